From an optimization exercise on the open Yosys and OpenROAD flow, aimed at small area, a short achievable clock period and few clock cycles; shortcuts taken in it are not production practice.
RTL that was checked went through simulation tests only; none was proved equivalent to the original.
The runs stand in the order in which they began. Some may have run side by side, so a run need not build on the results above it, and the first need not be the original design.
Not every run is shown, and edits may drop behaviour that the tests do not exercise.
Only the layout flow was run in runs 2 to 4, 8, 10 and 17 to 20; the RTL was not checked for function there.
Power is estimated from default activity; no workload was simulated.

==> flow/design.v <==
module barker_xcorr (
    input  wire               clk,
    input  wire               rst,           
    input  wire [3:0]         cfg_hdr,       
    input  wire [1:0]         cfg_mod,       
    input  wire [17:0]        cfg_trig,      
    input  wire [15:0]        cfg_hitcap,    
    input  wire               in_valid,
    output wire               in_ready,
    input  wire               in_last,
    input  wire signed [7:0]  in_re,
    input  wire signed [7:0]  in_im,
    output reg                hr_valid,
    output reg  [16:0]        hr_idx,
    output reg  signed [17:0] hr_val,
    output reg                hi_valid,
    output reg  [16:0]        hi_idx,
    output reg  signed [17:0] hi_val,
    output reg                done,
    output reg  [15:0]        nhr,
    output reg  [15:0]        nhi,
    output reg                hitovf,
    output reg                desync
);
    localparam [1:0] S_RUN  = 2'd0,
                     S_TAIL = 2'd1,
                     S_FIN  = 2'd2;
    localparam [12:0] POS13 = 13'b1111100110101;
    localparam [12:0] POS11 = 13'b0011100010010;
    localparam [12:0] POS7  = 13'b0000001110010;
    localparam [12:0] USE13 = 13'b1111111111111;
    localparam [12:0] USE11 = 13'b0011111111111;
    localparam [12:0] USE7  = 13'b0000001111111;
    reg  [1:0]        state;
    reg  [3:0]        tail_left;
    reg  [16:0]       lag_cnt;
    reg  signed [7:0] win_re [0:12];
    reg  signed [7:0] win_im [0:12];
    reg               win_valid;
    reg               win_final;
    reg  [16:0]       win_idx;
    reg  [15:0]       cnt_r, cnt_i;
    reg               ovf;
    reg  [3:0]        hdr_q;
    reg  [1:0]        mod_q;
    reg  [17:0]       trig_q;
    reg  [15:0]       hitcap_q;
    always @(posedge clk) begin
        hdr_q    <= cfg_hdr;
        mod_q    <= cfg_mod;
        trig_q   <= cfg_trig;
        hitcap_q <= cfg_hitcap;
    end
    integer k;
    assign in_ready = (state == S_RUN);
    wire accept = in_valid && in_ready;
    reg [12:0] tap_use, tap_pos;
    always @* begin
        case (hdr_q)
            4'd13:   begin tap_use = USE13; tap_pos = POS13; end
            4'd11:   begin tap_use = USE11; tap_pos = POS11; end
            default: begin tap_use = USE7;  tap_pos = POS7;  end
        endcase
    end
    reg signed [12:0] sum_re, sum_im;
    always @* begin
        sum_re = 13'sd0;
        sum_im = 13'sd0;
        for (k = 0; k < 13; k = k + 1) begin
            if (tap_use[k]) begin
                if (tap_pos[k]) begin
                    sum_re = sum_re + {{5{win_re[k][7]}}, win_re[k]};
                    sum_im = sum_im + {{5{win_im[k][7]}}, win_im[k]};
                end else begin
                    sum_re = sum_re - {{5{win_re[k][7]}}, win_re[k]};
                    sum_im = sum_im - {{5{win_im[k][7]}}, win_im[k]};
                end
            end
        end
    end
    wire signed [17:0] scale  = (mod_q == 2'd0) ? 18'sd11 : 18'sd30;
    wire signed [17:0] c_re   = sum_re * scale;
    wire signed [17:0] c_im   = (mod_q == 2'd2) ? 18'sd0 : sum_im * scale;
    wire        [17:0] mag_re = c_re[17] ? -c_re : c_re;
    wire        [17:0] mag_im = c_im[17] ? -c_im : c_im;
    wire trig_re = win_valid && (mag_re >= trig_q);
    wire trig_im = win_valid && (mag_im >= trig_q);
    wire rec_re  = trig_re && (cnt_r < hitcap_q);
    wire rec_im  = trig_im && (cnt_i < hitcap_q);
    wire drop    = (trig_re && !rec_re) || (trig_im && !rec_im);
    wire [15:0] cnt_r_nx = cnt_r + {15'd0, rec_re};
    wire [15:0] cnt_i_nx = cnt_i + {15'd0, rec_im};
    always @(posedge clk) begin
        if (rst) begin
            state     <= S_RUN;
            tail_left <= 4'd0;
            lag_cnt   <= 17'd0;
            win_valid <= 1'b0;
            win_final <= 1'b0;
            win_idx   <= 17'd0;
            cnt_r     <= 16'd0;
            cnt_i     <= 16'd0;
            ovf       <= 1'b0;
            hr_valid  <= 1'b0;
            hr_idx    <= 17'd0;
            hr_val    <= 18'sd0;
            hi_valid  <= 1'b0;
            hi_idx    <= 17'd0;
            hi_val    <= 18'sd0;
            done      <= 1'b0;
            nhr       <= 16'd0;
            nhi       <= 16'd0;
            hitovf    <= 1'b0;
            desync    <= 1'b0;
            for (k = 0; k < 13; k = k + 1) begin
                win_re[k] <= 8'sd0;
                win_im[k] <= 8'sd0;
            end
        end else begin
            win_valid <= 1'b0;
            win_final <= 1'b0;
            case (state)
                S_RUN: begin
                    if (accept) begin
                        for (k = 12; k > 0; k = k - 1) begin
                            win_re[k] <= win_re[k-1];
                            win_im[k] <= win_im[k-1];
                        end
                        win_re[0] <= in_re;
                        win_im[0] <= in_im;
                        win_valid <= 1'b1;
                        win_idx   <= lag_cnt;
                        lag_cnt   <= lag_cnt + 17'd1;
                        if (in_last) begin
                            state     <= S_TAIL;
                            tail_left <= cfg_hdr - 4'd1;
                        end
                    end
                end
                S_TAIL: begin
                    for (k = 12; k > 0; k = k - 1) begin
                        win_re[k] <= win_re[k-1];
                        win_im[k] <= win_im[k-1];
                    end
                    win_re[0] <= 8'sd0;
                    win_im[0] <= 8'sd0;
                    win_valid <= 1'b1;
                    win_idx   <= lag_cnt;
                    lag_cnt   <= lag_cnt + 17'd1;
                    tail_left <= tail_left - 4'd1;
                    if (tail_left == 4'd1) begin
                        win_final <= 1'b1;
                        state     <= S_FIN;
                    end
                end
                default: begin
                    for (k = 0; k < 13; k = k + 1) begin
                        win_re[k] <= 8'sd0;
                        win_im[k] <= 8'sd0;
                    end
                    lag_cnt <= 17'd0;
                    state   <= S_RUN;
                end
            endcase
            hr_valid <= rec_re;
            hr_idx   <= win_idx;
            hr_val   <= c_re;
            hi_valid <= rec_im;
            hi_idx   <= win_idx;
            hi_val   <= c_im;
            done <= win_valid && win_final;
            if (win_valid && win_final) begin
                nhr    <= cnt_r_nx;
                nhi    <= cnt_i_nx;
                hitovf <= ovf || drop;
                desync <= (mod_q != 2'd2) && (cnt_r_nx != cnt_i_nx);
                cnt_r  <= 16'd0;
                cnt_i  <= 16'd0;
                ovf    <= 1'b0;
            end else begin
                cnt_r  <= cnt_r_nx;
                cnt_i  <= cnt_i_nx;
                ovf    <= ovf || drop;
            end
        end
    end
endmodule
==> flow/run.sh <==
#!/bin/bash
# synth_recipe.tcl (not shown) runs the flow's synth.tcl, then flattens the netlist and writes it again
# the make line also repeats each setting of config.mk as NAME=value (left out here)
make -C /OpenROAD-flow-scripts/flow DESIGN_CONFIG=/design/flow/config.mk WORK_HOME=/design/flow/orfs CLKGATE_MAP_FILE= SYNTH_SCRIPT=/design/flow/synth_recipe.tcl finish
==> flow/config.mk <==
export PLATFORM = sky130hd
export DESIGN_NAME = barker_xcorr
export DESIGN_NICKNAME = barker_xcorr
export VERILOG_FILES = /design/flow/design.v
export SDC_FILE = /design/flow/constraint.sdc
export NUM_CORES = 4
export LEC_CHECK = 0
export CAP_MARGIN = 20
export CORE_MARGIN = 2
export CORE_UTILIZATION = 40
export SLEW_MARGIN = 20
==> flow/constraint.sdc <==
create_clock -name core_clock -period 22.0 [get_ports {clk}]
set_input_delay 4.4000 -clock core_clock [delete_from_list [all_inputs] [get_ports {clk}]]
set_output_delay 4.4000 -clock core_clock [all_outputs]
set_load 0.01 [all_outputs]
==> summary.md, run 1 <==
| Metric | Value |
|---|---|
| Antenna violations before repair | `3` |
| Cell area after synthesis | `36300 sq um` |
| Main flop type after synthesis | `sky130_fd_sc_hd__dfxtp_1` |
| Number of endpoints failing setup at the final stage | `0` |
| Clock-pin slew on the worst setup and hold paths | `70 ps` |
| Proportion of register bits with asynchronous set or reset after synthesis | `0` |
| Vert. Die Dim | `305 um` |
| Run status | `timing/DRC/antenna clean` |
| Core occupancy in the finished layout | `0.451` |
| Worst clock skew | `52.0 ps` |
| Fraction of the mapped netlist area in simple logic gates | `0.170` |
| Core area | `89900 sq um` |
| WL/cell | `15.4 um` |
| Multiplexer share of the synthesized area | `0.0152` |
| Number of remaining DRC errors | `0` |
| Worst min path class | `reg -> reg` |
| Maximum buffer depth of the clock tree | `3` |
| Hold Fails Final Rpt | `0` |
| EDFF count, synth | `0` |
| Launching element type of the critical path | `register` |
| Mapped Avg Cell Area | `7.88 sq um` |
| Worst-Margin Slew | `1030 ps` |
| Cell Rows | `110` |
| Period Utilization, post-route | `0.918` |
| Slew Limit Headroom | `0.310` |
| TritonCTS clock tree | `done` |
| Number of nets in the finished design | `5256` |
| Overflow after GRT | `0` |
| Unrepaired setup endpoints after global routing | `no` |
| Total Negative Setup Slacks | `0 ps` |
| Number of sinks on the clock net | `413` |
| Min Tclk post-route | `20200 ps` |
| Fraction of final layout cells with drive strength greater than 1 | `0.0386` |
| Adder and majority gate portion of the synthesized area | `0.208` |
| Ant. Diodes | `0` |
| Initial cell density of the core | `0.403` |
| Wire length of the first global-routing pass | `151 mm` |
| Overall track demand over capacity in global routing | `0.193` |
| Layout Area Growth over Synthesis | `11.8%` |
| Initial DRT Pass Iterations | `8` |
| Fmax achieved | `0.0495 GHz` |
| Number of global-route vias before repair | `30000` |
| Final count of pins violating max slew | `0` |
| Post-synthesis cell type count | `86` |
| Placement-stage worst setup slack | `1860 ps` |
| Area fraction in compound gates after synthesis | `0.195` |
| Half-perimeter wire length after placement | `69.5 mm` |
| Critical-path top delay cell | `sky130_fd_sc_hd__a2111oi_0` |
| Type of the worst setup path | `reg -> reg` |
| Register area share after synthesis | `0.228` |
| Clk Latency, worst-skew pair | `630 ps` |
| Post-CTS repair timing setup buffer count | `0` |
| Post-synthesis instance total | `4603` |
| Boundary Pins | `168` |
| Ys Warns | `3` |
| Die area | `93100 sq um` |
| Highest net fanout along the worst path | `30` |
| Die Span X | `305 um` |
| Per-cell via count in the routed design | `5.19` |
| Synthesis-stage register bit count | `413` |
| Total clock buffers created by CTS | `49` |
| Port bufs | `167` |
| Longest individual stage delay on the worst path | `610 ps` |
| Most frequent cell on the critical path | `sky130_fd_sc_hd__ha_1` |
| Post-cts repair resize count | `0` |
| Kind of capture point of the worst setup path | `register` |
| Cell at the root of the clock tree | `sky130_fd_sc_hd__clkbuf_16` |
| Via count of the routed design | `30400` |
| Post-synthesis net count | `5210` |
| XOR/XNOR share of the synthesized area | `0.129` |
| Number of levels the H-tree was split into | `2` |
| Iteration-0 DRC Markers | `1497` |
| Pin count of the biggest net entering global routing | `195` |
| Cts hold-fix bufs | `0` |
| Main combinational cell family by area after synthesis | `adder cells` |
| Placer's final routability congestion estimate | `0.853` |
| Required time of the critical path | `22520 ps` |
| Maxcap violations | `0` |
| Filler instances | `9028` |
| Antenna-violating nets left | `0` |
| Critical path data arrival time | `20720 ps` |
| Routed WL | `90.5 mm` |
| Slack of the critical path | `1800 ps` |
## sequential cells by signal, indices dropped and copies added (netlist names), 2 cells and up
name	cells
trig_q	18
hr_val	18
win_idx	17
win_im	104
nhi	16
mod_q	2
hdr_q	4
cnt_i	16
win_re	104
lag_cnt	17
nhr	16
hi_idx	17
hitcap_q	16
tail_left	4
hi_val	18
cnt_r	16
state	2
## layer usage
metal,share of wire,track usage,up-vias,routed length [um]
li1,-,-,15800,-
met1,0.48,0.255,14100,43100
met2,0.48,0.340,397,43200
met4,0.015,0.0387,0,1390
met3,0.032,0.0191,86,2880
met5,0,0,-,0
## Yosys cell counts, types with 12 or more instances
library cell	number	area, sq um
sky130_fd_sc_hd__a211oi_1	12	90.1
sky130_fd_sc_hd__a21o_1	131	983
sky130_fd_sc_hd__a21oi_1	509	2550
sky130_fd_sc_hd__a31oi_1	26	163
sky130_fd_sc_hd__and2_1	36	225
sky130_fd_sc_hd__and3_1	26	163
sky130_fd_sc_hd__buf_1	26	97.6
sky130_fd_sc_hd__buf_4	17	128
sky130_fd_sc_hd__clkbuf_1	146	548
sky130_fd_sc_hd__dfxtp_1	413	8270
sky130_fd_sc_hd__fa_1	91	1820
sky130_fd_sc_hd__ha_1	456	5710
sky130_fd_sc_hd__inv_1	320	1200
sky130_fd_sc_hd__mux2_2	31	349
sky130_fd_sc_hd__mux2i_1	20	200
sky130_fd_sc_hd__nand2_1	632	2370
sky130_fd_sc_hd__nand2b_1	46	288
sky130_fd_sc_hd__nand3_1	48	240
sky130_fd_sc_hd__nand4_1	19	119
sky130_fd_sc_hd__nor2_1	339	1270
sky130_fd_sc_hd__nor2b_1	50	313
sky130_fd_sc_hd__nor3_1	92	460
sky130_fd_sc_hd__nor4_1	15	93.8
sky130_fd_sc_hd__o21a_1	35	263
sky130_fd_sc_hd__o21ai_0	226	1130
sky130_fd_sc_hd__o21bai_1	85	638
sky130_fd_sc_hd__o22a_1	17	149
sky130_fd_sc_hd__o31ai_1	31	233
sky130_fd_sc_hd__o41ai_1	12	105
sky130_fd_sc_hd__or2_2	13	81.3
sky130_fd_sc_hd__or3_1	33	206
sky130_fd_sc_hd__xnor2_1	329	2880
sky130_fd_sc_hd__xor2_1	180	1580
## through the flow
step / hold slack (ps) / instance area [sq um] / cells
2_1_floorplan: 445 / 36300 / 4603
3_3_place_gp: 439 / 38800 / 5774
3_5_place_dp: 443 / 38800 / 5774
4_1_cts: 460 / 40500 / 5862
5_1_grt: 477 / 40500 / 5862
6_report: 457 / 40500 / 5862
## worst paths after layout
path | startpoint | end | slack [ps] | depth (start not counted)
setup reg to reg | hdr_q[2] | desync | 1800 | 86
setup / recovery | hdr_q[2] | desync | 1800 | 86
hold / removal | nhi[9] | nhi[9] | 460 | 2
hold reg to reg | nhi[9] | nhi[9] | 460 | 2
## area by class of cell
| type | count | area (sq um) | share of cell area |
|---|---|---|---|
| inverters | 321 | 1200 | 0.0297 |
| flip-flops and latches | 413 | 8270 | 0.204 |
| repair buffers | 187 | 1830 | 0.0451 |
| clock buffers | 63 | 1380 | 0.0340 |
| well taps | 1176 | 1470 | 0.0363 |
| clock inverters | 25 | 345 | 0.00852 |
| multi-input cells | 3677 | 26000 | 0.642 |
## critical path: cells and delay by family, from the launching register on
family,cells,cell delay [ps]
AND/OR/NAND/NOR,18,3120
XOR/XNOR,12,2360
flip-flops,1,450
buffers and inverters,8,840
AO/OA/AOI/OAI,28,5490
adder cells (fa/ha/maj),19,7410
multiplexers,1,400
## cell families after synthesis
| logic type | after synthesis |
|---|---|
| AO/OA/AOI/OAI | 1174 |
| XOR/XNOR | 519 |
| buffers and inverters | 513 |
| multiplexers | 51 |
| adder cells (fa/ha/maj) | 547 |
| AND/OR/NAND/NOR | 1386 |
| flip-flops | 413 |
## cells in the final DEF (no fill, tap or decap), drive strengths merged, types with 10 or more instances in the layout
master	Yosys	routed
o22a	17	17
nor3	95	95
clkbuf	146	63
o21ai	230	230
o21a	35	35
a21oi	509	509
or3	33	33
mux2i	20	20
a2111oi	10	10
and2	36	36
a21o	131	131
xor2	181	181
nor2	341	341
inv	321	324
a31oi	27	27
and3	26	26
dfxtp	413	413
o31ai	31	31
nand4	19	19
nand3	48	48
o41ai	12	12
buf	46	21
nor2b	50	50
nand2	633	633
or2	14	14
ha	456	456
clkinv	0	12
nor4	16	16
mux2	31	31
fa	91	91
clkdlybuf4s50	0	166
xnor2	331	331
nand2b	46	46
o21bai	85	85
a211oi	12	12
Testbench counts, summed over its fixed seeds: cycles 20,874.
Power of run 1 is not shown: the default activity estimate is doubtful for this run.
==> inputs of run 2 (changes only) <==
==> flow/design.v (replaced) <==
module barker_xcorr (
    input  wire               clk,
    input  wire               rst,           
    input  wire [3:0]         cfg_hdr,       
    input  wire [1:0]         cfg_mod,       
    input  wire [17:0]        cfg_trig,      
    input  wire [15:0]        cfg_hitcap,    
    input  wire               in_valid,
    output reg                in_ready,
    input  wire               in_last,
    input  wire signed [7:0]  in_re,
    input  wire signed [7:0]  in_im,
    output reg                hr_valid,
    output wire [16:0]        hr_idx,
    output reg  signed [17:0] hr_val,
    output reg                hi_valid,
    output wire [16:0]        hi_idx,
    output reg  signed [17:0] hi_val,
    output reg                done,
    output wire [15:0]        nhr,
    output wire [15:0]        nhi,
    output wire               hitovf,
    output reg                desync
);
    integer k;
    reg        h3, h2;           
    reg        mod0, mod2;
    reg [17:0] trig_q;
    reg [15:0] cap_q;
    always @(posedge clk) begin
        h3     <= cfg_hdr[3];
        h2     <= cfg_hdr[2];
        mod0   <= (cfg_mod == 2'd0);
        mod2   <= cfg_mod[1];
        trig_q <= cfg_trig;
        cap_q  <= cfg_hitcap;
    end
    wire is7  = !h3;
    wire is11 = !h2;
    wire is13 = h3 & h2;
    wire [3:0] m_minus1 = is13 ? 4'd12 : (is11 ? 4'd10 : 4'd6);
    reg [7:0] rre [0:12];
    reg [7:0] rim [0:12];
    reg        inframe;    
    reg        tail;       
    reg [3:0]  z;          
    reg [3:0]  r;          
    wire accept = in_valid & in_ready;
    wire [7:0] w0_re = accept ? in_re : (inframe ? rre[12] : 8'd0);
    wire [7:0] w0_im = accept ? in_im : (inframe ? rim[12] : 8'd0);
    always @(posedge clk) begin
        rre[0] <= w0_re;
        rim[0] <= w0_im;
        for (k = 1; k < 13; k = k + 1) begin
            rre[k] <= rre[k-1];
            rim[k] <= rim[k-1];
        end
    end
    wire [3:0] z_inc   = (z == 4'd15) ? 4'd15 : z + 4'd1;
    wire       tail_end = tail & (z_inc == m_minus1);
    wire       inframe_nx = accept ? !in_last : inframe;
    wire       tail_nx    = accept ? in_last  : (tail & !tail_end);
    wire [3:0] z_nx       = accept ? 4'd0 : (inframe ? z : z_inc);
    wire [3:0] r_nx       = (accept | !inframe) ? 4'd0 : ((r == 4'd12) ? 4'd0 : r + 4'd1);
    reg v1, fin1, first1;
    always @(posedge clk) begin
        if (rst) begin
            inframe  <= 1'b0;
            tail     <= 1'b0;
            z        <= 4'd0;
            r        <= 4'd0;
            in_ready <= 1'b0;
            v1       <= 1'b0;
            fin1     <= 1'b0;
            first1   <= 1'b0;
        end else begin
            inframe  <= inframe_nx;
            tail     <= tail_nx;
            z        <= z_nx;
            r        <= r_nx;
            in_ready <= !tail_nx & (inframe_nx ? (r_nx == 4'd0) : (z_nx >= 4'd12));
            v1       <= accept | tail;
            fin1     <= tail_end;
            first1   <= accept & !inframe;
        end
    end
    wire n0 = !is13;           
    wire n1 = is13;
    wire n5 = is11;
    wire n6 = !is7;
    wire e7 = !is7;            
    wire e11 = is13;           
    function [7:0] bias;       
        input [7:0] x;
        bias = {~x[7], x[6:0]};
    endfunction
    wire [11:0] kconst = is13 ? 12'd2436 : (is11 ? 12'd2694 : 12'd3203);
    function [11:0] tree;
        input [103:0] t;       
        input n0, n1, n5, n6, e7, e11;
        input [11:0] kc;
        reg [7:0] u0, u1, u2, u3, u4, u5, u6, u7, u8, u9, u10, u11, u12;
        begin
            u0  = bias(t[  0 +: 8] ^ {8{n0}});
            u1  = bias(t[  8 +: 8] ^ {8{n1}});
            u2  = bias(t[ 16 +: 8] ^ {8{n0}});
            u3  = bias(~t[ 24 +: 8]);
            u4  = bias(t[ 32 +: 8]);
            u5  = bias(t[ 40 +: 8] ^ {8{n5}});
            u6  = bias(t[ 48 +: 8] ^ {8{n6}});
            u7  = bias(~t[ 56 +: 8]) & {8{e7}};
            u8  = bias(t[ 64 +: 8]) & {8{e7}};
            u9  = bias(t[ 72 +: 8]) & {8{e7}};
            u10 = bias(t[ 80 +: 8]) & {8{e7}};
            u11 = bias(t[ 88 +: 8]) & {8{e11}};
            u12 = bias(t[ 96 +: 8]) & {8{e11}};
            tree = u0 + u1 + u2 + u3 + u4 + u5 + u6 + u7 + u8 + u9 + u10 + u11 + u12 + kc;
        end
    endfunction
    wire [103:0] tre, tim;
    genvar g;
    generate
        for (g = 0; g < 13; g = g + 1) begin : g_taps
            assign tre[8*g +: 8] = rre[g];
            assign tim[8*g +: 8] = rim[g];
        end
    endgenerate
    wire [11:0] sum_re = tree(tre, n0, n1, n5, n6, e7, e11, kconst);
    wire [11:0] sum_im = tree(tim, n0, n1, n5, n6, e7, e11, kconst);
    reg [11:0] s_re, s_im;
    reg        v2, fin2, first2;
    always @(posedge clk) begin
        s_re <= sum_re;
        s_im <= sum_im & {12{!mod2}};
        if (rst) begin
            v2     <= 1'b0;
            fin2   <= 1'b0;
            first2 <= 1'b0;
        end else begin
            v2     <= v1;
            fin2   <= v1 & fin1;
            first2 <= first1;
        end
    end
    function [17:0] scale;
        input [11:0] s;
        input m0;
        reg [17:0] se, a, b, c;
        begin
            se = {{6{s[11]}}, s};
            a  = m0 ? (se << 3) : (se << 5);
            b  = (se << 1) ^ {18{!m0}};
            c  = m0 ? se : 18'd1;
            scale = a + b + c;
        end
    endfunction
    function hit;
        input [17:0] c;
        input sgn;
        input [17:0] t;
        reg [18:0] d;
        begin
            d = {1'b0, c ^ {18{sgn}}} + {1'b0, ~t} + {18'd0, sgn} + 19'd1;
            hit = d[18];
        end
    endfunction
    wire [17:0] c_re = scale(s_re, mod0);
    wire [17:0] c_im = scale(s_im, mod0);
    wire trig_re = hit(c_re, s_re[11], trig_q);
    wire trig_im = hit(c_im, s_im[11], trig_q);
    reg  [15:0] cnt_r, cnt_i;
    reg         ovf;
    reg  [16:0] idx;
    reg         fin3;
    wire [15:0] base_r = first2 ? 16'd0 : cnt_r;
    wire [15:0] base_i = first2 ? 16'd0 : cnt_i;
    wire lt_r = base_r < cap_q;
    wire lt_i = base_i < cap_q;
    wire rec_re = trig_re & lt_r;
    wire rec_im = trig_im & lt_i;
    wire drop   = (trig_re & !lt_r) | (trig_im & !lt_i);
    always @(posedge clk) begin
        hr_val <= c_re;
        hi_val <= c_im;
        if (v2) begin
            cnt_r <= base_r + {15'd0, rec_re};
            cnt_i <= base_i + {15'd0, rec_im};
            ovf   <= (!first2 & ovf) | drop;
            idx   <= first2 ? 17'd0 : idx + 17'd1;
        end
        desync <= !mod2 & (cnt_r != cnt_i);
        if (rst) begin
            hr_valid <= 1'b0;
            hi_valid <= 1'b0;
            fin3     <= 1'b0;
            done     <= 1'b0;
        end else begin
            hr_valid <= v2 & rec_re;
            hi_valid <= v2 & rec_im;
            fin3     <= v2 & fin2;
            done     <= fin3;
        end
    end
    assign hr_idx = idx;
    assign hi_idx = idx;
    assign nhr    = cnt_r;
    assign nhi    = cnt_i;
    assign hitovf = ovf;
endmodule
==> summary.md, run 2 <==
| Metric | Value |
|---|---|
| Post-cts repair resize count | `0` |
| Maximum buffer depth of the clock tree | `3` |
| Cell area after synthesis | `22200 sq um` |
| Multiplexer share of the synthesized area | `0.0123` |
| Regs by FF count | `rim: 104 flops, rre: 104 flops` |
| Most common cell after layout, fill and taps aside | `sky130_fd_sc_hd__dfxtp_1` |
| Layout Area Growth over Synthesis | `17.0%` |
| Highest net fanout along the worst path | `14` |
| Area share of the leading cell type in the synthesized netlist | `0.296` |
| Post-CTS repair timing setup buffer count | `0` |
| Hold Fails Final Rpt | `0` |
| Top cells by count, synth | `sky130_fd_sc_hd__dfxtp_1 (328), sky130_fd_sc_hd__inv_1 (260), sky130_fd_sc_hd__ha_1 (242), sky130_fd_sc_hd__fa_1 (196), sky130_fd_sc_hd__xnor2_1 (144)` |
| Sequential cell area | `8070 sq um` |
| Global routing usage on met2 | `0.265` |
| Worst-Margin Slew | `1110 ps` |
| Post-synthesis cell type count | `68` |
| Clk Latency, worst-skew pair | `570 ps` |
| Number of cells traversed by the worst hold path | `0` |
| Register area share after synthesis | `0.363` |
| Number of sinks on the clock net | `378` |
| EDFF count, synth | `50` |
| Cell Rows | `86` |
| Maxcap violations | `0` |
| Worst clock skew | `20.1 ps` |
| Cell class contributing the biggest share of worst-path delay | `adder cells` |
| Worst R2R Setup Slack | `14080 ps` |
| Area fraction in compound gates after synthesis | `0.0574` |
| Wire length of the first global-routing pass | `73.8 mm` |
| Run status | `timing/DRC/antenna clean` |
| Main flop type after synthesis | `sky130_fd_sc_hd__dfxtp_1` |
| Post-Layout Cell Count | `2976` |
| Cell at the root of the clock tree | `sky130_fd_sc_hd__clkbuf_16` |
| Min Tclk post-route | `7920 ps` |
| Post-synthesis instance total | `2040` |
| Slew Limit Headroom | `0.258` |
| TritonCTS clock tree | `done` |
| Unrepaired setup endpoints after global routing | `no` |
| Total clock buffers created by CTS | `44` |
| Fraction of final layout cells with drive strength greater than 1 | `0.0467` |
| Leading cell types by total area after synthesis | `sky130_fd_sc_hd__dfxtp_1 (30%), sky130_fd_sc_hd__fa_1 (18%), sky130_fd_sc_hd__ha_1 (14%)` |
| Placer's final routability congestion estimate | `0.816` |
| Fraction of met1 tracks used by global routing | `0.218` |
| WHS Endpoint | `rim[4][0]` |
| Clock-pin slew on the worst setup and hold paths | `60 ps` |
| Final count of pins violating max slew | `0` |
| Die area | `57400 sq um` |
| Period Utilization, post-route | `0.360` |
| Antenna violations before repair | `0` |
| Filler instances | `5037` |
| Half-perimeter wire length after placement | `34.3 mm` |
| WL/cell | `15.2 um` |
| M3 GR Usage | `0.0217` |
| Hold path startpoint | `rim[3][0]` |
| Ant. Diodes | `0` |
| Longest individual stage delay on the worst path | `620 ps` |
| Number of global-route vias before repair | `14600` |
| Number of remaining DRC errors | `0` |
| Worst min path class | `reg -> reg` |
| Iteration-0 DRC Markers | `501` |
| Type of the worst setup path | `reg -> reg` |
| Mapped Avg Cell Area | `10.9 sq um` |
| Worst Reg-to-Reg Cells | `28` |
| Required time of the critical path | `22310 ps` |
| Total Negative Setup Slacks | `0 ps` |
| Per-cell via count in the routed design | `4.69` |
| Area of combinational cells with multiple inputs | `12800 sq um` |
| Initial cell density of the core | `0.404` |
| Launching element type of the critical path | `register` |
| Die Span X | `240 um` |
| Fraction of the mapped netlist area in simple logic gates | `0.107` |
| Commonest cells after routing, fill and taps aside | `sky130_fd_sc_hd__dfxtp_1 (324), sky130_fd_sc_hd__inv_1 (260), sky130_fd_sc_hd__ha_1 (242)` |
| GR peak layer | `met2` |
| Adder and majority gate portion of the synthesized area | `0.313` |
| Initial DRT Pass Iterations | `5` |
| Worst path buffer plus inverter count | `3` |
| Vert. Die Dim | `240 um` |
| Critical path data arrival time | `8230 ps` |
| Post-synthesis net count | `2538` |
| Core area | `55000 sq um` |
| Kind of capture point of the worst setup path | `register` |
| Number of endpoints failing setup at the final stage | `0` |
| Routed WL | `45.1 mm` |
| Overall track demand over capacity in global routing | `0.161` |
| Port bufs | `165` |
| Post-synthesis cell type with the largest combined area | `sky130_fd_sc_hd__dfxtp_1` |
| Antenna-violating nets left | `0` |
| Fmax achieved | `0.126 GHz` |
| Number of nets in the finished design | `2692` |
| Most frequent cell on the critical path | `sky130_fd_sc_hd__ha_1` |
| Synthesis-stage register bit count | `378` |
| Overflow after GRT | `0` |
| Pin count of the biggest net entering global routing | `63` |
| Cts hold-fix bufs | `0` |
| Number of levels the H-tree was split into | `2` |
| Boundary Pins | `168` |
| Endpoint of the lowest-slack register-to-register path | `cnt_r[12]` |
| Startpoint of the most critical register-to-register path | `s_re[11]` |
| Via count of the routed design | `14000` |
| Main combinational cell family by area after synthesis | `adder cells` |
| Ys Warns | `3` |
| XOR/XNOR share of the synthesized area | `0.0885` |
| Critical-path top delay cell | `sky130_fd_sc_hd__dfxtp_1` |
| Proportion of register bits with asynchronous set or reset after synthesis | `0` |
| Top-count cell post-synth | `sky130_fd_sc_hd__dfxtp_1` |
| Placed Instances | `2896` |
## run 2: cell count changes after synthesis, sizes merged, moves of 61 or more
cell / before / now
a21o: 131 / 32
a21oi: 509 / 55
clkbuf: 146 / 28
dfxtp: 413 / 328
fa: 91 / 196
ha: 456 / 242
inv: 321 / 260
nand2: 633 / 107
nor2: 341 / 104
nor3: 95 / 20
o21ai: 230 / 44
o21bai: 85 / 3
xnor2: 331 / 146
xor2: 181 / 63
## run 2: logic make-up (layout without fill, tap and decap cells)
group	after synthesis	in the layout
simple gates	467	467
fa+ha+maj	438	438
flops	378	378
buf+inv	328	516
xor+xnor	214	214
compound gates	188	188
mux	27	27
## run 2: per-stage QoR
stage / hold WS (ps) / util / setup WS, ps / cell area, sq um
after global placement: 326 / 0.446 / 14140 / 24500
after floorplan: 323 / - / 14870 / 22200
after detailed placement: 330 / 0.446 / 14110 / 24500
after global routing: 347 / 0.472 / 13370 / 26000
after CTS: 344 / 0.472 / 14060 / 26000
final: 336 / 0.472 / 14080 / 26000
## run 2: cell type report
class                      count  share of cell area
clock buffer                  64              0.0489
inverter                     262              0.0379
multi-input combinational   1334               0.494
sequential                   378               0.311
tap                          748              0.0360
timing repair buffer         174              0.0662
clock inverter                16             0.00621
## run 2: how the worst max path moves through the flow
stage / cells after the start / end / start / slack [ps]
6_report: 28 / cnt_r[12] / s_re[11] / 14080
5_1_grt: 29 / cnt_r[12] / s_re[11] / 13370
4_1_cts: 28 / cnt_r[12] / s_re[11] / 14060
3_5_place_dp: 23 / s_im[10] / h2 / 14110
3_3_place_gp: 28 / cnt_r[12] / s_re[11] / 14140
2_1_floorplan: 28 / cnt_r[12] / mod0 / 14870
## run 2: per-layer routing
metal	vias to the layer above	wire, um	part of all wire
met5	-	0	0
met4	0	1120	0.025
met3	77	1490	0.033
met2	193	20900	0.46
met1	6743	21600	0.48
li1	6940	-	-
Power of run 2 is not shown: the default activity estimate is doubtful for this run.
==> inputs of run 3 (changes only) <==
==> flow/flow/run.sh (new file) <==
#!/bin/bash
# Standard ORFS layout; repair_timing aims for 16.5 ns of setup slack.
set -euo pipefail
bash standard.sh SETUP_SLACK_MARGIN=16.5 finish > standard_flow.log 2>&1
==> flow/standard.sh (new file) <==
#!/bin/bash
# synth_recipe.tcl (not shown) runs the flow's synth.tcl, then flattens the netlist and writes it again
# the make line also repeats each setting of config.mk as NAME=value (left out here)
make -C /OpenROAD-flow-scripts/flow DESIGN_CONFIG=/design/flow/config.mk WORK_HOME=/design/flow/orfs CLKGATE_MAP_FILE= SYNTH_SCRIPT=/design/flow/synth_recipe.tcl "${@:-finish}"
removed: flow/run.sh
==> summary.md, run 3 <==
| Metric | Value |
|---|---|
| Run status | `timing/DRC/antenna clean` |
| Longest individual stage delay on the worst path | `550 ps` |
| Proportion of register bits with asynchronous set or reset after synthesis | `0` |
| Vert. Die Dim | `240 um` |
| EDFF count, synth | `50` |
| Main flop type after synthesis | `sky130_fd_sc_hd__dfxtp_1` |
| CP Launch Point | `mod0` |
| Number of remaining DRC errors | `0` |
| Via count of the routed design | `15100` |
| Hold Fails Final Rpt | `0` |
| Worst R2R Setup Slack | `15710 ps` |
| Layout Area Growth over Synthesis | `32.6%` |
| WL/cell | `16.9 um` |
| Post-synthesis net count | `2538` |
| WHS Endpoint | `rre[5][2]` |
| TritonCTS clock tree | `done` |
| Most common cell after layout, fill and taps aside | `sky130_fd_sc_hd__dfxtp_1` |
| Mapped Avg Cell Area | `10.9 sq um` |
| Post-synthesis cell type count | `68` |
| Iteration-0 DRC Markers | `601` |
| Slew Limit Headroom | `0.429` |
| Clock-pin slew on the worst setup and hold paths | `70 ps` |
| Total Negative Setup Slacks | `0 ps` |
| Endpoint of the lowest-slack register-to-register path | `cnt_r[15]` |
| Period Utilization, post-route | `0.286` |
| Worst clock skew | `12.7 ps` |
| Post-synthesis cell type with the largest combined area | `sky130_fd_sc_hd__dfxtp_1` |
| Total clock buffers created by CTS | `45` |
| Ys Warns | `3` |
| Final count of pins violating max slew | `0` |
| Top-count cell post-synth | `sky130_fd_sc_hd__dfxtp_1` |
| Required time of the critical path | `22290 ps` |
| Per-cell via count in the routed design | `4.74` |
| Cell Rows | `86` |
| Maximum buffer depth of the clock tree | `3` |
| Initial cell density of the core | `0.404` |
| Boundary Pins | `168` |
| Number of levels the H-tree was split into | `2` |
| Initial DRT Pass Iterations | `4` |
| Fmax achieved | `0.159 GHz` |
| Number of endpoints failing setup at the final stage | `0` |
| Most frequent cell on the critical path | `sky130_fd_sc_hd__ha_4` |
| Cts hold-fix bufs | `0` |
| Worst Reg-to-Reg Cells | `32` |
| Highest net fanout along the worst path | `5` |
| Unrepaired setup endpoints after global routing | `yes` |
| Number of global-route vias before repair | `15800` |
| Number of sinks on the clock net | `378` |
| Die area | `57400 sq um` |
| Number of nets in the finished design | `2909` |
| Worst min path class | `reg -> reg` |
| Synthesis-stage register bit count | `378` |
| Worst-Margin Slew | `855 ps` |
| Pin count of the biggest net entering global routing | `63` |
| Hold path startpoint | `rre[4][2]` |
| Number of cells traversed by the worst hold path | `0` |
| Top cells by count, synth | `sky130_fd_sc_hd__dfxtp_1 (328), sky130_fd_sc_hd__inv_1 (260), sky130_fd_sc_hd__ha_1 (242), sky130_fd_sc_hd__fa_1 (196), sky130_fd_sc_hd__xnor2_1 (144)` |
| Maxcap violations | `0` |
| Die Span X | `240 um` |
| Filler instances | `4688` |
| Commonest cells after routing, fill and taps aside | `sky130_fd_sc_hd__dfxtp_1 (314), sky130_fd_sc_hd__inv_1 (237), sky130_fd_sc_hd__fa_1 (184)` |
| Cell at the root of the clock tree | `sky130_fd_sc_hd__clkbuf_16` |
| Area share of the leading cell type in the synthesized netlist | `0.296` |
| Post-synthesis instance total | `2040` |
| Routed WL | `53.9 mm` |
| Antenna-violating nets left | `0` |
| Startpoint of the most critical register-to-register path | `mod0` |
| Leading cell types by total area after synthesis | `sky130_fd_sc_hd__dfxtp_1 (30%), sky130_fd_sc_hd__fa_1 (18%), sky130_fd_sc_hd__ha_1 (14%)` |
| Fraction of final layout cells with drive strength greater than 1 | `0.269` |
| Type of the worst setup path | `reg -> reg` |
| Clk Latency, worst-skew pair | `570 ps` |
| Min Tclk post-route | `6290 ps` |
| Register area share after synthesis | `0.363` |
| Launching element type of the critical path | `register` |
| Core area | `55000 sq um` |
| Regs by FF count | `rim: 104 flops, rre: 104 flops` |
| Critical-path top delay cell | `sky130_fd_sc_hd__fa_1` |
| Kind of capture point of the worst setup path | `register` |
| Ant. Diodes | `0` |
| Cell area after synthesis | `22200 sq um` |
| Port bufs | `165` |
| Antenna violations before repair | `0` |
| Wire length of the first global-routing pass | `83.2 mm` |
| Overflow after GRT | `0` |
| Critical path data arrival time | `6580 ps` |
| Overall track demand over capacity in global routing | `0.185` |
| Half-perimeter wire length after placement | `34.7 mm` |
| Placer's final routability congestion estimate | `0.822` |
run 3: cell counts after synthesis:
No cell type changed its count.
run 3: cell families after synthesis:
group | count (synthesis) | share of synthesized area
adders and majority gates | 438 | 0.313
xor gates and xnor gates | 214 | 0.0885
muxes | 27 | 0.0123
AOI/OAI and AO/OA | 188 | 0.0574
and+or+nand+nor | 467 | 0.107
buffers and inverters | 328 | 0.0590
DFF | 378 | 0.363
run 3: final cells by class:
type	instances	area [sq um]	area share
clock buffers	54	1220	0.0415
clock inverters	30	338	0.0115
inverters	262	1030	0.0350
multi-input cells	1335	14400	0.490
flip-flops and latches	378	8100	0.275
well taps	748	936	0.0318
repair buffers	387	3350	0.114
repair inverters	2	46.3	0.00157
run 3: critical path, delay by kind of cell (launching register included):
kind                     cells  cell delay [ps]
AO/OA/AOI/OAI               10             1810
flip-flops                   1              380
buffers and inverters        6              670
AND/OR/NAND/NOR              7              990
XOR/XNOR                     3              520
adder cells (fa/ha/maj)      6             1600
run 3: stage by stage:
step / std cells / instance area [sq um] / util / hold slack [ps] / worst slack (ps)
final: 3196 / 29500 / 0.536 / 341 / 15710
after global routing: 3196 / 29500 / 0.536 / 351 / 15450
after CTS: 3108 / 28000 / 0.510 / 346 / 15660
after detailed placement: 2894 / 24800 / 0.450 / 330 / 14640
after global placement: 2894 / 24800 / 0.450 / 326 / 14650
after floorplan: 2040 / 22600 / - / 323 / 16020
run 3: worst max path at each step:
stage	endpoint
after floorplan	cnt_i[15]
after global placement	cnt_r[15]
after detailed placement	cnt_r[12]
after CTS	cnt_i[15]
after global routing	cnt_r[14]
final	cnt_r[15]
run 3: timing repair:
item / in CTS / in global routing
setup endpoints to repair: 171 / 120
cloned: 8 / 2
setup buffers: 122 / 86
pin swaps: 101 / 136
resized for setup: 609 / 140
run 3: routing by layer:
metal | share of wire | vias up | GRT usage
li1 | - | 7384 | -
met1 | 0.44 | 7420 | 0.234
met2 | 0.50 | 260 | 0.322
met3 | 0.040 | 84 | 0.0318
met4 | 0.027 | 0 | 0.0557
met5 | 0 | - | 0
Power of run 3 is not shown: the default activity estimate is doubtful for this run.
==> inputs of run 4 (changes only) <==
==> flow/flow/run.sh (replaced) <==
#!/bin/bash
# Standard ORFS layout; repair_timing aims for 15 ns of setup slack.
set -euo pipefail
bash standard.sh SETUP_SLACK_MARGIN=15 finish > standard_flow.log 2>&1
==> summary.md, run 4 <==
| Metric | Value |
|---|---|
| Number of endpoints failing setup at the final stage | `0` |
| EDFF count, synth | `50` |
| Maxcap violations | `0` |
| Placed Instance Area | `24500 sq um` |
| Number of remaining DRC errors | `0` |
| Worst min path class | `reg -> reg` |
| Layout Area Growth over Synthesis | `20.0%` |
| Number of sinks on the clock net | `378` |
| Total Negative Setup Slacks | `0 ps` |
| Top cells by count, synth | `sky130_fd_sc_hd__dfxtp_1 (328), sky130_fd_sc_hd__inv_1 (260), sky130_fd_sc_hd__ha_1 (242), sky130_fd_sc_hd__fa_1 (196), sky130_fd_sc_hd__xnor2_1 (144)` |
| Main flop type after synthesis | `sky130_fd_sc_hd__dfxtp_1` |
| Overflow after GRT | `0` |
| Global routing usage on met2 | `0.272` |
| Cells along the critical path | `buf_12 > nand2_1 > buf_6 > inv_16 > buf_16 > nand2_1 > fa_1 > fa_1 > inv_1 > fa_1 > fa_1 > fa_1 > inv_1 > fa_1 > inv_1 > fa_1 > a21o_1 > a21oi_1 > o21bai_1 > a21oi_2 > o21ai_1 > or4_1 > nand3_1` |
| Most frequent cell on the critical path | `sky130_fd_sc_hd__fa_1` |
| TritonCTS clock tree | `done` |
| Final count of pins violating max slew | `0` |
| Most common cell after layout, fill and taps aside | `sky130_fd_sc_hd__dfxtp_1` |
| GR peak layer | `met2` |
| Ant. Diodes | `0` |
| Initial DRT Pass Iterations | `5` |
| Slew Limit Headroom | `0.269` |
| Antenna-violating nets left | `0` |
| Clk Latency, worst-skew pair | `570 ps` |
| Critical-path top delay cell | `sky130_fd_sc_hd__fa_1` |
| Slack of the critical path | `15310 ps` |
| Number of cells traversed by the worst hold path | `0` |
| Fraction of final layout cells with drive strength greater than 1 | `0.0717` |
| Core occupancy in the finished layout | `0.485` |
| Required time of the critical path | `22470 ps` |
| Placer's final routability congestion estimate | `0.831` |
| Die Span X | `240 um` |
| Fraction of met1 tracks used by global routing | `0.215` |
| Synthesis-stage register bit count | `378` |
| Launching element type of the critical path | `register` |
| Number of global-route vias before repair | `14400` |
| Leading cell types by total area after synthesis | `sky130_fd_sc_hd__dfxtp_1 (30%), sky130_fd_sc_hd__fa_1 (18%), sky130_fd_sc_hd__ha_1 (14%)` |
| Run status | `timing/DRC/antenna clean` |
| Type of the worst setup path | `reg -> reg` |
| Post-synthesis net count | `2538` |
| Cts hold-fix bufs | `0` |
| Via count of the routed design | `14000` |
| Routed WL | `47.0 mm` |
| Iteration-0 DRC Markers | `550` |
| Clock-pin slew on the worst setup and hold paths | `60 ps` |
| WL/cell | `15.7 um` |
| M3 GR Usage | `0.0282` |
| Number of levels the H-tree was split into | `2` |
| Worst clock skew | `13.8 ps` |
| Initial cell density of the core | `0.404` |
| CP Launch Point | `h2` |
| Mapped Avg Cell Area | `10.9 sq um` |
| Placement-stage worst setup slack | `14140 ps` |
| Proportion of register bits with asynchronous set or reset after synthesis | `0` |
| Hold path startpoint | `rre[9][6]` |
| Unrepaired setup endpoints after global routing | `no` |
| Overall track demand over capacity in global routing | `0.161` |
| Post-synthesis cell type with the largest combined area | `sky130_fd_sc_hd__dfxtp_1` |
| Boundary Pins | `168` |
| Cell Rows | `86` |
| Post-synthesis instance total | `2040` |
| Vert. Die Dim | `240 um` |
| Cell at the root of the clock tree | `sky130_fd_sc_hd__clkbuf_16` |
| Regs by FF count | `rim: 104 flops, rre: 104 flops` |
| Antenna violations before repair | `0` |
| Per-cell via count in the routed design | `4.69` |
| Post-synthesis cell type count | `68` |
| Hold Fails Final Rpt | `0` |
| Pin count of the biggest net entering global routing | `63` |
| Die area | `57400 sq um` |
| Startpoint of the most critical register-to-register path | `h2` |
| Longest individual stage delay on the worst path | `550 ps` |
| Cell area after synthesis | `22200 sq um` |
| Worst Reg-to-Reg Cells | `23` |
| Worst-Margin Slew | `1090 ps` |
| Core area | `55000 sq um` |
| Highest net fanout along the worst path | `21` |
| Min Tclk post-route | `6690 ps` |
| Commonest cells after routing, fill and taps aside | `sky130_fd_sc_hd__dfxtp_1 (321), sky130_fd_sc_hd__inv_1 (258), sky130_fd_sc_hd__ha_1 (237)` |
| Wire length of the first global-routing pass | `73.7 mm` |
| Area share of the leading cell type in the synthesized netlist | `0.296` |
| Period Utilization, post-route | `0.304` |
| Top-count cell post-synth | `sky130_fd_sc_hd__dfxtp_1` |
| Fmax achieved | `0.149 GHz` |
| Final Cell Area | `26700 sq um` |
| Critical path data arrival time | `7160 ps` |
| Kind of capture point of the worst setup path | `register` |
| Port bufs | `165` |
| Number of nets in the finished design | `2710` |
| Register area share after synthesis | `0.363` |
| Maximum buffer depth of the clock tree | `3` |
| Total clock buffers created by CTS | `44` |
| Ys Warns | `3` |
| Half-perimeter wire length after placement | `34.4 mm` |
==> run 4: cell families after synthesis <==
kind of cell | Yosys count | share of synthesized area
and+or+nand+nor | 467 | 0.107
adders and majority gates | 438 | 0.313
DFF | 378 | 0.363
buffers and inverters | 328 | 0.0590
xor gates and xnor gates | 214 | 0.0885
AOI/OAI and AO/OA | 188 | 0.0574
muxes | 27 | 0.0123
==> run 4: final timing paths <==
kind,to,slack (ps)
setup reg to reg,s_re[11],15310
hold / removal,rre[10][6],340
setup / recovery,s_re[11],15310
hold reg to reg,rre[10][6],340
==> run 4: timing repair <==
item,4_1_cts,5_1_grt
setup endpoints to repair,31,15
pin swaps,0,14
setup buffers,2,11
resized for setup,22,49
gates cloned,1,4
endpoints found under the hold margin,0,0
==> run 4: final cells by class <==
cell class	instances	area, sq um
clock buffer	59	1290
clock inverter	21	268
fill	4988	28300
inverter	262	1010
multi-input combinational	1334	13100
sequential	378	8090
tap	748	936
timing repair buffer	192	2000
==> run 4: per-layer routing <==
layer	wire, um	share of wire
met4	775	0.016
met5	0	0
met3	1820	0.039
met1	21800	0.46
met2	22600	0.48
==> run 4: worst max-delay path, delay by kind of cell, from the launching register on <==
kind	cells	cell delay [ps]
flops	1	400
compound gates	5	880
simple gates	4	750
buf+inv	7	950
fa+ha+maj	7	3580
==> run 4: per-stage QoR <==
stage	cells	hold WS, ps
CTS	2979	336
finish	2994	342
detailed placement	2896	331
global route	2994	344
floorplan	2040	323
global placement	2896	327
Power of run 4 is not shown: the default activity estimate is doubtful for this run.
==> inputs of run 5 (changes only) <==
--- a/flow/design.v
+++ b/flow/design.v
@@ -25,3 +25,3 @@
     integer k;
-    reg        h3, h2;           
+    reg        is13, is11, h3;
     reg        mod0, mod2;
@@ -29,5 +29,8 @@
     reg [15:0] cap_q;
-    always @(posedge clk) begin
+    reg [3:0]  z_last;         
+    always @(posedge clk) begin
+        is13   <= cfg_hdr[3] & cfg_hdr[2];
+        is11   <= !cfg_hdr[2];
         h3     <= cfg_hdr[3];
-        h2     <= cfg_hdr[2];
+        z_last <= {cfg_hdr[3], !cfg_hdr[3], cfg_hdr[3] & cfg_hdr[2], 1'b1};    
         mod0   <= (cfg_mod == 2'd0);
@@ -37,6 +40,2 @@
     end
-    wire is7  = !h3;
-    wire is11 = !h2;
-    wire is13 = h3 & h2;
-    wire [3:0] m_minus1 = is13 ? 4'd12 : (is11 ? 4'd10 : 4'd6);
     reg [7:0] rre [0:12];
@@ -58,8 +57,7 @@
     end
-    wire [3:0] z_inc   = (z == 4'd15) ? 4'd15 : z + 4'd1;
-    wire       tail_end = tail & (z_inc == m_minus1);
-    wire       inframe_nx = accept ? !in_last : inframe;
-    wire       tail_nx    = accept ? in_last  : (tail & !tail_end);
-    wire [3:0] z_nx       = accept ? 4'd0 : (inframe ? z : z_inc);
-    wire [3:0] r_nx       = (accept | !inframe) ? 4'd0 : ((r == 4'd12) ? 4'd0 : r + 4'd1);
+    wire       tail_end = tail & (z == z_last);
+    wire       tail_h   = tail & !tail_end;
+    wire [3:0] z_h      = inframe ? z : ((z == 4'd15) ? 4'd15 : z + 4'd1);
+    wire [3:0] r_h      = inframe ? ((r == 4'd12) ? 4'd0 : r + 4'd1) : 4'd0;
+    wire       rdy_h    = !tail_h & (inframe ? (r_h == 4'd0) : (z_h >= 4'd12));
     reg v1, fin1, first1;
@@ -76,7 +74,7 @@
         end else begin
-            inframe  <= inframe_nx;
-            tail     <= tail_nx;
-            z        <= z_nx;
-            r        <= r_nx;
-            in_ready <= !tail_nx & (inframe_nx ? (r_nx == 4'd0) : (z_nx >= 4'd12));
+            inframe  <= accept ? !in_last : inframe;
+            tail     <= accept ? in_last  : tail_h;
+            z        <= accept ? 4'd0     : z_h;
+            r        <= accept ? 4'd0     : r_h;
+            in_ready <= accept ? !in_last : rdy_h;
             v1       <= accept | tail;
@@ -89,4 +87,4 @@
     wire n5 = is11;
-    wire n6 = !is7;
-    wire e7 = !is7;            
+    wire n6 = h3;
+    wire e7 = h3;              
     wire e11 = is13;           
@@ -166,6 +164,19 @@
     endfunction
-    wire [17:0] c_re = scale(s_re, mod0);
-    wire [17:0] c_im = scale(s_im, mod0);
-    wire trig_re = hit(c_re, s_re[11], trig_q);
-    wire trig_im = hit(c_im, s_im[11], trig_q);
+    reg [17:0] cq_re, cq_im;
+    reg        v3, fin3, first3;
+    always @(posedge clk) begin
+        cq_re <= scale(s_re, mod0);
+        cq_im <= scale(s_im, mod0);
+        if (rst) begin
+            v3     <= 1'b0;
+            fin3   <= 1'b0;
+            first3 <= 1'b0;
+        end else begin
+            v3     <= v2;
+            fin3   <= v2 & fin2;
+            first3 <= first2;
+        end
+    end
+    wire trig_re = hit(cq_re, cq_re[17], trig_q);
+    wire trig_im = hit(cq_im, cq_im[17], trig_q);
     reg  [15:0] cnt_r, cnt_i;
@@ -173,5 +184,5 @@
     reg  [16:0] idx;
-    reg         fin3;
-    wire [15:0] base_r = first2 ? 16'd0 : cnt_r;
-    wire [15:0] base_i = first2 ? 16'd0 : cnt_i;
+    reg         fin4;
+    wire [15:0] base_r = first3 ? 16'd0 : cnt_r;
+    wire [15:0] base_i = first3 ? 16'd0 : cnt_i;
     wire lt_r = base_r < cap_q;
@@ -182,9 +193,9 @@
     always @(posedge clk) begin
-        hr_val <= c_re;
-        hi_val <= c_im;
-        if (v2) begin
+        hr_val <= cq_re;
+        hi_val <= cq_im;
+        if (v3) begin
             cnt_r <= base_r + {15'd0, rec_re};
             cnt_i <= base_i + {15'd0, rec_im};
-            ovf   <= (!first2 & ovf) | drop;
-            idx   <= first2 ? 17'd0 : idx + 17'd1;
+            ovf   <= (!first3 & ovf) | drop;
+            idx   <= first3 ? 17'd0 : idx + 17'd1;
         end
@@ -194,9 +205,9 @@
             hi_valid <= 1'b0;
-            fin3     <= 1'b0;
+            fin4     <= 1'b0;
             done     <= 1'b0;
         end else begin
-            hr_valid <= v2 & rec_re;
-            hi_valid <= v2 & rec_im;
-            fin3     <= v2 & fin2;
-            done     <= fin3;
+            hr_valid <= v3 & rec_re;
+            hi_valid <= v3 & rec_im;
+            fin4     <= v3 & fin3;
+            done     <= fin4;
         end
==> flow/flow/run.sh (replaced) <==
#!/bin/bash
# Standard ORFS layout; repair_timing aims for extra setup slack so that
# the achieved period is short. Everything else is the standard flow.
set -euo pipefail
bash standard.sh SETUP_SLACK_MARGIN=16.5 finish > standard_flow.log 2>&1
==> summary.md, run 5 <==
| Metric | Value |
|---|---|
| Highest net fanout along the worst path | `4` |
| Placer's final routability congestion estimate | `0.835` |
| WL/cell | `15.3 um` |
| Post-synthesis cell type with the largest combined area | `sky130_fd_sc_hd__dfxtp_1` |
| Number of remaining DRC errors | `0` |
| Worst min path class | `reg -> reg` |
| Fmax achieved | `0.177 GHz` |
| Period Utilization, post-route | `0.257` |
| Critical path data arrival time | `1260 ps` |
| Port bufs | `165` |
| Fraction of the mapped netlist area in simple logic gates | `0.0947` |
| Initial DRT Pass Iterations | `6` |
| Ys Warns | `3` |
| Slew Limit Headroom | `0.331` |
| XOR/XNOR share of the synthesized area | `0.0844` |
| Tightest hold margin | `322 ps` |
| Post-Layout Cell Count | `3130` |
| Iteration-0 DRC Markers | `483` |
| Top-count cell post-synth | `sky130_fd_sc_hd__dfxtp_1` |
| Longest individual stage delay on the worst path | `490 ps` |
| Run status | `timing/DRC/antenna clean` |
| Vert. Die Dim | `242 um` |
| Pwr per Cell Area | `134 nW/um^2` |
| Maxcap violations | `0` |
| Number of levels the H-tree was split into | `2` |
| Layout Area Growth over Synthesis | `21.6%` |
| Wire length of the first global-routing pass | `77.3 mm` |
| Overflow after GRT | `0` |
| Worst clock skew | `38.4 ps` |
| Filler instances | `5078` |
| Number of sinks on the clock net | `419` |
| Proportion of register bits with asynchronous set or reset after synthesis | `0` |
| Maximum buffer depth of the clock tree | `3` |
| Cell class contributing the biggest share of worst-path delay | `flip-flops` |
| Placed Instances | `2940` |
| Post-synthesis net count | `2559` |
| Area share of the leading cell type in the synthesized netlist | `0.325` |
| Antenna violations before repair | `0` |
| Via count of the routed design | `14300` |
| Total Negative Setup Slacks | `0 ps` |
| Worst path buffer plus inverter count | `1` |
| Fraction of final layout cells with drive strength greater than 1 | `0.163` |
| Adder and majority gate portion of the synthesized area | `0.304` |
| Clock-pin slew on the worst setup and hold paths | `60 ps` |
| Half-perimeter wire length after placement | `33.9 mm` |
| Worst-Margin Slew | `1000 ps` |
| Post-synthesis cell type count | `58` |
| Cell at the root of the clock tree | `sky130_fd_sc_hd__clkbuf_16` |
| Cells along the critical path | `buf_2` |
| Top cells by count, synth | `sky130_fd_sc_hd__dfxtp_1 (369), sky130_fd_sc_hd__inv_1 (303), sky130_fd_sc_hd__ha_1 (228), sky130_fd_sc_hd__fa_1 (202), sky130_fd_sc_hd__xor2_1 (121)` |
| Hold Fails Final Rpt | `0` |
| Multiplexer share of the synthesized area | `0.0112` |
| Ant. Diodes | `0` |
| Commonest cells after routing, fill and taps aside | `sky130_fd_sc_hd__dfxtp_1 (355), sky130_fd_sc_hd__inv_1 (296), sky130_fd_sc_hd__ha_1 (219)` |
| Routed WL | `47.8 mm` |
| Core area | `56300 sq um` |
| Post-synthesis instance total | `2069` |
| Initial cell density of the core | `0.404` |
| EDFF count, synth | `50` |
| Mapped Avg Cell Area | `11.0 sq um` |
| Launching element type of the critical path | `register` |
| Total chip power | `3710 uW` |
| Leading cell types by total area after synthesis | `sky130_fd_sc_hd__dfxtp_1 (33%), sky130_fd_sc_hd__fa_1 (18%), sky130_fd_sc_hd__ha_1 (13%)` |
| Min Tclk post-route | `5660 ps` |
| Number of nets in the finished design | `2829` |
| Regs by FF count | `rim: 104 flops, rre: 104 flops` |
| Boundary Pins | `168` |
| Clk Latency, worst-skew pair | `600 ps` |
| TritonCTS clock tree | `done` |
| Kind of capture point of the worst setup path | `output port` |
| Main combinational cell family by area after synthesis | `adder cells` |
| Number of endpoints failing setup at the final stage | `0` |
| Per-cell via count in the routed design | `4.56` |
| Antenna-violating nets left | `0` |
| Final Cell Area | `27600 sq um` |
| Overall track demand over capacity in global routing | `0.163` |
| Register area share after synthesis | `0.391` |
| Synthesis-stage register bit count | `419` |
| Pin count of the biggest net entering global routing | `64` |
| Required time of the critical path | `17600 ps` |
| Die area | `58700 sq um` |
| Type of the worst setup path | `reg -> out` |
| Critical-path top delay cell | `sky130_fd_sc_hd__edfxtp_1` |
| Placed Instance Area | `25100 sq um` |
| Total clock buffers created by CTS | `46` |
| Number of global-route vias before repair | `15100` |
| Unrepaired setup endpoints after global routing | `yes` |
| Area fraction in compound gates after synthesis | `0.0521` |
| Leakage power | `0.0126 uW` |
| Worst vdd rail ir drop | `96.7 uV` |
| Final count of pins violating max slew | `0` |
| Die Span X | `242 um` |
| Main flop type after synthesis | `sky130_fd_sc_hd__dfxtp_1` |
| Cell Rows | `87` |
| Cell area after synthesis | `22700 sq um` |
| Most common cell after layout, fill and taps aside | `sky130_fd_sc_hd__dfxtp_1` |
run 5: cell count changes in the layout (fill, tap and decap cells not counted), sizes merged, moves of 22 or more:
cell	change
dfxtp	+41
inv	+46
xnor2	-48
buf	+196
clkdlybuf4s50	-109
xor2	+58
and2	-22
run 5: layout make-up:
type	count	area [sq um]	share of cell area
Clock inverter	20	139	0.00503
Clock buffer	63	1310	0.0473
Tap cell	756	946	0.0343
Multi-Input combinational cell	1289	12800	0.465
Inverter	303	1140	0.0413
Timing Repair Buffer	280	2340	0.0847
Sequential cell	419	8910	0.323
run 5: worst paths after layout:
check             from          to  slack (ps)  cells after the start
max           cnt_i[8]      nhi[8]       16340                      1
min          rim[9][6]  rim[10][6]         320                      0
min reg2reg  rim[9][6]  rim[10][6]         320                      0
max reg2reg  z_last[1]    s_re[11]       16400                     19
run 5: routing by layer:
metal / global-route usage / share of wire
met1: 0.202 / 0.44
met2: 0.289 / 0.51
met3: 0.0291 / 0.034
met4: 0.0450 / 0.020
met5: 0 / 0
run 5: what timing repair did:
| action | 4_1_cts | 5_1_grt |
|---|---|---|
| endpoints found under the hold margin | 0 | 0 |
| pin swaps | 43 | 49 |
| endpoints found under the setup margin | 132 | 81 |
| resized for setup | 502 | 55 |
| setup buffers | 79 | 22 |
| gates cloned | 4 | 2 |
| hold buffers | 0 | 0 |
run 5: metrics by stage:
| step | setup WS, ps | utilization |
|---|---|---|
| 4_1_cts | 16290 | 0.481 |
| 3_5_place_dp | 15260 | 0.447 |
| 6_report | 16340 | 0.491 |
| 3_3_place_gp | 15350 | 0.447 |
| 2_1_floorplan | 16510 | - |
| 5_1_grt | 16170 | 0.491 |
run 5: cells by family after synthesis:
group	Yosys count
AOI/OAI and AO/OA	181
DFF	419
muxes	25
buffers and inverters	361
xor gates and xnor gates	219
and+or+nand+nor	434
adders and majority gates	430
run 5: power breakdown:
group / internal (uW) / switching, uW / leakage, uW / total [uW]
registers: 890 / 67.0 / 0.00347 / 957
clock network: 418 / 322 / 0.000717 / 739
logic: 993 / 1020 / 0.00838 / 2020
total: 2300 / 1410 / 0.0126 / 3710
Testbench counts for the RTL of run 5, summed over its fixed seeds: cycles 21,228.
==> inputs of run 6 (changes only) <==
==> flow/flow/run.sh (replaced) <==
#!/bin/bash
# Standard ORFS layout with: port buffers of buf_2; clkbuf_8 clock tree with
# larger clusters; denser core; repair_timing aiming for extra setup slack.
set -euo pipefail
bash standard.sh SETUP_SLACK_MARGIN=16.5 'BUFFER_PORTS_ARGS=-buffer_cell sky130_fd_sc_hd__buf_2' \
  CTS_BUF_LIST=sky130_fd_sc_hd__clkbuf_8 CTS_CLUSTER_SIZE=30 CORE_UTILIZATION=55 finish > standard_flow.log 2>&1
==> summary.md, run 6 <==
| Metric | Value |
|---|---|
| Run status | `timing/DRC/antenna clean` |
| Antenna-violating nets left | `0` |
| Main flop type after synthesis | `sky130_fd_sc_hd__dfxtp_1` |
| Type of the worst setup path | `reg -> out` |
| Port bufs | `165` |
| Area share of the leading cell type in the synthesized netlist | `0.325` |
| Worst clock skew | `24.5 ps` |
| Overflow after GRT | `0` |
| Post-synthesis cell type with the largest combined area | `sky130_fd_sc_hd__dfxtp_1` |
| Cell class contributing the biggest share of worst-path delay | `flip-flops` |
| Die Span X | `207 um` |
| Post-synthesis instance total | `2069` |
| TritonCTS clock tree | `done` |
| Number of remaining DRC errors | `0` |
| Post-synthesis cell type count | `58` |
| Proportion of register bits with asynchronous set or reset after synthesis | `0` |
| Top-count cell post-synth | `sky130_fd_sc_hd__dfxtp_1` |
| Most common cell after layout, fill and taps aside | `sky130_fd_sc_hd__dfxtp_1` |
| Number of endpoints failing setup at the final stage | `0` |
| EDFF count, synth | `50` |
| Wire length of the first global-routing pass | `74.5 mm` |
| Maxcap violations | `0` |
| Fmax achieved | `0.176 GHz` |
| WL/cell | `15.4 um` |
| Min Tclk post-route | `5670 ps` |
| Clock-pin slew on the worst setup and hold paths | `60 ps` |
| Leakage power | `0.0127 uW` |
| Switching Power | `1370 uW` |
| Layout Area Growth over Synthesis | `18.9%` |
| Routed WL | `45.7 mm` |
| Number of global-route vias before repair | `15000` |
| Die area | `42900 sq um` |
| Highest net fanout along the worst path | `3` |
| Total Negative Setup Slacks | `0 ps` |
| Worst min path class | `reg -> reg` |
| Leading cell types by total area after synthesis | `sky130_fd_sc_hd__dfxtp_1 (33%), sky130_fd_sc_hd__fa_1 (18%), sky130_fd_sc_hd__ha_1 (13%)` |
| Launching element type of the critical path | `register` |
| Cell Rows | `74` |
| Period Utilization, post-route | `0.258` |
| Synthesis-stage register bit count | `419` |
| Multiplexer share of the synthesized area | `0.0112` |
| XOR/XNOR share of the synthesized area | `0.0844` |
| Worst-Margin Slew | `1010 ps` |
| Number of sinks on the clock net | `419` |
| Final count of pins violating max slew | `0` |
| Mapped Avg Cell Area | `11.0 sq um` |
| Fraction of final layout cells with drive strength greater than 1 | `0.198` |
| Via count of the routed design | `14400` |
| Area fraction in compound gates after synthesis | `0.0521` |
| Critical path data arrival time | `1270 ps` |
| Longest individual stage delay on the worst path | `460 ps` |
| Cts hold-fix bufs | `0` |
| Placer's final routability congestion estimate | `0.803` |
| Clk Latency, worst-skew pair | `630 ps` |
| Number of levels the H-tree was split into | `3` |
| Overall track demand over capacity in global routing | `0.215` |
| Pwr per Cell Area | `133 nW/um^2` |
| Regs by FF count | `rim: 104 flops, rre: 104 flops` |
| Switching share of power | `0.383` |
| Pin count of the biggest net entering global routing | `64` |
| Ys Warns | `3` |
| Unrepaired setup endpoints after global routing | `yes` |
| Number of nets in the finished design | `2860` |
| Main combinational cell family by area after synthesis | `adder cells` |
| Part of the power in the clock network | `0.201` |
| Combinational cell fraction of total power | `0.531` |
| Initial cell density of the core | `0.556` |
| Register area share after synthesis | `0.391` |
| Slew Limit Headroom | `0.327` |
| Per-cell via count in the routed design | `4.86` |
| Total chip power | `3580 uW` |
| Core area | `40800 sq um` |
| Adder and majority gate portion of the synthesized area | `0.304` |
| Critical-path top delay cell | `sky130_fd_sc_hd__edfxtp_1` |
| Hold Fails Final Rpt | `0` |
| Sequential share of power | `0.268` |
| Cell area after synthesis | `22700 sq um` |
| Iteration-0 DRC Markers | `503` |
| Cell-internal power | `2210 uW` |
| Kind of capture point of the worst setup path | `output port` |
| Cells along the critical path | `buf_2` |
| Ant. Diodes | `0` |
| Cell at the root of the clock tree | `sky130_fd_sc_hd__clkbuf_8` |
| Initial DRT Pass Iterations | `5` |
| Fraction of the mapped netlist area in simple logic gates | `0.0947` |
| Worst path buffer plus inverter count | `1` |
| Total clock buffers created by CTS | `73` |
| Boundary Pins | `168` |
| Antenna violations before repair | `0` |
| Core occupancy in the finished layout | `0.661` |
| Top cells by count, synth | `sky130_fd_sc_hd__dfxtp_1 (369), sky130_fd_sc_hd__inv_1 (303), sky130_fd_sc_hd__ha_1 (228), sky130_fd_sc_hd__fa_1 (202), sky130_fd_sc_hd__xor2_1 (121)` |
| Worst vdd rail ir drop | `101 uV` |
| Required time of the critical path | `17600 ps` |
| Vert. Die Dim | `207 um` |
| Post-synthesis net count | `2559` |
| Maximum buffer depth of the clock tree | `3` |
| Commonest cells after routing, fill and taps aside | `sky130_fd_sc_hd__dfxtp_1 (349), sky130_fd_sc_hd__inv_1 (318), sky130_fd_sc_hd__ha_1 (221)` |
| Half-perimeter wire length after placement | `32.3 mm` |
## run 6: cell counts after synthesis
No cell type changed its count.
## run 6: cell type report
cell class	count	area [sq um]
multi-input cells	1289	12700
well taps	532	666
flip-flops and latches	419	8920
fillers	3260	13800
inverters	303	1140
clock buffers	85	1170
clock inverters	46	320
repair buffers	284	2040
## run 6: power by group through the flow
| stage | registers [uW] | clock network [uW] | logic, uW |
|---|---|---|---|
| final | 961 | 719 | 1900 |
| after global routing | 974 | 772 | 2170 |
| after CTS | 961 | 739 | 1800 |
| after detailed placement | 978 | 0 | 1710 |
| after global placement | 977 | 0 | 1670 |
| after floorplan | 960 | 0 | 1350 |
## run 6: worst paths after layout
kind | start | to | slack (ps) | depth (start not counted)
setup / recovery | idx[8] | hr_idx[8] | 16330 | 1
hold / removal | rim[3][6] | rim[4][6] | 340 | 0
setup reg to reg | z_last[1] | s_re[11] | 16370 | 19
hold reg to reg | rim[3][6] | rim[4][6] | 340 | 0
## run 6: kinds of logic after synthesis
kind of cell    after synthesis
fa+ha+maj                   430
mux                          25
simple gates                434
xor+xnor                    219
compound gates              181
flops                       419
buf+inv                     361
## run 6: what timing repair did
action	CTS	global route
endpoints found under the setup margin	105	95
cloned	3	1
pin swaps	27	15
setup buffers	75	30
resized for setup	57	60
## run 6: metrics by stage
stage	setup slack [ps]	cell area, sq um	cells	hold WS [ps]
5_1_grt	16190	27000	2958	348
3_3_place_gp	15550	24000	2718	327
2_1_floorplan	16510	22800	2069	323
3_5_place_dp	15400	24000	2718	333
4_1_cts	16240	26500	2927	346
6_report	16330	27000	2958	340
## run 6: per-layer routing
metal  up-vias  share of wire  wire [um]  global-route usage
met2       208           0.48      22000               0.359
met1      6850           0.46      21100               0.285
met4         0          0.027       1220              0.0791
met5         -              0          0                   0
li1       7232              -          -                   -
met3        84          0.028       1300              0.0348
==> inputs of run 7 (changes only) <==
==> flow/flow/run.sh (replaced) <==
#!/bin/bash
# Standard ORFS layout with: port buffers of buf_2; repair_timing aiming for
# extra setup slack so that the achieved period is short.
set -euo pipefail
bash standard.sh SETUP_SLACK_MARGIN=16.5 'BUFFER_PORTS_ARGS=-buffer_cell sky130_fd_sc_hd__buf_2' finish > standard_flow.log 2>&1
==> summary.md, run 7 <==
| Metric | Value |
|---|---|
| Switching Power | `1350 uW` |
| Regs by FF count | `rim: 104 flops, rre: 104 flops` |
| Critical-path top delay cell | `sky130_fd_sc_hd__edfxtp_1` |
| Critical path data arrival time | `1250 ps` |
| Sequential share of power | `0.266` |
| Highest net fanout along the worst path | `5` |
| Maximum buffer depth of the clock tree | `3` |
| Ant. Diodes | `0` |
| Required time of the critical path | `17600 ps` |
| Maxcap violations | `0` |
| Boundary Pins | `168` |
| Worst-Margin Slew | `1020 ps` |
| Pwr per Cell Area | `133 nW/um^2` |
| Post-Layout Cell Count | `3141` |
| Ys Warns | `3` |
| Cells along the critical path | `buf_6` |
| WL/cell | `14.8 um` |
| Cts hold-fix bufs | `0` |
| Core area | `56300 sq um` |
| Top-count cell post-synth | `sky130_fd_sc_hd__dfxtp_1` |
| Number of endpoints failing setup at the final stage | `0` |
| Number of remaining DRC errors | `0` |
| Per-cell via count in the routed design | `4.57` |
| Post-synthesis net count | `2559` |
| Total clock buffers created by CTS | `45` |
| Clock-pin slew on the worst setup and hold paths | `60 ps` |
| Mapped Avg Cell Area | `11.0 sq um` |
| Min Tclk post-route | `5650 ps` |
| Routed WL | `46.6 mm` |
| Worst R2R Setup Slack | `16390 ps` |
| Fmax achieved | `0.177 GHz` |
| Longest individual stage delay on the worst path | `490 ps` |
| Cell-internal power | `2250 uW` |
| Placer's final routability congestion estimate | `0.831` |
| Worst clock skew | `25.0 ps` |
| Clk Latency, worst-skew pair | `590 ps` |
| Part of the power in the clock network | `0.212` |
| Antenna violations before repair | `1` |
| Leakage power | `0.0126 uW` |
| Cell area after synthesis | `22700 sq um` |
| Via count of the routed design | `14400` |
| Synthesis-stage register bit count | `419` |
| Pin count of the biggest net entering global routing | `64` |
| Kind of capture point of the worst setup path | `output port` |
| Run status | `timing/DRC/antenna clean` |
| Launching element type of the critical path | `register` |
| Initial cell density of the core | `0.404` |
| Iteration-0 DRC Markers | `520` |
| Placement-stage worst setup slack | `15270 ps` |
| Combinational cell fraction of total power | `0.522` |
| Final count of pins violating max slew | `0` |
| Fraction of final layout cells with drive strength greater than 1 | `0.180` |
| Cell class contributing the biggest share of worst-path delay | `flip-flops` |
| Die area | `58700 sq um` |
| Die Span X | `242 um` |
| Number of levels the H-tree was split into | `2` |
| Tightest hold margin | `337 ps` |
| Port bufs | `165` |
| Placed Instances | `2940` |
| Overflow after GRT | `0` |
| Cell Rows | `87` |
| Worst path buffer plus inverter count | `1` |
| Type of the worst setup path | `reg -> out` |
| Layout Area Growth over Synthesis | `19.5%` |
| Worst min path class | `reg -> reg` |
| Antenna-violating nets left | `0` |
| Most common cell after layout, fill and taps aside | `sky130_fd_sc_hd__dfxtp_1` |
| Switching share of power | `0.376` |
| Half-perimeter wire length after placement | `33.6 mm` |
| EDFF count, synth | `50` |
| Register area share after synthesis | `0.391` |
| Slack of the critical path | `16350 ps` |
| Number of global-route vias before repair | `15200` |
| Post-synthesis instance total | `2069` |
| Number of nets in the finished design | `2843` |
| Total Negative Setup Slacks | `0 ps` |
| Leading cell types by total area after synthesis | `sky130_fd_sc_hd__dfxtp_1 (33%), sky130_fd_sc_hd__fa_1 (18%), sky130_fd_sc_hd__ha_1 (13%)` |
| Overall track demand over capacity in global routing | `0.160` |
| Main flop type after synthesis | `sky130_fd_sc_hd__dfxtp_1` |
| Hold Fails Final Rpt | `0` |
| Commonest cells after routing, fill and taps aside | `sky130_fd_sc_hd__dfxtp_1 (359), sky130_fd_sc_hd__inv_1 (297), sky130_fd_sc_hd__ha_1 (225)` |
| Post-synthesis cell type count | `58` |
| TritonCTS clock tree | `done` |
| Vert. Die Dim | `242 um` |
| Area share of the leading cell type in the synthesized netlist | `0.325` |
| Proportion of register bits with asynchronous set or reset after synthesis | `0` |
| Initial DRT Pass Iterations | `5` |
| Number of sinks on the clock net | `419` |
| Post-synthesis cell type with the largest combined area | `sky130_fd_sc_hd__dfxtp_1` |
| Wire length of the first global-routing pass | `76.1 mm` |
| Period Utilization, post-route | `0.257` |
| Unrepaired setup endpoints after global routing | `yes` |
| Worst vdd rail ir drop | `78.9 uV` |
| Top cells by count, synth | `sky130_fd_sc_hd__dfxtp_1 (369), sky130_fd_sc_hd__inv_1 (303), sky130_fd_sc_hd__ha_1 (228), sky130_fd_sc_hd__fa_1 (202), sky130_fd_sc_hd__xor2_1 (121)` |
| Slew Limit Headroom | `0.317` |
| Cell at the root of the clock tree | `sky130_fd_sc_hd__clkbuf_16` |
[run 7: cell counts after synthesis]
No cell type changed its count.
[run 7: timing repair]
item,CTS,global route
setup buffers,73,43
pin swaps,36,34
cloned,5,0
setup endpoints to repair,90,78
gates resized for setup,42,26
[run 7: path summary, 6_finish.rpt]
kind         startpoint          to  cells after the start
max            cnt_i[6]      nhi[6]                      1
min           rim[9][6]  rim[10][6]                      0
min reg2reg   rim[9][6]  rim[10][6]                      0
max reg2reg   z_last[1]    s_im[10]                     19
[run 7: cells by family after synthesis]
kind of cell	share of synthesized area
flops	0.391
mux	0.0112
compound gates	0.0521
fa+ha+maj	0.304
simple gates	0.0947
buf+inv	0.0626
xor+xnor	0.0844
[run 7: cell type report]
cell class | instances | area [sq um]
Fill cell | 5124 | 29100
Multi-Input combinational cell | 1289 | 12600
Sequential cell | 419 | 8910
Timing Repair Buffer | 295 | 2040
Clock buffer | 59 | 1290
Inverter | 303 | 1140
Tap cell | 756 | 946
Clock inverter | 20 | 216
[run 7: layer usage]
layer,part of all wire,vias to the layer above,track usage,wire (um)
met5,0.00028,-,0,13
met4,0.030,2,0.0599,1410
met3,0.036,80,0.0243,1670
met2,0.50,210,0.284,23300
met1,0.43,6870,0.196,20200
li1,-,7201,-,-
[run 7: worst register-to-register path, stage by stage (launching register included)]
cell                        delay, ps
sky130_fd_sc_hd__dfxtp_4          390
sky130_fd_sc_hd__buf_4            160
sky130_fd_sc_hd__buf_12           140
sky130_fd_sc_hd__xor2_2           180
sky130_fd_sc_hd__fa_1             480
sky130_fd_sc_hd__fa_1             570
sky130_fd_sc_hd__fa_1             440
sky130_fd_sc_hd__fa_1             510
sky130_fd_sc_hd__inv_1             50
sky130_fd_sc_hd__fa_1             460
sky130_fd_sc_hd__fa_1             560
sky130_fd_sc_hd__inv_2             50
sky130_fd_sc_hd__ha_1             290
sky130_fd_sc_hd__a21oi_2          190
sky130_fd_sc_hd__o21ai_2           80
sky130_fd_sc_hd__a2111oi_2        340
sky130_fd_sc_hd__or3_1            180
sky130_fd_sc_hd__o21ai_1           90
sky130_fd_sc_hd__xnor2_1          270
sky130_fd_sc_hd__nor2_1            70
[run 7: power groups by stage]
stage	clock network [uW]	registers (uW)	logic, uW
6_report	764	958	1880
5_1_grt	815	970	2160
4_1_cts	786	962	1800
3_5_place_dp	0	979	1720
3_3_place_gp	0	976	1670
2_1_floorplan	0	960	1350
[run 7: stage by stage]
step / power, uW / utilization / cell area (sq um)
global placement: 2640 / 0.432 / 24300
CTS: 3550 / 0.474 / 26700
global route: 3940 / 0.482 / 27100
detailed placement: 2700 / 0.432 / 24300
finish: 3600 / 0.482 / 27100
floorplan: 2310 / - / 22800
==> inputs of run 8 (changes only) <==
--- a/flow/design.v
+++ b/flow/design.v
@@ -25,2 +25,3 @@
     integer k;
+    genvar  g;
     reg        is13, is11, h3;
@@ -90,39 +91,422 @@
     wire e11 = is13;           
-    function [7:0] bias;       
-        input [7:0] x;
-        bias = {~x[7], x[6:0]};
-    endfunction
-    wire [11:0] kconst = is13 ? 12'd2436 : (is11 ? 12'd2694 : 12'd3203);
-    function [11:0] tree;
-        input [103:0] t;       
-        input n0, n1, n5, n6, e7, e11;
-        input [11:0] kc;
-        reg [7:0] u0, u1, u2, u3, u4, u5, u6, u7, u8, u9, u10, u11, u12;
-        begin
-            u0  = bias(t[  0 +: 8] ^ {8{n0}});
-            u1  = bias(t[  8 +: 8] ^ {8{n1}});
-            u2  = bias(t[ 16 +: 8] ^ {8{n0}});
-            u3  = bias(~t[ 24 +: 8]);
-            u4  = bias(t[ 32 +: 8]);
-            u5  = bias(t[ 40 +: 8] ^ {8{n5}});
-            u6  = bias(t[ 48 +: 8] ^ {8{n6}});
-            u7  = bias(~t[ 56 +: 8]) & {8{e7}};
-            u8  = bias(t[ 64 +: 8]) & {8{e7}};
-            u9  = bias(t[ 72 +: 8]) & {8{e7}};
-            u10 = bias(t[ 80 +: 8]) & {8{e7}};
-            u11 = bias(t[ 88 +: 8]) & {8{e11}};
-            u12 = bias(t[ 96 +: 8]) & {8{e11}};
-            tree = u0 + u1 + u2 + u3 + u4 + u5 + u6 + u7 + u8 + u9 + u10 + u11 + u12 + kc;
-        end
-    endfunction
-    wire [103:0] tre, tim;
-    genvar g;
-    generate
-        for (g = 0; g < 13; g = g + 1) begin : g_taps
-            assign tre[8*g +: 8] = rre[g];
-            assign tim[8*g +: 8] = rim[g];
-        end
-    endgenerate
-    wire [11:0] sum_re = tree(tre, n0, n1, n5, n6, e7, e11, kconst);
-    wire [11:0] sum_im = tree(tim, n0, n1, n5, n6, e7, e11, kconst);
+    wire kb0 = !h3, kb1 = !is13, kb2 = h3, kb8 = is13, kb9 = is11, kb10 = !h3;
+    wire [11:0] sum_re, sum_im;
+    wire tre_1, tre_2, tre_3, tre_4, tre_5, tre_6, tre_7, tre_8, tre_9, tre_10, tre_11, tre_12, tre_13, tre_14, tre_15, tre_16, tre_17, tre_18, tre_19, tre_20, tre_21, tre_22, tre_23, tre_24, tre_25, tre_26, tre_27, tre_28, tre_29, tre_30, tre_31, tre_32, tre_33, tre_34, tre_35, tre_36, tre_37, tre_38, tre_39, tre_40, tre_41, tre_42, tre_43, tre_44, tre_45, tre_46, tre_47, tre_48, tre_49, tre_50, tre_51, tre_52, tre_53, tre_54, tre_55, tre_56, tre_57, tre_58, tre_59, tre_60, tre_61, tre_62, tre_63, tre_64, tre_65, tre_66, tre_67, tre_68, tre_69, tre_70, tre_71, tre_72, tre_73, tre_74, tre_75, tre_76, tre_77, tre_78, tre_79, tre_80, tre_81, tre_82, tre_83, tre_84, tre_85, tre_86, tre_87, tre_88, tre_89, tre_90, tre_91, tre_92, tre_93, tre_94, tre_95, tre_96, tre_97, tre_98, tre_99, tre_100, tre_101, tre_102, tre_103, tre_104, tre_105, tre_106, tre_107, tre_108, tre_109, tre_110, tre_111, tre_112, tre_113, tre_114, tre_115, tre_116, tre_117, tre_118, tre_119, tre_120, tre_121, tre_122, tre_123, tre_124, tre_125, tre_126, tre_127, tre_128, tre_129, tre_130, tre_131, tre_132, tre_133, tre_134, tre_135, tre_136, tre_137, tre_138, tre_139, tre_140, tre_141, tre_142, tre_143, tre_144, tre_145, tre_146, tre_147, tre_148, tre_149, tre_150, tre_151, tre_152, tre_153, tre_154, tre_155, tre_156, tre_157, tre_158, tre_159, tre_160, tre_161, tre_162, tre_163, tre_164, tre_165, tre_166, tre_167, tre_168, tre_169, tre_170, tre_171, tre_172, tre_173, tre_174, tre_175, tre_176, tre_177, tre_178, tre_179, tre_180, tre_181, tre_182, tre_183, tre_184, tre_185, tre_186, tre_187, tre_188, tre_189, tre_190, tre_191, tre_192, tre_193, tre_194, tre_195, tre_196, tre_197, tre_198, tre_199, tre_200, tre_201, tre_202, tre_203, tre_204, tre_205, tre_206, tre_207, tre_208, tre_209, tre_210, tre_211, tre_212, tre_213, tre_214, tre_215, tre_216, tre_217, tre_218, tre_219, tre_220, tre_221, tre_222, tre_223, tre_224, tre_225, tre_226, tre_227, tre_228, tre_229, tre_230, tre_231, tre_232, tre_233, tre_234, tre_235, tre_236, tre_237, tre_238, tre_239, tre_240, tre_241, tre_242, tre_243, tre_244, tre_245, tre_246, tre_247, tre_248, tre_249, tre_250, tre_251, tre_252, tre_253, tre_254, tre_255, tre_256, tre_257, tre_258, tre_259, tre_260, tre_261, tre_262, tre_263, tre_264, tre_265, tre_266, tre_267, tre_268, tre_269, tre_270, tre_271, tre_272, tre_273, tre_274, tre_275, tre_276, tre_277, tre_278, tre_279, tre_280, tre_281, tre_282, tre_283, tre_284, tre_285, tre_286, tre_287, tre_288, tre_289, tre_290, tre_291, tre_292, tre_293, tre_294, tre_295, tre_296, tre_297, tre_298, tre_299, tre_300, tre_301, tre_302, tre_303, tre_304, tre_305, tre_306;
+    assign tre_1 = rre[0][0] ^ n0;
+    assign tre_2 = rre[0][1] ^ n0;
+    assign tre_3 = rre[0][2] ^ n0;
+    assign tre_4 = rre[0][3] ^ n0;
+    assign tre_5 = rre[0][4] ^ n0;
+    assign tre_6 = rre[0][5] ^ n0;
+    assign tre_7 = rre[0][6] ^ n0;
+    assign tre_8 = ~(rre[0][7] ^ n0);
+    assign tre_9 = rre[1][0] ^ n1;
+    assign tre_10 = rre[1][1] ^ n1;
+    assign tre_11 = rre[1][2] ^ n1;
+    assign tre_12 = rre[1][3] ^ n1;
+    assign tre_13 = rre[1][4] ^ n1;
+    assign tre_14 = rre[1][5] ^ n1;
+    assign tre_15 = rre[1][6] ^ n1;
+    assign tre_16 = ~(rre[1][7] ^ n1);
+    assign tre_17 = rre[2][0] ^ n0;
+    assign tre_18 = rre[2][1] ^ n0;
+    assign tre_19 = rre[2][2] ^ n0;
+    assign tre_20 = rre[2][3] ^ n0;
+    assign tre_21 = rre[2][4] ^ n0;
+    assign tre_22 = rre[2][5] ^ n0;
+    assign tre_23 = rre[2][6] ^ n0;
+    assign tre_24 = ~(rre[2][7] ^ n0);
+    assign tre_25 = ~rre[3][0];
+    assign tre_26 = ~rre[3][1];
+    assign tre_27 = ~rre[3][2];
+    assign tre_28 = ~rre[3][3];
+    assign tre_29 = ~rre[3][4];
+    assign tre_30 = ~rre[3][5];
+    assign tre_31 = ~rre[3][6];
+    assign tre_32 = rre[3][7];
+    assign tre_33 = rre[4][0];
+    assign tre_34 = rre[4][1];
+    assign tre_35 = rre[4][2];
+    assign tre_36 = rre[4][3];
+    assign tre_37 = rre[4][4];
+    assign tre_38 = rre[4][5];
+    assign tre_39 = rre[4][6];
+    assign tre_40 = ~rre[4][7];
+    assign tre_41 = rre[5][0] ^ n5;
+    assign tre_42 = rre[5][1] ^ n5;
+    assign tre_43 = rre[5][2] ^ n5;
+    assign tre_44 = rre[5][3] ^ n5;
+    assign tre_45 = rre[5][4] ^ n5;
+    assign tre_46 = rre[5][5] ^ n5;
+    assign tre_47 = rre[5][6] ^ n5;
+    assign tre_48 = ~(rre[5][7] ^ n5);
+    assign tre_49 = rre[6][0] ^ n6;
+    assign tre_50 = rre[6][1] ^ n6;
+    assign tre_51 = rre[6][2] ^ n6;
+    assign tre_52 = rre[6][3] ^ n6;
+    assign tre_53 = rre[6][4] ^ n6;
+    assign tre_54 = rre[6][5] ^ n6;
+    assign tre_55 = rre[6][6] ^ n6;
+    assign tre_56 = ~(rre[6][7] ^ n6);
+    assign tre_57 = (~rre[7][0]) & e7;
+    assign tre_58 = (~rre[7][1]) & e7;
+    assign tre_59 = (~rre[7][2]) & e7;
+    assign tre_60 = (~rre[7][3]) & e7;
+    assign tre_61 = (~rre[7][4]) & e7;
+    assign tre_62 = (~rre[7][5]) & e7;
+    assign tre_63 = (~rre[7][6]) & e7;
+    assign tre_64 = (rre[7][7]) & e7;
+    assign tre_65 = (rre[8][0]) & e7;
+    assign tre_66 = (rre[8][1]) & e7;
+    assign tre_67 = (rre[8][2]) & e7;
+    assign tre_68 = (rre[8][3]) & e7;
+    assign tre_69 = (rre[8][4]) & e7;
+    assign tre_70 = (rre[8][5]) & e7;
+    assign tre_71 = (rre[8][6]) & e7;
+    assign tre_72 = (~rre[8][7]) & e7;
+    assign tre_73 = (rre[9][0]) & e7;
+    assign tre_74 = (rre[9][1]) & e7;
+    assign tre_75 = (rre[9][2]) & e7;
+    assign tre_76 = (rre[9][3]) & e7;
+    assign tre_77 = (rre[9][4]) & e7;
+    assign tre_78 = (rre[9][5]) & e7;
+    assign tre_79 = (rre[9][6]) & e7;
+    assign tre_80 = (~rre[9][7]) & e7;
+    assign tre_81 = (rre[10][0]) & e7;
+    assign tre_82 = (rre[10][1]) & e7;
+    assign tre_83 = (rre[10][2]) & e7;
+    assign tre_84 = (rre[10][3]) & e7;
+    assign tre_85 = (rre[10][4]) & e7;
+    assign tre_86 = (rre[10][5]) & e7;
+    assign tre_87 = (rre[10][6]) & e7;
+    assign tre_88 = (~rre[10][7]) & e7;
+    assign tre_89 = (rre[11][0]) & e11;
+    assign tre_90 = (rre[11][1]) & e11;
+    assign tre_91 = (rre[11][2]) & e11;
+    assign tre_92 = (rre[11][3]) & e11;
+    assign tre_93 = (rre[11][4]) & e11;
+    assign tre_94 = (rre[11][5]) & e11;
+    assign tre_95 = (rre[11][6]) & e11;
+    assign tre_96 = (~rre[11][7]) & e11;
+    assign tre_97 = (rre[12][0]) & e11;
+    assign tre_98 = (rre[12][1]) & e11;
+    assign tre_99 = (rre[12][2]) & e11;
+    assign tre_100 = (rre[12][3]) & e11;
+    assign tre_101 = (rre[12][4]) & e11;
+    assign tre_102 = (rre[12][5]) & e11;
+    assign tre_103 = (rre[12][6]) & e11;
+    assign tre_104 = (~rre[12][7]) & e11;
+    ha u_tre_105 (.a(tre_1), .b(tre_9), .s(tre_105), .co(tre_106));
+    fa u_tre_107 (.a(tre_2), .b(tre_10), .c(tre_18), .s(tre_107), .co(tre_108));
+    fa u_tre_109 (.a(tre_3), .b(tre_11), .c(tre_19), .s(tre_109), .co(tre_110));
+    ha u_tre_111 (.a(tre_4), .b(tre_12), .s(tre_111), .co(tre_112));
+    ha u_tre_113 (.a(tre_5), .b(tre_13), .s(tre_113), .co(tre_114));
+    ha u_tre_115 (.a(tre_6), .b(tre_14), .s(tre_115), .co(tre_116));
+    ha u_tre_117 (.a(tre_7), .b(tre_15), .s(tre_117), .co(tre_118));
+    ha u_tre_119 (.a(tre_8), .b(tre_16), .s(tre_119), .co(tre_120));
+    fa u_tre_121 (.a(tre_105), .b(tre_17), .c(tre_25), .s(tre_121), .co(tre_122));
+    fa u_tre_123 (.a(tre_33), .b(tre_41), .c(tre_49), .s(tre_123), .co(tre_124));
+    fa u_tre_125 (.a(tre_106), .b(tre_107), .c(tre_26), .s(tre_125), .co(tre_126));
+    fa u_tre_127 (.a(tre_34), .b(tre_42), .c(tre_50), .s(tre_127), .co(tre_128));
+    fa u_tre_129 (.a(tre_58), .b(tre_66), .c(tre_74), .s(tre_129), .co(tre_130));
+    fa u_tre_131 (.a(tre_108), .b(tre_109), .c(tre_27), .s(tre_131), .co(tre_132));
+    fa u_tre_133 (.a(tre_35), .b(tre_43), .c(tre_51), .s(tre_133), .co(tre_134));
+    fa u_tre_135 (.a(tre_59), .b(tre_67), .c(tre_75), .s(tre_135), .co(tre_136));
+    ha u_tre_137 (.a(tre_83), .b(tre_91), .s(tre_137), .co(tre_138));
+    fa u_tre_139 (.a(tre_110), .b(tre_111), .c(tre_20), .s(tre_139), .co(tre_140));
+    fa u_tre_141 (.a(tre_28), .b(tre_36), .c(tre_44), .s(tre_141), .co(tre_142));
+    fa u_tre_143 (.a(tre_52), .b(tre_60), .c(tre_68), .s(tre_143), .co(tre_144));
+    fa u_tre_145 (.a(tre_76), .b(tre_84), .c(tre_92), .s(tre_145), .co(tre_146));
+    fa u_tre_147 (.a(tre_112), .b(tre_113), .c(tre_21), .s(tre_147), .co(tre_148));
+    fa u_tre_149 (.a(tre_29), .b(tre_37), .c(tre_45), .s(tre_149), .co(tre_150));
+    fa u_tre_151 (.a(tre_53), .b(tre_61), .c(tre_69), .s(tre_151), .co(tre_152));
+    fa u_tre_153 (.a(tre_77), .b(tre_85), .c(tre_93), .s(tre_153), .co(tre_154));
+    fa u_tre_155 (.a(tre_114), .b(tre_115), .c(tre_22), .s(tre_155), .co(tre_156));
+    fa u_tre_157 (.a(tre_30), .b(tre_38), .c(tre_46), .s(tre_157), .co(tre_158));
+    fa u_tre_159 (.a(tre_54), .b(tre_62), .c(tre_70), .s(tre_159), .co(tre_160));
+    fa u_tre_161 (.a(tre_78), .b(tre_86), .c(tre_94), .s(tre_161), .co(tre_162));
+    fa u_tre_163 (.a(tre_116), .b(tre_117), .c(tre_23), .s(tre_163), .co(tre_164));
+    fa u_tre_165 (.a(tre_31), .b(tre_39), .c(tre_47), .s(tre_165), .co(tre_166));
+    fa u_tre_167 (.a(tre_55), .b(tre_63), .c(tre_71), .s(tre_167), .co(tre_168));
+    fa u_tre_169 (.a(tre_79), .b(tre_87), .c(tre_95), .s(tre_169), .co(tre_170));
+    fa u_tre_171 (.a(tre_118), .b(tre_119), .c(tre_24), .s(tre_171), .co(tre_172));
+    fa u_tre_173 (.a(tre_32), .b(tre_40), .c(tre_48), .s(tre_173), .co(tre_174));
+    fa u_tre_175 (.a(tre_56), .b(tre_64), .c(tre_72), .s(tre_175), .co(tre_176));
+    fa u_tre_177 (.a(tre_80), .b(tre_88), .c(tre_96), .s(tre_177), .co(tre_178));
+    fa u_tre_179 (.a(tre_121), .b(tre_123), .c(tre_57), .s(tre_179), .co(tre_180));
+    ha u_tre_181 (.a(tre_65), .b(tre_73), .s(tre_181), .co(tre_182));
+    fa u_tre_183 (.a(tre_122), .b(tre_124), .c(tre_125), .s(tre_183), .co(tre_184));
+    fa u_tre_185 (.a(tre_127), .b(tre_129), .c(tre_82), .s(tre_185), .co(tre_186));
+    ha u_tre_187 (.a(tre_90), .b(tre_98), .s(tre_187), .co(tre_188));
+    fa u_tre_189 (.a(tre_126), .b(tre_128), .c(tre_130), .s(tre_189), .co(tre_190));
+    fa u_tre_191 (.a(tre_131), .b(tre_133), .c(tre_135), .s(tre_191), .co(tre_192));
+    fa u_tre_193 (.a(tre_137), .b(tre_99), .c(kb2), .s(tre_193), .co(tre_194));
+    fa u_tre_195 (.a(tre_132), .b(tre_134), .c(tre_136), .s(tre_195), .co(tre_196));
+    fa u_tre_197 (.a(tre_138), .b(tre_139), .c(tre_141), .s(tre_197), .co(tre_198));
+    fa u_tre_199 (.a(tre_143), .b(tre_145), .c(tre_100), .s(tre_199), .co(tre_200));
+    fa u_tre_201 (.a(tre_140), .b(tre_142), .c(tre_144), .s(tre_201), .co(tre_202));
+    fa u_tre_203 (.a(tre_146), .b(tre_147), .c(tre_149), .s(tre_203), .co(tre_204));
+    fa u_tre_205 (.a(tre_151), .b(tre_153), .c(tre_101), .s(tre_205), .co(tre_206));
+    fa u_tre_207 (.a(tre_148), .b(tre_150), .c(tre_152), .s(tre_207), .co(tre_208));
+    fa u_tre_209 (.a(tre_154), .b(tre_155), .c(tre_157), .s(tre_209), .co(tre_210));
+    fa u_tre_211 (.a(tre_159), .b(tre_161), .c(tre_102), .s(tre_211), .co(tre_212));
+    fa u_tre_213 (.a(tre_156), .b(tre_158), .c(tre_160), .s(tre_213), .co(tre_214));
+    fa u_tre_215 (.a(tre_162), .b(tre_163), .c(tre_165), .s(tre_215), .co(tre_216));
+    fa u_tre_217 (.a(tre_167), .b(tre_169), .c(tre_103), .s(tre_217), .co(tre_218));
+    fa u_tre_219 (.a(tre_164), .b(tre_166), .c(tre_168), .s(tre_219), .co(tre_220));
+    fa u_tre_221 (.a(tre_170), .b(tre_171), .c(tre_173), .s(tre_221), .co(tre_222));
+    fa u_tre_223 (.a(tre_175), .b(tre_177), .c(tre_104), .s(tre_223), .co(tre_224));
+    fa u_tre_225 (.a(tre_172), .b(tre_174), .c(tre_176), .s(tre_225), .co(tre_226));
+    ha u_tre_227 (.a(tre_178), .b(tre_120), .s(tre_227), .co(tre_228));
+    fa u_tre_229 (.a(tre_179), .b(tre_181), .c(tre_81), .s(tre_229), .co(tre_230));
+    fa u_tre_231 (.a(tre_180), .b(tre_182), .c(tre_183), .s(tre_231), .co(tre_232));
+    ha u_tre_233 (.a(tre_185), .b(tre_187), .s(tre_233), .co(tre_234));
+    fa u_tre_235 (.a(tre_184), .b(tre_186), .c(tre_188), .s(tre_235), .co(tre_236));
+    fa u_tre_237 (.a(tre_189), .b(tre_191), .c(tre_193), .s(tre_237), .co(tre_238));
+    fa u_tre_239 (.a(tre_190), .b(tre_192), .c(tre_194), .s(tre_239), .co(tre_240));
+    fa u_tre_241 (.a(tre_195), .b(tre_197), .c(tre_199), .s(tre_241), .co(tre_242));
+    fa u_tre_243 (.a(tre_196), .b(tre_198), .c(tre_200), .s(tre_243), .co(tre_244));
+    fa u_tre_245 (.a(tre_201), .b(tre_203), .c(tre_205), .s(tre_245), .co(tre_246));
+    fa u_tre_247 (.a(tre_202), .b(tre_204), .c(tre_206), .s(tre_247), .co(tre_248));
+    fa u_tre_249 (.a(tre_207), .b(tre_209), .c(tre_211), .s(tre_249), .co(tre_250));
+    fa u_tre_251 (.a(tre_208), .b(tre_210), .c(tre_212), .s(tre_251), .co(tre_252));
+    fa u_tre_253 (.a(tre_213), .b(tre_215), .c(tre_217), .s(tre_253), .co(tre_254));
+    fa u_tre_255 (.a(tre_214), .b(tre_216), .c(tre_218), .s(tre_255), .co(tre_256));
+    fa u_tre_257 (.a(tre_219), .b(tre_221), .c(tre_223), .s(tre_257), .co(tre_258));
+    fa u_tre_259 (.a(tre_220), .b(tre_222), .c(tre_224), .s(tre_259), .co(tre_260));
+    fa u_tre_261 (.a(tre_225), .b(tre_227), .c(kb8), .s(tre_261), .co(tre_262));
+    ha u_tre_263 (.a(tre_226), .b(tre_228), .s(tre_263), .co(tre_264));
+    ha u_tre_265 (.a(tre_229), .b(tre_89), .s(tre_265), .co(tre_266));
+    fa u_tre_267 (.a(tre_230), .b(tre_231), .c(tre_233), .s(tre_267), .co(tre_268));
+    fa u_tre_269 (.a(tre_232), .b(tre_234), .c(tre_235), .s(tre_269), .co(tre_270));
+    fa u_tre_271 (.a(tre_236), .b(tre_238), .c(tre_239), .s(tre_271), .co(tre_272));
+    fa u_tre_273 (.a(tre_240), .b(tre_242), .c(tre_243), .s(tre_273), .co(tre_274));
+    fa u_tre_275 (.a(tre_244), .b(tre_246), .c(tre_247), .s(tre_275), .co(tre_276));
+    fa u_tre_277 (.a(tre_248), .b(tre_250), .c(tre_251), .s(tre_277), .co(tre_278));
+    fa u_tre_279 (.a(tre_252), .b(tre_254), .c(tre_255), .s(tre_279), .co(tre_280));
+    fa u_tre_281 (.a(tre_256), .b(tre_258), .c(tre_259), .s(tre_281), .co(tre_282));
+    fa u_tre_283 (.a(tre_260), .b(tre_262), .c(tre_263), .s(tre_283), .co(tre_284));
+    ha u_tre_285 (.a(tre_265), .b(tre_97), .s(tre_285), .co(tre_286));
+    fa u_tre_287 (.a(tre_266), .b(tre_267), .c(kb1), .s(tre_287), .co(tre_288));
+    fa u_tre_289 (.a(tre_268), .b(tre_269), .c(tre_237), .s(tre_289), .co(tre_290));
+    fa u_tre_291 (.a(tre_270), .b(tre_271), .c(tre_241), .s(tre_291), .co(tre_292));
+    fa u_tre_293 (.a(tre_272), .b(tre_273), .c(tre_245), .s(tre_293), .co(tre_294));
+    fa u_tre_295 (.a(tre_274), .b(tre_275), .c(tre_249), .s(tre_295), .co(tre_296));
+    fa u_tre_297 (.a(tre_276), .b(tre_277), .c(tre_253), .s(tre_297), .co(tre_298));
+    fa u_tre_299 (.a(tre_278), .b(tre_279), .c(tre_257), .s(tre_299), .co(tre_300));
+    fa u_tre_301 (.a(tre_280), .b(tre_281), .c(tre_261), .s(tre_301), .co(tre_302));
+    fa u_tre_303 (.a(tre_282), .b(tre_283), .c(kb9), .s(tre_303), .co(tre_304));
+    fa u_tre_305 (.a(tre_284), .b(tre_264), .c(kb10), .s(tre_305), .co(tre_306));
+    wire [11:0] sum_re_raw = {tre_306, tre_304, tre_302, tre_300, tre_298, tre_296, tre_294, tre_292, tre_290, tre_288, tre_286, tre_285}
+        + {1'b0, tre_305, tre_303, tre_301, tre_299, tre_297, tre_295, tre_293, tre_291, tre_289, tre_287, kb0} + 12'd128;
+    assign sum_re = sum_re_raw ^ 12'h800;
+    wire tim_1, tim_2, tim_3, tim_4, tim_5, tim_6, tim_7, tim_8, tim_9, tim_10, tim_11, tim_12, tim_13, tim_14, tim_15, tim_16, tim_17, tim_18, tim_19, tim_20, tim_21, tim_22, tim_23, tim_24, tim_25, tim_26, tim_27, tim_28, tim_29, tim_30, tim_31, tim_32, tim_33, tim_34, tim_35, tim_36, tim_37, tim_38, tim_39, tim_40, tim_41, tim_42, tim_43, tim_44, tim_45, tim_46, tim_47, tim_48, tim_49, tim_50, tim_51, tim_52, tim_53, tim_54, tim_55, tim_56, tim_57, tim_58, tim_59, tim_60, tim_61, tim_62, tim_63, tim_64, tim_65, tim_66, tim_67, tim_68, tim_69, tim_70, tim_71, tim_72, tim_73, tim_74, tim_75, tim_76, tim_77, tim_78, tim_79, tim_80, tim_81, tim_82, tim_83, tim_84, tim_85, tim_86, tim_87, tim_88, tim_89, tim_90, tim_91, tim_92, tim_93, tim_94, tim_95, tim_96, tim_97, tim_98, tim_99, tim_100, tim_101, tim_102, tim_103, tim_104, tim_105, tim_106, tim_107, tim_108, tim_109, tim_110, tim_111, tim_112, tim_113, tim_114, tim_115, tim_116, tim_117, tim_118, tim_119, tim_120, tim_121, tim_122, tim_123, tim_124, tim_125, tim_126, tim_127, tim_128, tim_129, tim_130, tim_131, tim_132, tim_133, tim_134, tim_135, tim_136, tim_137, tim_138, tim_139, tim_140, tim_141, tim_142, tim_143, tim_144, tim_145, tim_146, tim_147, tim_148, tim_149, tim_150, tim_151, tim_152, tim_153, tim_154, tim_155, tim_156, tim_157, tim_158, tim_159, tim_160, tim_161, tim_162, tim_163, tim_164, tim_165, tim_166, tim_167, tim_168, tim_169, tim_170, tim_171, tim_172, tim_173, tim_174, tim_175, tim_176, tim_177, tim_178, tim_179, tim_180, tim_181, tim_182, tim_183, tim_184, tim_185, tim_186, tim_187, tim_188, tim_189, tim_190, tim_191, tim_192, tim_193, tim_194, tim_195, tim_196, tim_197, tim_198, tim_199, tim_200, tim_201, tim_202, tim_203, tim_204, tim_205, tim_206, tim_207, tim_208, tim_209, tim_210, tim_211, tim_212, tim_213, tim_214, tim_215, tim_216, tim_217, tim_218, tim_219, tim_220, tim_221, tim_222, tim_223, tim_224, tim_225, tim_226, tim_227, tim_228, tim_229, tim_230, tim_231, tim_232, tim_233, tim_234, tim_235, tim_236, tim_237, tim_238, tim_239, tim_240, tim_241, tim_242, tim_243, tim_244, tim_245, tim_246, tim_247, tim_248, tim_249, tim_250, tim_251, tim_252, tim_253, tim_254, tim_255, tim_256, tim_257, tim_258, tim_259, tim_260, tim_261, tim_262, tim_263, tim_264, tim_265, tim_266, tim_267, tim_268, tim_269, tim_270, tim_271, tim_272, tim_273, tim_274, tim_275, tim_276, tim_277, tim_278, tim_279, tim_280, tim_281, tim_282, tim_283, tim_284, tim_285, tim_286, tim_287, tim_288, tim_289, tim_290, tim_291, tim_292, tim_293, tim_294, tim_295, tim_296, tim_297, tim_298, tim_299, tim_300, tim_301, tim_302, tim_303, tim_304, tim_305, tim_306;
+    assign tim_1 = rim[0][0] ^ n0;
+    assign tim_2 = rim[0][1] ^ n0;
+    assign tim_3 = rim[0][2] ^ n0;
+    assign tim_4 = rim[0][3] ^ n0;
+    assign tim_5 = rim[0][4] ^ n0;
+    assign tim_6 = rim[0][5] ^ n0;
+    assign tim_7 = rim[0][6] ^ n0;
+    assign tim_8 = ~(rim[0][7] ^ n0);
+    assign tim_9 = rim[1][0] ^ n1;
+    assign tim_10 = rim[1][1] ^ n1;
+    assign tim_11 = rim[1][2] ^ n1;
+    assign tim_12 = rim[1][3] ^ n1;
+    assign tim_13 = rim[1][4] ^ n1;
+    assign tim_14 = rim[1][5] ^ n1;
+    assign tim_15 = rim[1][6] ^ n1;
+    assign tim_16 = ~(rim[1][7] ^ n1);
+    assign tim_17 = rim[2][0] ^ n0;
+    assign tim_18 = rim[2][1] ^ n0;
+    assign tim_19 = rim[2][2] ^ n0;
+    assign tim_20 = rim[2][3] ^ n0;
+    assign tim_21 = rim[2][4] ^ n0;
+    assign tim_22 = rim[2][5] ^ n0;
+    assign tim_23 = rim[2][6] ^ n0;
+    assign tim_24 = ~(rim[2][7] ^ n0);
+    assign tim_25 = ~rim[3][0];
+    assign tim_26 = ~rim[3][1];
+    assign tim_27 = ~rim[3][2];
+    assign tim_28 = ~rim[3][3];
+    assign tim_29 = ~rim[3][4];
+    assign tim_30 = ~rim[3][5];
+    assign tim_31 = ~rim[3][6];
+    assign tim_32 = rim[3][7];
+    assign tim_33 = rim[4][0];
+    assign tim_34 = rim[4][1];
+    assign tim_35 = rim[4][2];
+    assign tim_36 = rim[4][3];
+    assign tim_37 = rim[4][4];
+    assign tim_38 = rim[4][5];
+    assign tim_39 = rim[4][6];
+    assign tim_40 = ~rim[4][7];
+    assign tim_41 = rim[5][0] ^ n5;
+    assign tim_42 = rim[5][1] ^ n5;
+    assign tim_43 = rim[5][2] ^ n5;
+    assign tim_44 = rim[5][3] ^ n5;
+    assign tim_45 = rim[5][4] ^ n5;
+    assign tim_46 = rim[5][5] ^ n5;
+    assign tim_47 = rim[5][6] ^ n5;
+    assign tim_48 = ~(rim[5][7] ^ n5);
+    assign tim_49 = rim[6][0] ^ n6;
+    assign tim_50 = rim[6][1] ^ n6;
+    assign tim_51 = rim[6][2] ^ n6;
+    assign tim_52 = rim[6][3] ^ n6;
+    assign tim_53 = rim[6][4] ^ n6;
+    assign tim_54 = rim[6][5] ^ n6;
+    assign tim_55 = rim[6][6] ^ n6;
+    assign tim_56 = ~(rim[6][7] ^ n6);
+    assign tim_57 = (~rim[7][0]) & e7;
+    assign tim_58 = (~rim[7][1]) & e7;
+    assign tim_59 = (~rim[7][2]) & e7;
+    assign tim_60 = (~rim[7][3]) & e7;
+    assign tim_61 = (~rim[7][4]) & e7;
+    assign tim_62 = (~rim[7][5]) & e7;
+    assign tim_63 = (~rim[7][6]) & e7;
+    assign tim_64 = (rim[7][7]) & e7;
+    assign tim_65 = (rim[8][0]) & e7;
+    assign tim_66 = (rim[8][1]) & e7;
+    assign tim_67 = (rim[8][2]) & e7;
+    assign tim_68 = (rim[8][3]) & e7;
+    assign tim_69 = (rim[8][4]) & e7;
+    assign tim_70 = (rim[8][5]) & e7;
+    assign tim_71 = (rim[8][6]) & e7;
+    assign tim_72 = (~rim[8][7]) & e7;
+    assign tim_73 = (rim[9][0]) & e7;
+    assign tim_74 = (rim[9][1]) & e7;
+    assign tim_75 = (rim[9][2]) & e7;
+    assign tim_76 = (rim[9][3]) & e7;
+    assign tim_77 = (rim[9][4]) & e7;
+    assign tim_78 = (rim[9][5]) & e7;
+    assign tim_79 = (rim[9][6]) & e7;
+    assign tim_80 = (~rim[9][7]) & e7;
+    assign tim_81 = (rim[10][0]) & e7;
+    assign tim_82 = (rim[10][1]) & e7;
+    assign tim_83 = (rim[10][2]) & e7;
+    assign tim_84 = (rim[10][3]) & e7;
+    assign tim_85 = (rim[10][4]) & e7;
+    assign tim_86 = (rim[10][5]) & e7;
+    assign tim_87 = (rim[10][6]) & e7;
+    assign tim_88 = (~rim[10][7]) & e7;
+    assign tim_89 = (rim[11][0]) & e11;
+    assign tim_90 = (rim[11][1]) & e11;
+    assign tim_91 = (rim[11][2]) & e11;
+    assign tim_92 = (rim[11][3]) & e11;
+    assign tim_93 = (rim[11][4]) & e11;
+    assign tim_94 = (rim[11][5]) & e11;
+    assign tim_95 = (rim[11][6]) & e11;
+    assign tim_96 = (~rim[11][7]) & e11;
+    assign tim_97 = (rim[12][0]) & e11;
+    assign tim_98 = (rim[12][1]) & e11;
+    assign tim_99 = (rim[12][2]) & e11;
+    assign tim_100 = (rim[12][3]) & e11;
+    assign tim_101 = (rim[12][4]) & e11;
+    assign tim_102 = (rim[12][5]) & e11;
+    assign tim_103 = (rim[12][6]) & e11;
+    assign tim_104 = (~rim[12][7]) & e11;
+    ha u_tim_105 (.a(tim_1), .b(tim_9), .s(tim_105), .co(tim_106));
+    fa u_tim_107 (.a(tim_2), .b(tim_10), .c(tim_18), .s(tim_107), .co(tim_108));
+    fa u_tim_109 (.a(tim_3), .b(tim_11), .c(tim_19), .s(tim_109), .co(tim_110));
+    ha u_tim_111 (.a(tim_4), .b(tim_12), .s(tim_111), .co(tim_112));
+    ha u_tim_113 (.a(tim_5), .b(tim_13), .s(tim_113), .co(tim_114));
+    ha u_tim_115 (.a(tim_6), .b(tim_14), .s(tim_115), .co(tim_116));
+    ha u_tim_117 (.a(tim_7), .b(tim_15), .s(tim_117), .co(tim_118));
+    ha u_tim_119 (.a(tim_8), .b(tim_16), .s(tim_119), .co(tim_120));
+    fa u_tim_121 (.a(tim_105), .b(tim_17), .c(tim_25), .s(tim_121), .co(tim_122));
+    fa u_tim_123 (.a(tim_33), .b(tim_41), .c(tim_49), .s(tim_123), .co(tim_124));
+    fa u_tim_125 (.a(tim_106), .b(tim_107), .c(tim_26), .s(tim_125), .co(tim_126));
+    fa u_tim_127 (.a(tim_34), .b(tim_42), .c(tim_50), .s(tim_127), .co(tim_128));
+    fa u_tim_129 (.a(tim_58), .b(tim_66), .c(tim_74), .s(tim_129), .co(tim_130));
+    fa u_tim_131 (.a(tim_108), .b(tim_109), .c(tim_27), .s(tim_131), .co(tim_132));
+    fa u_tim_133 (.a(tim_35), .b(tim_43), .c(tim_51), .s(tim_133), .co(tim_134));
+    fa u_tim_135 (.a(tim_59), .b(tim_67), .c(tim_75), .s(tim_135), .co(tim_136));
+    ha u_tim_137 (.a(tim_83), .b(tim_91), .s(tim_137), .co(tim_138));
+    fa u_tim_139 (.a(tim_110), .b(tim_111), .c(tim_20), .s(tim_139), .co(tim_140));
+    fa u_tim_141 (.a(tim_28), .b(tim_36), .c(tim_44), .s(tim_141), .co(tim_142));
+    fa u_tim_143 (.a(tim_52), .b(tim_60), .c(tim_68), .s(tim_143), .co(tim_144));
+    fa u_tim_145 (.a(tim_76), .b(tim_84), .c(tim_92), .s(tim_145), .co(tim_146));
+    fa u_tim_147 (.a(tim_112), .b(tim_113), .c(tim_21), .s(tim_147), .co(tim_148));
+    fa u_tim_149 (.a(tim_29), .b(tim_37), .c(tim_45), .s(tim_149), .co(tim_150));
+    fa u_tim_151 (.a(tim_53), .b(tim_61), .c(tim_69), .s(tim_151), .co(tim_152));
+    fa u_tim_153 (.a(tim_77), .b(tim_85), .c(tim_93), .s(tim_153), .co(tim_154));
+    fa u_tim_155 (.a(tim_114), .b(tim_115), .c(tim_22), .s(tim_155), .co(tim_156));
+    fa u_tim_157 (.a(tim_30), .b(tim_38), .c(tim_46), .s(tim_157), .co(tim_158));
+    fa u_tim_159 (.a(tim_54), .b(tim_62), .c(tim_70), .s(tim_159), .co(tim_160));
+    fa u_tim_161 (.a(tim_78), .b(tim_86), .c(tim_94), .s(tim_161), .co(tim_162));
+    fa u_tim_163 (.a(tim_116), .b(tim_117), .c(tim_23), .s(tim_163), .co(tim_164));
+    fa u_tim_165 (.a(tim_31), .b(tim_39), .c(tim_47), .s(tim_165), .co(tim_166));
+    fa u_tim_167 (.a(tim_55), .b(tim_63), .c(tim_71), .s(tim_167), .co(tim_168));
+    fa u_tim_169 (.a(tim_79), .b(tim_87), .c(tim_95), .s(tim_169), .co(tim_170));
+    fa u_tim_171 (.a(tim_118), .b(tim_119), .c(tim_24), .s(tim_171), .co(tim_172));
+    fa u_tim_173 (.a(tim_32), .b(tim_40), .c(tim_48), .s(tim_173), .co(tim_174));
+    fa u_tim_175 (.a(tim_56), .b(tim_64), .c(tim_72), .s(tim_175), .co(tim_176));
+    fa u_tim_177 (.a(tim_80), .b(tim_88), .c(tim_96), .s(tim_177), .co(tim_178));
+    fa u_tim_179 (.a(tim_121), .b(tim_123), .c(tim_57), .s(tim_179), .co(tim_180));
+    ha u_tim_181 (.a(tim_65), .b(tim_73), .s(tim_181), .co(tim_182));
+    fa u_tim_183 (.a(tim_122), .b(tim_124), .c(tim_125), .s(tim_183), .co(tim_184));
+    fa u_tim_185 (.a(tim_127), .b(tim_129), .c(tim_82), .s(tim_185), .co(tim_186));
+    ha u_tim_187 (.a(tim_90), .b(tim_98), .s(tim_187), .co(tim_188));
+    fa u_tim_189 (.a(tim_126), .b(tim_128), .c(tim_130), .s(tim_189), .co(tim_190));
+    fa u_tim_191 (.a(tim_131), .b(tim_133), .c(tim_135), .s(tim_191), .co(tim_192));
+    fa u_tim_193 (.a(tim_137), .b(tim_99), .c(kb2), .s(tim_193), .co(tim_194));
+    fa u_tim_195 (.a(tim_132), .b(tim_134), .c(tim_136), .s(tim_195), .co(tim_196));
+    fa u_tim_197 (.a(tim_138), .b(tim_139), .c(tim_141), .s(tim_197), .co(tim_198));
+    fa u_tim_199 (.a(tim_143), .b(tim_145), .c(tim_100), .s(tim_199), .co(tim_200));
+    fa u_tim_201 (.a(tim_140), .b(tim_142), .c(tim_144), .s(tim_201), .co(tim_202));
+    fa u_tim_203 (.a(tim_146), .b(tim_147), .c(tim_149), .s(tim_203), .co(tim_204));
+    fa u_tim_205 (.a(tim_151), .b(tim_153), .c(tim_101), .s(tim_205), .co(tim_206));
+    fa u_tim_207 (.a(tim_148), .b(tim_150), .c(tim_152), .s(tim_207), .co(tim_208));
+    fa u_tim_209 (.a(tim_154), .b(tim_155), .c(tim_157), .s(tim_209), .co(tim_210));
+    fa u_tim_211 (.a(tim_159), .b(tim_161), .c(tim_102), .s(tim_211), .co(tim_212));
+    fa u_tim_213 (.a(tim_156), .b(tim_158), .c(tim_160), .s(tim_213), .co(tim_214));
+    fa u_tim_215 (.a(tim_162), .b(tim_163), .c(tim_165), .s(tim_215), .co(tim_216));
+    fa u_tim_217 (.a(tim_167), .b(tim_169), .c(tim_103), .s(tim_217), .co(tim_218));
+    fa u_tim_219 (.a(tim_164), .b(tim_166), .c(tim_168), .s(tim_219), .co(tim_220));
+    fa u_tim_221 (.a(tim_170), .b(tim_171), .c(tim_173), .s(tim_221), .co(tim_222));
+    fa u_tim_223 (.a(tim_175), .b(tim_177), .c(tim_104), .s(tim_223), .co(tim_224));
+    fa u_tim_225 (.a(tim_172), .b(tim_174), .c(tim_176), .s(tim_225), .co(tim_226));
+    ha u_tim_227 (.a(tim_178), .b(tim_120), .s(tim_227), .co(tim_228));
+    fa u_tim_229 (.a(tim_179), .b(tim_181), .c(tim_81), .s(tim_229), .co(tim_230));
+    fa u_tim_231 (.a(tim_180), .b(tim_182), .c(tim_183), .s(tim_231), .co(tim_232));
+    ha u_tim_233 (.a(tim_185), .b(tim_187), .s(tim_233), .co(tim_234));
+    fa u_tim_235 (.a(tim_184), .b(tim_186), .c(tim_188), .s(tim_235), .co(tim_236));
+    fa u_tim_237 (.a(tim_189), .b(tim_191), .c(tim_193), .s(tim_237), .co(tim_238));
+    fa u_tim_239 (.a(tim_190), .b(tim_192), .c(tim_194), .s(tim_239), .co(tim_240));
+    fa u_tim_241 (.a(tim_195), .b(tim_197), .c(tim_199), .s(tim_241), .co(tim_242));
+    fa u_tim_243 (.a(tim_196), .b(tim_198), .c(tim_200), .s(tim_243), .co(tim_244));
+    fa u_tim_245 (.a(tim_201), .b(tim_203), .c(tim_205), .s(tim_245), .co(tim_246));
+    fa u_tim_247 (.a(tim_202), .b(tim_204), .c(tim_206), .s(tim_247), .co(tim_248));
+    fa u_tim_249 (.a(tim_207), .b(tim_209), .c(tim_211), .s(tim_249), .co(tim_250));
+    fa u_tim_251 (.a(tim_208), .b(tim_210), .c(tim_212), .s(tim_251), .co(tim_252));
+    fa u_tim_253 (.a(tim_213), .b(tim_215), .c(tim_217), .s(tim_253), .co(tim_254));
+    fa u_tim_255 (.a(tim_214), .b(tim_216), .c(tim_218), .s(tim_255), .co(tim_256));
+    fa u_tim_257 (.a(tim_219), .b(tim_221), .c(tim_223), .s(tim_257), .co(tim_258));
+    fa u_tim_259 (.a(tim_220), .b(tim_222), .c(tim_224), .s(tim_259), .co(tim_260));
+    fa u_tim_261 (.a(tim_225), .b(tim_227), .c(kb8), .s(tim_261), .co(tim_262));
+    ha u_tim_263 (.a(tim_226), .b(tim_228), .s(tim_263), .co(tim_264));
+    ha u_tim_265 (.a(tim_229), .b(tim_89), .s(tim_265), .co(tim_266));
+    fa u_tim_267 (.a(tim_230), .b(tim_231), .c(tim_233), .s(tim_267), .co(tim_268));
+    fa u_tim_269 (.a(tim_232), .b(tim_234), .c(tim_235), .s(tim_269), .co(tim_270));
+    fa u_tim_271 (.a(tim_236), .b(tim_238), .c(tim_239), .s(tim_271), .co(tim_272));
+    fa u_tim_273 (.a(tim_240), .b(tim_242), .c(tim_243), .s(tim_273), .co(tim_274));
+    fa u_tim_275 (.a(tim_244), .b(tim_246), .c(tim_247), .s(tim_275), .co(tim_276));
+    fa u_tim_277 (.a(tim_248), .b(tim_250), .c(tim_251), .s(tim_277), .co(tim_278));
+    fa u_tim_279 (.a(tim_252), .b(tim_254), .c(tim_255), .s(tim_279), .co(tim_280));
+    fa u_tim_281 (.a(tim_256), .b(tim_258), .c(tim_259), .s(tim_281), .co(tim_282));
+    fa u_tim_283 (.a(tim_260), .b(tim_262), .c(tim_263), .s(tim_283), .co(tim_284));
+    ha u_tim_285 (.a(tim_265), .b(tim_97), .s(tim_285), .co(tim_286));
+    fa u_tim_287 (.a(tim_266), .b(tim_267), .c(kb1), .s(tim_287), .co(tim_288));
+    fa u_tim_289 (.a(tim_268), .b(tim_269), .c(tim_237), .s(tim_289), .co(tim_290));
+    fa u_tim_291 (.a(tim_270), .b(tim_271), .c(tim_241), .s(tim_291), .co(tim_292));
+    fa u_tim_293 (.a(tim_272), .b(tim_273), .c(tim_245), .s(tim_293), .co(tim_294));
+    fa u_tim_295 (.a(tim_274), .b(tim_275), .c(tim_249), .s(tim_295), .co(tim_296));
+    fa u_tim_297 (.a(tim_276), .b(tim_277), .c(tim_253), .s(tim_297), .co(tim_298));
+    fa u_tim_299 (.a(tim_278), .b(tim_279), .c(tim_257), .s(tim_299), .co(tim_300));
+    fa u_tim_301 (.a(tim_280), .b(tim_281), .c(tim_261), .s(tim_301), .co(tim_302));
+    fa u_tim_303 (.a(tim_282), .b(tim_283), .c(kb9), .s(tim_303), .co(tim_304));
+    fa u_tim_305 (.a(tim_284), .b(tim_264), .c(kb10), .s(tim_305), .co(tim_306));
+    wire [11:0] sum_im_raw = {tim_306, tim_304, tim_302, tim_300, tim_298, tim_296, tim_294, tim_292, tim_290, tim_288, tim_286, tim_285}
+        + {1'b0, tim_305, tim_303, tim_301, tim_299, tim_297, tim_295, tim_293, tim_291, tim_289, tim_287, kb0} + 12'd128;
+    assign sum_im = sum_im_raw ^ 12'h800;
     reg [11:0] s_re, s_im;
@@ -142,14 +526,147 @@
     end
-    function [17:0] scale;
-        input [11:0] s;
-        input m0;
-        reg [17:0] se, a, b, c;
-        begin
-            se = {{6{s[11]}}, s};
-            a  = m0 ? (se << 3) : (se << 5);
-            b  = (se << 1) ^ {18{!m0}};
-            c  = m0 ? se : 18'd1;
-            scale = a + b + c;
-        end
-    endfunction
+    wire [17:0] c_re, c_im;
+    wire cre_1, cre_2, cre_3, cre_4, cre_5, cre_6, cre_7, cre_8, cre_9, cre_10, cre_11, cre_12, cre_13, cre_14, cre_15, cre_16, cre_17, cre_18, cre_19, cre_20, cre_21, cre_22, cre_23, cre_24, cre_25, cre_26, cre_27, cre_28, cre_29, cre_30, cre_31, cre_32, cre_33, cre_34, cre_35, cre_36, cre_37, cre_38, cre_39, cre_40, cre_41, cre_42, cre_43, cre_44, cre_45, cre_46, cre_47, cre_48, cre_49, cre_50, cre_51, cre_52, cre_53, cre_54, cre_55, cre_56, cre_57, cre_58, cre_59, cre_60, cre_61, cre_62, cre_63, cre_64, cre_65, cre_66, cre_67, cre_68, cre_69, cre_70, cre_71, cre_72, cre_73, cre_74, cre_75, cre_76, cre_77, cre_78, cre_79, cre_80, cre_81, cre_82, cre_83, cre_84, cre_85, cre_86, cre_87;
+    assign cre_1 = ~mod0;
+    assign cre_2 = ~mod0 | s_re[0];
+    assign cre_3 = s_re[0] ^ ~mod0;
+    assign cre_4 = mod0 & s_re[1];
+    assign cre_5 = s_re[1] ^ ~mod0;
+    assign cre_6 = mod0 & s_re[2];
+    assign cre_7 = mod0 & s_re[0];
+    assign cre_8 = s_re[2] ^ ~mod0;
+    assign cre_9 = mod0 & s_re[3];
+    assign cre_10 = mod0 & s_re[1];
+    assign cre_11 = s_re[3] ^ ~mod0;
+    assign cre_12 = mod0 & s_re[4];
+    assign cre_13 = mod0 ? s_re[2] : s_re[0];
+    assign cre_14 = s_re[4] ^ ~mod0;
+    assign cre_15 = mod0 & s_re[5];
+    assign cre_16 = mod0 ? s_re[3] : s_re[1];
+    assign cre_17 = s_re[5] ^ ~mod0;
+    assign cre_18 = mod0 & s_re[6];
+    assign cre_19 = mod0 ? s_re[4] : s_re[2];
+    assign cre_20 = s_re[6] ^ ~mod0;
+    assign cre_21 = mod0 & s_re[7];
+    assign cre_22 = mod0 ? s_re[5] : s_re[3];
+    assign cre_23 = s_re[7] ^ ~mod0;
+    assign cre_24 = mod0 & s_re[8];
+    assign cre_25 = mod0 ? s_re[6] : s_re[4];
+    assign cre_26 = s_re[8] ^ ~mod0;
+    assign cre_27 = mod0 & s_re[9];
+    assign cre_28 = mod0 ? s_re[7] : s_re[5];
+    assign cre_29 = s_re[9] ^ ~mod0;
+    assign cre_30 = mod0 & s_re[10];
+    assign cre_31 = mod0 ? s_re[8] : s_re[6];
+    assign cre_32 = s_re[10] ^ ~mod0;
+    assign cre_33 = mod0 & s_re[11];
+    assign cre_34 = mod0 ? s_re[9] : s_re[7];
+    assign cre_35 = s_re[11] ^ ~mod0;
+    assign cre_36 = mod0 & s_re[11];
+    assign cre_37 = mod0 ? s_re[10] : s_re[8];
+    assign cre_38 = s_re[11] ^ ~mod0;
+    assign cre_39 = mod0 & s_re[11];
+    assign cre_40 = mod0 ? s_re[11] : s_re[9];
+    assign cre_41 = s_re[11] ^ ~mod0;
+    assign cre_42 = mod0 & s_re[11];
+    assign cre_43 = mod0 ? s_re[11] : s_re[10];
+    assign cre_44 = s_re[11] ^ ~mod0;
+    assign cre_45 = mod0 & s_re[11];
+    assign cre_46 = mod0 ? s_re[11] : s_re[11];
+    assign cre_47 = s_re[11] ^ ~mod0;
+    assign cre_48 = mod0 & s_re[11];
+    assign cre_49 = mod0 ? s_re[11] : s_re[11];
+    assign cre_50 = s_re[11] ^ ~mod0;
+    assign cre_51 = mod0 & s_re[11];
+    ha u_cre_52 (.a(cre_1), .b(cre_2), .s(cre_52), .co(cre_53));
+    ha u_cre_54 (.a(cre_3), .b(cre_4), .s(cre_54), .co(cre_55));
+    ha u_cre_56 (.a(cre_5), .b(cre_6), .s(cre_56), .co(cre_57));
+    fa u_cre_58 (.a(cre_7), .b(cre_8), .c(cre_9), .s(cre_58), .co(cre_59));
+    fa u_cre_60 (.a(cre_10), .b(cre_11), .c(cre_12), .s(cre_60), .co(cre_61));
+    fa u_cre_62 (.a(cre_13), .b(cre_14), .c(cre_15), .s(cre_62), .co(cre_63));
+    fa u_cre_64 (.a(cre_16), .b(cre_17), .c(cre_18), .s(cre_64), .co(cre_65));
+    fa u_cre_66 (.a(cre_19), .b(cre_20), .c(cre_21), .s(cre_66), .co(cre_67));
+    fa u_cre_68 (.a(cre_22), .b(cre_23), .c(cre_24), .s(cre_68), .co(cre_69));
+    fa u_cre_70 (.a(cre_25), .b(cre_26), .c(cre_27), .s(cre_70), .co(cre_71));
+    fa u_cre_72 (.a(cre_28), .b(cre_29), .c(cre_30), .s(cre_72), .co(cre_73));
+    fa u_cre_74 (.a(cre_31), .b(cre_32), .c(cre_33), .s(cre_74), .co(cre_75));
+    fa u_cre_76 (.a(cre_34), .b(cre_35), .c(cre_36), .s(cre_76), .co(cre_77));
+    fa u_cre_78 (.a(cre_37), .b(cre_38), .c(cre_39), .s(cre_78), .co(cre_79));
+    fa u_cre_80 (.a(cre_40), .b(cre_41), .c(cre_42), .s(cre_80), .co(cre_81));
+    fa u_cre_82 (.a(cre_43), .b(cre_44), .c(cre_45), .s(cre_82), .co(cre_83));
+    fa u_cre_84 (.a(cre_46), .b(cre_47), .c(cre_48), .s(cre_84), .co(cre_85));
+    fa u_cre_86 (.a(cre_49), .b(cre_50), .c(cre_51), .s(cre_86), .co(cre_87));
+    assign c_re = {cre_86, cre_84, cre_82, cre_80, cre_78, cre_76, cre_74, cre_72, cre_70, cre_68, cre_66, cre_64, cre_62, cre_60, cre_58, cre_56, cre_54, cre_52}
+        + {cre_85, cre_83, cre_81, cre_79, cre_77, cre_75, cre_73, cre_71, cre_69, cre_67, cre_65, cre_63, cre_61, cre_59, cre_57, cre_55, cre_53, 1'b0};
+    wire cim_1, cim_2, cim_3, cim_4, cim_5, cim_6, cim_7, cim_8, cim_9, cim_10, cim_11, cim_12, cim_13, cim_14, cim_15, cim_16, cim_17, cim_18, cim_19, cim_20, cim_21, cim_22, cim_23, cim_24, cim_25, cim_26, cim_27, cim_28, cim_29, cim_30, cim_31, cim_32, cim_33, cim_34, cim_35, cim_36, cim_37, cim_38, cim_39, cim_40, cim_41, cim_42, cim_43, cim_44, cim_45, cim_46, cim_47, cim_48, cim_49, cim_50, cim_51, cim_52, cim_53, cim_54, cim_55, cim_56, cim_57, cim_58, cim_59, cim_60, cim_61, cim_62, cim_63, cim_64, cim_65, cim_66, cim_67, cim_68, cim_69, cim_70, cim_71, cim_72, cim_73, cim_74, cim_75, cim_76, cim_77, cim_78, cim_79, cim_80, cim_81, cim_82, cim_83, cim_84, cim_85, cim_86, cim_87;
+    assign cim_1 = ~mod0;
+    assign cim_2 = ~mod0 | s_im[0];
+    assign cim_3 = s_im[0] ^ ~mod0;
+    assign cim_4 = mod0 & s_im[1];
+    assign cim_5 = s_im[1] ^ ~mod0;
+    assign cim_6 = mod0 & s_im[2];
+    assign cim_7 = mod0 & s_im[0];
+    assign cim_8 = s_im[2] ^ ~mod0;
+    assign cim_9 = mod0 & s_im[3];
+    assign cim_10 = mod0 & s_im[1];
+    assign cim_11 = s_im[3] ^ ~mod0;
+    assign cim_12 = mod0 & s_im[4];
+    assign cim_13 = mod0 ? s_im[2] : s_im[0];
+    assign cim_14 = s_im[4] ^ ~mod0;
+    assign cim_15 = mod0 & s_im[5];
+    assign cim_16 = mod0 ? s_im[3] : s_im[1];
+    assign cim_17 = s_im[5] ^ ~mod0;
+    assign cim_18 = mod0 & s_im[6];
+    assign cim_19 = mod0 ? s_im[4] : s_im[2];
+    assign cim_20 = s_im[6] ^ ~mod0;
+    assign cim_21 = mod0 & s_im[7];
+    assign cim_22 = mod0 ? s_im[5] : s_im[3];
+    assign cim_23 = s_im[7] ^ ~mod0;
+    assign cim_24 = mod0 & s_im[8];
+    assign cim_25 = mod0 ? s_im[6] : s_im[4];
+    assign cim_26 = s_im[8] ^ ~mod0;
+    assign cim_27 = mod0 & s_im[9];
+    assign cim_28 = mod0 ? s_im[7] : s_im[5];
+    assign cim_29 = s_im[9] ^ ~mod0;
+    assign cim_30 = mod0 & s_im[10];
+    assign cim_31 = mod0 ? s_im[8] : s_im[6];
+    assign cim_32 = s_im[10] ^ ~mod0;
+    assign cim_33 = mod0 & s_im[11];
+    assign cim_34 = mod0 ? s_im[9] : s_im[7];
+    assign cim_35 = s_im[11] ^ ~mod0;
+    assign cim_36 = mod0 & s_im[11];
+    assign cim_37 = mod0 ? s_im[10] : s_im[8];
+    assign cim_38 = s_im[11] ^ ~mod0;
+    assign cim_39 = mod0 & s_im[11];
+    assign cim_40 = mod0 ? s_im[11] : s_im[9];
+    assign cim_41 = s_im[11] ^ ~mod0;
+    assign cim_42 = mod0 & s_im[11];
+    assign cim_43 = mod0 ? s_im[11] : s_im[10];
+    assign cim_44 = s_im[11] ^ ~mod0;
+    assign cim_45 = mod0 & s_im[11];
+    assign cim_46 = mod0 ? s_im[11] : s_im[11];
+    assign cim_47 = s_im[11] ^ ~mod0;
+    assign cim_48 = mod0 & s_im[11];
+    assign cim_49 = mod0 ? s_im[11] : s_im[11];
+    assign cim_50 = s_im[11] ^ ~mod0;
+    assign cim_51 = mod0 & s_im[11];
+    ha u_cim_52 (.a(cim_1), .b(cim_2), .s(cim_52), .co(cim_53));
+    ha u_cim_54 (.a(cim_3), .b(cim_4), .s(cim_54), .co(cim_55));
+    ha u_cim_56 (.a(cim_5), .b(cim_6), .s(cim_56), .co(cim_57));
+    fa u_cim_58 (.a(cim_7), .b(cim_8), .c(cim_9), .s(cim_58), .co(cim_59));
+    fa u_cim_60 (.a(cim_10), .b(cim_11), .c(cim_12), .s(cim_60), .co(cim_61));
+    fa u_cim_62 (.a(cim_13), .b(cim_14), .c(cim_15), .s(cim_62), .co(cim_63));
+    fa u_cim_64 (.a(cim_16), .b(cim_17), .c(cim_18), .s(cim_64), .co(cim_65));
+    fa u_cim_66 (.a(cim_19), .b(cim_20), .c(cim_21), .s(cim_66), .co(cim_67));
+    fa u_cim_68 (.a(cim_22), .b(cim_23), .c(cim_24), .s(cim_68), .co(cim_69));
+    fa u_cim_70 (.a(cim_25), .b(cim_26), .c(cim_27), .s(cim_70), .co(cim_71));
+    fa u_cim_72 (.a(cim_28), .b(cim_29), .c(cim_30), .s(cim_72), .co(cim_73));
+    fa u_cim_74 (.a(cim_31), .b(cim_32), .c(cim_33), .s(cim_74), .co(cim_75));
+    fa u_cim_76 (.a(cim_34), .b(cim_35), .c(cim_36), .s(cim_76), .co(cim_77));
+    fa u_cim_78 (.a(cim_37), .b(cim_38), .c(cim_39), .s(cim_78), .co(cim_79));
+    fa u_cim_80 (.a(cim_40), .b(cim_41), .c(cim_42), .s(cim_80), .co(cim_81));
+    fa u_cim_82 (.a(cim_43), .b(cim_44), .c(cim_45), .s(cim_82), .co(cim_83));
+    fa u_cim_84 (.a(cim_46), .b(cim_47), .c(cim_48), .s(cim_84), .co(cim_85));
+    fa u_cim_86 (.a(cim_49), .b(cim_50), .c(cim_51), .s(cim_86), .co(cim_87));
+    assign c_im = {cim_86, cim_84, cim_82, cim_80, cim_78, cim_76, cim_74, cim_72, cim_70, cim_68, cim_66, cim_64, cim_62, cim_60, cim_58, cim_56, cim_54, cim_52}
+        + {cim_85, cim_83, cim_81, cim_79, cim_77, cim_75, cim_73, cim_71, cim_69, cim_67, cim_65, cim_63, cim_61, cim_59, cim_57, cim_55, cim_53, 1'b0};
     function hit;
@@ -167,4 +684,4 @@
     always @(posedge clk) begin
-        cq_re <= scale(s_re, mod0);
-        cq_im <= scale(s_im, mod0);
+        cq_re <= c_re;
+        cq_im <= c_im;
         if (rst) begin
@@ -182,2 +699,3 @@
     reg  [15:0] cnt_r, cnt_i;
+    reg         room_r, room_i;    
     reg         ovf;
@@ -185,6 +703,24 @@
     reg         fin4;
+    wire        capnz  = |cap_q;
     wire [15:0] base_r = first3 ? 16'd0 : cnt_r;
     wire [15:0] base_i = first3 ? 16'd0 : cnt_i;
-    wire lt_r = base_r < cap_q;
-    wire lt_i = base_i < cap_q;
+    wire [15:0] inc_r, inc_i;
+    wire [16:0] inc_x;
+    wire [16:0] cr_r, cr_i, cr_x;      
+    assign inc_r[0] = !base_r[0];
+    assign inc_i[0] = !base_i[0];
+    assign inc_x[0] = !idx[0];
+    assign cr_r[0]  = base_r[0];
+    assign cr_i[0]  = base_i[0];
+    assign cr_x[0]  = idx[0];
+    generate
+        for (g = 1; g < 16; g = g + 1) begin : g_inc
+            ha u_r (.a(base_r[g]), .b(cr_r[g-1]), .s(inc_r[g]), .co(cr_r[g]));
+            ha u_i (.a(base_i[g]), .b(cr_i[g-1]), .s(inc_i[g]), .co(cr_i[g]));
+            ha u_x (.a(idx[g]),    .b(cr_x[g-1]), .s(inc_x[g]), .co(cr_x[g]));
+        end
+    endgenerate
+    assign inc_x[16] = idx[16] ^ cr_x[15];
+    wire lt_r   = first3 ? capnz : room_r;
+    wire lt_i   = first3 ? capnz : room_i;
     wire rec_re = trig_re & lt_r;
@@ -196,6 +732,8 @@
         if (v3) begin
-            cnt_r <= base_r + {15'd0, rec_re};
-            cnt_i <= base_i + {15'd0, rec_im};
-            ovf   <= (!first3 & ovf) | drop;
-            idx   <= first3 ? 17'd0 : idx + 17'd1;
+            cnt_r  <= rec_re ? inc_r : base_r;
+            cnt_i  <= rec_im ? inc_i : base_i;
+            room_r <= rec_re ? (inc_r != cap_q) : lt_r;
+            room_i <= rec_im ? (inc_i != cap_q) : lt_i;
+            ovf    <= (!first3 & ovf) | drop;
+            idx    <= first3 ? 17'd0 : inc_x;
         end
@@ -220 +758,20 @@
 endmodule
+module fa (
+    input  wire a,
+    input  wire b,
+    input  wire c,
+    output wire s,
+    output wire co
+);
+    assign s  = a ^ b ^ c;
+    assign co = (a & b) | (a & c) | (b & c);
+endmodule
+module ha (
+    input  wire a,
+    input  wire b,
+    output wire s,
+    output wire co
+);
+    assign s  = a ^ b;
+    assign co = a & b;
+endmodule
==> flow/flow/run.sh (replaced) <==
#!/bin/bash
# Standard ORFS layout (standard synthesis) with: port buffers of buf_2;
# a clock tree of larger clusters without dummy loads; repair_timing aiming
# for extra setup slack so that the achieved period is short.
set -euo pipefail
bash standard.sh SETUP_SLACK_MARGIN=16.5 'BUFFER_PORTS_ARGS=-buffer_cell sky130_fd_sc_hd__buf_2' \
  'CTS_ARGS=-sink_clustering_enable -repair_clock_nets -sink_clustering_size 30 -sink_clustering_max_diameter 200 -buf_list sky130_fd_sc_hd__clkbuf_16 -sink_buffer_max_cap_derate 1.0 -dont_use_dummy_load' \
  finish > standard_flow.log 2>&1
--- a/flow/config.mk
+++ b/flow/config.mk
@@ -11 +11,2 @@
 export SLEW_MARGIN = 20
+export SYNTH_HIERARCHICAL = 1
==> summary.md, run 8 <==
| Metric | Value |
|---|---|
| Run status | `timing/DRC/antenna clean` |
| Antenna-violating nets left | `0` |
| Boundary Pins | `168` |
| Cell at the root of the clock tree | `sky130_fd_sc_hd__clkbuf_16` |
| Worst R2R Setup Slack | `16090 ps` |
| Die area | `58200 sq um` |
| Register area share after synthesis | `0.398` |
| Min Tclk post-route | `5910 ps` |
| Combinational cell fraction of total power | `0.627` |
| Number of sinks on the clock net | `421` |
| Clock-pin slew on the worst setup and hold paths | `110 ps` |
| Worst Reg-to-Reg Cells | `17` |
| Worst vdd rail ir drop | `122 uV` |
| Sequential share of power | `0.269` |
| Half-perimeter wire length after placement | `33.4 mm` |
| Launching element type of the critical path | `register` |
| Number of global-route vias before repair | `14300` |
| Worst clock skew | `71.1 ps` |
| Leakage power | `0.0113 uW` |
| Number of remaining DRC errors | `0` |
| Cts hold-fix bufs | `0` |
| Maximum buffer depth of the clock tree | `3` |
| Layout Area Growth over Synthesis | `13.7%` |
| Part of the power in the clock network | `0.103` |
| Initial cell density of the core | `0.406` |
| Critical path data arrival time | `6340 ps` |
| Placer's final routability congestion estimate | `0.873` |
| Proportion of register bits with asynchronous set or reset after synthesis | `0` |
| Top-count cell post-synth | `sky130_fd_sc_hd__dfxtp_1` |
| Highest net fanout along the worst path | `11` |
| Synthesis-stage register bit count | `421` |
| Pwr per Cell Area | `143 nW/um^2` |
| Switching share of power | `0.415` |
| Number of cells traversed by the worst hold path | `0` |
| Cell-internal power | `2140 uW` |
| Routed WL | `45.1 mm` |
| Regs by FF count | `rim: 104 flops, rre: 104 flops` |
| Antenna violations before repair | `0` |
| Wire length of the first global-routing pass | `73.3 mm` |
| Commonest cells after routing, fill and taps aside | `sky130_fd_sc_hd__dfxtp_1 (359), sky130_fd_sc_hd__ha_1 (238), sky130_fd_sc_hd__fa_1 (193)` |
| Kind of capture point of the worst setup path | `register` |
| Post-synthesis cell type count | `63` |
| Clk Latency, worst-skew pair | `570 ps` |
| Unrepaired setup endpoints after global routing | `yes` |
| Main flop type after synthesis | `sky130_fd_sc_hd__dfxtp_1` |
| Initial DRT Pass Iterations | `5` |
| Total clock buffers created by CTS | `18` |
| Maxcap violations | `0` |
| Vert. Die Dim | `241 um` |
| Final count of pins violating max slew | `0` |
| Overflow after GRT | `0` |
| TritonCTS clock tree | `done` |
| Type of the worst setup path | `reg -> reg` |
| Fmax achieved | `0.169 GHz` |
| Post-synthesis net count | `2387` |
| GR peak layer | `met2` |
| Number of levels the H-tree was split into | `1` |
| Top cells by count, synth | `sky130_fd_sc_hd__dfxtp_1 (369), sky130_fd_sc_hd__ha_1 (250), sky130_fd_sc_hd__fa_1 (208), sky130_fd_sc_hd__xnor2_1 (106), sky130_fd_sc_hd__xor2_1 (105)` |
| Total Negative Setup Slacks | `0 ps` |
| Ys Warns | `9` |
| Core area | `55400 sq um` |
| Iteration-0 DRC Markers | `512` |
| WL/cell | `16.0 um` |
| Fraction of met1 tracks used by global routing | `0.207` |
| Post-synthesis instance total | `1869` |
| Overall track demand over capacity in global routing | `0.158` |
| Cell area after synthesis | `22500 sq um` |
| Post-synthesis cell type with the largest combined area | `sky130_fd_sc_hd__dfxtp_1` |
| Per-cell via count in the routed design | `4.74` |
| Leading cell types by total area after synthesis | `sky130_fd_sc_hd__dfxtp_1 (33%), sky130_fd_sc_hd__fa_1 (18%), sky130_fd_sc_hd__ha_1 (14%)` |
| Pin count of the biggest net entering global routing | `56` |
| Worst-Margin Slew | `1040 ps` |
| Core occupancy in the finished layout | `0.462` |
| Ant. Diodes | `0` |
| Number of nets in the finished design | `2597` |
| Via count of the routed design | `13400` |
| Cell Rows | `86` |
| Period Utilization, post-route | `0.268` |
| Area share of the leading cell type in the synthesized netlist | `0.328` |
| Fraction of final layout cells with drive strength greater than 1 | `0.182` |
| Mapped Avg Cell Area | `12.0 sq um` |
| Slew Limit Headroom | `0.306` |
| Worst min path class | `reg -> reg` |
| Required time of the critical path | `22440 ps` |
| Switching Power | `1520 uW` |
| Global routing usage on met2 | `0.276` |
| Hold Fails Final Rpt | `0` |
| Number of endpoints failing setup at the final stage | `0` |
| Die Span X | `241 um` |
| M3 GR Usage | `0.0171` |
| Most common cell after layout, fill and taps aside | `sky130_fd_sc_hd__dfxtp_1` |
| Port bufs | `165` |
| EDFF count, synth | `52` |
-- run 8: changes by cell type in the layout (fill, tap and decap cells not counted), sizes merged, moves of 28 or more --
cell    before  now
buf        290  256
clkbuf      60   18
and2        23   75
mux2         3   31
inv        303   99
nand2      119   71
-- run 8: worst max-delay path, cell delays in order, from the launching register on --
cell and delay [ps]:
sky130_fd_sc_hd__dfxtp_4 370, sky130_fd_sc_hd__buf_12 150, sky130_fd_sc_hd__xor2_2 180, sky130_fd_sc_hd__fa_1 520, sky130_fd_sc_hd__fa_1 430, sky130_fd_sc_hd__fa_1 520
sky130_fd_sc_hd__fa_1 430, sky130_fd_sc_hd__fa_1 540, sky130_fd_sc_hd__fa_1 430, sky130_fd_sc_hd__ha_1 290, sky130_fd_sc_hd__ha_2 200, sky130_fd_sc_hd__fa_2 350
sky130_fd_sc_hd__a21oi_2 140, sky130_fd_sc_hd__nor2b_1 60, sky130_fd_sc_hd__o31a_1 260, sky130_fd_sc_hd__or4_4 420, sky130_fd_sc_hd__a2111o_1 430, sky130_fd_sc_hd__o211ai_2 110
-- run 8: layout make-up --
type | instances | area [sq um]
Multi-Input combinational cell | 1281 | 13200
Sequential cell | 421 | 8970
Fill cell | 4989 | 29800
Tap cell | 748 | 936
Clock buffer | 18 | 450
Inverter | 99 | 372
Timing Repair Buffer | 258 | 1690
-- run 8: power by group through the flow --
stage / logic [uW] / clock network, uW / registers (uW)
5_1_grt: 2590 / 422 / 997
2_1_floorplan: 1590 / 0 / 981
3_5_place_dp: 2030 / 0 / 1000
3_3_place_gp: 1980 / 0 / 1000
4_1_cts: 2220 / 398 / 987
6_report: 2290 / 378 / 984
-- run 8: layer usage --
metal	vias to the layer above	wire length, um
met5	-	0
li1	6618	-
met4	0	1130
met2	200	21900
met1	6513	20700
met3	49	1360
-- run 8: repair_timing --
item / in CTS / in global routing
pin swaps: 22 / 7
setup buffers: 67 / 16
gates resized for setup: 59 / 21
endpoints found under the setup margin: 87 / 77
cloned: 2 / 0
endpoints found under the hold margin: 0 / 0
-- run 8: path summary, 6_finish.rpt --
check,startpoint,to
hold / removal,rim[11][3],rim[12][3]
hold reg to reg,rim[11][3],rim[12][3]
setup reg to reg,z_last[1],s_re[11]
setup / recovery,z_last[1],s_re[11]
-- run 8: per-module statistics from Yosys, one instance, submodules excluded --
module / times used / flops+latches
ha: 79 / 0
fa: 204 / 0
barker_xcorr: 1 / 421
-- run 8: logic make-up (layout without fill, tap and decap cells) --
logic type               count (synthesis)  in the layout  share of synthesized area
AND/OR/NAND/NOR                        399            399                     0.0914
AO/OA/AOI/OAI                          179            179                     0.0538
XOR/XNOR                               211            211                     0.0821
buffers and inverters                  167            375                     0.0330
flip-flops                             421            421                      0.398
multiplexers                            34             34                     0.0182
adder cells (fa/ha/maj)                458            458                      0.324
-- run 8: metrics by stage --
stage	instances	power (uW)	worst slack, ps	hold WS [ps]	cell area (sq um)
2_1_floorplan	1869	2570	16090	323	22600
3_3_place_gp	2722	2980	15250	327	24000
5_1_grt	2825	4010	15950	265	25600
3_5_place_dp	2722	3030	15260	329	24000
4_1_cts	2809	3600	16080	264	25400
6_report	2825	3660	16090	268	25600
==> inputs of run 9 (changes only) <==
==> flow/design.v (replaced) <==
module barker_xcorr (
    input  wire               clk,
    input  wire               rst,           
    input  wire [3:0]         cfg_hdr,       
    input  wire [1:0]         cfg_mod,       
    input  wire [17:0]        cfg_trig,      
    input  wire [15:0]        cfg_hitcap,    
    input  wire               in_valid,
    output reg                in_ready,
    input  wire               in_last,
    input  wire signed [7:0]  in_re,
    input  wire signed [7:0]  in_im,
    output reg                hr_valid,
    output wire [16:0]        hr_idx,
    output reg  signed [17:0] hr_val,
    output reg                hi_valid,
    output wire [16:0]        hi_idx,
    output reg  signed [17:0] hi_val,
    output reg                done,
    output wire [15:0]        nhr,
    output wire [15:0]        nhi,
    output wire               hitovf,
    output reg                desync
);
    integer k;
    genvar  g;
    reg        is13, is11, h3;
    reg        mod0, mod2;
    reg [17:0] trig_q;
    reg [15:0] cap_q;
    reg [3:0]  z_last;         
    always @(posedge clk) begin
        is13   <= cfg_hdr[3] & cfg_hdr[2];
        is11   <= !cfg_hdr[2];
        h3     <= cfg_hdr[3];
        z_last <= {cfg_hdr[3], !cfg_hdr[3], cfg_hdr[3] & cfg_hdr[2], 1'b1};    
        mod0   <= (cfg_mod == 2'd0);
        mod2   <= cfg_mod[1];
        trig_q <= cfg_trig;
        cap_q  <= cfg_hitcap;
    end
    reg [7:0] rre [0:12];
    reg [7:0] rim [0:12];
    reg        inframe;    
    reg        tail;       
    reg [3:0]  z;          
    reg [3:0]  r;          
    wire accept = in_valid & in_ready;
    wire [7:0] w0_re = accept ? in_re : (inframe ? rre[12] : 8'd0);
    wire [7:0] w0_im = accept ? in_im : (inframe ? rim[12] : 8'd0);
    always @(posedge clk) begin
        rre[0] <= w0_re;
        rim[0] <= w0_im;
        for (k = 1; k < 13; k = k + 1) begin
            rre[k] <= rre[k-1];
            rim[k] <= rim[k-1];
        end
    end
    wire       tail_end = tail & (z == z_last);
    wire       tail_h   = tail & !tail_end;
    wire [3:0] z_h      = inframe ? z : ((z == 4'd15) ? 4'd15 : z + 4'd1);
    wire [3:0] r_h      = inframe ? ((r == 4'd12) ? 4'd0 : r + 4'd1) : 4'd0;
    wire       rdy_h    = !tail_h & (inframe ? (r_h == 4'd0) : (z_h >= 4'd12));
    reg v1, fin1, first1;
    always @(posedge clk) begin
        if (rst) begin
            inframe  <= 1'b0;
            tail     <= 1'b0;
            z        <= 4'd0;
            r        <= 4'd0;
            in_ready <= 1'b0;
            v1       <= 1'b0;
            fin1     <= 1'b0;
            first1   <= 1'b0;
        end else begin
            inframe  <= accept ? !in_last : inframe;
            tail     <= accept ? in_last  : tail_h;
            z        <= accept ? 4'd0     : z_h;
            r        <= accept ? 4'd0     : r_h;
            in_ready <= accept ? !in_last : rdy_h;
            v1       <= accept | tail;
            fin1     <= tail_end;
            first1   <= accept & !inframe;
        end
    end
    wire n0 = !is13;           
    wire n1 = is13;
    wire n5 = is11;
    wire n6 = h3;
    wire e7 = h3;              
    wire e11 = is13;           
    wire kb0 = !h3, kb1 = !is13, kb2 = h3, kb8 = !is13, kb9 = h3, kb10 = !h3;
    wire [11:0] sum_re, sum_im;
    wire tre_1, tre_2, tre_3, tre_4, tre_5, tre_6, tre_7, tre_8, tre_9, tre_10, tre_11, tre_12, tre_13, tre_14, tre_15, tre_16, tre_17, tre_18, tre_19, tre_20, tre_21, tre_22, tre_23, tre_24, tre_25, tre_26, tre_27, tre_28, tre_29, tre_30, tre_31, tre_32, tre_33, tre_34, tre_35, tre_36, tre_37, tre_38, tre_39, tre_40, tre_41, tre_42, tre_43, tre_44, tre_45, tre_46, tre_47, tre_48, tre_49, tre_50, tre_51, tre_52, tre_53, tre_54, tre_55, tre_56, tre_57, tre_58, tre_59, tre_60, tre_61, tre_62, tre_63, tre_64, tre_65, tre_66, tre_67, tre_68, tre_69, tre_70, tre_71, tre_72, tre_73, tre_74, tre_75, tre_76, tre_77, tre_78, tre_79, tre_80, tre_81, tre_82, tre_83, tre_84, tre_85, tre_86, tre_87, tre_88, tre_89, tre_90, tre_91, tre_92, tre_93, tre_94, tre_95, tre_96, tre_97, tre_98, tre_99, tre_100, tre_101, tre_102, tre_103, tre_104, tre_105, tre_106, tre_107, tre_108, tre_109, tre_110, tre_111, tre_112, tre_113, tre_114, tre_115, tre_116, tre_117, tre_118, tre_119, tre_120, tre_121, tre_122, tre_123, tre_124, tre_125, tre_126, tre_127, tre_128, tre_129, tre_130, tre_131, tre_132, tre_133, tre_134, tre_135, tre_136, tre_137, tre_138, tre_139, tre_140, tre_141, tre_142, tre_143, tre_144, tre_145, tre_146, tre_147, tre_148, tre_149, tre_150, tre_151, tre_152, tre_153, tre_154, tre_155, tre_156, tre_157, tre_158, tre_159, tre_160, tre_161, tre_162, tre_163, tre_164, tre_165, tre_166, tre_167, tre_168, tre_169, tre_170, tre_171, tre_172, tre_173, tre_174, tre_175, tre_176, tre_177, tre_178, tre_179, tre_180, tre_181, tre_182, tre_183, tre_184, tre_185, tre_186, tre_187, tre_188, tre_189, tre_190, tre_191, tre_192, tre_193, tre_194, tre_195, tre_196, tre_197, tre_198, tre_199, tre_200, tre_201, tre_202, tre_203, tre_204, tre_205, tre_206, tre_207, tre_208, tre_209, tre_210, tre_211, tre_212, tre_213, tre_214, tre_215, tre_216, tre_217, tre_218, tre_219, tre_220, tre_221, tre_222, tre_223, tre_224, tre_225, tre_226, tre_227, tre_228, tre_229, tre_230, tre_231, tre_232, tre_233, tre_234, tre_235, tre_236, tre_237, tre_238, tre_239, tre_240, tre_241, tre_242, tre_243, tre_244, tre_245, tre_246, tre_247, tre_248, tre_249, tre_250, tre_251, tre_252, tre_253, tre_254, tre_255, tre_256, tre_257, tre_258, tre_259, tre_260, tre_261, tre_262, tre_263, tre_264, tre_265, tre_266, tre_267, tre_268, tre_269, tre_270, tre_271, tre_272, tre_273, tre_274, tre_275, tre_276, tre_277, tre_278, tre_279, tre_280, tre_281, tre_282, tre_283, tre_284, tre_285, tre_286, tre_287, tre_288, tre_289, tre_290, tre_291, tre_292, tre_293, tre_294;
    assign tre_1 = rre[0][0] ^ n0;
    assign tre_2 = rre[0][1] ^ n0;
    assign tre_3 = rre[0][2] ^ n0;
    assign tre_4 = rre[0][3] ^ n0;
    assign tre_5 = rre[0][4] ^ n0;
    assign tre_6 = rre[0][5] ^ n0;
    assign tre_7 = rre[0][6] ^ n0;
    assign tre_8 = ~(rre[0][7] ^ n0);
    assign tre_9 = rre[1][0] ^ n1;
    assign tre_10 = rre[1][1] ^ n1;
    assign tre_11 = rre[1][2] ^ n1;
    assign tre_12 = rre[1][3] ^ n1;
    assign tre_13 = rre[1][4] ^ n1;
    assign tre_14 = rre[1][5] ^ n1;
    assign tre_15 = rre[1][6] ^ n1;
    assign tre_16 = ~(rre[1][7] ^ n1);
    assign tre_17 = rre[2][0] ^ n0;
    assign tre_18 = rre[2][1] ^ n0;
    assign tre_19 = rre[2][2] ^ n0;
    assign tre_20 = rre[2][3] ^ n0;
    assign tre_21 = rre[2][4] ^ n0;
    assign tre_22 = rre[2][5] ^ n0;
    assign tre_23 = rre[2][6] ^ n0;
    assign tre_24 = ~(rre[2][7] ^ n0);
    assign tre_25 = ~rre[3][0];
    assign tre_26 = ~rre[3][1];
    assign tre_27 = ~rre[3][2];
    assign tre_28 = ~rre[3][3];
    assign tre_29 = ~rre[3][4];
    assign tre_30 = ~rre[3][5];
    assign tre_31 = ~rre[3][6];
    assign tre_32 = rre[3][7];
    assign tre_33 = rre[4][0];
    assign tre_34 = rre[4][1];
    assign tre_35 = rre[4][2];
    assign tre_36 = rre[4][3];
    assign tre_37 = rre[4][4];
    assign tre_38 = rre[4][5];
    assign tre_39 = rre[4][6];
    assign tre_40 = rre[4][7];
    assign tre_41 = rre[5][0] ^ n5;
    assign tre_42 = rre[5][1] ^ n5;
    assign tre_43 = rre[5][2] ^ n5;
    assign tre_44 = rre[5][3] ^ n5;
    assign tre_45 = rre[5][4] ^ n5;
    assign tre_46 = rre[5][5] ^ n5;
    assign tre_47 = rre[5][6] ^ n5;
    assign tre_48 = ~(rre[5][7] ^ n5);
    assign tre_49 = rre[6][0] ^ n6;
    assign tre_50 = rre[6][1] ^ n6;
    assign tre_51 = rre[6][2] ^ n6;
    assign tre_52 = rre[6][3] ^ n6;
    assign tre_53 = rre[6][4] ^ n6;
    assign tre_54 = rre[6][5] ^ n6;
    assign tre_55 = rre[6][6] ^ n6;
    assign tre_56 = ~(rre[6][7] ^ n6);
    assign tre_57 = (~rre[7][0]) & e7;
    assign tre_58 = (~rre[7][1]) & e7;
    assign tre_59 = (~rre[7][2]) & e7;
    assign tre_60 = (~rre[7][3]) & e7;
    assign tre_61 = (~rre[7][4]) & e7;
    assign tre_62 = (~rre[7][5]) & e7;
    assign tre_63 = (~rre[7][6]) & e7;
    assign tre_64 = (rre[7][7]) & e7;
    assign tre_65 = (rre[8][0]) & e7;
    assign tre_66 = (rre[8][1]) & e7;
    assign tre_67 = (rre[8][2]) & e7;
    assign tre_68 = (rre[8][3]) & e7;
    assign tre_69 = (rre[8][4]) & e7;
    assign tre_70 = (rre[8][5]) & e7;
    assign tre_71 = (rre[8][6]) & e7;
    assign tre_72 = (~rre[8][7]) & e7;
    assign tre_73 = (rre[9][0]) & e7;
    assign tre_74 = (rre[9][1]) & e7;
    assign tre_75 = (rre[9][2]) & e7;
    assign tre_76 = (rre[9][3]) & e7;
    assign tre_77 = (rre[9][4]) & e7;
    assign tre_78 = (rre[9][5]) & e7;
    assign tre_79 = (rre[9][6]) & e7;
    assign tre_80 = (~rre[9][7]) & e7;
    assign tre_81 = (rre[10][0]) & e7;
    assign tre_82 = (rre[10][1]) & e7;
    assign tre_83 = (rre[10][2]) & e7;
    assign tre_84 = (rre[10][3]) & e7;
    assign tre_85 = (rre[10][4]) & e7;
    assign tre_86 = (rre[10][5]) & e7;
    assign tre_87 = (rre[10][6]) & e7;
    assign tre_88 = (~rre[10][7]) & e7;
    assign tre_89 = (rre[11][0]) & e11;
    assign tre_90 = (rre[11][1]) & e11;
    assign tre_91 = (rre[11][2]) & e11;
    assign tre_92 = (rre[11][3]) & e11;
    assign tre_93 = (rre[11][4]) & e11;
    assign tre_94 = (rre[11][5]) & e11;
    assign tre_95 = (rre[11][6]) & e11;
    assign tre_96 = (~rre[11][7]) & e11;
    assign tre_97 = (rre[12][0]) & e11;
    assign tre_98 = (rre[12][1]) & e11;
    assign tre_99 = (rre[12][2]) & e11;
    assign tre_100 = (rre[12][3]) & e11;
    assign tre_101 = (rre[12][4]) & e11;
    assign tre_102 = (rre[12][5]) & e11;
    assign tre_103 = (rre[12][6]) & e11;
    assign tre_104 = (~rre[12][7]) & e11;
    fa u_tre_105 (.a(tre_1), .b(tre_9), .c(tre_17), .s(tre_105), .co(tre_106));
    fa u_tre_107 (.a(tre_25), .b(tre_33), .c(tre_41), .s(tre_107), .co(tre_108));
    fa u_tre_109 (.a(tre_2), .b(tre_10), .c(tre_18), .s(tre_109), .co(tre_110));
    fa u_tre_111 (.a(tre_26), .b(tre_34), .c(tre_42), .s(tre_111), .co(tre_112));
    fa u_tre_113 (.a(tre_50), .b(tre_58), .c(tre_66), .s(tre_113), .co(tre_114));
    fa u_tre_115 (.a(tre_3), .b(tre_11), .c(tre_19), .s(tre_115), .co(tre_116));
    fa u_tre_117 (.a(tre_27), .b(tre_35), .c(tre_43), .s(tre_117), .co(tre_118));
    fa u_tre_119 (.a(tre_51), .b(tre_59), .c(tre_67), .s(tre_119), .co(tre_120));
    fa u_tre_121 (.a(tre_75), .b(tre_83), .c(kb2), .s(tre_121), .co(tre_122));
    fa u_tre_123 (.a(tre_4), .b(tre_12), .c(tre_20), .s(tre_123), .co(tre_124));
    fa u_tre_125 (.a(tre_28), .b(tre_36), .c(tre_44), .s(tre_125), .co(tre_126));
    fa u_tre_127 (.a(tre_52), .b(tre_60), .c(tre_68), .s(tre_127), .co(tre_128));
    fa u_tre_129 (.a(tre_76), .b(tre_84), .c(tre_92), .s(tre_129), .co(tre_130));
    fa u_tre_131 (.a(tre_5), .b(tre_13), .c(tre_21), .s(tre_131), .co(tre_132));
    fa u_tre_133 (.a(tre_29), .b(tre_37), .c(tre_45), .s(tre_133), .co(tre_134));
    fa u_tre_135 (.a(tre_53), .b(tre_61), .c(tre_69), .s(tre_135), .co(tre_136));
    fa u_tre_137 (.a(tre_77), .b(tre_85), .c(tre_93), .s(tre_137), .co(tre_138));
    fa u_tre_139 (.a(tre_6), .b(tre_14), .c(tre_22), .s(tre_139), .co(tre_140));
    fa u_tre_141 (.a(tre_30), .b(tre_38), .c(tre_46), .s(tre_141), .co(tre_142));
    fa u_tre_143 (.a(tre_54), .b(tre_62), .c(tre_70), .s(tre_143), .co(tre_144));
    fa u_tre_145 (.a(tre_78), .b(tre_86), .c(tre_94), .s(tre_145), .co(tre_146));
    fa u_tre_147 (.a(tre_7), .b(tre_15), .c(tre_23), .s(tre_147), .co(tre_148));
    fa u_tre_149 (.a(tre_31), .b(tre_39), .c(tre_47), .s(tre_149), .co(tre_150));
    fa u_tre_151 (.a(tre_55), .b(tre_63), .c(tre_71), .s(tre_151), .co(tre_152));
    fa u_tre_153 (.a(tre_79), .b(tre_87), .c(tre_95), .s(tre_153), .co(tre_154));
    fa u_tre_155 (.a(tre_8), .b(tre_16), .c(tre_24), .s(tre_155), .co(tre_156));
    fa u_tre_157 (.a(tre_32), .b(tre_40), .c(tre_48), .s(tre_157), .co(tre_158));
    fa u_tre_159 (.a(tre_56), .b(tre_64), .c(tre_72), .s(tre_159), .co(tre_160));
    fa u_tre_161 (.a(tre_80), .b(tre_88), .c(tre_96), .s(tre_161), .co(tre_162));
    fa u_tre_163 (.a(tre_105), .b(tre_107), .c(tre_49), .s(tre_163), .co(tre_164));
    fa u_tre_165 (.a(tre_57), .b(tre_65), .c(kb0), .s(tre_165), .co(tre_166));
    fa u_tre_167 (.a(tre_106), .b(tre_108), .c(tre_109), .s(tre_167), .co(tre_168));
    fa u_tre_169 (.a(tre_111), .b(tre_113), .c(tre_74), .s(tre_169), .co(tre_170));
    fa u_tre_171 (.a(tre_82), .b(tre_90), .c(kb1), .s(tre_171), .co(tre_172));
    fa u_tre_173 (.a(tre_110), .b(tre_112), .c(tre_114), .s(tre_173), .co(tre_174));
    fa u_tre_175 (.a(tre_115), .b(tre_117), .c(tre_119), .s(tre_175), .co(tre_176));
    fa u_tre_177 (.a(tre_121), .b(tre_91), .c(tre_99), .s(tre_177), .co(tre_178));
    fa u_tre_179 (.a(tre_116), .b(tre_118), .c(tre_120), .s(tre_179), .co(tre_180));
    fa u_tre_181 (.a(tre_122), .b(tre_123), .c(tre_125), .s(tre_181), .co(tre_182));
    fa u_tre_183 (.a(tre_127), .b(tre_129), .c(tre_100), .s(tre_183), .co(tre_184));
    fa u_tre_185 (.a(tre_124), .b(tre_126), .c(tre_128), .s(tre_185), .co(tre_186));
    fa u_tre_187 (.a(tre_130), .b(tre_131), .c(tre_133), .s(tre_187), .co(tre_188));
    fa u_tre_189 (.a(tre_135), .b(tre_137), .c(tre_101), .s(tre_189), .co(tre_190));
    fa u_tre_191 (.a(tre_132), .b(tre_134), .c(tre_136), .s(tre_191), .co(tre_192));
    fa u_tre_193 (.a(tre_138), .b(tre_139), .c(tre_141), .s(tre_193), .co(tre_194));
    fa u_tre_195 (.a(tre_143), .b(tre_145), .c(tre_102), .s(tre_195), .co(tre_196));
    fa u_tre_197 (.a(tre_140), .b(tre_142), .c(tre_144), .s(tre_197), .co(tre_198));
    fa u_tre_199 (.a(tre_146), .b(tre_147), .c(tre_149), .s(tre_199), .co(tre_200));
    fa u_tre_201 (.a(tre_151), .b(tre_153), .c(tre_103), .s(tre_201), .co(tre_202));
    fa u_tre_203 (.a(tre_148), .b(tre_150), .c(tre_152), .s(tre_203), .co(tre_204));
    fa u_tre_205 (.a(tre_154), .b(tre_155), .c(tre_157), .s(tre_205), .co(tre_206));
    fa u_tre_207 (.a(tre_159), .b(tre_161), .c(tre_104), .s(tre_207), .co(tre_208));
    fa u_tre_209 (.a(tre_156), .b(tre_158), .c(tre_160), .s(tre_209), .co(tre_210));
    ha u_tre_211 (.a(tre_162), .b(rre[4][7]), .s(tre_211), .co(tre_212));
    fa u_tre_213 (.a(tre_163), .b(tre_165), .c(tre_73), .s(tre_213), .co(tre_214));
    fa u_tre_215 (.a(tre_164), .b(tre_166), .c(tre_167), .s(tre_215), .co(tre_216));
    ha u_tre_217 (.a(tre_169), .b(tre_171), .s(tre_217), .co(tre_218));
    fa u_tre_219 (.a(tre_168), .b(tre_170), .c(tre_172), .s(tre_219), .co(tre_220));
    fa u_tre_221 (.a(tre_173), .b(tre_175), .c(tre_177), .s(tre_221), .co(tre_222));
    fa u_tre_223 (.a(tre_174), .b(tre_176), .c(tre_178), .s(tre_223), .co(tre_224));
    fa u_tre_225 (.a(tre_179), .b(tre_181), .c(tre_183), .s(tre_225), .co(tre_226));
    fa u_tre_227 (.a(tre_180), .b(tre_182), .c(tre_184), .s(tre_227), .co(tre_228));
    fa u_tre_229 (.a(tre_185), .b(tre_187), .c(tre_189), .s(tre_229), .co(tre_230));
    fa u_tre_231 (.a(tre_186), .b(tre_188), .c(tre_190), .s(tre_231), .co(tre_232));
    fa u_tre_233 (.a(tre_191), .b(tre_193), .c(tre_195), .s(tre_233), .co(tre_234));
    fa u_tre_235 (.a(tre_192), .b(tre_194), .c(tre_196), .s(tre_235), .co(tre_236));
    fa u_tre_237 (.a(tre_197), .b(tre_199), .c(tre_201), .s(tre_237), .co(tre_238));
    fa u_tre_239 (.a(tre_198), .b(tre_200), .c(tre_202), .s(tre_239), .co(tre_240));
    fa u_tre_241 (.a(tre_203), .b(tre_205), .c(tre_207), .s(tre_241), .co(tre_242));
    fa u_tre_243 (.a(tre_204), .b(tre_206), .c(tre_208), .s(tre_243), .co(tre_244));
    fa u_tre_245 (.a(tre_209), .b(tre_211), .c(kb8), .s(tre_245), .co(tre_246));
    fa u_tre_247 (.a(tre_210), .b(tre_212), .c(rre[4][7]), .s(tre_247), .co(tre_248));
    ha u_tre_249 (.a(tre_213), .b(tre_81), .s(tre_249), .co(tre_250));
    fa u_tre_251 (.a(tre_214), .b(tre_215), .c(tre_217), .s(tre_251), .co(tre_252));
    fa u_tre_253 (.a(tre_216), .b(tre_218), .c(tre_219), .s(tre_253), .co(tre_254));
    fa u_tre_255 (.a(tre_220), .b(tre_222), .c(tre_223), .s(tre_255), .co(tre_256));
    fa u_tre_257 (.a(tre_224), .b(tre_226), .c(tre_227), .s(tre_257), .co(tre_258));
    fa u_tre_259 (.a(tre_228), .b(tre_230), .c(tre_231), .s(tre_259), .co(tre_260));
    fa u_tre_261 (.a(tre_232), .b(tre_234), .c(tre_235), .s(tre_261), .co(tre_262));
    fa u_tre_263 (.a(tre_236), .b(tre_238), .c(tre_239), .s(tre_263), .co(tre_264));
    fa u_tre_265 (.a(tre_240), .b(tre_242), .c(tre_243), .s(tre_265), .co(tre_266));
    fa u_tre_267 (.a(tre_244), .b(tre_246), .c(tre_247), .s(tre_267), .co(tre_268));
    ha u_tre_269 (.a(tre_248), .b(rre[4][7]), .s(tre_269), .co(tre_270));
    ha u_tre_271 (.a(tre_249), .b(tre_89), .s(tre_271), .co(tre_272));
    fa u_tre_273 (.a(tre_250), .b(tre_251), .c(tre_98), .s(tre_273), .co(tre_274));
    fa u_tre_275 (.a(tre_252), .b(tre_253), .c(tre_221), .s(tre_275), .co(tre_276));
    fa u_tre_277 (.a(tre_254), .b(tre_255), .c(tre_225), .s(tre_277), .co(tre_278));
    fa u_tre_279 (.a(tre_256), .b(tre_257), .c(tre_229), .s(tre_279), .co(tre_280));
    fa u_tre_281 (.a(tre_258), .b(tre_259), .c(tre_233), .s(tre_281), .co(tre_282));
    fa u_tre_283 (.a(tre_260), .b(tre_261), .c(tre_237), .s(tre_283), .co(tre_284));
    fa u_tre_285 (.a(tre_262), .b(tre_263), .c(tre_241), .s(tre_285), .co(tre_286));
    fa u_tre_287 (.a(tre_264), .b(tre_265), .c(tre_245), .s(tre_287), .co(tre_288));
    fa u_tre_289 (.a(tre_266), .b(tre_267), .c(kb9), .s(tre_289), .co(tre_290));
    fa u_tre_291 (.a(tre_268), .b(tre_269), .c(kb10), .s(tre_291), .co(tre_292));
    ha u_tre_293 (.a(tre_270), .b(rre[4][7]), .s(tre_293), .co(tre_294));
    wire [11:0] sum_re_raw = {tre_292, tre_290, tre_288, tre_286, tre_284, tre_282, tre_280, tre_278, tre_276, tre_274, tre_272, tre_271}
        + {tre_293, tre_291, tre_289, tre_287, tre_285, tre_283, tre_281, tre_279, tre_277, tre_275, tre_273, tre_97};
    assign sum_re = sum_re_raw ^ 12'h800;
    wire tim_1, tim_2, tim_3, tim_4, tim_5, tim_6, tim_7, tim_8, tim_9, tim_10, tim_11, tim_12, tim_13, tim_14, tim_15, tim_16, tim_17, tim_18, tim_19, tim_20, tim_21, tim_22, tim_23, tim_24, tim_25, tim_26, tim_27, tim_28, tim_29, tim_30, tim_31, tim_32, tim_33, tim_34, tim_35, tim_36, tim_37, tim_38, tim_39, tim_40, tim_41, tim_42, tim_43, tim_44, tim_45, tim_46, tim_47, tim_48, tim_49, tim_50, tim_51, tim_52, tim_53, tim_54, tim_55, tim_56, tim_57, tim_58, tim_59, tim_60, tim_61, tim_62, tim_63, tim_64, tim_65, tim_66, tim_67, tim_68, tim_69, tim_70, tim_71, tim_72, tim_73, tim_74, tim_75, tim_76, tim_77, tim_78, tim_79, tim_80, tim_81, tim_82, tim_83, tim_84, tim_85, tim_86, tim_87, tim_88, tim_89, tim_90, tim_91, tim_92, tim_93, tim_94, tim_95, tim_96, tim_97, tim_98, tim_99, tim_100, tim_101, tim_102, tim_103, tim_104, tim_105, tim_106, tim_107, tim_108, tim_109, tim_110, tim_111, tim_112, tim_113, tim_114, tim_115, tim_116, tim_117, tim_118, tim_119, tim_120, tim_121, tim_122, tim_123, tim_124, tim_125, tim_126, tim_127, tim_128, tim_129, tim_130, tim_131, tim_132, tim_133, tim_134, tim_135, tim_136, tim_137, tim_138, tim_139, tim_140, tim_141, tim_142, tim_143, tim_144, tim_145, tim_146, tim_147, tim_148, tim_149, tim_150, tim_151, tim_152, tim_153, tim_154, tim_155, tim_156, tim_157, tim_158, tim_159, tim_160, tim_161, tim_162, tim_163, tim_164, tim_165, tim_166, tim_167, tim_168, tim_169, tim_170, tim_171, tim_172, tim_173, tim_174, tim_175, tim_176, tim_177, tim_178, tim_179, tim_180, tim_181, tim_182, tim_183, tim_184, tim_185, tim_186, tim_187, tim_188, tim_189, tim_190, tim_191, tim_192, tim_193, tim_194, tim_195, tim_196, tim_197, tim_198, tim_199, tim_200, tim_201, tim_202, tim_203, tim_204, tim_205, tim_206, tim_207, tim_208, tim_209, tim_210, tim_211, tim_212, tim_213, tim_214, tim_215, tim_216, tim_217, tim_218, tim_219, tim_220, tim_221, tim_222, tim_223, tim_224, tim_225, tim_226, tim_227, tim_228, tim_229, tim_230, tim_231, tim_232, tim_233, tim_234, tim_235, tim_236, tim_237, tim_238, tim_239, tim_240, tim_241, tim_242, tim_243, tim_244, tim_245, tim_246, tim_247, tim_248, tim_249, tim_250, tim_251, tim_252, tim_253, tim_254, tim_255, tim_256, tim_257, tim_258, tim_259, tim_260, tim_261, tim_262, tim_263, tim_264, tim_265, tim_266, tim_267, tim_268, tim_269, tim_270, tim_271, tim_272, tim_273, tim_274, tim_275, tim_276, tim_277, tim_278, tim_279, tim_280, tim_281, tim_282, tim_283, tim_284, tim_285, tim_286, tim_287, tim_288, tim_289, tim_290, tim_291, tim_292, tim_293, tim_294;
    assign tim_1 = rim[0][0] ^ n0;
    assign tim_2 = rim[0][1] ^ n0;
    assign tim_3 = rim[0][2] ^ n0;
    assign tim_4 = rim[0][3] ^ n0;
    assign tim_5 = rim[0][4] ^ n0;
    assign tim_6 = rim[0][5] ^ n0;
    assign tim_7 = rim[0][6] ^ n0;
    assign tim_8 = ~(rim[0][7] ^ n0);
    assign tim_9 = rim[1][0] ^ n1;
    assign tim_10 = rim[1][1] ^ n1;
    assign tim_11 = rim[1][2] ^ n1;
    assign tim_12 = rim[1][3] ^ n1;
    assign tim_13 = rim[1][4] ^ n1;
    assign tim_14 = rim[1][5] ^ n1;
    assign tim_15 = rim[1][6] ^ n1;
    assign tim_16 = ~(rim[1][7] ^ n1);
    assign tim_17 = rim[2][0] ^ n0;
    assign tim_18 = rim[2][1] ^ n0;
    assign tim_19 = rim[2][2] ^ n0;
    assign tim_20 = rim[2][3] ^ n0;
    assign tim_21 = rim[2][4] ^ n0;
    assign tim_22 = rim[2][5] ^ n0;
    assign tim_23 = rim[2][6] ^ n0;
    assign tim_24 = ~(rim[2][7] ^ n0);
    assign tim_25 = ~rim[3][0];
    assign tim_26 = ~rim[3][1];
    assign tim_27 = ~rim[3][2];
    assign tim_28 = ~rim[3][3];
    assign tim_29 = ~rim[3][4];
    assign tim_30 = ~rim[3][5];
    assign tim_31 = ~rim[3][6];
    assign tim_32 = rim[3][7];
    assign tim_33 = rim[4][0];
    assign tim_34 = rim[4][1];
    assign tim_35 = rim[4][2];
    assign tim_36 = rim[4][3];
    assign tim_37 = rim[4][4];
    assign tim_38 = rim[4][5];
    assign tim_39 = rim[4][6];
    assign tim_40 = rim[4][7];
    assign tim_41 = rim[5][0] ^ n5;
    assign tim_42 = rim[5][1] ^ n5;
    assign tim_43 = rim[5][2] ^ n5;
    assign tim_44 = rim[5][3] ^ n5;
    assign tim_45 = rim[5][4] ^ n5;
    assign tim_46 = rim[5][5] ^ n5;
    assign tim_47 = rim[5][6] ^ n5;
    assign tim_48 = ~(rim[5][7] ^ n5);
    assign tim_49 = rim[6][0] ^ n6;
    assign tim_50 = rim[6][1] ^ n6;
    assign tim_51 = rim[6][2] ^ n6;
    assign tim_52 = rim[6][3] ^ n6;
    assign tim_53 = rim[6][4] ^ n6;
    assign tim_54 = rim[6][5] ^ n6;
    assign tim_55 = rim[6][6] ^ n6;
    assign tim_56 = ~(rim[6][7] ^ n6);
    assign tim_57 = (~rim[7][0]) & e7;
    assign tim_58 = (~rim[7][1]) & e7;
    assign tim_59 = (~rim[7][2]) & e7;
    assign tim_60 = (~rim[7][3]) & e7;
    assign tim_61 = (~rim[7][4]) & e7;
    assign tim_62 = (~rim[7][5]) & e7;
    assign tim_63 = (~rim[7][6]) & e7;
    assign tim_64 = (rim[7][7]) & e7;
    assign tim_65 = (rim[8][0]) & e7;
    assign tim_66 = (rim[8][1]) & e7;
    assign tim_67 = (rim[8][2]) & e7;
    assign tim_68 = (rim[8][3]) & e7;
    assign tim_69 = (rim[8][4]) & e7;
    assign tim_70 = (rim[8][5]) & e7;
    assign tim_71 = (rim[8][6]) & e7;
    assign tim_72 = (~rim[8][7]) & e7;
    assign tim_73 = (rim[9][0]) & e7;
    assign tim_74 = (rim[9][1]) & e7;
    assign tim_75 = (rim[9][2]) & e7;
    assign tim_76 = (rim[9][3]) & e7;
    assign tim_77 = (rim[9][4]) & e7;
    assign tim_78 = (rim[9][5]) & e7;
    assign tim_79 = (rim[9][6]) & e7;
    assign tim_80 = (~rim[9][7]) & e7;
    assign tim_81 = (rim[10][0]) & e7;
    assign tim_82 = (rim[10][1]) & e7;
    assign tim_83 = (rim[10][2]) & e7;
    assign tim_84 = (rim[10][3]) & e7;
    assign tim_85 = (rim[10][4]) & e7;
    assign tim_86 = (rim[10][5]) & e7;
    assign tim_87 = (rim[10][6]) & e7;
    assign tim_88 = (~rim[10][7]) & e7;
    assign tim_89 = (rim[11][0]) & e11;
    assign tim_90 = (rim[11][1]) & e11;
    assign tim_91 = (rim[11][2]) & e11;
    assign tim_92 = (rim[11][3]) & e11;
    assign tim_93 = (rim[11][4]) & e11;
    assign tim_94 = (rim[11][5]) & e11;
    assign tim_95 = (rim[11][6]) & e11;
    assign tim_96 = (~rim[11][7]) & e11;
    assign tim_97 = (rim[12][0]) & e11;
    assign tim_98 = (rim[12][1]) & e11;
    assign tim_99 = (rim[12][2]) & e11;
    assign tim_100 = (rim[12][3]) & e11;
    assign tim_101 = (rim[12][4]) & e11;
    assign tim_102 = (rim[12][5]) & e11;
    assign tim_103 = (rim[12][6]) & e11;
    assign tim_104 = (~rim[12][7]) & e11;
    fa u_tim_105 (.a(tim_1), .b(tim_9), .c(tim_17), .s(tim_105), .co(tim_106));
    fa u_tim_107 (.a(tim_25), .b(tim_33), .c(tim_41), .s(tim_107), .co(tim_108));
    fa u_tim_109 (.a(tim_2), .b(tim_10), .c(tim_18), .s(tim_109), .co(tim_110));
    fa u_tim_111 (.a(tim_26), .b(tim_34), .c(tim_42), .s(tim_111), .co(tim_112));
    fa u_tim_113 (.a(tim_50), .b(tim_58), .c(tim_66), .s(tim_113), .co(tim_114));
    fa u_tim_115 (.a(tim_3), .b(tim_11), .c(tim_19), .s(tim_115), .co(tim_116));
    fa u_tim_117 (.a(tim_27), .b(tim_35), .c(tim_43), .s(tim_117), .co(tim_118));
    fa u_tim_119 (.a(tim_51), .b(tim_59), .c(tim_67), .s(tim_119), .co(tim_120));
    fa u_tim_121 (.a(tim_75), .b(tim_83), .c(kb2), .s(tim_121), .co(tim_122));
    fa u_tim_123 (.a(tim_4), .b(tim_12), .c(tim_20), .s(tim_123), .co(tim_124));
    fa u_tim_125 (.a(tim_28), .b(tim_36), .c(tim_44), .s(tim_125), .co(tim_126));
    fa u_tim_127 (.a(tim_52), .b(tim_60), .c(tim_68), .s(tim_127), .co(tim_128));
    fa u_tim_129 (.a(tim_76), .b(tim_84), .c(tim_92), .s(tim_129), .co(tim_130));
    fa u_tim_131 (.a(tim_5), .b(tim_13), .c(tim_21), .s(tim_131), .co(tim_132));
    fa u_tim_133 (.a(tim_29), .b(tim_37), .c(tim_45), .s(tim_133), .co(tim_134));
    fa u_tim_135 (.a(tim_53), .b(tim_61), .c(tim_69), .s(tim_135), .co(tim_136));
    fa u_tim_137 (.a(tim_77), .b(tim_85), .c(tim_93), .s(tim_137), .co(tim_138));
    fa u_tim_139 (.a(tim_6), .b(tim_14), .c(tim_22), .s(tim_139), .co(tim_140));
    fa u_tim_141 (.a(tim_30), .b(tim_38), .c(tim_46), .s(tim_141), .co(tim_142));
    fa u_tim_143 (.a(tim_54), .b(tim_62), .c(tim_70), .s(tim_143), .co(tim_144));
    fa u_tim_145 (.a(tim_78), .b(tim_86), .c(tim_94), .s(tim_145), .co(tim_146));
    fa u_tim_147 (.a(tim_7), .b(tim_15), .c(tim_23), .s(tim_147), .co(tim_148));
    fa u_tim_149 (.a(tim_31), .b(tim_39), .c(tim_47), .s(tim_149), .co(tim_150));
    fa u_tim_151 (.a(tim_55), .b(tim_63), .c(tim_71), .s(tim_151), .co(tim_152));
    fa u_tim_153 (.a(tim_79), .b(tim_87), .c(tim_95), .s(tim_153), .co(tim_154));
    fa u_tim_155 (.a(tim_8), .b(tim_16), .c(tim_24), .s(tim_155), .co(tim_156));
    fa u_tim_157 (.a(tim_32), .b(tim_40), .c(tim_48), .s(tim_157), .co(tim_158));
    fa u_tim_159 (.a(tim_56), .b(tim_64), .c(tim_72), .s(tim_159), .co(tim_160));
    fa u_tim_161 (.a(tim_80), .b(tim_88), .c(tim_96), .s(tim_161), .co(tim_162));
    fa u_tim_163 (.a(tim_105), .b(tim_107), .c(tim_49), .s(tim_163), .co(tim_164));
    fa u_tim_165 (.a(tim_57), .b(tim_65), .c(kb0), .s(tim_165), .co(tim_166));
    fa u_tim_167 (.a(tim_106), .b(tim_108), .c(tim_109), .s(tim_167), .co(tim_168));
    fa u_tim_169 (.a(tim_111), .b(tim_113), .c(tim_74), .s(tim_169), .co(tim_170));
    fa u_tim_171 (.a(tim_82), .b(tim_90), .c(kb1), .s(tim_171), .co(tim_172));
    fa u_tim_173 (.a(tim_110), .b(tim_112), .c(tim_114), .s(tim_173), .co(tim_174));
    fa u_tim_175 (.a(tim_115), .b(tim_117), .c(tim_119), .s(tim_175), .co(tim_176));
    fa u_tim_177 (.a(tim_121), .b(tim_91), .c(tim_99), .s(tim_177), .co(tim_178));
    fa u_tim_179 (.a(tim_116), .b(tim_118), .c(tim_120), .s(tim_179), .co(tim_180));
    fa u_tim_181 (.a(tim_122), .b(tim_123), .c(tim_125), .s(tim_181), .co(tim_182));
    fa u_tim_183 (.a(tim_127), .b(tim_129), .c(tim_100), .s(tim_183), .co(tim_184));
    fa u_tim_185 (.a(tim_124), .b(tim_126), .c(tim_128), .s(tim_185), .co(tim_186));
    fa u_tim_187 (.a(tim_130), .b(tim_131), .c(tim_133), .s(tim_187), .co(tim_188));
    fa u_tim_189 (.a(tim_135), .b(tim_137), .c(tim_101), .s(tim_189), .co(tim_190));
    fa u_tim_191 (.a(tim_132), .b(tim_134), .c(tim_136), .s(tim_191), .co(tim_192));
    fa u_tim_193 (.a(tim_138), .b(tim_139), .c(tim_141), .s(tim_193), .co(tim_194));
    fa u_tim_195 (.a(tim_143), .b(tim_145), .c(tim_102), .s(tim_195), .co(tim_196));
    fa u_tim_197 (.a(tim_140), .b(tim_142), .c(tim_144), .s(tim_197), .co(tim_198));
    fa u_tim_199 (.a(tim_146), .b(tim_147), .c(tim_149), .s(tim_199), .co(tim_200));
    fa u_tim_201 (.a(tim_151), .b(tim_153), .c(tim_103), .s(tim_201), .co(tim_202));
    fa u_tim_203 (.a(tim_148), .b(tim_150), .c(tim_152), .s(tim_203), .co(tim_204));
    fa u_tim_205 (.a(tim_154), .b(tim_155), .c(tim_157), .s(tim_205), .co(tim_206));
    fa u_tim_207 (.a(tim_159), .b(tim_161), .c(tim_104), .s(tim_207), .co(tim_208));
    fa u_tim_209 (.a(tim_156), .b(tim_158), .c(tim_160), .s(tim_209), .co(tim_210));
    ha u_tim_211 (.a(tim_162), .b(rim[4][7]), .s(tim_211), .co(tim_212));
    fa u_tim_213 (.a(tim_163), .b(tim_165), .c(tim_73), .s(tim_213), .co(tim_214));
    fa u_tim_215 (.a(tim_164), .b(tim_166), .c(tim_167), .s(tim_215), .co(tim_216));
    ha u_tim_217 (.a(tim_169), .b(tim_171), .s(tim_217), .co(tim_218));
    fa u_tim_219 (.a(tim_168), .b(tim_170), .c(tim_172), .s(tim_219), .co(tim_220));
    fa u_tim_221 (.a(tim_173), .b(tim_175), .c(tim_177), .s(tim_221), .co(tim_222));
    fa u_tim_223 (.a(tim_174), .b(tim_176), .c(tim_178), .s(tim_223), .co(tim_224));
    fa u_tim_225 (.a(tim_179), .b(tim_181), .c(tim_183), .s(tim_225), .co(tim_226));
    fa u_tim_227 (.a(tim_180), .b(tim_182), .c(tim_184), .s(tim_227), .co(tim_228));
    fa u_tim_229 (.a(tim_185), .b(tim_187), .c(tim_189), .s(tim_229), .co(tim_230));
    fa u_tim_231 (.a(tim_186), .b(tim_188), .c(tim_190), .s(tim_231), .co(tim_232));
    fa u_tim_233 (.a(tim_191), .b(tim_193), .c(tim_195), .s(tim_233), .co(tim_234));
    fa u_tim_235 (.a(tim_192), .b(tim_194), .c(tim_196), .s(tim_235), .co(tim_236));
    fa u_tim_237 (.a(tim_197), .b(tim_199), .c(tim_201), .s(tim_237), .co(tim_238));
    fa u_tim_239 (.a(tim_198), .b(tim_200), .c(tim_202), .s(tim_239), .co(tim_240));
    fa u_tim_241 (.a(tim_203), .b(tim_205), .c(tim_207), .s(tim_241), .co(tim_242));
    fa u_tim_243 (.a(tim_204), .b(tim_206), .c(tim_208), .s(tim_243), .co(tim_244));
    fa u_tim_245 (.a(tim_209), .b(tim_211), .c(kb8), .s(tim_245), .co(tim_246));
    fa u_tim_247 (.a(tim_210), .b(tim_212), .c(rim[4][7]), .s(tim_247), .co(tim_248));
    ha u_tim_249 (.a(tim_213), .b(tim_81), .s(tim_249), .co(tim_250));
    fa u_tim_251 (.a(tim_214), .b(tim_215), .c(tim_217), .s(tim_251), .co(tim_252));
    fa u_tim_253 (.a(tim_216), .b(tim_218), .c(tim_219), .s(tim_253), .co(tim_254));
    fa u_tim_255 (.a(tim_220), .b(tim_222), .c(tim_223), .s(tim_255), .co(tim_256));
    fa u_tim_257 (.a(tim_224), .b(tim_226), .c(tim_227), .s(tim_257), .co(tim_258));
    fa u_tim_259 (.a(tim_228), .b(tim_230), .c(tim_231), .s(tim_259), .co(tim_260));
    fa u_tim_261 (.a(tim_232), .b(tim_234), .c(tim_235), .s(tim_261), .co(tim_262));
    fa u_tim_263 (.a(tim_236), .b(tim_238), .c(tim_239), .s(tim_263), .co(tim_264));
    fa u_tim_265 (.a(tim_240), .b(tim_242), .c(tim_243), .s(tim_265), .co(tim_266));
    fa u_tim_267 (.a(tim_244), .b(tim_246), .c(tim_247), .s(tim_267), .co(tim_268));
    ha u_tim_269 (.a(tim_248), .b(rim[4][7]), .s(tim_269), .co(tim_270));
    ha u_tim_271 (.a(tim_249), .b(tim_89), .s(tim_271), .co(tim_272));
    fa u_tim_273 (.a(tim_250), .b(tim_251), .c(tim_98), .s(tim_273), .co(tim_274));
    fa u_tim_275 (.a(tim_252), .b(tim_253), .c(tim_221), .s(tim_275), .co(tim_276));
    fa u_tim_277 (.a(tim_254), .b(tim_255), .c(tim_225), .s(tim_277), .co(tim_278));
    fa u_tim_279 (.a(tim_256), .b(tim_257), .c(tim_229), .s(tim_279), .co(tim_280));
    fa u_tim_281 (.a(tim_258), .b(tim_259), .c(tim_233), .s(tim_281), .co(tim_282));
    fa u_tim_283 (.a(tim_260), .b(tim_261), .c(tim_237), .s(tim_283), .co(tim_284));
    fa u_tim_285 (.a(tim_262), .b(tim_263), .c(tim_241), .s(tim_285), .co(tim_286));
    fa u_tim_287 (.a(tim_264), .b(tim_265), .c(tim_245), .s(tim_287), .co(tim_288));
    fa u_tim_289 (.a(tim_266), .b(tim_267), .c(kb9), .s(tim_289), .co(tim_290));
    fa u_tim_291 (.a(tim_268), .b(tim_269), .c(kb10), .s(tim_291), .co(tim_292));
    ha u_tim_293 (.a(tim_270), .b(rim[4][7]), .s(tim_293), .co(tim_294));
    wire [11:0] sum_im_raw = {tim_292, tim_290, tim_288, tim_286, tim_284, tim_282, tim_280, tim_278, tim_276, tim_274, tim_272, tim_271}
        + {tim_293, tim_291, tim_289, tim_287, tim_285, tim_283, tim_281, tim_279, tim_277, tim_275, tim_273, tim_97};
    assign sum_im = sum_im_raw ^ 12'h800;
    reg [11:0] s_re, s_im;
    reg        v2, fin2, first2;
    always @(posedge clk) begin
        s_re <= sum_re;
        s_im <= sum_im & {12{!mod2}};
        if (rst) begin
            v2     <= 1'b0;
            fin2   <= 1'b0;
            first2 <= 1'b0;
        end else begin
            v2     <= v1;
            fin2   <= v1 & fin1;
            first2 <= first1;
        end
    end
    wire [17:0] c_re, c_im;
    wire cre_1, cre_2, cre_3, cre_4, cre_5, cre_6, cre_7, cre_8, cre_9, cre_10, cre_11, cre_12, cre_13, cre_14, cre_15, cre_16, cre_17, cre_18, cre_19, cre_20, cre_21, cre_22, cre_23, cre_24, cre_25, cre_26, cre_27, cre_28, cre_29, cre_30, cre_31, cre_32, cre_33, cre_34, cre_35, cre_36, cre_37, cre_38, cre_39, cre_40, cre_41, cre_42, cre_43, cre_44, cre_45, cre_46, cre_47, cre_48, cre_49, cre_50, cre_51, cre_52, cre_53, cre_54, cre_55, cre_56, cre_57, cre_58, cre_59, cre_60, cre_61, cre_62, cre_63, cre_64, cre_65, cre_66, cre_67, cre_68, cre_69, cre_70, cre_71, cre_72, cre_73, cre_74, cre_75, cre_76, cre_77, cre_78, cre_79, cre_80, cre_81, cre_82, cre_83, cre_84, cre_85, cre_86, cre_87, cre_88, cre_89, cre_90, cre_91, cre_92, cre_93, cre_94, cre_95, cre_96, cre_97, cre_98, cre_99, cre_100, cre_101, cre_102, cre_103, cre_104, cre_105, cre_106, cre_107, cre_108, cre_109, cre_110, cre_111, cre_112, cre_113, cre_114, cre_115, cre_116, cre_117, cre_118, cre_119, cre_120, cre_121, cre_122, cre_123, cre_124, cre_125, cre_126, cre_127, cre_128, cre_129, cre_130, cre_131, cre_132, cre_133, cre_134, cre_135, cre_136, cre_137, cre_138, cre_139, cre_140, cre_141, cre_142, cre_143, cre_144, cre_145, cre_146, cre_147, cre_148, cre_149, cre_150, cre_151, cre_152, cre_153, cre_154, cre_155, cre_156, cre_157, cre_158, cre_159, cre_160, cre_161, cre_162, cre_163, cre_164, cre_165, cre_166, cre_167, cre_168, cre_169, cre_170, cre_171, cre_172, cre_173, cre_174, cre_175, cre_176, cre_177, cre_178, cre_179, cre_180, cre_181, cre_182, cre_183, cre_184, cre_185, cre_186, cre_187, cre_188, cre_189, cre_190, cre_191, cre_192, cre_193, cre_194;
    assign cre_1 = ~mod0;
    assign cre_2 = ~mod0 | s_re[0];
    assign cre_3 = s_re[0] ^ ~mod0;
    assign cre_4 = mod0 & s_re[1];
    assign cre_5 = s_re[1] ^ ~mod0;
    assign cre_6 = mod0 & s_re[2];
    assign cre_7 = mod0 & s_re[0];
    assign cre_8 = s_re[2] ^ ~mod0;
    assign cre_9 = mod0 & s_re[3];
    assign cre_10 = mod0 & s_re[1];
    assign cre_11 = s_re[3] ^ ~mod0;
    assign cre_12 = mod0 & s_re[4];
    assign cre_13 = mod0 ? s_re[2] : s_re[0];
    assign cre_14 = s_re[4] ^ ~mod0;
    assign cre_15 = mod0 & s_re[5];
    assign cre_16 = mod0 ? s_re[3] : s_re[1];
    assign cre_17 = s_re[5] ^ ~mod0;
    assign cre_18 = mod0 & s_re[6];
    assign cre_19 = mod0 ? s_re[4] : s_re[2];
    assign cre_20 = s_re[6] ^ ~mod0;
    assign cre_21 = mod0 & s_re[7];
    assign cre_22 = mod0 ? s_re[5] : s_re[3];
    assign cre_23 = s_re[7] ^ ~mod0;
    assign cre_24 = mod0 & s_re[8];
    assign cre_25 = mod0 ? s_re[6] : s_re[4];
    assign cre_26 = s_re[8] ^ ~mod0;
    assign cre_27 = mod0 & s_re[9];
    assign cre_28 = mod0 ? s_re[7] : s_re[5];
    assign cre_29 = s_re[9] ^ ~mod0;
    assign cre_30 = mod0 & s_re[10];
    assign cre_31 = mod0 ? s_re[8] : s_re[6];
    assign cre_32 = s_re[10] ^ ~mod0;
    assign cre_33 = mod0 & s_re[11];
    assign cre_34 = mod0 ? s_re[9] : s_re[7];
    assign cre_35 = s_re[11] ^ ~mod0;
    assign cre_36 = mod0 & s_re[11];
    assign cre_37 = mod0 ? s_re[10] : s_re[8];
    assign cre_38 = s_re[11] ^ ~mod0;
    assign cre_39 = mod0 & s_re[11];
    assign cre_40 = mod0 ? s_re[11] : s_re[9];
    assign cre_41 = s_re[11] ^ ~mod0;
    assign cre_42 = mod0 & s_re[11];
    assign cre_43 = mod0 ? s_re[11] : s_re[10];
    assign cre_44 = s_re[11] ^ ~mod0;
    assign cre_45 = mod0 & s_re[11];
    assign cre_46 = mod0 ? s_re[11] : s_re[11];
    assign cre_47 = s_re[11] ^ ~mod0;
    assign cre_48 = mod0 & s_re[11];
    assign cre_49 = mod0 ? s_re[11] : s_re[11];
    assign cre_50 = s_re[11] ^ ~mod0;
    assign cre_51 = mod0 & s_re[11];
    ha u_cre_52 (.a(cre_1), .b(cre_2), .s(cre_52), .co(cre_53));
    ha u_cre_54 (.a(cre_3), .b(cre_4), .s(cre_54), .co(cre_55));
    ha u_cre_56 (.a(cre_5), .b(cre_6), .s(cre_56), .co(cre_57));
    fa u_cre_58 (.a(cre_7), .b(cre_8), .c(cre_9), .s(cre_58), .co(cre_59));
    fa u_cre_60 (.a(cre_10), .b(cre_11), .c(cre_12), .s(cre_60), .co(cre_61));
    fa u_cre_62 (.a(cre_13), .b(cre_14), .c(cre_15), .s(cre_62), .co(cre_63));
    fa u_cre_64 (.a(cre_16), .b(cre_17), .c(cre_18), .s(cre_64), .co(cre_65));
    fa u_cre_66 (.a(cre_19), .b(cre_20), .c(cre_21), .s(cre_66), .co(cre_67));
    fa u_cre_68 (.a(cre_22), .b(cre_23), .c(cre_24), .s(cre_68), .co(cre_69));
    fa u_cre_70 (.a(cre_25), .b(cre_26), .c(cre_27), .s(cre_70), .co(cre_71));
    fa u_cre_72 (.a(cre_28), .b(cre_29), .c(cre_30), .s(cre_72), .co(cre_73));
    fa u_cre_74 (.a(cre_31), .b(cre_32), .c(cre_33), .s(cre_74), .co(cre_75));
    fa u_cre_76 (.a(cre_34), .b(cre_35), .c(cre_36), .s(cre_76), .co(cre_77));
    fa u_cre_78 (.a(cre_37), .b(cre_38), .c(cre_39), .s(cre_78), .co(cre_79));
    fa u_cre_80 (.a(cre_40), .b(cre_41), .c(cre_42), .s(cre_80), .co(cre_81));
    fa u_cre_82 (.a(cre_43), .b(cre_44), .c(cre_45), .s(cre_82), .co(cre_83));
    fa u_cre_84 (.a(cre_46), .b(cre_47), .c(cre_48), .s(cre_84), .co(cre_85));
    fa u_cre_86 (.a(cre_49), .b(cre_50), .c(cre_51), .s(cre_86), .co(cre_87));
    ha u_cre_88 (.a(cre_54), .b(cre_53), .s(cre_88), .co(cre_89));
    ha u_cre_90 (.a(cre_56), .b(cre_55), .s(cre_90), .co(cre_91));
    ha u_cre_92 (.a(cre_58), .b(cre_57), .s(cre_92), .co(cre_93));
    ha u_cre_94 (.a(cre_60), .b(cre_59), .s(cre_94), .co(cre_95));
    ha u_cre_96 (.a(cre_62), .b(cre_61), .s(cre_96), .co(cre_97));
    ha u_cre_98 (.a(cre_64), .b(cre_63), .s(cre_98), .co(cre_99));
    ha u_cre_100 (.a(cre_66), .b(cre_65), .s(cre_100), .co(cre_101));
    ha u_cre_102 (.a(cre_68), .b(cre_67), .s(cre_102), .co(cre_103));
    ha u_cre_104 (.a(cre_70), .b(cre_69), .s(cre_104), .co(cre_105));
    ha u_cre_106 (.a(cre_72), .b(cre_71), .s(cre_106), .co(cre_107));
    ha u_cre_108 (.a(cre_74), .b(cre_73), .s(cre_108), .co(cre_109));
    ha u_cre_110 (.a(cre_76), .b(cre_75), .s(cre_110), .co(cre_111));
    ha u_cre_112 (.a(cre_78), .b(cre_77), .s(cre_112), .co(cre_113));
    ha u_cre_114 (.a(cre_80), .b(cre_79), .s(cre_114), .co(cre_115));
    ha u_cre_116 (.a(cre_82), .b(cre_81), .s(cre_116), .co(cre_117));
    ha u_cre_118 (.a(cre_84), .b(cre_83), .s(cre_118), .co(cre_119));
    ha u_cre_120 (.a(cre_86), .b(cre_85), .s(cre_120), .co(cre_121));
    assign cre_122 = cre_88 & cre_52;
    assign cre_123 = cre_93 | (cre_92 & cre_91);
    assign cre_124 = cre_92 & cre_90;
    assign cre_125 = cre_97 | (cre_96 & cre_95);
    assign cre_126 = cre_96 & cre_94;
    assign cre_127 = cre_101 | (cre_100 & cre_99);
    assign cre_128 = cre_100 & cre_98;
    assign cre_129 = cre_105 | (cre_104 & cre_103);
    assign cre_130 = cre_104 & cre_102;
    assign cre_131 = cre_109 | (cre_108 & cre_107);
    assign cre_132 = cre_108 & cre_106;
    assign cre_133 = cre_113 | (cre_112 & cre_111);
    assign cre_134 = cre_112 & cre_110;
    assign cre_135 = cre_117 | (cre_116 & cre_115);
    assign cre_136 = cre_116 & cre_114;
    assign cre_137 = cre_121 | (cre_120 & cre_119);
    assign cre_138 = cre_120 & cre_118;
    assign cre_139 = cre_123 | (cre_124 & cre_89);
    assign cre_140 = cre_124 & cre_122;
    assign cre_141 = cre_127 | (cre_128 & cre_125);
    assign cre_142 = cre_128 & cre_126;
    assign cre_143 = cre_131 | (cre_132 & cre_129);
    assign cre_144 = cre_132 & cre_130;
    assign cre_145 = cre_135 | (cre_136 & cre_133);
    assign cre_146 = cre_136 & cre_134;
    assign cre_147 = cre_141 | (cre_142 & cre_139);
    assign cre_148 = cre_142 & cre_140;
    assign cre_149 = cre_145 | (cre_146 & cre_143);
    assign cre_150 = cre_146 & cre_144;
    assign cre_151 = cre_149 | (cre_150 & cre_147);
    assign cre_152 = cre_150 & cre_148;
    assign cre_153 = cre_143 | (cre_144 & cre_147);
    assign cre_154 = cre_144 & cre_148;
    assign cre_155 = cre_125 | (cre_126 & cre_139);
    assign cre_156 = cre_126 & cre_140;
    assign cre_157 = cre_129 | (cre_130 & cre_147);
    assign cre_158 = cre_130 & cre_148;
    assign cre_159 = cre_133 | (cre_134 & cre_153);
    assign cre_160 = cre_134 & cre_154;
    assign cre_161 = cre_137 | (cre_138 & cre_151);
    assign cre_162 = cre_138 & cre_152;
    assign cre_163 = cre_91 | (cre_90 & cre_89);
    assign cre_164 = cre_90 & cre_122;
    assign cre_165 = cre_95 | (cre_94 & cre_139);
    assign cre_166 = cre_94 & cre_140;
    assign cre_167 = cre_99 | (cre_98 & cre_155);
    assign cre_168 = cre_98 & cre_156;
    assign cre_169 = cre_103 | (cre_102 & cre_147);
    assign cre_170 = cre_102 & cre_148;
    assign cre_171 = cre_107 | (cre_106 & cre_157);
    assign cre_172 = cre_106 & cre_158;
    assign cre_173 = cre_111 | (cre_110 & cre_153);
    assign cre_174 = cre_110 & cre_154;
    assign cre_175 = cre_115 | (cre_114 & cre_159);
    assign cre_176 = cre_114 & cre_160;
    assign cre_177 = cre_119 | (cre_118 & cre_151);
    assign cre_178 = cre_118 & cre_152;
    assign cre_179 = cre_90 ^ cre_89;
    assign cre_180 = cre_92 ^ cre_163;
    assign cre_181 = cre_94 ^ cre_139;
    assign cre_182 = cre_96 ^ cre_165;
    assign cre_183 = cre_98 ^ cre_155;
    assign cre_184 = cre_100 ^ cre_167;
    assign cre_185 = cre_102 ^ cre_147;
    assign cre_186 = cre_104 ^ cre_169;
    assign cre_187 = cre_106 ^ cre_157;
    assign cre_188 = cre_108 ^ cre_171;
    assign cre_189 = cre_110 ^ cre_153;
    assign cre_190 = cre_112 ^ cre_173;
    assign cre_191 = cre_114 ^ cre_159;
    assign cre_192 = cre_116 ^ cre_175;
    assign cre_193 = cre_118 ^ cre_151;
    assign cre_194 = cre_120 ^ cre_177;
    assign c_re = {cre_194, cre_193, cre_192, cre_191, cre_190, cre_189, cre_188, cre_187, cre_186, cre_185, cre_184, cre_183, cre_182, cre_181, cre_180, cre_179, cre_88, cre_52};
    wire cim_1, cim_2, cim_3, cim_4, cim_5, cim_6, cim_7, cim_8, cim_9, cim_10, cim_11, cim_12, cim_13, cim_14, cim_15, cim_16, cim_17, cim_18, cim_19, cim_20, cim_21, cim_22, cim_23, cim_24, cim_25, cim_26, cim_27, cim_28, cim_29, cim_30, cim_31, cim_32, cim_33, cim_34, cim_35, cim_36, cim_37, cim_38, cim_39, cim_40, cim_41, cim_42, cim_43, cim_44, cim_45, cim_46, cim_47, cim_48, cim_49, cim_50, cim_51, cim_52, cim_53, cim_54, cim_55, cim_56, cim_57, cim_58, cim_59, cim_60, cim_61, cim_62, cim_63, cim_64, cim_65, cim_66, cim_67, cim_68, cim_69, cim_70, cim_71, cim_72, cim_73, cim_74, cim_75, cim_76, cim_77, cim_78, cim_79, cim_80, cim_81, cim_82, cim_83, cim_84, cim_85, cim_86, cim_87, cim_88, cim_89, cim_90, cim_91, cim_92, cim_93, cim_94, cim_95, cim_96, cim_97, cim_98, cim_99, cim_100, cim_101, cim_102, cim_103, cim_104, cim_105, cim_106, cim_107, cim_108, cim_109, cim_110, cim_111, cim_112, cim_113, cim_114, cim_115, cim_116, cim_117, cim_118, cim_119, cim_120, cim_121, cim_122, cim_123, cim_124, cim_125, cim_126, cim_127, cim_128, cim_129, cim_130, cim_131, cim_132, cim_133, cim_134, cim_135, cim_136, cim_137, cim_138, cim_139, cim_140, cim_141, cim_142, cim_143, cim_144, cim_145, cim_146, cim_147, cim_148, cim_149, cim_150, cim_151, cim_152, cim_153, cim_154, cim_155, cim_156, cim_157, cim_158, cim_159, cim_160, cim_161, cim_162, cim_163, cim_164, cim_165, cim_166, cim_167, cim_168, cim_169, cim_170, cim_171, cim_172, cim_173, cim_174, cim_175, cim_176, cim_177, cim_178, cim_179, cim_180, cim_181, cim_182, cim_183, cim_184, cim_185, cim_186, cim_187, cim_188, cim_189, cim_190, cim_191, cim_192, cim_193, cim_194;
    assign cim_1 = ~mod0;
    assign cim_2 = ~mod0 | s_im[0];
    assign cim_3 = s_im[0] ^ ~mod0;
    assign cim_4 = mod0 & s_im[1];
    assign cim_5 = s_im[1] ^ ~mod0;
    assign cim_6 = mod0 & s_im[2];
    assign cim_7 = mod0 & s_im[0];
    assign cim_8 = s_im[2] ^ ~mod0;
    assign cim_9 = mod0 & s_im[3];
    assign cim_10 = mod0 & s_im[1];
    assign cim_11 = s_im[3] ^ ~mod0;
    assign cim_12 = mod0 & s_im[4];
    assign cim_13 = mod0 ? s_im[2] : s_im[0];
    assign cim_14 = s_im[4] ^ ~mod0;
    assign cim_15 = mod0 & s_im[5];
    assign cim_16 = mod0 ? s_im[3] : s_im[1];
    assign cim_17 = s_im[5] ^ ~mod0;
    assign cim_18 = mod0 & s_im[6];
    assign cim_19 = mod0 ? s_im[4] : s_im[2];
    assign cim_20 = s_im[6] ^ ~mod0;
    assign cim_21 = mod0 & s_im[7];
    assign cim_22 = mod0 ? s_im[5] : s_im[3];
    assign cim_23 = s_im[7] ^ ~mod0;
    assign cim_24 = mod0 & s_im[8];
    assign cim_25 = mod0 ? s_im[6] : s_im[4];
    assign cim_26 = s_im[8] ^ ~mod0;
    assign cim_27 = mod0 & s_im[9];
    assign cim_28 = mod0 ? s_im[7] : s_im[5];
    assign cim_29 = s_im[9] ^ ~mod0;
    assign cim_30 = mod0 & s_im[10];
    assign cim_31 = mod0 ? s_im[8] : s_im[6];
    assign cim_32 = s_im[10] ^ ~mod0;
    assign cim_33 = mod0 & s_im[11];
    assign cim_34 = mod0 ? s_im[9] : s_im[7];
    assign cim_35 = s_im[11] ^ ~mod0;
    assign cim_36 = mod0 & s_im[11];
    assign cim_37 = mod0 ? s_im[10] : s_im[8];
    assign cim_38 = s_im[11] ^ ~mod0;
    assign cim_39 = mod0 & s_im[11];
    assign cim_40 = mod0 ? s_im[11] : s_im[9];
    assign cim_41 = s_im[11] ^ ~mod0;
    assign cim_42 = mod0 & s_im[11];
    assign cim_43 = mod0 ? s_im[11] : s_im[10];
    assign cim_44 = s_im[11] ^ ~mod0;
    assign cim_45 = mod0 & s_im[11];
    assign cim_46 = mod0 ? s_im[11] : s_im[11];
    assign cim_47 = s_im[11] ^ ~mod0;
    assign cim_48 = mod0 & s_im[11];
    assign cim_49 = mod0 ? s_im[11] : s_im[11];
    assign cim_50 = s_im[11] ^ ~mod0;
    assign cim_51 = mod0 & s_im[11];
    ha u_cim_52 (.a(cim_1), .b(cim_2), .s(cim_52), .co(cim_53));
    ha u_cim_54 (.a(cim_3), .b(cim_4), .s(cim_54), .co(cim_55));
    ha u_cim_56 (.a(cim_5), .b(cim_6), .s(cim_56), .co(cim_57));
    fa u_cim_58 (.a(cim_7), .b(cim_8), .c(cim_9), .s(cim_58), .co(cim_59));
    fa u_cim_60 (.a(cim_10), .b(cim_11), .c(cim_12), .s(cim_60), .co(cim_61));
    fa u_cim_62 (.a(cim_13), .b(cim_14), .c(cim_15), .s(cim_62), .co(cim_63));
    fa u_cim_64 (.a(cim_16), .b(cim_17), .c(cim_18), .s(cim_64), .co(cim_65));
    fa u_cim_66 (.a(cim_19), .b(cim_20), .c(cim_21), .s(cim_66), .co(cim_67));
    fa u_cim_68 (.a(cim_22), .b(cim_23), .c(cim_24), .s(cim_68), .co(cim_69));
    fa u_cim_70 (.a(cim_25), .b(cim_26), .c(cim_27), .s(cim_70), .co(cim_71));
    fa u_cim_72 (.a(cim_28), .b(cim_29), .c(cim_30), .s(cim_72), .co(cim_73));
    fa u_cim_74 (.a(cim_31), .b(cim_32), .c(cim_33), .s(cim_74), .co(cim_75));
    fa u_cim_76 (.a(cim_34), .b(cim_35), .c(cim_36), .s(cim_76), .co(cim_77));
    fa u_cim_78 (.a(cim_37), .b(cim_38), .c(cim_39), .s(cim_78), .co(cim_79));
    fa u_cim_80 (.a(cim_40), .b(cim_41), .c(cim_42), .s(cim_80), .co(cim_81));
    fa u_cim_82 (.a(cim_43), .b(cim_44), .c(cim_45), .s(cim_82), .co(cim_83));
    fa u_cim_84 (.a(cim_46), .b(cim_47), .c(cim_48), .s(cim_84), .co(cim_85));
    fa u_cim_86 (.a(cim_49), .b(cim_50), .c(cim_51), .s(cim_86), .co(cim_87));
    ha u_cim_88 (.a(cim_54), .b(cim_53), .s(cim_88), .co(cim_89));
    ha u_cim_90 (.a(cim_56), .b(cim_55), .s(cim_90), .co(cim_91));
    ha u_cim_92 (.a(cim_58), .b(cim_57), .s(cim_92), .co(cim_93));
    ha u_cim_94 (.a(cim_60), .b(cim_59), .s(cim_94), .co(cim_95));
    ha u_cim_96 (.a(cim_62), .b(cim_61), .s(cim_96), .co(cim_97));
    ha u_cim_98 (.a(cim_64), .b(cim_63), .s(cim_98), .co(cim_99));
    ha u_cim_100 (.a(cim_66), .b(cim_65), .s(cim_100), .co(cim_101));
    ha u_cim_102 (.a(cim_68), .b(cim_67), .s(cim_102), .co(cim_103));
    ha u_cim_104 (.a(cim_70), .b(cim_69), .s(cim_104), .co(cim_105));
    ha u_cim_106 (.a(cim_72), .b(cim_71), .s(cim_106), .co(cim_107));
    ha u_cim_108 (.a(cim_74), .b(cim_73), .s(cim_108), .co(cim_109));
    ha u_cim_110 (.a(cim_76), .b(cim_75), .s(cim_110), .co(cim_111));
    ha u_cim_112 (.a(cim_78), .b(cim_77), .s(cim_112), .co(cim_113));
    ha u_cim_114 (.a(cim_80), .b(cim_79), .s(cim_114), .co(cim_115));
    ha u_cim_116 (.a(cim_82), .b(cim_81), .s(cim_116), .co(cim_117));
    ha u_cim_118 (.a(cim_84), .b(cim_83), .s(cim_118), .co(cim_119));
    ha u_cim_120 (.a(cim_86), .b(cim_85), .s(cim_120), .co(cim_121));
    assign cim_122 = cim_88 & cim_52;
    assign cim_123 = cim_93 | (cim_92 & cim_91);
    assign cim_124 = cim_92 & cim_90;
    assign cim_125 = cim_97 | (cim_96 & cim_95);
    assign cim_126 = cim_96 & cim_94;
    assign cim_127 = cim_101 | (cim_100 & cim_99);
    assign cim_128 = cim_100 & cim_98;
    assign cim_129 = cim_105 | (cim_104 & cim_103);
    assign cim_130 = cim_104 & cim_102;
    assign cim_131 = cim_109 | (cim_108 & cim_107);
    assign cim_132 = cim_108 & cim_106;
    assign cim_133 = cim_113 | (cim_112 & cim_111);
    assign cim_134 = cim_112 & cim_110;
    assign cim_135 = cim_117 | (cim_116 & cim_115);
    assign cim_136 = cim_116 & cim_114;
    assign cim_137 = cim_121 | (cim_120 & cim_119);
    assign cim_138 = cim_120 & cim_118;
    assign cim_139 = cim_123 | (cim_124 & cim_89);
    assign cim_140 = cim_124 & cim_122;
    assign cim_141 = cim_127 | (cim_128 & cim_125);
    assign cim_142 = cim_128 & cim_126;
    assign cim_143 = cim_131 | (cim_132 & cim_129);
    assign cim_144 = cim_132 & cim_130;
    assign cim_145 = cim_135 | (cim_136 & cim_133);
    assign cim_146 = cim_136 & cim_134;
    assign cim_147 = cim_141 | (cim_142 & cim_139);
    assign cim_148 = cim_142 & cim_140;
    assign cim_149 = cim_145 | (cim_146 & cim_143);
    assign cim_150 = cim_146 & cim_144;
    assign cim_151 = cim_149 | (cim_150 & cim_147);
    assign cim_152 = cim_150 & cim_148;
    assign cim_153 = cim_143 | (cim_144 & cim_147);
    assign cim_154 = cim_144 & cim_148;
    assign cim_155 = cim_125 | (cim_126 & cim_139);
    assign cim_156 = cim_126 & cim_140;
    assign cim_157 = cim_129 | (cim_130 & cim_147);
    assign cim_158 = cim_130 & cim_148;
    assign cim_159 = cim_133 | (cim_134 & cim_153);
    assign cim_160 = cim_134 & cim_154;
    assign cim_161 = cim_137 | (cim_138 & cim_151);
    assign cim_162 = cim_138 & cim_152;
    assign cim_163 = cim_91 | (cim_90 & cim_89);
    assign cim_164 = cim_90 & cim_122;
    assign cim_165 = cim_95 | (cim_94 & cim_139);
    assign cim_166 = cim_94 & cim_140;
    assign cim_167 = cim_99 | (cim_98 & cim_155);
    assign cim_168 = cim_98 & cim_156;
    assign cim_169 = cim_103 | (cim_102 & cim_147);
    assign cim_170 = cim_102 & cim_148;
    assign cim_171 = cim_107 | (cim_106 & cim_157);
    assign cim_172 = cim_106 & cim_158;
    assign cim_173 = cim_111 | (cim_110 & cim_153);
    assign cim_174 = cim_110 & cim_154;
    assign cim_175 = cim_115 | (cim_114 & cim_159);
    assign cim_176 = cim_114 & cim_160;
    assign cim_177 = cim_119 | (cim_118 & cim_151);
    assign cim_178 = cim_118 & cim_152;
    assign cim_179 = cim_90 ^ cim_89;
    assign cim_180 = cim_92 ^ cim_163;
    assign cim_181 = cim_94 ^ cim_139;
    assign cim_182 = cim_96 ^ cim_165;
    assign cim_183 = cim_98 ^ cim_155;
    assign cim_184 = cim_100 ^ cim_167;
    assign cim_185 = cim_102 ^ cim_147;
    assign cim_186 = cim_104 ^ cim_169;
    assign cim_187 = cim_106 ^ cim_157;
    assign cim_188 = cim_108 ^ cim_171;
    assign cim_189 = cim_110 ^ cim_153;
    assign cim_190 = cim_112 ^ cim_173;
    assign cim_191 = cim_114 ^ cim_159;
    assign cim_192 = cim_116 ^ cim_175;
    assign cim_193 = cim_118 ^ cim_151;
    assign cim_194 = cim_120 ^ cim_177;
    assign c_im = {cim_194, cim_193, cim_192, cim_191, cim_190, cim_189, cim_188, cim_187, cim_186, cim_185, cim_184, cim_183, cim_182, cim_181, cim_180, cim_179, cim_88, cim_52};
    function hit;
        input [17:0] c;
        input sgn;
        input [17:0] t;
        reg [18:0] d;
        begin
            d = {1'b0, c ^ {18{sgn}}} + {1'b0, ~t} + {18'd0, sgn} + 19'd1;
            hit = d[18];
        end
    endfunction
    reg [17:0] cq_re, cq_im;
    reg        v3, fin3, first3;
    always @(posedge clk) begin
        cq_re <= c_re;
        cq_im <= c_im;
        if (rst) begin
            v3     <= 1'b0;
            fin3   <= 1'b0;
            first3 <= 1'b0;
        end else begin
            v3     <= v2;
            fin3   <= v2 & fin2;
            first3 <= first2;
        end
    end
    wire trig_re = hit(cq_re, cq_re[17], trig_q);
    wire trig_im = hit(cq_im, cq_im[17], trig_q);
    reg  [15:0] cnt_r, cnt_i;
    reg         room_r, room_i;    
    reg         ovf;
    reg  [16:0] idx;
    wire        capnz  = |cap_q;
    wire [15:0] base_r = first3 ? 16'd0 : cnt_r;
    wire [15:0] base_i = first3 ? 16'd0 : cnt_i;
    wire [15:0] inc_r, inc_i;
    wire [16:0] inc_x;
    wire [16:0] cr_r, cr_i, cr_x;      
    assign inc_r[0] = !base_r[0];
    assign inc_i[0] = !base_i[0];
    assign inc_x[0] = idx[0] ^ v3;
    assign cr_r[0]  = base_r[0];
    assign cr_i[0]  = base_i[0];
    assign cr_x[0]  = idx[0] & v3;
    generate
        for (g = 1; g < 16; g = g + 1) begin : g_inc
            ha u_r (.a(base_r[g]), .b(cr_r[g-1]), .s(inc_r[g]), .co(cr_r[g]));
            ha u_i (.a(base_i[g]), .b(cr_i[g-1]), .s(inc_i[g]), .co(cr_i[g]));
            ha u_x (.a(idx[g]),    .b(cr_x[g-1]), .s(inc_x[g]), .co(cr_x[g]));
        end
    endgenerate
    assign inc_x[16] = idx[16] ^ cr_x[15];
    wire lt_r   = first3 ? capnz : room_r;
    wire lt_i   = first3 ? capnz : room_i;
    wire rec_re = trig_re & lt_r;
    wire rec_im = trig_im & lt_i;
    wire drop   = (trig_re & !lt_r) | (trig_im & !lt_i);
    wire [15:0] cnt_r_nx = rec_re ? inc_r : base_r;
    wire [15:0] cnt_i_nx = rec_im ? inc_i : base_i;
    always @(posedge clk) begin
        hr_val <= cq_re;
        hi_val <= cq_im;
        if (v3) begin
            cnt_r  <= cnt_r_nx;
            cnt_i  <= cnt_i_nx;
            room_r <= rec_re ? (inc_r != cap_q) : lt_r;
            room_i <= rec_im ? (inc_i != cap_q) : lt_i;
        end
        idx    <= (v3 & first3) ? 17'd0 : inc_x;
        ovf    <= (ovf & !(v3 & first3)) | (v3 & drop);
        desync <= !mod2 & (cnt_r_nx != cnt_i_nx);
        if (rst) begin
            hr_valid <= 1'b0;
            hi_valid <= 1'b0;
            done     <= 1'b0;
        end else begin
            hr_valid <= v3 & rec_re;
            hi_valid <= v3 & rec_im;
            done     <= v3 & fin3;
        end
    end
    assign hr_idx = idx;
    assign hi_idx = idx;
    assign nhr    = cnt_r;
    assign nhi    = cnt_i;
    assign hitovf = ovf;
endmodule
module fa (
    input  wire a,
    input  wire b,
    input  wire c,
    output wire s,
    output wire co
);
    assign s  = a ^ b ^ c;
    assign co = (a & b) | (a & c) | (b & c);
endmodule
module ha (
    input  wire a,
    input  wire b,
    output wire s,
    output wire co
);
    assign s  = a ^ b;
    assign co = a & b;
endmodule
==> flow/flow/run.sh (replaced) <==
#!/bin/bash
# Standard ORFS layout (standard synthesis) with: port buffers of buf_2;
# a clock tree of larger clusters without dummy loads; repair_timing aiming
# for extra setup slack so that the achieved period is short.
set -euo pipefail
bash standard.sh SETUP_SLACK_MARGIN=16.5 'BUFFER_PORTS_ARGS=-buffer_cell sky130_fd_sc_hd__buf_2' \
  'CTS_ARGS=-sink_clustering_enable -repair_clock_nets -sink_clustering_size 20 -sink_clustering_max_diameter 150 -buf_list sky130_fd_sc_hd__clkbuf_16 -sink_buffer_max_cap_derate 1.0 -dont_use_dummy_load' \
  finish > standard_flow.log 2>&1
==> summary.md, run 9 <==
| Metric | Value |
|---|---|
| Total Negative Setup Slacks | `0 ps` |
| Pin count of the biggest net entering global routing | `54` |
| Top-count cell post-synth | `sky130_fd_sc_hd__dfxtp_1` |
| Area share of the leading cell type in the synthesized netlist | `0.360` |
| Leading cell types by total area after synthesis | `sky130_fd_sc_hd__dfxtp_1 (36%), sky130_fd_sc_hd__fa_1 (20%), sky130_fd_sc_hd__ha_1 (14%)` |
| Clk Latency, worst-skew pair | `560 ps` |
| Worst path buffer plus inverter count | `1` |
| Hold Fails Final Rpt | `0` |
| Number of cells traversed by the worst hold path | `0` |
| Longest individual stage delay on the worst path | `440 ps` |
| Total chip power | `2910 uW` |
| Ant. Diodes | `0` |
| Mapped Avg Cell Area | `12.4 sq um` |
| Commonest cells after routing, fill and taps aside | `sky130_fd_sc_hd__dfxtp_1 (370), sky130_fd_sc_hd__ha_1 (233), sky130_fd_sc_hd__fa_1 (208)` |
| Worst min path class | `reg -> reg` |
| Kind of capture point of the worst setup path | `output port` |
| Layout Area Growth over Synthesis | `11.3%` |
| Die Span X | `236 um` |
| Combinational cell fraction of total power | `0.519` |
| Switching Power | `1110 uW` |
| Proportion of register bits with asynchronous set or reset after synthesis | `0` |
| Antenna violations before repair | `0` |
| Routed WL | `41.1 mm` |
| Ys Warns | `11` |
| Regs by FF count | `rim: 104 flops, rre: 104 flops` |
| Maxcap violations | `0` |
| Worst vdd rail ir drop | `74.0 uV` |
| Highest net fanout along the worst path | `2` |
| Number of global-route vias before repair | `12700` |
| Launching element type of the critical path | `register` |
| Via count of the routed design | `11900` |
| Half-perimeter wire length after placement | `30.5 mm` |
| Cell class contributing the biggest share of worst-path delay | `flip-flops` |
| Sequential share of power | `0.332` |
| Post-synthesis cell type with the largest combined area | `sky130_fd_sc_hd__dfxtp_1` |
| Unrepaired setup endpoints after global routing | `yes` |
| Boundary Pins | `168` |
| Clock-pin slew on the worst setup and hold paths | `90 ps` |
| Critical-path top delay cell | `sky130_fd_sc_hd__edfxtp_1` |
| Post-synthesis instance total | `1724` |
| Post-synthesis net count | `2227` |
| Wire length of the first global-routing pass | `66.0 mm` |
| Total clock buffers created by CTS | `24` |
| Number of sinks on the clock net | `420` |
| Cell count along the critical path | `1` |
| Top cells by count, synth | `sky130_fd_sc_hd__dfxtp_1 (386), sky130_fd_sc_hd__ha_1 (233), sky130_fd_sc_hd__fa_1 (210), sky130_fd_sc_hd__xor2_1 (117), sky130_fd_sc_hd__and2_1 (93)` |
| Per-cell via count in the routed design | `4.65` |
| Leakage power | `0.0110 uW` |
| Type of the worst setup path | `reg -> out` |
| Initial DRT Pass Iterations | `5` |
| Register area share after synthesis | `0.408` |
| Cell-internal power | `1810 uW` |
| Number of levels the H-tree was split into | `1` |
| Period Utilization, post-route | `0.253` |
| Cell area after synthesis | `21400 sq um` |
| Most common cell after layout, fill and taps aside | `sky130_fd_sc_hd__dfxtp_1` |
| Cell at the root of the clock tree | `sky130_fd_sc_hd__clkbuf_16` |
| Worst Reg-to-Reg Cells | `19` |
| Switching share of power | `0.380` |
| Required time of the critical path | `17600 ps` |
| Die area | `55500 sq um` |
| Final count of pins violating max slew | `0` |
| Cells along the critical path | `buf_2` |
| Vert. Die Dim | `236 um` |
| Pwr per Cell Area | `122 nW/um^2` |
| Worst clock skew | `25.6 ps` |
| Number of endpoints failing setup at the final stage | `0` |
| Post-synthesis cell type count | `56` |
| Antenna-violating nets left | `0` |
| Fmax achieved | `0.180 GHz` |
| Number of nets in the finished design | `2383` |
| Part of the power in the clock network | `0.149` |
| Overall track demand over capacity in global routing | `0.148` |
| Run status | `timing/DRC/antenna clean` |
| Critical path data arrival time | `1160 ps` |
| Cell Rows | `84` |
| Core area | `52800 sq um` |
| Maximum buffer depth of the clock tree | `3` |
| Initial cell density of the core | `0.407` |
| Min Tclk post-route | `5560 ps` |
| Main flop type after synthesis | `sky130_fd_sc_hd__dfxtp_1` |
| Number of remaining DRC errors | `0` |
| Slew Limit Headroom | `0.302` |
| Synthesis-stage register bit count | `420` |
| Fraction of final layout cells with drive strength greater than 1 | `0.159` |
| WL/cell | `16.0 um` |
| Worst-Margin Slew | `1040 ps` |
| Iteration-0 DRC Markers | `405` |
| TritonCTS clock tree | `done` |
| Overflow after GRT | `0` |
| Placer's final routability congestion estimate | `0.814` |
| EDFF count, synth | `34` |
| Port bufs | `165` |
run 9: changes by cell type in the layout (fill, tap and decap cells not counted), sizes merged, moves of 18 or more:
cell | before | now
edfxtp | 52 | 34
xnor2 | 106 | 88
a21oi | 60 | 41
and2 | 75 | 93
nor2 | 92 | 74
nor2b | 60 | 41
buf | 256 | 188
run 9: metal layers:
layer  vias to the layer above  wire [um]  track usage  part of all wire
li1                       5912          -            -                 -
met1                      5838      19000        0.193              0.46
met2                       156      20200        0.261              0.49
met3                        30       1390       0.0208             0.034
met4                         0        513       0.0282             0.012
met5                         -          0            0                 0
run 9: per-stage QoR:
| step | utilization | cell area (sq um) | instances | hold WS [ps] | worst slack [ps] |
|---|---|---|---|---|---|
| 2_1_floorplan | - | 21500 | 1724 | 324 | 16530 |
| 3_3_place_gp | 0.434 | 22900 | 2525 | 326 | 15690 |
| 3_5_place_dp | 0.434 | 22900 | 2525 | 331 | 15640 |
| 4_1_cts | 0.450 | 23700 | 2563 | 337 | 16400 |
| 5_1_grt | 0.452 | 23900 | 2566 | 346 | 16400 |
| 6_report | 0.452 | 23900 | 2566 | 341 | 16440 |
run 9: area by class of cell:
class	count	area, sq um
sequential	420	8770
clock buffer	24	601
fill	4808	28900
inverter	90	342
tap	688	861
timing repair buffer	192	1200
multi-input combinational	1152	12100
run 9: worst paths after layout:
path | start | end | slack, ps
setup reg to reg | z_last[3] | s_im[11] | 16720
hold reg to reg | rre[9][5] | rre[10][5] | 340
setup / recovery | cnt_r[2] | nhr[2] | 16440
hold / removal | rre[9][5] | rre[10][5] | 340
run 9: timing repair:
action	CTS	global route
pin swaps	4	8
resized for setup	17	35
hold buffers	0	0
cloned	3	1
setup endpoints to repair	51	52
setup buffers	11	2
run 9: cells by family (layout without fill, tap and decap cells):
family,Yosys count,in the layout,share of synthesized area
DFF,420,420,0.408
and+or+nand+nor,340,340,0.0843
adders and majority gates,443,443,0.332
xor gates and xnor gates,205,205,0.0837
AOI/OAI and AO/OA,117,117,0.0343
muxes,47,47,0.0264
buffers and inverters,152,306,0.0315
run 9: worst register-to-register path: cells and delay by family (launching register included):
| kind | cells | cell delay (ps) |
|---|---|---|
| buffers and inverters | 4 | 550 |
| AO/OA/AOI/OAI | 6 | 940 |
| flip-flops | 1 | 380 |
| XOR/XNOR | 2 | 480 |
| adder cells (fa/ha/maj) | 6 | 2740 |
| AND/OR/NAND/NOR | 1 | 80 |
run 9: per-module statistics from Yosys, one instance, submodules excluded:
module / cells inside / area [sq um] / times used / flops+latches
barker_xcorr: 1419 / 16100 / 1 / 420
fa: 1 / 20.0 / 208 / 0
ha: 1 / 12.5 / 97 / 0
run 9: power groups by stage:
stage	clock network (uW)	registers, uW	logic [uW]
floorplan	0	969	1150
global placement	0	987	1450
detailed placement	0	989	1470
CTS	455	970	1500
global route	480	980	1740
finish	434	968	1510
Testbench counts for the RTL of run 9, summed over its fixed seeds: cycles 21,174.
==> inputs of run 10 (changes only) <==
--- a/flow/design.v
+++ b/flow/design.v
@@ -869,4 +869,5 @@
     wire        capnz  = |cap_q;
-    wire [15:0] base_r = first3 ? 16'd0 : cnt_r;
-    wire [15:0] base_i = first3 ? 16'd0 : cnt_i;
+    wire        clr    = v3 & first3;
+    wire [15:0] base_r = clr ? 16'd0 : cnt_r;
+    wire [15:0] base_i = clr ? 16'd0 : cnt_i;
     wire [15:0] inc_r, inc_i;
@@ -893,4 +894,6 @@
     wire drop   = (trig_re & !lt_r) | (trig_im & !lt_i);
-    wire [15:0] cnt_r_nx = rec_re ? inc_r : base_r;
-    wire [15:0] cnt_i_nx = rec_im ? inc_i : base_i;
+    wire [15:0] run_r = {cr_r[14:0], 1'b1};
+    wire [15:0] run_i = {cr_i[14:0], 1'b1};
+    wire [15:0] cnt_r_nx = base_r ^ (run_r & {16{v3 & rec_re}});
+    wire [15:0] cnt_i_nx = base_i ^ (run_i & {16{v3 & rec_im}});
     always @(posedge clk) begin
@@ -898,5 +901,5 @@
         hi_val <= cq_im;
+        cnt_r <= cnt_r_nx;
+        cnt_i <= cnt_i_nx;
         if (v3) begin
-            cnt_r  <= cnt_r_nx;
-            cnt_i  <= cnt_i_nx;
             room_r <= rec_re ? (inc_r != cap_q) : lt_r;
==> flow/flow/run.sh (replaced) <==
#!/bin/bash
# Standard ORFS layout (standard synthesis) with: port buffers of buf_2;
# a clock tree of clkbuf_16 without sink clustering or dummy loads;
# repair_timing aiming for extra setup slack so that the achieved period is short.
set -euo pipefail
bash standard.sh SETUP_SLACK_MARGIN=16.5 'BUFFER_PORTS_ARGS=-buffer_cell sky130_fd_sc_hd__buf_2' \
  'CTS_ARGS=-repair_clock_nets -buf_list sky130_fd_sc_hd__clkbuf_16 -dont_use_dummy_load' \
  finish > standard_flow.log 2>&1
==> summary.md, run 10 <==
| Metric | Value |
|---|---|
| Cell Rows | `84` |
| Initial DRT Pass Iterations | `5` |
| Fraction of final layout cells with drive strength greater than 1 | `0.186` |
| Placer's final routability congestion estimate | `0.841` |
| Antenna violations before repair | `0` |
| Wire length of the first global-routing pass | `70.9 mm` |
| Main combinational cell family by area after synthesis | `adder cells` |
| Pin count of the biggest net entering global routing | `55` |
| Final count of pins violating max slew | `0` |
| Core occupancy in the finished layout | `0.477` |
| Clock-pin slew on the worst setup and hold paths | `90 ps` |
| Cell class contributing the biggest share of worst-path delay | `flip-flops` |
| WL/cell | `15.9 um` |
| Pwr per Cell Area | `122 nW/um^2` |
| Kind of capture point of the worst setup path | `output port` |
| Proportion of register bits with asynchronous set or reset after synthesis | `0` |
| Total clock buffers created by CTS | `49` |
| Register area share after synthesis | `0.393` |
| Clk Latency, worst-skew pair | `630 ps` |
| Fraction of the mapped netlist area in simple logic gates | `0.0934` |
| Overflow after GRT | `0` |
| Cells along the critical path | `buf_6` |
| Top-count cell post-synth | `sky130_fd_sc_hd__dfxtp_1` |
| Via count of the routed design | `12700` |
| Port bufs | `165` |
| Leakage power | `0.0117 uW` |
| Worst min path class | `reg -> reg` |
| Regs by FF count | `rim: 104 flops, rre: 104 flops` |
| Die area | `55400 sq um` |
| XOR/XNOR share of the synthesized area | `0.0911` |
| Number of remaining DRC errors | `0` |
| Longest individual stage delay on the worst path | `360 ps` |
| Number of sinks on the clock net | `420` |
| Worst clock skew | `39.0 ps` |
| Min Tclk post-route | `5490 ps` |
| Routed WL | `42.8 mm` |
| Synthesis-stage register bit count | `420` |
| Top cells by count, synth | `sky130_fd_sc_hd__dfxtp_1 (418), sky130_fd_sc_hd__ha_1 (234), sky130_fd_sc_hd__fa_1 (210), sky130_fd_sc_hd__xnor2_1 (123), sky130_fd_sc_hd__and2_1 (108)` |
| Area share of the leading cell type in the synthesized netlist | `0.390` |
| Hold Fails Final Rpt | `0` |
| Antenna-violating nets left | `0` |
| Commonest cells after routing, fill and taps aside | `sky130_fd_sc_hd__dfxtp_1 (345), sky130_fd_sc_hd__ha_1 (232), sky130_fd_sc_hd__fa_1 (209)` |
| Launching element type of the critical path | `register` |
| Unrepaired setup endpoints after global routing | `yes` |
| Critical path data arrival time | `1090 ps` |
| Main flop type after synthesis | `sky130_fd_sc_hd__dfxtp_1` |
| Period Utilization, post-route | `0.250` |
| Core area | `52800 sq um` |
| Total Negative Setup Slacks | `0 ps` |
| Boundary Pins | `168` |
| Highest net fanout along the worst path | `3` |
| Vert. Die Dim | `235 um` |
| Half-perimeter wire length after placement | `32.3 mm` |
| Most common cell after layout, fill and taps aside | `sky130_fd_sc_hd__dfxtp_1` |
| Run status | `timing/DRC/antenna clean` |
| Cell at the root of the clock tree | `sky130_fd_sc_hd__clkbuf_16` |
| Area fraction in compound gates after synthesis | `0.0469` |
| Number of nets in the finished design | `2515` |
| Post-synthesis cell type count | `59` |
| Number of global-route vias before repair | `14100` |
| Critical-path top delay cell | `sky130_fd_sc_hd__dfxtp_4` |
| Adder and majority gate portion of the synthesized area | `0.333` |
| Fmax achieved | `0.182 GHz` |
| Ys Warns | `11` |
| Post-synthesis cell type with the largest combined area | `sky130_fd_sc_hd__dfxtp_1` |
| EDFF count, synth | `2` |
| Leading cell types by total area after synthesis | `sky130_fd_sc_hd__dfxtp_1 (39%), sky130_fd_sc_hd__fa_1 (20%), sky130_fd_sc_hd__ha_1 (14%)` |
| Die Span X | `235 um` |
| TritonCTS clock tree | `done` |
| Number of endpoints failing setup at the final stage | `0` |
| Per-cell via count in the routed design | `4.71` |
| Mapped Avg Cell Area | `11.8 sq um` |
| Post-synthesis instance total | `1815` |
| Type of the worst setup path | `reg -> out` |
| Maximum buffer depth of the clock tree | `3` |
| Initial cell density of the core | `0.406` |
| Overall track demand over capacity in global routing | `0.161` |
| Maxcap violations | `0` |
| Iteration-0 DRC Markers | `514` |
| Worst vdd rail ir drop | `84.6 uV` |
| Slew Limit Headroom | `0.271` |
| Post-synthesis net count | `2319` |
| Worst path buffer plus inverter count | `1` |
| Number of levels the H-tree was split into | `5` |
| Layout Area Growth over Synthesis | `17.5%` |
| Required time of the critical path | `17600 ps` |
| Cell area after synthesis | `21400 sq um` |
| Multiplexer share of the synthesized area | `0.00934` |
| Ant. Diodes | `0` |
| Worst-Margin Slew | `1090 ps` |
[run 10: cell count changes after synthesis, sizes merged, moves of 30 or more]
cell    previous run  this run
xnor2             88       123
nor2b             41         9
dfxtp            386       418
nand2             60        92
mux2              46        16
edfxtp            34         2
[run 10: metal layers]
layer  global-route usage  wire [um]  up-vias
met3               0.0387       1340       48
met2                0.274      21000      188
met1                0.201      19500     6157
li1                     -          -     6303
met4               0.0560        958        0
met5                    0          0        -
[run 10: report_power, final]
group          internal, uW  switching, uW  total [uW]
clock network           389            273         662
logic                   685            762        1450
registers               879           79.5         958
total                  1950           1120        3070
[run 10: cell type report]
class	instances	area, sq um
Timing Repair Buffer	208	1720
Sequential cell	420	8540
Multi-Input combinational cell	1225	12400
Fill cell	4709	27600
Inverter	107	405
Tap cell	688	861
Clock buffer	49	1230
[run 10: repair_timing]
item                                    CTS  global route
setup buffers                            20            10
pin swaps                                 0             7
gates resized for setup                 117            74
hold buffers                              0             0
gates cloned                              1             2
endpoints found under the setup margin   85           102
[run 10: cells by family after synthesis]
| family | after synthesis |
|---|---|
| adder cells (fa/ha/maj) | 444 |
| flip-flops | 420 |
| AND/OR/NAND/NOR | 387 |
| XOR/XNOR | 223 |
| buffers and inverters | 170 |
| AO/OA/AOI/OAI | 153 |
| multiplexers | 18 |
[run 10: metrics by stage]
stage	hold WS [ps]	total power, uW	std cells	cell area (sq um)	setup slack [ps]
after floorplan	324	2020	1815	21500	16520
after global placement	326	2330	2615	22900	15860
after detailed placement	329	2370	2615	22900	15830
after CTS	322	3060	2685	24800	16460
after global routing	324	3360	2697	25200	16450
final	318	3070	2697	25200	16510
[run 10: worst paths after layout]
path / endpoint / start / cells after the start / slack, ps
min reg2reg: rim[4][3] / rim[3][3] / 0 / 320
max reg2reg: s_im[11] / z_last[1] / 17 / 16700
min: rim[4][3] / rim[3][3] / 0 / 320
max: hr_idx[0] / idx[0] / 1 / 16510
[run 10: per-module statistics from Yosys, one instance, submodules excluded]
module | flip-flops and latches | times used
ha | 0 | 97
fa | 0 | 208
barker_xcorr | 420 | 1
==> inputs of run 11 (changes only) <==
--- a/flow/design.v
+++ b/flow/design.v
@@ -28,4 +28,5 @@
     reg        mod0, mod2;
-    reg [17:0] trig_q;
-    reg [15:0] cap_q;
+    reg [15:0] trig_q;         
+    reg        trig_big;
+    reg        capnz;          
     reg [3:0]  z_last;         
@@ -38,4 +39,5 @@
         mod2   <= cfg_mod[1];
-        trig_q <= cfg_trig;
-        cap_q  <= cfg_hitcap;
+        trig_q   <= cfg_trig[15:0];
+        trig_big <= |cfg_trig[17:16];
+        capnz  <= |cfg_hitcap;
     end
@@ -514,4 +516,4 @@
     end
-    wire [17:0] c_re, c_im;
-    wire cre_1, cre_2, cre_3, cre_4, cre_5, cre_6, cre_7, cre_8, cre_9, cre_10, cre_11, cre_12, cre_13, cre_14, cre_15, cre_16, cre_17, cre_18, cre_19, cre_20, cre_21, cre_22, cre_23, cre_24, cre_25, cre_26, cre_27, cre_28, cre_29, cre_30, cre_31, cre_32, cre_33, cre_34, cre_35, cre_36, cre_37, cre_38, cre_39, cre_40, cre_41, cre_42, cre_43, cre_44, cre_45, cre_46, cre_47, cre_48, cre_49, cre_50, cre_51, cre_52, cre_53, cre_54, cre_55, cre_56, cre_57, cre_58, cre_59, cre_60, cre_61, cre_62, cre_63, cre_64, cre_65, cre_66, cre_67, cre_68, cre_69, cre_70, cre_71, cre_72, cre_73, cre_74, cre_75, cre_76, cre_77, cre_78, cre_79, cre_80, cre_81, cre_82, cre_83, cre_84, cre_85, cre_86, cre_87, cre_88, cre_89, cre_90, cre_91, cre_92, cre_93, cre_94, cre_95, cre_96, cre_97, cre_98, cre_99, cre_100, cre_101, cre_102, cre_103, cre_104, cre_105, cre_106, cre_107, cre_108, cre_109, cre_110, cre_111, cre_112, cre_113, cre_114, cre_115, cre_116, cre_117, cre_118, cre_119, cre_120, cre_121, cre_122, cre_123, cre_124, cre_125, cre_126, cre_127, cre_128, cre_129, cre_130, cre_131, cre_132, cre_133, cre_134, cre_135, cre_136, cre_137, cre_138, cre_139, cre_140, cre_141, cre_142, cre_143, cre_144, cre_145, cre_146, cre_147, cre_148, cre_149, cre_150, cre_151, cre_152, cre_153, cre_154, cre_155, cre_156, cre_157, cre_158, cre_159, cre_160, cre_161, cre_162, cre_163, cre_164, cre_165, cre_166, cre_167, cre_168, cre_169, cre_170, cre_171, cre_172, cre_173, cre_174, cre_175, cre_176, cre_177, cre_178, cre_179, cre_180, cre_181, cre_182, cre_183, cre_184, cre_185, cre_186, cre_187, cre_188, cre_189, cre_190, cre_191, cre_192, cre_193, cre_194;
+    wire [16:0] c_re, c_im;
+    wire cre_1, cre_2, cre_3, cre_4, cre_5, cre_6, cre_7, cre_8, cre_9, cre_10, cre_11, cre_12, cre_13, cre_14, cre_15, cre_16, cre_17, cre_18, cre_19, cre_20, cre_21, cre_22, cre_23, cre_24, cre_25, cre_26, cre_27, cre_28, cre_29, cre_30, cre_31, cre_32, cre_33, cre_34, cre_35, cre_36, cre_37, cre_38, cre_39, cre_40, cre_41, cre_42, cre_43, cre_44, cre_45, cre_46, cre_47, cre_48, cre_49, cre_50, cre_51, cre_52, cre_53, cre_54, cre_55, cre_56, cre_57, cre_58, cre_59, cre_60, cre_61, cre_62, cre_63, cre_64, cre_65, cre_66, cre_67, cre_68, cre_69, cre_70, cre_71, cre_72, cre_73, cre_74, cre_75, cre_76, cre_77, cre_78, cre_79, cre_80, cre_81, cre_82, cre_83, cre_84, cre_85, cre_86, cre_87, cre_88, cre_89, cre_90, cre_91, cre_92, cre_93, cre_94, cre_95, cre_96, cre_97, cre_98, cre_99, cre_100, cre_101, cre_102, cre_103, cre_104, cre_105, cre_106, cre_107, cre_108, cre_109, cre_110, cre_111, cre_112, cre_113, cre_114, cre_115, cre_116, cre_117, cre_118, cre_119, cre_120, cre_121, cre_122, cre_123, cre_124, cre_125, cre_126, cre_127, cre_128, cre_129, cre_130, cre_131, cre_132, cre_133, cre_134, cre_135, cre_136, cre_137, cre_138, cre_139, cre_140, cre_141, cre_142, cre_143, cre_144, cre_145, cre_146, cre_147, cre_148, cre_149, cre_150, cre_151, cre_152, cre_153, cre_154, cre_155, cre_156, cre_157, cre_158, cre_159, cre_160, cre_161, cre_162, cre_163, cre_164, cre_165, cre_166, cre_167, cre_168, cre_169, cre_170, cre_171, cre_172, cre_173, cre_174, cre_175, cre_176, cre_177, cre_178, cre_179, cre_180, cre_181, cre_182;
     assign cre_1 = ~mod0;
@@ -564,115 +566,105 @@
     assign cre_48 = mod0 & s_re[11];
-    assign cre_49 = mod0 ? s_re[11] : s_re[11];
-    assign cre_50 = s_re[11] ^ ~mod0;
-    assign cre_51 = mod0 & s_re[11];
-    ha u_cre_52 (.a(cre_1), .b(cre_2), .s(cre_52), .co(cre_53));
-    ha u_cre_54 (.a(cre_3), .b(cre_4), .s(cre_54), .co(cre_55));
-    ha u_cre_56 (.a(cre_5), .b(cre_6), .s(cre_56), .co(cre_57));
-    fa u_cre_58 (.a(cre_7), .b(cre_8), .c(cre_9), .s(cre_58), .co(cre_59));
-    fa u_cre_60 (.a(cre_10), .b(cre_11), .c(cre_12), .s(cre_60), .co(cre_61));
-    fa u_cre_62 (.a(cre_13), .b(cre_14), .c(cre_15), .s(cre_62), .co(cre_63));
-    fa u_cre_64 (.a(cre_16), .b(cre_17), .c(cre_18), .s(cre_64), .co(cre_65));
-    fa u_cre_66 (.a(cre_19), .b(cre_20), .c(cre_21), .s(cre_66), .co(cre_67));
-    fa u_cre_68 (.a(cre_22), .b(cre_23), .c(cre_24), .s(cre_68), .co(cre_69));
-    fa u_cre_70 (.a(cre_25), .b(cre_26), .c(cre_27), .s(cre_70), .co(cre_71));
-    fa u_cre_72 (.a(cre_28), .b(cre_29), .c(cre_30), .s(cre_72), .co(cre_73));
-    fa u_cre_74 (.a(cre_31), .b(cre_32), .c(cre_33), .s(cre_74), .co(cre_75));
-    fa u_cre_76 (.a(cre_34), .b(cre_35), .c(cre_36), .s(cre_76), .co(cre_77));
-    fa u_cre_78 (.a(cre_37), .b(cre_38), .c(cre_39), .s(cre_78), .co(cre_79));
-    fa u_cre_80 (.a(cre_40), .b(cre_41), .c(cre_42), .s(cre_80), .co(cre_81));
-    fa u_cre_82 (.a(cre_43), .b(cre_44), .c(cre_45), .s(cre_82), .co(cre_83));
-    fa u_cre_84 (.a(cre_46), .b(cre_47), .c(cre_48), .s(cre_84), .co(cre_85));
-    fa u_cre_86 (.a(cre_49), .b(cre_50), .c(cre_51), .s(cre_86), .co(cre_87));
-    ha u_cre_88 (.a(cre_54), .b(cre_53), .s(cre_88), .co(cre_89));
-    ha u_cre_90 (.a(cre_56), .b(cre_55), .s(cre_90), .co(cre_91));
-    ha u_cre_92 (.a(cre_58), .b(cre_57), .s(cre_92), .co(cre_93));
-    ha u_cre_94 (.a(cre_60), .b(cre_59), .s(cre_94), .co(cre_95));
-    ha u_cre_96 (.a(cre_62), .b(cre_61), .s(cre_96), .co(cre_97));
-    ha u_cre_98 (.a(cre_64), .b(cre_63), .s(cre_98), .co(cre_99));
-    ha u_cre_100 (.a(cre_66), .b(cre_65), .s(cre_100), .co(cre_101));
-    ha u_cre_102 (.a(cre_68), .b(cre_67), .s(cre_102), .co(cre_103));
-    ha u_cre_104 (.a(cre_70), .b(cre_69), .s(cre_104), .co(cre_105));
-    ha u_cre_106 (.a(cre_72), .b(cre_71), .s(cre_106), .co(cre_107));
-    ha u_cre_108 (.a(cre_74), .b(cre_73), .s(cre_108), .co(cre_109));
-    ha u_cre_110 (.a(cre_76), .b(cre_75), .s(cre_110), .co(cre_111));
-    ha u_cre_112 (.a(cre_78), .b(cre_77), .s(cre_112), .co(cre_113));
-    ha u_cre_114 (.a(cre_80), .b(cre_79), .s(cre_114), .co(cre_115));
-    ha u_cre_116 (.a(cre_82), .b(cre_81), .s(cre_116), .co(cre_117));
-    ha u_cre_118 (.a(cre_84), .b(cre_83), .s(cre_118), .co(cre_119));
-    ha u_cre_120 (.a(cre_86), .b(cre_85), .s(cre_120), .co(cre_121));
-    assign cre_122 = cre_88 & cre_52;
-    assign cre_123 = cre_93 | (cre_92 & cre_91);
-    assign cre_124 = cre_92 & cre_90;
-    assign cre_125 = cre_97 | (cre_96 & cre_95);
-    assign cre_126 = cre_96 & cre_94;
-    assign cre_127 = cre_101 | (cre_100 & cre_99);
-    assign cre_128 = cre_100 & cre_98;
-    assign cre_129 = cre_105 | (cre_104 & cre_103);
-    assign cre_130 = cre_104 & cre_102;
-    assign cre_131 = cre_109 | (cre_108 & cre_107);
-    assign cre_132 = cre_108 & cre_106;
-    assign cre_133 = cre_113 | (cre_112 & cre_111);
-    assign cre_134 = cre_112 & cre_110;
-    assign cre_135 = cre_117 | (cre_116 & cre_115);
-    assign cre_136 = cre_116 & cre_114;
-    assign cre_137 = cre_121 | (cre_120 & cre_119);
-    assign cre_138 = cre_120 & cre_118;
-    assign cre_139 = cre_123 | (cre_124 & cre_89);
-    assign cre_140 = cre_124 & cre_122;
-    assign cre_141 = cre_127 | (cre_128 & cre_125);
-    assign cre_142 = cre_128 & cre_126;
-    assign cre_143 = cre_131 | (cre_132 & cre_129);
-    assign cre_144 = cre_132 & cre_130;
-    assign cre_145 = cre_135 | (cre_136 & cre_133);
-    assign cre_146 = cre_136 & cre_134;
-    assign cre_147 = cre_141 | (cre_142 & cre_139);
-    assign cre_148 = cre_142 & cre_140;
-    assign cre_149 = cre_145 | (cre_146 & cre_143);
-    assign cre_150 = cre_146 & cre_144;
-    assign cre_151 = cre_149 | (cre_150 & cre_147);
-    assign cre_152 = cre_150 & cre_148;
-    assign cre_153 = cre_143 | (cre_144 & cre_147);
-    assign cre_154 = cre_144 & cre_148;
-    assign cre_155 = cre_125 | (cre_126 & cre_139);
-    assign cre_156 = cre_126 & cre_140;
-    assign cre_157 = cre_129 | (cre_130 & cre_147);
-    assign cre_158 = cre_130 & cre_148;
-    assign cre_159 = cre_133 | (cre_134 & cre_153);
-    assign cre_160 = cre_134 & cre_154;
-    assign cre_161 = cre_137 | (cre_138 & cre_151);
-    assign cre_162 = cre_138 & cre_152;
-    assign cre_163 = cre_91 | (cre_90 & cre_89);
-    assign cre_164 = cre_90 & cre_122;
-    assign cre_165 = cre_95 | (cre_94 & cre_139);
-    assign cre_166 = cre_94 & cre_140;
-    assign cre_167 = cre_99 | (cre_98 & cre_155);
-    assign cre_168 = cre_98 & cre_156;
-    assign cre_169 = cre_103 | (cre_102 & cre_147);
-    assign cre_170 = cre_102 & cre_148;
-    assign cre_171 = cre_107 | (cre_106 & cre_157);
-    assign cre_172 = cre_106 & cre_158;
-    assign cre_173 = cre_111 | (cre_110 & cre_153);
-    assign cre_174 = cre_110 & cre_154;
-    assign cre_175 = cre_115 | (cre_114 & cre_159);
-    assign cre_176 = cre_114 & cre_160;
-    assign cre_177 = cre_119 | (cre_118 & cre_151);
-    assign cre_178 = cre_118 & cre_152;
-    assign cre_179 = cre_90 ^ cre_89;
-    assign cre_180 = cre_92 ^ cre_163;
-    assign cre_181 = cre_94 ^ cre_139;
-    assign cre_182 = cre_96 ^ cre_165;
-    assign cre_183 = cre_98 ^ cre_155;
-    assign cre_184 = cre_100 ^ cre_167;
-    assign cre_185 = cre_102 ^ cre_147;
-    assign cre_186 = cre_104 ^ cre_169;
-    assign cre_187 = cre_106 ^ cre_157;
-    assign cre_188 = cre_108 ^ cre_171;
-    assign cre_189 = cre_110 ^ cre_153;
-    assign cre_190 = cre_112 ^ cre_173;
-    assign cre_191 = cre_114 ^ cre_159;
-    assign cre_192 = cre_116 ^ cre_175;
-    assign cre_193 = cre_118 ^ cre_151;
-    assign cre_194 = cre_120 ^ cre_177;
-    assign c_re = {cre_194, cre_193, cre_192, cre_191, cre_190, cre_189, cre_188, cre_187, cre_186, cre_185, cre_184, cre_183, cre_182, cre_181, cre_180, cre_179, cre_88, cre_52};
-    wire cim_1, cim_2, cim_3, cim_4, cim_5, cim_6, cim_7, cim_8, cim_9, cim_10, cim_11, cim_12, cim_13, cim_14, cim_15, cim_16, cim_17, cim_18, cim_19, cim_20, cim_21, cim_22, cim_23, cim_24, cim_25, cim_26, cim_27, cim_28, cim_29, cim_30, cim_31, cim_32, cim_33, cim_34, cim_35, cim_36, cim_37, cim_38, cim_39, cim_40, cim_41, cim_42, cim_43, cim_44, cim_45, cim_46, cim_47, cim_48, cim_49, cim_50, cim_51, cim_52, cim_53, cim_54, cim_55, cim_56, cim_57, cim_58, cim_59, cim_60, cim_61, cim_62, cim_63, cim_64, cim_65, cim_66, cim_67, cim_68, cim_69, cim_70, cim_71, cim_72, cim_73, cim_74, cim_75, cim_76, cim_77, cim_78, cim_79, cim_80, cim_81, cim_82, cim_83, cim_84, cim_85, cim_86, cim_87, cim_88, cim_89, cim_90, cim_91, cim_92, cim_93, cim_94, cim_95, cim_96, cim_97, cim_98, cim_99, cim_100, cim_101, cim_102, cim_103, cim_104, cim_105, cim_106, cim_107, cim_108, cim_109, cim_110, cim_111, cim_112, cim_113, cim_114, cim_115, cim_116, cim_117, cim_118, cim_119, cim_120, cim_121, cim_122, cim_123, cim_124, cim_125, cim_126, cim_127, cim_128, cim_129, cim_130, cim_131, cim_132, cim_133, cim_134, cim_135, cim_136, cim_137, cim_138, cim_139, cim_140, cim_141, cim_142, cim_143, cim_144, cim_145, cim_146, cim_147, cim_148, cim_149, cim_150, cim_151, cim_152, cim_153, cim_154, cim_155, cim_156, cim_157, cim_158, cim_159, cim_160, cim_161, cim_162, cim_163, cim_164, cim_165, cim_166, cim_167, cim_168, cim_169, cim_170, cim_171, cim_172, cim_173, cim_174, cim_175, cim_176, cim_177, cim_178, cim_179, cim_180, cim_181, cim_182, cim_183, cim_184, cim_185, cim_186, cim_187, cim_188, cim_189, cim_190, cim_191, cim_192, cim_193, cim_194;
+    ha u_cre_49 (.a(cre_1), .b(cre_2), .s(cre_49), .co(cre_50));
+    ha u_cre_51 (.a(cre_3), .b(cre_4), .s(cre_51), .co(cre_52));
+    ha u_cre_53 (.a(cre_5), .b(cre_6), .s(cre_53), .co(cre_54));
+    fa u_cre_55 (.a(cre_7), .b(cre_8), .c(cre_9), .s(cre_55), .co(cre_56));
+    fa u_cre_57 (.a(cre_10), .b(cre_11), .c(cre_12), .s(cre_57), .co(cre_58));
+    fa u_cre_59 (.a(cre_13), .b(cre_14), .c(cre_15), .s(cre_59), .co(cre_60));
+    fa u_cre_61 (.a(cre_16), .b(cre_17), .c(cre_18), .s(cre_61), .co(cre_62));
+    fa u_cre_63 (.a(cre_19), .b(cre_20), .c(cre_21), .s(cre_63), .co(cre_64));
+    fa u_cre_65 (.a(cre_22), .b(cre_23), .c(cre_24), .s(cre_65), .co(cre_66));
+    fa u_cre_67 (.a(cre_25), .b(cre_26), .c(cre_27), .s(cre_67), .co(cre_68));
+    fa u_cre_69 (.a(cre_28), .b(cre_29), .c(cre_30), .s(cre_69), .co(cre_70));
+    fa u_cre_71 (.a(cre_31), .b(cre_32), .c(cre_33), .s(cre_71), .co(cre_72));
+    fa u_cre_73 (.a(cre_34), .b(cre_35), .c(cre_36), .s(cre_73), .co(cre_74));
+    fa u_cre_75 (.a(cre_37), .b(cre_38), .c(cre_39), .s(cre_75), .co(cre_76));
+    fa u_cre_77 (.a(cre_40), .b(cre_41), .c(cre_42), .s(cre_77), .co(cre_78));
+    fa u_cre_79 (.a(cre_43), .b(cre_44), .c(cre_45), .s(cre_79), .co(cre_80));
+    fa u_cre_81 (.a(cre_46), .b(cre_47), .c(cre_48), .s(cre_81), .co(cre_82));
+    ha u_cre_83 (.a(cre_51), .b(cre_50), .s(cre_83), .co(cre_84));
+    ha u_cre_85 (.a(cre_53), .b(cre_52), .s(cre_85), .co(cre_86));
+    ha u_cre_87 (.a(cre_55), .b(cre_54), .s(cre_87), .co(cre_88));
+    ha u_cre_89 (.a(cre_57), .b(cre_56), .s(cre_89), .co(cre_90));
+    ha u_cre_91 (.a(cre_59), .b(cre_58), .s(cre_91), .co(cre_92));
+    ha u_cre_93 (.a(cre_61), .b(cre_60), .s(cre_93), .co(cre_94));
+    ha u_cre_95 (.a(cre_63), .b(cre_62), .s(cre_95), .co(cre_96));
+    ha u_cre_97 (.a(cre_65), .b(cre_64), .s(cre_97), .co(cre_98));
+    ha u_cre_99 (.a(cre_67), .b(cre_66), .s(cre_99), .co(cre_100));
+    ha u_cre_101 (.a(cre_69), .b(cre_68), .s(cre_101), .co(cre_102));
+    ha u_cre_103 (.a(cre_71), .b(cre_70), .s(cre_103), .co(cre_104));
+    ha u_cre_105 (.a(cre_73), .b(cre_72), .s(cre_105), .co(cre_106));
+    ha u_cre_107 (.a(cre_75), .b(cre_74), .s(cre_107), .co(cre_108));
+    ha u_cre_109 (.a(cre_77), .b(cre_76), .s(cre_109), .co(cre_110));
+    ha u_cre_111 (.a(cre_79), .b(cre_78), .s(cre_111), .co(cre_112));
+    ha u_cre_113 (.a(cre_81), .b(cre_80), .s(cre_113), .co(cre_114));
+    assign cre_115 = cre_83 & cre_49;
+    assign cre_116 = cre_88 | (cre_87 & cre_86);
+    assign cre_117 = cre_87 & cre_85;
+    assign cre_118 = cre_92 | (cre_91 & cre_90);
+    assign cre_119 = cre_91 & cre_89;
+    assign cre_120 = cre_96 | (cre_95 & cre_94);
+    assign cre_121 = cre_95 & cre_93;
+    assign cre_122 = cre_100 | (cre_99 & cre_98);
+    assign cre_123 = cre_99 & cre_97;
+    assign cre_124 = cre_104 | (cre_103 & cre_102);
+    assign cre_125 = cre_103 & cre_101;
+    assign cre_126 = cre_108 | (cre_107 & cre_106);
+    assign cre_127 = cre_107 & cre_105;
+    assign cre_128 = cre_112 | (cre_111 & cre_110);
+    assign cre_129 = cre_111 & cre_109;
+    assign cre_130 = cre_116 | (cre_117 & cre_84);
+    assign cre_131 = cre_117 & cre_115;
+    assign cre_132 = cre_120 | (cre_121 & cre_118);
+    assign cre_133 = cre_121 & cre_119;
+    assign cre_134 = cre_124 | (cre_125 & cre_122);
+    assign cre_135 = cre_125 & cre_123;
+    assign cre_136 = cre_128 | (cre_129 & cre_126);
+    assign cre_137 = cre_129 & cre_127;
+    assign cre_138 = cre_132 | (cre_133 & cre_130);
+    assign cre_139 = cre_133 & cre_131;
+    assign cre_140 = cre_136 | (cre_137 & cre_134);
+    assign cre_141 = cre_137 & cre_135;
+    assign cre_142 = cre_140 | (cre_141 & cre_138);
+    assign cre_143 = cre_141 & cre_139;
+    assign cre_144 = cre_134 | (cre_135 & cre_138);
+    assign cre_145 = cre_135 & cre_139;
+    assign cre_146 = cre_118 | (cre_119 & cre_130);
+    assign cre_147 = cre_119 & cre_131;
+    assign cre_148 = cre_122 | (cre_123 & cre_138);
+    assign cre_149 = cre_123 & cre_139;
+    assign cre_150 = cre_126 | (cre_127 & cre_144);
+    assign cre_151 = cre_127 & cre_145;
+    assign cre_152 = cre_86 | (cre_85 & cre_84);
+    assign cre_153 = cre_85 & cre_115;
+    assign cre_154 = cre_90 | (cre_89 & cre_130);
+    assign cre_155 = cre_89 & cre_131;
+    assign cre_156 = cre_94 | (cre_93 & cre_146);
+    assign cre_157 = cre_93 & cre_147;
+    assign cre_158 = cre_98 | (cre_97 & cre_138);
+    assign cre_159 = cre_97 & cre_139;
+    assign cre_160 = cre_102 | (cre_101 & cre_148);
+    assign cre_161 = cre_101 & cre_149;
+    assign cre_162 = cre_106 | (cre_105 & cre_144);
+    assign cre_163 = cre_105 & cre_145;
+    assign cre_164 = cre_110 | (cre_109 & cre_150);
+    assign cre_165 = cre_109 & cre_151;
+    assign cre_166 = cre_114 | (cre_113 & cre_142);
+    assign cre_167 = cre_113 & cre_143;
+    assign cre_168 = cre_85 ^ cre_84;
+    assign cre_169 = cre_87 ^ cre_152;
+    assign cre_170 = cre_89 ^ cre_130;
+    assign cre_171 = cre_91 ^ cre_154;
+    assign cre_172 = cre_93 ^ cre_146;
+    assign cre_173 = cre_95 ^ cre_156;
+    assign cre_174 = cre_97 ^ cre_138;
+    assign cre_175 = cre_99 ^ cre_158;
+    assign cre_176 = cre_101 ^ cre_148;
+    assign cre_177 = cre_103 ^ cre_160;
+    assign cre_178 = cre_105 ^ cre_144;
+    assign cre_179 = cre_107 ^ cre_162;
+    assign cre_180 = cre_109 ^ cre_150;
+    assign cre_181 = cre_111 ^ cre_164;
+    assign cre_182 = cre_113 ^ cre_142;
+    assign c_re = {cre_182, cre_181, cre_180, cre_179, cre_178, cre_177, cre_176, cre_175, cre_174, cre_173, cre_172, cre_171, cre_170, cre_169, cre_168, cre_83, cre_49};
+    wire cim_1, cim_2, cim_3, cim_4, cim_5, cim_6, cim_7, cim_8, cim_9, cim_10, cim_11, cim_12, cim_13, cim_14, cim_15, cim_16, cim_17, cim_18, cim_19, cim_20, cim_21, cim_22, cim_23, cim_24, cim_25, cim_26, cim_27, cim_28, cim_29, cim_30, cim_31, cim_32, cim_33, cim_34, cim_35, cim_36, cim_37, cim_38, cim_39, cim_40, cim_41, cim_42, cim_43, cim_44, cim_45, cim_46, cim_47, cim_48, cim_49, cim_50, cim_51, cim_52, cim_53, cim_54, cim_55, cim_56, cim_57, cim_58, cim_59, cim_60, cim_61, cim_62, cim_63, cim_64, cim_65, cim_66, cim_67, cim_68, cim_69, cim_70, cim_71, cim_72, cim_73, cim_74, cim_75, cim_76, cim_77, cim_78, cim_79, cim_80, cim_81, cim_82, cim_83, cim_84, cim_85, cim_86, cim_87, cim_88, cim_89, cim_90, cim_91, cim_92, cim_93, cim_94, cim_95, cim_96, cim_97, cim_98, cim_99, cim_100, cim_101, cim_102, cim_103, cim_104, cim_105, cim_106, cim_107, cim_108, cim_109, cim_110, cim_111, cim_112, cim_113, cim_114, cim_115, cim_116, cim_117, cim_118, cim_119, cim_120, cim_121, cim_122, cim_123, cim_124, cim_125, cim_126, cim_127, cim_128, cim_129, cim_130, cim_131, cim_132, cim_133, cim_134, cim_135, cim_136, cim_137, cim_138, cim_139, cim_140, cim_141, cim_142, cim_143, cim_144, cim_145, cim_146, cim_147, cim_148, cim_149, cim_150, cim_151, cim_152, cim_153, cim_154, cim_155, cim_156, cim_157, cim_158, cim_159, cim_160, cim_161, cim_162, cim_163, cim_164, cim_165, cim_166, cim_167, cim_168, cim_169, cim_170, cim_171, cim_172, cim_173, cim_174, cim_175, cim_176, cim_177, cim_178, cim_179, cim_180, cim_181, cim_182;
     assign cim_1 = ~mod0;
@@ -725,125 +717,115 @@
     assign cim_48 = mod0 & s_im[11];
-    assign cim_49 = mod0 ? s_im[11] : s_im[11];
-    assign cim_50 = s_im[11] ^ ~mod0;
-    assign cim_51 = mod0 & s_im[11];
-    ha u_cim_52 (.a(cim_1), .b(cim_2), .s(cim_52), .co(cim_53));
-    ha u_cim_54 (.a(cim_3), .b(cim_4), .s(cim_54), .co(cim_55));
-    ha u_cim_56 (.a(cim_5), .b(cim_6), .s(cim_56), .co(cim_57));
-    fa u_cim_58 (.a(cim_7), .b(cim_8), .c(cim_9), .s(cim_58), .co(cim_59));
-    fa u_cim_60 (.a(cim_10), .b(cim_11), .c(cim_12), .s(cim_60), .co(cim_61));
-    fa u_cim_62 (.a(cim_13), .b(cim_14), .c(cim_15), .s(cim_62), .co(cim_63));
-    fa u_cim_64 (.a(cim_16), .b(cim_17), .c(cim_18), .s(cim_64), .co(cim_65));
-    fa u_cim_66 (.a(cim_19), .b(cim_20), .c(cim_21), .s(cim_66), .co(cim_67));
-    fa u_cim_68 (.a(cim_22), .b(cim_23), .c(cim_24), .s(cim_68), .co(cim_69));
-    fa u_cim_70 (.a(cim_25), .b(cim_26), .c(cim_27), .s(cim_70), .co(cim_71));
-    fa u_cim_72 (.a(cim_28), .b(cim_29), .c(cim_30), .s(cim_72), .co(cim_73));
-    fa u_cim_74 (.a(cim_31), .b(cim_32), .c(cim_33), .s(cim_74), .co(cim_75));
-    fa u_cim_76 (.a(cim_34), .b(cim_35), .c(cim_36), .s(cim_76), .co(cim_77));
-    fa u_cim_78 (.a(cim_37), .b(cim_38), .c(cim_39), .s(cim_78), .co(cim_79));
-    fa u_cim_80 (.a(cim_40), .b(cim_41), .c(cim_42), .s(cim_80), .co(cim_81));
-    fa u_cim_82 (.a(cim_43), .b(cim_44), .c(cim_45), .s(cim_82), .co(cim_83));
-    fa u_cim_84 (.a(cim_46), .b(cim_47), .c(cim_48), .s(cim_84), .co(cim_85));
-    fa u_cim_86 (.a(cim_49), .b(cim_50), .c(cim_51), .s(cim_86), .co(cim_87));
-    ha u_cim_88 (.a(cim_54), .b(cim_53), .s(cim_88), .co(cim_89));
-    ha u_cim_90 (.a(cim_56), .b(cim_55), .s(cim_90), .co(cim_91));
-    ha u_cim_92 (.a(cim_58), .b(cim_57), .s(cim_92), .co(cim_93));
-    ha u_cim_94 (.a(cim_60), .b(cim_59), .s(cim_94), .co(cim_95));
-    ha u_cim_96 (.a(cim_62), .b(cim_61), .s(cim_96), .co(cim_97));
-    ha u_cim_98 (.a(cim_64), .b(cim_63), .s(cim_98), .co(cim_99));
-    ha u_cim_100 (.a(cim_66), .b(cim_65), .s(cim_100), .co(cim_101));
-    ha u_cim_102 (.a(cim_68), .b(cim_67), .s(cim_102), .co(cim_103));
-    ha u_cim_104 (.a(cim_70), .b(cim_69), .s(cim_104), .co(cim_105));
-    ha u_cim_106 (.a(cim_72), .b(cim_71), .s(cim_106), .co(cim_107));
-    ha u_cim_108 (.a(cim_74), .b(cim_73), .s(cim_108), .co(cim_109));
-    ha u_cim_110 (.a(cim_76), .b(cim_75), .s(cim_110), .co(cim_111));
-    ha u_cim_112 (.a(cim_78), .b(cim_77), .s(cim_112), .co(cim_113));
-    ha u_cim_114 (.a(cim_80), .b(cim_79), .s(cim_114), .co(cim_115));
-    ha u_cim_116 (.a(cim_82), .b(cim_81), .s(cim_116), .co(cim_117));
-    ha u_cim_118 (.a(cim_84), .b(cim_83), .s(cim_118), .co(cim_119));
-    ha u_cim_120 (.a(cim_86), .b(cim_85), .s(cim_120), .co(cim_121));
-    assign cim_122 = cim_88 & cim_52;
-    assign cim_123 = cim_93 | (cim_92 & cim_91);
-    assign cim_124 = cim_92 & cim_90;
-    assign cim_125 = cim_97 | (cim_96 & cim_95);
-    assign cim_126 = cim_96 & cim_94;
-    assign cim_127 = cim_101 | (cim_100 & cim_99);
-    assign cim_128 = cim_100 & cim_98;
-    assign cim_129 = cim_105 | (cim_104 & cim_103);
-    assign cim_130 = cim_104 & cim_102;
-    assign cim_131 = cim_109 | (cim_108 & cim_107);
-    assign cim_132 = cim_108 & cim_106;
-    assign cim_133 = cim_113 | (cim_112 & cim_111);
-    assign cim_134 = cim_112 & cim_110;
-    assign cim_135 = cim_117 | (cim_116 & cim_115);
-    assign cim_136 = cim_116 & cim_114;
-    assign cim_137 = cim_121 | (cim_120 & cim_119);
-    assign cim_138 = cim_120 & cim_118;
-    assign cim_139 = cim_123 | (cim_124 & cim_89);
-    assign cim_140 = cim_124 & cim_122;
-    assign cim_141 = cim_127 | (cim_128 & cim_125);
-    assign cim_142 = cim_128 & cim_126;
-    assign cim_143 = cim_131 | (cim_132 & cim_129);
-    assign cim_144 = cim_132 & cim_130;
-    assign cim_145 = cim_135 | (cim_136 & cim_133);
-    assign cim_146 = cim_136 & cim_134;
-    assign cim_147 = cim_141 | (cim_142 & cim_139);
-    assign cim_148 = cim_142 & cim_140;
-    assign cim_149 = cim_145 | (cim_146 & cim_143);
-    assign cim_150 = cim_146 & cim_144;
-    assign cim_151 = cim_149 | (cim_150 & cim_147);
-    assign cim_152 = cim_150 & cim_148;
-    assign cim_153 = cim_143 | (cim_144 & cim_147);
-    assign cim_154 = cim_144 & cim_148;
-    assign cim_155 = cim_125 | (cim_126 & cim_139);
-    assign cim_156 = cim_126 & cim_140;
-    assign cim_157 = cim_129 | (cim_130 & cim_147);
-    assign cim_158 = cim_130 & cim_148;
-    assign cim_159 = cim_133 | (cim_134 & cim_153);
-    assign cim_160 = cim_134 & cim_154;
-    assign cim_161 = cim_137 | (cim_138 & cim_151);
-    assign cim_162 = cim_138 & cim_152;
-    assign cim_163 = cim_91 | (cim_90 & cim_89);
-    assign cim_164 = cim_90 & cim_122;
-    assign cim_165 = cim_95 | (cim_94 & cim_139);
-    assign cim_166 = cim_94 & cim_140;
-    assign cim_167 = cim_99 | (cim_98 & cim_155);
-    assign cim_168 = cim_98 & cim_156;
-    assign cim_169 = cim_103 | (cim_102 & cim_147);
-    assign cim_170 = cim_102 & cim_148;
-    assign cim_171 = cim_107 | (cim_106 & cim_157);
-    assign cim_172 = cim_106 & cim_158;
-    assign cim_173 = cim_111 | (cim_110 & cim_153);
-    assign cim_174 = cim_110 & cim_154;
-    assign cim_175 = cim_115 | (cim_114 & cim_159);
-    assign cim_176 = cim_114 & cim_160;
-    assign cim_177 = cim_119 | (cim_118 & cim_151);
-    assign cim_178 = cim_118 & cim_152;
-    assign cim_179 = cim_90 ^ cim_89;
-    assign cim_180 = cim_92 ^ cim_163;
-    assign cim_181 = cim_94 ^ cim_139;
-    assign cim_182 = cim_96 ^ cim_165;
-    assign cim_183 = cim_98 ^ cim_155;
-    assign cim_184 = cim_100 ^ cim_167;
-    assign cim_185 = cim_102 ^ cim_147;
-    assign cim_186 = cim_104 ^ cim_169;
-    assign cim_187 = cim_106 ^ cim_157;
-    assign cim_188 = cim_108 ^ cim_171;
-    assign cim_189 = cim_110 ^ cim_153;
-    assign cim_190 = cim_112 ^ cim_173;
-    assign cim_191 = cim_114 ^ cim_159;
-    assign cim_192 = cim_116 ^ cim_175;
-    assign cim_193 = cim_118 ^ cim_151;
-    assign cim_194 = cim_120 ^ cim_177;
-    assign c_im = {cim_194, cim_193, cim_192, cim_191, cim_190, cim_189, cim_188, cim_187, cim_186, cim_185, cim_184, cim_183, cim_182, cim_181, cim_180, cim_179, cim_88, cim_52};
+    ha u_cim_49 (.a(cim_1), .b(cim_2), .s(cim_49), .co(cim_50));
+    ha u_cim_51 (.a(cim_3), .b(cim_4), .s(cim_51), .co(cim_52));
+    ha u_cim_53 (.a(cim_5), .b(cim_6), .s(cim_53), .co(cim_54));
+    fa u_cim_55 (.a(cim_7), .b(cim_8), .c(cim_9), .s(cim_55), .co(cim_56));
+    fa u_cim_57 (.a(cim_10), .b(cim_11), .c(cim_12), .s(cim_57), .co(cim_58));
+    fa u_cim_59 (.a(cim_13), .b(cim_14), .c(cim_15), .s(cim_59), .co(cim_60));
+    fa u_cim_61 (.a(cim_16), .b(cim_17), .c(cim_18), .s(cim_61), .co(cim_62));
+    fa u_cim_63 (.a(cim_19), .b(cim_20), .c(cim_21), .s(cim_63), .co(cim_64));
+    fa u_cim_65 (.a(cim_22), .b(cim_23), .c(cim_24), .s(cim_65), .co(cim_66));
+    fa u_cim_67 (.a(cim_25), .b(cim_26), .c(cim_27), .s(cim_67), .co(cim_68));
+    fa u_cim_69 (.a(cim_28), .b(cim_29), .c(cim_30), .s(cim_69), .co(cim_70));
+    fa u_cim_71 (.a(cim_31), .b(cim_32), .c(cim_33), .s(cim_71), .co(cim_72));
+    fa u_cim_73 (.a(cim_34), .b(cim_35), .c(cim_36), .s(cim_73), .co(cim_74));
+    fa u_cim_75 (.a(cim_37), .b(cim_38), .c(cim_39), .s(cim_75), .co(cim_76));
+    fa u_cim_77 (.a(cim_40), .b(cim_41), .c(cim_42), .s(cim_77), .co(cim_78));
+    fa u_cim_79 (.a(cim_43), .b(cim_44), .c(cim_45), .s(cim_79), .co(cim_80));
+    fa u_cim_81 (.a(cim_46), .b(cim_47), .c(cim_48), .s(cim_81), .co(cim_82));
+    ha u_cim_83 (.a(cim_51), .b(cim_50), .s(cim_83), .co(cim_84));
+    ha u_cim_85 (.a(cim_53), .b(cim_52), .s(cim_85), .co(cim_86));
+    ha u_cim_87 (.a(cim_55), .b(cim_54), .s(cim_87), .co(cim_88));
+    ha u_cim_89 (.a(cim_57), .b(cim_56), .s(cim_89), .co(cim_90));
+    ha u_cim_91 (.a(cim_59), .b(cim_58), .s(cim_91), .co(cim_92));
+    ha u_cim_93 (.a(cim_61), .b(cim_60), .s(cim_93), .co(cim_94));
+    ha u_cim_95 (.a(cim_63), .b(cim_62), .s(cim_95), .co(cim_96));
+    ha u_cim_97 (.a(cim_65), .b(cim_64), .s(cim_97), .co(cim_98));
+    ha u_cim_99 (.a(cim_67), .b(cim_66), .s(cim_99), .co(cim_100));
+    ha u_cim_101 (.a(cim_69), .b(cim_68), .s(cim_101), .co(cim_102));
+    ha u_cim_103 (.a(cim_71), .b(cim_70), .s(cim_103), .co(cim_104));
+    ha u_cim_105 (.a(cim_73), .b(cim_72), .s(cim_105), .co(cim_106));
+    ha u_cim_107 (.a(cim_75), .b(cim_74), .s(cim_107), .co(cim_108));
+    ha u_cim_109 (.a(cim_77), .b(cim_76), .s(cim_109), .co(cim_110));
+    ha u_cim_111 (.a(cim_79), .b(cim_78), .s(cim_111), .co(cim_112));
+    ha u_cim_113 (.a(cim_81), .b(cim_80), .s(cim_113), .co(cim_114));
+    assign cim_115 = cim_83 & cim_49;
+    assign cim_116 = cim_88 | (cim_87 & cim_86);
+    assign cim_117 = cim_87 & cim_85;
+    assign cim_118 = cim_92 | (cim_91 & cim_90);
+    assign cim_119 = cim_91 & cim_89;
+    assign cim_120 = cim_96 | (cim_95 & cim_94);
+    assign cim_121 = cim_95 & cim_93;
+    assign cim_122 = cim_100 | (cim_99 & cim_98);
+    assign cim_123 = cim_99 & cim_97;
+    assign cim_124 = cim_104 | (cim_103 & cim_102);
+    assign cim_125 = cim_103 & cim_101;
+    assign cim_126 = cim_108 | (cim_107 & cim_106);
+    assign cim_127 = cim_107 & cim_105;
+    assign cim_128 = cim_112 | (cim_111 & cim_110);
+    assign cim_129 = cim_111 & cim_109;
+    assign cim_130 = cim_116 | (cim_117 & cim_84);
+    assign cim_131 = cim_117 & cim_115;
+    assign cim_132 = cim_120 | (cim_121 & cim_118);
+    assign cim_133 = cim_121 & cim_119;
+    assign cim_134 = cim_124 | (cim_125 & cim_122);
+    assign cim_135 = cim_125 & cim_123;
+    assign cim_136 = cim_128 | (cim_129 & cim_126);
+    assign cim_137 = cim_129 & cim_127;
+    assign cim_138 = cim_132 | (cim_133 & cim_130);
+    assign cim_139 = cim_133 & cim_131;
+    assign cim_140 = cim_136 | (cim_137 & cim_134);
+    assign cim_141 = cim_137 & cim_135;
+    assign cim_142 = cim_140 | (cim_141 & cim_138);
+    assign cim_143 = cim_141 & cim_139;
+    assign cim_144 = cim_134 | (cim_135 & cim_138);
+    assign cim_145 = cim_135 & cim_139;
+    assign cim_146 = cim_118 | (cim_119 & cim_130);
+    assign cim_147 = cim_119 & cim_131;
+    assign cim_148 = cim_122 | (cim_123 & cim_138);
+    assign cim_149 = cim_123 & cim_139;
+    assign cim_150 = cim_126 | (cim_127 & cim_144);
+    assign cim_151 = cim_127 & cim_145;
+    assign cim_152 = cim_86 | (cim_85 & cim_84);
+    assign cim_153 = cim_85 & cim_115;
+    assign cim_154 = cim_90 | (cim_89 & cim_130);
+    assign cim_155 = cim_89 & cim_131;
+    assign cim_156 = cim_94 | (cim_93 & cim_146);
+    assign cim_157 = cim_93 & cim_147;
+    assign cim_158 = cim_98 | (cim_97 & cim_138);
+    assign cim_159 = cim_97 & cim_139;
+    assign cim_160 = cim_102 | (cim_101 & cim_148);
+    assign cim_161 = cim_101 & cim_149;
+    assign cim_162 = cim_106 | (cim_105 & cim_144);
+    assign cim_163 = cim_105 & cim_145;
+    assign cim_164 = cim_110 | (cim_109 & cim_150);
+    assign cim_165 = cim_109 & cim_151;
+    assign cim_166 = cim_114 | (cim_113 & cim_142);
+    assign cim_167 = cim_113 & cim_143;
+    assign cim_168 = cim_85 ^ cim_84;
+    assign cim_169 = cim_87 ^ cim_152;
+    assign cim_170 = cim_89 ^ cim_130;
+    assign cim_171 = cim_91 ^ cim_154;
+    assign cim_172 = cim_93 ^ cim_146;
+    assign cim_173 = cim_95 ^ cim_156;
+    assign cim_174 = cim_97 ^ cim_138;
+    assign cim_175 = cim_99 ^ cim_158;
+    assign cim_176 = cim_101 ^ cim_148;
+    assign cim_177 = cim_103 ^ cim_160;
+    assign cim_178 = cim_105 ^ cim_144;
+    assign cim_179 = cim_107 ^ cim_162;
+    assign cim_180 = cim_109 ^ cim_150;
+    assign cim_181 = cim_111 ^ cim_164;
+    assign cim_182 = cim_113 ^ cim_142;
+    assign c_im = {cim_182, cim_181, cim_180, cim_179, cim_178, cim_177, cim_176, cim_175, cim_174, cim_173, cim_172, cim_171, cim_170, cim_169, cim_168, cim_83, cim_49};
     function hit;
-        input [17:0] c;
+        input [15:0] c;
         input sgn;
-        input [17:0] t;
-        reg [18:0] d;
+        input [15:0] t;
+        reg [16:0] d;
         begin
-            d = {1'b0, c ^ {18{sgn}}} + {1'b0, ~t} + {18'd0, sgn} + 19'd1;
-            hit = d[18];
+            d = {1'b0, c ^ {16{sgn}}} + {1'b0, ~t} + {16'd0, sgn} + 17'd1;
+            hit = d[16];
         end
     endfunction
-    reg [17:0] cq_re, cq_im;
+    reg [16:0] cq_re, cq_im;
     reg        v3, fin3, first3;
@@ -862,4 +844,4 @@
     end
-    wire trig_re = hit(cq_re, cq_re[17], trig_q);
-    wire trig_im = hit(cq_im, cq_im[17], trig_q);
+    wire trig_re = !trig_big & hit(cq_re[15:0], cq_re[16], trig_q);
+    wire trig_im = !trig_big & hit(cq_im[15:0], cq_im[16], trig_q);
     reg  [15:0] cnt_r, cnt_i;
@@ -868,3 +850,2 @@
     reg  [16:0] idx;
-    wire        capnz  = |cap_q;
     wire        clr    = v3 & first3;
@@ -899,4 +880,4 @@
     always @(posedge clk) begin
-        hr_val <= cq_re;
-        hi_val <= cq_im;
+        hr_val <= {cq_re[16], cq_re};
+        hi_val <= {cq_im[16], cq_im};
         cnt_r <= cnt_r_nx;
@@ -904,4 +885,4 @@
         if (v3) begin
-            room_r <= rec_re ? (inc_r != cap_q) : lt_r;
-            room_i <= rec_im ? (inc_i != cap_q) : lt_i;
+            room_r <= rec_re ? (inc_r != cfg_hitcap) : lt_r;
+            room_i <= rec_im ? (inc_i != cfg_hitcap) : lt_i;
         end
==> flow/flow/run.sh (replaced) <==
#!/bin/bash
# Standard ORFS layout (standard synthesis) with: port buffers of buf_2;
# a clock tree of larger clusters without dummy loads; repair_timing aiming
# for extra setup slack so that the achieved period is short.
set -euo pipefail
bash standard.sh SETUP_SLACK_MARGIN=16.5 'BUFFER_PORTS_ARGS=-buffer_cell sky130_fd_sc_hd__buf_2' \
  'CTS_ARGS=-sink_clustering_enable -repair_clock_nets -sink_clustering_size 20 -sink_clustering_max_diameter 150 -buf_list sky130_fd_sc_hd__clkbuf_16 -sink_buffer_max_cap_derate 1.0 -dont_use_dummy_load' \
  finish > standard_flow.log 2>&1
--- a/flow/config.mk
+++ b/flow/config.mk
@@ -9,3 +9,3 @@
 export CORE_MARGIN = 2
-export CORE_UTILIZATION = 40
+export CORE_UTILIZATION = 60
 export SLEW_MARGIN = 20
==> summary.md, run 11 <==
| Metric | Value |
|---|---|
| Worst R2R Setup Slack | `16660 ps` |
| Worst Reg-to-Reg Cells | `19` |
| Unrepaired setup endpoints after global routing | `yes` |
| Met1 Wirelength | `17.8 mm` |
| Number of remaining DRC errors | `0` |
| Cts hold-fix bufs | `0` |
| Boundary Pins | `168` |
| Number of sinks on the clock net | `400` |
| Number of nets in the finished design | `2382` |
| Iteration-0 DRC Markers | `319` |
| Per-cell via count in the routed design | `5.04` |
| Leakage power | `0.0108 uW` |
| Total Negative Setup Slacks | `0 ps` |
| Leading cell types by total area after synthesis | `sky130_fd_sc_hd__dfxtp_1 (38%), sky130_fd_sc_hd__fa_1 (20%), sky130_fd_sc_hd__ha_1 (14%)` |
| Antenna violations before repair | `0` |
| Overflow after GRT | `0` |
| Top cells by count, synth | `sky130_fd_sc_hd__dfxtp_1 (398), sky130_fd_sc_hd__ha_1 (224), sky130_fd_sc_hd__fa_1 (208), sky130_fd_sc_hd__and2_1 (122), sky130_fd_sc_hd__xor2_1 (118)` |
| Most common cell after layout, fill and taps aside | `sky130_fd_sc_hd__dfxtp_1` |
| Register area share after synthesis | `0.387` |
| TritonCTS clock tree | `done` |
| Post-synthesis cell type count | `54` |
| Number of endpoints failing setup at the final stage | `0` |
| Clk Latency, worst-skew pair | `560 ps` |
| Critical-path top delay cell | `sky130_fd_sc_hd__dfxtp_1` |
| Hold Fails Final Rpt | `0` |
| Sequential cell area | `8040 sq um` |
| Longest individual stage delay on the worst path | `340 ps` |
| Min Tclk post-route | `5430 ps` |
| Total clock buffers created by CTS | `23` |
| Die Span X | `190 um` |
| Die area | `36100 sq um` |
| Final count of pins violating max slew | `0` |
| Highest net fanout along the worst path | `3` |
| Number of levels the H-tree was split into | `1` |
| Main flop type after synthesis | `sky130_fd_sc_hd__dfxtp_1` |
| Launching element type of the critical path | `register` |
| Post-synthesis cell type with the largest combined area | `sky130_fd_sc_hd__dfxtp_1` |
| Ant. Diodes | `0` |
| Switching Power | `1020 uW` |
| Worst min path class | `reg -> reg` |
| Post-synthesis net count | `2240` |
| Startpoint of the most critical register-to-register path | `z_last[1]` |
| Detail Route met2 WL | `18.4 mm` |
| Layout Area Growth over Synthesis | `9.59%` |
| Combinational cell fraction of total power | `0.512` |
| Regs by FF count | `rim: 104 flops, rre: 104 flops` |
| Hold path startpoint | `rre[11][0]` |
| Clock-pin slew on the worst setup and hold paths | `80 ps` |
| Vert. Die Dim | `190 um` |
| Slew Limit Headroom | `0.303` |
| EDFF count, synth | `2` |
| Sequential share of power | `0.335` |
| Number of global-route vias before repair | `12500` |
| Run status | `timing/DRC/antenna clean` |
| Cell Rows | `68` |
| Routed WL | `38.2 mm` |
| Met3 routed WL | `1.11 mm` |
| Core area | `34300 sq um` |
| Worst vdd rail ir drop | `90.1 uV` |
| Initial DRT Pass Iterations | `4` |
| Initial cell density of the core | `0.605` |
| Fmax achieved | `0.184 GHz` |
| Commonest cells after routing, fill and taps aside | `sky130_fd_sc_hd__dfxtp_1 (393), sky130_fd_sc_hd__ha_1 (223), sky130_fd_sc_hd__fa_1 (208)` |
| Cell class contributing the biggest share of worst-path delay | `flip-flops` |
| Maxcap violations | `0` |
| Placer's final routability congestion estimate | `0.865` |
| Mapped Avg Cell Area | `11.9 sq um` |
| Endpoint of the most critical setup path | `in_ready` |
| Filler instances | `2739` |
| Required time of the critical path | `17600 ps` |
| Post-synthesis instance total | `1748` |
| Pin count of the biggest net entering global routing | `54` |
| Area share of the leading cell type in the synthesized netlist | `0.384` |
| Cells along the critical path | `buf_2` |
| WL/cell | `16.3 um` |
| Top-count cell post-synth | `sky130_fd_sc_hd__dfxtp_1` |
| Period Utilization, post-route | `0.247` |
| Antenna-violating nets left | `0` |
| Worst path buffer plus inverter count | `1` |
| Pwr per Cell Area | `118 nW/um^2` |
| Endpoint of the lowest-slack register-to-register path | `s_re[11]` |
| Worst clock skew | `56.2 ps` |
| Cell area after synthesis | `20800 sq um` |
| Critical path data arrival time | `1030 ps` |
| Fraction of final layout cells with drive strength greater than 1 | `0.135` |
| Half-perimeter wire length after placement | `29.0 mm` |
| Cell at the root of the clock tree | `sky130_fd_sc_hd__clkbuf_16` |
| Type of the worst setup path | `reg -> out` |
| Area of combinational cells with multiple inputs | `12100 sq um` |
| Ys Warns | `11` |
| Kind of capture point of the worst setup path | `output port` |
| Wire length of the first global-routing pass | `63.0 mm` |
| Overall track demand over capacity in global routing | `0.220` |
| Cell count along the critical path | `1` |
| Worst-Margin Slew | `1020 ps` |
| Port bufs | `165` |
| Part of the power in the clock network | `0.153` |
| Cell-internal power | `1670 uW` |
| Proportion of register bits with asynchronous set or reset after synthesis | `0` |
| CP Launch Point | `in_ready` |
| Topmost layer with routed signal wires | `met4` |
| Maximum buffer depth of the clock tree | `3` |
| Tightest hold margin | `307 ps` |
| Via count of the routed design | `11800` |
| Synthesis-stage register bit count | `400` |
| Switching share of power | `0.379` |
## run 11: cell count changes after synthesis, sizes merged, moves of 6 or more
cell   before  now
xor2      100  118
nand2      92   76
a21oi      46   33
dfxtp     418  398
xnor3       0    6
xnor2     123  107
o21ai      31   23
inv       107   96
and2      108  122
and4       13    3
ha        234  224
## run 11: kinds of logic after synthesis
| group | Yosys count | share of synthesized area |
|---|---|---|
| compound gates | 112 | 0.0356 |
| xor+xnor | 231 | 0.101 |
| fa+ha+maj | 432 | 0.336 |
| buf+inv | 165 | 0.0336 |
| flops | 400 | 0.387 |
| mux | 21 | 0.0113 |
| simple gates | 387 | 0.0956 |
## run 11: power groups by stage
stage                     Clock, uW  Combinational (uW)  Sequential [uW]
after CTS                       428                1380              906
after floorplan                   0                1050              902
after global placement            0                1320              923
after detailed placement          0                1350              925
final                           412                1380              904
after global routing            451                1590              915
## run 11: metal layers
| metal | global-route usage | up-vias |
|---|---|---|
| met5 | 0 | - |
| met4 | 0.0489 | 0 |
| met3 | 0.0212 | 52 |
| li1 | - | 5912 |
| met2 | 0.382 | 166 |
| met1 | 0.299 | 5674 |
## run 11: per-module statistics from Yosys, one instance, submodules excluded
| module | flip-flops and latches | copies in the design |
|---|---|---|
| ha | 0 | 95 |
| fa | 0 | 206 |
| barker_xcorr | 400 | 1 |
## run 11: worst reg2reg max path, stage by stage, from the launching register on
cell                      delay [ps]
sky130_fd_sc_hd__dfxtp_4         360
sky130_fd_sc_hd__buf_4           130
sky130_fd_sc_hd__buf_8           160
sky130_fd_sc_hd__xnor2_2         160
sky130_fd_sc_hd__fa_1            560
sky130_fd_sc_hd__fa_1            430
sky130_fd_sc_hd__fa_1            470
sky130_fd_sc_hd__fa_1            560
sky130_fd_sc_hd__fa_1            450
sky130_fd_sc_hd__ha_1            300
sky130_fd_sc_hd__a21o_1          190
sky130_fd_sc_hd__a21oi_2         180
sky130_fd_sc_hd__o21ai_1         100
sky130_fd_sc_hd__a21oi_2         170
sky130_fd_sc_hd__o21ai_0          90
sky130_fd_sc_hd__a21oi_1         200
sky130_fd_sc_hd__nor2b_1          70
sky130_fd_sc_hd__o21a_1          180
sky130_fd_sc_hd__o41a_1          320
sky130_fd_sc_hd__xnor2_1         140
## run 11: area by class of cell
cell class,count,area share
multi-input cells,1183,0.533
clock buffers,23,0.0253
flip-flops and latches,400,0.354
inverters,96,0.0160
well taps,455,0.0250
repair buffers,186,0.0470
## run 11: timing repair
item                       in CTS  in global routing
pin swaps                       0                  7
gates resized for setup        13                 24
setup buffers                  13                  1
setup endpoints to repair      10                  7
## run 11: how the worst min path moves through the flow
stage                 end  slack (ps)  cells past startpoint
3_5_place_dp    rim[9][2]         330                      0
4_1_cts        rre[12][0]         310                      0
6_report       rre[12][0]         310                      0
3_3_place_gp   rre[11][1]         330                      0
2_1_floorplan  rim[10][0]         320                      0
5_1_grt        rre[12][0]         330                      0
## run 11: metrics by stage
| step | utilization | worst slack (ps) | cells | area (sq um) | total power, uW |
|---|---|---|---|---|---|
| 2_1_floorplan | - | 16510 | 1748 | 20800 | 1950 |
| 3_3_place_gp | 0.638 | 15880 | 2306 | 21900 | 2250 |
| 3_5_place_dp | 0.638 | 15840 | 2306 | 21900 | 2280 |
| 4_1_cts | 0.660 | 16510 | 2342 | 22600 | 2710 |
| 5_1_grt | 0.663 | 16410 | 2343 | 22700 | 2960 |
| 6_report | 0.663 | 16570 | 2343 | 22700 | 2690 |
Testbench counts for the RTL of run 11, summed over its fixed seeds: cycles 21,174.
==> inputs of run 12 (changes only) <==
--- a/flow/config.mk
+++ b/flow/config.mk
@@ -9,3 +9,3 @@
 export CORE_MARGIN = 2
-export CORE_UTILIZATION = 60
+export CORE_UTILIZATION = 40
 export SLEW_MARGIN = 20
==> summary.md, run 12 <==
| Metric | Value |
|---|---|
| Pwr per Cell Area | `118 nW/um^2` |
| Number of nets in the finished design | `2382` |
| Period Utilization, post-route | `0.248` |
| Launching element type of the critical path | `register` |
| Pin count of the biggest net entering global routing | `54` |
| Min Tclk post-route | `5450 ps` |
| Cell at the root of the clock tree | `sky130_fd_sc_hd__clkbuf_16` |
| Number of levels the H-tree was split into | `1` |
| Post-synthesis net count | `2240` |
| Ys Warns | `11` |
| Filler instances | `4794` |
| XOR/XNOR share of the synthesized area | `0.101` |
| Register area share after synthesis | `0.387` |
| Leakage power | `0.0108 uW` |
| Number of endpoints failing setup at the final stage | `0` |
| Multiplexer share of the synthesized area | `0.0113` |
| Cts hold-fix bufs | `0` |
| Per-cell via count in the routed design | `4.64` |
| Via count of the routed design | `11900` |
| Vert. Die Dim | `232 um` |
| Post-synthesis cell type with the largest combined area | `sky130_fd_sc_hd__dfxtp_1` |
| Total clock buffers created by CTS | `23` |
| Leading cell types by total area after synthesis | `sky130_fd_sc_hd__dfxtp_1 (38%), sky130_fd_sc_hd__fa_1 (20%), sky130_fd_sc_hd__ha_1 (14%)` |
| Placer's final routability congestion estimate | `0.889` |
| Cell class contributing the biggest share of worst-path delay | `flip-flops` |
| Antenna violations before repair | `0` |
| Regs by FF count | `rim: 104 flops, rre: 104 flops` |
| Cell Rows | `83` |
| Adder and majority gate portion of the synthesized area | `0.336` |
| Main flop type after synthesis | `sky130_fd_sc_hd__dfxtp_1` |
| Met1 Wirelength | `18.7 mm` |
| Die Span X | `232 um` |
| Worst path buffer plus inverter count | `1` |
| Worst min path class | `reg -> reg` |
| EDFF count, synth | `2` |
| Required time of the critical path | `17600 ps` |
| Run status | `timing/DRC/antenna clean` |
| Cell area after synthesis | `20800 sq um` |
| Layout Area Growth over Synthesis | `11.1%` |
| Main combinational cell family by area after synthesis | `adder cells` |
| Worst-Margin Slew | `1030 ps` |
| Unrepaired setup endpoints after global routing | `yes` |
| Core area | `51300 sq um` |
| Core occupancy in the finished layout | `0.450` |
| Top-count cell post-synth | `sky130_fd_sc_hd__dfxtp_1` |
| Area of combinational cells with multiple inputs | `12100 sq um` |
| Mapped Avg Cell Area | `11.9 sq um` |
| Proportion of register bits with asynchronous set or reset after synthesis | `0` |
| Kind of capture point of the worst setup path | `output port` |
| Most common cell after layout, fill and taps aside | `sky130_fd_sc_hd__dfxtp_1` |
| Number of sinks on the clock net | `400` |
| Half-perimeter wire length after placement | `30.6 mm` |
| Area share of the leading cell type in the synthesized netlist | `0.384` |
| Type of the worst setup path | `reg -> out` |
| Number of remaining DRC errors | `0` |
| Wire length of the first global-routing pass | `64.8 mm` |
| Topmost layer with routed signal wires | `met4` |
| Post-synthesis instance total | `1748` |
| Clock-pin slew on the worst setup and hold paths | `80 ps` |
| Area fraction in compound gates after synthesis | `0.0356` |
| Tightest hold margin | `330 ps` |
| Worst clock skew | `34.0 ps` |
| Fraction of the mapped netlist area in simple logic gates | `0.0956` |
| Highest net fanout along the worst path | `2` |
| Post-synthesis cell type count | `54` |
| Cells along the critical path | `buf_2` |
| Maxcap violations | `0` |
| Initial cell density of the core | `0.405` |
| Top cells by count, synth | `sky130_fd_sc_hd__dfxtp_1 (398), sky130_fd_sc_hd__ha_1 (224), sky130_fd_sc_hd__fa_1 (208), sky130_fd_sc_hd__and2_1 (122), sky130_fd_sc_hd__xor2_1 (118)` |
| Longest individual stage delay on the worst path | `370 ps` |
| TritonCTS clock tree | `done` |
| Fraction of final layout cells with drive strength greater than 1 | `0.144` |
| Number of global-route vias before repair | `12700` |
| Worst vdd rail ir drop | `74.7 uV` |
| Antenna-violating nets left | `0` |
| Fmax achieved | `0.183 GHz` |
| Routed WL | `39.5 mm` |
| Slew Limit Headroom | `0.312` |
| Met3 routed WL | `1.37 mm` |
| Port bufs | `165` |
| Commonest cells after routing, fill and taps aside | `sky130_fd_sc_hd__dfxtp_1 (380), sky130_fd_sc_hd__ha_1 (222), sky130_fd_sc_hd__fa_1 (207)` |
| Overall track demand over capacity in global routing | `0.150` |
| Overflow after GRT | `0` |
| Critical path data arrival time | `1050 ps` |
| Synthesis-stage register bit count | `400` |
| Clk Latency, worst-skew pair | `560 ps` |
| Boundary Pins | `168` |
| Total Negative Setup Slacks | `0 ps` |
| Iteration-0 DRC Markers | `280` |
| Sequential cell area | `8060 sq um` |
| Die area | `53700 sq um` |
| Critical-path top delay cell | `sky130_fd_sc_hd__dfxtp_1` |
| Hold Fails Final Rpt | `0` |
| Detail Route met2 WL | `18.7 mm` |
| WL/cell | `15.4 um` |
| Final count of pins violating max slew | `0` |
| Maximum buffer depth of the clock tree | `3` |
| Initial DRT Pass Iterations | `4` |
| Ant. Diodes | `0` |
-- run 12: cell counts after synthesis --
Identical to the previous run, type by type.
-- run 12: cell type report --
| class | count | share of cell area |
|---|---|---|
| clock buffers | 23 | 0.0249 |
| inverters | 96 | 0.0158 |
| multi-input cells | 1183 | 0.527 |
| flip-flops and latches | 400 | 0.349 |
| well taps | 680 | 0.0369 |
| repair buffers | 186 | 0.0464 |
-- run 12: path summary, 6_finish.rpt --
path	cells past startpoint	to	start	slack [ps]
setup / recovery	1	nhi[0]	cnt_i[0]	16550
hold / removal	0	rre[12][4]	rre[11][4]	330
setup reg to reg	15	s_re[11]	z_last[1]	16680
hold reg to reg	0	rre[12][4]	rre[11][4]	330
-- run 12: routing by layer --
layer	vias to the layer above	GRT usage
li1	5909	-
met1	5792	0.202
met2	175	0.256
met3	37	0.0182
met4	0	0.0347
met5	-	0
-- run 12: repair_timing --
item                       CTS  global route
setup buffers                6             8
setup endpoints to repair   17            20
gates resized for setup     26            33
pin swaps                    0            10
hold endpoints to repair     0             0
-- run 12: kinds of logic after synthesis --
kind of cell	Yosys count
and+or+nand+nor	387
DFF	400
adders and majority gates	432
xor gates and xnor gates	231
buffers and inverters	165
AOI/OAI and AO/OA	112
muxes	21
-- run 12: through the flow --
stage	cells	total power, uW	cell area, sq um	setup slack, ps
floorplan	1748	1950	20800	16510
global placement	2531	2250	22200	15990
detailed placement	2531	2290	22200	15940
CTS	2560	2730	22900	16490
global route	2568	2980	23100	16470
finish	2568	2720	23100	16550
-- run 12: power breakdown --
group,switching (uW),internal [uW]
Sequential,71.9,832
Combinational,736,658
Clock,231,186
Total,1040,1680
-- run 12: modules after synthesis (local to each module, per instance) --
module,cells,area (sq um)
barker_xcorr,1447,15400
fa,1,20.0
ha,1,12.5
==> inputs of run 13 (changes only) <==
--- a/flow/flow/run.sh
+++ b/flow/flow/run.sh
@@ -5,3 +5,3 @@
 set -euo pipefail
-bash standard.sh SETUP_SLACK_MARGIN=16.5 'BUFFER_PORTS_ARGS=-buffer_cell sky130_fd_sc_hd__buf_2' \
+bash standard.sh SETUP_SLACK_MARGIN=16.8 'BUFFER_PORTS_ARGS=-buffer_cell sky130_fd_sc_hd__buf_2' \
   'CTS_ARGS=-sink_clustering_enable -repair_clock_nets -sink_clustering_size 20 -sink_clustering_max_diameter 150 -buf_list sky130_fd_sc_hd__clkbuf_16 -sink_buffer_max_cap_derate 1.0 -dont_use_dummy_load' \
--- a/flow/config.mk
+++ b/flow/config.mk
@@ -9,3 +9,3 @@
 export CORE_MARGIN = 2
-export CORE_UTILIZATION = 40
+export CORE_UTILIZATION = 60
 export SLEW_MARGIN = 20
==> summary.md, run 13 <==
| Metric | Value |
|---|---|
| Worst path buffer plus inverter count | `1` |
| Final count of pins violating max slew | `0` |
| Number of remaining DRC errors | `0` |
| Launching element type of the critical path | `register` |
| Via count of the routed design | `12100` |
| Cell at the root of the clock tree | `sky130_fd_sc_hd__clkbuf_16` |
| Number of nets in the finished design | `2416` |
| Clk Latency, worst-skew pair | `560 ps` |
| Antenna-violating nets left | `0` |
| Worst min path class | `reg -> reg` |
| Commonest cells after routing, fill and taps aside | `sky130_fd_sc_hd__dfxtp_1 (322), sky130_fd_sc_hd__ha_1 (214), sky130_fd_sc_hd__fa_1 (204)` |
| Initial DRT Pass Iterations | `4` |
| Fmax achieved | `0.185 GHz` |
| Die area | `36100 sq um` |
| Proportion of register bits with asynchronous set or reset after synthesis | `0` |
| Hold Fails Final Rpt | `0` |
| Wire length of the first global-routing pass | `63.7 mm` |
| Ant. Diodes | `0` |
| Top cells by count, synth | `sky130_fd_sc_hd__dfxtp_1 (398), sky130_fd_sc_hd__ha_1 (224), sky130_fd_sc_hd__fa_1 (208), sky130_fd_sc_hd__and2_1 (122), sky130_fd_sc_hd__xor2_1 (118)` |
| Critical-path top delay cell | `sky130_fd_sc_hd__dfxtp_2` |
| Routed WL | `39.7 mm` |
| Slack of the critical path | `16600 ps` |
| Unrepaired setup endpoints after global routing | `yes` |
| Boundary Pins | `168` |
| Leakage power | `0.0112 uW` |
| Top-count cell post-synth | `sky130_fd_sc_hd__dfxtp_1` |
| Half-perimeter wire length after placement | `28.7 mm` |
| Mapped Avg Cell Area | `11.9 sq um` |
| Pin count of the biggest net entering global routing | `54` |
| Core area | `34300 sq um` |
| Antenna violations before repair | `0` |
| Main flop type after synthesis | `sky130_fd_sc_hd__dfxtp_1` |
| Highest net fanout along the worst path | `3` |
| Number of global-route vias before repair | `12800` |
| WL/cell | `16.7 um` |
| Pwr per Cell Area | `118 nW/um^2` |
| Placer's final routability congestion estimate | `0.893` |
| Run status | `timing/DRC/antenna clean` |
| Post-synthesis net count | `2240` |
| Tightest hold margin | `331 ps` |
| Port bufs | `165` |
| Iteration-0 DRC Markers | `322` |
| Die Span X | `190 um` |
| Placement-stage worst setup slack | `15640 ps` |
| Per-cell via count in the routed design | `5.08` |
| Number of sinks on the clock net | `400` |
| Ys Warns | `11` |
| Total Negative Setup Slacks | `0 ps` |
| Synthesis-stage register bit count | `400` |
| Overall track demand over capacity in global routing | `0.222` |
| Overflow after GRT | `0` |
| Cell Rows | `68` |
| Maximum buffer depth of the clock tree | `3` |
| Longest individual stage delay on the worst path | `370 ps` |
| Min Tclk post-route | `5400 ps` |
| Worst clock skew | `39.5 ps` |
| Worst vdd rail ir drop | `103 uV` |
| Clock-pin slew on the worst setup and hold paths | `90 ps` |
| TritonCTS clock tree | `done` |
| Register area share after synthesis | `0.387` |
| Post-synthesis instance total | `1748` |
| Core occupancy in the finished layout | `0.701` |
| Fraction of final layout cells with drive strength greater than 1 | `0.208` |
| Post-synthesis cell type count | `54` |
| Number of levels the H-tree was split into | `1` |
| Kind of capture point of the worst setup path | `output port` |
| Most common cell after layout, fill and taps aside | `sky130_fd_sc_hd__dfxtp_1` |
| Type of the worst setup path | `reg -> out` |
| Area share of the leading cell type in the synthesized netlist | `0.384` |
| Maxcap violations | `0` |
| Regs by FF count | `rim: 104 flops, rre: 104 flops` |
| Cell class contributing the biggest share of worst-path delay | `flip-flops` |
| Worst-Margin Slew | `1020 ps` |
| Critical path data arrival time | `1000 ps` |
| Period Utilization, post-route | `0.246` |
| Post-synthesis cell type with the largest combined area | `sky130_fd_sc_hd__dfxtp_1` |
| Layout Area Growth over Synthesis | `15.8%` |
| Number of endpoints failing setup at the final stage | `0` |
| Vert. Die Dim | `190 um` |
| Cell area after synthesis | `20800 sq um` |
| Initial cell density of the core | `0.605` |
| Required time of the critical path | `17600 ps` |
| Cells along the critical path | `buf_6` |
| Cts hold-fix bufs | `0` |
| EDFF count, synth | `2` |
| Slew Limit Headroom | `0.303` |
| Leading cell types by total area after synthesis | `sky130_fd_sc_hd__dfxtp_1 (38%), sky130_fd_sc_hd__fa_1 (20%), sky130_fd_sc_hd__ha_1 (14%)` |
| Total clock buffers created by CTS | `23` |
## run 13: cell counts after synthesis
Identical to the previous run, type by type.
## run 13: repair_timing
| item | 4_1_cts | 5_1_grt |
|---|---|---|
| setup buffers | 32 | 9 |
| gates cloned | 4 | 2 |
| resized for setup | 172 | 80 |
| endpoints found under the setup margin | 133 | 119 |
| pin swaps | 14 | 29 |
## run 13: per-layer routing
layer | track usage | up-vias | wire length (um)
li1 | - | 5975 | -
met1 | 0.301 | 5829 | 18300
met5 | 0 | - | 0
met2 | 0.383 | 209 | 19200
met4 | 0.0489 | 0 | 906
met3 | 0.0293 | 63 | 1290
## run 13: stage by stage
step | total power (uW) | cell area, sq um | cells
after global routing | 3090 | 24000 | 2377
after global placement | 2250 | 21900 | 2307
after detailed placement | 2290 | 21900 | 2307
after floorplan | 1960 | 20800 | 1748
after CTS | 2760 | 23500 | 2366
final | 2820 | 24000 | 2377
## run 13: modules after synthesis, one instance, submodules excluded
module | cell area [sq um] | flops+latches | cells
barker_xcorr | 15400 | 400 | 1447
fa | 20.0 | 0 | 1
ha | 12.5 | 0 | 1
## run 13: final timing paths
kind                                start          to  slack (ps)  depth (start not counted)
worst max-delay path              idx[15]  hi_idx[15]       16600                          1
worst min-delay path            rim[9][1]  rim[10][1]         330                          0
worst max register to register  z_last[1]    s_im[11]       16750                         18
worst min register to register  rim[9][1]  rim[10][1]         330                          0
## run 13: cell families (layout without fill, tap and decap cells)
kind of cell / count (synthesis) / in the layout / synth area share
fa+ha+maj: 432 / 432 / 0.336
buf+inv: 165 / 339 / 0.0336
flops: 400 / 400 / 0.387
compound gates: 112 / 112 / 0.0356
mux: 21 / 21 / 0.0113
xor+xnor: 231 / 231 / 0.101
simple gates: 387 / 387 / 0.0956
## run 13: cell type report
class                   count  area [sq um]
clock buffers              23           576
flip-flops and latches    400          8130
multi-input cells        1183         12400
inverters                  96           364
repair buffers            220          2000
well taps                 455           569
fillers                  2557         10300
## run 13: power by group
part           internal, uW  total, uW  switching, uW
Clock                   186        411            226
Combinational           736       1500            764
Sequential              836        912           76.6
Total                  1760       2820           1070
==> inputs of run 14 (changes only) <==
--- a/flow/flow/run.sh
+++ b/flow/flow/run.sh
@@ -5,3 +5,3 @@
 set -euo pipefail
-bash standard.sh SETUP_SLACK_MARGIN=16.8 'BUFFER_PORTS_ARGS=-buffer_cell sky130_fd_sc_hd__buf_2' \
+bash standard.sh SETUP_SLACK_MARGIN=16.3 'BUFFER_PORTS_ARGS=-buffer_cell sky130_fd_sc_hd__buf_2' \
   'CTS_ARGS=-sink_clustering_enable -repair_clock_nets -sink_clustering_size 20 -sink_clustering_max_diameter 150 -buf_list sky130_fd_sc_hd__clkbuf_16 -sink_buffer_max_cap_derate 1.0 -dont_use_dummy_load' \
==> summary.md, run 14 <==
| Metric | Value |
|---|---|
| Post-synthesis cell type count | `54` |
| Worst clock skew | `33.5 ps` |
| EDFF count, synth | `2` |
| Post-synthesis instance total | `1748` |
| Ant. Diodes | `0` |
| Register area share after synthesis | `0.387` |
| Most common cell after layout, fill and taps aside | `sky130_fd_sc_hd__dfxtp_1` |
| Cell Rows | `68` |
| Core area | `34300 sq um` |
| Kind of capture point of the worst setup path | `output port` |
| Mapped Avg Cell Area | `11.9 sq um` |
| Clk Latency, worst-skew pair | `550 ps` |
| Launching element type of the critical path | `register` |
| Number of nets in the finished design | `2376` |
| Required time of the critical path | `17600 ps` |
| Post-Layout Cell Count | `2337` |
| Regs by FF count | `rim: 104 flops, rre: 104 flops` |
| Routed WL | `37.6 mm` |
| Worst path buffer plus inverter count | `1` |
| Main flop type after synthesis | `sky130_fd_sc_hd__dfxtp_1` |
| Longest individual stage delay on the worst path | `360 ps` |
| Period Utilization, post-route | `0.248` |
| Overflow after GRT | `0` |
| Highest net fanout along the worst path | `3` |
| Half-perimeter wire length after placement | `29.0 mm` |
| Cells along the critical path | `buf_2` |
| Overall track demand over capacity in global routing | `0.214` |
| Cell area after synthesis | `20800 sq um` |
| Ys Warns | `11` |
| Total clock buffers created by CTS | `23` |
| Filler instances | `2771` |
| Unrepaired setup endpoints after global routing | `yes` |
| Antenna violations before repair | `0` |
| Fmax achieved | `0.183 GHz` |
| Synthesis-stage register bit count | `400` |
| Worst min path class | `reg -> reg` |
| Area share of the leading cell type in the synthesized netlist | `0.384` |
| Wire length of the first global-routing pass | `61.6 mm` |
| Clock-pin slew on the worst setup and hold paths | `80 ps` |
| Initial cell density of the core | `0.605` |
| Per-cell via count in the routed design | `5.05` |
| Final count of pins violating max slew | `0` |
| Placer's final routability congestion estimate | `0.845` |
| Post-synthesis cell type with the largest combined area | `sky130_fd_sc_hd__dfxtp_1` |
| Worst-Margin Slew | `1010 ps` |
| Placed Instances | `2308` |
| Total Negative Setup Slacks | `0 ps` |
| Vert. Die Dim | `190 um` |
| Top cells by count, synth | `sky130_fd_sc_hd__dfxtp_1 (398), sky130_fd_sc_hd__ha_1 (224), sky130_fd_sc_hd__fa_1 (208), sky130_fd_sc_hd__and2_1 (122), sky130_fd_sc_hd__xor2_1 (118)` |
| Number of remaining DRC errors | `0` |
| Run status | `timing/DRC/antenna clean` |
| Layout Area Growth over Synthesis | `9.25%` |
| Cell class contributing the biggest share of worst-path delay | `flip-flops` |
| Maximum buffer depth of the clock tree | `3` |
| Worst vdd rail ir drop | `82.5 uV` |
| Fraction of final layout cells with drive strength greater than 1 | `0.126` |
| Die area | `36100 sq um` |
| Critical path data arrival time | `1050 ps` |
| Pwr per Cell Area | `119 nW/um^2` |
| Initial DRT Pass Iterations | `4` |
| Number of levels the H-tree was split into | `1` |
| Die Span X | `190 um` |
| Pin count of the biggest net entering global routing | `57` |
| Number of global-route vias before repair | `12400` |
| Commonest cells after routing, fill and taps aside | `sky130_fd_sc_hd__dfxtp_1 (393), sky130_fd_sc_hd__ha_1 (224), sky130_fd_sc_hd__fa_1 (208)` |
| Via count of the routed design | `11800` |
| Hold Fails Final Rpt | `0` |
| Maxcap violations | `0` |
| Leakage power | `0.0108 uW` |
| Number of sinks on the clock net | `400` |
| Proportion of register bits with asynchronous set or reset after synthesis | `0` |
| Port bufs | `165` |
| Type of the worst setup path | `reg -> out` |
| Boundary Pins | `168` |
| Tightest hold margin | `329 ps` |
| Slack of the critical path | `16550 ps` |
| Antenna-violating nets left | `0` |
| Placement-stage worst setup slack | `15830 ps` |
| Core occupancy in the finished layout | `0.661` |
| Iteration-0 DRC Markers | `289` |
| Slew Limit Headroom | `0.311` |
| Critical-path top delay cell | `sky130_fd_sc_hd__dfxtp_1` |
| Top-count cell post-synth | `sky130_fd_sc_hd__dfxtp_1` |
| Post-synthesis net count | `2240` |
| Min Tclk post-route | `5450 ps` |
| WL/cell | `16.1 um` |
| Cell at the root of the clock tree | `sky130_fd_sc_hd__clkbuf_16` |
| Number of endpoints failing setup at the final stage | `0` |
| Cts hold-fix bufs | `0` |
| Leading cell types by total area after synthesis | `sky130_fd_sc_hd__dfxtp_1 (38%), sky130_fd_sc_hd__fa_1 (20%), sky130_fd_sc_hd__ha_1 (14%)` |
| TritonCTS clock tree | `done` |
-- run 14: cell counts after synthesis --
Identical to the previous run, type by type.
-- run 14: cell families after synthesis --
family / synth area share
flops: 0.387
buf+inv: 0.0336
compound gates: 0.0356
simple gates: 0.0956
fa+ha+maj: 0.336
mux: 0.0113
xor+xnor: 0.101
-- run 14: final timing paths --
kind         slack (ps)  cells past startpoint      start    endpoint
max               16550                      1   cnt_r[1]      nhr[1]
min                 330                      0  rre[9][0]  rre[10][0]
max reg2reg       16560                     23     first3      room_i
min reg2reg         330                      0  rre[9][0]  rre[10][0]
-- run 14: layer usage --
metal | up-vias | routed length, um | GRT usage
li1 | 5900 | - | -
met2 | 162 | 17600 | 0.364
met4 | 0 | 784 | 0.0477
met3 | 43 | 1130 | 0.0234
met1 | 5707 | 18100 | 0.297
met5 | - | 0 | 0
-- run 14: final cells by class --
class                      count  area (sq um)  share of cell area
timing repair buffer         180          1050              0.0464
tap                          455           569              0.0251
inverter                      96           360              0.0159
sequential                   400          8040               0.355
clock buffer                  23           576              0.0254
multi-input combinational   1183         12100               0.533
-- run 14: per-stage QoR --
step / area [sq um] / power, uW
2_1_floorplan: 20800 / 1950
3_3_place_gp: 21900 / 2250
3_5_place_dp: 21900 / 2280
4_1_cts: 22500 / 2710
5_1_grt: 22700 / 2960
6_report: 22700 / 2690
-- run 14: per-module statistics from Yosys, one instance, submodules excluded --
module,cells inside,cell area [sq um]
barker_xcorr,1447,15400
fa,1,20.0
ha,1,12.5
-- run 14: timing repair --
item                       CTS  global route
setup endpoints to repair    7             7
resized for setup           13            18
setup buffers                0             4
gates cloned                 1             1
pin swaps                    0             3
-- run 14: power by group --
group	internal [uW]	total, uW	switching [uW]	leakage [uW]
logic	649	1380	727	0.00726
clock network	186	413	227	0.000283
registers	832	901	68.9	0.00326
==> inputs of run 15 (changes only) <==
==> flow/flow/run.sh (replaced) <==
#!/bin/bash
# Standard ORFS layout (standard synthesis) with: port buffers of buf_2;
# a clock tree of larger clusters without dummy loads; repair_timing aiming
# for extra setup slack so that the achieved period is short.
set -euo pipefail
bash standard.sh SETUP_SLACK_MARGIN=16.5 'BUFFER_PORTS_ARGS=-buffer_cell sky130_fd_sc_hd__buf_2' \
  'CTS_ARGS=-sink_clustering_enable -repair_clock_nets -sink_clustering_size 25 -sink_clustering_max_diameter 150 -buf_list sky130_fd_sc_hd__clkbuf_16 -sink_buffer_max_cap_derate 1.0 -dont_use_dummy_load' \
  finish > standard_flow.log 2>&1
--- a/flow/config.mk
+++ b/flow/config.mk
@@ -9,3 +9,3 @@
 export CORE_MARGIN = 2
-export CORE_UTILIZATION = 60
+export CORE_UTILIZATION = 70
 export SLEW_MARGIN = 20
==> summary.md, run 15 <==
| Metric | Value |
|---|---|
| Antenna violations before repair | `0` |
| Clock-pin slew on the worst setup and hold paths | `100 ps` |
| Leading cell types by total area after synthesis | `sky130_fd_sc_hd__dfxtp_1 (38%), sky130_fd_sc_hd__fa_1 (20%), sky130_fd_sc_hd__ha_1 (14%)` |
| Worst clock skew | `41.3 ps` |
| Port bufs | `165` |
| Endpoint of the lowest-slack register-to-register path | `s_re[11]` |
| Antenna-violating nets left | `0` |
| Critical path data arrival time | `1040 ps` |
| Fraction of final layout cells with drive strength greater than 1 | `0.138` |
| Core area | `29400 sq um` |
| Pin count of the biggest net entering global routing | `54` |
| Wire length of the first global-routing pass | `61.2 mm` |
| Vert. Die Dim | `176 um` |
| Overall track demand over capacity in global routing | `0.247` |
| Die Span X | `176 um` |
| Longest individual stage delay on the worst path | `380 ps` |
| Slew Limit Headroom | `0.285` |
| Die area | `31000 sq um` |
| Maxcap violations | `0` |
| Top-count cell post-synth | `sky130_fd_sc_hd__dfxtp_1` |
| Combinational cell fraction of total power | `0.520` |
| Via count of the routed design | `12000` |
| Period Utilization, post-route | `0.247` |
| Switching share of power | `0.380` |
| Proportion of register bits with asynchronous set or reset after synthesis | `0` |
| Sequential share of power | `0.340` |
| Initial cell density of the core | `0.706` |
| Post-synthesis cell type count | `54` |
| Cts hold-fix bufs | `0` |
| Maximum buffer depth of the clock tree | `3` |
| Cell class contributing the biggest share of worst-path delay | `flip-flops` |
| Placer's final routability congestion estimate | `0.874` |
| TritonCTS clock tree | `done` |
| Placement-stage worst setup slack | `15640 ps` |
| Worst path buffer plus inverter count | `1` |
| Most common cell after layout, fill and taps aside | `sky130_fd_sc_hd__dfxtp_1` |
| Highest net fanout along the worst path | `3` |
| Cells along the critical path | `buf_2` |
| Iteration-0 DRC Markers | `512` |
| Area share of the leading cell type in the synthesized netlist | `0.384` |
| Synthesis-stage register bit count | `400` |
| Overflow after GRT | `0` |
| Routed WL | `37.6 mm` |
| Number of remaining DRC errors | `0` |
| Part of the power in the clock network | `0.140` |
| Kind of capture point of the worst setup path | `output port` |
| Total Negative Setup Slacks | `0 ps` |
| Number of global-route vias before repair | `12600` |
| Number of sinks on the clock net | `400` |
| Pwr per Cell Area | `117 nW/um^2` |
| Global routing usage on met2 | `0.437` |
| Commonest cells after routing, fill and taps aside | `sky130_fd_sc_hd__dfxtp_1 (391), sky130_fd_sc_hd__ha_1 (224), sky130_fd_sc_hd__fa_1 (203)` |
| Mapped Avg Cell Area | `11.9 sq um` |
| Slack of the critical path | `16560 ps` |
| Hold Fails Final Rpt | `0` |
| Clk Latency, worst-skew pair | `550 ps` |
| Total clock buffers created by CTS | `19` |
| Layout Area Growth over Synthesis | `9.13%` |
| Required time of the critical path | `17600 ps` |
| Type of the worst setup path | `reg -> out` |
| Post-synthesis instance total | `1748` |
| Cell area after synthesis | `20800 sq um` |
| Leakage power | `0.0108 uW` |
| Worst-Margin Slew | `1070 ps` |
| Number of levels the H-tree was split into | `1` |
| Worst min path class | `reg -> reg` |
| Fmax achieved | `0.184 GHz` |
| Number of endpoints failing setup at the final stage | `0` |
| EDFF count, synth | `2` |
| Top cells by count, synth | `sky130_fd_sc_hd__dfxtp_1 (398), sky130_fd_sc_hd__ha_1 (224), sky130_fd_sc_hd__fa_1 (208), sky130_fd_sc_hd__and2_1 (122), sky130_fd_sc_hd__xor2_1 (118)` |
| Unrepaired setup endpoints after global routing | `yes` |
| WHS Endpoint | `rim[11][1]` |
| M3 GR Usage | `0.0252` |
| Cell at the root of the clock tree | `sky130_fd_sc_hd__clkbuf_16` |
| Worst R2R Setup Slack | `16650 ps` |
| Startpoint of the most critical register-to-register path | `z_last[1]` |
| Launching element type of the critical path | `register` |
| Filler instances | `1960` |
| Ys Warns | `11` |
| Main flop type after synthesis | `sky130_fd_sc_hd__dfxtp_1` |
| Cell Rows | `63` |
| Min Tclk post-route | `5440 ps` |
| Worst vdd rail ir drop | `86.6 uV` |
| GR peak layer | `met2` |
| Per-cell via count in the routed design | `5.28` |
| Critical-path top delay cell | `sky130_fd_sc_hd__dfxtp_1` |
| WL/cell | `16.5 um` |
| Regs by FF count | `rim: 104 flops, rre: 104 flops` |
| Post-synthesis net count | `2240` |
| Initial DRT Pass Iterations | `5` |
| Number of nets in the finished design | `2379` |
| Boundary Pins | `168` |
| Final count of pins violating max slew | `0` |
| Register area share after synthesis | `0.387` |
| Number of cells traversed by the worst hold path | `0` |
| Run status | `timing/DRC/antenna clean` |
| Post-synthesis cell type with the largest combined area | `sky130_fd_sc_hd__dfxtp_1` |
| Switching Power | `1010 uW` |
| Fraction of met1 tracks used by global routing | `0.333` |
| Worst Reg-to-Reg Cells | `18` |
| Half-perimeter wire length after placement | `28.5 mm` |
| Ant. Diodes | `0` |
| Hold path startpoint | `rim[10][1]` |
| Cell-internal power | `1640 uW` |
## run 15: modules after synthesis, one instance, submodules excluded
module / cells inside / flops+latches
ha: 1 / 0
barker_xcorr: 1447 / 400
fa: 1 / 0
## run 15: timing repair
| item | in CTS | in global routing |
|---|---|---|
| setup buffers | 5 | 8 |
| endpoints found under the setup margin | 13 | 9 |
| gates cloned | 2 | 0 |
| pin swaps | 1 | 7 |
| gates resized for setup | 16 | 31 |
## run 15: layer usage
metal	vias to the layer above	part of all wire
met1	5853	0.46
met2	205	0.49
met3	39	0.033
met5	-	0
li1	5916	-
met4	0	0.020
## run 15: area by class of cell
class / count / area, sq um / share of cell area
clock buffers: 19 / 475 / 0.0210
multi-input cells: 1183 / 12200 / 0.537
well taps: 390 / 488 / 0.0215
repair buffers: 187 / 1110 / 0.0489
flip-flops and latches: 400 / 8050 / 0.355
inverters: 96 / 360 / 0.0159
## run 15: through the flow
stage                     hold WS, ps  total power, uW  area [sq um]  utilization  instances
after CTS                         336             2660         22500        0.764       2267
final                             329             2650         22700        0.770       2275
after floorplan                   324             1950         20800            -       1748
after global routing              343             2890         22700        0.770       2275
after detailed placement          329             2270         21800        0.741       2241
after global placement            325             2230         21800        0.741       2241
## run 15: how the worst max path moves through the flow
stage,cells past startpoint,slack [ps],from,endpoint
floorplan,20,16510,z_last[1],s_im[11]
global placement,18,15720,z_last[1],s_im[11]
detailed placement,18,15640,z_last[1],s_im[11]
CTS,18,16470,z_last[1],s_im[11]
global route,18,16480,z_last[1],s_re[11]
finish,1,16560,cnt_r[1],nhr[1]
## run 15: kinds of logic after synthesis
group / Yosys count / share of synthesized area
AO/OA/AOI/OAI: 112 / 0.0356
XOR/XNOR: 231 / 0.101
adder cells (fa/ha/maj): 432 / 0.336
buffers and inverters: 165 / 0.0336
flip-flops: 400 / 0.387
multiplexers: 21 / 0.0113
AND/OR/NAND/NOR: 387 / 0.0956
## run 15: power groups by stage
stage	logic, uW	registers (uW)	clock network [uW]
floorplan	1050	902	0
global placement	1310	918	0
detailed placement	1350	921	0
CTS	1380	902	383
global route	1570	913	403
finish	1380	902	371
## run 15: worst register-to-register path: stages, from the launching register on
cell and delay, ps:
sky130_fd_sc_hd__dfxtp_4 380, sky130_fd_sc_hd__buf_16 170, sky130_fd_sc_hd__xnor2_2 160, sky130_fd_sc_hd__fa_1 570, sky130_fd_sc_hd__fa_2 460, sky130_fd_sc_hd__fa_2 410, sky130_fd_sc_hd__fa_1 570, sky130_fd_sc_hd__fa_1 450
sky130_fd_sc_hd__ha_1 290, sky130_fd_sc_hd__a21o_1 190, sky130_fd_sc_hd__a21oi_2 190, sky130_fd_sc_hd__o21ai_0 110, sky130_fd_sc_hd__a21oi_1 210, sky130_fd_sc_hd__o21ai_0 120, sky130_fd_sc_hd__a21oi_1 200, sky130_fd_sc_hd__nor2b_1 70
sky130_fd_sc_hd__o21a_1 190, sky130_fd_sc_hd__o41a_1 320, sky130_fd_sc_hd__xnor2_1 200
==> inputs of run 16 (changes only) <==
==> flow/flow/run.sh (replaced) <==
#!/bin/bash
# Standard ORFS layout (standard synthesis) with: port buffers of buf_2;
# a clock tree of larger clusters without dummy loads; repair_timing aiming
# for extra setup slack so that the achieved period is short.
set -euo pipefail
bash standard.sh SETUP_SLACK_MARGIN=16.5 'BUFFER_PORTS_ARGS=-buffer_cell sky130_fd_sc_hd__buf_2' \
  'CTS_ARGS=-sink_clustering_enable -repair_clock_nets -sink_clustering_size 30 -sink_clustering_max_diameter 300 -sink_clustering_levels 2 -buf_list sky130_fd_sc_hd__clkbuf_16 -sink_buffer_max_cap_derate 1.0 -dont_use_dummy_load' \
  finish > standard_flow.log 2>&1
--- a/flow/config.mk
+++ b/flow/config.mk
@@ -9,3 +9,3 @@
 export CORE_MARGIN = 2
-export CORE_UTILIZATION = 70
+export CORE_UTILIZATION = 60
 export SLEW_MARGIN = 20
==> summary.md, run 16 <==
| Metric | Value |
|---|---|
| EDFF count, synth | `2` |
| Cell class contributing the biggest share of worst-path delay | `flip-flops` |
| Vert. Die Dim | `190 um` |
| Number of endpoints failing setup at the final stage | `0` |
| Leakage power | `0.0108 uW` |
| Maximum buffer depth of the clock tree | `3` |
| Worst-Margin Slew | `1040 ps` |
| Ant. Diodes | `0` |
| Fraction of final layout cells with drive strength greater than 1 | `0.136` |
| Port bufs | `165` |
| Leading cell types by total area after synthesis | `sky130_fd_sc_hd__dfxtp_1 (38%), sky130_fd_sc_hd__fa_1 (20%), sky130_fd_sc_hd__ha_1 (14%)` |
| Required time of the critical path | `17600 ps` |
| Number of remaining DRC errors | `0` |
| Slack of the critical path | `16570 ps` |
| Post-synthesis net count | `2240` |
| Clk Latency, worst-skew pair | `540 ps` |
| Half-perimeter wire length after placement | `29.0 mm` |
| Overall track demand over capacity in global routing | `0.217` |
| Wire length of the first global-routing pass | `62.3 mm` |
| Mapped Avg Cell Area | `11.9 sq um` |
| Die area | `36100 sq um` |
| Min Tclk post-route | `5430 ps` |
| Run status | `timing/DRC/antenna clean` |
| Antenna violations before repair | `0` |
| Pwr per Cell Area | `116 nW/um^2` |
| Worst clock skew | `48.9 ps` |
| Hold Fails Final Rpt | `0` |
| Top cells by count, synth | `sky130_fd_sc_hd__dfxtp_1 (398), sky130_fd_sc_hd__ha_1 (224), sky130_fd_sc_hd__fa_1 (208), sky130_fd_sc_hd__and2_1 (122), sky130_fd_sc_hd__xor2_1 (118)` |
| Overflow after GRT | `0` |
| Most common cell after layout, fill and taps aside | `sky130_fd_sc_hd__dfxtp_1` |
| Iteration-0 DRC Markers | `288` |
| Worst path buffer plus inverter count | `1` |
| Cells along the critical path | `buf_2` |
| Kind of capture point of the worst setup path | `output port` |
| Number of sinks on the clock net | `400` |
| Pin count of the biggest net entering global routing | `54` |
| Critical-path top delay cell | `sky130_fd_sc_hd__dfxtp_1` |
| Post-synthesis cell type count | `54` |
| TritonCTS clock tree | `done` |
| Top-count cell post-synth | `sky130_fd_sc_hd__dfxtp_1` |
| Final Cell Area | `22600 sq um` |
| Number of nets in the finished design | `2378` |
| Initial DRT Pass Iterations | `4` |
| Number of levels the H-tree was split into | `1` |
| Placer's final routability congestion estimate | `0.865` |
| Fmax achieved | `0.184 GHz` |
| Core area | `34300 sq um` |
| Regs by FF count | `rim: 104 flops, rre: 104 flops` |
| Post-synthesis cell type with the largest combined area | `sky130_fd_sc_hd__dfxtp_1` |
| Commonest cells after routing, fill and taps aside | `sky130_fd_sc_hd__dfxtp_1 (391), sky130_fd_sc_hd__ha_1 (223), sky130_fd_sc_hd__fa_1 (207)` |
| Worst min path class | `reg -> reg` |
| Initial cell density of the core | `0.605` |
| Launching element type of the critical path | `register` |
| Total chip power | `2630 uW` |
| Post-synthesis instance total | `1748` |
| Layout Area Growth over Synthesis | `9.07%` |
| Clock-pin slew on the worst setup and hold paths | `110 ps` |
| Register area share after synthesis | `0.387` |
| Type of the worst setup path | `reg -> out` |
| Maxcap violations | `0` |
| Ys Warns | `11` |
| Synthesis-stage register bit count | `400` |
| Proportion of register bits with asynchronous set or reset after synthesis | `0` |
| Total Negative Setup Slacks | `0 ps` |
| Main flop type after synthesis | `sky130_fd_sc_hd__dfxtp_1` |
| Per-cell via count in the routed design | `5.02` |
| Longest individual stage delay on the worst path | `380 ps` |
| Critical path data arrival time | `1030 ps` |
| Via count of the routed design | `11700` |
| Die Span X | `190 um` |
| Final count of pins violating max slew | `0` |
| Number of global-route vias before repair | `12500` |
| Antenna-violating nets left | `0` |
| Slew Limit Headroom | `0.290` |
| Worst vdd rail ir drop | `93.7 uV` |
| Period Utilization, post-route | `0.247` |
| WL/cell | `16.2 um` |
| Placed Instance Area | `21900 sq um` |
| Cell area after synthesis | `20800 sq um` |
| Highest net fanout along the worst path | `3` |
| Total clock buffers created by CTS | `17` |
| Routed WL | `38.0 mm` |
| Core occupancy in the finished layout | `0.660` |
| Worst R2R Setup Slack | `16730 ps` |
| Unrepaired setup endpoints after global routing | `yes` |
| Cell Rows | `68` |
| Boundary Pins | `168` |
| Area share of the leading cell type in the synthesized netlist | `0.384` |
| Cell at the root of the clock tree | `sky130_fd_sc_hd__clkbuf_16` |
| Placement-stage worst setup slack | `15840 ps` |
run 16: cell counts after synthesis:
No cell type changed its count.
run 16: power by group:
group / internal, uW / switching [uW]
clock: 140 / 212
combinational: 653 / 722
sequential: 832 / 71.8
run 16: layout make-up:
class / instances / area, sq um
inverter: 96 / 364
tap: 455 / 569
clock buffer: 17 / 425
sequential: 400 / 8050
timing repair buffer: 188 / 1080
multi-input combinational: 1183 / 12200
fill: 2753 / 11600
run 16: path summary, 6_finish.rpt:
check                           startpoint  cells past startpoint    endpoint
worst min-delay path            rim[11][4]                      0  rim[12][4]
worst min register to register  rim[11][4]                      0  rim[12][4]
worst max-delay path               idx[16]                      1  hr_idx[16]
worst max register to register   z_last[1]                     19    s_re[11]
run 16: per-stage QoR:
step                hold slack (ps)  cells
floorplan                       324   1748
global placement                325   2306
detailed placement              331   2306
CTS                             298   2336
global route                    288   2339
finish                          298   2339
run 16: kinds of logic after synthesis:
logic type | Yosys count | share of synthesized area
simple gates | 387 | 0.0956
buf+inv | 165 | 0.0336
flops | 400 | 0.387
fa+ha+maj | 432 | 0.336
xor+xnor | 231 | 0.101
mux | 21 | 0.0113
compound gates | 112 | 0.0356
run 16: repair_timing:
| item | 4_1_cts | 5_1_grt |
|---|---|---|
| endpoints found under the hold margin | 0 | 0 |
| hold buffers | 0 | 0 |
| pin swaps | 0 | 10 |
| gates resized for setup | 13 | 31 |
| setup endpoints to repair | 10 | 9 |
| gates cloned | 0 | 0 |
| setup buffers | 13 | 3 |
run 16: per-module statistics from Yosys, one instance, submodules excluded:
| module | flops+latches | copies in the design | cells |
|---|---|---|---|
| fa | 0 | 206 | 1 |
| barker_xcorr | 400 | 1 | 1447 |
| ha | 0 | 95 | 1 |
run 16: per-layer routing:
| metal | global-route usage | share of wire | vias to the layer above |
|---|---|---|---|
| met5 | 0 | 0 | - |
| met4 | 0.0522 | 0.025 | 0 |
| met3 | 0.0190 | 0.027 | 43 |
| met2 | 0.378 | 0.48 | 164 |
| met1 | 0.294 | 0.47 | 5642 |
| li1 | - | - | 5900 |
==> inputs of run 17 (changes only) <==
--- a/flow/design.v
+++ b/flow/design.v
@@ -28,4 +28,5 @@
     reg        mod0, mod2;
-    reg [15:0] trig_q;         
-    reg        trig_big;
+    reg [15:0] trig_m1;        
+    reg        trig_big;       
+    reg        trig_zero;      
     reg        capnz;          
@@ -39,4 +40,5 @@
         mod2   <= cfg_mod[1];
-        trig_q   <= cfg_trig[15:0];
-        trig_big <= |cfg_trig[17:16];
+        trig_m1   <= cfg_trig[15:0] - 16'd1;
+        trig_big  <= |cfg_trig[17:16];
+        trig_zero <= ~|cfg_trig;
         capnz  <= |cfg_hitcap;
@@ -822,6 +824,6 @@
         input sgn;
-        input [15:0] t;
+        input [15:0] tm;
         reg [16:0] d;
         begin
-            d = {1'b0, c ^ {16{sgn}}} + {1'b0, ~t} + {16'd0, sgn} + 17'd1;
+            d = {1'b0, c ^ {16{sgn}}} + {1'b0, ~tm} + {16'd0, sgn};
             hit = d[16];
@@ -844,4 +846,4 @@
     end
-    wire trig_re = !trig_big & hit(cq_re[15:0], cq_re[16], trig_q);
-    wire trig_im = !trig_big & hit(cq_im[15:0], cq_im[16], trig_q);
+    wire trig_re = !trig_big & (trig_zero | hit(cq_re[15:0], cq_re[16], trig_m1));
+    wire trig_im = !trig_big & (trig_zero | hit(cq_im[15:0], cq_im[16], trig_m1));
     reg  [15:0] cnt_r, cnt_i;
==> summary.md, run 17 <==
| Metric | Value |
|---|---|
| Fraction of final layout cells with drive strength greater than 1 | `0.147` |
| Sequential share of power | `0.359` |
| Type of the worst setup path | `reg -> out` |
| Slew Limit Headroom | `0.314` |
| Worst clock skew | `47.2 ps` |
| Number of global-route vias before repair | `12400` |
| Cell class contributing the biggest share of worst-path delay | `flip-flops` |
| Mapped Avg Cell Area | `11.8 sq um` |
| Layout Area Growth over Synthesis | `10.0%` |
| Number of nets in the finished design | `2359` |
| Adder and majority gate portion of the synthesized area | `0.319` |
| Per-cell via count in the routed design | `5.08` |
| Core area | `33700 sq um` |
| Unrepaired setup endpoints after global routing | `yes` |
| Highest net fanout along the worst path | `2` |
| Total clock buffers created by CTS | `17` |
| Run status | `timing/DRC/antenna clean` |
| Worst vdd rail ir drop | `76.7 uV` |
| Hold Fails Final Rpt | `0` |
| Part of the power in the clock network | `0.141` |
| Iteration-0 DRC Markers | `470` |
| Routed WL | `38.3 mm` |
| Overall track demand over capacity in global routing | `0.216` |
| Main combinational cell family by area after synthesis | `adder cells` |
| Longest individual stage delay on the worst path | `390 ps` |
| Pwr per Cell Area | `111 nW/um^2` |
| Clock-pin slew on the worst setup and hold paths | `110 ps` |
| Top cells by count, synth | `sky130_fd_sc_hd__dfxtp_1 (399), sky130_fd_sc_hd__fa_1 (208), sky130_fd_sc_hd__ha_1 (193), sky130_fd_sc_hd__and2_1 (126), sky130_fd_sc_hd__xnor2_1 (121)` |
| Cell at the root of the clock tree | `sky130_fd_sc_hd__clkbuf_16` |
| Die area | `35800 sq um` |
| Maxcap violations | `0` |
| Post-synthesis instance total | `1750` |
| Required time of the critical path | `17600 ps` |
| XOR/XNOR share of the synthesized area | `0.102` |
| Tightest hold margin | `295 ps` |
| Area fraction in compound gates after synthesis | `0.0435` |
| Leading cell types by total area after synthesis | `sky130_fd_sc_hd__dfxtp_1 (39%), sky130_fd_sc_hd__fa_1 (20%), sky130_fd_sc_hd__ha_1 (12%)` |
| Regs by FF count | `rim: 104 flops, rre: 104 flops` |
| Ys Warns | `11` |
| Synthesis-stage register bit count | `401` |
| Cell-internal power | `1560 uW` |
| Switching share of power | `0.379` |
| Number of sinks on the clock net | `401` |
| Number of levels the H-tree was split into | `1` |
| Final count of pins violating max slew | `0` |
| Launching element type of the critical path | `register` |
| Fmax achieved | `0.184 GHz` |
| Worst path buffer plus inverter count | `1` |
| Fraction of the mapped netlist area in simple logic gates | `0.103` |
| Number of remaining DRC errors | `0` |
| Number of endpoints failing setup at the final stage | `0` |
| Cell Rows | `67` |
| Initial cell density of the core | `0.611` |
| Main flop type after synthesis | `sky130_fd_sc_hd__dfxtp_1` |
| Critical path data arrival time | `1050 ps` |
| Half-perimeter wire length after placement | `29.2 mm` |
| Leakage power | `0.0107 uW` |
| Switching Power | `950 uW` |
| Final Cell Area | `22700 sq um` |
| Vert. Die Dim | `189 um` |
| Die Span X | `189 um` |
| Initial DRT Pass Iterations | `4` |
| Maximum buffer depth of the clock tree | `3` |
| Cells along the critical path | `buf_2` |
| Pin count of the biggest net entering global routing | `54` |
| Period Utilization, post-route | `0.248` |
| Wire length of the first global-routing pass | `62.3 mm` |
| Overflow after GRT | `0` |
| Worst min path class | `reg -> reg` |
| Commonest cells after routing, fill and taps aside | `sky130_fd_sc_hd__dfxtp_1 (389), sky130_fd_sc_hd__fa_1 (206), sky130_fd_sc_hd__ha_1 (192)` |
| Via count of the routed design | `11900` |
| Register area share after synthesis | `0.391` |
| Cell area after synthesis | `20600 sq um` |
| Antenna violations before repair | `0` |
| Post-synthesis cell type with the largest combined area | `sky130_fd_sc_hd__dfxtp_1` |
| Multiplexer share of the synthesized area | `0.00923` |
| Kind of capture point of the worst setup path | `output port` |
| Placed Instance Area | `21800 sq um` |
| Total Negative Setup Slacks | `0 ps` |
| Area share of the leading cell type in the synthesized netlist | `0.388` |
| TritonCTS clock tree | `done` |
| Clk Latency, worst-skew pair | `530 ps` |
| Min Tclk post-route | `5450 ps` |
| Most common cell after layout, fill and taps aside | `sky130_fd_sc_hd__dfxtp_1` |
| Post-synthesis cell type count | `64` |
| Placer's final routability congestion estimate | `0.871` |
| EDFF count, synth | `2` |
| Port bufs | `165` |
| Critical-path top delay cell | `sky130_fd_sc_hd__dfxtp_1` |
| Boundary Pins | `168` |
| Antenna-violating nets left | `0` |
| WL/cell | `16.3 um` |
| Proportion of register bits with asynchronous set or reset after synthesis | `0` |
| Ant. Diodes | `0` |
| Post-synthesis net count | `2211` |
| Top-count cell post-synth | `sky130_fd_sc_hd__dfxtp_1` |
| Combinational cell fraction of total power | `0.500` |
| Worst-Margin Slew | `1030 ps` |
==> run 17: layer usage <==
metal,up-vias,GRT usage,share of wire
met5,-,0,0
met1,5745,0.301,0.47
met2,174,0.370,0.48
met4,0,0.0456,0.019
li1,5952,-,-
met3,38,0.0215,0.030
==> run 17: per-stage QoR <==
stage | util | setup WS (ps) | std cells | power, uW
2_1_floorplan | - | 16360 | 1750 | 1820
3_3_place_gp | 0.646 | 15700 | 2306 | 2110
3_5_place_dp | 0.646 | 15640 | 2306 | 2130
4_1_cts | 0.663 | 16470 | 2327 | 2510
5_1_grt | 0.673 | 16460 | 2344 | 2740
6_report | 0.673 | 16550 | 2344 | 2510
==> run 17: cell type report <==
type | instances | area [sq um]
Inverter | 94 | 357
Timing Repair Buffer | 194 | 1210
Fill cell | 2643 | 11000
Clock buffer | 17 | 425
Sequential cell | 401 | 8070
Tap cell | 448 | 561
Multi-Input combinational cell | 1190 | 12000
==> run 17: power groups by stage <==
stage          Clock (uW)  Combinational, uW  Sequential, uW
5_1_grt               393               1440             913
3_3_place_gp            0               1190             919
2_1_floorplan           0                917             904
3_5_place_dp            0               1210             921
4_1_cts               370               1240             903
6_report              354               1250             902
==> run 17: per-module statistics from Yosys (local to each module, per instance) <==
| module | flip-flops and latches | cells | times used |
|---|---|---|---|
| barker_xcorr | 401 | 1449 | 1 |
| ha | 0 | 1 | 95 |
| fa | 0 | 1 | 206 |
==> run 17: cells by family (layout without fill, tap and decap cells) <==
group	after synthesis	count (layout)
and+or+nand+nor	402	402
adders and majority gates	401	401
DFF	401	401
xor gates and xnor gates	237	237
buffers and inverters	159	305
AOI/OAI and AO/OA	133	133
muxes	17	17
==> run 17: path summary, 6_finish.rpt <==
kind         slack (ps)  cells after the start    endpoint  startpoint
max               16550                      1      nhi[4]    cnt_i[4]
min                 300                      0  rim[10][5]   rim[9][5]
max reg2reg       16720                     20    s_im[10]   z_last[3]
min reg2reg         300                      0  rim[10][5]   rim[9][5]
==> run 17: timing repair <==
action	4_1_cts	5_1_grt
cloned	1	2
endpoints found under the setup margin	13	16
resized for setup	24	41
hold buffers	0	0
setup buffers	3	15
pin swaps	3	9
==> inputs of run 18 (changes only) <==
--- a/flow/design.v
+++ b/flow/design.v
@@ -519,304 +519,274 @@
     wire [16:0] c_re, c_im;
-    wire cre_1, cre_2, cre_3, cre_4, cre_5, cre_6, cre_7, cre_8, cre_9, cre_10, cre_11, cre_12, cre_13, cre_14, cre_15, cre_16, cre_17, cre_18, cre_19, cre_20, cre_21, cre_22, cre_23, cre_24, cre_25, cre_26, cre_27, cre_28, cre_29, cre_30, cre_31, cre_32, cre_33, cre_34, cre_35, cre_36, cre_37, cre_38, cre_39, cre_40, cre_41, cre_42, cre_43, cre_44, cre_45, cre_46, cre_47, cre_48, cre_49, cre_50, cre_51, cre_52, cre_53, cre_54, cre_55, cre_56, cre_57, cre_58, cre_59, cre_60, cre_61, cre_62, cre_63, cre_64, cre_65, cre_66, cre_67, cre_68, cre_69, cre_70, cre_71, cre_72, cre_73, cre_74, cre_75, cre_76, cre_77, cre_78, cre_79, cre_80, cre_81, cre_82, cre_83, cre_84, cre_85, cre_86, cre_87, cre_88, cre_89, cre_90, cre_91, cre_92, cre_93, cre_94, cre_95, cre_96, cre_97, cre_98, cre_99, cre_100, cre_101, cre_102, cre_103, cre_104, cre_105, cre_106, cre_107, cre_108, cre_109, cre_110, cre_111, cre_112, cre_113, cre_114, cre_115, cre_116, cre_117, cre_118, cre_119, cre_120, cre_121, cre_122, cre_123, cre_124, cre_125, cre_126, cre_127, cre_128, cre_129, cre_130, cre_131, cre_132, cre_133, cre_134, cre_135, cre_136, cre_137, cre_138, cre_139, cre_140, cre_141, cre_142, cre_143, cre_144, cre_145, cre_146, cre_147, cre_148, cre_149, cre_150, cre_151, cre_152, cre_153, cre_154, cre_155, cre_156, cre_157, cre_158, cre_159, cre_160, cre_161, cre_162, cre_163, cre_164, cre_165, cre_166, cre_167, cre_168, cre_169, cre_170, cre_171, cre_172, cre_173, cre_174, cre_175, cre_176, cre_177, cre_178, cre_179, cre_180, cre_181, cre_182;
+    wire cre_1, cre_2, cre_3, cre_4, cre_5, cre_6, cre_7, cre_8, cre_9, cre_10, cre_11, cre_12, cre_13, cre_14, cre_15, cre_16, cre_17, cre_18, cre_19, cre_20, cre_21, cre_22, cre_23, cre_24, cre_25, cre_26, cre_27, cre_28, cre_29, cre_30, cre_31, cre_32, cre_33, cre_34, cre_35, cre_36, cre_37, cre_38, cre_39, cre_40, cre_41, cre_42, cre_43, cre_44, cre_45, cre_46, cre_47, cre_48, cre_49, cre_50, cre_51, cre_52, cre_53, cre_54, cre_55, cre_56, cre_57, cre_58, cre_59, cre_60, cre_61, cre_62, cre_63, cre_64, cre_65, cre_66, cre_67, cre_68, cre_69, cre_70, cre_71, cre_72, cre_73, cre_74, cre_75, cre_76, cre_77, cre_78, cre_79, cre_80, cre_81, cre_82, cre_83, cre_84, cre_85, cre_86, cre_87, cre_88, cre_89, cre_90, cre_91, cre_92, cre_93, cre_94, cre_95, cre_96, cre_97, cre_98, cre_99, cre_100, cre_101, cre_102, cre_103, cre_104, cre_105, cre_106, cre_107, cre_108, cre_109, cre_110, cre_111, cre_112, cre_113, cre_114, cre_115, cre_116, cre_117, cre_118, cre_119, cre_120, cre_121, cre_122, cre_123, cre_124, cre_125, cre_126, cre_127, cre_128, cre_129, cre_130, cre_131, cre_132, cre_133, cre_134, cre_135, cre_136, cre_137, cre_138, cre_139, cre_140, cre_141, cre_142, cre_143, cre_144, cre_145, cre_146, cre_147, cre_148, cre_149, cre_150, cre_151, cre_152, cre_153, cre_154, cre_155, cre_156, cre_157, cre_158, cre_159, cre_160, cre_161, cre_162, cre_163, cre_164, cre_165, cre_166, cre_167;
     assign cre_1 = ~mod0;
-    assign cre_2 = ~mod0 | s_re[0];
-    assign cre_3 = s_re[0] ^ ~mod0;
-    assign cre_4 = mod0 & s_re[1];
-    assign cre_5 = s_re[1] ^ ~mod0;
-    assign cre_6 = mod0 & s_re[2];
-    assign cre_7 = mod0 & s_re[0];
-    assign cre_8 = s_re[2] ^ ~mod0;
-    assign cre_9 = mod0 & s_re[3];
-    assign cre_10 = mod0 & s_re[1];
-    assign cre_11 = s_re[3] ^ ~mod0;
-    assign cre_12 = mod0 & s_re[4];
-    assign cre_13 = mod0 ? s_re[2] : s_re[0];
-    assign cre_14 = s_re[4] ^ ~mod0;
-    assign cre_15 = mod0 & s_re[5];
-    assign cre_16 = mod0 ? s_re[3] : s_re[1];
-    assign cre_17 = s_re[5] ^ ~mod0;
-    assign cre_18 = mod0 & s_re[6];
-    assign cre_19 = mod0 ? s_re[4] : s_re[2];
-    assign cre_20 = s_re[6] ^ ~mod0;
-    assign cre_21 = mod0 & s_re[7];
-    assign cre_22 = mod0 ? s_re[5] : s_re[3];
-    assign cre_23 = s_re[7] ^ ~mod0;
-    assign cre_24 = mod0 & s_re[8];
-    assign cre_25 = mod0 ? s_re[6] : s_re[4];
-    assign cre_26 = s_re[8] ^ ~mod0;
-    assign cre_27 = mod0 & s_re[9];
-    assign cre_28 = mod0 ? s_re[7] : s_re[5];
-    assign cre_29 = s_re[9] ^ ~mod0;
-    assign cre_30 = mod0 & s_re[10];
-    assign cre_31 = mod0 ? s_re[8] : s_re[6];
-    assign cre_32 = s_re[10] ^ ~mod0;
-    assign cre_33 = mod0 & s_re[11];
-    assign cre_34 = mod0 ? s_re[9] : s_re[7];
-    assign cre_35 = s_re[11] ^ ~mod0;
-    assign cre_36 = mod0 & s_re[11];
-    assign cre_37 = mod0 ? s_re[10] : s_re[8];
-    assign cre_38 = s_re[11] ^ ~mod0;
-    assign cre_39 = mod0 & s_re[11];
-    assign cre_40 = mod0 ? s_re[11] : s_re[9];
-    assign cre_41 = s_re[11] ^ ~mod0;
-    assign cre_42 = mod0 & s_re[11];
-    assign cre_43 = mod0 ? s_re[11] : s_re[10];
-    assign cre_44 = s_re[11] ^ ~mod0;
-    assign cre_45 = mod0 & s_re[11];
-    assign cre_46 = mod0 ? s_re[11] : s_re[11];
-    assign cre_47 = s_re[11] ^ ~mod0;
-    assign cre_48 = mod0 & s_re[11];
-    ha u_cre_49 (.a(cre_1), .b(cre_2), .s(cre_49), .co(cre_50));
-    ha u_cre_51 (.a(cre_3), .b(cre_4), .s(cre_51), .co(cre_52));
-    ha u_cre_53 (.a(cre_5), .b(cre_6), .s(cre_53), .co(cre_54));
-    fa u_cre_55 (.a(cre_7), .b(cre_8), .c(cre_9), .s(cre_55), .co(cre_56));
-    fa u_cre_57 (.a(cre_10), .b(cre_11), .c(cre_12), .s(cre_57), .co(cre_58));
-    fa u_cre_59 (.a(cre_13), .b(cre_14), .c(cre_15), .s(cre_59), .co(cre_60));
-    fa u_cre_61 (.a(cre_16), .b(cre_17), .c(cre_18), .s(cre_61), .co(cre_62));
-    fa u_cre_63 (.a(cre_19), .b(cre_20), .c(cre_21), .s(cre_63), .co(cre_64));
-    fa u_cre_65 (.a(cre_22), .b(cre_23), .c(cre_24), .s(cre_65), .co(cre_66));
-    fa u_cre_67 (.a(cre_25), .b(cre_26), .c(cre_27), .s(cre_67), .co(cre_68));
-    fa u_cre_69 (.a(cre_28), .b(cre_29), .c(cre_30), .s(cre_69), .co(cre_70));
-    fa u_cre_71 (.a(cre_31), .b(cre_32), .c(cre_33), .s(cre_71), .co(cre_72));
-    fa u_cre_73 (.a(cre_34), .b(cre_35), .c(cre_36), .s(cre_73), .co(cre_74));
-    fa u_cre_75 (.a(cre_37), .b(cre_38), .c(cre_39), .s(cre_75), .co(cre_76));
-    fa u_cre_77 (.a(cre_40), .b(cre_41), .c(cre_42), .s(cre_77), .co(cre_78));
-    fa u_cre_79 (.a(cre_43), .b(cre_44), .c(cre_45), .s(cre_79), .co(cre_80));
-    fa u_cre_81 (.a(cre_46), .b(cre_47), .c(cre_48), .s(cre_81), .co(cre_82));
-    ha u_cre_83 (.a(cre_51), .b(cre_50), .s(cre_83), .co(cre_84));
-    ha u_cre_85 (.a(cre_53), .b(cre_52), .s(cre_85), .co(cre_86));
-    ha u_cre_87 (.a(cre_55), .b(cre_54), .s(cre_87), .co(cre_88));
-    ha u_cre_89 (.a(cre_57), .b(cre_56), .s(cre_89), .co(cre_90));
-    ha u_cre_91 (.a(cre_59), .b(cre_58), .s(cre_91), .co(cre_92));
-    ha u_cre_93 (.a(cre_61), .b(cre_60), .s(cre_93), .co(cre_94));
-    ha u_cre_95 (.a(cre_63), .b(cre_62), .s(cre_95), .co(cre_96));
-    ha u_cre_97 (.a(cre_65), .b(cre_64), .s(cre_97), .co(cre_98));
-    ha u_cre_99 (.a(cre_67), .b(cre_66), .s(cre_99), .co(cre_100));
-    ha u_cre_101 (.a(cre_69), .b(cre_68), .s(cre_101), .co(cre_102));
-    ha u_cre_103 (.a(cre_71), .b(cre_70), .s(cre_103), .co(cre_104));
-    ha u_cre_105 (.a(cre_73), .b(cre_72), .s(cre_105), .co(cre_106));
-    ha u_cre_107 (.a(cre_75), .b(cre_74), .s(cre_107), .co(cre_108));
-    ha u_cre_109 (.a(cre_77), .b(cre_76), .s(cre_109), .co(cre_110));
-    ha u_cre_111 (.a(cre_79), .b(cre_78), .s(cre_111), .co(cre_112));
-    ha u_cre_113 (.a(cre_81), .b(cre_80), .s(cre_113), .co(cre_114));
-    assign cre_115 = cre_83 & cre_49;
-    assign cre_116 = cre_88 | (cre_87 & cre_86);
-    assign cre_117 = cre_87 & cre_85;
-    assign cre_118 = cre_92 | (cre_91 & cre_90);
-    assign cre_119 = cre_91 & cre_89;
-    assign cre_120 = cre_96 | (cre_95 & cre_94);
-    assign cre_121 = cre_95 & cre_93;
-    assign cre_122 = cre_100 | (cre_99 & cre_98);
-    assign cre_123 = cre_99 & cre_97;
-    assign cre_124 = cre_104 | (cre_103 & cre_102);
-    assign cre_125 = cre_103 & cre_101;
-    assign cre_126 = cre_108 | (cre_107 & cre_106);
-    assign cre_127 = cre_107 & cre_105;
-    assign cre_128 = cre_112 | (cre_111 & cre_110);
-    assign cre_129 = cre_111 & cre_109;
-    assign cre_130 = cre_116 | (cre_117 & cre_84);
-    assign cre_131 = cre_117 & cre_115;
-    assign cre_132 = cre_120 | (cre_121 & cre_118);
-    assign cre_133 = cre_121 & cre_119;
-    assign cre_134 = cre_124 | (cre_125 & cre_122);
-    assign cre_135 = cre_125 & cre_123;
-    assign cre_136 = cre_128 | (cre_129 & cre_126);
-    assign cre_137 = cre_129 & cre_127;
-    assign cre_138 = cre_132 | (cre_133 & cre_130);
-    assign cre_139 = cre_133 & cre_131;
-    assign cre_140 = cre_136 | (cre_137 & cre_134);
-    assign cre_141 = cre_137 & cre_135;
-    assign cre_142 = cre_140 | (cre_141 & cre_138);
-    assign cre_143 = cre_141 & cre_139;
-    assign cre_144 = cre_134 | (cre_135 & cre_138);
-    assign cre_145 = cre_135 & cre_139;
-    assign cre_146 = cre_118 | (cre_119 & cre_130);
-    assign cre_147 = cre_119 & cre_131;
-    assign cre_148 = cre_122 | (cre_123 & cre_138);
-    assign cre_149 = cre_123 & cre_139;
-    assign cre_150 = cre_126 | (cre_127 & cre_144);
-    assign cre_151 = cre_127 & cre_145;
-    assign cre_152 = cre_86 | (cre_85 & cre_84);
-    assign cre_153 = cre_85 & cre_115;
-    assign cre_154 = cre_90 | (cre_89 & cre_130);
-    assign cre_155 = cre_89 & cre_131;
-    assign cre_156 = cre_94 | (cre_93 & cre_146);
-    assign cre_157 = cre_93 & cre_147;
-    assign cre_158 = cre_98 | (cre_97 & cre_138);
-    assign cre_159 = cre_97 & cre_139;
-    assign cre_160 = cre_102 | (cre_101 & cre_148);
-    assign cre_161 = cre_101 & cre_149;
-    assign cre_162 = cre_106 | (cre_105 & cre_144);
-    assign cre_163 = cre_105 & cre_145;
-    assign cre_164 = cre_110 | (cre_109 & cre_150);
-    assign cre_165 = cre_109 & cre_151;
-    assign cre_166 = cre_114 | (cre_113 & cre_142);
-    assign cre_167 = cre_113 & cre_143;
-    assign cre_168 = cre_85 ^ cre_84;
-    assign cre_169 = cre_87 ^ cre_152;
-    assign cre_170 = cre_89 ^ cre_130;
-    assign cre_171 = cre_91 ^ cre_154;
-    assign cre_172 = cre_93 ^ cre_146;
-    assign cre_173 = cre_95 ^ cre_156;
-    assign cre_174 = cre_97 ^ cre_138;
-    assign cre_175 = cre_99 ^ cre_158;
-    assign cre_176 = cre_101 ^ cre_148;
-    assign cre_177 = cre_103 ^ cre_160;
-    assign cre_178 = cre_105 ^ cre_144;
-    assign cre_179 = cre_107 ^ cre_162;
-    assign cre_180 = cre_109 ^ cre_150;
-    assign cre_181 = cre_111 ^ cre_164;
-    assign cre_182 = cre_113 ^ cre_142;
-    assign c_re = {cre_182, cre_181, cre_180, cre_179, cre_178, cre_177, cre_176, cre_175, cre_174, cre_173, cre_172, cre_171, cre_170, cre_169, cre_168, cre_83, cre_49};
-    wire cim_1, cim_2, cim_3, cim_4, cim_5, cim_6, cim_7, cim_8, cim_9, cim_10, cim_11, cim_12, cim_13, cim_14, cim_15, cim_16, cim_17, cim_18, cim_19, cim_20, cim_21, cim_22, cim_23, cim_24, cim_25, cim_26, cim_27, cim_28, cim_29, cim_30, cim_31, cim_32, cim_33, cim_34, cim_35, cim_36, cim_37, cim_38, cim_39, cim_40, cim_41, cim_42, cim_43, cim_44, cim_45, cim_46, cim_47, cim_48, cim_49, cim_50, cim_51, cim_52, cim_53, cim_54, cim_55, cim_56, cim_57, cim_58, cim_59, cim_60, cim_61, cim_62, cim_63, cim_64, cim_65, cim_66, cim_67, cim_68, cim_69, cim_70, cim_71, cim_72, cim_73, cim_74, cim_75, cim_76, cim_77, cim_78, cim_79, cim_80, cim_81, cim_82, cim_83, cim_84, cim_85, cim_86, cim_87, cim_88, cim_89, cim_90, cim_91, cim_92, cim_93, cim_94, cim_95, cim_96, cim_97, cim_98, cim_99, cim_100, cim_101, cim_102, cim_103, cim_104, cim_105, cim_106, cim_107, cim_108, cim_109, cim_110, cim_111, cim_112, cim_113, cim_114, cim_115, cim_116, cim_117, cim_118, cim_119, cim_120, cim_121, cim_122, cim_123, cim_124, cim_125, cim_126, cim_127, cim_128, cim_129, cim_130, cim_131, cim_132, cim_133, cim_134, cim_135, cim_136, cim_137, cim_138, cim_139, cim_140, cim_141, cim_142, cim_143, cim_144, cim_145, cim_146, cim_147, cim_148, cim_149, cim_150, cim_151, cim_152, cim_153, cim_154, cim_155, cim_156, cim_157, cim_158, cim_159, cim_160, cim_161, cim_162, cim_163, cim_164, cim_165, cim_166, cim_167, cim_168, cim_169, cim_170, cim_171, cim_172, cim_173, cim_174, cim_175, cim_176, cim_177, cim_178, cim_179, cim_180, cim_181, cim_182;
+    assign cre_2 = ~(mod0 & s_re[0]);
+    assign cre_3 = ~(mod0 ? s_re[1] : s_re[0]);
+    assign cre_4 = mod0 & ~s_re[0];
+    assign cre_5 = ~(mod0 ? s_re[2] : s_re[1]);
+    assign cre_6 = mod0 & ~s_re[1];
+    assign cre_7 = ~(mod0 ? s_re[3] : s_re[2]);
+    assign cre_8 = mod0 ? ~s_re[2] : s_re[0];
+    assign cre_9 = ~(mod0 ? s_re[4] : s_re[3]);
+    assign cre_10 = mod0 ? ~s_re[3] : s_re[1];
+    assign cre_11 = ~(mod0 ? s_re[5] : s_re[4]);
+    assign cre_12 = mod0 ? ~s_re[4] : s_re[2];
+    assign cre_13 = ~(mod0 ? s_re[6] : s_re[5]);
+    assign cre_14 = mod0 ? ~s_re[5] : s_re[3];
+    assign cre_15 = ~(mod0 ? s_re[7] : s_re[6]);
+    assign cre_16 = mod0 ? ~s_re[6] : s_re[4];
+    assign cre_17 = ~(mod0 ? s_re[8] : s_re[7]);
+    assign cre_18 = mod0 ? ~s_re[7] : s_re[5];
+    assign cre_19 = ~(mod0 ? s_re[9] : s_re[8]);
+    assign cre_20 = mod0 ? ~s_re[8] : s_re[6];
+    assign cre_21 = ~(mod0 ? s_re[10] : s_re[9]);
+    assign cre_22 = mod0 ? ~s_re[9] : s_re[7];
+    assign cre_23 = ~(mod0 ? s_re[11] : s_re[10]);
+    assign cre_24 = mod0 ? ~s_re[10] : s_re[8];
+    assign cre_25 = ~(mod0 ? s_re[11] : s_re[11]);
+    assign cre_26 = mod0 ? ~s_re[11] : s_re[9];
+    assign cre_27 = ~(mod0 ? s_re[11] : s_re[11]);
+    assign cre_28 = mod0 ? ~s_re[11] : s_re[10];
+    assign cre_29 = ~(mod0 ? s_re[11] : s_re[11]);
+    assign cre_30 = mod0 ? ~s_re[11] : s_re[11];
+    assign cre_31 = ~(mod0 ? s_re[11] : s_re[11]);
+    assign cre_32 = mod0 ? ~s_re[11] : s_re[11];
+    assign cre_33 = ~(mod0 ? s_re[11] : s_re[11]);
+    fa u_cre_34 (.a(cre_1), .b(mod0), .c(cre_2), .s(cre_34), .co(cre_35));
+    fa u_cre_36 (.a(mod0), .b(mod0), .c(cre_3), .s(cre_36), .co(cre_37));
+    ha u_cre_38 (.a(cre_4), .b(cre_5), .s(cre_38), .co(cre_39));
+    ha u_cre_40 (.a(cre_6), .b(cre_7), .s(cre_40), .co(cre_41));
+    fa u_cre_42 (.a(s_re[0]), .b(cre_8), .c(cre_9), .s(cre_42), .co(cre_43));
+    fa u_cre_44 (.a(s_re[1]), .b(cre_10), .c(cre_11), .s(cre_44), .co(cre_45));
+    fa u_cre_46 (.a(s_re[2]), .b(cre_12), .c(cre_13), .s(cre_46), .co(cre_47));
+    fa u_cre_48 (.a(s_re[3]), .b(cre_14), .c(cre_15), .s(cre_48), .co(cre_49));
+    fa u_cre_50 (.a(s_re[4]), .b(cre_16), .c(cre_17), .s(cre_50), .co(cre_51));
+    fa u_cre_52 (.a(s_re[5]), .b(cre_18), .c(cre_19), .s(cre_52), .co(cre_53));
+    fa u_cre_54 (.a(s_re[6]), .b(cre_20), .c(cre_21), .s(cre_54), .co(cre_55));
+    fa u_cre_56 (.a(s_re[7]), .b(cre_22), .c(cre_23), .s(cre_56), .co(cre_57));
+    fa u_cre_58 (.a(s_re[8]), .b(cre_24), .c(cre_25), .s(cre_58), .co(cre_59));
+    fa u_cre_60 (.a(s_re[9]), .b(cre_26), .c(cre_27), .s(cre_60), .co(cre_61));
+    fa u_cre_62 (.a(s_re[10]), .b(cre_28), .c(cre_29), .s(cre_62), .co(cre_63));
+    fa u_cre_64 (.a(s_re[11]), .b(cre_30), .c(cre_31), .s(cre_64), .co(cre_65));
+    fa u_cre_66 (.a(s_re[11]), .b(cre_32), .c(cre_33), .s(cre_66), .co(cre_67));
+    ha u_cre_68 (.a(cre_36), .b(cre_35), .s(cre_68), .co(cre_69));
+    ha u_cre_70 (.a(cre_38), .b(cre_37), .s(cre_70), .co(cre_71));
+    ha u_cre_72 (.a(cre_40), .b(cre_39), .s(cre_72), .co(cre_73));
+    ha u_cre_74 (.a(cre_42), .b(cre_41), .s(cre_74), .co(cre_75));
+    ha u_cre_76 (.a(cre_44), .b(cre_43), .s(cre_76), .co(cre_77));
+    ha u_cre_78 (.a(cre_46), .b(cre_45), .s(cre_78), .co(cre_79));
+    ha u_cre_80 (.a(cre_48), .b(cre_47), .s(cre_80), .co(cre_81));
+    ha u_cre_82 (.a(cre_50), .b(cre_49), .s(cre_82), .co(cre_83));
+    ha u_cre_84 (.a(cre_52), .b(cre_51), .s(cre_84), .co(cre_85));
+    ha u_cre_86 (.a(cre_54), .b(cre_53), .s(cre_86), .co(cre_87));
+    ha u_cre_88 (.a(cre_56), .b(cre_55), .s(cre_88), .co(cre_89));
+    ha u_cre_90 (.a(cre_58), .b(cre_57), .s(cre_90), .co(cre_91));
+    ha u_cre_92 (.a(cre_60), .b(cre_59), .s(cre_92), .co(cre_93));
+    ha u_cre_94 (.a(cre_62), .b(cre_61), .s(cre_94), .co(cre_95));
+    ha u_cre_96 (.a(cre_64), .b(cre_63), .s(cre_96), .co(cre_97));
+    ha u_cre_98 (.a(cre_66), .b(cre_65), .s(cre_98), .co(cre_99));
+    assign cre_100 = cre_68 & cre_34;
+    assign cre_101 = cre_73 | (cre_72 & cre_71);
+    assign cre_102 = cre_72 & cre_70;
+    assign cre_103 = cre_77 | (cre_76 & cre_75);
+    assign cre_104 = cre_76 & cre_74;
+    assign cre_105 = cre_81 | (cre_80 & cre_79);
+    assign cre_106 = cre_80 & cre_78;
+    assign cre_107 = cre_85 | (cre_84 & cre_83);
+    assign cre_108 = cre_84 & cre_82;
+    assign cre_109 = cre_89 | (cre_88 & cre_87);
+    assign cre_110 = cre_88 & cre_86;
+    assign cre_111 = cre_93 | (cre_92 & cre_91);
+    assign cre_112 = cre_92 & cre_90;
+    assign cre_113 = cre_97 | (cre_96 & cre_95);
+    assign cre_114 = cre_96 & cre_94;
+    assign cre_115 = cre_101 | (cre_102 & cre_69);
+    assign cre_116 = cre_102 & cre_100;
+    assign cre_117 = cre_105 | (cre_106 & cre_103);
+    assign cre_118 = cre_106 & cre_104;
+    assign cre_119 = cre_109 | (cre_110 & cre_107);
+    assign cre_120 = cre_110 & cre_108;
+    assign cre_121 = cre_113 | (cre_114 & cre_111);
+    assign cre_122 = cre_114 & cre_112;
+    assign cre_123 = cre_117 | (cre_118 & cre_115);
+    assign cre_124 = cre_118 & cre_116;
+    assign cre_125 = cre_121 | (cre_122 & cre_119);
+    assign cre_126 = cre_122 & cre_120;
+    assign cre_127 = cre_125 | (cre_126 & cre_123);
+    assign cre_128 = cre_126 & cre_124;
+    assign cre_129 = cre_119 | (cre_120 & cre_123);
+    assign cre_130 = cre_120 & cre_124;
+    assign cre_131 = cre_103 | (cre_104 & cre_115);
+    assign cre_132 = cre_104 & cre_116;
+    assign cre_133 = cre_107 | (cre_108 & cre_123);
+    assign cre_134 = cre_108 & cre_124;
+    assign cre_135 = cre_111 | (cre_112 & cre_129);
+    assign cre_136 = cre_112 & cre_130;
+    assign cre_137 = cre_71 | (cre_70 & cre_69);
+    assign cre_138 = cre_70 & cre_100;
+    assign cre_139 = cre_75 | (cre_74 & cre_115);
+    assign cre_140 = cre_74 & cre_116;
+    assign cre_141 = cre_79 | (cre_78 & cre_131);
+    assign cre_142 = cre_78 & cre_132;
+    assign cre_143 = cre_83 | (cre_82 & cre_123);
+    assign cre_144 = cre_82 & cre_124;
+    assign cre_145 = cre_87 | (cre_86 & cre_133);
+    assign cre_146 = cre_86 & cre_134;
+    assign cre_147 = cre_91 | (cre_90 & cre_129);
+    assign cre_148 = cre_90 & cre_130;
+    assign cre_149 = cre_95 | (cre_94 & cre_135);
+    assign cre_150 = cre_94 & cre_136;
+    assign cre_151 = cre_99 | (cre_98 & cre_127);
+    assign cre_152 = cre_98 & cre_128;
+    assign cre_153 = cre_70 ^ cre_69;
+    assign cre_154 = cre_72 ^ cre_137;
+    assign cre_155 = cre_74 ^ cre_115;
+    assign cre_156 = cre_76 ^ cre_139;
+    assign cre_157 = cre_78 ^ cre_131;
+    assign cre_158 = cre_80 ^ cre_141;
+    assign cre_159 = cre_82 ^ cre_123;
+    assign cre_160 = cre_84 ^ cre_143;
+    assign cre_161 = cre_86 ^ cre_133;
+    assign cre_162 = cre_88 ^ cre_145;
+    assign cre_163 = cre_90 ^ cre_129;
+    assign cre_164 = cre_92 ^ cre_147;
+    assign cre_165 = cre_94 ^ cre_135;
+    assign cre_166 = cre_96 ^ cre_149;
+    assign cre_167 = cre_98 ^ cre_127;
+    assign c_re = {cre_167, cre_166, cre_165, cre_164, cre_163, cre_162, cre_161, cre_160, cre_159, cre_158, cre_157, cre_156, cre_155, cre_154, cre_153, cre_68, cre_34};
+    wire cim_1, cim_2, cim_3, cim_4, cim_5, cim_6, cim_7, cim_8, cim_9, cim_10, cim_11, cim_12, cim_13, cim_14, cim_15, cim_16, cim_17, cim_18, cim_19, cim_20, cim_21, cim_22, cim_23, cim_24, cim_25, cim_26, cim_27, cim_28, cim_29, cim_30, cim_31, cim_32, cim_33, cim_34, cim_35, cim_36, cim_37, cim_38, cim_39, cim_40, cim_41, cim_42, cim_43, cim_44, cim_45, cim_46, cim_47, cim_48, cim_49, cim_50, cim_51, cim_52, cim_53, cim_54, cim_55, cim_56, cim_57, cim_58, cim_59, cim_60, cim_61, cim_62, cim_63, cim_64, cim_65, cim_66, cim_67, cim_68, cim_69, cim_70, cim_71, cim_72, cim_73, cim_74, cim_75, cim_76, cim_77, cim_78, cim_79, cim_80, cim_81, cim_82, cim_83, cim_84, cim_85, cim_86, cim_87, cim_88, cim_89, cim_90, cim_91, cim_92, cim_93, cim_94, cim_95, cim_96, cim_97, cim_98, cim_99, cim_100, cim_101, cim_102, cim_103, cim_104, cim_105, cim_106, cim_107, cim_108, cim_109, cim_110, cim_111, cim_112, cim_113, cim_114, cim_115, cim_116, cim_117, cim_118, cim_119, cim_120, cim_121, cim_122, cim_123, cim_124, cim_125, cim_126, cim_127, cim_128, cim_129, cim_130, cim_131, cim_132, cim_133, cim_134, cim_135, cim_136, cim_137, cim_138, cim_139, cim_140, cim_141, cim_142, cim_143, cim_144, cim_145, cim_146, cim_147, cim_148, cim_149, cim_150, cim_151, cim_152, cim_153, cim_154, cim_155, cim_156, cim_157, cim_158, cim_159, cim_160, cim_161, cim_162, cim_163, cim_164, cim_165, cim_166, cim_167;
     assign cim_1 = ~mod0;
-    assign cim_2 = ~mod0 | s_im[0];
-    assign cim_3 = s_im[0] ^ ~mod0;
-    assign cim_4 = mod0 & s_im[1];
-    assign cim_5 = s_im[1] ^ ~mod0;
-    assign cim_6 = mod0 & s_im[2];
-    assign cim_7 = mod0 & s_im[0];
-    assign cim_8 = s_im[2] ^ ~mod0;
-    assign cim_9 = mod0 & s_im[3];
-    assign cim_10 = mod0 & s_im[1];
-    assign cim_11 = s_im[3] ^ ~mod0;
-    assign cim_12 = mod0 & s_im[4];
-    assign cim_13 = mod0 ? s_im[2] : s_im[0];
-    assign cim_14 = s_im[4] ^ ~mod0;
-    assign cim_15 = mod0 & s_im[5];
-    assign cim_16 = mod0 ? s_im[3] : s_im[1];
-    assign cim_17 = s_im[5] ^ ~mod0;
-    assign cim_18 = mod0 & s_im[6];
-    assign cim_19 = mod0 ? s_im[4] : s_im[2];
-    assign cim_20 = s_im[6] ^ ~mod0;
-    assign cim_21 = mod0 & s_im[7];
-    assign cim_22 = mod0 ? s_im[5] : s_im[3];
-    assign cim_23 = s_im[7] ^ ~mod0;
-    assign cim_24 = mod0 & s_im[8];
-    assign cim_25 = mod0 ? s_im[6] : s_im[4];
-    assign cim_26 = s_im[8] ^ ~mod0;
-    assign cim_27 = mod0 & s_im[9];
-    assign cim_28 = mod0 ? s_im[7] : s_im[5];
-    assign cim_29 = s_im[9] ^ ~mod0;
-    assign cim_30 = mod0 & s_im[10];
-    assign cim_31 = mod0 ? s_im[8] : s_im[6];
-    assign cim_32 = s_im[10] ^ ~mod0;
-    assign cim_33 = mod0 & s_im[11];
-    assign cim_34 = mod0 ? s_im[9] : s_im[7];
-    assign cim_35 = s_im[11] ^ ~mod0;
-    assign cim_36 = mod0 & s_im[11];
-    assign cim_37 = mod0 ? s_im[10] : s_im[8];
-    assign cim_38 = s_im[11] ^ ~mod0;
-    assign cim_39 = mod0 & s_im[11];
-    assign cim_40 = mod0 ? s_im[11] : s_im[9];
-    assign cim_41 = s_im[11] ^ ~mod0;
-    assign cim_42 = mod0 & s_im[11];
-    assign cim_43 = mod0 ? s_im[11] : s_im[10];
-    assign cim_44 = s_im[11] ^ ~mod0;
-    assign cim_45 = mod0 & s_im[11];
-    assign cim_46 = mod0 ? s_im[11] : s_im[11];
-    assign cim_47 = s_im[11] ^ ~mod0;
-    assign cim_48 = mod0 & s_im[11];
-    ha u_cim_49 (.a(cim_1), .b(cim_2), .s(cim_49), .co(cim_50));
-    ha u_cim_51 (.a(cim_3), .b(cim_4), .s(cim_51), .co(cim_52));
-    ha u_cim_53 (.a(cim_5), .b(cim_6), .s(cim_53), .co(cim_54));
-    fa u_cim_55 (.a(cim_7), .b(cim_8), .c(cim_9), .s(cim_55), .co(cim_56));
-    fa u_cim_57 (.a(cim_10), .b(cim_11), .c(cim_12), .s(cim_57), .co(cim_58));
-    fa u_cim_59 (.a(cim_13), .b(cim_14), .c(cim_15), .s(cim_59), .co(cim_60));
-    fa u_cim_61 (.a(cim_16), .b(cim_17), .c(cim_18), .s(cim_61), .co(cim_62));
-    fa u_cim_63 (.a(cim_19), .b(cim_20), .c(cim_21), .s(cim_63), .co(cim_64));
-    fa u_cim_65 (.a(cim_22), .b(cim_23), .c(cim_24), .s(cim_65), .co(cim_66));
-    fa u_cim_67 (.a(cim_25), .b(cim_26), .c(cim_27), .s(cim_67), .co(cim_68));
-    fa u_cim_69 (.a(cim_28), .b(cim_29), .c(cim_30), .s(cim_69), .co(cim_70));
-    fa u_cim_71 (.a(cim_31), .b(cim_32), .c(cim_33), .s(cim_71), .co(cim_72));
-    fa u_cim_73 (.a(cim_34), .b(cim_35), .c(cim_36), .s(cim_73), .co(cim_74));
-    fa u_cim_75 (.a(cim_37), .b(cim_38), .c(cim_39), .s(cim_75), .co(cim_76));
-    fa u_cim_77 (.a(cim_40), .b(cim_41), .c(cim_42), .s(cim_77), .co(cim_78));
-    fa u_cim_79 (.a(cim_43), .b(cim_44), .c(cim_45), .s(cim_79), .co(cim_80));
-    fa u_cim_81 (.a(cim_46), .b(cim_47), .c(cim_48), .s(cim_81), .co(cim_82));
-    ha u_cim_83 (.a(cim_51), .b(cim_50), .s(cim_83), .co(cim_84));
-    ha u_cim_85 (.a(cim_53), .b(cim_52), .s(cim_85), .co(cim_86));
-    ha u_cim_87 (.a(cim_55), .b(cim_54), .s(cim_87), .co(cim_88));
-    ha u_cim_89 (.a(cim_57), .b(cim_56), .s(cim_89), .co(cim_90));
-    ha u_cim_91 (.a(cim_59), .b(cim_58), .s(cim_91), .co(cim_92));
-    ha u_cim_93 (.a(cim_61), .b(cim_60), .s(cim_93), .co(cim_94));
-    ha u_cim_95 (.a(cim_63), .b(cim_62), .s(cim_95), .co(cim_96));
-    ha u_cim_97 (.a(cim_65), .b(cim_64), .s(cim_97), .co(cim_98));
-    ha u_cim_99 (.a(cim_67), .b(cim_66), .s(cim_99), .co(cim_100));
-    ha u_cim_101 (.a(cim_69), .b(cim_68), .s(cim_101), .co(cim_102));
-    ha u_cim_103 (.a(cim_71), .b(cim_70), .s(cim_103), .co(cim_104));
-    ha u_cim_105 (.a(cim_73), .b(cim_72), .s(cim_105), .co(cim_106));
-    ha u_cim_107 (.a(cim_75), .b(cim_74), .s(cim_107), .co(cim_108));
-    ha u_cim_109 (.a(cim_77), .b(cim_76), .s(cim_109), .co(cim_110));
-    ha u_cim_111 (.a(cim_79), .b(cim_78), .s(cim_111), .co(cim_112));
-    ha u_cim_113 (.a(cim_81), .b(cim_80), .s(cim_113), .co(cim_114));
-    assign cim_115 = cim_83 & cim_49;
-    assign cim_116 = cim_88 | (cim_87 & cim_86);
-    assign cim_117 = cim_87 & cim_85;
-    assign cim_118 = cim_92 | (cim_91 & cim_90);
-    assign cim_119 = cim_91 & cim_89;
-    assign cim_120 = cim_96 | (cim_95 & cim_94);
-    assign cim_121 = cim_95 & cim_93;
-    assign cim_122 = cim_100 | (cim_99 & cim_98);
-    assign cim_123 = cim_99 & cim_97;
-    assign cim_124 = cim_104 | (cim_103 & cim_102);
-    assign cim_125 = cim_103 & cim_101;
-    assign cim_126 = cim_108 | (cim_107 & cim_106);
-    assign cim_127 = cim_107 & cim_105;
-    assign cim_128 = cim_112 | (cim_111 & cim_110);
-    assign cim_129 = cim_111 & cim_109;
-    assign cim_130 = cim_116 | (cim_117 & cim_84);
-    assign cim_131 = cim_117 & cim_115;
-    assign cim_132 = cim_120 | (cim_121 & cim_118);
-    assign cim_133 = cim_121 & cim_119;
-    assign cim_134 = cim_124 | (cim_125 & cim_122);
-    assign cim_135 = cim_125 & cim_123;
-    assign cim_136 = cim_128 | (cim_129 & cim_126);
-    assign cim_137 = cim_129 & cim_127;
-    assign cim_138 = cim_132 | (cim_133 & cim_130);
-    assign cim_139 = cim_133 & cim_131;
-    assign cim_140 = cim_136 | (cim_137 & cim_134);
-    assign cim_141 = cim_137 & cim_135;
-    assign cim_142 = cim_140 | (cim_141 & cim_138);
-    assign cim_143 = cim_141 & cim_139;
-    assign cim_144 = cim_134 | (cim_135 & cim_138);
-    assign cim_145 = cim_135 & cim_139;
-    assign cim_146 = cim_118 | (cim_119 & cim_130);
-    assign cim_147 = cim_119 & cim_131;
-    assign cim_148 = cim_122 | (cim_123 & cim_138);
-    assign cim_149 = cim_123 & cim_139;
-    assign cim_150 = cim_126 | (cim_127 & cim_144);
-    assign cim_151 = cim_127 & cim_145;
-    assign cim_152 = cim_86 | (cim_85 & cim_84);
-    assign cim_153 = cim_85 & cim_115;
-    assign cim_154 = cim_90 | (cim_89 & cim_130);
-    assign cim_155 = cim_89 & cim_131;
-    assign cim_156 = cim_94 | (cim_93 & cim_146);
-    assign cim_157 = cim_93 & cim_147;
-    assign cim_158 = cim_98 | (cim_97 & cim_138);
-    assign cim_159 = cim_97 & cim_139;
-    assign cim_160 = cim_102 | (cim_101 & cim_148);
-    assign cim_161 = cim_101 & cim_149;
-    assign cim_162 = cim_106 | (cim_105 & cim_144);
-    assign cim_163 = cim_105 & cim_145;
-    assign cim_164 = cim_110 | (cim_109 & cim_150);
-    assign cim_165 = cim_109 & cim_151;
-    assign cim_166 = cim_114 | (cim_113 & cim_142);
-    assign cim_167 = cim_113 & cim_143;
-    assign cim_168 = cim_85 ^ cim_84;
-    assign cim_169 = cim_87 ^ cim_152;
-    assign cim_170 = cim_89 ^ cim_130;
-    assign cim_171 = cim_91 ^ cim_154;
-    assign cim_172 = cim_93 ^ cim_146;
-    assign cim_173 = cim_95 ^ cim_156;
-    assign cim_174 = cim_97 ^ cim_138;
-    assign cim_175 = cim_99 ^ cim_158;
-    assign cim_176 = cim_101 ^ cim_148;
-    assign cim_177 = cim_103 ^ cim_160;
-    assign cim_178 = cim_105 ^ cim_144;
-    assign cim_179 = cim_107 ^ cim_162;
-    assign cim_180 = cim_109 ^ cim_150;
-    assign cim_181 = cim_111 ^ cim_164;
-    assign cim_182 = cim_113 ^ cim_142;
-    assign c_im = {cim_182, cim_181, cim_180, cim_179, cim_178, cim_177, cim_176, cim_175, cim_174, cim_173, cim_172, cim_171, cim_170, cim_169, cim_168, cim_83, cim_49};
+    assign cim_2 = ~(mod0 & s_im[0]);
+    assign cim_3 = ~(mod0 ? s_im[1] : s_im[0]);
+    assign cim_4 = mod0 & ~s_im[0];
+    assign cim_5 = ~(mod0 ? s_im[2] : s_im[1]);
+    assign cim_6 = mod0 & ~s_im[1];
+    assign cim_7 = ~(mod0 ? s_im[3] : s_im[2]);
+    assign cim_8 = mod0 ? ~s_im[2] : s_im[0];
+    assign cim_9 = ~(mod0 ? s_im[4] : s_im[3]);
+    assign cim_10 = mod0 ? ~s_im[3] : s_im[1];
+    assign cim_11 = ~(mod0 ? s_im[5] : s_im[4]);
+    assign cim_12 = mod0 ? ~s_im[4] : s_im[2];
+    assign cim_13 = ~(mod0 ? s_im[6] : s_im[5]);
+    assign cim_14 = mod0 ? ~s_im[5] : s_im[3];
+    assign cim_15 = ~(mod0 ? s_im[7] : s_im[6]);
+    assign cim_16 = mod0 ? ~s_im[6] : s_im[4];
+    assign cim_17 = ~(mod0 ? s_im[8] : s_im[7]);
+    assign cim_18 = mod0 ? ~s_im[7] : s_im[5];
+    assign cim_19 = ~(mod0 ? s_im[9] : s_im[8]);
+    assign cim_20 = mod0 ? ~s_im[8] : s_im[6];
+    assign cim_21 = ~(mod0 ? s_im[10] : s_im[9]);
+    assign cim_22 = mod0 ? ~s_im[9] : s_im[7];
+    assign cim_23 = ~(mod0 ? s_im[11] : s_im[10]);
+    assign cim_24 = mod0 ? ~s_im[10] : s_im[8];
+    assign cim_25 = ~(mod0 ? s_im[11] : s_im[11]);
+    assign cim_26 = mod0 ? ~s_im[11] : s_im[9];
+    assign cim_27 = ~(mod0 ? s_im[11] : s_im[11]);
+    assign cim_28 = mod0 ? ~s_im[11] : s_im[10];
+    assign cim_29 = ~(mod0 ? s_im[11] : s_im[11]);
+    assign cim_30 = mod0 ? ~s_im[11] : s_im[11];
+    assign cim_31 = ~(mod0 ? s_im[11] : s_im[11]);
+    assign cim_32 = mod0 ? ~s_im[11] : s_im[11];
+    assign cim_33 = ~(mod0 ? s_im[11] : s_im[11]);
+    fa u_cim_34 (.a(cim_1), .b(mod0), .c(cim_2), .s(cim_34), .co(cim_35));
+    fa u_cim_36 (.a(mod0), .b(mod0), .c(cim_3), .s(cim_36), .co(cim_37));
+    ha u_cim_38 (.a(cim_4), .b(cim_5), .s(cim_38), .co(cim_39));
+    ha u_cim_40 (.a(cim_6), .b(cim_7), .s(cim_40), .co(cim_41));
+    fa u_cim_42 (.a(s_im[0]), .b(cim_8), .c(cim_9), .s(cim_42), .co(cim_43));
+    fa u_cim_44 (.a(s_im[1]), .b(cim_10), .c(cim_11), .s(cim_44), .co(cim_45));
+    fa u_cim_46 (.a(s_im[2]), .b(cim_12), .c(cim_13), .s(cim_46), .co(cim_47));
+    fa u_cim_48 (.a(s_im[3]), .b(cim_14), .c(cim_15), .s(cim_48), .co(cim_49));
+    fa u_cim_50 (.a(s_im[4]), .b(cim_16), .c(cim_17), .s(cim_50), .co(cim_51));
+    fa u_cim_52 (.a(s_im[5]), .b(cim_18), .c(cim_19), .s(cim_52), .co(cim_53));
+    fa u_cim_54 (.a(s_im[6]), .b(cim_20), .c(cim_21), .s(cim_54), .co(cim_55));
+    fa u_cim_56 (.a(s_im[7]), .b(cim_22), .c(cim_23), .s(cim_56), .co(cim_57));
+    fa u_cim_58 (.a(s_im[8]), .b(cim_24), .c(cim_25), .s(cim_58), .co(cim_59));
+    fa u_cim_60 (.a(s_im[9]), .b(cim_26), .c(cim_27), .s(cim_60), .co(cim_61));
+    fa u_cim_62 (.a(s_im[10]), .b(cim_28), .c(cim_29), .s(cim_62), .co(cim_63));
+    fa u_cim_64 (.a(s_im[11]), .b(cim_30), .c(cim_31), .s(cim_64), .co(cim_65));
+    fa u_cim_66 (.a(s_im[11]), .b(cim_32), .c(cim_33), .s(cim_66), .co(cim_67));
+    ha u_cim_68 (.a(cim_36), .b(cim_35), .s(cim_68), .co(cim_69));
+    ha u_cim_70 (.a(cim_38), .b(cim_37), .s(cim_70), .co(cim_71));
+    ha u_cim_72 (.a(cim_40), .b(cim_39), .s(cim_72), .co(cim_73));
+    ha u_cim_74 (.a(cim_42), .b(cim_41), .s(cim_74), .co(cim_75));
+    ha u_cim_76 (.a(cim_44), .b(cim_43), .s(cim_76), .co(cim_77));
+    ha u_cim_78 (.a(cim_46), .b(cim_45), .s(cim_78), .co(cim_79));
+    ha u_cim_80 (.a(cim_48), .b(cim_47), .s(cim_80), .co(cim_81));
+    ha u_cim_82 (.a(cim_50), .b(cim_49), .s(cim_82), .co(cim_83));
+    ha u_cim_84 (.a(cim_52), .b(cim_51), .s(cim_84), .co(cim_85));
+    ha u_cim_86 (.a(cim_54), .b(cim_53), .s(cim_86), .co(cim_87));
+    ha u_cim_88 (.a(cim_56), .b(cim_55), .s(cim_88), .co(cim_89));
+    ha u_cim_90 (.a(cim_58), .b(cim_57), .s(cim_90), .co(cim_91));
+    ha u_cim_92 (.a(cim_60), .b(cim_59), .s(cim_92), .co(cim_93));
+    ha u_cim_94 (.a(cim_62), .b(cim_61), .s(cim_94), .co(cim_95));
+    ha u_cim_96 (.a(cim_64), .b(cim_63), .s(cim_96), .co(cim_97));
+    ha u_cim_98 (.a(cim_66), .b(cim_65), .s(cim_98), .co(cim_99));
+    assign cim_100 = cim_68 & cim_34;
+    assign cim_101 = cim_73 | (cim_72 & cim_71);
+    assign cim_102 = cim_72 & cim_70;
+    assign cim_103 = cim_77 | (cim_76 & cim_75);
+    assign cim_104 = cim_76 & cim_74;
+    assign cim_105 = cim_81 | (cim_80 & cim_79);
+    assign cim_106 = cim_80 & cim_78;
+    assign cim_107 = cim_85 | (cim_84 & cim_83);
+    assign cim_108 = cim_84 & cim_82;
+    assign cim_109 = cim_89 | (cim_88 & cim_87);
+    assign cim_110 = cim_88 & cim_86;
+    assign cim_111 = cim_93 | (cim_92 & cim_91);
+    assign cim_112 = cim_92 & cim_90;
+    assign cim_113 = cim_97 | (cim_96 & cim_95);
+    assign cim_114 = cim_96 & cim_94;
+    assign cim_115 = cim_101 | (cim_102 & cim_69);
+    assign cim_116 = cim_102 & cim_100;
+    assign cim_117 = cim_105 | (cim_106 & cim_103);
+    assign cim_118 = cim_106 & cim_104;
+    assign cim_119 = cim_109 | (cim_110 & cim_107);
+    assign cim_120 = cim_110 & cim_108;
+    assign cim_121 = cim_113 | (cim_114 & cim_111);
+    assign cim_122 = cim_114 & cim_112;
+    assign cim_123 = cim_117 | (cim_118 & cim_115);
+    assign cim_124 = cim_118 & cim_116;
+    assign cim_125 = cim_121 | (cim_122 & cim_119);
+    assign cim_126 = cim_122 & cim_120;
+    assign cim_127 = cim_125 | (cim_126 & cim_123);
+    assign cim_128 = cim_126 & cim_124;
+    assign cim_129 = cim_119 | (cim_120 & cim_123);
+    assign cim_130 = cim_120 & cim_124;
+    assign cim_131 = cim_103 | (cim_104 & cim_115);
+    assign cim_132 = cim_104 & cim_116;
+    assign cim_133 = cim_107 | (cim_108 & cim_123);
+    assign cim_134 = cim_108 & cim_124;
+    assign cim_135 = cim_111 | (cim_112 & cim_129);
+    assign cim_136 = cim_112 & cim_130;
+    assign cim_137 = cim_71 | (cim_70 & cim_69);
+    assign cim_138 = cim_70 & cim_100;
+    assign cim_139 = cim_75 | (cim_74 & cim_115);
+    assign cim_140 = cim_74 & cim_116;
+    assign cim_141 = cim_79 | (cim_78 & cim_131);
+    assign cim_142 = cim_78 & cim_132;
+    assign cim_143 = cim_83 | (cim_82 & cim_123);
+    assign cim_144 = cim_82 & cim_124;
+    assign cim_145 = cim_87 | (cim_86 & cim_133);
+    assign cim_146 = cim_86 & cim_134;
+    assign cim_147 = cim_91 | (cim_90 & cim_129);
+    assign cim_148 = cim_90 & cim_130;
+    assign cim_149 = cim_95 | (cim_94 & cim_135);
+    assign cim_150 = cim_94 & cim_136;
+    assign cim_151 = cim_99 | (cim_98 & cim_127);
+    assign cim_152 = cim_98 & cim_128;
+    assign cim_153 = cim_70 ^ cim_69;
+    assign cim_154 = cim_72 ^ cim_137;
+    assign cim_155 = cim_74 ^ cim_115;
+    assign cim_156 = cim_76 ^ cim_139;
+    assign cim_157 = cim_78 ^ cim_131;
+    assign cim_158 = cim_80 ^ cim_141;
+    assign cim_159 = cim_82 ^ cim_123;
+    assign cim_160 = cim_84 ^ cim_143;
+    assign cim_161 = cim_86 ^ cim_133;
+    assign cim_162 = cim_88 ^ cim_145;
+    assign cim_163 = cim_90 ^ cim_129;
+    assign cim_164 = cim_92 ^ cim_147;
+    assign cim_165 = cim_94 ^ cim_135;
+    assign cim_166 = cim_96 ^ cim_149;
+    assign cim_167 = cim_98 ^ cim_127;
+    assign c_im = {cim_167, cim_166, cim_165, cim_164, cim_163, cim_162, cim_161, cim_160, cim_159, cim_158, cim_157, cim_156, cim_155, cim_154, cim_153, cim_68, cim_34};
     function hit;
==> summary.md, run 18 <==
| Metric | Value |
|---|---|
| Run status | `timing/DRC/antenna clean` |
| Antenna-violating nets left | `0` |
| Leakage power | `0.0104 uW` |
| Overall track demand over capacity in global routing | `0.219` |
| Post-synthesis cell type count | `61` |
| Wire length of the first global-routing pass | `61.9 mm` |
| Most common cell after layout, fill and taps aside | `sky130_fd_sc_hd__dfxtp_1` |
| Topmost layer with routed signal wires | `met4` |
| Unrepaired setup endpoints after global routing | `yes` |
| Period Utilization, post-route | `0.255` |
| Launching element type of the critical path | `primary input` |
| Type of the worst setup path | `in -> reg` |
| Mapped Avg Cell Area | `11.7 sq um` |
| Met1 Wirelength | `18.3 mm` |
| Antenna violations before repair | `0` |
| Number of sinks on the clock net | `401` |
| Cell area after synthesis | `20400 sq um` |
| Area share of the leading cell type in the synthesized netlist | `0.392` |
| Iteration-0 DRC Markers | `457` |
| Maximum buffer depth of the clock tree | `3` |
| Synthesis-stage register bit count | `401` |
| Top cells by count, synth | `sky130_fd_sc_hd__dfxtp_1 (399), sky130_fd_sc_hd__fa_1 (210), sky130_fd_sc_hd__ha_1 (165), sky130_fd_sc_hd__xor2_1 (137), sky130_fd_sc_hd__and2_1 (124)` |
| Worst clock skew | `48.7 ps` |
| Total clock buffers created by CTS | `17` |
| Placement-stage worst setup slack | `15830 ps` |
| Leading cell types by total area after synthesis | `sky130_fd_sc_hd__dfxtp_1 (39%), sky130_fd_sc_hd__fa_1 (21%), sky130_fd_sc_hd__ha_1 (10%)` |
| Core area | `33400 sq um` |
| Main flop type after synthesis | `sky130_fd_sc_hd__dfxtp_1` |
| Total Negative Setup Slacks | `0 ps` |
| Regs by FF count | `rim: 104 flops, rre: 104 flops` |
| Post-synthesis net count | `2182` |
| Worst min path class | `reg -> reg` |
| Clock-pin slew on the worst setup and hold paths | `110 ps` |
| Number of endpoints failing setup at the final stage | `0` |
| Initial DRT Pass Iterations | `4` |
| Routed WL | `38.6 mm` |
| Slack of the critical path | `16390 ps` |
| Number of global-route vias before repair | `12300` |
| Pwr per Cell Area | `120 nW/um^2` |
| Clk Latency, worst-skew pair | `540 ps` |
| Boundary Pins | `168` |
| Met3 routed WL | `1.26 mm` |
| Ant. Diodes | `0` |
| Number of levels the H-tree was split into | `1` |
| Overflow after GRT | `0` |
| Number of remaining DRC errors | `0` |
| Initial cell density of the core | `0.609` |
| Slew Limit Headroom | `0.408` |
| Commonest cells after routing, fill and taps aside | `sky130_fd_sc_hd__dfxtp_1 (390), sky130_fd_sc_hd__fa_1 (209), sky130_fd_sc_hd__ha_1 (165)` |
| Pin count of the biggest net entering global routing | `78` |
| TritonCTS clock tree | `done` |
| WL/cell | `16.5 um` |
| Cts hold-fix bufs | `0` |
| Number of nets in the finished design | `2328` |
| Kind of capture point of the worst setup path | `register` |
| Ys Warns | `11` |
| Via count of the routed design | `12000` |
| Layout Area Growth over Synthesis | `10.0%` |
| EDFF count, synth | `2` |
| Port bufs | `165` |
| Highest net fanout along the worst path | `3` |
| Half-perimeter wire length after placement | `28.9 mm` |
| Min Tclk post-route | `5610 ps` |
| Proportion of register bits with asynchronous set or reset after synthesis | `0` |
| Worst-Margin Slew | `888 ps` |
| Filler instances | `2638` |
| Fraction of final layout cells with drive strength greater than 1 | `0.137` |
| Per-cell via count in the routed design | `5.13` |
| Critical path data arrival time | `6020 ps` |
| Vert. Die Dim | `188 um` |
| Post-synthesis cell type with the largest combined area | `sky130_fd_sc_hd__dfxtp_1` |
| Maxcap violations | `0` |
| Cell at the root of the clock tree | `sky130_fd_sc_hd__clkbuf_16` |
| Fmax achieved | `0.178 GHz` |
| Register area share after synthesis | `0.395` |
| Post-synthesis instance total | `1747` |
| Die Span X | `188 um` |
| Die area | `35400 sq um` |
| Total chip power | `2690 uW` |
| Final count of pins violating max slew | `0` |
| Required time of the critical path | `22410 ps` |
| Worst vdd rail ir drop | `76.2 uV` |
| Cell Rows | `67` |
| Detail Route met2 WL | `18.2 mm` |
| Hold Fails Final Rpt | `0` |
| Placer's final routability congestion estimate | `0.858` |
| Top-count cell post-synth | `sky130_fd_sc_hd__dfxtp_1` |
run 18: cell types whose count changed in the layout (fill, tap and decap cells not counted), moves of 6 or more:
| cell | before | now |
|---|---|---|
| sky130_fd_sc_hd__buf_4 | 17 | 24 |
| sky130_fd_sc_hd__nand2b_1 | 2 | 8 |
| sky130_fd_sc_hd__ha_1 | 192 | 165 |
| sky130_fd_sc_hd__inv_1 | 93 | 63 |
| sky130_fd_sc_hd__nor2_1 | 81 | 109 |
| sky130_fd_sc_hd__xnor2_1 | 119 | 95 |
| sky130_fd_sc_hd__mux2i_1 | 1 | 22 |
| sky130_fd_sc_hd__xor2_1 | 112 | 136 |
| sky130_fd_sc_hd__nand4_1 | 18 | 12 |
| sky130_fd_sc_hd__mux2_2 | 16 | 0 |
| sky130_fd_sc_hd__nand2_1 | 73 | 84 |
| sky130_fd_sc_hd__a21oi_1 | 23 | 47 |
run 18: worst max-delay path, cell delays in order:
cell and delay, ps:
sky130_fd_sc_hd__buf_6 90, sky130_fd_sc_hd__or4_4 520, sky130_fd_sc_hd__or4_4 460, sky130_fd_sc_hd__nor2_4 160, sky130_fd_sc_hd__nand2_2 100, sky130_fd_sc_hd__buf_4 160, sky130_fd_sc_hd__xnor2_2 120
run 18: power by group:
group | total (uW) | leakage [uW] | switching, uW | internal, uW
Combinational | 1410 | 0.00693 | 738 | 668
Sequential | 929 | 0.00328 | 87.4 | 841
Clock | 357 | 0.000209 | 217 | 140
Total | 2690 | 0.0104 | 1040 | 1650
run 18: kinds of logic (layout without fill, tap and decap cells):
group / Yosys count / count (layout) / share of synthesized area
AO/OA/AOI/OAI: 140 / 140 / 0.0440
XOR/XNOR: 240 / 240 / 0.105
adder cells (fa/ha/maj): 375 / 375 / 0.308
buffers and inverters: 135 / 279 / 0.0285
flip-flops: 401 / 401 / 0.395
multiplexers: 22 / 22 / 0.0108
AND/OR/NAND/NOR: 434 / 434 / 0.108
run 18: area by class of cell:
cell class	instances	area [sq um]	share of cell area
multi-input cells	1211	11900	0.531
flip-flops and latches	401	8070	0.360
repair buffers	198	1200	0.0536
well taps	448	561	0.0250
clock buffers	17	425	0.0190
inverters	64	244	0.0109
run 18: timing repair:
item | CTS | global route
setup endpoints to repair | 17 | 22
setup buffers | 15 | 7
resized for setup | 25 | 31
pin swaps | 5 | 12
cloned | 1 | 1
run 18: metal layers:
metal,up-vias,GRT usage
met2,179,0.368
met3,40,0.0227
li1,5946,-
met5,-,0
met4,0,0.0530
met1,5827,0.306
run 18: metrics by stage:
stage | instances | hold slack, ps | utilization | cell area [sq um]
after CTS | 2331 | 292 | 0.663 | 22200
after global placement | 2298 | 325 | 0.643 | 21500
after global routing | 2339 | 310 | 0.669 | 22400
final | 2339 | 287 | 0.669 | 22400
after floorplan | 1747 | 324 | - | 20400
after detailed placement | 2298 | 329 | 0.643 | 21500
run 18: final timing paths:
| kind | start | end | slack (ps) | cells after the start |
|---|---|---|---|---|
| worst max register to register | z_last[1] | s_im[10] | 16700 | 18 |
| worst min-delay path | rim[11][4] | rim[12][4] | 290 | 0 |
| worst max-delay path | cfg_trig[5] | trig_m1[10] | 16390 | 7 |
| worst min register to register | rim[11][4] | rim[12][4] | 290 | 0 |
run 18: Yosys stat by module, one instance, submodules excluded:
module / copies in the design / flops+latches / cell area [sq um]
barker_xcorr: 1 / 401 / 15000
fa: 208 / 0 / 20.0
ha: 93 / 0 / 12.5
==> inputs of run 19 (changes only) <==
--- a/flow/design.v
+++ b/flow/design.v
@@ -28,5 +28,4 @@
     reg        mod0, mod2;
-    reg [15:0] trig_m1;        
-    reg        trig_big;       
-    reg        trig_zero;      
+    reg [15:0] trig_q;         
+    reg        trig_big;
     reg        capnz;          
@@ -40,5 +39,4 @@
         mod2   <= cfg_mod[1];
-        trig_m1   <= cfg_trig[15:0] - 16'd1;
-        trig_big  <= |cfg_trig[17:16];
-        trig_zero <= ~|cfg_trig;
+        trig_q   <= cfg_trig[15:0];
+        trig_big <= |cfg_trig[17:16];
         capnz  <= |cfg_hitcap;
@@ -794,6 +792,6 @@
         input sgn;
-        input [15:0] tm;
+        input [15:0] t;
         reg [16:0] d;
         begin
-            d = {1'b0, c ^ {16{sgn}}} + {1'b0, ~tm} + {16'd0, sgn};
+            d = {1'b0, c ^ {16{sgn}}} + {1'b0, ~t} + {16'd0, sgn} + 17'd1;
             hit = d[16];
@@ -816,4 +814,4 @@
     end
-    wire trig_re = !trig_big & (trig_zero | hit(cq_re[15:0], cq_re[16], trig_m1));
-    wire trig_im = !trig_big & (trig_zero | hit(cq_im[15:0], cq_im[16], trig_m1));
+    wire trig_re = !trig_big & hit(cq_re[15:0], cq_re[16], trig_q);
+    wire trig_im = !trig_big & hit(cq_im[15:0], cq_im[16], trig_q);
     reg  [15:0] cnt_r, cnt_i;
==> summary.md, run 19 <==
| Metric | Value |
|---|---|
| Ant. Diodes | `0` |
| Run status | `timing/DRC/antenna clean` |
| Area fraction in compound gates after synthesis | `0.0425` |
| Number of cells traversed by the worst hold path | `0` |
| Cell class contributing the biggest share of worst-path delay | `flip-flops` |
| Antenna violations before repair | `0` |
| Via count of the routed design | `12000` |
| Cell at the root of the clock tree | `sky130_fd_sc_hd__clkbuf_16` |
| Post-synthesis cell type with the largest combined area | `sky130_fd_sc_hd__dfxtp_1` |
| Leakage power | `0.0104 uW` |
| Core area | `33600 sq um` |
| Initial DRT Pass Iterations | `4` |
| Multiplexer share of the synthesized area | `0.0112` |
| Endpoint of the lowest-slack register-to-register path | `s_im[11]` |
| Boundary Pins | `168` |
| Worst path buffer plus inverter count | `1` |
| Unrepaired setup endpoints after global routing | `yes` |
| Top-count cell post-synth | `sky130_fd_sc_hd__dfxtp_1` |
| Placer's final routability congestion estimate | `0.898` |
| Most common cell after layout, fill and taps aside | `sky130_fd_sc_hd__dfxtp_1` |
| Cells along the critical path | `buf_2` |
| WHS Endpoint | `rim[4][3]` |
| Pin count of the biggest net entering global routing | `78` |
| Period Utilization, post-route | `0.247` |
| Filler instances | `2659` |
| Post-synthesis instance total | `1743` |
| Initial cell density of the core | `0.612` |
| Slack of the critical path | `16570 ps` |
| Per-cell via count in the routed design | `5.16` |
| Startpoint of the most critical register-to-register path | `z_last[1]` |
| Worst Reg-to-Reg Cells | `18` |
| Fraction of final layout cells with drive strength greater than 1 | `0.136` |
| Mapped Avg Cell Area | `11.8 sq um` |
| Fmax achieved | `0.184 GHz` |
| Post-synthesis net count | `2209` |
| Die Span X | `189 um` |
| Number of sinks on the clock net | `400` |
| Slew Limit Headroom | `0.301` |
| Worst vdd rail ir drop | `78.3 uV` |
| Maximum buffer depth of the clock tree | `3` |
| Main flop type after synthesis | `sky130_fd_sc_hd__dfxtp_1` |
| Post-synthesis cell type count | `56` |
| Register area share after synthesis | `0.390` |
| Vert. Die Dim | `189 um` |
| Highest net fanout along the worst path | `3` |
| Hold Fails Final Rpt | `0` |
| Regs by FF count | `rim: 104 flops, rre: 104 flops` |
| Launching element type of the critical path | `register` |
| Total chip power | `2780 uW` |
| Worst-Margin Slew | `1050 ps` |
| Number of global-route vias before repair | `12500` |
| Cell Rows | `67` |
| Hold path startpoint | `rim[3][3]` |
| Fraction of the mapped netlist area in simple logic gates | `0.0993` |
| Antenna-violating nets left | `0` |
| Proportion of register bits with asynchronous set or reset after synthesis | `0` |
| Critical-path top delay cell | `sky130_fd_sc_hd__dfxtp_1` |
| Commonest cells after routing, fill and taps aside | `sky130_fd_sc_hd__dfxtp_1 (391), sky130_fd_sc_hd__fa_1 (206), sky130_fd_sc_hd__ha_1 (193)` |
| Worst clock skew | `48.8 ps` |
| Overall track demand over capacity in global routing | `0.216` |
| Critical path data arrival time | `1030 ps` |
| Port bufs | `165` |
| Total Negative Setup Slacks | `0 ps` |
| Number of levels the H-tree was split into | `1` |
| Routed WL | `38.2 mm` |
| Placement-stage worst setup slack | `15800 ps` |
| Worst min path class | `reg -> reg` |
| Pwr per Cell Area | `123 nW/um^2` |
| Maxcap violations | `0` |
| Iteration-0 DRC Markers | `373` |
| Area share of the leading cell type in the synthesized netlist | `0.387` |
| Kind of capture point of the worst setup path | `output port` |
| Die area | `35800 sq um` |
| Ys Warns | `11` |
| Number of nets in the finished design | `2353` |
| Clk Latency, worst-skew pair | `540 ps` |
| XOR/XNOR share of the synthesized area | `0.104` |
| Clock-pin slew on the worst setup and hold paths | `120 ps` |
| Main combinational cell family by area after synthesis | `adder cells` |
| Synthesis-stage register bit count | `400` |
| EDFF count, synth | `2` |
| Number of endpoints failing setup at the final stage | `0` |
| Total clock buffers created by CTS | `17` |
| TritonCTS clock tree | `done` |
| Wire length of the first global-routing pass | `62.3 mm` |
| Min Tclk post-route | `5430 ps` |
| Longest individual stage delay on the worst path | `360 ps` |
| Cell area after synthesis | `20600 sq um` |
| Final count of pins violating max slew | `0` |
| Layout Area Growth over Synthesis | `9.98%` |
| WL/cell | `16.4 um` |
| Type of the worst setup path | `reg -> out` |
| Worst R2R Setup Slack | `16700 ps` |
| Overflow after GRT | `0` |
| Required time of the critical path | `17600 ps` |
| Leading cell types by total area after synthesis | `sky130_fd_sc_hd__dfxtp_1 (39%), sky130_fd_sc_hd__fa_1 (20%), sky130_fd_sc_hd__ha_1 (12%)` |
| Top cells by count, synth | `sky130_fd_sc_hd__dfxtp_1 (398), sky130_fd_sc_hd__fa_1 (210), sky130_fd_sc_hd__ha_1 (196), sky130_fd_sc_hd__xnor2_1 (132), sky130_fd_sc_hd__and2_1 (122)` |
| Adder and majority gate portion of the synthesized area | `0.324` |
| Number of remaining DRC errors | `0` |
| Half-perimeter wire length after placement | `28.4 mm` |
-- run 19: cell count changes after synthesis, moves of 4 or more --
cell,delta
sky130_fd_sc_hd__nor3_1,-4
sky130_fd_sc_hd__xnor2_1,+32
sky130_fd_sc_hd__nor4_1,-8
sky130_fd_sc_hd__xor3_1,+5
sky130_fd_sc_hd__o21ai_1,+5
sky130_fd_sc_hd__xor2_1,-42
sky130_fd_sc_hd__ha_1,+31
sky130_fd_sc_hd__nor2_1,-13
sky130_fd_sc_hd__a21oi_1,+8
-- run 19: worst max path at each step --
| stage | slack [ps] | from | cells past startpoint | to |
|---|---|---|---|---|
| CTS | 16500 | z_last[1] | 18 | s_re[11] |
| detailed placement | 15800 | z_last[1] | 18 | s_re[11] |
| floorplan | 16510 | z_last[1] | 20 | s_im[11] |
| finish | 16570 | cnt_r[0] | 1 | nhr[0] |
| global route | 16440 | z_last[1] | 18 | s_im[11] |
| global placement | 15850 | z_last[1] | 18 | s_re[11] |
-- run 19: logic make-up (layout without fill, tap and decap cells) --
family | Yosys count | count (layout)
AOI/OAI and AO/OA | 141 | 141
xor gates and xnor gates | 233 | 233
adders and majority gates | 406 | 406
buffers and inverters | 139 | 281
DFF | 400 | 400
muxes | 23 | 23
and+or+nand+nor | 401 | 401
-- run 19: what timing repair did --
item                                    4_1_cts  5_1_grt
endpoints found under the hold margin         0        0
setup buffers                                 4       16
hold buffers                                  0        0
cloned                                        1        3
pin swaps                                     0       10
resized for setup                            18       35
endpoints found under the setup margin       11        9
-- run 19: cell type report --
type,count,area (sq um),share of cell area
Clock buffer,17,425,0.0188
Inverter,66,248,0.0110
Multi-Input combinational cell,1204,12100,0.535
Sequential cell,400,8040,0.356
Tap cell,448,561,0.0248
Timing Repair Buffer,198,1250,0.0552
-- run 19: stage by stage --
stage | instances | instance area [sq um] | hold WS (ps) | util
global placement | 2292 | 21700 | 326 | 0.645
finish | 2333 | 22600 | 300 | 0.673
floorplan | 1743 | 20600 | 324 | -
detailed placement | 2292 | 21700 | 329 | 0.645
CTS | 2314 | 22300 | 306 | 0.662
global route | 2333 | 22600 | 313 | 0.673
-- run 19: report_power, final --
group	switching [uW]	internal, uW	leakage, uW
Clock	216	140	0.000209
Combinational	779	716	0.00690
Sequential	88.3	839	0.00327
Total	1080	1700	0.0104
-- run 19: metal layers --
| metal | track usage | wire length, um | share of wire | vias to the layer above |
|---|---|---|---|---|
| met2 | 0.364 | 17800 | 0.47 | 197 |
| met4 | 0.0532 | 1050 | 0.028 | 0 |
| met1 | 0.304 | 18100 | 0.47 | 5852 |
| met3 | 0.0211 | 1260 | 0.033 | 45 |
| met5 | 0 | 0 | 0 | - |
| li1 | - | - | - | 5934 |
-- run 19: Yosys stat by module, one instance, submodules excluded --
| module | cells | area (sq um) | flops+latches |
|---|---|---|---|
| ha | 1 | 12.5 | 0 |
| fa | 1 | 20.0 | 0 |
| barker_xcorr | 1442 | 15200 | 400 |
==> inputs of run 20 (changes only) <==
--- a/flow/config.mk
+++ b/flow/config.mk
@@ -10,2 +10,3 @@
 export CORE_UTILIZATION = 60
+export PLACE_DENSITY = 0.8
 export SLEW_MARGIN = 20
==> summary.md, run 20 <==
| Metric | Value |
|---|---|
| Leading cell types by total area after synthesis | `sky130_fd_sc_hd__dfxtp_1 (39%), sky130_fd_sc_hd__fa_1 (20%), sky130_fd_sc_hd__ha_1 (12%)` |
| Total clock buffers created by CTS | `17` |
| Unrepaired setup endpoints after global routing | `yes` |
| Proportion of register bits with asynchronous set or reset after synthesis | `0` |
| Synthesis-stage register bit count | `400` |
| Cell Rows | `67` |
| Port bufs | `165` |
| Cell area after synthesis | `20600 sq um` |
| Clk Latency, worst-skew pair | `530 ps` |
| Placer's final routability congestion estimate | `0.893` |
| WHS Endpoint | `rim[10][6]` |
| Kind of capture point of the worst setup path | `output port` |
| Run status | `timing/DRC/antenna clean` |
| Worst R2R Setup Slack | `16670 ps` |
| Min Tclk post-route | `5460 ps` |
| Mapped Avg Cell Area | `11.8 sq um` |
| Boundary Pins | `168` |
| Routed WL | `39.3 mm` |
| Post-synthesis cell type with the largest combined area | `sky130_fd_sc_hd__dfxtp_1` |
| Antenna violations before repair | `0` |
| Startpoint of the most critical register-to-register path | `z_last[1]` |
| Half-perimeter wire length after placement | `29.1 mm` |
| Endpoint of the lowest-slack register-to-register path | `s_im[10]` |
| Overall track demand over capacity in global routing | `0.218` |
| Pin count of the biggest net entering global routing | `78` |
| Period Utilization, post-route | `0.248` |
| Placed Instances | `2290` |
| Slack of the critical path | `16540 ps` |
| Final count of pins violating max slew | `0` |
| Ant. Diodes | `0` |
| Number of endpoints failing setup at the final stage | `0` |
| Die Span X | `189 um` |
| WL/cell | `16.9 um` |
| Tightest hold margin | `286 ps` |
| Required time of the critical path | `17600 ps` |
| Per-cell via count in the routed design | `5.24` |
| Number of global-route vias before repair | `13000` |
| Maxcap violations | `0` |
| Initial DRT Pass Iterations | `4` |
| Launching element type of the critical path | `register` |
| Maximum buffer depth of the clock tree | `3` |
| Register area share after synthesis | `0.390` |
| Fraction of final layout cells with drive strength greater than 1 | `0.136` |
| Via count of the routed design | `12200` |
| TritonCTS clock tree | `done` |
| Regs by FF count | `rim: 104 flops, rre: 104 flops` |
| Cell class contributing the biggest share of worst-path delay | `flip-flops` |
| Ys Warns | `11` |
| Post-synthesis net count | `2209` |
| Antenna-violating nets left | `0` |
| Worst vdd rail ir drop | `105 uV` |
| Number of remaining DRC errors | `0` |
| Total Negative Setup Slacks | `0 ps` |
| Type of the worst setup path | `reg -> out` |
| Worst min path class | `reg -> reg` |
| Number of sinks on the clock net | `400` |
| Layout Area Growth over Synthesis | `9.86%` |
| Top cells by count, synth | `sky130_fd_sc_hd__dfxtp_1 (398), sky130_fd_sc_hd__fa_1 (210), sky130_fd_sc_hd__ha_1 (196), sky130_fd_sc_hd__xnor2_1 (132), sky130_fd_sc_hd__and2_1 (122)` |
| Number of nets in the finished design | `2347` |
| Cells along the critical path | `buf_2` |
| Post-Layout Cell Count | `2327` |
| Number of levels the H-tree was split into | `1` |
| EDFF count, synth | `2` |
| Top-count cell post-synth | `sky130_fd_sc_hd__dfxtp_1` |
| Critical-path top delay cell | `sky130_fd_sc_hd__dfxtp_1` |
| Main flop type after synthesis | `sky130_fd_sc_hd__dfxtp_1` |
| Wire length of the first global-routing pass | `63.1 mm` |
| Post-synthesis instance total | `1743` |
| Hold Fails Final Rpt | `0` |
| Worst path buffer plus inverter count | `1` |
| Area share of the leading cell type in the synthesized netlist | `0.387` |
| Worst clock skew | `52.6 ps` |
| Fmax achieved | `0.183 GHz` |
| Most common cell after layout, fill and taps aside | `sky130_fd_sc_hd__dfxtp_1` |
| Slew Limit Headroom | `0.274` |
| Longest individual stage delay on the worst path | `400 ps` |
| Placement-stage worst setup slack | `15490 ps` |
| Initial cell density of the core | `0.612` |
| Iteration-0 DRC Markers | `466` |
| Worst Reg-to-Reg Cells | `18` |
| Post-synthesis cell type count | `56` |
| Core occupancy in the finished layout | `0.672` |
| Highest net fanout along the worst path | `3` |
| Overflow after GRT | `0` |
| Core area | `33600 sq um` |
| Worst-Margin Slew | `1090 ps` |
| Clock-pin slew on the worst setup and hold paths | `120 ps` |
| Pwr per Cell Area | `124 nW/um^2` |
| Die area | `35800 sq um` |
| Cell at the root of the clock tree | `sky130_fd_sc_hd__clkbuf_16` |
| Number of cells traversed by the worst hold path | `0` |
| Hold path startpoint | `rim[9][6]` |
| Critical path data arrival time | `1060 ps` |
| Commonest cells after routing, fill and taps aside | `sky130_fd_sc_hd__dfxtp_1 (393), sky130_fd_sc_hd__fa_1 (205), sky130_fd_sc_hd__ha_1 (192)` |
| Leakage power | `0.0103 uW` |
| Vert. Die Dim | `189 um` |
[run 20: cell counts after synthesis]
Identical to the previous run, type by type.
[run 20: how the worst max path moves through the flow]
stage	slack, ps	startpoint	endpoint	cells after the start
after floorplan	16510	z_last[1]	s_im[11]	20
after global placement	15680	z_last[1]	s_im[11]	18
after detailed placement	15490	z_last[1]	s_im[11]	18
after CTS	16500	z_last[1]	s_im[11]	18
after global routing	16420	z_last[1]	s_im[11]	18
final	16540	cnt_r[1]	nhr[1]	1
[run 20: kinds of logic (layout without fill, tap and decap cells)]
logic type / Yosys count / count (layout) / share of synthesized area
fa+ha+maj: 406 / 406 / 0.324
simple gates: 401 / 401 / 0.0993
flops: 400 / 400 / 0.390
xor+xnor: 233 / 233 / 0.104
compound gates: 141 / 141 / 0.0425
buf+inv: 139 / 275 / 0.0293
mux: 23 / 23 / 0.0112
[run 20: per-layer routing]
layer	global-route usage	part of all wire	up-vias	routed length [um]
met1	0.283	0.43	5937	17000
li1	-	-	5913	-
met2	0.384	0.50	271	19600
met5	0	0	-	0
met3	0.0230	0.039	68	1540
met4	0.0673	0.031	0	1230
[run 20: power breakdown]
group	total (uW)	switching (uW)	internal, uW	leakage, uW
Clock	352	212	140	0.000209
Sequential	928	88.5	839	0.00327
Combinational	1510	798	715	0.00686
Total	2790	1100	1690	0.0103
[run 20: Yosys stat by module, one instance, submodules excluded]
module	area, sq um	copies in the design	flip-flops and latches	cells
barker_xcorr	15200	1	400	1442
ha	12.5	93	0	1
fa	20.0	208	0	1
[run 20: stage by stage]
step                instance area [sq um]  power, uW
detailed placement                  21700       2400
finish                              22600       2790
global route                        22600       3070
global placement                    21700       2350
CTS                                 22300       2770
floorplan                           20600       2050
[run 20: timing repair]
item | CTS | global route
pin swaps | 3 | 19
gates resized for setup | 21 | 41
endpoints found under the hold margin | 0 | 0
setup buffers | 7 | 10
hold buffers | 0 | 0
setup endpoints to repair | 14 | 8
gates cloned | 1 | 2
[run 20: layout make-up]
cell class                      instances  area [sq um]
Sequential cell                       400          8040
Tap cell                              448           561
Fill cell                            2465         11000
Clock buffer                           17           425
Timing Repair Buffer                  192          1180
Inverter                               66           248
Multi-Input combinational cell       1204         12100

[port drivers added, routing unchanged]
The results above use ideal ports. As a check the final layouts listed here were re-extracted and re-timed, cells and wires unchanged. Step 1 assumes that a clkbuf_16 drives the clock port and a buf_2 every other input. Step 2 also shifts input and output timing later by t, the mid clock arrival at the registers, as if the neighbouring blocks saw the same clock. a / b / c = no drivers / after step 1 / after step 2; a / b = the first two.
run | t (ns) | setup slack, ns | worst setup path after step 2 | pins driven straight from the clock port
run 1 | 0.671 | 1.797 / 1.797 / 1.797 | register to register | 1
run 2 | 0.618 | 14.076 / 14.076 / 14.076 | register to register | 1
run 3 | 0.627 | 15.712 / 15.712 / 15.712 | register to register | 1
run 4 | 0.627 | 15.310 / 15.310 / 15.310 | register to register | 1
run 5 | 0.636 | 16.341 / 16.284 / 16.070 | input to register | 1
run 6 | 0.665 | 16.334 / 16.281 / 16.268 | input to register | 1
run 7 | 0.635 | 16.351 / 16.292 / 16.178 | input to register | 1
run 8 | 0.592 | 16.094 / 16.094 / 16.094 | register to register | 1
run 9 | 0.602 | 16.440 / 16.383 / 16.274 | input to register | 1
run 10 | 0.669 | 16.507 / 16.448 / 16.194 | input to register | 1
run 11 | 0.588 | 16.568 / 16.511 / 16.204 | input to register | 1
run 12 | 0.598 | 16.548 / 16.493 / 16.261 | input to register | 1
run 13 | 0.589 | 16.598 / 16.545 / 16.208 | input to register | 1
run 14 | 0.591 | 16.546 / 16.492 / 16.167 | input to register | 1
run 15 | 0.579 | 16.558 / 16.505 / 16.051 | input to register | 1
run 16 | 0.571 | 16.569 / 16.512 / 16.245 | input to register | 1
run 17 | 0.562 | 16.551 / 16.496 / 16.107 | input to register | 1
run 18 | 0.571 | 16.391 / 16.413 / 15.842 | input to register | 1
run 19 | 0.568 | 16.565 / 16.515 / 16.160 | input to register | 1
run 20 | 0.556 | 16.541 / 16.489 / 16.206 | input to register | 1
After both steps every run listed still meets setup and hold. For run 18, which loses most, drivers alone change the setup slack by +0.022 ns; drivers and shift together by -0.549 ns.
